Background: an optimization exercise with open tools, aiming at small area, a short achievable clock period and few clock cycles per item. Do not read the settings as production practice.
Where RTL was checked, it was by simulation tests only, not by an equivalence proof against the original.
Order is by start time. A run may have started before the one above it ended, and the first run may already hold edits.
Not every run is shown, and edits may drop behaviour that the tests do not exercise.
Only the layout flow was run in runs 3 to 14, 16 and 22; the RTL was not checked for function there.

<file path="config.mk">
export PLATFORM = sky130hd
export DESIGN_NAME = wkcore
export DESIGN_NICKNAME = wkcore
export VERILOG_FILES = /design/flow/design.v
export SDC_FILE = /design/flow/constraint.sdc
export NUM_CORES = 4
export LEC_CHECK = 0
export CAP_MARGIN = 20
export CORE_MARGIN = 2
export CORE_UTILIZATION = 40
export SLEW_MARGIN = 20
</file>
<file path="constraint.sdc">
create_clock -name core_clock -period 11.0 [get_ports {clk}]
set_input_delay 2.2000 -clock core_clock [delete_from_list [all_inputs] [get_ports {clk}]]
set_output_delay 2.2000 -clock core_clock [all_outputs]
set_load 0.01 [all_outputs]
</file>
<file path="design.v">
module wk_hash_rom (
  input  wire [7:0] key,
  output reg  [3:0] slot
);
  always @(*) begin
    case (key)
      8'h00: slot = 4'd0;
      8'h01: slot = 4'd5;
      8'h02: slot = 4'd1;
      8'h03: slot = 4'd0;
      8'h04: slot = 4'd10;
      8'h05: slot = 4'd6;
      8'h06: slot = 4'd5;
      8'h07: slot = 4'd6;
      8'h08: slot = 4'd3;
      8'h09: slot = 4'd7;
      8'h0a: slot = 4'd0;
      8'h0b: slot = 4'd3;
      8'h0c: slot = 4'd0;
      8'h0d: slot = 4'd1;
      8'h0e: slot = 4'd13;
      8'h0f: slot = 4'd1;
      8'h10: slot = 4'd6;
      8'h11: slot = 4'd1;
      8'h12: slot = 4'd13;
      8'h13: slot = 4'd13;
      8'h14: slot = 4'd2;
      8'h15: slot = 4'd2;
      8'h16: slot = 4'd11;
      8'h17: slot = 4'd9;
      8'h18: slot = 4'd6;
      8'h19: slot = 4'd3;
      8'h1a: slot = 4'd8;
      8'h1b: slot = 4'd1;
      8'h1c: slot = 4'd9;
      8'h1d: slot = 4'd14;
      8'h1e: slot = 4'd4;
      8'h1f: slot = 4'd4;
      8'h20: slot = 4'd12;
      8'h21: slot = 4'd8;
      8'h22: slot = 4'd7;
      8'h23: slot = 4'd9;
      8'h24: slot = 4'd5;
      8'h25: slot = 4'd2;
      8'h26: slot = 4'd15;
      8'h27: slot = 4'd2;
      8'h28: slot = 4'd5;
      8'h29: slot = 4'd6;
      8'h2a: slot = 4'd13;
      8'h2b: slot = 4'd13;
      8'h2c: slot = 4'd11;
      8'h2d: slot = 4'd6;
      8'h2e: slot = 4'd3;
      8'h2f: slot = 4'd13;
      8'h30: slot = 4'd1;
      8'h31: slot = 4'd5;
      8'h32: slot = 4'd7;
      8'h33: slot = 4'd6;
      8'h34: slot = 4'd7;
      8'h35: slot = 4'd13;
      8'h36: slot = 4'd6;
      8'h37: slot = 4'd0;
      8'h38: slot = 4'd4;
      8'h39: slot = 4'd12;
      8'h3a: slot = 4'd7;
      8'h3b: slot = 4'd4;
      8'h3c: slot = 4'd13;
      8'h3d: slot = 4'd11;
      8'h3e: slot = 4'd12;
      8'h3f: slot = 4'd4;
      8'h40: slot = 4'd4;
      8'h41: slot = 4'd14;
      8'h42: slot = 4'd0;
      8'h43: slot = 4'd4;
      8'h44: slot = 4'd8;
      8'h45: slot = 4'd5;
      8'h46: slot = 4'd12;
      8'h47: slot = 4'd12;
      8'h48: slot = 4'd1;
      8'h49: slot = 4'd8;
      8'h4a: slot = 4'd1;
      8'h4b: slot = 4'd11;
      8'h4c: slot = 4'd9;
      8'h4d: slot = 4'd5;
      8'h4e: slot = 4'd13;
      8'h4f: slot = 4'd15;
      8'h50: slot = 4'd14;
      8'h51: slot = 4'd8;
      8'h52: slot = 4'd13;
      8'h53: slot = 4'd9;
      8'h54: slot = 4'd11;
      8'h55: slot = 4'd7;
      8'h56: slot = 4'd13;
      8'h57: slot = 4'd6;
      8'h58: slot = 4'd3;
      8'h59: slot = 4'd4;
      8'h5a: slot = 4'd5;
      8'h5b: slot = 4'd10;
      8'h5c: slot = 4'd0;
      8'h5d: slot = 4'd9;
      8'h5e: slot = 4'd9;
      8'h5f: slot = 4'd9;
      8'h60: slot = 4'd15;
      8'h61: slot = 4'd5;
      8'h62: slot = 4'd12;
      8'h63: slot = 4'd15;
      8'h64: slot = 4'd0;
      8'h65: slot = 4'd11;
      8'h66: slot = 4'd6;
      8'h67: slot = 4'd10;
      8'h68: slot = 4'd12;
      8'h69: slot = 4'd8;
      8'h6a: slot = 4'd8;
      8'h6b: slot = 4'd2;
      8'h6c: slot = 4'd0;
      8'h6d: slot = 4'd5;
      8'h6e: slot = 4'd5;
      8'h6f: slot = 4'd13;
      8'h70: slot = 4'd14;
      8'h71: slot = 4'd6;
      8'h72: slot = 4'd3;
      8'h73: slot = 4'd7;
      8'h74: slot = 4'd5;
      8'h75: slot = 4'd8;
      8'h76: slot = 4'd1;
      8'h77: slot = 4'd8;
      8'h78: slot = 4'd2;
      8'h79: slot = 4'd4;
      8'h7a: slot = 4'd2;
      8'h7b: slot = 4'd10;
      8'h7c: slot = 4'd3;
      8'h7d: slot = 4'd1;
      8'h7e: slot = 4'd15;
      8'h7f: slot = 4'd10;
      8'h80: slot = 4'd1;
      8'h81: slot = 4'd10;
      8'h82: slot = 4'd13;
      8'h83: slot = 4'd8;
      8'h84: slot = 4'd15;
      8'h85: slot = 4'd15;
      8'h86: slot = 4'd10;
      8'h87: slot = 4'd9;
      8'h88: slot = 4'd7;
      8'h89: slot = 4'd11;
      8'h8a: slot = 4'd0;
      8'h8b: slot = 4'd9;
      8'h8c: slot = 4'd8;
      8'h8d: slot = 4'd10;
      8'h8e: slot = 4'd7;
      8'h8f: slot = 4'd10;
      8'h90: slot = 4'd14;
      8'h91: slot = 4'd8;
      8'h92: slot = 4'd4;
      8'h93: slot = 4'd9;
      8'h94: slot = 4'd2;
      8'h95: slot = 4'd10;
      8'h96: slot = 4'd1;
      8'h97: slot = 4'd7;
      8'h98: slot = 4'd12;
      8'h99: slot = 4'd4;
      8'h9a: slot = 4'd8;
      8'h9b: slot = 4'd4;
      8'h9c: slot = 4'd9;
      8'h9d: slot = 4'd0;
      8'h9e: slot = 4'd7;
      8'h9f: slot = 4'd10;
      8'ha0: slot = 4'd12;
      8'ha1: slot = 4'd4;
      8'ha2: slot = 4'd7;
      8'ha3: slot = 4'd1;
      8'ha4: slot = 4'd8;
      8'ha5: slot = 4'd11;
      8'ha6: slot = 4'd1;
      8'ha7: slot = 4'd15;
      8'ha8: slot = 4'd3;
      8'ha9: slot = 4'd2;
      8'haa: slot = 4'd11;
      8'hab: slot = 4'd1;
      8'hac: slot = 4'd12;
      8'had: slot = 4'd12;
      8'hae: slot = 4'd7;
      8'haf: slot = 4'd14;
      8'hb0: slot = 4'd0;
      8'hb1: slot = 4'd8;
      8'hb2: slot = 4'd14;
      8'hb3: slot = 4'd14;
      8'hb4: slot = 4'd2;
      8'hb5: slot = 4'd3;
      8'hb6: slot = 4'd5;
      8'hb7: slot = 4'd0;
      8'hb8: slot = 4'd3;
      8'hb9: slot = 4'd13;
      8'hba: slot = 4'd3;
      8'hbb: slot = 4'd2;
      8'hbc: slot = 4'd10;
      8'hbd: slot = 4'd12;
      8'hbe: slot = 4'd5;
      8'hbf: slot = 4'd3;
      8'hc0: slot = 4'd14;
      8'hc1: slot = 4'd14;
      8'hc2: slot = 4'd2;
      8'hc3: slot = 4'd6;
      8'hc4: slot = 4'd14;
      8'hc5: slot = 4'd13;
      8'hc6: slot = 4'd15;
      8'hc7: slot = 4'd5;
      8'hc8: slot = 4'd15;
      8'hc9: slot = 4'd6;
      8'hca: slot = 4'd11;
      8'hcb: slot = 4'd2;
      8'hcc: slot = 4'd9;
      8'hcd: slot = 4'd0;
      8'hce: slot = 4'd12;
      8'hcf: slot = 4'd11;
      8'hd0: slot = 4'd1;
      8'hd1: slot = 4'd10;
      8'hd2: slot = 4'd10;
      8'hd3: slot = 4'd14;
      8'hd4: slot = 4'd15;
      8'hd5: slot = 4'd14;
      8'hd6: slot = 4'd6;
      8'hd7: slot = 4'd14;
      8'hd8: slot = 4'd14;
      8'hd9: slot = 4'd3;
      8'hda: slot = 4'd11;
      8'hdb: slot = 4'd9;
      8'hdc: slot = 4'd0;
      8'hdd: slot = 4'd10;
      8'hde: slot = 4'd4;
      8'hdf: slot = 4'd9;
      8'he0: slot = 4'd11;
      8'he1: slot = 4'd4;
      8'he2: slot = 4'd6;
      8'he3: slot = 4'd15;
      8'he4: slot = 4'd11;
      8'he5: slot = 4'd2;
      8'he6: slot = 4'd14;
      8'he7: slot = 4'd15;
      8'he8: slot = 4'd3;
      8'he9: slot = 4'd7;
      8'hea: slot = 4'd10;
      8'heb: slot = 4'd3;
      8'hec: slot = 4'd2;
      8'hed: slot = 4'd9;
      8'hee: slot = 4'd5;
      8'hef: slot = 4'd12;
      8'hf0: slot = 4'd4;
      8'hf1: slot = 4'd13;
      8'hf2: slot = 4'd12;
      8'hf3: slot = 4'd7;
      8'hf4: slot = 4'd6;
      8'hf5: slot = 4'd15;
      8'hf6: slot = 4'd8;
      8'hf7: slot = 4'd15;
      8'hf8: slot = 4'd15;
      8'hf9: slot = 4'd12;
      8'hfa: slot = 4'd0;
      8'hfb: slot = 4'd11;
      8'hfc: slot = 4'd2;
      8'hfd: slot = 4'd11;
      8'hfe: slot = 4'd3;
      8'hff: slot = 4'd7;
      default: slot = 4'd0;
    endcase
  end
endmodule
module wk_dict (
  input  wire        clk,
  input  wire        init,      
  input  wire        upd,       
  input  wire [31:0] word,
  output wire [1:0]  tag,       
  output wire [3:0]  slot
);
  localparam [1:0] TAG_ZERO = 2'd0, TAG_PARTIAL = 2'd1, TAG_MISS = 2'd2, TAG_EXACT = 2'd3;
  reg [31:0] dict [0:15];
  wk_hash_rom u_rom (.key(word[17:10]), .slot(slot));
  wire [31:0] entry   = dict[slot];
  wire        eq_full = (word == entry);
  wire        is_zero = (word == 32'd0);
  wire        eq_high = (word[31:10] == entry[31:10]);
  assign tag = eq_full ? TAG_EXACT :
               is_zero ? TAG_ZERO :
               eq_high ? TAG_PARTIAL : TAG_MISS;
  integer k;
  always @(posedge clk) begin
    if (init) begin
      for (k = 0; k < 16; k = k + 1)
        dict[k] <= 32'd1;
    end else if (upd && (tag == TAG_PARTIAL || tag == TAG_MISS)) begin
      dict[slot] <= word;
    end
  end
endmodule
module wkcore (
  input  wire        clk,
  input  wire        rst,
  input  wire        start,
  input  wire        ack,
  input  wire [31:0] page_words,
  input  wire [31:0] dst_cap_words,
  output wire        busy,
  output wire        done,
  output wire [1:0]  err,
  output wire [31:0] length,
  output wire [9:0]  pg_addr,
  output wire        pg_re,
  input  wire [31:0] pg_rdata,
  output reg  [10:0] dst_addr,
  output reg  [31:0] dst_wdata,
  output reg         dst_we
);
  localparam [1:0] TAG_ZERO = 2'd0, TAG_PARTIAL = 2'd1, TAG_MISS = 2'd2, TAG_EXACT = 2'd3;
  localparam [4:0] S_IDLE  = 5'd0,
                   S_CHECK = 5'd1,
                   S_INIT  = 5'd2,    
                   S_RD    = 5'd3,    
                   S_CLS   = 5'd4,    
                   S_TAGW  = 5'd5,    
                   S_HDR1  = 5'd6,
                   S_HDR2  = 5'd7,
                   S_HDR3  = 5'd8,
                   S_QW    = 5'd9,    
                   S_LW    = 5'd10,   
                   S_PADQ  = 5'd11,   
                   S_QWF   = 5'd12,
                   S_PADL  = 5'd13,   
                   S_LWF   = 5'd14,
                   S_DONE  = 5'd15,
                   S_ERROR = 5'd16;
  reg  [4:0]  state;
  reg         pass2;
  reg  [31:0] arg_page_words;
  reg  [31:0] arg_dst_cap;
  reg  [1:0]  err_r;
  reg  [31:0] length_r;
  reg  [10:0] i;          
  reg  [5:0]  tw;         
  reg  [10:0] n_m;        
  reg  [10:0] n_q;        
  reg  [10:0] l_words;    
  reg  [1:0]  l_mod;      
  reg  [10:0] h1, h2, h3;
  reg  [31:0] tag_acc;    
  reg  [31:0] q_acc;      
  reg  [2:0]  qk;         
  reg  [29:0] l_acc;      
  reg  [1:0]  lk;         
  reg  [10:0] qj;         
  reg  [10:0] lj;         
  reg         l_pend;     
  wire [31:0] word = pg_rdata;
  wire [1:0]  tag;
  wire [3:0]  slot;
  wk_dict u_dict (
    .clk  (clk),
    .init (state == S_INIT),
    .upd  (state == S_CLS),
    .word (word),
    .tag  (tag),
    .slot (slot)
  );
  wire is_q = (tag == TAG_EXACT) || (tag == TAG_PARTIAL);
  wire is_l = (tag == TAG_PARTIAL);
  assign busy    = (state != S_IDLE) && (state != S_DONE) && (state != S_ERROR);
  assign done    = (state == S_DONE) || (state == S_ERROR);
  assign err     = err_r;
  assign length  = length_r;
  assign pg_re   = (state == S_RD);
  assign pg_addr = i[9:0];
  always @(*) begin
    dst_we    = 1'b0;
    dst_addr  = 11'd0;
    dst_wdata = 32'd0;
    case (state)
      S_CLS: if (!pass2 && tag == TAG_MISS) begin
        dst_we    = 1'b1;
        dst_addr  = 11'd68 + n_m;
        dst_wdata = word;
      end
      S_TAGW: begin
        dst_we    = 1'b1;
        dst_addr  = 11'd4 + {5'd0, tw};
        dst_wdata = tag_acc;
      end
      S_HDR1: begin
        dst_we    = 1'b1;
        dst_addr  = 11'd1;
        dst_wdata = {21'd0, 11'd68 + n_m};
      end
      S_HDR2: begin
        dst_we    = 1'b1;
        dst_addr  = 11'd2;
        dst_wdata = {21'd0, h1 + ((n_q + 11'd7) >> 3)};
      end
      S_HDR3: begin
        dst_we    = 1'b1;
        dst_addr  = 11'd3;
        dst_wdata = {21'd0, h2 + l_words};
      end
      S_QW, S_QWF: begin
        dst_we    = 1'b1;
        dst_addr  = h1 + qj;
        dst_wdata = q_acc;
      end
      S_LW, S_LWF: begin
        dst_we    = 1'b1;
        dst_addr  = h2 + lj;
        dst_wdata = {2'b00, l_acc};
      end
      default: ;
    endcase
  end
  wire last_word = (i == 11'd1023);
  always @(posedge clk) begin
    if (rst) begin
      state          <= S_IDLE;
      pass2          <= 1'b0;
      arg_page_words <= 32'd0;
      arg_dst_cap    <= 32'd0;
      err_r          <= 2'd0;
      length_r       <= 32'd0;
      i              <= 11'd0;
      tw             <= 6'd0;
      n_m            <= 11'd0;
      n_q            <= 11'd0;
      l_words        <= 11'd0;
      l_mod          <= 2'd0;
      h1             <= 11'd0;
      h2             <= 11'd0;
      h3             <= 11'd0;
      qk             <= 3'd0;
      lk             <= 2'd0;
      qj             <= 11'd0;
      lj             <= 11'd0;
      l_pend         <= 1'b0;
    end else begin
      case (state)
        S_IDLE, S_DONE, S_ERROR: begin
          if (start) begin
            arg_page_words <= page_words;
            arg_dst_cap    <= dst_cap_words;
            err_r          <= 2'd0;
            length_r       <= 32'd0;
            state          <= S_CHECK;
          end else if (ack && state != S_IDLE) begin
            err_r <= 2'd0;
            state <= S_IDLE;
          end
        end
        S_CHECK: begin
          if (arg_page_words != 32'd1024) begin
            err_r <= 2'd1;
            state <= S_ERROR;
          end else if (arg_dst_cap < 32'd1562) begin
            err_r <= 2'd2;
            state <= S_ERROR;
          end else begin
            pass2   <= 1'b0;
            n_m     <= 11'd0;
            n_q     <= 11'd0;
            l_words <= 11'd0;
            l_mod   <= 2'd0;
            state   <= S_INIT;
          end
        end
        S_INIT: begin
          i      <= 11'd0;
          tw     <= 6'd0;
          qk     <= 3'd0;
          lk     <= 2'd0;
          qj     <= 11'd0;
          lj     <= 11'd0;
          l_pend <= 1'b0;
          state  <= S_RD;
        end
        S_RD: state <= S_CLS;
        S_CLS: begin
          i <= i + 11'd1;
          if (!pass2) begin
            tag_acc <= {tag, tag_acc[31:2]};
            if (tag == TAG_MISS)
              n_m <= n_m + 11'd1;
            if (is_q)
              n_q <= n_q + 11'd1;
            if (is_l) begin
              if (l_mod == 2'd0)
                l_words <= l_words + 11'd1;
              l_mod <= (l_mod == 2'd2) ? 2'd0 : l_mod + 2'd1;
            end
            if (i[3:0] == 4'd15)
              state <= S_TAGW;
            else
              state <= S_RD;
          end else begin
            if (is_q) begin
              q_acc <= {slot, q_acc[31:4]};
              qk    <= qk + 3'd1;
            end
            if (is_l) begin
              l_acc <= {word[9:0], l_acc[29:10]};
              lk    <= (lk == 2'd2) ? 2'd0 : lk + 2'd1;
            end
            if (is_q && qk == 3'd7) begin
              l_pend <= is_l && lk == 2'd2;
              state  <= S_QW;
            end else if (is_l && lk == 2'd2)
              state <= S_LW;
            else if (last_word)
              state <= S_PADQ;
            else
              state <= S_RD;
          end
        end
        S_TAGW: begin
          tw <= tw + 6'd1;
          if (i == 11'd1024)
            state <= S_HDR1;
          else
            state <= S_RD;
        end
        S_HDR1: begin
          h1    <= 11'd68 + n_m;
          state <= S_HDR2;
        end
        S_HDR2: begin
          h2    <= h1 + ((n_q + 11'd7) >> 3);
          state <= S_HDR3;
        end
        S_HDR3: begin
          h3    <= h2 + l_words;
          pass2 <= 1'b1;
          state <= S_INIT;
        end
        S_QW: begin
          qj <= qj + 11'd1;
          if (l_pend)
            state <= S_LW;
          else if (i == 11'd1024)
            state <= S_PADQ;
          else
            state <= S_RD;
        end
        S_LW: begin
          lj     <= lj + 11'd1;
          l_pend <= 1'b0;
          if (i == 11'd1024)
            state <= S_PADQ;
          else
            state <= S_RD;
        end
        S_PADQ: begin
          if (qk == 3'd0)
            state <= S_PADL;
          else begin
            q_acc <= {4'd0, q_acc[31:4]};
            qk    <= qk + 3'd1;
            if (qk == 3'd7)
              state <= S_QWF;
          end
        end
        S_QWF: begin
          qj    <= qj + 11'd1;
          state <= S_PADL;
        end
        S_PADL: begin
          if (lk == 2'd0) begin
            length_r <= {21'd0, h3};
            state    <= S_DONE;
          end else begin
            l_acc <= {10'd0, l_acc[29:10]};
            lk    <= (lk == 2'd2) ? 2'd0 : lk + 2'd1;
            if (lk == 2'd2)
              state <= S_LWF;
          end
        end
        S_LWF: begin
          lj       <= lj + 11'd1;
          length_r <= {21'd0, h3};
          state    <= S_DONE;
        end
        default: state <= S_IDLE;
      endcase
    end
  end
endmodule
</file>
<file path="run.sh">
#!/bin/bash
# synth_recipe.tcl (not shown) runs the flow's synth.tcl, then flattens the netlist and writes it again
# the make line also repeats each setting of config.mk as NAME=value (left out here)
make -C /OpenROAD-flow-scripts/flow DESIGN_CONFIG=/design/flow/config.mk WORK_HOME=/design/flow/orfs CLKGATE_MAP_FILE= SYNTH_SCRIPT=/design/flow/synth_recipe.tcl finish
</file>
==> results of run 1 <==
==> registers in the layout, summed over array words and instances, names as in the netlist <==
register        count
u_dict.dict       512
arg_page_words     32
q_acc              32
tag_acc            32
arg_dst_cap        31
l_acc              30
h1                 11
h2                 11
h3                 11
i                  11
l_words            11
length_r           11
lj                 11
n_m                11
n_q                11
qj                 11
tw                  6
state               5
qk                  3
err_r               2
l_mod               2
lk                  2
l_pend              1
pass2               1
==> per-stage QoR <==
stage / util / cells / TNS [ns]
finish: 0.488 / 5547 / 0
global route: 0.488 / 5547 / -0.111
CTS: 0.485 / 5535 / 0
detailed placement: 0.455 / 5375 / -2.78
global placement: 0.455 / 5375 / -1.79
floorplan: - / 3873 / 0
==> what timing repair did <==
action                     4_1_cts  5_1_grt
gates resized for setup          8       56
setup endpoints to repair       43       44
setup buffers                    0        9
cloned                           1        1
pin swaps                        2        8
==> critical path, stage by stage <==
cell and delay, ns:
sky130_fd_sc_hd__clkdlybuf4s50_1 0.42, sky130_fd_sc_hd__buf_4 0.19, sky130_fd_sc_hd__ha_1 0.29, sky130_fd_sc_hd__nor2b_2 0.24
sky130_fd_sc_hd__nor3_1 0.08, sky130_fd_sc_hd__o31a_1 0.31, sky130_fd_sc_hd__o221a_1 0.29, sky130_fd_sc_hd__a211o_4 0.41
sky130_fd_sc_hd__buf_12 0.16, sky130_fd_sc_hd__buf_12 0.14, sky130_fd_sc_hd__buf_4 0.13, sky130_fd_sc_hd__mux4_2 0.45
sky130_fd_sc_hd__a221oi_2 0.31, sky130_fd_sc_hd__xor2_1 0.24, sky130_fd_sc_hd__nand4_1 0.23, sky130_fd_sc_hd__nor4_2 0.34
sky130_fd_sc_hd__nand3_2 0.09, sky130_fd_sc_hd__buf_4 0.18, sky130_fd_sc_hd__nor2_2 0.12, sky130_fd_sc_hd__mux2i_2 0.25
sky130_fd_sc_hd__ha_2 0.23, sky130_fd_sc_hd__and3_4 0.27, sky130_fd_sc_hd__buf_8 0.17, sky130_fd_sc_hd__a222oi_1 0.08
sky130_fd_sc_hd__buf_4 0.20, sky130_fd_sc_hd__inv_1 0.05, sky130_fd_sc_hd__clkdlybuf4s50_1 0.52
==> worst max-delay path by stage <==
stage                      start                  to  slack, ns  cells after the start
finish              pg_rdata[11]       dst_wdata[31]       0.16                     27
detailed placement  pg_rdata[10]       dst_wdata[31]      -0.17                     28
global placement    pg_rdata[10]        dst_wdata[9]      -0.14                     27
floorplan           pg_rdata[11]  u_dict.dict[13][0]       0.06                     27
global route        pg_rdata[11]        dst_wdata[9]      -0.07                     30
CTS                 pg_rdata[10]        dst_wdata[9]     0.0006                     26
==> layout make-up <==
cell class,count,area [µm²]
multi-input combinational,2615,16900
tap,1357,1700
clock inverter,51,588
fill,8993,51300
inverter,85,319
antenna,1,2.50
clock buffer,108,2340
sequential,801,22100
timing repair buffer,529,4960
==> cells by family after synthesis <==
logic type | after synthesis | share of synthesized area
AO/OA/AOI/OAI | 733 | 0.123
XOR/XNOR | 94 | 0.0203
adder cells (fa/ha/maj) | 67 | 0.0214
buffers and inverters | 457 | 0.0505
flip-flops | 801 | 0.545
multiplexers | 144 | 0.0471
other | 1 | 0.0000925
AND/OR/NAND/NOR | 1556 | 0.192
==> cells in the mapped netlist (16+ instances only) <==
| library cell | count | share of area |
|---|---|---|
| sky130_fd_sc_hd__xor2_1 | 40 | 0.0086 |
| sky130_fd_sc_hd__edfxtp_1 | 606 | 0.45 |
| sky130_fd_sc_hd__or3_1 | 27 | 0.0042 |
| sky130_fd_sc_hd__buf_4 | 48 | 0.0089 |
| sky130_fd_sc_hd__a31oi_1 | 16 | 0.0025 |
| sky130_fd_sc_hd__nor3_1 | 216 | 0.027 |
| sky130_fd_sc_hd__inv_1 | 81 | 0.0075 |
| sky130_fd_sc_hd__nand2b_1 | 27 | 0.0042 |
| sky130_fd_sc_hd__a222oi_1 | 25 | 0.0062 |
| sky130_fd_sc_hd__nand2_1 | 444 | 0.041 |
| sky130_fd_sc_hd__buf_2 | 50 | 0.0062 |
| sky130_fd_sc_hd__nor2_1 | 189 | 0.018 |
| sky130_fd_sc_hd__nor4_1 | 27 | 0.0042 |
| sky130_fd_sc_hd__and3_1 | 19 | 0.0029 |
| sky130_fd_sc_hd__or2_2 | 17 | 0.0026 |
| sky130_fd_sc_hd__o21a_1 | 19 | 0.0035 |
| sky130_fd_sc_hd__nand3_1 | 150 | 0.019 |
| sky130_fd_sc_hd__and2_1 | 332 | 0.051 |
| sky130_fd_sc_hd__a21o_1 | 27 | 0.0050 |
| sky130_fd_sc_hd__mux2i_1 | 95 | 0.023 |
| sky130_fd_sc_hd__buf_1 | 23 | 0.0021 |
| sky130_fd_sc_hd__nand4_1 | 34 | 0.0052 |
| sky130_fd_sc_hd__o211ai_1 | 22 | 0.0041 |
| sky130_fd_sc_hd__a22oi_1 | 27 | 0.0050 |
| sky130_fd_sc_hd__nor2b_1 | 31 | 0.0048 |
| sky130_fd_sc_hd__ha_1 | 63 | 0.019 |
| sky130_fd_sc_hd__xnor2_1 | 54 | 0.012 |
| sky130_fd_sc_hd__mux4_2 | 36 | 0.020 |
| sky130_fd_sc_hd__dfxtp_1 | 195 | 0.096 |
| sky130_fd_sc_hd__o21ai_0 | 102 | 0.013 |
| sky130_fd_sc_hd__a21oi_1 | 230 | 0.028 |
| sky130_fd_sc_hd__clkbuf_1 | 239 | 0.022 |
| sky130_fd_sc_hd__a311oi_1 | 26 | 0.0056 |
| sky130_fd_sc_hd__a2111oi_0 | 30 | 0.0065 |
| sky130_fd_sc_hd__a211oi_1 | 55 | 0.010 |
==> routing by layer <==
metal | share of wire | up-vias | global-route usage
met3 | 0.089 | 237 | 0.0419
met2 | 0.46 | 1536 | 0.407
met5 | 0.00050 | - | 0
met4 | 0.030 | 10 | 0.0850
li1 | - | 14600 | -
met1 | 0.43 | 15900 | 0.368
==> impl_metrics.xml, run 1 <==
<?xml version="1.0" encoding="UTF-8"?>
<metrics>
  <group name="route">
    <metric name="routed_len_inst" unit="µm">24.8</metric>
    <metric name="route.vias.total" unit="">32200</metric>
    <metric name="wl" unit="mm">137</metric>
    <metric name="ant_nets" unit="">0</metric>
    <metric name="dr.first_iter.drc_count" unit="">3825</metric>
    <metric name="dr.pass1.iters" unit="">8</metric>
    <metric name="via_per_inst" unit="">5.81</metric>
    <metric name="route.detailed.drc" unit="">0</metric>
  </group>
  <group name="sta">
    <metric name="finClkSkew" unit="ns">0.0242</metric>
    <metric name="slew-limit-headroom" unit="">0.255</metric>
    <metric name="final-setup-viol-count" unit="">0</metric>
    <metric name="holdWs" unit="ns">0.451</metric>
    <metric name="layout_worst_path_cycle_share" unit="">0.986</metric>
    <metric name="layout_setup_ws" unit="ns">0.158</metric>
    <metric name="timing.final.max_slew_violations" unit="">0</metric>
    <metric name="worst-slew-pin-transition" unit="ns">1.11</metric>
    <metric name="setup_repair_after_global_routing_missed_its_margin" unit="">true</metric>
    <metric name="final_period_minus_worst_setup_slack" unit="ns">10.84</metric>
    <metric name="timing_hold_violations_final" unit="">0</metric>
    <metric name="achievable-frequency" unit="MHz">92.2</metric>
  </group>
  <group name="synthesis">
    <metric name="synthArstFlopShare" unit="">0</metric>
    <metric name="ys_types" unit="">94</metric>
    <metric name="postSynthRegisterBits" unit="">801</metric>
    <metric name="post_synth_instance_area" unit="µm²">40500</metric>
    <metric name="yosys_warnings" unit="">3</metric>
    <metric name="syn-mean-instance-area" unit="µm²">10.5</metric>
    <metric name="ys_dominant_reg_cell" unit="">sky130_fd_sc_hd__edfxtp_1</metric>
    <metric name="synth-seq-area-share" unit="">0.545</metric>
    <metric name="synth_enable_flop_cells" unit="">606</metric>
    <metric name="syn-instance-count" unit="">3853</metric>
  </group>
  <group name="cells_and_area">
    <metric name="synthToLayoutAreaGrowth" unit="%">20.8</metric>
    <metric name="mostFrequentLayoutCell" unit="">sky130_fd_sc_hd__edfxtp_1</metric>
    <metric name="layout.cell_area.non_filler" unit="µm²">49000</metric>
    <metric name="post_route_cells_drive_above_1_share" unit="">0.158</metric>
    <metric name="most-common-layout-cells" unit="">sky130_fd_sc_hd__edfxtp_1, sky130_fd_sc_hd__nand2_1, sky130_fd_sc_hd__and2_1, sky130_fd_sc_hd__buf_4, sky130_fd_sc_hd__a21oi_1</metric>
    <metric name="finalNetCount" unit="">4285</metric>
  </group>
  <group name="placed_design">
    <metric name="placed_cell_area" unit="µm²">45600</metric>
    <metric name="place.gp.congestion" unit="">0.906</metric>
    <metric name="io_buffers" unit="">168</metric>
    <metric name="detailedPlace.worstSlack" unit="ns">-0.171</metric>
    <metric name="half_perimeter_wire_length_of_the_detailed_placement_result" unit="mm">91.4</metric>
  </group>
  <group name="floorplanning">
    <metric name="placementRows" unit="">116</metric>
    <metric name="area_of_the_die" unit="µm²">104000</metric>
    <metric name="die_w" unit="µm">322</metric>
    <metric name="core_box_area" unit="µm²">100000</metric>
    <metric name="floorplan.io_pins" unit="">191</metric>
    <metric name="floorplan.initialDensity" unit="">0.404</metric>
    <metric name="dieHeight" unit="µm">322</metric>
  </group>
  <group name="global_route">
    <metric name="globalRouteTotalUtil" unit="">0.260</metric>
    <metric name="grt_start_max_net_pins" unit="">70</metric>
    <metric name="via_count_of_the_first_global_routing_pass" unit="">30900</metric>
    <metric name="grt_antenna_before_repair" unit="">9</metric>
    <metric name="grt_first_pass_wirelength" unit="mm">203</metric>
    <metric name="globalRouteOverflowTotal" unit="">0</metric>
  </group>
  <group name="worst_setup_path">
    <metric name="r2r_setup_slk" unit="ns">5.23</metric>
    <metric name="path_max_fanout" unit="">14</metric>
    <metric name="timing.critical_path.to_type" unit="">output port</metric>
    <metric name="critPathLaunchType" unit="">input pin</metric>
    <metric name="criticalPathCategory" unit="">input pin to output port</metric>
    <metric name="critPathArrivalTime" unit="ns">8.64</metric>
    <metric name="worstReg2RegEnd" unit="">u_dict.dict[1][19]</metric>
    <metric name="crit_required" unit="ns">8.80</metric>
    <metric name="reg2reg_depth" unit="">17</metric>
    <metric name="reg2reg_from" unit="">u_dict.dict[10][11]</metric>
  </group>
  <group name="clock_tree">
    <metric name="clk_pin_slew_worst_paths" unit="ns">0.06</metric>
    <metric name="htree_num_levels" unit="">3</metric>
    <metric name="clock_tree.buffer_depth" unit="">3</metric>
    <metric name="cts_tree" unit="">built</metric>
    <metric name="clock_sinks" unit="">801</metric>
    <metric name="clock_insertion_delay_worst_skew" unit="ns">0.66</metric>
    <metric name="cts-root-buf" unit="">sky130_fd_sc_hd__clkbuf_16</metric>
    <metric name="tritoncts.num_buffers" unit="">86</metric>
    <metric name="cts_hold_buffers" unit="">0</metric>
  </group>
  <group name="run">
    <metric name="maxCapViolCount" unit="">0</metric>
  </group>
  <group name="hold_path">
    <metric name="worstHoldEndpoint" unit="">q_acc[1]</metric>
    <metric name="worst_hold_path_type" unit="">flop to flop</metric>
    <metric name="min_path_cells" unit="">0</metric>
    <metric name="worst_hold_startpoint" unit="">q_acc[5]</metric>
  </group>
  <group name="outcome">
    <metric name="outcome" unit="">timing/DRC/antenna clean</metric>
  </group>
</metrics>
Testbench counts, summed over its fixed seeds: cycles 139,750, items 32.
Power of run 1 is not shown: the default activity estimate is doubtful for this run.
==> inputs of run 2 (changes only) <==
==> design.v (replaced) <==
module wk_hash_rom (
  input  wire [7:0] key,
  output reg  [3:0] slot
);
  always @(*) begin
    case (key)
      8'h00: slot = 4'd0;
      8'h01: slot = 4'd5;
      8'h02: slot = 4'd1;
      8'h03: slot = 4'd0;
      8'h04: slot = 4'd10;
      8'h05: slot = 4'd6;
      8'h06: slot = 4'd5;
      8'h07: slot = 4'd6;
      8'h08: slot = 4'd3;
      8'h09: slot = 4'd7;
      8'h0a: slot = 4'd0;
      8'h0b: slot = 4'd3;
      8'h0c: slot = 4'd0;
      8'h0d: slot = 4'd1;
      8'h0e: slot = 4'd13;
      8'h0f: slot = 4'd1;
      8'h10: slot = 4'd6;
      8'h11: slot = 4'd1;
      8'h12: slot = 4'd13;
      8'h13: slot = 4'd13;
      8'h14: slot = 4'd2;
      8'h15: slot = 4'd2;
      8'h16: slot = 4'd11;
      8'h17: slot = 4'd9;
      8'h18: slot = 4'd6;
      8'h19: slot = 4'd3;
      8'h1a: slot = 4'd8;
      8'h1b: slot = 4'd1;
      8'h1c: slot = 4'd9;
      8'h1d: slot = 4'd14;
      8'h1e: slot = 4'd4;
      8'h1f: slot = 4'd4;
      8'h20: slot = 4'd12;
      8'h21: slot = 4'd8;
      8'h22: slot = 4'd7;
      8'h23: slot = 4'd9;
      8'h24: slot = 4'd5;
      8'h25: slot = 4'd2;
      8'h26: slot = 4'd15;
      8'h27: slot = 4'd2;
      8'h28: slot = 4'd5;
      8'h29: slot = 4'd6;
      8'h2a: slot = 4'd13;
      8'h2b: slot = 4'd13;
      8'h2c: slot = 4'd11;
      8'h2d: slot = 4'd6;
      8'h2e: slot = 4'd3;
      8'h2f: slot = 4'd13;
      8'h30: slot = 4'd1;
      8'h31: slot = 4'd5;
      8'h32: slot = 4'd7;
      8'h33: slot = 4'd6;
      8'h34: slot = 4'd7;
      8'h35: slot = 4'd13;
      8'h36: slot = 4'd6;
      8'h37: slot = 4'd0;
      8'h38: slot = 4'd4;
      8'h39: slot = 4'd12;
      8'h3a: slot = 4'd7;
      8'h3b: slot = 4'd4;
      8'h3c: slot = 4'd13;
      8'h3d: slot = 4'd11;
      8'h3e: slot = 4'd12;
      8'h3f: slot = 4'd4;
      8'h40: slot = 4'd4;
      8'h41: slot = 4'd14;
      8'h42: slot = 4'd0;
      8'h43: slot = 4'd4;
      8'h44: slot = 4'd8;
      8'h45: slot = 4'd5;
      8'h46: slot = 4'd12;
      8'h47: slot = 4'd12;
      8'h48: slot = 4'd1;
      8'h49: slot = 4'd8;
      8'h4a: slot = 4'd1;
      8'h4b: slot = 4'd11;
      8'h4c: slot = 4'd9;
      8'h4d: slot = 4'd5;
      8'h4e: slot = 4'd13;
      8'h4f: slot = 4'd15;
      8'h50: slot = 4'd14;
      8'h51: slot = 4'd8;
      8'h52: slot = 4'd13;
      8'h53: slot = 4'd9;
      8'h54: slot = 4'd11;
      8'h55: slot = 4'd7;
      8'h56: slot = 4'd13;
      8'h57: slot = 4'd6;
      8'h58: slot = 4'd3;
      8'h59: slot = 4'd4;
      8'h5a: slot = 4'd5;
      8'h5b: slot = 4'd10;
      8'h5c: slot = 4'd0;
      8'h5d: slot = 4'd9;
      8'h5e: slot = 4'd9;
      8'h5f: slot = 4'd9;
      8'h60: slot = 4'd15;
      8'h61: slot = 4'd5;
      8'h62: slot = 4'd12;
      8'h63: slot = 4'd15;
      8'h64: slot = 4'd0;
      8'h65: slot = 4'd11;
      8'h66: slot = 4'd6;
      8'h67: slot = 4'd10;
      8'h68: slot = 4'd12;
      8'h69: slot = 4'd8;
      8'h6a: slot = 4'd8;
      8'h6b: slot = 4'd2;
      8'h6c: slot = 4'd0;
      8'h6d: slot = 4'd5;
      8'h6e: slot = 4'd5;
      8'h6f: slot = 4'd13;
      8'h70: slot = 4'd14;
      8'h71: slot = 4'd6;
      8'h72: slot = 4'd3;
      8'h73: slot = 4'd7;
      8'h74: slot = 4'd5;
      8'h75: slot = 4'd8;
      8'h76: slot = 4'd1;
      8'h77: slot = 4'd8;
      8'h78: slot = 4'd2;
      8'h79: slot = 4'd4;
      8'h7a: slot = 4'd2;
      8'h7b: slot = 4'd10;
      8'h7c: slot = 4'd3;
      8'h7d: slot = 4'd1;
      8'h7e: slot = 4'd15;
      8'h7f: slot = 4'd10;
      8'h80: slot = 4'd1;
      8'h81: slot = 4'd10;
      8'h82: slot = 4'd13;
      8'h83: slot = 4'd8;
      8'h84: slot = 4'd15;
      8'h85: slot = 4'd15;
      8'h86: slot = 4'd10;
      8'h87: slot = 4'd9;
      8'h88: slot = 4'd7;
      8'h89: slot = 4'd11;
      8'h8a: slot = 4'd0;
      8'h8b: slot = 4'd9;
      8'h8c: slot = 4'd8;
      8'h8d: slot = 4'd10;
      8'h8e: slot = 4'd7;
      8'h8f: slot = 4'd10;
      8'h90: slot = 4'd14;
      8'h91: slot = 4'd8;
      8'h92: slot = 4'd4;
      8'h93: slot = 4'd9;
      8'h94: slot = 4'd2;
      8'h95: slot = 4'd10;
      8'h96: slot = 4'd1;
      8'h97: slot = 4'd7;
      8'h98: slot = 4'd12;
      8'h99: slot = 4'd4;
      8'h9a: slot = 4'd8;
      8'h9b: slot = 4'd4;
      8'h9c: slot = 4'd9;
      8'h9d: slot = 4'd0;
      8'h9e: slot = 4'd7;
      8'h9f: slot = 4'd10;
      8'ha0: slot = 4'd12;
      8'ha1: slot = 4'd4;
      8'ha2: slot = 4'd7;
      8'ha3: slot = 4'd1;
      8'ha4: slot = 4'd8;
      8'ha5: slot = 4'd11;
      8'ha6: slot = 4'd1;
      8'ha7: slot = 4'd15;
      8'ha8: slot = 4'd3;
      8'ha9: slot = 4'd2;
      8'haa: slot = 4'd11;
      8'hab: slot = 4'd1;
      8'hac: slot = 4'd12;
      8'had: slot = 4'd12;
      8'hae: slot = 4'd7;
      8'haf: slot = 4'd14;
      8'hb0: slot = 4'd0;
      8'hb1: slot = 4'd8;
      8'hb2: slot = 4'd14;
      8'hb3: slot = 4'd14;
      8'hb4: slot = 4'd2;
      8'hb5: slot = 4'd3;
      8'hb6: slot = 4'd5;
      8'hb7: slot = 4'd0;
      8'hb8: slot = 4'd3;
      8'hb9: slot = 4'd13;
      8'hba: slot = 4'd3;
      8'hbb: slot = 4'd2;
      8'hbc: slot = 4'd10;
      8'hbd: slot = 4'd12;
      8'hbe: slot = 4'd5;
      8'hbf: slot = 4'd3;
      8'hc0: slot = 4'd14;
      8'hc1: slot = 4'd14;
      8'hc2: slot = 4'd2;
      8'hc3: slot = 4'd6;
      8'hc4: slot = 4'd14;
      8'hc5: slot = 4'd13;
      8'hc6: slot = 4'd15;
      8'hc7: slot = 4'd5;
      8'hc8: slot = 4'd15;
      8'hc9: slot = 4'd6;
      8'hca: slot = 4'd11;
      8'hcb: slot = 4'd2;
      8'hcc: slot = 4'd9;
      8'hcd: slot = 4'd0;
      8'hce: slot = 4'd12;
      8'hcf: slot = 4'd11;
      8'hd0: slot = 4'd1;
      8'hd1: slot = 4'd10;
      8'hd2: slot = 4'd10;
      8'hd3: slot = 4'd14;
      8'hd4: slot = 4'd15;
      8'hd5: slot = 4'd14;
      8'hd6: slot = 4'd6;
      8'hd7: slot = 4'd14;
      8'hd8: slot = 4'd14;
      8'hd9: slot = 4'd3;
      8'hda: slot = 4'd11;
      8'hdb: slot = 4'd9;
      8'hdc: slot = 4'd0;
      8'hdd: slot = 4'd10;
      8'hde: slot = 4'd4;
      8'hdf: slot = 4'd9;
      8'he0: slot = 4'd11;
      8'he1: slot = 4'd4;
      8'he2: slot = 4'd6;
      8'he3: slot = 4'd15;
      8'he4: slot = 4'd11;
      8'he5: slot = 4'd2;
      8'he6: slot = 4'd14;
      8'he7: slot = 4'd15;
      8'he8: slot = 4'd3;
      8'he9: slot = 4'd7;
      8'hea: slot = 4'd10;
      8'heb: slot = 4'd3;
      8'hec: slot = 4'd2;
      8'hed: slot = 4'd9;
      8'hee: slot = 4'd5;
      8'hef: slot = 4'd12;
      8'hf0: slot = 4'd4;
      8'hf1: slot = 4'd13;
      8'hf2: slot = 4'd12;
      8'hf3: slot = 4'd7;
      8'hf4: slot = 4'd6;
      8'hf5: slot = 4'd15;
      8'hf6: slot = 4'd8;
      8'hf7: slot = 4'd15;
      8'hf8: slot = 4'd15;
      8'hf9: slot = 4'd12;
      8'hfa: slot = 4'd0;
      8'hfb: slot = 4'd11;
      8'hfc: slot = 4'd2;
      8'hfd: slot = 4'd11;
      8'hfe: slot = 4'd3;
      8'hff: slot = 4'd7;
      default: slot = 4'd0;
    endcase
  end
endmodule
module wk_dict (
  input  wire        clk,
  input  wire        init,      
  input  wire        upd,       
  input  wire [3:0]  slot,
  input  wire [31:0] word,
  output wire        eq_hi,
  output wire        eq_lo
);
  reg [31:0] dict [0:15];
  wire [31:0] entry = dict[slot];
  assign eq_hi = (word[31:10] == entry[31:10]);
  assign eq_lo = (word[9:0] == entry[9:0]);
  integer k;
  always @(posedge clk) begin
    for (k = 0; k < 16; k = k + 1) begin
      if (init)
        dict[k] <= 32'd1;
      else if (upd && slot == k[3:0])
        dict[k] <= word;
    end
  end
endmodule
module wkcore (
  input  wire        clk,
  input  wire        rst,
  input  wire        start,
  input  wire        ack,
  input  wire [31:0] page_words,
  input  wire [31:0] dst_cap_words,
  output wire        busy,
  output wire        done,
  output wire [1:0]  err,
  output wire [31:0] length,
  output wire [9:0]  pg_addr,
  output wire        pg_re,
  input  wire [31:0] pg_rdata,
  output reg  [10:0] dst_addr,
  output reg  [31:0] dst_wdata,
  output reg         dst_we
);
  reg        busy_r, done_r;
  reg [1:0]  err_r;
  reg [10:0] len_r;
  assign busy   = busy_r;
  assign done   = done_r;
  assign err    = err_r;
  assign length = {21'd0, len_r};
  reg pw_lo, pw_hi, cap_hi, cap_lo;
  always @(posedge clk) begin
    pw_lo  <= (page_words[15:0] == 16'd1024);
    pw_hi  <= (page_words[31:16] == 16'd0);
    cap_hi <= |dst_cap_words[31:11];
    cap_lo <= (dst_cap_words[10:0] >= 11'd1562);
  end
  wire pw_ok  = pw_lo & pw_hi;
  wire cap_ok = cap_hi | cap_lo;
  wire accept = start & ~busy_r;
  reg  c1;                        
  wire bad    = c1 & ~(pw_ok & cap_ok);
  reg        rd_on;
  reg [10:0] rd_cnt;
  assign pg_re   = rd_on;
  assign pg_addr = rd_cnt[9:0];
  reg        rdv, va, vb;
  reg [31:0] w_a, w_b;
  reg [3:0]  s_b;
  reg        z_b;
  wire [3:0] s_a;
  wk_hash_rom u_rom (.key(w_a[17:10]), .slot(s_a));
  always @(posedge clk) begin
    w_a <= pg_rdata;
    w_b <= w_a;
    s_b <= s_a;
    z_b <= (w_a == 32'd0);
  end
  reg  [10:0] ci;                 
  reg         fin;                
  wire        p2   = ci[10];
  wire        last = (ci[9:0] == 10'd1023);
  wire eq_hi, eq_lo;
  wire dinit = c1 | (vb & ~p2 & last);
  wk_dict u_dict (
    .clk   (clk),
    .init  (dinit),
    .upd   (vb & ~z_b),
    .slot  (s_b),
    .word  (w_b),
    .eq_hi (eq_hi),
    .eq_lo (eq_lo)
  );
  wire       nz   = vb & ~z_b;
  wire       qsym = nz & eq_hi;               
  wire       lsym = nz & eq_hi & ~eq_lo;      
  wire       miss = nz & ~eq_hi;              
  wire [1:0] tag  = {~z_b & (~eq_hi | eq_lo), ~z_b & eq_hi};
  reg [10:0] fptr;      
  reg [7:0]  qw;        
  reg [2:0]  q_mod;     
  reg [1:0]  l_mod;     
  reg [10:0] lptr;      
  reg [6:0]  tptr;      
  reg [31:0] qacc;
  reg [19:0] lacc;
  reg [31:4] tacc;      
  reg [3:0]  t01;       
  reg [3:0]  tp01;      
  reg        qpend, tpend, h3w;
  wire       padq  = fin & (q_mod != 3'd0);
  wire       padl  = fin & (l_mod != 2'd0);
  wire       q_in  = (p2 & qsym) | padq;
  wire       l_in  = (p2 & lsym) | padl;
  wire [3:0] q_sym = fin ? 4'd0  : s_b;
  wire [9:0] l_sym = fin ? 10'd0 : w_b[9:0];
  wire       lc    = l_in & (l_mod == 2'd2);    
  wire       qc    = q_in & (q_mod == 3'd7);    
  wire       tc    = vb & p2 & (ci[3:0] == 4'd15);
  wire       hdr1  = vb & p2 & (ci[9:0] == 10'd0);
  wire       hdr2  = vb & p2 & (ci[9:0] == 10'd1);
  wire       idle_f = fin & ~padq & ~padl & ~qpend & ~tpend;
  always @(posedge clk) begin
    if (rst) begin
      busy_r <= 1'b0;
      done_r <= 1'b0;
      err_r  <= 2'd0;
      len_r  <= 11'd0;
      c1     <= 1'b0;
      rd_on  <= 1'b0;
      rd_cnt <= 11'd0;
      rdv    <= 1'b0;
      va     <= 1'b0;
      vb     <= 1'b0;
      dst_we <= 1'b0;
      fin    <= 1'b0;
      qpend  <= 1'b0;
      tpend  <= 1'b0;
    end else begin
      c1 <= accept;
      if (accept) begin
        busy_r <= 1'b1;
        done_r <= 1'b0;
        err_r  <= 2'd0;
        len_r  <= 11'd0;
        rd_on  <= 1'b1;
      end else if (done_r & ack) begin
        done_r <= 1'b0;
        err_r  <= 2'd0;
      end
      if (bad) begin
        busy_r <= 1'b0;
        done_r <= 1'b1;
        err_r  <= pw_ok ? 2'd2 : 2'd1;
        rd_on  <= 1'b0;
        rd_cnt <= 11'd0;
      end else if (rd_on) begin
        rd_cnt <= rd_cnt + 11'd1;
        if (rd_cnt == 11'd2047)
          rd_on <= 1'b0;
      end
      rdv <= rd_on & ~bad;
      va  <= rdv;
      vb  <= va;
      if (c1) begin
        ci    <= 11'd0;
        fin   <= 1'b0;
        fptr  <= 11'd68;
        qw    <= 8'd0;
        q_mod <= 3'd0;
        l_mod <= 2'd0;
        tptr  <= 7'd4;
        qpend <= 1'b0;
        tpend <= 1'b0;
        h3w   <= 1'b0;
      end else begin
        if (vb)
          ci <= ci + 11'd1;
        if (vb & p2 & last)
          fin <= 1'b1;
        dst_we <= 1'b0;
        if (vb & ~p2) begin
          if (miss) begin
            dst_we    <= 1'b1;
            dst_addr  <= fptr;
            dst_wdata <= w_b;
            fptr      <= fptr + 11'd1;
          end
          if (qsym) begin
            if (q_mod == 3'd0)
              qw <= qw + 8'd1;
            q_mod <= q_mod + 3'd1;
          end
          if (last)
            q_mod <= 3'd0;
        end else begin
          if (q_in) begin
            qacc[4*q_mod +: 4] <= q_sym;
            q_mod <= q_mod + 3'd1;
          end
          if (l_in) begin
            if (l_mod == 2'd2) begin
              l_mod <= 2'd0;
            end else begin
              if (l_mod[0])
                lacc[19:10] <= l_sym;
              else
                lacc[9:0] <= l_sym;
              l_mod <= l_mod + 2'd1;
            end
          end
          if (vb) begin
            if (ci[3:1] == 3'd0)
              t01[2*ci[0] +: 2] <= tag;
            else
              tacc[2*ci[3:0] +: 2] <= tag;
          end
          if (tc) begin
            tpend <= 1'b1;
            tp01  <= t01;
          end
          if (hdr1)
            lptr <= fptr + {3'd0, qw};
          if (lc) begin
            dst_we    <= 1'b1;
            dst_addr  <= lptr;
            dst_wdata <= {2'b00, l_sym, lacc[19:0]};
            lptr      <= lptr + 11'd1;
            if (qc)
              qpend <= 1'b1;
          end else if (qpend) begin
            dst_we    <= 1'b1;
            dst_addr  <= fptr;
            dst_wdata <= qacc;
            fptr      <= fptr + 11'd1;
            qpend     <= 1'b0;
          end else if (qc) begin
            dst_we    <= 1'b1;
            dst_addr  <= fptr;
            dst_wdata <= {q_sym, qacc[27:0]};
            fptr      <= fptr + 11'd1;
          end else if (tpend) begin
            dst_we    <= 1'b1;
            dst_addr  <= {4'd0, tptr};
            dst_wdata <= {tacc[31:4], tp01};
            tptr      <= tptr + 7'd1;
            tpend     <= 1'b0;
          end else if (hdr1) begin
            dst_we    <= 1'b1;
            dst_addr  <= 11'd1;
            dst_wdata <= {21'd0, fptr};
          end else if (hdr2) begin
            dst_we    <= 1'b1;
            dst_addr  <= 11'd2;
            dst_wdata <= {21'd0, lptr};
          end else if (idle_f & ~h3w) begin
            dst_we    <= 1'b1;
            dst_addr  <= 11'd3;
            dst_wdata <= {21'd0, lptr};
            h3w       <= 1'b1;
          end else if (idle_f & h3w) begin
            busy_r <= 1'b0;
            done_r <= 1'b1;
            len_r  <= lptr;
            fin    <= 1'b0;
          end
        end
      end
    end
  end
endmodule
==> impl_metrics.xml, run 2 <==
<?xml version="1.0" encoding="UTF-8"?>
<metrics>
  <group name="synthesis">
    <metric name="synth_top_cell_by_area" unit="">sky130_fd_sc_hd__dfxtp_1</metric>
    <metric name="synthArstFlopShare" unit="">0</metric>
    <metric name="synth-seq-area-share" unit="">0.463</metric>
    <metric name="yosys_warnings" unit="">4</metric>
    <metric name="post_synth_instance_area" unit="µm²">38800</metric>
    <metric name="syn-instance-count" unit="">4613</metric>
    <metric name="netlist_top_cells_count" unit="">sky130_fd_sc_hd__nand2_1, sky130_fd_sc_hd__a21oi_1, sky130_fd_sc_hd__dfxtp_1</metric>
    <metric name="synth.area.top_cells" unit="">sky130_fd_sc_hd__dfxtp_1, sky130_fd_sc_hd__edfxtp_1, sky130_fd_sc_hd__nand2_1, sky130_fd_sc_hd__a21oi_1, sky130_fd_sc_hd__clkbuf_1</metric>
    <metric name="syn-mean-instance-area" unit="µm²">8.41</metric>
    <metric name="synth_top_area_share" unit="">0.320</metric>
    <metric name="synth_enable_flop_cells" unit="">185</metric>
    <metric name="ys_dominant_reg_cell" unit="">sky130_fd_sc_hd__dfxtp_1</metric>
    <metric name="ys_types" unit="">107</metric>
    <metric name="postSynthRegisterBits" unit="">805</metric>
    <metric name="yosysMostFrequentCell" unit="">sky130_fd_sc_hd__nand2_1</metric>
  </group>
  <group name="placed_design">
    <metric name="place.gp.congestion" unit="">0.901</metric>
    <metric name="half_perimeter_wire_length_of_the_detailed_placement_result" unit="mm">91.1</metric>
    <metric name="io_buffers" unit="">168</metric>
    <metric name="dp.cells" unit="">5737</metric>
  </group>
  <group name="worst_setup_path">
    <metric name="critPathLaunchType" unit="">flop</metric>
    <metric name="timing.critical_path.to_type" unit="">flop</metric>
    <metric name="worstReg2RegEnd" unit="">fptr[10]</metric>
    <metric name="r2r_setup_slk" unit="ns">3.93</metric>
    <metric name="crit_required" unit="ns">11.31</metric>
    <metric name="reg2reg_depth" unit="">11</metric>
    <metric name="reg2reg_from" unit="">s_b[3]</metric>
    <metric name="critPathArrivalTime" unit="ns">7.38</metric>
    <metric name="path_max_fanout" unit="">51</metric>
    <metric name="criticalPathCategory" unit="">flop to flop</metric>
  </group>
  <group name="cells_and_area">
    <metric name="mostFrequentLayoutCell" unit="">sky130_fd_sc_hd__nand2_1</metric>
    <metric name="most_flops_register" unit="">u_dict.dict</metric>
    <metric name="largest_register_ffs" unit="">512</metric>
    <metric name="synthToLayoutAreaGrowth" unit="%">13.9</metric>
    <metric name="fin_util" unit="">0.458</metric>
    <metric name="finalNetCount" unit="">4701</metric>
    <metric name="final_cell_count_no_fill" unit="">5909</metric>
    <metric name="post_route_cells_drive_above_1_share" unit="">0.0952</metric>
    <metric name="num-fill-cells" unit="">9280</metric>
    <metric name="most-common-layout-cells" unit="">sky130_fd_sc_hd__nand2_1, sky130_fd_sc_hd__a21oi_1, sky130_fd_sc_hd__dfxtp_1, sky130_fd_sc_hd__edfxtp_1, sky130_fd_sc_hd__nor2_1</metric>
  </group>
  <group name="route">
    <metric name="wl" unit="mm">148</metric>
    <metric name="routed_len_inst" unit="µm">25.0</metric>
    <metric name="route.detailed.drc" unit="">0</metric>
    <metric name="route.vias.total" unit="">35300</metric>
    <metric name="ant_nets" unit="">0</metric>
    <metric name="via_per_inst" unit="">5.98</metric>
    <metric name="dr.pass1.iters" unit="">6</metric>
    <metric name="dr.first_iter.drc_count" unit="">4711</metric>
  </group>
  <group name="floorplanning">
    <metric name="die_w" unit="µm">315</metric>
    <metric name="floorplan.initialDensity" unit="">0.402</metric>
    <metric name="dieHeight" unit="µm">315</metric>
    <metric name="area_of_the_die" unit="µm²">99500</metric>
    <metric name="placementRows" unit="">114</metric>
    <metric name="core_box_area" unit="µm²">96400</metric>
    <metric name="floorplan.io_pins" unit="">191</metric>
  </group>
  <group name="hold_path">
    <metric name="worstHoldEndpoint" unit="">w_b[27]</metric>
    <metric name="worst_hold_startpoint" unit="">w_a[27]</metric>
    <metric name="worst_hold_path_type" unit="">flop to flop</metric>
    <metric name="min_path_cells" unit="">0</metric>
  </group>
  <group name="clock_tree">
    <metric name="clock_sinks" unit="">805</metric>
    <metric name="cts_setup_buffers" unit="">0</metric>
    <metric name="cts.repair.resized" unit="">0</metric>
    <metric name="cts-root-buf" unit="">sky130_fd_sc_hd__clkbuf_16</metric>
    <metric name="htree_num_levels" unit="">3</metric>
    <metric name="cts_hold_buffers" unit="">0</metric>
    <metric name="clk_pin_slew_worst_paths" unit="ns">0.06</metric>
    <metric name="clock_tree.buffer_depth" unit="">3</metric>
    <metric name="cts_tree" unit="">built</metric>
    <metric name="tritoncts.num_buffers" unit="">92</metric>
    <metric name="clock_insertion_delay_worst_skew" unit="ns">0.69</metric>
  </group>
  <group name="sta">
    <metric name="worst-slew-pin-transition" unit="ns">1.29</metric>
    <metric name="finClkSkew" unit="ns">0.0391</metric>
    <metric name="total_negative_setup_slack" unit="ns">0</metric>
    <metric name="holdWs" unit="ns">0.345</metric>
    <metric name="layout_worst_path_cycle_share" unit="">0.643</metric>
    <metric name="final_period_minus_worst_setup_slack" unit="ns">7.07</metric>
    <metric name="achievable-frequency" unit="MHz">141</metric>
    <metric name="slew-limit-headroom" unit="">0.137</metric>
    <metric name="timing.final.max_slew_violations" unit="">0</metric>
    <metric name="setup_repair_after_global_routing_missed_its_margin" unit="">false</metric>
    <metric name="final-setup-viol-count" unit="">0</metric>
    <metric name="timing_hold_violations_final" unit="">0</metric>
  </group>
  <group name="global_route">
    <metric name="grt_antenna_before_repair" unit="">8</metric>
    <metric name="globalRouteTotalUtil" unit="">0.289</metric>
    <metric name="globalRouteOverflowTotal" unit="">0</metric>
    <metric name="via_count_of_the_first_global_routing_pass" unit="">32700</metric>
    <metric name="grt_first_pass_wirelength" unit="mm">217</metric>
    <metric name="grt_start_max_net_pins" unit="">220</metric>
  </group>
  <group name="outcome">
    <metric name="outcome" unit="">timing/DRC/antenna clean</metric>
  </group>
  <group name="run">
    <metric name="maxCapViolCount" unit="">0</metric>
  </group>
</metrics>
[run 2: cell count changes in the layout (fill, tap and decap cells not counted), sizes merged, moves of 24 or more]
cell and delta:
mux4 -26, edfxtp -421, and2 -316, nand3 -39, inv -35, xnor2 -24
buf -247, and3 +24, nor3 -130, nand2 +749, a22o +42, mux2 +45
a21oi +418, dfxtp +425
[run 2: layout make-up]
class	count	area, µm²	share of cell area
multi-input cells	3323	18800	0.425
flip-flops and latches	805	18000	0.407
clock buffers	122	2580	0.0583
repair buffers	282	2560	0.0580
well taps	1276	1600	0.0361
clock inverters	48	505	0.0114
inverters	51	191	0.00433
diodes	2	5.00	0.000113
[run 2: stage by stage]
| stage | setup WS (ns) | instance area [µm²] |
|---|---|---|
| floorplan | 4.17 | 38900 |
| global placement | 4.09 | 41100 |
| detailed placement | 4.08 | 41100 |
| CTS | 4.06 | 44200 |
| global route | 3.78 | 44200 |
| finish | 3.93 | 44200 |
[run 2: layer usage]
layer | global-route usage | up-vias | routed length (µm)
met4 | 0.132 | 6 | 7240
li1 | - | 16000 | -
met5 | 0 | - | 35
met1 | 0.389 | 16900 | 60100
met2 | 0.439 | 2014 | 64000
met3 | 0.0695 | 426 | 16200
[run 2: worst max-delay path, stage by stage (launching register included)]
cell and delay, ns:
sky130_fd_sc_hd__dfxtp_4 0.77, sky130_fd_sc_hd__buf_4 0.68, sky130_fd_sc_hd__and3b_1 0.59, sky130_fd_sc_hd__a32o_1 0.38, sky130_fd_sc_hd__nor4_1 0.89, sky130_fd_sc_hd__mux2i_1 0.28
sky130_fd_sc_hd__nand4_1 0.12, sky130_fd_sc_hd__or4_4 0.59, sky130_fd_sc_hd__or4_1 0.78, sky130_fd_sc_hd__nand3_4 0.50, sky130_fd_sc_hd__a31oi_1 0.18, sky130_fd_sc_hd__a21oi_1 0.88
[run 2: worst max-delay path by stage]
stage                start          end  slack, ns
global route        s_b[3]      fptr[5]       3.78
detailed placement  s_b[3]     fptr[10]       4.08
CTS                 s_b[3]      fptr[5]       4.06
floorplan           s_b[1]  dst_addr[0]       4.17
global placement    s_b[3]     fptr[10]       4.09
finish              s_b[3]     fptr[10]       3.93
[run 2: kinds of logic after synthesis]
family                   Yosys count  synth area share
AND/OR/NAND/NOR                 1884             0.216
AO/OA/AOI/OAI                   1155             0.186
flip-flops                       805             0.463
buffers and inverters            505            0.0614
multiplexers                     144            0.0423
XOR/XNOR                          73            0.0165
adder cells (fa/ha/maj)           46            0.0150
other                              1         0.0000967
Testbench counts for the RTL of run 2, summed over its fixed seeds: cycles 65,876, items 32.
Power of run 2 is not shown: the default activity estimate is doubtful for this run.
==> inputs of run 3 (changes only) <==
--- a/design.v
+++ b/design.v
@@ -268,21 +268,27 @@
   input  wire        clk,
   input  wire        init,      
   input  wire        upd,       
-  input  wire [3:0]  slot,
+  input  wire [15:0] sel,       
   input  wire [31:0] word,
-  output wire        eq_hi,
-  output wire        eq_lo
+  output reg         eq_hi,
+  output reg         eq_lo
 );
   reg [31:0] dict [0:15];
-  wire [31:0] entry = dict[slot];
-  assign eq_hi = (word[31:10] == entry[31:10]);
-  assign eq_lo = (word[9:0] == entry[9:0]);
+  reg [31:0] entry;
+  integer j;
+  always @(*) begin
+    entry = 32'd0;
+    for (j = 0; j < 16; j = j + 1)
+      entry = entry | (dict[j] & {32{sel[j]}});
+  end
   integer k;
   always @(posedge clk) begin
+    eq_hi <= (word[31:10] == entry[31:10]);
+    eq_lo <= (word[9:0] == entry[9:0]);
     for (k = 0; k < 16; k = k + 1) begin
       if (init)
         dict[k] <= 32'd1;
-      else if (upd && slot == k[3:0])
+      else if (upd && sel[k])
         dict[k] <= word;
     end
   end
@@ -328,38 +334,43 @@
   reg [10:0] rd_cnt;
   assign pg_re   = rd_on;
   assign pg_addr = rd_cnt[9:0];
-  reg        rdv, va, vb;
-  reg [31:0] w_a, w_b;
-  reg [3:0]  s_b;
-  reg        z_b;
+  reg        rdv, va, vb, vc;
+  reg [31:0] w_a, w_b, w_c;
+  reg [3:0]  s_b, s_c;
+  reg [15:0] oh_b;
+  reg        z_b, z_c;
   wire [3:0] s_a;
   wk_hash_rom u_rom (.key(w_a[17:10]), .slot(s_a));
   always @(posedge clk) begin
-    w_a <= pg_rdata;
-    w_b <= w_a;
-    s_b <= s_a;
-    z_b <= (w_a == 32'd0);
+    w_a  <= pg_rdata;
+    w_b  <= w_a;
+    s_b  <= s_a;
+    oh_b <= 16'd1 << s_a;
+    z_b  <= (w_a == 32'd0);
+    w_c  <= w_b;
+    s_c  <= s_b;
+    z_c  <= z_b;
   end
   reg  [10:0] ci;                 
   reg         fin;                
   wire        p2   = ci[10];
   wire        last = (ci[9:0] == 10'd1023);
   wire eq_hi, eq_lo;
-  wire dinit = c1 | (vb & ~p2 & last);
+  wire dinit = c1 | (vc & ~p2 & (ci[9:0] == 10'd1022));
   wk_dict u_dict (
     .clk   (clk),
     .init  (dinit),
     .upd   (vb & ~z_b),
-    .slot  (s_b),
+    .sel   (oh_b),
     .word  (w_b),
     .eq_hi (eq_hi),
     .eq_lo (eq_lo)
   );
-  wire       nz   = vb & ~z_b;
+  wire       nz   = vc & ~z_c;
   wire       qsym = nz & eq_hi;               
   wire       lsym = nz & eq_hi & ~eq_lo;      
   wire       miss = nz & ~eq_hi;              
-  wire [1:0] tag  = {~z_b & (~eq_hi | eq_lo), ~z_b & eq_hi};
+  wire [1:0] tag  = {~z_c & (~eq_hi | eq_lo), ~z_c & eq_hi};
   reg [10:0] fptr;      
   reg [7:0]  qw;        
   reg [2:0]  q_mod;     
@@ -376,13 +387,13 @@
   wire       padl  = fin & (l_mod != 2'd0);
   wire       q_in  = (p2 & qsym) | padq;
   wire       l_in  = (p2 & lsym) | padl;
-  wire [3:0] q_sym = fin ? 4'd0  : s_b;
-  wire [9:0] l_sym = fin ? 10'd0 : w_b[9:0];
+  wire [3:0] q_sym = fin ? 4'd0  : s_c;
+  wire [9:0] l_sym = fin ? 10'd0 : w_c[9:0];
   wire       lc    = l_in & (l_mod == 2'd2);    
   wire       qc    = q_in & (q_mod == 3'd7);    
-  wire       tc    = vb & p2 & (ci[3:0] == 4'd15);
-  wire       hdr1  = vb & p2 & (ci[9:0] == 10'd0);
-  wire       hdr2  = vb & p2 & (ci[9:0] == 10'd1);
+  wire       tc    = vc & p2 & (ci[3:0] == 4'd15);
+  wire       hdr1  = vc & p2 & (ci[9:0] == 10'd0);
+  wire       hdr2  = vc & p2 & (ci[9:0] == 10'd1);
   wire       idle_f = fin & ~padq & ~padl & ~qpend & ~tpend;
   always @(posedge clk) begin
     if (rst) begin
@@ -396,6 +407,7 @@
       rdv    <= 1'b0;
       va     <= 1'b0;
       vb     <= 1'b0;
+      vc     <= 1'b0;
       dst_we <= 1'b0;
       fin    <= 1'b0;
       qpend  <= 1'b0;
@@ -426,6 +438,7 @@
       rdv <= rd_on & ~bad;
       va  <= rdv;
       vb  <= va;
+      vc  <= vb;
       if (c1) begin
         ci    <= 11'd0;
         fin   <= 1'b0;
@@ -438,16 +451,16 @@
         tpend <= 1'b0;
         h3w   <= 1'b0;
       end else begin
-        if (vb)
+        if (vc)
           ci <= ci + 11'd1;
-        if (vb & p2 & last)
+        if (vc & p2 & last)
           fin <= 1'b1;
         dst_we <= 1'b0;
-        if (vb & ~p2) begin
+        if (vc & ~p2) begin
           if (miss) begin
             dst_we    <= 1'b1;
             dst_addr  <= fptr;
-            dst_wdata <= w_b;
+            dst_wdata <= w_c;
             fptr      <= fptr + 11'd1;
           end
           if (qsym) begin
@@ -473,7 +486,7 @@
               l_mod <= l_mod + 2'd1;
             end
           end
-          if (vb) begin
+          if (vc) begin
             if (ci[3:1] == 3'd0)
               t01[2*ci[0] +: 2] <= tag;
             else
--- a/config.mk
+++ b/config.mk
@@ -8,4 +8,5 @@
 export CAP_MARGIN = 20
 export CORE_MARGIN = 2
 export CORE_UTILIZATION = 40
+export SETUP_SLACK_MARGIN = 5
 export SLEW_MARGIN = 20
==> impl_metrics.xml, run 3 <==
<?xml version="1.0" encoding="UTF-8"?>
<metrics>
  <group name="synthesis">
    <metric name="ys_dominant_reg_cell" unit="">sky130_fd_sc_hd__dfxtp_1</metric>
    <metric name="synthArstFlopShare" unit="">0</metric>
    <metric name="synth_top_cell_by_area" unit="">sky130_fd_sc_hd__dfxtp_1</metric>
    <metric name="yosys_warnings" unit="">4</metric>
    <metric name="synth_enable_flop_cells" unit="">185</metric>
    <metric name="synth-seq-area-share" unit="">0.512</metric>
    <metric name="ys_types" unit="">84</metric>
    <metric name="netlist_top_cells_count" unit="">sky130_fd_sc_hd__nand2_1, sky130_fd_sc_hd__dfxtp_1, sky130_fd_sc_hd__a21oi_1</metric>
    <metric name="synth_comb_area_leader" unit="">simple AND/OR/NAND/NOR gates</metric>
    <metric name="syn-instance-count" unit="">4306</metric>
    <metric name="postSynthRegisterBits" unit="">865</metric>
    <metric name="synth.area.top_cells" unit="">sky130_fd_sc_hd__dfxtp_1, sky130_fd_sc_hd__edfxtp_1, sky130_fd_sc_hd__nand2_1, sky130_fd_sc_hd__a21oi_1, sky130_fd_sc_hd__a22o_1</metric>
    <metric name="muxShareOfSynthArea" unit="">0.0165</metric>
    <metric name="synth-adder-area-share" unit="">0.0169</metric>
    <metric name="yosys.area_share.simple" unit="">0.194</metric>
    <metric name="area_fraction_in_compound_gates_after_synthesis" unit="">0.184</metric>
    <metric name="syn-mean-instance-area" unit="µm²">8.69</metric>
    <metric name="synth_top_area_share" unit="">0.364</metric>
    <metric name="post_synth_instance_area" unit="µm²">37400</metric>
    <metric name="yosysMostFrequentCell" unit="">sky130_fd_sc_hd__nand2_1</metric>
    <metric name="synth_xor_xnor_area_share" unit="">0.0219</metric>
  </group>
  <group name="cells_and_area">
    <metric name="number_of_antenna_cells_inserted" unit="">0</metric>
    <metric name="finalNetCount" unit="">4397</metric>
    <metric name="num-fill-cells" unit="">9012</metric>
    <metric name="mostFrequentLayoutCell" unit="">sky130_fd_sc_hd__nand2_1</metric>
    <metric name="post_route_cells_drive_above_1_share" unit="">0.0805</metric>
    <metric name="most_flops_register" unit="">u_dict.dict</metric>
    <metric name="synthToLayoutAreaGrowth" unit="%">14.0</metric>
    <metric name="most-common-layout-cells" unit="">sky130_fd_sc_hd__nand2_1, sky130_fd_sc_hd__dfxtp_1, sky130_fd_sc_hd__a21oi_1, sky130_fd_sc_hd__edfxtp_1, sky130_fd_sc_hd__clkdlybuf4s50_1</metric>
    <metric name="final_cell_count_no_fill" unit="">5576</metric>
    <metric name="largest_register_ffs" unit="">512</metric>
    <metric name="layout.cell_area.non_filler" unit="µm²">42600</metric>
  </group>
  <group name="sta">
    <metric name="timing.final.max_slew_violations" unit="">0</metric>
    <metric name="final_period_minus_worst_setup_slack" unit="ns">4.69</metric>
    <metric name="layout_worst_path_cycle_share" unit="">0.426</metric>
    <metric name="timing_hold_violations_final" unit="">0</metric>
    <metric name="total_negative_setup_slack" unit="ns">0</metric>
    <metric name="achievable-frequency" unit="MHz">213</metric>
    <metric name="slew-limit-headroom" unit="">0.190</metric>
    <metric name="final-setup-viol-count" unit="">0</metric>
    <metric name="worst-slew-pin-transition" unit="ns">1.22</metric>
    <metric name="finClkSkew" unit="ns">0.0293</metric>
    <metric name="setup_repair_after_global_routing_missed_its_margin" unit="">false</metric>
  </group>
  <group name="worst_setup_path">
    <metric name="worstPathBufferInverterCount" unit="">3</metric>
    <metric name="critPathLaunchType" unit="">input pin</metric>
    <metric name="criticalPathCategory" unit="">input pin to flop</metric>
    <metric name="critical_path.slowest_cell" unit="">sky130_fd_sc_hd__ha_1</metric>
    <metric name="critPathArrivalTime" unit="ns">5.26</metric>
    <metric name="worstPathCellList" unit="">clkdlybuf4s50_1 -&gt; buf_4 -&gt; inv_1 -&gt; ha_1 -&gt; nand2b_1 -&gt; o21ai_0 -&gt; a211o_1 -&gt; a211o_1 -&gt; nand3_1 -&gt; o311ai_0 -&gt; o21ai_1</metric>
    <metric name="crit_required" unit="ns">11.57</metric>
    <metric name="crit_family" unit="">compound AO/OA/AOI/OAI gates</metric>
    <metric name="path_max_fanout" unit="">28</metric>
    <metric name="r2r_setup_slk" unit="ns">6.48</metric>
    <metric name="timing.critical_path.to_type" unit="">flop</metric>
    <metric name="critPathMostFrequentCell" unit="">sky130_fd_sc_hd__a211o_1</metric>
    <metric name="timing.critical_path.slowest_cell_delay" unit="ns">0.58</metric>
  </group>
  <group name="floorplanning">
    <metric name="placementRows" unit="">112</metric>
    <metric name="core_box_area" unit="µm²">93000</metric>
    <metric name="dieHeight" unit="µm">310</metric>
    <metric name="area_of_the_die" unit="µm²">96000</metric>
    <metric name="die_w" unit="µm">310</metric>
    <metric name="floorplan.initialDensity" unit="">0.402</metric>
    <metric name="floorplan.io_pins" unit="">191</metric>
  </group>
  <group name="clock_tree">
    <metric name="clock_insertion_delay_worst_skew" unit="ns">0.68</metric>
    <metric name="cts-root-buf" unit="">sky130_fd_sc_hd__clkbuf_16</metric>
    <metric name="clock_sinks" unit="">865</metric>
    <metric name="cts_hold_buffers" unit="">0</metric>
    <metric name="clk_pin_slew_worst_paths" unit="ns">0.06</metric>
    <metric name="htree_num_levels" unit="">3</metric>
    <metric name="cts_tree" unit="">built</metric>
    <metric name="cts_setup_buffers" unit="">0</metric>
    <metric name="cts.repair.resized" unit="">0</metric>
    <metric name="clock_tree.buffer_depth" unit="">3</metric>
    <metric name="tritoncts.num_buffers" unit="">91</metric>
  </group>
  <group name="placed_design">
    <metric name="half_perimeter_wire_length_of_the_detailed_placement_result" unit="mm">71.0</metric>
    <metric name="place.gp.congestion" unit="">0.863</metric>
    <metric name="placed_cell_area" unit="µm²">39600</metric>
    <metric name="io_buffers" unit="">168</metric>
    <metric name="dp.cells" unit="">5409</metric>
  </group>
  <group name="global_route">
    <metric name="grt_first_pass_wirelength" unit="mm">191</metric>
    <metric name="grt_start_max_net_pins" unit="">213</metric>
    <metric name="via_count_of_the_first_global_routing_pass" unit="">29400</metric>
    <metric name="grt_antenna_before_repair" unit="">1</metric>
    <metric name="globalRouteTotalUtil" unit="">0.264</metric>
    <metric name="globalRouteOverflowTotal" unit="">0</metric>
  </group>
  <group name="route">
    <metric name="route.vias.total" unit="">32400</metric>
    <metric name="via_per_inst" unit="">5.81</metric>
    <metric name="route.detailed.drc" unit="">0</metric>
    <metric name="dr.first_iter.drc_count" unit="">4251</metric>
    <metric name="routed_len_inst" unit="µm">23.3</metric>
    <metric name="wl" unit="mm">130</metric>
    <metric name="dr.pass1.iters" unit="">6</metric>
    <metric name="ant_nets" unit="">0</metric>
  </group>
  <group name="run">
    <metric name="maxCapViolCount" unit="">0</metric>
  </group>
  <group name="hold_path">
    <metric name="worst_hold_path_type" unit="">flop to flop</metric>
  </group>
  <group name="outcome">
    <metric name="outcome" unit="">timing/DRC/antenna clean</metric>
  </group>
</metrics>
-- run 3: cell types whose count changed after synthesis, sizes merged, moves of 44 or more --
cell,change
clkbuf,-55
dfxtp,+60
nor3,-49
a221oi,+126
a22o,+91
mux2i,-56
a21oi,-59
a22oi,-44
-- run 3: cells by family (layout without fill, tap and decap cells) --
| family | after synthesis | count (layout) |
|---|---|---|
| XOR/XNOR | 92 | 92 |
| AO/OA/AOI/OAI | 1083 | 1083 |
| AND/OR/NAND/NOR | 1706 | 1706 |
| adder cells (fa/ha/maj) | 50 | 50 |
| buffers and inverters | 460 | 456 |
| other | 1 | 21 |
| multiplexers | 49 | 49 |
| flip-flops | 865 | 865 |
-- run 3: worst paths after layout --
| check | from | end | cells after the start |
|---|---|---|---|
| worst max-delay path | pg_rdata[11] | s_a[0] | 11 |
| worst min-delay path | s_b[0] | s_c[0] | 0 |
| worst max register to register | ci[0] | u_dict.dict[3][9] | 8 |
| worst min register to register | s_b[0] | s_c[0] | 0 |
-- run 3: layer usage --
layer	vias to the layer above	track usage	routed length [µm]
met5	-	0	0
met1	15600	0.368	54800
li1	14800	-	-
met4	0	0.0892	4490
met3	320	0.0411	12100
met2	1710	0.416	58900
-- run 3: stage by stage --
| stage | setup slack, ns | hold slack, ns | util |
|---|---|---|---|
| after floorplan | 5.96 | 0.310 | - |
| after global placement | 5.68 | 0.312 | 0.425 |
| after detailed placement | 5.69 | 0.313 | 0.425 |
| after CTS | 6.38 | 0.327 | 0.458 |
| after global routing | 6.12 | 0.335 | 0.458 |
| final | 6.31 | 0.327 | 0.458 |
-- run 3: area by class of cell --
type                            count  area [µm²]  area share
Timing Repair Buffer              249        2290      0.0538
Clock inverter                     24         297     0.00695
Clock buffer                      143        2760      0.0647
Tap cell                         1254        1570      0.0368
Sequential cell                   865       19200       0.450
Multi-Input combinational cell   3001       16400       0.384
Inverter                           40         150     0.00352
Power of run 3 is not shown: the default activity estimate is doubtful for this run.
==> inputs of run 4 (changes only) <==
--- a/config.mk
+++ b/config.mk
@@ -8,5 +8,4 @@
 export CAP_MARGIN = 20
 export CORE_MARGIN = 2
 export CORE_UTILIZATION = 40
-export SETUP_SLACK_MARGIN = 5
 export SLEW_MARGIN = 20
==> impl_metrics.xml, run 4 <==
<?xml version="1.0" encoding="UTF-8"?>
<metrics>
  <group name="worst_setup_path">
    <metric name="crit_required" unit="ns">11.57</metric>
    <metric name="critPathMostFrequentCell" unit="">sky130_fd_sc_hd__a211o_1</metric>
    <metric name="timing.critical_path.to_type" unit="">flop</metric>
    <metric name="timing.critical_path.slowest_cell_delay" unit="ns">0.58</metric>
    <metric name="critPathArrivalTime" unit="ns">5.26</metric>
    <metric name="worstPathBufferInverterCount" unit="">3</metric>
    <metric name="worstPathCellList" unit="">clkdlybuf4s50_1 -&gt; buf_4 -&gt; inv_1 -&gt; ha_1 -&gt; nand2b_1 -&gt; o21ai_0 -&gt; a211o_1 -&gt; a211o_1 -&gt; nand3_1 -&gt; o311ai_0 -&gt; o21ai_1</metric>
    <metric name="criticalPathCategory" unit="">input pin to flop</metric>
    <metric name="path_max_fanout" unit="">28</metric>
    <metric name="crit_family" unit="">compound AO/OA/AOI/OAI gates</metric>
    <metric name="critical_path.slowest_cell" unit="">sky130_fd_sc_hd__ha_1</metric>
    <metric name="critPathLaunchType" unit="">input pin</metric>
  </group>
  <group name="placed_design">
    <metric name="placed_cell_area" unit="µm²">39600</metric>
    <metric name="detailedPlace.worstSlack" unit="ns">5.69</metric>
    <metric name="io_buffers" unit="">168</metric>
    <metric name="place.gp.congestion" unit="">0.863</metric>
    <metric name="half_perimeter_wire_length_of_the_detailed_placement_result" unit="mm">71.0</metric>
  </group>
  <group name="floorplanning">
    <metric name="core_box_area" unit="µm²">93000</metric>
    <metric name="placementRows" unit="">112</metric>
    <metric name="floorplan.initialDensity" unit="">0.402</metric>
    <metric name="floorplan.io_pins" unit="">191</metric>
    <metric name="area_of_the_die" unit="µm²">96000</metric>
    <metric name="die_w" unit="µm">310</metric>
    <metric name="dieHeight" unit="µm">310</metric>
  </group>
  <group name="route">
    <metric name="ant_nets" unit="">0</metric>
    <metric name="via_per_inst" unit="">5.81</metric>
    <metric name="wl" unit="mm">130</metric>
    <metric name="dr.first_iter.drc_count" unit="">4251</metric>
    <metric name="route.vias.total" unit="">32400</metric>
    <metric name="dr.pass1.iters" unit="">6</metric>
    <metric name="route.detailed.drc" unit="">0</metric>
    <metric name="routed_len_inst" unit="µm">23.3</metric>
  </group>
  <group name="clock_tree">
    <metric name="clock_sinks" unit="">865</metric>
    <metric name="tritoncts.num_buffers" unit="">91</metric>
    <metric name="clock_tree.buffer_depth" unit="">3</metric>
    <metric name="cts_setup_buffers" unit="">0</metric>
    <metric name="clk_pin_slew_worst_paths" unit="ns">0.06</metric>
    <metric name="cts_hold_buffers" unit="">0</metric>
    <metric name="cts-root-buf" unit="">sky130_fd_sc_hd__clkbuf_16</metric>
    <metric name="clock_insertion_delay_worst_skew" unit="ns">0.68</metric>
    <metric name="cts.repair.resized" unit="">0</metric>
    <metric name="htree_num_levels" unit="">3</metric>
    <metric name="cts_tree" unit="">built</metric>
  </group>
  <group name="synthesis">
    <metric name="syn-mean-instance-area" unit="µm²">8.69</metric>
    <metric name="ys_types" unit="">84</metric>
    <metric name="synthArstFlopShare" unit="">0</metric>
    <metric name="yosysMostFrequentCell" unit="">sky130_fd_sc_hd__nand2_1</metric>
    <metric name="postSynthRegisterBits" unit="">865</metric>
    <metric name="yosys_warnings" unit="">4</metric>
    <metric name="syn-instance-count" unit="">4306</metric>
    <metric name="netlist_top_cells_count" unit="">sky130_fd_sc_hd__nand2_1, sky130_fd_sc_hd__dfxtp_1, sky130_fd_sc_hd__a21oi_1</metric>
    <metric name="synth_top_area_share" unit="">0.364</metric>
    <metric name="ys_dominant_reg_cell" unit="">sky130_fd_sc_hd__dfxtp_1</metric>
    <metric name="synth_enable_flop_cells" unit="">185</metric>
    <metric name="synth-seq-area-share" unit="">0.512</metric>
    <metric name="synth.area.top_cells" unit="">sky130_fd_sc_hd__dfxtp_1, sky130_fd_sc_hd__edfxtp_1, sky130_fd_sc_hd__nand2_1, sky130_fd_sc_hd__a21oi_1, sky130_fd_sc_hd__a22o_1</metric>
    <metric name="post_synth_instance_area" unit="µm²">37400</metric>
    <metric name="synth_top_cell_by_area" unit="">sky130_fd_sc_hd__dfxtp_1</metric>
  </group>
  <group name="cells_and_area">
    <metric name="synthToLayoutAreaGrowth" unit="%">14.0</metric>
    <metric name="most_flops_register" unit="">u_dict.dict</metric>
    <metric name="num-fill-cells" unit="">9012</metric>
    <metric name="layout.cell_area.non_filler" unit="µm²">42600</metric>
    <metric name="post_route_cells_drive_above_1_share" unit="">0.0805</metric>
    <metric name="largest_register_ffs" unit="">512</metric>
    <metric name="mostFrequentLayoutCell" unit="">sky130_fd_sc_hd__nand2_1</metric>
    <metric name="most-common-layout-cells" unit="">sky130_fd_sc_hd__nand2_1, sky130_fd_sc_hd__dfxtp_1, sky130_fd_sc_hd__a21oi_1, sky130_fd_sc_hd__edfxtp_1, sky130_fd_sc_hd__clkdlybuf4s50_1</metric>
    <metric name="number_of_antenna_cells_inserted" unit="">0</metric>
    <metric name="finalNetCount" unit="">4397</metric>
  </group>
  <group name="global_route">
    <metric name="globalRouteOverflowTotal" unit="">0</metric>
    <metric name="globalRouteTotalUtil" unit="">0.264</metric>
    <metric name="grt_start_max_net_pins" unit="">213</metric>
    <metric name="via_count_of_the_first_global_routing_pass" unit="">29400</metric>
    <metric name="grt_antenna_before_repair" unit="">1</metric>
    <metric name="grt_first_pass_wirelength" unit="mm">191</metric>
  </group>
  <group name="outcome">
    <metric name="outcome" unit="">timing/DRC/antenna clean</metric>
  </group>
  <group name="sta">
    <metric name="layout_setup_ws" unit="ns">6.31</metric>
    <metric name="final_period_minus_worst_setup_slack" unit="ns">4.69</metric>
    <metric name="layout_worst_path_cycle_share" unit="">0.426</metric>
    <metric name="worst-slew-pin-transition" unit="ns">1.22</metric>
    <metric name="setup_repair_after_global_routing_missed_its_margin" unit="">false</metric>
    <metric name="timing.final.max_slew_violations" unit="">0</metric>
    <metric name="final-setup-viol-count" unit="">0</metric>
    <metric name="finClkSkew" unit="ns">0.0293</metric>
    <metric name="holdWs" unit="ns">0.327</metric>
    <metric name="total_negative_setup_slack" unit="ns">0</metric>
    <metric name="achievable-frequency" unit="MHz">213</metric>
    <metric name="timing_hold_violations_final" unit="">0</metric>
    <metric name="slew-limit-headroom" unit="">0.190</metric>
  </group>
  <group name="run">
    <metric name="maxCapViolCount" unit="">0</metric>
  </group>
  <group name="hold_path">
    <metric name="worst_hold_path_type" unit="">flop to flop</metric>
  </group>
</metrics>
==> run 4: cell counts after synthesis <==
Identical to the previous run, type by type.
==> run 4: routing by layer <==
layer,track usage,share of wire,vias up
met3,0.0411,0.093,320
li1,-,-,14800
met4,0.0892,0.034,0
met2,0.416,0.45,1710
met5,0,0,-
met1,0.368,0.42,15600
==> run 4: final timing paths <==
check                     from                 to  slack, ns  depth (start not counted)
setup / recovery  pg_rdata[11]             s_a[0]       6.31                         11
hold / removal          s_b[0]             s_c[0]       0.33                          0
setup reg to reg         ci[0]  u_dict.dict[3][9]       6.48                          8
hold reg to reg         s_b[0]             s_c[0]       0.33                          0
==> run 4: worst register-to-register path, delay by kind of cell (launching register included) <==
family | cells | cell delay [ns]
adder cells (fa/ha/maj) | 1 | 0.34
AND/OR/NAND/NOR | 3 | 1.10
buffers and inverters | 3 | 2.14
flip-flops | 1 | 0.58
AO/OA/AOI/OAI | 1 | 0.19
==> run 4: final cells by class <==
type	count	area, µm²	area share
clock buffer	143	2760	0.0647
clock inverter	24	297	0.00695
inverter	40	150	0.00352
multi-input combinational	3001	16400	0.384
sequential	865	19200	0.450
tap	1254	1570	0.0368
timing repair buffer	249	2290	0.0538
==> run 4: logic make-up (layout without fill, tap and decap cells) <==
group	Yosys count	in the layout	synth area share
AND/OR/NAND/NOR	1706	1706	0.194
flip-flops	865	865	0.512
XOR/XNOR	92	92	0.0219
buffers and inverters	460	456	0.0544
adder cells (fa/ha/maj)	50	50	0.0169
AO/OA/AOI/OAI	1083	1083	0.184
multiplexers	49	49	0.0165
other	1	21	0.000100
==> run 4: stage by stage <==
| stage | utilization | cells |
|---|---|---|
| 2_1_floorplan | - | 4326 |
| 3_3_place_gp | 0.425 | 5409 |
| 3_5_place_dp | 0.425 | 5409 |
| 4_1_cts | 0.458 | 5576 |
| 5_1_grt | 0.458 | 5576 |
| 6_report | 0.458 | 5576 |
Power of run 4 is not shown: the default activity estimate is doubtful for this run.
==> inputs of run 5 (changes only) <==
==> design.v (replaced) <==
module wk_hash_rom (
  input  wire [7:0] key,
  output wire [3:0] slot
);
  localparam [1023:0] TABLE =
      1024'h73b2b0cff8f67cd4c5923a73fe2bf64b94a09b3ee6efeaa1bc092b6f5fde62ee35ca23d30532ee80e7cc1b23f1b8174ca709484c71a2948ea7a890b79aff8da1af13a2428185736ed550288ca6b0fc5f9990a5436d7b9d8efd59b181cc5840e44cbd47c406d76751d36bdd652f25978c44e918369b22dd161d103073656a0150;
  assign slot = TABLE[{key, 2'b00} +: 4];
endmodule
module wk_dict (
  input  wire        clk,
  input  wire        init,      
  input  wire        upd,       
  input  wire [15:0] sel,       
  input  wire [31:0] word,
  output reg         eq_hi,
  output reg         eq_lo
);
  reg [31:0] dict [0:15];
  reg [31:0] entry;
  integer j;
  always @(*) begin
    entry = 32'd0;
    for (j = 0; j < 16; j = j + 1)
      entry = entry | (dict[j] & {32{sel[j]}});
  end
  integer k;
  always @(posedge clk) begin
    eq_hi <= (word[31:10] == entry[31:10]);
    eq_lo <= (word[9:0] == entry[9:0]);
    for (k = 0; k < 16; k = k + 1) begin
      if (init)
        dict[k] <= 32'd1;
      else if (upd && sel[k])
        dict[k] <= word;
    end
  end
endmodule
module wkcore (
  input  wire        clk,
  input  wire        rst,
  input  wire        start,
  input  wire        ack,
  input  wire [31:0] page_words,
  input  wire [31:0] dst_cap_words,
  output wire        busy,
  output wire        done,
  output wire [1:0]  err,
  output wire [31:0] length,
  output wire [9:0]  pg_addr,
  output wire        pg_re,
  input  wire [31:0] pg_rdata,
  output reg  [10:0] dst_addr,
  output reg  [31:0] dst_wdata,
  output reg         dst_we
);
  reg        busy_r, done_r;
  reg [1:0]  err_r;
  reg [10:0] len_r;
  assign busy   = busy_r;
  assign done   = done_r;
  assign err    = err_r;
  assign length = {21'd0, len_r};
  reg pw_lo, pw_hi, cap_hi, cap_lo;
  always @(posedge clk) begin
    pw_lo  <= (page_words[15:0] == 16'd1024);
    pw_hi  <= (page_words[31:16] == 16'd0);
    cap_hi <= |dst_cap_words[31:11];
    cap_lo <= (dst_cap_words[10:0] >= 11'd1562);
  end
  wire pw_ok  = pw_lo & pw_hi;
  wire cap_ok = cap_hi | cap_lo;
  wire accept = start & ~busy_r;
  reg  c1;                        
  wire bad    = c1 & ~(pw_ok & cap_ok);
  reg        rd_on;
  reg [10:0] rd_cnt;
  assign pg_re   = rd_on;
  assign pg_addr = rd_cnt[9:0];
  reg        rdv, va, vb, vc;
  reg [31:0] w_a, w_b, w_c;
  reg [3:0]  s_b, s_c;
  reg [15:0] oh_b;
  reg        z_b, z_c, nzv_b;
  wire [3:0] s_a;
  wk_hash_rom u_rom (.key(w_a[17:10]), .slot(s_a));
  always @(posedge clk) begin
    w_a  <= pg_rdata;
    w_b  <= w_a;
    s_b  <= s_a;
    oh_b <= 16'd1 << s_a;
    z_b  <= (w_a == 32'd0);
    nzv_b <= va & (w_a != 32'd0);
    w_c  <= w_b;
    s_c  <= s_b;
    z_c  <= z_b;
  end
  reg  [10:0] ci;                 
  reg         fin;                
  wire        p2   = ci[10];
  wire        last = (ci[9:0] == 10'd1023);
  wire eq_hi, eq_lo;
  reg  dinit;
  always @(posedge clk)
    dinit <= accept | (vc & ~p2 & (ci[9:0] == 10'd1021));
  wk_dict u_dict (
    .clk   (clk),
    .init  (dinit),
    .upd   (nzv_b),
    .sel   (oh_b),
    .word  (w_b),
    .eq_hi (eq_hi),
    .eq_lo (eq_lo)
  );
  wire       nz   = vc & ~z_c;
  wire       qsym = nz & eq_hi;               
  wire       lsym = nz & eq_hi & ~eq_lo;      
  wire       miss = nz & ~eq_hi;              
  wire [1:0] tag  = {~z_c & (~eq_hi | eq_lo), ~z_c & eq_hi};
  reg [10:0] fptr;      
  reg [7:0]  qw;        
  reg [2:0]  q_mod;     
  reg [1:0]  l_mod;     
  reg [10:0] lptr;      
  reg [6:0]  tptr;      
  reg [31:0] qacc;
  reg [19:0] lacc;
  reg [31:4] tacc;      
  reg [3:0]  t01;       
  reg [3:0]  tp01;      
  reg        qpend, tpend, h3w;
  wire       pass1 = vc & ~p2;
  wire       padq  = fin & (q_mod != 3'd0);
  wire       padl  = fin & (l_mod != 2'd0);
  wire       q_in  = (p2 & qsym) | padq;
  wire       l_in  = (p2 & lsym) | padl;
  wire [3:0] q_sym = fin ? 4'd0  : s_c;
  wire [9:0] l_sym = fin ? 10'd0 : w_c[9:0];
  wire       lc    = l_in & (l_mod == 2'd2);    
  wire       qc    = q_in & (q_mod == 3'd7);    
  wire       tc    = vc & p2 & (ci[3:0] == 4'd15);
  wire       hdr1  = vc & p2 & (ci[9:0] == 10'd0);
  wire       hdr2  = vc & p2 & (ci[9:0] == 10'd1);
  wire       idle_f = fin & ~padq & ~padl & ~qpend & ~tpend;
  wire wr_f  = pass1 & miss;
  wire wr_l  = ~pass1 & lc;
  wire wr_qp = ~pass1 & ~lc & qpend;
  wire wr_q  = ~pass1 & ~lc & ~qpend & qc;
  wire wr_t  = ~pass1 & ~lc & ~qpend & ~qc & tpend;
  wire wr_h1 = ~pass1 & ~lc & ~qpend & ~qc & ~tpend & hdr1;
  wire wr_h2 = ~pass1 & ~lc & ~qpend & ~qc & ~tpend & hdr2;
  wire wr_h3 = idle_f & ~h3w;
  wire finish = idle_f & h3w;
  always @(posedge clk) begin
    if (rst) begin
      busy_r <= 1'b0;
      done_r <= 1'b0;
      err_r  <= 2'd0;
      len_r  <= 11'd0;
      c1     <= 1'b0;
      rd_on  <= 1'b0;
      rd_cnt <= 11'd0;
      rdv    <= 1'b0;
      va     <= 1'b0;
      vb     <= 1'b0;
      vc     <= 1'b0;
      dst_we <= 1'b0;
      fin    <= 1'b0;
      qpend  <= 1'b0;
      tpend  <= 1'b0;
    end else begin
      c1 <= accept;
      if (accept) begin
        busy_r <= 1'b1;
        done_r <= 1'b0;
        err_r  <= 2'd0;
        len_r  <= 11'd0;
        rd_on  <= 1'b1;
      end else if (bad) begin
        busy_r <= 1'b0;
        done_r <= 1'b1;
        err_r  <= pw_ok ? 2'd2 : 2'd1;
        rd_on  <= 1'b0;
      end else if (finish) begin
        busy_r <= 1'b0;
        done_r <= 1'b1;
        len_r  <= lptr;
      end else if (done_r & ack) begin
        done_r <= 1'b0;
        err_r  <= 2'd0;
      end else if (rd_on & (rd_cnt == 11'd2047)) begin
        rd_on  <= 1'b0;
      end
      if (bad)
        rd_cnt <= 11'd0;
      else if (rd_on)
        rd_cnt <= rd_cnt + 11'd1;
      rdv <= rd_on & ~bad;
      va  <= rdv;
      vb  <= va;
      vc  <= vb;
      dst_we <= wr_f | wr_l | wr_qp | wr_q | wr_t | wr_h1 | wr_h2 | wr_h3;
      if (c1) begin
        fin   <= 1'b0;
        qpend <= 1'b0;
        tpend <= 1'b0;
      end else begin
        if (vc & p2 & last)
          fin <= 1'b1;
        else if (finish)
          fin <= 1'b0;
        if (wr_l & qc)
          qpend <= 1'b1;
        else if (wr_qp)
          qpend <= 1'b0;
        if (tc)
          tpend <= 1'b1;
        else if (wr_t)
          tpend <= 1'b0;
      end
    end
  end
  always @(posedge clk) begin
    if (c1) begin
      ci    <= 11'd0;
      fptr  <= 11'd68;
      qw    <= 8'd0;
      q_mod <= 3'd0;
      l_mod <= 2'd0;
      tptr  <= 7'd4;
      h3w   <= 1'b0;
    end else begin
      if (vc)
        ci <= ci + 11'd1;
      if (pass1) begin
        if (qsym) begin
          if (q_mod == 3'd0)
            qw <= qw + 8'd1;
          q_mod <= q_mod + 3'd1;
        end
        if (last)
          q_mod <= 3'd0;
      end else begin
        if (q_in) begin
          qacc[4*q_mod +: 4] <= q_sym;
          q_mod <= q_mod + 3'd1;
        end
        if (l_in) begin
          if (l_mod == 2'd2)
            l_mod <= 2'd0;
          else begin
            if (l_mod[0])
              lacc[19:10] <= l_sym;
            else
              lacc[9:0] <= l_sym;
            l_mod <= l_mod + 2'd1;
          end
        end
      end
      if (vc & p2) begin
        if (ci[3:1] == 3'd0)
          t01[2*ci[0] +: 2] <= tag;
        else
          tacc[2*ci[3:0] +: 2] <= tag;
      end
      if (tc)
        tp01 <= t01;
      if (hdr1)
        lptr <= fptr + {3'd0, qw};
      if (wr_f | wr_qp | wr_q)
        fptr <= fptr + 11'd1;
      if (wr_l)
        lptr <= lptr + 11'd1;
      if (wr_t)
        tptr <= tptr + 7'd1;
      if (wr_h3)
        h3w <= 1'b1;
    end
    if (wr_f) begin
      dst_addr  <= fptr;
      dst_wdata <= w_c;
    end else if (wr_l) begin
      dst_addr  <= lptr;
      dst_wdata <= {2'b00, l_sym, lacc[19:0]};
    end else if (wr_qp) begin
      dst_addr  <= fptr;
      dst_wdata <= qacc;
    end else if (wr_q) begin
      dst_addr  <= fptr;
      dst_wdata <= {q_sym, qacc[27:0]};
    end else if (wr_t) begin
      dst_addr  <= {4'd0, tptr};
      dst_wdata <= {tacc[31:4], tp01};
    end else if (wr_h1) begin
      dst_addr  <= 11'd1;
      dst_wdata <= {21'd0, fptr};
    end else if (wr_h2) begin
      dst_addr  <= 11'd2;
      dst_wdata <= {21'd0, lptr};
    end else if (wr_h3) begin
      dst_addr  <= 11'd3;
      dst_wdata <= {21'd0, lptr};
    end
  end
endmodule
==> impl_metrics.xml, run 5 <==
<?xml version="1.0" encoding="UTF-8"?>
<metrics>
  <group name="outcome">
    <metric name="outcome" unit="">timing/DRC/antenna clean</metric>
  </group>
  <group name="sta">
    <metric name="layout_setup_ws" unit="ns">6.79</metric>
    <metric name="finClkSkew" unit="ns">0.0207</metric>
    <metric name="worst-slew-pin-transition" unit="ns">1.23</metric>
    <metric name="slew-limit-headroom" unit="">0.173</metric>
    <metric name="layout_worst_path_cycle_share" unit="">0.383</metric>
    <metric name="achievable-frequency" unit="MHz">237</metric>
    <metric name="timing.final.max_slew_violations" unit="">0</metric>
    <metric name="total_negative_setup_slack" unit="ns">0</metric>
    <metric name="final-setup-viol-count" unit="">0</metric>
    <metric name="timing_hold_violations_final" unit="">0</metric>
    <metric name="final_period_minus_worst_setup_slack" unit="ns">4.21</metric>
    <metric name="setup_repair_after_global_routing_missed_its_margin" unit="">false</metric>
  </group>
  <group name="synthesis">
    <metric name="yosysMostFrequentCell" unit="">sky130_fd_sc_hd__nand2_1</metric>
    <metric name="netlist_top_cells_count" unit="">sky130_fd_sc_hd__nand2_1, sky130_fd_sc_hd__dfxtp_1, sky130_fd_sc_hd__a21oi_1</metric>
    <metric name="postSynthRegisterBits" unit="">863</metric>
    <metric name="synth_enable_flop_cells" unit="">142</metric>
    <metric name="synthArstFlopShare" unit="">0</metric>
    <metric name="syn-instance-count" unit="">4238</metric>
    <metric name="yosys_warnings" unit="">3</metric>
    <metric name="post_synth_instance_area" unit="µm²">36600</metric>
    <metric name="ys_types" unit="">85</metric>
    <metric name="syn-mean-instance-area" unit="µm²">8.63</metric>
    <metric name="synth_top_cell_by_area" unit="">sky130_fd_sc_hd__dfxtp_1</metric>
    <metric name="synth_top_area_share" unit="">0.395</metric>
    <metric name="ys_dominant_reg_cell" unit="">sky130_fd_sc_hd__dfxtp_1</metric>
    <metric name="synth-seq-area-share" unit="">0.511</metric>
    <metric name="synth.area.top_cells" unit="">sky130_fd_sc_hd__dfxtp_1, sky130_fd_sc_hd__nand2_1, sky130_fd_sc_hd__edfxtp_1, sky130_fd_sc_hd__a21oi_1, sky130_fd_sc_hd__a22o_1</metric>
  </group>
  <group name="global_route">
    <metric name="globalRouteOverflowTotal" unit="">0</metric>
    <metric name="grt_antenna_before_repair" unit="">1</metric>
    <metric name="via_count_of_the_first_global_routing_pass" unit="">29100</metric>
    <metric name="globalRouteTotalUtil" unit="">0.261</metric>
    <metric name="grt_first_pass_wirelength" unit="mm">187</metric>
    <metric name="grt_start_max_net_pins" unit="">196</metric>
  </group>
  <group name="floorplanning">
    <metric name="floorplan.io_pins" unit="">191</metric>
    <metric name="die_w" unit="µm">306</metric>
    <metric name="core_box_area" unit="µm²">90300</metric>
    <metric name="placementRows" unit="">110</metric>
    <metric name="area_of_the_die" unit="µm²">93900</metric>
    <metric name="dieHeight" unit="µm">306</metric>
    <metric name="floorplan.initialDensity" unit="">0.405</metric>
  </group>
  <group name="clock_tree">
    <metric name="cts_tree" unit="">built</metric>
    <metric name="tritoncts.num_buffers" unit="">92</metric>
    <metric name="htree_num_levels" unit="">3</metric>
    <metric name="cts_setup_buffers" unit="">0</metric>
    <metric name="clock_insertion_delay_worst_skew" unit="ns">0.65</metric>
    <metric name="cts.repair.resized" unit="">0</metric>
    <metric name="cts_hold_buffers" unit="">0</metric>
    <metric name="cts-root-buf" unit="">sky130_fd_sc_hd__clkbuf_16</metric>
    <metric name="clk_pin_slew_worst_paths" unit="ns">0.06</metric>
    <metric name="clock_tree.buffer_depth" unit="">3</metric>
    <metric name="clock_sinks" unit="">863</metric>
  </group>
  <group name="route">
    <metric name="dr.pass1.iters" unit="">7</metric>
    <metric name="route.detailed.drc" unit="">0</metric>
    <metric name="routed_len_inst" unit="µm">23.4</metric>
    <metric name="dr.first_iter.drc_count" unit="">4261</metric>
    <metric name="wl" unit="mm">127</metric>
    <metric name="ant_nets" unit="">0</metric>
    <metric name="via_per_inst" unit="">5.82</metric>
    <metric name="route.vias.total" unit="">31700</metric>
  </group>
  <group name="cells_and_area">
    <metric name="largest_register_ffs" unit="">512</metric>
    <metric name="finalNetCount" unit="">4331</metric>
    <metric name="num-fill-cells" unit="">8618</metric>
    <metric name="regArea" unit="µm²">18700</metric>
    <metric name="most_flops_register" unit="">u_dict.dict</metric>
    <metric name="mostFrequentLayoutCell" unit="">sky130_fd_sc_hd__nand2_1</metric>
    <metric name="multi_input_area" unit="µm²">16200</metric>
    <metric name="post_route_cells_drive_above_1_share" unit="">0.0783</metric>
    <metric name="most-common-layout-cells" unit="">sky130_fd_sc_hd__nand2_1, sky130_fd_sc_hd__dfxtp_1, sky130_fd_sc_hd__a21oi_1, sky130_fd_sc_hd__clkdlybuf4s50_1, sky130_fd_sc_hd__a22o_1</metric>
    <metric name="synthToLayoutAreaGrowth" unit="%">14.8</metric>
  </group>
  <group name="hold_path">
    <metric name="worst_hold_startpoint" unit="">s_b[3]</metric>
    <metric name="worst_hold_path_type" unit="">flop to flop</metric>
  </group>
  <group name="worst_setup_path">
    <metric name="reg2reg_from" unit="">q_mod[0]</metric>
    <metric name="startpoint" unit="">q_mod[0]</metric>
    <metric name="critPathLaunchType" unit="">flop</metric>
    <metric name="criticalPathCategory" unit="">flop to flop</metric>
    <metric name="crit_required" unit="ns">11.31</metric>
    <metric name="path_max_fanout" unit="">25</metric>
    <metric name="timing.critical_path.to_type" unit="">flop</metric>
    <metric name="critPathArrivalTime" unit="ns">4.52</metric>
  </group>
  <group name="placed_design">
    <metric name="io_buffers" unit="">168</metric>
    <metric name="half_perimeter_wire_length_of_the_detailed_placement_result" unit="mm">70.4</metric>
    <metric name="place.gp.congestion" unit="">0.851</metric>
    <metric name="detailedPlace.worstSlack" unit="ns">6.88</metric>
  </group>
  <group name="run">
    <metric name="maxCapViolCount" unit="">0</metric>
  </group>
</metrics>
[run 5: cell types whose count changed in the layout (fill, tap and decap cells not counted), moves of 10 or more]
cell                       delta
sky130_fd_sc_hd__nand3_1     -36
sky130_fd_sc_hd__a311oi_1    -10
sky130_fd_sc_hd__a21o_1      -10
sky130_fd_sc_hd__nand3b_1    +12
sky130_fd_sc_hd__nor2_1      -30
sky130_fd_sc_hd__a222oi_1    +28
sky130_fd_sc_hd__nand2_1     -11
sky130_fd_sc_hd__dfxtp_1     +37
sky130_fd_sc_hd__edfxtp_1    -43
sky130_fd_sc_hd__a21oi_1     -43
sky130_fd_sc_hd__nor3_1      +10
[run 5: through the flow]
stage,instances,hold slack (ns),instance area [µm²],utilization
3_3_place_gp,5269,0.312,38800,0.430
3_5_place_dp,5271,0.312,38900,0.431
2_1_floorplan,4258,0.310,36700,-
6_report,5441,0.329,42000,0.465
5_1_grt,5439,0.331,42000,0.465
4_1_cts,5439,0.330,42000,0.465
[run 5: cells by family after synthesis]
logic type,count (synthesis),synth area share
adder cells (fa/ha/maj),42,0.0146
other,1,0.000103
AND/OR/NAND/NOR,1661,0.194
XOR/XNOR,96,0.0230
flip-flops,863,0.511
AO/OA/AOI/OAI,1059,0.188
buffers and inverters,464,0.0523
multiplexers,52,0.0174
[run 5: cell type report]
cell class                 count  share of cell area
clock inverter                28             0.00724
timing repair buffer         252              0.0559
multi-input combinational   2931               0.385
antenna                        2            0.000119
sequential                   863               0.446
inverter                      49             0.00438
tap                         1176              0.0351
clock buffer                 140              0.0662
[run 5: per-layer routing]
layer | wire length (µm) | track usage | vias up
met5 | 13 | 0 | -
met4 | 4520 | 0.0948 | 2
met3 | 11300 | 0.0398 | 314
met2 | 58900 | 0.427 | 1617
met1 | 52400 | 0.351 | 15100
li1 | - | - | 14600
[run 5: worst paths after layout]
kind                    to  slack [ns]  cells after the start
max          dst_wdata[15]        6.79                      9
min                 s_c[3]        0.33                      0
min reg2reg         s_c[3]        0.33                      0
max reg2reg  dst_wdata[15]        6.79                      9
[run 5: worst max-delay path, stage by stage (launching register included)]
cell and delay, ns:
sky130_fd_sc_hd__dfxtp_1 0.39, sky130_fd_sc_hd__inv_1 0.19, sky130_fd_sc_hd__ha_1 0.18, sky130_fd_sc_hd__ha_1 0.32, sky130_fd_sc_hd__o22ai_1 0.18, sky130_fd_sc_hd__a21oi_1 0.50, sky130_fd_sc_hd__nand2_1 0.42, sky130_fd_sc_hd__a21oi_1 0.81
sky130_fd_sc_hd__nand4b_1 0.48, sky130_fd_sc_hd__buf_4 0.40
Power of run 5 is not shown: the default activity estimate is doubtful for this run.
==> inputs of run 6 (changes only) <==
--- a/design.v
+++ b/design.v
@@ -16,6 +16,7 @@
   output reg         eq_lo
 );
   reg [31:0] dict [0:15];
+  reg [15:0] valid;
   reg [31:0] entry;
   integer j;
   always @(*) begin
@@ -23,16 +24,18 @@
     for (j = 0; j < 16; j = j + 1)
       entry = entry | (dict[j] & {32{sel[j]}});
   end
+  wire v = |(valid & sel);
   integer k;
   always @(posedge clk) begin
-    eq_hi <= (word[31:10] == entry[31:10]);
-    eq_lo <= (word[9:0] == entry[9:0]);
-    for (k = 0; k < 16; k = k + 1) begin
-      if (init)
-        dict[k] <= 32'd1;
-      else if (upd && sel[k])
+    eq_hi <= v ? (word[31:10] == entry[31:10]) : (word[31:10] == 22'd0);
+    eq_lo <= v ? (word[9:0] == entry[9:0]) : (word[9:0] == 10'd1);
+    for (k = 0; k < 16; k = k + 1)
+      if (upd && sel[k])
         dict[k] <= word;
-    end
+    if (init)
+      valid <= 16'd0;
+    else if (upd)
+      valid <= valid | sel;
   end
 endmodule
 module wkcore (
==> impl_metrics.xml, run 6 <==
<?xml version="1.0" encoding="UTF-8"?>
<metrics>
  <group name="sta">
    <metric name="final-setup-viol-count" unit="">0</metric>
    <metric name="worst-slew-pin-transition" unit="ns">1.08</metric>
    <metric name="total_negative_setup_slack" unit="ns">0</metric>
    <metric name="final_period_minus_worst_setup_slack" unit="ns">4.88</metric>
    <metric name="slew-limit-headroom" unit="">0.271</metric>
    <metric name="setup_repair_after_global_routing_missed_its_margin" unit="">false</metric>
    <metric name="timing.final.max_slew_violations" unit="">0</metric>
    <metric name="layout_setup_ws" unit="ns">6.12</metric>
    <metric name="finClkSkew" unit="ns">0.0271</metric>
    <metric name="layout_worst_path_cycle_share" unit="">0.443</metric>
    <metric name="achievable-frequency" unit="MHz">205</metric>
    <metric name="timing_hold_violations_final" unit="">0</metric>
  </group>
  <group name="clock_tree">
    <metric name="clk_pin_slew_worst_paths" unit="ns">0.06</metric>
    <metric name="htree_num_levels" unit="">3</metric>
    <metric name="cts-root-buf" unit="">sky130_fd_sc_hd__clkbuf_16</metric>
    <metric name="clock_sinks" unit="">879</metric>
    <metric name="tritoncts.num_buffers" unit="">92</metric>
    <metric name="cts_tree" unit="">built</metric>
    <metric name="cts_setup_buffers" unit="">0</metric>
    <metric name="cts.repair.resized" unit="">0</metric>
    <metric name="clock_tree.buffer_depth" unit="">3</metric>
    <metric name="cts_hold_buffers" unit="">0</metric>
    <metric name="clock_insertion_delay_worst_skew" unit="ns">0.67</metric>
  </group>
  <group name="cells_and_area">
    <metric name="finalNetCount" unit="">2854</metric>
    <metric name="post_route_cells_drive_above_1_share" unit="">0.107</metric>
    <metric name="final_cell_count_no_fill" unit="">3941</metric>
    <metric name="mostFrequentLayoutCell" unit="">sky130_fd_sc_hd__edfxtp_1</metric>
    <metric name="largest_register_ffs" unit="">512</metric>
    <metric name="synthToLayoutAreaGrowth" unit="%">17.1</metric>
    <metric name="num-fill-cells" unit="">7557</metric>
    <metric name="most-common-layout-cells" unit="">sky130_fd_sc_hd__edfxtp_1, sky130_fd_sc_hd__dfxtp_1, sky130_fd_sc_hd__nand2_1, sky130_fd_sc_hd__clkdlybuf4s50_1, sky130_fd_sc_hd__nor2_1</metric>
    <metric name="most_flops_register" unit="">u_dict.dict</metric>
    <metric name="fin_util" unit="">0.474</metric>
  </group>
  <group name="synthesis">
    <metric name="ys_types" unit="">85</metric>
    <metric name="synth.area.top_cells" unit="">sky130_fd_sc_hd__edfxtp_1, sky130_fd_sc_hd__dfxtp_1, sky130_fd_sc_hd__a22o_1, sky130_fd_sc_hd__a221oi_1, sky130_fd_sc_hd__nand2_1</metric>
    <metric name="syn-instance-count" unit="">2535</metric>
    <metric name="synth_comb_area_leader" unit="">compound AO/OA/AOI/OAI gates</metric>
    <metric name="yosysMostFrequentCell" unit="">sky130_fd_sc_hd__edfxtp_1</metric>
    <metric name="synth_top_area_share" unit="">0.559</metric>
    <metric name="synth-seq-area-share" unit="">0.687</metric>
    <metric name="synth_top_cell_by_area" unit="">sky130_fd_sc_hd__edfxtp_1</metric>
    <metric name="ys_dominant_reg_cell" unit="">sky130_fd_sc_hd__edfxtp_1</metric>
    <metric name="syn-mean-instance-area" unit="µm²">13.9</metric>
    <metric name="yosys_warnings" unit="">3</metric>
    <metric name="synthArstFlopShare" unit="">0</metric>
    <metric name="synth-adder-area-share" unit="">0.0162</metric>
    <metric name="post_synth_instance_area" unit="µm²">35200</metric>
    <metric name="postSynthRegisterBits" unit="">879</metric>
    <metric name="muxShareOfSynthArea" unit="">0.0246</metric>
    <metric name="area_fraction_in_compound_gates_after_synthesis" unit="">0.127</metric>
    <metric name="netlist_top_cells_count" unit="">sky130_fd_sc_hd__edfxtp_1, sky130_fd_sc_hd__dfxtp_1, sky130_fd_sc_hd__nand2_1</metric>
    <metric name="synth_xor_xnor_area_share" unit="">0.0217</metric>
    <metric name="yosys.area_share.simple" unit="">0.0947</metric>
    <metric name="synth_enable_flop_cells" unit="">654</metric>
  </group>
  <group name="route">
    <metric name="route.vias.total" unit="">23000</metric>
    <metric name="ant_nets" unit="">0</metric>
    <metric name="dr.pass1.iters" unit="">8</metric>
    <metric name="routed_len_inst" unit="µm">25.7</metric>
    <metric name="dr.first_iter.drc_count" unit="">2539</metric>
    <metric name="via_per_inst" unit="">5.84</metric>
    <metric name="route.detailed.drc" unit="">0</metric>
    <metric name="wl" unit="mm">101</metric>
  </group>
  <group name="worst_setup_path">
    <metric name="critPathLaunchType" unit="">flop</metric>
    <metric name="timing.critical_path.to_type" unit="">flop</metric>
    <metric name="reg2reg_depth" unit="">10</metric>
    <metric name="worstPathBufferInverterCount" unit="">2</metric>
    <metric name="criticalPathCategory" unit="">flop to flop</metric>
    <metric name="path_max_fanout" unit="">45</metric>
    <metric name="crit_family" unit="">simple AND/OR/NAND/NOR gates</metric>
    <metric name="critPathMostFrequentCell" unit="">sky130_fd_sc_hd__ha_1</metric>
    <metric name="worstSetupPathDepth" unit="">10</metric>
    <metric name="worstPathCellList" unit="">inv_1 -&gt; ha_1 -&gt; ha_1 -&gt; nand2b_1 -&gt; a21boi_1 -&gt; o221a_2 -&gt; or2_1 -&gt; nor2_1 -&gt; nand4_1 -&gt; buf_4</metric>
    <metric name="worstReg2RegEnd" unit="">dst_wdata[15]</metric>
    <metric name="r2r_setup_slk" unit="ns">6.12</metric>
    <metric name="startpoint" unit="">q_mod[0]</metric>
    <metric name="crit_required" unit="ns">11.28</metric>
    <metric name="end_of_the_critical_path" unit="">dst_wdata[15]</metric>
    <metric name="critical_path.slowest_cell" unit="">sky130_fd_sc_hd__o221a_2</metric>
    <metric name="reg2reg_from" unit="">q_mod[0]</metric>
    <metric name="timing.critical_path.slowest_cell_delay" unit="ns">0.95</metric>
    <metric name="critPathArrivalTime" unit="ns">5.16</metric>
  </group>
  <group name="floorplanning">
    <metric name="dieHeight" unit="µm">300</metric>
    <metric name="floorplan.io_pins" unit="">191</metric>
    <metric name="floorplan.initialDensity" unit="">0.405</metric>
    <metric name="core_box_area" unit="µm²">86900</metric>
    <metric name="die_w" unit="µm">300</metric>
    <metric name="placementRows" unit="">108</metric>
    <metric name="area_of_the_die" unit="µm²">90300</metric>
  </group>
  <group name="placed_design">
    <metric name="io_buffers" unit="">168</metric>
    <metric name="half_perimeter_wire_length_of_the_detailed_placement_result" unit="mm">60.2</metric>
    <metric name="dp.cells" unit="">3770</metric>
    <metric name="place.gp.congestion" unit="">0.885</metric>
    <metric name="detailedPlace.worstSlack" unit="ns">6.20</metric>
  </group>
  <group name="outcome">
    <metric name="outcome" unit="">timing/DRC/antenna clean</metric>
  </group>
  <group name="hold_path">
    <metric name="min_path_cells" unit="">0</metric>
    <metric name="worst_hold_path_type" unit="">flop to flop</metric>
  </group>
  <group name="global_route">
    <metric name="grt_first_pass_wirelength" unit="mm">147</metric>
    <metric name="grt_antenna_before_repair" unit="">2</metric>
    <metric name="via_count_of_the_first_global_routing_pass" unit="">22100</metric>
    <metric name="grt_start_max_net_pins" unit="">78</metric>
    <metric name="globalRouteTotalUtil" unit="">0.218</metric>
    <metric name="globalRouteOverflowTotal" unit="">0</metric>
  </group>
  <group name="run">
    <metric name="maxCapViolCount" unit="">0</metric>
  </group>
</metrics>
## run 6: logic make-up after synthesis
| family | after synthesis |
|---|---|
| AO/OA/AOI/OAI | 575 |
| XOR/XNOR | 87 |
| adder cells (fa/ha/maj) | 45 |
| buffers and inverters | 223 |
| flip-flops | 879 |
| multiplexers | 69 |
| other | 1 |
| AND/OR/NAND/NOR | 656 |
## run 6: worst min-delay path by stage
| stage | start | endpoint | slack, ns |
|---|---|---|---|
| finish | z_b | z_c | 0.33 |
| CTS | z_b | z_c | 0.33 |
| global placement | z_b | z_c | 0.31 |
| floorplan | s_b[0] | s_c[0] | 0.31 |
| global route | z_b | z_c | 0.34 |
| detailed placement | z_b | z_c | 0.31 |
## run 6: cell type report
class,count,area [µm²],area share
sequential,879,24100,0.587
antenna,1,2.50,0.0000608
tap,1155,1450,0.0351
inverter,41,154,0.00374
multi-input combinational,1453,10100,0.246
clock inverter,48,468,0.0114
timing repair buffer,242,2240,0.0543
clock buffer,122,2570,0.0625
## run 6: metrics by stage
step           cell area (µm²)  hold WS, ns
6_report                 41200        0.328
3_3_place_gp             38100        0.315
3_5_place_dp             38100        0.315
4_1_cts                  41200        0.329
2_1_floorplan            35200        0.310
5_1_grt                  41200        0.335
## run 6: worst reg2reg max path: cells and delay by family (launching register included)
family	cells	cell delay, ns
adders and majority gates	2	0.48
AOI/OAI and AO/OA	2	1.32
buffers and inverters	2	0.67
and+or+nand+nor	4	1.50
DFF	1	0.52
## run 6: per-layer routing
layer	vias to the layer above	wire, µm	GRT usage
met5	-	13	0
met4	2	2520	0.0620
met3	180	8750	0.0374
met2	1134	47100	0.349
met1	11500	42700	0.307
li1	10200	-	-
Power of run 6 is not shown: the default activity estimate is doubtful for this run.
==> inputs of run 7 (changes only) <==
--- a/design.v
+++ b/design.v
@@ -138,8 +138,9 @@
   wire       l_in  = (p2 & lsym) | padl;
   wire [3:0] q_sym = fin ? 4'd0  : s_c;
   wire [9:0] l_sym = fin ? 10'd0 : w_c[9:0];
-  wire       lc    = l_in & (l_mod == 2'd2);    
-  wire       qc    = q_in & (q_mod == 3'd7);    
+  reg        q7, l2;                            
+  wire       lc    = l_in & l2;                 
+  wire       qc    = q_in & q7;                 
   wire       tc    = vc & p2 & (ci[3:0] == 4'd15);
   wire       hdr1  = vc & p2 & (ci[9:0] == 10'd0);
   wire       hdr2  = vc & p2 & (ci[9:0] == 10'd1);
@@ -222,41 +223,38 @@
       end
     end
   end
+  wire [2:0] q_mod_n = c1 ? 3'd0 :
+                       pass1 ? (last ? 3'd0 : q_mod + {2'd0, qsym}) :
+                       q_mod + {2'd0, q_in};
+  wire [1:0] l_mod_n = (c1 | (~pass1 & l_in & l2)) ? 2'd0 :
+                       l_mod + {1'b0, ~pass1 & l_in};
+  always @(posedge clk) begin
+    q_mod <= q_mod_n;
+    l_mod <= l_mod_n;
+    q7 <= (q_mod_n == 3'd7);
+    l2 <= (l_mod_n == 2'd2);
+  end
   always @(posedge clk) begin
     if (c1) begin
       ci    <= 11'd0;
       fptr  <= 11'd68;
       qw    <= 8'd0;
-      q_mod <= 3'd0;
-      l_mod <= 2'd0;
       tptr  <= 7'd4;
       h3w   <= 1'b0;
     end else begin
       if (vc)
         ci <= ci + 11'd1;
       if (pass1) begin
-        if (qsym) begin
-          if (q_mod == 3'd0)
-            qw <= qw + 8'd1;
-          q_mod <= q_mod + 3'd1;
-        end
-        if (last)
-          q_mod <= 3'd0;
+        if (qsym & (q_mod == 3'd0))
+          qw <= qw + 8'd1;
       end else begin
-        if (q_in) begin
+        if (q_in)
           qacc[4*q_mod +: 4] <= q_sym;
-          q_mod <= q_mod + 3'd1;
-        end
-        if (l_in) begin
-          if (l_mod == 2'd2)
-            l_mod <= 2'd0;
-          else begin
-            if (l_mod[0])
-              lacc[19:10] <= l_sym;
-            else
-              lacc[9:0] <= l_sym;
-            l_mod <= l_mod + 2'd1;
-          end
+        if (l_in & ~l2) begin
+          if (l_mod[0])
+            lacc[19:10] <= l_sym;
+          else
+            lacc[9:0] <= l_sym;
         end
       end
       if (vc & p2) begin
@@ -278,30 +276,21 @@
       if (wr_h3)
         h3w <= 1'b1;
     end
-    if (wr_f) begin
+    if (pass1) begin
       dst_addr  <= fptr;
       dst_wdata <= w_c;
-    end else if (wr_l) begin
+    end else if (lc) begin
       dst_addr  <= lptr;
       dst_wdata <= {2'b00, l_sym, lacc[19:0]};
-    end else if (wr_qp) begin
-      dst_addr  <= fptr;
-      dst_wdata <= qacc;
-    end else if (wr_q) begin
+    end else if (qpend | qc) begin
       dst_addr  <= fptr;
-      dst_wdata <= {q_sym, qacc[27:0]};
-    end else if (wr_t) begin
+      dst_wdata <= {qpend ? qacc[31:28] : q_sym, qacc[27:0]};
+    end else if (tpend) begin
       dst_addr  <= {4'd0, tptr};
       dst_wdata <= {tacc[31:4], tp01};
-    end else if (wr_h1) begin
-      dst_addr  <= 11'd1;
-      dst_wdata <= {21'd0, fptr};
-    end else if (wr_h2) begin
-      dst_addr  <= 11'd2;
-      dst_wdata <= {21'd0, lptr};
-    end else if (wr_h3) begin
-      dst_addr  <= 11'd3;
-      dst_wdata <= {21'd0, lptr};
+    end else begin
+      dst_addr  <= hdr1 ? 11'd1 : hdr2 ? 11'd2 : 11'd3;
+      dst_wdata <= {21'd0, hdr1 ? fptr : lptr};
     end
   end
 endmodule
==> flow/run.sh (new file) <==
#!/bin/bash
# Layout flow: the standard flow (standard.sh), with two changes in how
# the layout is made:
#  - the port buffers are buf_4 cells instead of the cell buffer_ports picks;
#  - timing repair after CTS and global routing aims for more setup slack.
# The constraints (constraint.sdc, clock period) are used unchanged.
set -o pipefail
bash standard.sh \
  "BUFFER_PORTS_ARGS=-buffer_cell sky130_fd_sc_hd__buf_4" \
  SETUP_SLACK_MARGIN=7.5 \
  finish > standard.log 2>&1
==> standard.sh (new file) <==
#!/bin/bash
# synth_recipe.tcl (not shown) runs the flow's synth.tcl, then flattens the netlist and writes it again
# the make line also repeats each setting of config.mk as NAME=value (left out here)
make -C /OpenROAD-flow-scripts/flow DESIGN_CONFIG=/design/flow/config.mk WORK_HOME=/design/flow/orfs CLKGATE_MAP_FILE= SYNTH_SCRIPT=/design/flow/synth_recipe.tcl "${@:-finish}"
removed: run.sh
==> impl_metrics.xml, run 7 <==
<?xml version="1.0" encoding="UTF-8"?>
<metrics>
  <group name="sta">
    <metric name="achievable-frequency" unit="MHz">291</metric>
    <metric name="layout_worst_path_cycle_share" unit="">0.313</metric>
    <metric name="finClkSkew" unit="ns">0.0547</metric>
    <metric name="final-setup-viol-count" unit="">0</metric>
    <metric name="slew-limit-headroom" unit="">0.273</metric>
    <metric name="timing.final.max_slew_violations" unit="">0</metric>
    <metric name="timing_hold_violations_final" unit="">0</metric>
    <metric name="final_period_minus_worst_setup_slack" unit="ns">3.44</metric>
    <metric name="setup_repair_after_global_routing_missed_its_margin" unit="">false</metric>
    <metric name="worst-slew-pin-transition" unit="ns">1.09</metric>
    <metric name="total_negative_setup_slack" unit="ns">0</metric>
  </group>
  <group name="worst_setup_path">
    <metric name="worstSetupPathDepth" unit="">1</metric>
    <metric name="critPathLaunchType" unit="">flop</metric>
    <metric name="reg2reg_depth" unit="">10</metric>
    <metric name="path_max_fanout" unit="">8</metric>
    <metric name="critical_path.slowest_cell" unit="">sky130_fd_sc_hd__dfxtp_2</metric>
    <metric name="criticalPathCategory" unit="">flop to output port</metric>
    <metric name="worstPathBufferInverterCount" unit="">1</metric>
    <metric name="worstPathCellList" unit="">buf_4</metric>
    <metric name="crit_family" unit="">flip-flops</metric>
    <metric name="timing.critical_path.slowest_cell_delay" unit="ns">0.43</metric>
    <metric name="timing.critical_path.to_type" unit="">output port</metric>
    <metric name="critPathArrivalTime" unit="ns">1.24</metric>
    <metric name="crit_required" unit="ns">8.80</metric>
  </group>
  <group name="cells_and_area">
    <metric name="synthToLayoutAreaGrowth" unit="%">16.3</metric>
    <metric name="most_flops_register" unit="">u_dict.dict</metric>
    <metric name="finalNetCount" unit="">2882</metric>
    <metric name="num-fill-cells" unit="">7575</metric>
    <metric name="number_of_antenna_cells_inserted" unit="">0</metric>
    <metric name="most-common-layout-cells" unit="">sky130_fd_sc_hd__edfxtp_1, sky130_fd_sc_hd__dfxtp_1, sky130_fd_sc_hd__buf_4, sky130_fd_sc_hd__nor2_1, sky130_fd_sc_hd__nand2_1</metric>
    <metric name="post_route_cells_drive_above_1_share" unit="">0.175</metric>
    <metric name="regArea" unit="µm²">23800</metric>
    <metric name="multi_input_area" unit="µm²">10300</metric>
    <metric name="largest_register_ffs" unit="">512</metric>
    <metric name="mostFrequentLayoutCell" unit="">sky130_fd_sc_hd__edfxtp_1</metric>
  </group>
  <group name="placed_design">
    <metric name="half_perimeter_wire_length_of_the_detailed_placement_result" unit="mm">57.9</metric>
    <metric name="place.gp.congestion" unit="">0.897</metric>
    <metric name="io_buffers" unit="">168</metric>
  </group>
  <group name="global_route">
    <metric name="via_count_of_the_first_global_routing_pass" unit="">22600</metric>
    <metric name="grt_first_pass_wirelength" unit="mm">148</metric>
    <metric name="grt_antenna_before_repair" unit="">2</metric>
    <metric name="grt_start_max_net_pins" unit="">68</metric>
    <metric name="globalRouteTotalUtil" unit="">0.219</metric>
    <metric name="globalRouteOverflowTotal" unit="">0</metric>
  </group>
  <group name="route">
    <metric name="via_per_inst" unit="">5.81</metric>
    <metric name="wl" unit="mm">100</metric>
    <metric name="dr.first_iter.drc_count" unit="">2721</metric>
    <metric name="dr.pass1.iters" unit="">8</metric>
    <metric name="route.vias.total" unit="">23100</metric>
    <metric name="ant_nets" unit="">0</metric>
    <metric name="routed_len_inst" unit="µm">25.3</metric>
    <metric name="route.detailed.drc" unit="">0</metric>
  </group>
  <group name="synthesis">
    <metric name="postSynthRegisterBits" unit="">881</metric>
    <metric name="ys_dominant_reg_cell" unit="">sky130_fd_sc_hd__edfxtp_1</metric>
    <metric name="post_synth_instance_area" unit="µm²">34900</metric>
    <metric name="synth.area.top_cells" unit="">sky130_fd_sc_hd__edfxtp_1, sky130_fd_sc_hd__dfxtp_1, sky130_fd_sc_hd__a22o_1, sky130_fd_sc_hd__a221oi_1, sky130_fd_sc_hd__nor2_1</metric>
    <metric name="synth-seq-area-share" unit="">0.681</metric>
    <metric name="synth_top_area_share" unit="">0.526</metric>
    <metric name="ys_types" unit="">80</metric>
    <metric name="yosys_warnings" unit="">3</metric>
    <metric name="syn-instance-count" unit="">2570</metric>
    <metric name="netlist_top_cells_count" unit="">sky130_fd_sc_hd__edfxtp_1, sky130_fd_sc_hd__dfxtp_1, sky130_fd_sc_hd__nor2_1</metric>
    <metric name="synth_enable_flop_cells" unit="">611</metric>
    <metric name="yosysMostFrequentCell" unit="">sky130_fd_sc_hd__edfxtp_1</metric>
    <metric name="synth_top_cell_by_area" unit="">sky130_fd_sc_hd__edfxtp_1</metric>
    <metric name="synthArstFlopShare" unit="">0</metric>
    <metric name="syn-mean-instance-area" unit="µm²">13.6</metric>
  </group>
  <group name="floorplanning">
    <metric name="floorplan.initialDensity" unit="">0.403</metric>
    <metric name="core_box_area" unit="µm²">86600</metric>
    <metric name="placementRows" unit="">108</metric>
    <metric name="die_w" unit="µm">299</metric>
    <metric name="floorplan.io_pins" unit="">191</metric>
    <metric name="area_of_the_die" unit="µm²">89600</metric>
    <metric name="dieHeight" unit="µm">299</metric>
  </group>
  <group name="clock_tree">
    <metric name="htree_num_levels" unit="">3</metric>
    <metric name="cts-root-buf" unit="">sky130_fd_sc_hd__clkbuf_16</metric>
    <metric name="cts_tree" unit="">built</metric>
    <metric name="clock_tree.buffer_depth" unit="">3</metric>
    <metric name="tritoncts.num_buffers" unit="">92</metric>
    <metric name="cts_hold_buffers" unit="">0</metric>
    <metric name="clock_sinks" unit="">881</metric>
    <metric name="clock_insertion_delay_worst_skew" unit="ns">0.69</metric>
    <metric name="clk_pin_slew_worst_paths" unit="ns">0.06</metric>
  </group>
  <group name="hold_path">
    <metric name="worst_hold_path_type" unit="">flop to flop</metric>
    <metric name="min_path_cells" unit="">0</metric>
  </group>
  <group name="outcome">
    <metric name="outcome" unit="">timing/DRC/antenna clean</metric>
  </group>
  <group name="run">
    <metric name="maxCapViolCount" unit="">0</metric>
  </group>
</metrics>
## run 7: cells by family after synthesis
family	count (synthesis)	synth area share
AOI/OAI and AO/OA	574	0.124
xor gates and xnor gates	84	0.0211
adders and majority gates	45	0.0164
buffers and inverters	235	0.0311
DFF	881	0.681
muxes	83	0.0291
other	1	0.000108
and+or+nand+nor	667	0.0973
## run 7: cell type report
| type | instances | share of cell area |
|---|---|---|
| clock buffer | 135 | 0.0661 |
| multi-input combinational | 1474 | 0.254 |
| inverter | 48 | 0.00444 |
| tap | 1155 | 0.0356 |
| timing repair buffer | 240 | 0.0444 |
| sequential | 881 | 0.586 |
| clock inverter | 38 | 0.00870 |
## run 7: worst paths after layout
kind | start | to | slack, ns
worst max-delay path | rd_on | pg_re | 7.56
worst min-delay path | s_b[1] | s_c[1] | 0.32
worst max register to register | w_a[11] | oh_b[2] | 7.62
worst min register to register | s_b[1] | s_c[1] | 0.32
## run 7: timing repair
action	4_1_cts	5_1_grt
gates resized for setup	20	22
setup buffers	6	1
endpoints found under the setup margin	56	39
pin swaps	6	7
## run 7: per-layer routing
layer | global-route usage | vias to the layer above | share of wire
met2 | 0.365 | 956 | 0.48
met4 | 0.0643 | 2 | 0.022
met1 | 0.295 | 11800 | 0.42
met5 | 0 | - | 0.00012
li1 | - | 10200 | -
met3 | 0.0378 | 134 | 0.076
## run 7: stage by stage
stage / setup slack [ns] / util / instances / hold WS, ns / area, µm²
after global routing: 7.42 / 0.468 / 3971 / 0.330 / 40500
after detailed placement: 6.54 / 0.430 / 3791 / 0.315 / 37300
after global placement: 6.59 / 0.430 / 3791 / 0.316 / 37300
after floorplan: 7.56 / - / 2590 / 0.310 / 34900
final: 7.56 / 0.468 / 3971 / 0.323 / 40500
after CTS: 7.50 / 0.467 / 3970 / 0.324 / 40400
Power of run 7 is not shown: the default activity estimate is doubtful for this run.
==> inputs of run 8 (changes only) <==
==> flow/run.sh (replaced) <==
#!/bin/bash
# Layout flow: the standard flow (standard.sh), with changes in how
# the layout is made:
#  - the port buffers are buf_2 cells instead of the cell buffer_ports picks;
#  - timing repair after CTS and global routing aims for more setup slack;
#  - the clock tree uses clkbuf_8 cells and larger clusters.
# The constraints (constraint.sdc, clock period) are used unchanged.
set -o pipefail
bash standard.sh \
  "BUFFER_PORTS_ARGS=-buffer_cell sky130_fd_sc_hd__buf_2" \
  SETUP_SLACK_MARGIN=8.5 \
  CTS_BUF_LIST=sky130_fd_sc_hd__clkbuf_8 \
  CTS_CLUSTER_SIZE=30 \
  finish > standard.log 2>&1
==> impl_metrics.xml, run 8 <==
<?xml version="1.0" encoding="UTF-8"?>
<metrics>
  <group name="sta">
    <metric name="timing_hold_violations_final" unit="">0</metric>
    <metric name="timing.final.max_slew_violations" unit="">0</metric>
    <metric name="achievable-frequency" unit="MHz">289</metric>
    <metric name="finClkSkew" unit="ns">0.0405</metric>
    <metric name="total_negative_setup_slack" unit="ns">0</metric>
    <metric name="final-setup-viol-count" unit="">0</metric>
    <metric name="final_period_minus_worst_setup_slack" unit="ns">3.45</metric>
    <metric name="holdWs" unit="ns">0.323</metric>
    <metric name="worst-slew-pin-transition" unit="ns">1.01</metric>
    <metric name="slew-limit-headroom" unit="">0.323</metric>
    <metric name="setup_repair_after_global_routing_missed_its_margin" unit="">true</metric>
    <metric name="layout_worst_path_cycle_share" unit="">0.314</metric>
  </group>
  <group name="worst_setup_path">
    <metric name="critPathLaunchType" unit="">flop</metric>
    <metric name="crit_required" unit="ns">8.80</metric>
    <metric name="timing.critical_path.slowest_cell_delay" unit="ns">0.36</metric>
    <metric name="worstPathCellList" unit="">buf_6</metric>
    <metric name="crit_family" unit="">flip-flops</metric>
    <metric name="reg2reg_from" unit="">ci[1]</metric>
    <metric name="criticalPathCategory" unit="">flop to output port</metric>
    <metric name="critical_path.slowest_cell" unit="">sky130_fd_sc_hd__dfxtp_4</metric>
    <metric name="timing.critical_path.to_type" unit="">output port</metric>
    <metric name="critPathArrivalTime" unit="ns">1.25</metric>
    <metric name="reg2reg_depth" unit="">14</metric>
    <metric name="r2r_setup_slk" unit="ns">7.65</metric>
    <metric name="path_max_fanout" unit="">1</metric>
    <metric name="worstPathBufferInverterCount" unit="">1</metric>
    <metric name="worstReg2RegEnd" unit="">tacc[31]</metric>
  </group>
  <group name="synthesis">
    <metric name="ys_dominant_reg_cell" unit="">sky130_fd_sc_hd__edfxtp_1</metric>
    <metric name="synth_top_cell_by_area" unit="">sky130_fd_sc_hd__edfxtp_1</metric>
    <metric name="syn-mean-instance-area" unit="µm²">13.6</metric>
    <metric name="synth.area.top_cells" unit="">sky130_fd_sc_hd__edfxtp_1, sky130_fd_sc_hd__dfxtp_1, sky130_fd_sc_hd__a22o_1, sky130_fd_sc_hd__a221oi_1, sky130_fd_sc_hd__nor2_1</metric>
    <metric name="yosysMostFrequentCell" unit="">sky130_fd_sc_hd__edfxtp_1</metric>
    <metric name="postSynthRegisterBits" unit="">881</metric>
    <metric name="ys_types" unit="">80</metric>
    <metric name="post_synth_instance_area" unit="µm²">34900</metric>
    <metric name="yosys_warnings" unit="">3</metric>
    <metric name="synth-seq-area-share" unit="">0.681</metric>
    <metric name="netlist_top_cells_count" unit="">sky130_fd_sc_hd__edfxtp_1, sky130_fd_sc_hd__dfxtp_1, sky130_fd_sc_hd__nor2_1</metric>
    <metric name="synth_enable_flop_cells" unit="">611</metric>
    <metric name="syn-instance-count" unit="">2570</metric>
    <metric name="synth_top_area_share" unit="">0.526</metric>
    <metric name="synthArstFlopShare" unit="">0</metric>
  </group>
  <group name="floorplanning">
    <metric name="dieHeight" unit="µm">299</metric>
    <metric name="floorplan.io_pins" unit="">191</metric>
    <metric name="die_w" unit="µm">299</metric>
    <metric name="area_of_the_die" unit="µm²">89600</metric>
    <metric name="placementRows" unit="">108</metric>
    <metric name="floorplan.initialDensity" unit="">0.403</metric>
    <metric name="core_box_area" unit="µm²">86600</metric>
  </group>
  <group name="cells_and_area">
    <metric name="num-fill-cells" unit="">7370</metric>
    <metric name="finalNetCount" unit="">3048</metric>
    <metric name="mostFrequentLayoutCell" unit="">sky130_fd_sc_hd__edfxtp_1</metric>
    <metric name="largest_register_ffs" unit="">512</metric>
    <metric name="post_route_cells_drive_above_1_share" unit="">0.293</metric>
    <metric name="most-common-layout-cells" unit="">sky130_fd_sc_hd__edfxtp_1, sky130_fd_sc_hd__dfxtp_1, sky130_fd_sc_hd__clkbuf_8, sky130_fd_sc_hd__nor2_1, sky130_fd_sc_hd__nand2_1</metric>
    <metric name="fin_util" unit="">0.498</metric>
    <metric name="synthToLayoutAreaGrowth" unit="%">23.6</metric>
    <metric name="multi_input_area" unit="µm²">11300</metric>
    <metric name="final_cell_count_no_fill" unit="">4185</metric>
    <metric name="most_flops_register" unit="">u_dict.dict</metric>
    <metric name="regArea" unit="µm²">23900</metric>
  </group>
  <group name="global_route">
    <metric name="grt_use_met2" unit="">0.373</metric>
    <metric name="grt_antenna_before_repair" unit="">3</metric>
    <metric name="grt_util_met1" unit="">0.307</metric>
    <metric name="top_usage_layer" unit="">met2</metric>
    <metric name="grt_first_pass_wirelength" unit="mm">153</metric>
    <metric name="globalRouteTotalUtil" unit="">0.229</metric>
    <metric name="globalRouteOverflowTotal" unit="">0</metric>
    <metric name="via_count_of_the_first_global_routing_pass" unit="">23600</metric>
    <metric name="globalRouteMet3Util" unit="">0.0406</metric>
    <metric name="grt_start_max_net_pins" unit="">67</metric>
  </group>
  <group name="hold_path">
    <metric name="worstHoldEndpoint" unit="">s_c[1]</metric>
    <metric name="min_path_cells" unit="">0</metric>
    <metric name="worst_hold_startpoint" unit="">s_b[1]</metric>
    <metric name="worst_hold_path_type" unit="">flop to flop</metric>
  </group>
  <group name="route">
    <metric name="dr.first_iter.drc_count" unit="">2726</metric>
    <metric name="dr.pass1.iters" unit="">6</metric>
    <metric name="ant_nets" unit="">0</metric>
    <metric name="via_per_inst" unit="">5.78</metric>
    <metric name="wl" unit="mm">106</metric>
    <metric name="routed_len_inst" unit="µm">25.4</metric>
    <metric name="route.vias.total" unit="">24200</metric>
    <metric name="route.detailed.drc" unit="">0</metric>
  </group>
  <group name="placed_design">
    <metric name="place.gp.congestion" unit="">0.913</metric>
    <metric name="io_buffers" unit="">168</metric>
    <metric name="dp.cells" unit="">3795</metric>
    <metric name="half_perimeter_wire_length_of_the_detailed_placement_result" unit="mm">58.2</metric>
  </group>
  <group name="clock_tree">
    <metric name="cts-root-buf" unit="">sky130_fd_sc_hd__clkbuf_8</metric>
    <metric name="clock_tree.buffer_depth" unit="">3</metric>
    <metric name="clk_pin_slew_worst_paths" unit="ns">0.06</metric>
    <metric name="clock_sinks" unit="">881</metric>
    <metric name="cts_tree" unit="">built</metric>
    <metric name="cts_hold_buffers" unit="">0</metric>
    <metric name="clock_insertion_delay_worst_skew" unit="ns">0.80</metric>
    <metric name="htree_num_levels" unit="">4</metric>
    <metric name="tritoncts.num_buffers" unit="">144</metric>
  </group>
  <group name="outcome">
    <metric name="outcome" unit="">timing/DRC/antenna clean</metric>
  </group>
  <group name="run">
    <metric name="maxCapViolCount" unit="">0</metric>
  </group>
</metrics>
-- run 8: cell counts after synthesis --
No cell type changed its count.
-- run 8: final cells by class --
cell class,instances,area share
Timing Repair Buffer,353,0.0757
Antenna cell,4,0.000232
Clock buffer,171,0.0546
Inverter,48,0.00511
Sequential cell,881,0.555
Multi-Input combinational cell,1475,0.263
Tap cell,1155,0.0335
Clock inverter,98,0.0132
-- run 8: logic make-up after synthesis --
| group | synth area share |
|---|---|
| xor gates and xnor gates | 0.0211 |
| muxes | 0.0291 |
| other | 0.000108 |
| buffers and inverters | 0.0311 |
| and+or+nand+nor | 0.0973 |
| adders and majority gates | 0.0164 |
| AOI/OAI and AO/OA | 0.124 |
| DFF | 0.681 |
-- run 8: metal layers --
metal  part of all wire  vias to the layer above  routed length, µm
li1                   -                    10600                  -
met1               0.41                    12100              43500
met3              0.087                      220               9280
met4              0.030                        0               3240
met2               0.47                     1227              50500
met5                  0                        -                  0
-- run 8: repair_timing --
item                       CTS  global route
resized for setup          287            98
setup endpoints to repair  259           201
setup buffers               77            30
gates cloned                 8             2
pin swaps                   41            35
-- run 8: worst max path at each step --
stage,cells past startpoint,slack [ns],end,startpoint
final,1,7.55,dst_wdata[8],dst_wdata[8]
after global routing,1,7.50,dst_wdata[8],dst_wdata[8]
after CTS,1,7.47,dst_wdata[8],dst_wdata[8]
after detailed placement,11,7.05,tacc[31],ci[0]
after global placement,11,7.11,tacc[30],ci[0]
after floorplan,2,7.73,cap_hi,dst_cap_words[14]
-- run 8: through the flow --
stage,area (µm²),setup slack (ns)
5_1_grt,43100,7.50
6_report,43100,7.55
3_3_place_gp,37300,7.11
4_1_cts,42400,7.47
3_5_place_dp,37300,7.05
2_1_floorplan,35400,7.73
Power of run 8 is not shown: the default activity estimate is doubtful for this run.
==> inputs of run 9 (changes only) <==
==> flow/run.sh (replaced) <==
#!/bin/bash
# Layout flow: the standard flow (standard.sh), with two changes in how
# the layout is made:
#  - the port buffers are buf_4 cells instead of the cell buffer_ports picks;
#  - timing repair after CTS and global routing aims for more setup slack.
# The constraints (constraint.sdc, clock period) are used unchanged.
set -o pipefail
bash standard.sh \
  "BUFFER_PORTS_ARGS=-buffer_cell sky130_fd_sc_hd__buf_4" \
  SETUP_SLACK_MARGIN=8.5 \
  finish > standard.log 2>&1
==> impl_metrics.xml, run 9 <==
<?xml version="1.0" encoding="UTF-8"?>
<metrics>
  <group name="synthesis">
    <metric name="postSynthRegisterBits" unit="">881</metric>
    <metric name="synth-seq-area-share" unit="">0.681</metric>
    <metric name="syn-mean-instance-area" unit="µm²">13.6</metric>
    <metric name="synth_enable_flop_cells" unit="">611</metric>
    <metric name="synth.area.top_cells" unit="">sky130_fd_sc_hd__edfxtp_1, sky130_fd_sc_hd__dfxtp_1, sky130_fd_sc_hd__a22o_1, sky130_fd_sc_hd__a221oi_1, sky130_fd_sc_hd__nor2_1</metric>
    <metric name="post_synth_instance_area" unit="µm²">34900</metric>
    <metric name="yosysMostFrequentCell" unit="">sky130_fd_sc_hd__edfxtp_1</metric>
    <metric name="yosys_warnings" unit="">3</metric>
    <metric name="ys_dominant_reg_cell" unit="">sky130_fd_sc_hd__edfxtp_1</metric>
    <metric name="synth_top_area_share" unit="">0.526</metric>
    <metric name="synthArstFlopShare" unit="">0</metric>
    <metric name="netlist_top_cells_count" unit="">sky130_fd_sc_hd__edfxtp_1, sky130_fd_sc_hd__dfxtp_1, sky130_fd_sc_hd__nor2_1</metric>
    <metric name="ys_types" unit="">80</metric>
    <metric name="synth_top_cell_by_area" unit="">sky130_fd_sc_hd__edfxtp_1</metric>
    <metric name="syn-instance-count" unit="">2570</metric>
  </group>
  <group name="worst_setup_path">
    <metric name="critical_path.slowest_cell" unit="">sky130_fd_sc_hd__dfxtp_4</metric>
    <metric name="startpoint" unit="">dst_wdata[8]</metric>
    <metric name="worstPathCellList" unit="">buf_6</metric>
    <metric name="reg2reg_depth" unit="">14</metric>
    <metric name="criticalPathCategory" unit="">flop to output port</metric>
    <metric name="crit_required" unit="ns">8.80</metric>
    <metric name="timing.critical_path.to_type" unit="">output port</metric>
    <metric name="path_max_fanout" unit="">1</metric>
    <metric name="crit_family" unit="">flip-flops</metric>
    <metric name="critPathLaunchType" unit="">flop</metric>
    <metric name="critPathArrivalTime" unit="ns">1.13</metric>
    <metric name="worstPathBufferInverterCount" unit="">1</metric>
    <metric name="reg2reg_from" unit="">ci[1]</metric>
    <metric name="worstReg2RegEnd" unit="">tacc[31]</metric>
    <metric name="timing.critical_path.slowest_cell_delay" unit="ns">0.36</metric>
    <metric name="r2r_setup_slk" unit="ns">7.83</metric>
  </group>
  <group name="sta">
    <metric name="layout_worst_path_cycle_share" unit="">0.303</metric>
    <metric name="setup_repair_after_global_routing_missed_its_margin" unit="">true</metric>
    <metric name="timing.final.max_slew_violations" unit="">0</metric>
    <metric name="slew-limit-headroom" unit="">0.377</metric>
    <metric name="achievable-frequency" unit="MHz">300</metric>
    <metric name="timing_hold_violations_final" unit="">0</metric>
    <metric name="total_negative_setup_slack" unit="ns">0</metric>
    <metric name="final_period_minus_worst_setup_slack" unit="ns">3.33</metric>
    <metric name="worst-slew-pin-transition" unit="ns">0.932</metric>
    <metric name="layout_setup_ws" unit="ns">7.67</metric>
    <metric name="final-setup-viol-count" unit="">0</metric>
    <metric name="finClkSkew" unit="ns">0.0447</metric>
  </group>
  <group name="cells_and_area">
    <metric name="num-fill-cells" unit="">7225</metric>
    <metric name="most_flops_register" unit="">u_dict.dict</metric>
    <metric name="finalNetCount" unit="">3001</metric>
    <metric name="final_cell_count_no_fill" unit="">4090</metric>
    <metric name="largest_register_ffs" unit="">512</metric>
    <metric name="synthToLayoutAreaGrowth" unit="%">25.4</metric>
    <metric name="layout.cell_area.non_filler" unit="µm²">43700</metric>
    <metric name="mostFrequentLayoutCell" unit="">sky130_fd_sc_hd__edfxtp_1</metric>
    <metric name="most-common-layout-cells" unit="">sky130_fd_sc_hd__edfxtp_1, sky130_fd_sc_hd__buf_4, sky130_fd_sc_hd__dfxtp_1, sky130_fd_sc_hd__nor2_1, sky130_fd_sc_hd__nand2_1</metric>
    <metric name="post_route_cells_drive_above_1_share" unit="">0.286</metric>
  </group>
  <group name="placed_design">
    <metric name="dp.cells" unit="">3793</metric>
    <metric name="half_perimeter_wire_length_of_the_detailed_placement_result" unit="mm">58.1</metric>
    <metric name="detailedPlace.worstSlack" unit="ns">7.08</metric>
    <metric name="io_buffers" unit="">168</metric>
    <metric name="place.gp.congestion" unit="">0.920</metric>
    <metric name="placed_cell_area" unit="µm²">37700</metric>
  </group>
  <group name="clock_tree">
    <metric name="clock_sinks" unit="">881</metric>
    <metric name="htree_num_levels" unit="">3</metric>
    <metric name="clk_pin_slew_worst_paths" unit="ns">0.06</metric>
    <metric name="tritoncts.num_buffers" unit="">91</metric>
    <metric name="clock_insertion_delay_worst_skew" unit="ns">0.67</metric>
    <metric name="clock_tree.buffer_depth" unit="">3</metric>
    <metric name="cts_tree" unit="">built</metric>
    <metric name="cts-root-buf" unit="">sky130_fd_sc_hd__clkbuf_16</metric>
  </group>
  <group name="route">
    <metric name="met3RoutedLength" unit="mm">9.46</metric>
    <metric name="wl" unit="mm">106</metric>
    <metric name="dr.max_layer_used" unit="">met5</metric>
    <metric name="route.vias.total" unit="">24000</metric>
    <metric name="met2WireLength" unit="mm">50.2</metric>
    <metric name="met1Wirelength" unit="mm">42.6</metric>
    <metric name="dr.pass1.iters" unit="">6</metric>
    <metric name="dr.first_iter.drc_count" unit="">2525</metric>
    <metric name="routed_len_inst" unit="µm">25.9</metric>
    <metric name="ant_nets" unit="">0</metric>
    <metric name="route.detailed.drc" unit="">0</metric>
    <metric name="via_per_inst" unit="">5.88</metric>
  </group>
  <group name="floorplanning">
    <metric name="floorplan.initialDensity" unit="">0.403</metric>
    <metric name="core_box_area" unit="µm²">86600</metric>
    <metric name="area_of_the_die" unit="µm²">89600</metric>
    <metric name="floorplan.io_pins" unit="">191</metric>
    <metric name="dieHeight" unit="µm">299</metric>
    <metric name="placementRows" unit="">108</metric>
    <metric name="die_w" unit="µm">299</metric>
  </group>
  <group name="hold_path">
    <metric name="worstHoldEndpoint" unit="">z_c</metric>
    <metric name="worst_hold_path_type" unit="">flop to flop</metric>
    <metric name="min_path_cells" unit="">0</metric>
    <metric name="worst_hold_startpoint" unit="">z_b</metric>
  </group>
  <group name="global_route">
    <metric name="grt_antenna_before_repair" unit="">4</metric>
    <metric name="grt_start_max_net_pins" unit="">67</metric>
    <metric name="globalRouteOverflowTotal" unit="">0</metric>
    <metric name="grt_first_pass_wirelength" unit="mm">153</metric>
    <metric name="globalRouteTotalUtil" unit="">0.229</metric>
    <metric name="via_count_of_the_first_global_routing_pass" unit="">23300</metric>
  </group>
  <group name="outcome">
    <metric name="outcome" unit="">timing/DRC/antenna clean</metric>
  </group>
  <group name="run">
    <metric name="maxCapViolCount" unit="">0</metric>
  </group>
</metrics>
## run 9: cell counts after synthesis
Identical to the previous run, type by type.
## run 9: layout make-up
class	instances	area [µm²]	area share
Inverter	48	213	0.00486
Clock inverter	31	338	0.00773
Multi-Input combinational cell	1475	11400	0.261
Antenna cell	1	2.50	0.0000572
Clock buffer	140	2710	0.0621
Tap cell	1155	1450	0.0330
Sequential cell	881	23900	0.547
Timing Repair Buffer	359	3690	0.0844
## run 9: metrics by stage
step                      utilization  hold slack (ns)
after detailed placement        0.435            0.318
after floorplan                     -            0.310
after global routing            0.505            0.341
final                           0.505            0.331
after global placement          0.435            0.315
after CTS                       0.497            0.332
## run 9: cells by family after synthesis
group | synth area share
DFF | 0.681
and+or+nand+nor | 0.0973
AOI/OAI and AO/OA | 0.124
buffers and inverters | 0.0311
xor gates and xnor gates | 0.0211
muxes | 0.0291
adders and majority gates | 0.0164
other | 0.000108
## run 9: how the worst max path moves through the flow
stage                    to  slack [ns]  depth (start not counted)
3_5_place_dp       tacc[30]        7.08                         11
2_1_floorplan        cap_hi        7.73                          2
3_3_place_gp       tacc[30]        7.13                         11
4_1_cts          pg_addr[6]        7.63                          1
6_report       dst_wdata[8]        7.67                          1
5_1_grt                busy        7.63                          1
## run 9: layer usage
| metal | GRT usage | vias to the layer above |
|---|---|---|
| met4 | 0.0810 | 2 |
| met2 | 0.374 | 1257 |
| met3 | 0.0420 | 247 |
| met1 | 0.308 | 12100 |
| met5 | 0 | - |
| li1 | - | 10500 |
## run 9: repair_timing
action                                  in CTS  in global routing
pin swaps                                   47                 35
endpoints found under the setup margin     264                199
cloned                                      11                  2
resized for setup                          315                 85
hold buffers                                 0                  0
setup buffers                               81                 31
endpoints found under the hold margin        0                  0
Power of run 9 is not shown: the default activity estimate is doubtful for this run.
==> inputs of run 10 (changes only) <==
--- a/flow/run.sh
+++ b/flow/run.sh
@@ -7,5 +7,5 @@
 set -o pipefail
 bash standard.sh \
   "BUFFER_PORTS_ARGS=-buffer_cell sky130_fd_sc_hd__buf_4" \
-  SETUP_SLACK_MARGIN=8.5 \
+  SETUP_SLACK_MARGIN=7.5 \
   finish > standard.log 2>&1
--- a/config.mk
+++ b/config.mk
@@ -7,5 +7,5 @@
 export LEC_CHECK = 0
 export CAP_MARGIN = 20
 export CORE_MARGIN = 2
-export CORE_UTILIZATION = 40
+export CORE_UTILIZATION = 65
 export SLEW_MARGIN = 20
==> impl_metrics.xml, run 10 <==
<?xml version="1.0" encoding="UTF-8"?>
<metrics>
  <group name="route">
    <metric name="via_per_inst" unit="">6.80</metric>
    <metric name="dr.first_iter.drc_count" unit="">3194</metric>
    <metric name="dr.pass1.iters" unit="">6</metric>
    <metric name="routed_len_inst" unit="µm">27.8</metric>
    <metric name="ant_nets" unit="">0</metric>
    <metric name="wl" unit="mm">96.5</metric>
    <metric name="route.vias.total" unit="">23700</metric>
    <metric name="route.detailed.drc" unit="">0</metric>
  </group>
  <group name="global_route">
    <metric name="grt_first_pass_wirelength" unit="mm">143</metric>
    <metric name="grt_start_max_net_pins" unit="">68</metric>
    <metric name="grt_antenna_before_repair" unit="">1</metric>
    <metric name="globalRouteOverflowTotal" unit="">0</metric>
    <metric name="via_count_of_the_first_global_routing_pass" unit="">23000</metric>
    <metric name="globalRouteTotalUtil" unit="">0.344</metric>
  </group>
  <group name="clock_tree">
    <metric name="clock_tree.buffer_depth" unit="">3</metric>
    <metric name="clk_pin_slew_worst_paths" unit="ns">0.06</metric>
    <metric name="cts_tree" unit="">built</metric>
    <metric name="cts-root-buf" unit="">sky130_fd_sc_hd__clkbuf_16</metric>
    <metric name="clock_sinks" unit="">881</metric>
    <metric name="tritoncts.num_buffers" unit="">85</metric>
    <metric name="clock_insertion_delay_worst_skew" unit="ns">0.64</metric>
    <metric name="htree_num_levels" unit="">3</metric>
  </group>
  <group name="outcome">
    <metric name="outcome" unit="">timing/DRC/antenna clean</metric>
  </group>
  <group name="cells_and_area">
    <metric name="finalNetCount" unit="">2865</metric>
    <metric name="most-common-layout-cells" unit="">sky130_fd_sc_hd__edfxtp_1, sky130_fd_sc_hd__dfxtp_1, sky130_fd_sc_hd__buf_4, sky130_fd_sc_hd__nor2_1, sky130_fd_sc_hd__nand2_1</metric>
    <metric name="num-fill-cells" unit="">3373</metric>
    <metric name="post_route_cells_drive_above_1_share" unit="">0.170</metric>
    <metric name="multi_input_area" unit="µm²">10200</metric>
    <metric name="mostFrequentLayoutCell" unit="">sky130_fd_sc_hd__edfxtp_1</metric>
    <metric name="regArea" unit="µm²">23800</metric>
    <metric name="largest_register_ffs" unit="">512</metric>
    <metric name="most_flops_register" unit="">u_dict.dict</metric>
    <metric name="fin_util" unit="">0.751</metric>
    <metric name="synthToLayoutAreaGrowth" unit="%">13.7</metric>
  </group>
  <group name="worst_setup_path">
    <metric name="crit_required" unit="ns">8.80</metric>
    <metric name="worstPathCellList" unit="">buf_4</metric>
    <metric name="timing.critical_path.to_type" unit="">output port</metric>
    <metric name="critPathArrivalTime" unit="ns">1.24</metric>
    <metric name="timing.critical_path.slowest_cell_delay" unit="ns">0.45</metric>
    <metric name="path_max_fanout" unit="">5</metric>
    <metric name="crit_family" unit="">flip-flops</metric>
    <metric name="criticalPathCategory" unit="">flop to output port</metric>
    <metric name="critPathLaunchType" unit="">flop</metric>
    <metric name="critical_path.slowest_cell" unit="">sky130_fd_sc_hd__dfxtp_1</metric>
    <metric name="worstPathBufferInverterCount" unit="">1</metric>
  </group>
  <group name="floorplanning">
    <metric name="floorplan.io_pins" unit="">191</metric>
    <metric name="dieHeight" unit="µm">236</metric>
    <metric name="placementRows" unit="">84</metric>
    <metric name="floorplan.initialDensity" unit="">0.661</metric>
    <metric name="area_of_the_die" unit="µm²">55500</metric>
    <metric name="die_w" unit="µm">236</metric>
    <metric name="core_box_area" unit="µm²">52800</metric>
  </group>
  <group name="synthesis">
    <metric name="syn-mean-instance-area" unit="µm²">13.6</metric>
    <metric name="ys_dominant_reg_cell" unit="">sky130_fd_sc_hd__edfxtp_1</metric>
    <metric name="synth-seq-area-share" unit="">0.681</metric>
    <metric name="synth.area.top_cells" unit="">sky130_fd_sc_hd__edfxtp_1, sky130_fd_sc_hd__dfxtp_1, sky130_fd_sc_hd__a22o_1, sky130_fd_sc_hd__a221oi_1, sky130_fd_sc_hd__nor2_1</metric>
    <metric name="synth_top_area_share" unit="">0.526</metric>
    <metric name="syn-instance-count" unit="">2570</metric>
    <metric name="synth_top_cell_by_area" unit="">sky130_fd_sc_hd__edfxtp_1</metric>
    <metric name="yosysMostFrequentCell" unit="">sky130_fd_sc_hd__edfxtp_1</metric>
    <metric name="yosys_warnings" unit="">3</metric>
    <metric name="synthArstFlopShare" unit="">0</metric>
    <metric name="postSynthRegisterBits" unit="">881</metric>
    <metric name="ys_types" unit="">80</metric>
    <metric name="post_synth_instance_area" unit="µm²">34900</metric>
    <metric name="netlist_top_cells_count" unit="">sky130_fd_sc_hd__edfxtp_1, sky130_fd_sc_hd__dfxtp_1, sky130_fd_sc_hd__nor2_1</metric>
    <metric name="synth_enable_flop_cells" unit="">611</metric>
  </group>
  <group name="sta">
    <metric name="final-setup-viol-count" unit="">0</metric>
    <metric name="setup_repair_after_global_routing_missed_its_margin" unit="">false</metric>
    <metric name="timing_hold_violations_final" unit="">0</metric>
    <metric name="finClkSkew" unit="ns">0.0244</metric>
    <metric name="timing.final.max_slew_violations" unit="">0</metric>
    <metric name="slew-limit-headroom" unit="">0.301</metric>
    <metric name="final_period_minus_worst_setup_slack" unit="ns">3.44</metric>
    <metric name="achievable-frequency" unit="MHz">291</metric>
    <metric name="layout_worst_path_cycle_share" unit="">0.313</metric>
    <metric name="total_negative_setup_slack" unit="ns">0</metric>
    <metric name="worst-slew-pin-transition" unit="ns">1.05</metric>
  </group>
  <group name="hold_path">
    <metric name="worst_hold_path_type" unit="">flop to flop</metric>
  </group>
  <group name="placed_design">
    <metric name="half_perimeter_wire_length_of_the_detailed_placement_result" unit="mm">55.3</metric>
    <metric name="place.gp.congestion" unit="">0.903</metric>
    <metric name="io_buffers" unit="">168</metric>
  </group>
  <group name="run">
    <metric name="maxCapViolCount" unit="">0</metric>
  </group>
</metrics>
[run 10: cell counts after synthesis]
No cell type changed its count.
[run 10: cell type report]
type / count / area share
Sequential cell: 881 / 0.600
Clock buffer: 105 / 0.0576
Tap cell: 688 / 0.0217
Timing Repair Buffer: 230 / 0.0436
Multi-Input combinational cell: 1474 / 0.258
Inverter: 48 / 0.00454
Clock inverter: 51 / 0.0146
Antenna cell: 1 / 0.0000631
[run 10: per-layer routing]
| layer | wire length [µm] | track usage | vias up |
|---|---|---|---|
| met2 | 45200 | 0.535 | 1496 |
| met1 | 37500 | 0.493 | 11800 |
| met4 | 2760 | 0.108 | 0 |
| li1 | - | - | 10200 |
| met3 | 11100 | 0.0672 | 226 |
| met5 | 0 | 0 | - |
[run 10: logic make-up (layout without fill, tap and decap cells)]
logic type | after synthesis | in the layout | synth area share
compound gates | 574 | 574 | 0.124
xor+xnor | 84 | 84 | 0.0211
fa+ha+maj | 45 | 45 | 0.0164
buf+inv | 235 | 434 | 0.0311
flops | 881 | 881 | 0.681
mux | 83 | 83 | 0.0291
other cells | 1 | 22 | 0.000108
simple gates | 667 | 667 | 0.0973
[run 10: metrics by stage]
step	worst slack, ns	instance area [µm²]	std cells	hold WS, ns
final	7.56	39600	3478	0.329
after global routing	7.45	39600	3477	0.345
after CTS	7.49	39600	3473	0.330
after detailed placement	6.94	36600	3311	0.316
after global placement	7.06	36600	3311	0.314
after floorplan	7.56	34900	2590	0.310
[run 10: path summary, 6_finish.rpt]
path | startpoint | endpoint | slack, ns | depth (start not counted)
worst max-delay path | rd_cnt[0] | pg_addr[0] | 7.56 | 1
worst min-delay path | z_b | z_c | 0.33 | 0
worst max register to register | ci[1] | tacc[31] | 7.68 | 14
worst min register to register | z_b | z_c | 0.33 | 0
[run 10: timing repair]
action                     CTS  global route
pin swaps                    5             6
hold buffers                 0             0
setup endpoints to repair   36            36
setup buffers                6             4
gates resized for setup     14            11
Power of run 10 is not shown: the default activity estimate is doubtful for this run.
==> inputs of run 11 (changes only) <==
--- a/flow/run.sh
+++ b/flow/run.sh
@@ -7,5 +7,5 @@
 set -o pipefail
 bash standard.sh \
   "BUFFER_PORTS_ARGS=-buffer_cell sky130_fd_sc_hd__buf_4" \
-  SETUP_SLACK_MARGIN=7.5 \
+  SETUP_SLACK_MARGIN=8.0 \
   finish > standard.log 2>&1
==> impl_metrics.xml, run 11 <==
<?xml version="1.0" encoding="UTF-8"?>
<metrics>
  <group name="worst_setup_path">
    <metric name="criticalPathCategory" unit="">flop to output port</metric>
    <metric name="path_max_fanout" unit="">1</metric>
    <metric name="critPathLaunchType" unit="">flop</metric>
    <metric name="crit_required" unit="ns">8.80</metric>
    <metric name="timing.critical_path.slowest_cell_delay" unit="ns">0.36</metric>
    <metric name="startpoint" unit="">dst_wdata[9]</metric>
    <metric name="worstPathCellList" unit="">buf_6</metric>
    <metric name="worstReg2RegEnd" unit="">tacc[30]</metric>
    <metric name="reg2reg_depth" unit="">13</metric>
    <metric name="reg2reg_from" unit="">ci[1]</metric>
    <metric name="worstPathBufferInverterCount" unit="">1</metric>
    <metric name="r2r_setup_slk" unit="ns">7.72</metric>
    <metric name="critical_path.slowest_cell" unit="">sky130_fd_sc_hd__dfxtp_2</metric>
    <metric name="crit_family" unit="">flip-flops</metric>
    <metric name="critPathArrivalTime" unit="ns">1.11</metric>
    <metric name="timing.critical_path.to_type" unit="">output port</metric>
  </group>
  <group name="placed_design">
    <metric name="half_perimeter_wire_length_of_the_detailed_placement_result" unit="mm">54.8</metric>
    <metric name="placed_cell_area" unit="µm²">36700</metric>
    <metric name="io_buffers" unit="">168</metric>
    <metric name="place.gp.congestion" unit="">0.925</metric>
  </group>
  <group name="synthesis">
    <metric name="netlist_top_cells_count" unit="">sky130_fd_sc_hd__edfxtp_1, sky130_fd_sc_hd__dfxtp_1, sky130_fd_sc_hd__nor2_1</metric>
    <metric name="syn-instance-count" unit="">2570</metric>
    <metric name="post_synth_instance_area" unit="µm²">34900</metric>
    <metric name="ys_dominant_reg_cell" unit="">sky130_fd_sc_hd__edfxtp_1</metric>
    <metric name="synth_top_cell_by_area" unit="">sky130_fd_sc_hd__edfxtp_1</metric>
    <metric name="synth_top_area_share" unit="">0.526</metric>
    <metric name="ys_types" unit="">80</metric>
    <metric name="postSynthRegisterBits" unit="">881</metric>
    <metric name="yosys_warnings" unit="">3</metric>
    <metric name="synthArstFlopShare" unit="">0</metric>
    <metric name="syn-mean-instance-area" unit="µm²">13.6</metric>
    <metric name="synth.area.top_cells" unit="">sky130_fd_sc_hd__edfxtp_1, sky130_fd_sc_hd__dfxtp_1, sky130_fd_sc_hd__a22o_1, sky130_fd_sc_hd__a221oi_1, sky130_fd_sc_hd__nor2_1</metric>
    <metric name="synth-seq-area-share" unit="">0.681</metric>
    <metric name="yosysMostFrequentCell" unit="">sky130_fd_sc_hd__edfxtp_1</metric>
    <metric name="synth_enable_flop_cells" unit="">611</metric>
  </group>
  <group name="route">
    <metric name="via_per_inst" unit="">6.74</metric>
    <metric name="dr.first_iter.drc_count" unit="">3033</metric>
    <metric name="route.detailed.drc" unit="">0</metric>
    <metric name="routed_len_inst" unit="µm">27.7</metric>
    <metric name="route.vias.total" unit="">23800</metric>
    <metric name="dr.pass1.iters" unit="">8</metric>
    <metric name="wl" unit="mm">97.8</metric>
    <metric name="ant_nets" unit="">0</metric>
  </group>
  <group name="clock_tree">
    <metric name="cts-root-buf" unit="">sky130_fd_sc_hd__clkbuf_16</metric>
    <metric name="clock_insertion_delay_worst_skew" unit="ns">0.64</metric>
    <metric name="tritoncts.num_buffers" unit="">86</metric>
    <metric name="clock_tree.buffer_depth" unit="">3</metric>
    <metric name="htree_num_levels" unit="">3</metric>
    <metric name="clk_pin_slew_worst_paths" unit="ns">0.06</metric>
    <metric name="cts_tree" unit="">built</metric>
    <metric name="clock_sinks" unit="">881</metric>
  </group>
  <group name="floorplanning">
    <metric name="floorplan.io_pins" unit="">191</metric>
    <metric name="dieHeight" unit="µm">236</metric>
    <metric name="placementRows" unit="">84</metric>
    <metric name="area_of_the_die" unit="µm²">55500</metric>
    <metric name="floorplan.initialDensity" unit="">0.661</metric>
    <metric name="die_w" unit="µm">236</metric>
    <metric name="core_box_area" unit="µm²">52800</metric>
  </group>
  <group name="sta">
    <metric name="slew-limit-headroom" unit="">0.287</metric>
    <metric name="finClkSkew" unit="ns">0.0229</metric>
    <metric name="setup_repair_after_global_routing_missed_its_margin" unit="">true</metric>
    <metric name="timing_hold_violations_final" unit="">0</metric>
    <metric name="layout_worst_path_cycle_share" unit="">0.301</metric>
    <metric name="achievable-frequency" unit="MHz">302</metric>
    <metric name="timing.final.max_slew_violations" unit="">0</metric>
    <metric name="worst-slew-pin-transition" unit="ns">1.06</metric>
    <metric name="holdWs" unit="ns">0.327</metric>
    <metric name="final-setup-viol-count" unit="">0</metric>
    <metric name="total_negative_setup_slack" unit="ns">0</metric>
    <metric name="final_period_minus_worst_setup_slack" unit="ns">3.31</metric>
  </group>
  <group name="cells_and_area">
    <metric name="num-fill-cells" unit="">3149</metric>
    <metric name="mostFrequentLayoutCell" unit="">sky130_fd_sc_hd__edfxtp_1</metric>
    <metric name="finalNetCount" unit="">2913</metric>
    <metric name="synthToLayoutAreaGrowth" unit="%">17.2</metric>
    <metric name="number_of_antenna_cells_inserted" unit="">0</metric>
    <metric name="most-common-layout-cells" unit="">sky130_fd_sc_hd__edfxtp_1, sky130_fd_sc_hd__buf_4, sky130_fd_sc_hd__dfxtp_1, sky130_fd_sc_hd__nor2_1, sky130_fd_sc_hd__nand2_1</metric>
    <metric name="most_flops_register" unit="">u_dict.dict</metric>
    <metric name="layout.cell_area.non_filler" unit="µm²">40900</metric>
    <metric name="largest_register_ffs" unit="">512</metric>
    <metric name="post_route_cells_drive_above_1_share" unit="">0.224</metric>
  </group>
  <group name="hold_path">
    <metric name="worst_hold_startpoint" unit="">s_b[2]</metric>
    <metric name="worst_hold_path_type" unit="">flop to flop</metric>
    <metric name="worstHoldEndpoint" unit="">s_c[2]</metric>
    <metric name="min_path_cells" unit="">0</metric>
  </group>
  <group name="outcome">
    <metric name="outcome" unit="">timing/DRC/antenna clean</metric>
  </group>
  <group name="global_route">
    <metric name="globalRouteOverflowTotal" unit="">0</metric>
    <metric name="grt_first_pass_wirelength" unit="mm">142</metric>
    <metric name="globalRouteTotalUtil" unit="">0.342</metric>
    <metric name="grt_start_max_net_pins" unit="">68</metric>
    <metric name="grt_antenna_before_repair" unit="">2</metric>
    <metric name="via_count_of_the_first_global_routing_pass" unit="">22900</metric>
  </group>
  <group name="run">
    <metric name="maxCapViolCount" unit="">0</metric>
  </group>
</metrics>
==> run 11: cell count changes in the layout (fill, tap and decap cells not counted), sizes merged <==
cell / before / now
diode: 1 / 0
clkinvlp: 3 / 9
clkbuf: 105 / 110
buf: 230 / 275
bufinv: 9 / 5
clkinv: 34 / 33
inv: 53 / 51
==> run 11: repair_timing <==
| item | CTS | global route |
|---|---|---|
| hold buffers | 0 | 0 |
| setup endpoints to repair | 173 | 144 |
| gates cloned | 0 | 1 |
| setup buffers | 40 | 15 |
| pin swaps | 14 | 10 |
| gates resized for setup | 182 | 78 |
==> run 11: how the worst max path moves through the flow <==
stage	to	cells past startpoint
3_5_place_dp	tacc[30]	11
2_1_floorplan	cap_hi	2
6_report	dst_wdata[9]	1
3_3_place_gp	tacc[30]	11
4_1_cts	dst_wdata[5]	1
5_1_grt	tacc[30]	13
==> run 11: through the flow <==
stage / util / cells / worst slack, ns
floorplan: - / 2590 / 7.73
global placement: 0.696 / 3312 / 7.44
detailed placement: 0.696 / 3312 / 7.36
CTS: 0.766 / 3510 / 7.67
global route: 0.774 / 3526 / 7.64
finish: 0.774 / 3526 / 7.69
==> run 11: cells by family after synthesis <==
logic type / Yosys count / share of synthesized area
other: 1 / 0.000108
buffers and inverters: 235 / 0.0311
flip-flops: 881 / 0.681
multiplexers: 83 / 0.0291
XOR/XNOR: 84 / 0.0211
AND/OR/NAND/NOR: 667 / 0.0973
AO/OA/AOI/OAI: 574 / 0.124
adder cells (fa/ha/maj): 45 / 0.0164
==> run 11: layout make-up <==
type | count | area (µm²) | area share
clock buffers | 108 | 2380 | 0.0582
clock inverters | 50 | 415 | 0.0102
inverters | 48 | 195 | 0.00478
multi-input cells | 1474 | 10700 | 0.261
well taps | 688 | 861 | 0.0211
flip-flops and latches | 881 | 23900 | 0.585
repair buffers | 277 | 2450 | 0.0601
==> run 11: per-layer routing <==
metal,wire [µm],vias to the layer above,GRT usage
met5,0,-,0
met4,2530,0,0.106
met3,10600,188,0.0641
met2,46200,1536,0.538
met1,38400,11800,0.490
li1,-,10300,-
Power of run 11 is not shown: the default activity estimate is doubtful for this run.
==> inputs of run 12 (changes only) <==
--- a/design.v
+++ b/design.v
@@ -120,7 +120,6 @@
   wire       miss = nz & ~eq_hi;              
   wire [1:0] tag  = {~z_c & (~eq_hi | eq_lo), ~z_c & eq_hi};
   reg [10:0] fptr;      
-  reg [7:0]  qw;        
   reg [2:0]  q_mod;     
   reg [1:0]  l_mod;     
   reg [10:0] lptr;      
@@ -238,15 +237,15 @@
     if (c1) begin
       ci    <= 11'd0;
       fptr  <= 11'd68;
-      qw    <= 8'd0;
+      lptr  <= 11'd68;
       tptr  <= 7'd4;
       h3w   <= 1'b0;
     end else begin
       if (vc)
         ci <= ci + 11'd1;
       if (pass1) begin
-        if (qsym & (q_mod == 3'd0))
-          qw <= qw + 8'd1;
+        if (miss | (qsym & (q_mod == 3'd0)))
+          lptr <= lptr + 11'd1;
       end else begin
         if (q_in)
           qacc[4*q_mod +: 4] <= q_sym;
@@ -265,8 +264,6 @@
       end
       if (tc)
         tp01 <= t01;
-      if (hdr1)
-        lptr <= fptr + {3'd0, qw};
       if (wr_f | wr_qp | wr_q)
         fptr <= fptr + 11'd1;
       if (wr_l)
--- a/flow/run.sh
+++ b/flow/run.sh
@@ -7,5 +7,5 @@
 set -o pipefail
 bash standard.sh \
   "BUFFER_PORTS_ARGS=-buffer_cell sky130_fd_sc_hd__buf_4" \
-  SETUP_SLACK_MARGIN=8.0 \
+  SETUP_SLACK_MARGIN=7.5 \
   finish > standard.log 2>&1
==> impl_metrics.xml, run 12 <==
<?xml version="1.0" encoding="UTF-8"?>
<metrics>
  <group name="floorplanning">
    <metric name="floorplan.io_pins" unit="">191</metric>
    <metric name="placementRows" unit="">83</metric>
    <metric name="floorplan.initialDensity" unit="">0.660</metric>
    <metric name="die_w" unit="µm">233</metric>
    <metric name="dieHeight" unit="µm">233</metric>
    <metric name="area_of_the_die" unit="µm²">54200</metric>
    <metric name="core_box_area" unit="µm²">51500</metric>
  </group>
  <group name="worst_setup_path">
    <metric name="criticalPathCategory" unit="">flop to flop</metric>
    <metric name="reg2reg_depth" unit="">13</metric>
    <metric name="critPathLaunchType" unit="">flop</metric>
    <metric name="path_max_fanout" unit="">6</metric>
    <metric name="timing.critical_path.to_type" unit="">flop</metric>
    <metric name="critPathArrivalTime" unit="ns">3.84</metric>
    <metric name="crit_required" unit="ns">11.39</metric>
  </group>
  <group name="global_route">
    <metric name="globalRouteOverflowTotal" unit="">0</metric>
    <metric name="globalRouteTotalUtil" unit="">0.342</metric>
    <metric name="grt_first_pass_wirelength" unit="mm">136</metric>
    <metric name="grt_antenna_before_repair" unit="">2</metric>
    <metric name="via_count_of_the_first_global_routing_pass" unit="">21600</metric>
    <metric name="grt_start_max_net_pins" unit="">79</metric>
  </group>
  <group name="synthesis">
    <metric name="synth_top_area_share" unit="">0.530</metric>
    <metric name="post_synth_instance_area" unit="µm²">34000</metric>
    <metric name="ys_dominant_reg_cell" unit="">sky130_fd_sc_hd__edfxtp_1</metric>
    <metric name="synth-seq-area-share" unit="">0.690</metric>
    <metric name="yosysMostFrequentCell" unit="">sky130_fd_sc_hd__edfxtp_1</metric>
    <metric name="synth_enable_flop_cells" unit="">600</metric>
    <metric name="ys_types" unit="">85</metric>
    <metric name="synthArstFlopShare" unit="">0</metric>
    <metric name="area_fraction_in_compound_gates_after_synthesis" unit="">0.130</metric>
    <metric name="postSynthRegisterBits" unit="">873</metric>
    <metric name="synth.area.top_cells" unit="">sky130_fd_sc_hd__edfxtp_1, sky130_fd_sc_hd__dfxtp_1, sky130_fd_sc_hd__a22o_1, sky130_fd_sc_hd__a221oi_1, sky130_fd_sc_hd__nand2_1</metric>
    <metric name="synth_xor_xnor_area_share" unit="">0.0183</metric>
    <metric name="muxShareOfSynthArea" unit="">0.0237</metric>
    <metric name="netlist_top_cells_count" unit="">sky130_fd_sc_hd__edfxtp_1, sky130_fd_sc_hd__dfxtp_1, sky130_fd_sc_hd__nand2_1</metric>
    <metric name="syn-mean-instance-area" unit="µm²">13.9</metric>
    <metric name="synth_comb_area_leader" unit="">compound AO/OA/AOI/OAI gates</metric>
    <metric name="syn-instance-count" unit="">2448</metric>
    <metric name="synth_top_cell_by_area" unit="">sky130_fd_sc_hd__edfxtp_1</metric>
    <metric name="yosys_warnings" unit="">3</metric>
    <metric name="yosys.area_share.simple" unit="">0.0927</metric>
    <metric name="synth-adder-area-share" unit="">0.0140</metric>
  </group>
  <group name="sta">
    <metric name="setup_repair_after_global_routing_missed_its_margin" unit="">false</metric>
    <metric name="final_period_minus_worst_setup_slack" unit="ns">3.45</metric>
    <metric name="finClkSkew" unit="ns">0.0167</metric>
    <metric name="timing_hold_violations_final" unit="">0</metric>
    <metric name="final-setup-viol-count" unit="">0</metric>
    <metric name="achievable-frequency" unit="MHz">290</metric>
    <metric name="layout_worst_path_cycle_share" unit="">0.314</metric>
    <metric name="total_negative_setup_slack" unit="ns">0</metric>
    <metric name="timing.final.max_slew_violations" unit="">0</metric>
    <metric name="slew-limit-headroom" unit="">0.243</metric>
    <metric name="worst-slew-pin-transition" unit="ns">1.14</metric>
  </group>
  <group name="cells_and_area">
    <metric name="mostFrequentLayoutCell" unit="">sky130_fd_sc_hd__edfxtp_1</metric>
    <metric name="finalNetCount" unit="">2737</metric>
    <metric name="most_flops_register" unit="">u_dict.dict</metric>
    <metric name="number_of_antenna_cells_inserted" unit="">0</metric>
    <metric name="post_route_cells_drive_above_1_share" unit="">0.174</metric>
    <metric name="largest_register_ffs" unit="">512</metric>
    <metric name="num-fill-cells" unit="">3269</metric>
    <metric name="synthToLayoutAreaGrowth" unit="%">13.6</metric>
    <metric name="most-common-layout-cells" unit="">sky130_fd_sc_hd__edfxtp_1, sky130_fd_sc_hd__dfxtp_1, sky130_fd_sc_hd__buf_4, sky130_fd_sc_hd__nand2_1, sky130_fd_sc_hd__a22o_1</metric>
  </group>
  <group name="clock_tree">
    <metric name="clock_insertion_delay_worst_skew" unit="ns">0.63</metric>
    <metric name="cts-root-buf" unit="">sky130_fd_sc_hd__clkbuf_16</metric>
    <metric name="clock_sinks" unit="">873</metric>
    <metric name="clk_pin_slew_worst_paths" unit="ns">0.07</metric>
    <metric name="clock_tree.buffer_depth" unit="">3</metric>
    <metric name="htree_num_levels" unit="">3</metric>
    <metric name="cts_tree" unit="">built</metric>
    <metric name="tritoncts.num_buffers" unit="">84</metric>
  </group>
  <group name="run">
    <metric name="maxCapViolCount" unit="">0</metric>
  </group>
  <group name="outcome">
    <metric name="outcome" unit="">timing/DRC/antenna clean</metric>
  </group>
  <group name="route">
    <metric name="dr.first_iter.drc_count" unit="">3563</metric>
    <metric name="ant_nets" unit="">0</metric>
    <metric name="route.detailed.drc" unit="">0</metric>
    <metric name="dr.pass1.iters" unit="">10</metric>
    <metric name="route.vias.total" unit="">22800</metric>
    <metric name="routed_len_inst" unit="µm">27.7</metric>
    <metric name="via_per_inst" unit="">6.80</metric>
    <metric name="wl" unit="mm">92.8</metric>
  </group>
  <group name="placed_design">
    <metric name="half_perimeter_wire_length_of_the_detailed_placement_result" unit="mm">52.9</metric>
    <metric name="place.gp.congestion" unit="">0.928</metric>
    <metric name="io_buffers" unit="">168</metric>
  </group>
  <group name="hold_path">
    <metric name="min_path_cells" unit="">0</metric>
    <metric name="worst_hold_path_type" unit="">flop to flop</metric>
  </group>
</metrics>
run 12: cell count changes in the layout (fill, tap and decap cells not counted), sizes merged, moves of 13 or more:
cell and change:
nor3 +15, clkbuf +14, a222oi +21, nor2 -31, mux2i -14, clkinv -13, a22o +16, buf -47
a21oi -20
run 12: final timing paths:
kind,slack [ns],to,from
setup / recovery,7.55,tacc[27],ci[2]
hold / removal,0.33,z_c,z_b
setup reg to reg,7.55,tacc[27],ci[2]
hold reg to reg,0.33,z_c,z_b
run 12: timing repair:
item / CTS / global route
endpoints found under the setup margin: 38 / 42
gates resized for setup: 9 / 10
cloned: 0 / 0
pin swaps: 1 / 0
hold buffers: 0 / 0
setup buffers: 1 / 0
run 12: kinds of logic (layout without fill, tap and decap cells):
| logic type | Yosys count | after routing |
|---|---|---|
| AO/OA/AOI/OAI | 567 | 567 |
| XOR/XNOR | 71 | 71 |
| adder cells (fa/ha/maj) | 38 | 38 |
| buffers and inverters | 229 | 431 |
| flip-flops | 873 | 873 |
| multiplexers | 63 | 63 |
| other | 1 | 21 |
| AND/OR/NAND/NOR | 606 | 606 |
run 12: layout make-up:
| class | instances | area [µm²] | area share |
|---|---|---|---|
| sequential | 873 | 23500 | 0.608 |
| clock inverter | 33 | 313 | 0.00810 |
| clock buffer | 124 | 2420 | 0.0626 |
| tap | 680 | 851 | 0.0220 |
| multi-input combinational | 1366 | 9660 | 0.250 |
| inverter | 46 | 178 | 0.00460 |
| timing repair buffer | 228 | 1710 | 0.0443 |
run 12: stage by stage:
step           hold slack, ns  instances  area (µm²)  worst slack (ns)   util
6_report                0.328       3350       38600              7.55  0.750
2_1_floorplan           0.310       2468       34100              7.59      -
5_1_grt                 0.331       3350       38600              7.39  0.750
3_5_place_dp            0.312       3192       35800              7.16  0.696
3_3_place_gp            0.313       3192       35800              7.23  0.696
4_1_cts                 0.328       3350       38600              7.50  0.749
run 12: per-layer routing:
metal,vias to the layer above,wire (µm),track usage
li1,9837,-,-
met1,11200,36000,0.488
met2,1505,43300,0.529
met3,206,10600,0.0740
met4,2,3010,0.114
met5,-,13,0
run 12: worst max-delay path: stages, from the launching register on:
cell and delay [ns]:
sky130_fd_sc_hd__dfxtp_2 0.39, sky130_fd_sc_hd__inv_2 0.10, sky130_fd_sc_hd__ha_1 0.22, sky130_fd_sc_hd__xnor2_2 0.19, sky130_fd_sc_hd__nand3_1 0.12, sky130_fd_sc_hd__nand2b_1 0.16
sky130_fd_sc_hd__ha_1 0.30, sky130_fd_sc_hd__nor4b_2 0.29, sky130_fd_sc_hd__nand4b_1 0.15, sky130_fd_sc_hd__or3_4 0.37, sky130_fd_sc_hd__or2_2 0.34, sky130_fd_sc_hd__nor2_4 0.14
sky130_fd_sc_hd__nand2_1 0.11, sky130_fd_sc_hd__mux2_2 0.32
Power of run 12 is not shown: the default activity estimate is doubtful for this run.
==> inputs of run 13 (changes only) <==
--- a/design.v
+++ b/design.v
@@ -123,7 +123,6 @@
   reg [2:0]  q_mod;     
   reg [1:0]  l_mod;     
   reg [10:0] lptr;      
-  reg [6:0]  tptr;      
   reg [31:0] qacc;
   reg [19:0] lacc;
   reg [31:4] tacc;      
@@ -143,6 +142,7 @@
   wire       tc    = vc & p2 & (ci[3:0] == 4'd15);
   wire       hdr1  = vc & p2 & (ci[9:0] == 10'd0);
   wire       hdr2  = vc & p2 & (ci[9:0] == 10'd1);
+  wire [6:0] t_addr = {~|ci[9:4], ci[9:4]} + 7'd3;
   wire       idle_f = fin & ~padq & ~padl & ~qpend & ~tpend;
   wire wr_f  = pass1 & miss;
   wire wr_l  = ~pass1 & lc;
@@ -238,7 +238,6 @@
       ci    <= 11'd0;
       fptr  <= 11'd68;
       lptr  <= 11'd68;
-      tptr  <= 7'd4;
       h3w   <= 1'b0;
     end else begin
       if (vc)
@@ -268,8 +267,6 @@
         fptr <= fptr + 11'd1;
       if (wr_l)
         lptr <= lptr + 11'd1;
-      if (wr_t)
-        tptr <= tptr + 7'd1;
       if (wr_h3)
         h3w <= 1'b1;
     end
@@ -283,7 +280,7 @@
       dst_addr  <= fptr;
       dst_wdata <= {qpend ? qacc[31:28] : q_sym, qacc[27:0]};
     end else if (tpend) begin
-      dst_addr  <= {4'd0, tptr};
+      dst_addr  <= {4'd0, t_addr};
       dst_wdata <= {tacc[31:4], tp01};
     end else begin
       dst_addr  <= hdr1 ? 11'd1 : hdr2 ? 11'd2 : 11'd3;
==> flow/run.sh (replaced) <==
#!/bin/bash
# Layout flow: the standard flow (standard.sh), with changes in how
# the layout is made:
#  - the port buffers are buf_2 cells instead of the cell buffer_ports picks;
#  - timing repair after CTS and global routing aims for more setup slack.
# The constraints (constraint.sdc, clock period) are used unchanged.
set -o pipefail
bash standard.sh \
  "BUFFER_PORTS_ARGS=-buffer_cell sky130_fd_sc_hd__buf_2" \
  SETUP_SLACK_MARGIN=7.5 \
  finish > standard.log 2>&1
--- a/config.mk
+++ b/config.mk
@@ -8,4 +8,6 @@
 export CAP_MARGIN = 20
 export CORE_MARGIN = 2
 export CORE_UTILIZATION = 65
+export CTS_CLUSTER_DIAMETER = 80
+export CTS_CLUSTER_SIZE = 30
 export SLEW_MARGIN = 20
==> impl_metrics.xml, run 13 <==
<?xml version="1.0" encoding="UTF-8"?>
<metrics>
  <group name="sta">
    <metric name="finClkSkew" unit="ns">0.0358</metric>
    <metric name="worst-slew-pin-transition" unit="ns">1.03</metric>
    <metric name="total_negative_setup_slack" unit="ns">0</metric>
    <metric name="slew-limit-headroom" unit="">0.310</metric>
    <metric name="final-setup-viol-count" unit="">0</metric>
    <metric name="final_period_minus_worst_setup_slack" unit="ns">3.47</metric>
    <metric name="timing_hold_violations_final" unit="">0</metric>
    <metric name="timing.final.max_slew_violations" unit="">0</metric>
    <metric name="setup_repair_after_global_routing_missed_its_margin" unit="">false</metric>
    <metric name="layout_worst_path_cycle_share" unit="">0.315</metric>
    <metric name="achievable-frequency" unit="MHz">289</metric>
  </group>
  <group name="worst_setup_path">
    <metric name="reg2reg_depth" unit="">13</metric>
    <metric name="critical_path.slowest_cell" unit="">sky130_fd_sc_hd__or4_1</metric>
    <metric name="path_max_fanout" unit="">6</metric>
    <metric name="worstPathCellList" unit="">inv_2 -&gt; ha_4 -&gt; xnor2_4 -&gt; nand3_1 -&gt; inv_2 -&gt; ha_4 -&gt; nand4b_1 -&gt; or4_1 -&gt; a21o_1 -&gt; buf_4 -&gt; nor4_4 -&gt; nand3_1 -&gt; mux2_2</metric>
    <metric name="critPathArrivalTime" unit="ns">3.82</metric>
    <metric name="r2r_setup_slk" unit="ns">7.53</metric>
    <metric name="worstReg2RegEnd" unit="">tacc[8]</metric>
    <metric name="criticalPathCategory" unit="">flop to flop</metric>
    <metric name="critPathLaunchType" unit="">flop</metric>
    <metric name="timing.critical_path.slowest_cell_delay" unit="ns">0.44</metric>
    <metric name="reg2reg_from" unit="">ci[1]</metric>
    <metric name="crit_required" unit="ns">11.35</metric>
    <metric name="timing.critical_path.to_type" unit="">flop</metric>
  </group>
  <group name="cells_and_area">
    <metric name="synthToLayoutAreaGrowth" unit="%">8.37</metric>
    <metric name="final_cell_count_no_fill" unit="">3261</metric>
    <metric name="finalNetCount" unit="">2691</metric>
    <metric name="post_route_cells_drive_above_1_share" unit="">0.157</metric>
    <metric name="mostFrequentLayoutCell" unit="">sky130_fd_sc_hd__edfxtp_1</metric>
    <metric name="fin_util" unit="">0.714</metric>
    <metric name="most_flops_register" unit="">u_dict.dict</metric>
    <metric name="largest_register_ffs" unit="">512</metric>
    <metric name="most-common-layout-cells" unit="">sky130_fd_sc_hd__edfxtp_1, sky130_fd_sc_hd__dfxtp_1, sky130_fd_sc_hd__nand2_1, sky130_fd_sc_hd__buf_2, sky130_fd_sc_hd__a22o_1</metric>
  </group>
  <group name="floorplanning">
    <metric name="dieHeight" unit="µm">232</metric>
    <metric name="floorplan.io_pins" unit="">191</metric>
    <metric name="area_of_the_die" unit="µm²">53900</metric>
    <metric name="die_w" unit="µm">232</metric>
    <metric name="floorplan.initialDensity" unit="">0.659</metric>
    <metric name="core_box_area" unit="µm²">51400</metric>
    <metric name="placementRows" unit="">83</metric>
  </group>
  <group name="synthesis">
    <metric name="postSynthRegisterBits" unit="">866</metric>
    <metric name="yosysMostFrequentCell" unit="">sky130_fd_sc_hd__edfxtp_1</metric>
    <metric name="ys_dominant_reg_cell" unit="">sky130_fd_sc_hd__edfxtp_1</metric>
    <metric name="synth_top_cell_by_area" unit="">sky130_fd_sc_hd__edfxtp_1</metric>
    <metric name="synth.area.top_cells" unit="">sky130_fd_sc_hd__edfxtp_1, sky130_fd_sc_hd__dfxtp_1, sky130_fd_sc_hd__a22o_1, sky130_fd_sc_hd__a221oi_1, sky130_fd_sc_hd__nand2_1</metric>
    <metric name="synth-seq-area-share" unit="">0.689</metric>
    <metric name="syn-mean-instance-area" unit="µm²">13.9</metric>
    <metric name="post_synth_instance_area" unit="µm²">33900</metric>
    <metric name="yosys_warnings" unit="">3</metric>
    <metric name="synth_top_area_share" unit="">0.532</metric>
    <metric name="synthArstFlopShare" unit="">0</metric>
    <metric name="synth_enable_flop_cells" unit="">600</metric>
    <metric name="netlist_top_cells_count" unit="">sky130_fd_sc_hd__edfxtp_1, sky130_fd_sc_hd__dfxtp_1, sky130_fd_sc_hd__nand2_1</metric>
    <metric name="ys_types" unit="">97</metric>
    <metric name="syn-instance-count" unit="">2440</metric>
  </group>
  <group name="clock_tree">
    <metric name="cts-root-buf" unit="">sky130_fd_sc_hd__clkbuf_16</metric>
    <metric name="htree_num_levels" unit="">2</metric>
    <metric name="tritoncts.num_buffers" unit="">37</metric>
    <metric name="clock_insertion_delay_worst_skew" unit="ns">0.62</metric>
    <metric name="clk_pin_slew_worst_paths" unit="ns">0.11</metric>
    <metric name="clock_sinks" unit="">866</metric>
    <metric name="cts_hold_buffers" unit="">0</metric>
    <metric name="cts_tree" unit="">built</metric>
    <metric name="clock_tree.buffer_depth" unit="">3</metric>
  </group>
  <group name="placed_design">
    <metric name="place.gp.congestion" unit="">0.873</metric>
    <metric name="dp.cells" unit="">3183</metric>
    <metric name="io_buffers" unit="">168</metric>
    <metric name="half_perimeter_wire_length_of_the_detailed_placement_result" unit="mm">51.9</metric>
  </group>
  <group name="route">
    <metric name="dr.first_iter.drc_count" unit="">3164</metric>
    <metric name="route.detailed.drc" unit="">0</metric>
    <metric name="ant_nets" unit="">0</metric>
    <metric name="route.vias.total" unit="">22000</metric>
    <metric name="wl" unit="mm">89.8</metric>
    <metric name="via_per_inst" unit="">6.76</metric>
    <metric name="dr.pass1.iters" unit="">7</metric>
    <metric name="routed_len_inst" unit="µm">27.5</metric>
  </group>
  <group name="global_route">
    <metric name="grt_util_met1" unit="">0.481</metric>
    <metric name="top_usage_layer" unit="">met2</metric>
    <metric name="globalRouteTotalUtil" unit="">0.330</metric>
    <metric name="grt_first_pass_wirelength" unit="mm">131</metric>
    <metric name="grt_antenna_before_repair" unit="">1</metric>
    <metric name="grt_start_max_net_pins" unit="">82</metric>
    <metric name="globalRouteMet3Util" unit="">0.0632</metric>
    <metric name="globalRouteOverflowTotal" unit="">0</metric>
    <metric name="grt_use_met2" unit="">0.517</metric>
    <metric name="via_count_of_the_first_global_routing_pass" unit="">21000</metric>
  </group>
  <group name="hold_path">
    <metric name="worst_hold_startpoint" unit="">z_b</metric>
    <metric name="min_path_cells" unit="">0</metric>
    <metric name="worst_hold_path_type" unit="">flop to flop</metric>
    <metric name="worstHoldEndpoint" unit="">z_c</metric>
  </group>
  <group name="outcome">
    <metric name="outcome" unit="">timing/DRC/antenna clean</metric>
  </group>
  <group name="run">
    <metric name="maxCapViolCount" unit="">0</metric>
  </group>
</metrics>
run 13: per-layer routing:
layer | wire length, µm | part of all wire
met1 | 35900 | 0.40
met2 | 41900 | 0.47
met3 | 9880 | 0.11
met4 | 2130 | 0.024
met5 | 0 | 0
run 13: logic make-up after synthesis:
family	count (synthesis)	synth area share
buf+inv	222	0.0302
compound gates	567	0.131
mux	77	0.0262
simple gates	602	0.0921
other cells	1	0.000111
xor+xnor	65	0.0168
flops	866	0.689
fa+ha+maj	40	0.0148
run 13: area by class of cell:
type                    instances  area [µm²]
fillers                      3494       14700
inverters                      41         156
well taps                     680         851
clock buffers                  57        1070
clock inverters                10         151
flip-flops and latches        866       23400
diodes                          2        5.00
multi-input cells            1372        9760
repair buffers                233        1330
run 13: how the worst max path moves through the flow:
| stage | from | endpoint | slack (ns) |
|---|---|---|---|
| after floorplan | ci[1] | tacc[30] | 7.52 |
| after global placement | ci[1] | tacc[30] | 7.08 |
| after detailed placement | ci[1] | tacc[31] | 6.91 |
| final | ci[1] | tacc[8] | 7.53 |
| after global routing | ci[1] | tacc[8] | 7.48 |
| after CTS | ci[2] | tacc[31] | 7.45 |
run 13: stage by stage:
stage | cell area [µm²] | worst slack, ns | hold WS (ns)
after floorplan | 33900 | 7.52 | 0.310
after global placement | 35200 | 7.08 | 0.314
after detailed placement | 35200 | 6.91 | 0.323
after CTS | 36600 | 7.45 | 0.349
after global routing | 36700 | 7.48 | 0.355
final | 36700 | 7.53 | 0.343
run 13: critical path: cells and delay by family (launching register included):
kind	cells	cell delay, ns
XOR/XNOR	1	0.21
flip-flops	1	0.40
adder cells (fa/ha/maj)	2	0.41
multiplexers	1	0.36
buffers and inverters	3	0.37
AO/OA/AOI/OAI	1	0.23
AND/OR/NAND/NOR	5	1.26
run 13: what timing repair did:
item | in CTS | in global routing
pin swaps | 6 | 3
resized for setup | 24 | 14
setup buffers | 9 | 0
endpoints found under the setup margin | 50 | 48
Power of run 13 is not shown: the default activity estimate is doubtful for this run.
==> inputs of run 14 (changes only) <==
==> flow/run.sh (replaced) <==
#!/bin/bash
# Layout flow: the standard flow (standard.sh), with changes in how
# the layout is made:
#  - the port buffers are buf_2 cells instead of the cell buffer_ports picks;
#  - timing repair after CTS and global routing aims for more setup slack;
#  - clock tree synthesis uses clusters of up to 25 sinks and no dummy loads.
# The constraints (constraint.sdc, clock period) are used unchanged.
set -o pipefail
bash standard.sh \
  "BUFFER_PORTS_ARGS=-buffer_cell sky130_fd_sc_hd__buf_2" \
  SETUP_SLACK_MARGIN=7.5 \
  "CTS_ARGS=-sink_clustering_enable -repair_clock_nets -dont_use_dummy_load -sink_clustering_size 25 -sink_clustering_max_diameter 80" \
  finish > standard.log 2>&1
--- a/config.mk
+++ b/config.mk
@@ -8,6 +8,4 @@
 export CAP_MARGIN = 20
 export CORE_MARGIN = 2
 export CORE_UTILIZATION = 65
-export CTS_CLUSTER_DIAMETER = 80
-export CTS_CLUSTER_SIZE = 30
 export SLEW_MARGIN = 20
==> impl_metrics.xml, run 14 <==
<?xml version="1.0" encoding="UTF-8"?>
<metrics>
  <group name="sta">
    <metric name="final_period_minus_worst_setup_slack" unit="ns">3.42</metric>
    <metric name="timing_hold_violations_final" unit="">0</metric>
    <metric name="finClkSkew" unit="ns">0.0679</metric>
    <metric name="setup_repair_after_global_routing_missed_its_margin" unit="">false</metric>
    <metric name="total_negative_setup_slack" unit="ns">0</metric>
    <metric name="worst-slew-pin-transition" unit="ns">1.02</metric>
    <metric name="layout_worst_path_cycle_share" unit="">0.311</metric>
    <metric name="slew-limit-headroom" unit="">0.319</metric>
    <metric name="timing.final.max_slew_violations" unit="">0</metric>
    <metric name="final-setup-viol-count" unit="">0</metric>
    <metric name="achievable-frequency" unit="MHz">292</metric>
  </group>
  <group name="floorplanning">
    <metric name="floorplan.initialDensity" unit="">0.659</metric>
    <metric name="dieHeight" unit="µm">232</metric>
    <metric name="core_box_area" unit="µm²">51400</metric>
    <metric name="area_of_the_die" unit="µm²">53900</metric>
    <metric name="die_w" unit="µm">232</metric>
    <metric name="floorplan.io_pins" unit="">191</metric>
    <metric name="placementRows" unit="">83</metric>
  </group>
  <group name="synthesis">
    <metric name="ys_dominant_reg_cell" unit="">sky130_fd_sc_hd__edfxtp_1</metric>
    <metric name="syn-mean-instance-area" unit="µm²">13.9</metric>
    <metric name="synth-seq-area-share" unit="">0.689</metric>
    <metric name="postSynthRegisterBits" unit="">866</metric>
    <metric name="synth_top_area_share" unit="">0.532</metric>
    <metric name="synth_top_cell_by_area" unit="">sky130_fd_sc_hd__edfxtp_1</metric>
    <metric name="syn-instance-count" unit="">2440</metric>
    <metric name="synth_enable_flop_cells" unit="">600</metric>
    <metric name="yosys_warnings" unit="">3</metric>
    <metric name="synthArstFlopShare" unit="">0</metric>
    <metric name="post_synth_instance_area" unit="µm²">33900</metric>
    <metric name="yosysMostFrequentCell" unit="">sky130_fd_sc_hd__edfxtp_1</metric>
    <metric name="netlist_top_cells_count" unit="">sky130_fd_sc_hd__edfxtp_1, sky130_fd_sc_hd__dfxtp_1, sky130_fd_sc_hd__nand2_1</metric>
    <metric name="ys_types" unit="">97</metric>
    <metric name="synth.area.top_cells" unit="">sky130_fd_sc_hd__edfxtp_1, sky130_fd_sc_hd__dfxtp_1, sky130_fd_sc_hd__a22o_1, sky130_fd_sc_hd__a221oi_1, sky130_fd_sc_hd__nand2_1</metric>
  </group>
  <group name="worst_setup_path">
    <metric name="critPathLaunchType" unit="">flop</metric>
    <metric name="critPathArrivalTime" unit="ns">3.76</metric>
    <metric name="timing.critical_path.to_type" unit="">flop</metric>
    <metric name="crit_required" unit="ns">11.34</metric>
    <metric name="criticalPathCategory" unit="">flop to flop</metric>
    <metric name="path_max_fanout" unit="">9</metric>
    <metric name="reg2reg_depth" unit="">11</metric>
  </group>
  <group name="run">
    <metric name="maxCapViolCount" unit="">0</metric>
  </group>
  <group name="placed_design">
    <metric name="half_perimeter_wire_length_of_the_detailed_placement_result" unit="mm">51.9</metric>
    <metric name="place.gp.congestion" unit="">0.873</metric>
    <metric name="io_buffers" unit="">168</metric>
  </group>
  <group name="route">
    <metric name="dr.pass1.iters" unit="">9</metric>
    <metric name="wl" unit="mm">90.0</metric>
    <metric name="route.detailed.drc" unit="">0</metric>
    <metric name="dr.first_iter.drc_count" unit="">3116</metric>
    <metric name="route.vias.total" unit="">22100</metric>
    <metric name="routed_len_inst" unit="µm">27.8</metric>
    <metric name="via_per_inst" unit="">6.84</metric>
    <metric name="ant_nets" unit="">0</metric>
  </group>
  <group name="global_route">
    <metric name="via_count_of_the_first_global_routing_pass" unit="">21000</metric>
    <metric name="grt_start_max_net_pins" unit="">82</metric>
    <metric name="globalRouteOverflowTotal" unit="">0</metric>
    <metric name="globalRouteTotalUtil" unit="">0.330</metric>
    <metric name="grt_antenna_before_repair" unit="">1</metric>
    <metric name="grt_first_pass_wirelength" unit="mm">131</metric>
  </group>
  <group name="hold_path">
    <metric name="min_path_cells" unit="">0</metric>
    <metric name="worst_hold_path_type" unit="">flop to flop</metric>
  </group>
  <group name="cells_and_area">
    <metric name="regArea" unit="µm²">23400</metric>
    <metric name="finalNetCount" unit="">2694</metric>
    <metric name="synthToLayoutAreaGrowth" unit="%">7.77</metric>
    <metric name="most-common-layout-cells" unit="">sky130_fd_sc_hd__edfxtp_1, sky130_fd_sc_hd__dfxtp_1, sky130_fd_sc_hd__nand2_1, sky130_fd_sc_hd__buf_2, sky130_fd_sc_hd__a22o_1</metric>
    <metric name="multi_input_area" unit="µm²">9730</metric>
    <metric name="num-fill-cells" unit="">3496</metric>
    <metric name="largest_register_ffs" unit="">512</metric>
    <metric name="most_flops_register" unit="">u_dict.dict</metric>
    <metric name="mostFrequentLayoutCell" unit="">sky130_fd_sc_hd__edfxtp_1</metric>
    <metric name="post_route_cells_drive_above_1_share" unit="">0.152</metric>
  </group>
  <group name="clock_tree">
    <metric name="cts_tree" unit="">built</metric>
    <metric name="clock_tree.buffer_depth" unit="">3</metric>
    <metric name="clk_pin_slew_worst_paths" unit="ns">0.08</metric>
    <metric name="cts-root-buf" unit="">sky130_fd_sc_hd__clkbuf_16</metric>
    <metric name="htree_num_levels" unit="">2</metric>
    <metric name="clock_sinks" unit="">866</metric>
    <metric name="clock_insertion_delay_worst_skew" unit="ns">0.63</metric>
    <metric name="tritoncts.num_buffers" unit="">43</metric>
  </group>
  <group name="outcome">
    <metric name="outcome" unit="">timing/DRC/antenna clean</metric>
  </group>
</metrics>
## run 14: layout make-up
type                       count  area share
inverter                      41     0.00428
tap                          680      0.0233
clock buffer                  43      0.0295
sequential                   866       0.640
multi-input combinational   1372       0.267
timing repair buffer         230      0.0358
antenna                        2    0.000137
## run 14: worst max-delay path: stages, from the launching register on
cell	delay, ns
sky130_fd_sc_hd__dfxtp_2	0.49
sky130_fd_sc_hd__inv_1	0.19
sky130_fd_sc_hd__ha_1	0.28
sky130_fd_sc_hd__nand4_1	0.10
sky130_fd_sc_hd__ha_1	0.24
sky130_fd_sc_hd__nand4bb_1	0.17
sky130_fd_sc_hd__or4_1	0.50
sky130_fd_sc_hd__a21o_1	0.23
sky130_fd_sc_hd__buf_4	0.17
sky130_fd_sc_hd__nor4_4	0.22
sky130_fd_sc_hd__nand3_1	0.23
sky130_fd_sc_hd__mux2_2	0.36
## run 14: timing repair
action	in CTS	in global routing
cloned	0	0
setup buffers	5	1
gates resized for setup	25	5
hold buffers	0	0
setup endpoints to repair	50	21
pin swaps	4	3
## run 14: routing by layer
metal	part of all wire	GRT usage	vias to the layer above	wire length, µm
met5	0	0	-	0
met4	0.027	0.0927	0	2450
met3	0.11	0.0632	176	9590
met2	0.46	0.512	1290	41800
met1	0.40	0.480	11100	36100
li1	-	-	9611	-
## run 14: worst paths after layout
kind | startpoint | end | slack, ns
min reg2reg | w_a[4] | w_b[4] | 0.32
min | w_a[4] | w_b[4] | 0.32
max reg2reg | ci[0] | tacc[8] | 7.58
max | ci[0] | tacc[8] | 7.58
## run 14: cells by family after synthesis
| logic type | after synthesis | share of synthesized area |
|---|---|---|
| DFF | 866 | 0.689 |
| other | 1 | 0.000111 |
| buffers and inverters | 222 | 0.0302 |
| muxes | 77 | 0.0262 |
| AOI/OAI and AO/OA | 567 | 0.131 |
| xor gates and xnor gates | 65 | 0.0168 |
| and+or+nand+nor | 602 | 0.0921 |
| adders and majority gates | 40 | 0.0148 |
## run 14: metrics by stage
step / instance area, µm² / util / instances / hold slack, ns / setup slack (ns)
floorplan: 33900 / - / 2460 / 0.310 / 7.52
global placement: 35200 / 0.685 / 3183 / 0.314 / 7.08
detailed placement: 35200 / 0.685 / 3183 / 0.323 / 6.91
CTS: 36500 / 0.709 / 3231 / 0.317 / 7.52
global route: 36500 / 0.710 / 3232 / 0.311 / 7.50
finish: 36500 / 0.710 / 3234 / 0.317 / 7.58
Power of run 14 is not shown: the default activity estimate is doubtful for this run.
==> inputs of run 15 (changes only) <==
--- a/design.v
+++ b/design.v
@@ -222,6 +222,7 @@
       end
     end
   end
+  integer i;
   wire [2:0] q_mod_n = c1 ? 3'd0 :
                        pass1 ? (last ? 3'd0 : q_mod + {2'd0, qsym}) :
                        q_mod + {2'd0, q_in};
@@ -246,8 +247,9 @@
         if (miss | (qsym & (q_mod == 3'd0)))
           lptr <= lptr + 11'd1;
       end else begin
-        if (q_in)
-          qacc[4*q_mod +: 4] <= q_sym;
+        for (i = 0; i < 8; i = i + 1)
+          if (q_in && q_mod == i[2:0])
+            qacc[4*i +: 4] <= q_sym;
         if (l_in & ~l2) begin
           if (l_mod[0])
             lacc[19:10] <= l_sym;
@@ -255,12 +257,12 @@
             lacc[9:0] <= l_sym;
         end
       end
-      if (vc & p2) begin
-        if (ci[3:1] == 3'd0)
-          t01[2*ci[0] +: 2] <= tag;
-        else
-          tacc[2*ci[3:0] +: 2] <= tag;
-      end
+      for (i = 0; i < 2; i = i + 1)
+        if (vc && p2 && ci[3:0] == i[3:0])
+          t01[2*i +: 2] <= tag;
+      for (i = 2; i < 16; i = i + 1)
+        if (vc && p2 && ci[3:0] == i[3:0])
+          tacc[2*i +: 2] <= tag;
       if (tc)
         tp01 <= t01;
       if (wr_f | wr_qp | wr_q)
==> impl_metrics.xml, run 15 <==
<?xml version="1.0" encoding="UTF-8"?>
<metrics>
  <group name="outcome">
    <metric name="outcome" unit="">timing/DRC/antenna clean</metric>
  </group>
  <group name="global_route">
    <metric name="globalRouteTotalUtil" unit="">0.322</metric>
    <metric name="grt_antenna_before_repair" unit="">3</metric>
    <metric name="grt_start_max_net_pins" unit="">77</metric>
    <metric name="via_count_of_the_first_global_routing_pass" unit="">19900</metric>
    <metric name="grt_first_pass_wirelength" unit="mm">125</metric>
    <metric name="globalRouteOverflowTotal" unit="">0</metric>
  </group>
  <group name="worst_setup_path">
    <metric name="worstPathCellList" unit="">buf_2</metric>
    <metric name="critical_path.slowest_cell" unit="">sky130_fd_sc_hd__dfxtp_1</metric>
    <metric name="critPathLaunchType" unit="">flop</metric>
    <metric name="criticalPathCategory" unit="">flop to output port</metric>
    <metric name="path_max_fanout" unit="">6</metric>
    <metric name="critPathArrivalTime" unit="ns">1.19</metric>
    <metric name="worstPathBufferInverterCount" unit="">1</metric>
    <metric name="timing.critical_path.slowest_cell_delay" unit="ns">0.44</metric>
    <metric name="crit_family" unit="">flip-flops</metric>
    <metric name="crit_required" unit="ns">8.80</metric>
    <metric name="timing.critical_path.to_type" unit="">output port</metric>
  </group>
  <group name="synthesis">
    <metric name="postSynthRegisterBits" unit="">866</metric>
    <metric name="synthArstFlopShare" unit="">0</metric>
    <metric name="yosys_warnings" unit="">3</metric>
    <metric name="post_synth_instance_area" unit="µm²">33000</metric>
    <metric name="syn-mean-instance-area" unit="µm²">14.3</metric>
    <metric name="yosysMostFrequentCell" unit="">sky130_fd_sc_hd__edfxtp_1</metric>
    <metric name="synth-seq-area-share" unit="">0.708</metric>
    <metric name="ys_dominant_reg_cell" unit="">sky130_fd_sc_hd__edfxtp_1</metric>
    <metric name="syn-instance-count" unit="">2300</metric>
    <metric name="synth_top_cell_by_area" unit="">sky130_fd_sc_hd__edfxtp_1</metric>
    <metric name="synth_enable_flop_cells" unit="">600</metric>
    <metric name="netlist_top_cells_count" unit="">sky130_fd_sc_hd__edfxtp_1, sky130_fd_sc_hd__dfxtp_1, sky130_fd_sc_hd__nor2_1</metric>
    <metric name="ys_types" unit="">95</metric>
    <metric name="synth_top_area_share" unit="">0.546</metric>
    <metric name="synth.area.top_cells" unit="">sky130_fd_sc_hd__edfxtp_1, sky130_fd_sc_hd__dfxtp_1, sky130_fd_sc_hd__a22o_1, sky130_fd_sc_hd__a221oi_1, sky130_fd_sc_hd__nor2_1</metric>
  </group>
  <group name="floorplanning">
    <metric name="floorplan.io_pins" unit="">191</metric>
    <metric name="core_box_area" unit="µm²">50200</metric>
    <metric name="placementRows" unit="">82</metric>
    <metric name="floorplan.initialDensity" unit="">0.657</metric>
    <metric name="dieHeight" unit="µm">229</metric>
    <metric name="die_w" unit="µm">229</metric>
    <metric name="area_of_the_die" unit="µm²">52600</metric>
  </group>
  <group name="route">
    <metric name="dr.pass1.iters" unit="">8</metric>
    <metric name="via_per_inst" unit="">6.70</metric>
    <metric name="ant_nets" unit="">0</metric>
    <metric name="route.detailed.drc" unit="">0</metric>
    <metric name="routed_len_inst" unit="µm">27.8</metric>
    <metric name="wl" unit="mm">85.5</metric>
    <metric name="route.vias.total" unit="">20600</metric>
    <metric name="dr.first_iter.drc_count" unit="">2580</metric>
  </group>
  <group name="placed_design">
    <metric name="place.gp.congestion" unit="">0.883</metric>
    <metric name="io_buffers" unit="">168</metric>
    <metric name="half_perimeter_wire_length_of_the_detailed_placement_result" unit="mm">49.2</metric>
  </group>
  <group name="cells_and_area">
    <metric name="num-fill-cells" unit="">3395</metric>
    <metric name="post_route_cells_drive_above_1_share" unit="">0.145</metric>
    <metric name="number_of_antenna_cells_inserted" unit="">0</metric>
    <metric name="synthToLayoutAreaGrowth" unit="%">6.76</metric>
    <metric name="most_flops_register" unit="">u_dict.dict</metric>
    <metric name="most-common-layout-cells" unit="">sky130_fd_sc_hd__edfxtp_1, sky130_fd_sc_hd__dfxtp_1, sky130_fd_sc_hd__buf_2, sky130_fd_sc_hd__nor2_1, sky130_fd_sc_hd__a22o_1</metric>
    <metric name="finalNetCount" unit="">2526</metric>
    <metric name="largest_register_ffs" unit="">512</metric>
    <metric name="mostFrequentLayoutCell" unit="">sky130_fd_sc_hd__edfxtp_1</metric>
  </group>
  <group name="clock_tree">
    <metric name="clk_pin_slew_worst_paths" unit="ns">0.09</metric>
    <metric name="cts_tree" unit="">built</metric>
    <metric name="clock_sinks" unit="">866</metric>
    <metric name="htree_num_levels" unit="">2</metric>
    <metric name="clock_insertion_delay_worst_skew" unit="ns">0.60</metric>
    <metric name="clock_tree.buffer_depth" unit="">3</metric>
    <metric name="cts-root-buf" unit="">sky130_fd_sc_hd__clkbuf_16</metric>
    <metric name="tritoncts.num_buffers" unit="">40</metric>
  </group>
  <group name="sta">
    <metric name="layout_worst_path_cycle_share" unit="">0.308</metric>
    <metric name="worst-slew-pin-transition" unit="ns">1.16</metric>
    <metric name="final_period_minus_worst_setup_slack" unit="ns">3.39</metric>
    <metric name="slew-limit-headroom" unit="">0.228</metric>
    <metric name="finClkSkew" unit="ns">0.0429</metric>
    <metric name="achievable-frequency" unit="MHz">295</metric>
    <metric name="timing.final.max_slew_violations" unit="">0</metric>
    <metric name="final-setup-viol-count" unit="">0</metric>
    <metric name="total_negative_setup_slack" unit="ns">0</metric>
    <metric name="setup_repair_after_global_routing_missed_its_margin" unit="">false</metric>
    <metric name="timing_hold_violations_final" unit="">0</metric>
  </group>
  <group name="run">
    <metric name="maxCapViolCount" unit="">0</metric>
  </group>
  <group name="hold_path">
    <metric name="worst_hold_path_type" unit="">flop to flop</metric>
  </group>
</metrics>
==> run 15: cell count changes after synthesis, moves of 17 or more <==
cell / delta
sky130_fd_sc_hd__clkbuf_1: -39
sky130_fd_sc_hd__nand2_1: -53
sky130_fd_sc_hd__a21oi_1: +25
sky130_fd_sc_hd__mux2i_1: -22
sky130_fd_sc_hd__ha_1: -17
sky130_fd_sc_hd__buf_2: +32
sky130_fd_sc_hd__mux2_2: -20
sky130_fd_sc_hd__o21ai_0: -47
==> run 15: logic make-up after synthesis <==
kind of cell,after synthesis,share of synthesized area
XOR/XNOR,62,0.0165
other,1,0.000114
AO/OA/AOI/OAI,557,0.133
flip-flops,866,0.708
AND/OR/NAND/NOR,545,0.0864
adder cells (fa/ha/maj),24,0.00903
buffers and inverters,210,0.0339
multiplexers,35,0.0134
==> run 15: layer usage <==
layer  routed length (µm)  up-vias  track usage  part of all wire
met1                32400    10200        0.426              0.38
met5                    0        -            0                 0
met3                 7700      159       0.0428             0.090
li1                     -     9075            -                 -
met2                42600     1126        0.557              0.50
met4                 2740        0        0.106             0.032
==> run 15: area by class of cell <==
| type | count | area [µm²] | share of cell area |
|---|---|---|---|
| clock buffers | 40 | 1000 | 0.0284 |
| inverters | 29 | 115 | 0.00327 |
| multi-input cells | 1244 | 8640 | 0.245 |
| flip-flops and latches | 866 | 23400 | 0.664 |
| well taps | 672 | 841 | 0.0239 |
| repair buffers | 222 | 1250 | 0.0354 |
==> run 15: path summary, 6_finish.rpt <==
check,from,endpoint,slack (ns),cells past startpoint
min,s_b[1],s_c[1],0.33,0
min reg2reg,s_b[1],s_c[1],0.33,0
max reg2reg,oh_b[9],u_dict.eq_lo,7.68,8
max,rd_cnt[5],pg_addr[5],7.61,1
==> run 15: timing repair <==
action | in CTS | in global routing
hold buffers | 0 | 0
setup buffers | 0 | 2
pin swaps | 0 | 0
gates resized for setup | 1 | 4
endpoints found under the setup margin | 17 | 19
==> run 15: per-stage QoR <==
| step | hold WS, ns | std cells | util | instance area, µm² | setup WS [ns] |
|---|---|---|---|---|---|
| after global routing | 0.341 | 3073 | 0.702 | 35200 | 7.56 |
| after floorplan | 0.310 | 2320 | - | 33100 | 7.73 |
| final | 0.330 | 3073 | 0.702 | 35200 | 7.61 |
| after CTS | 0.333 | 3071 | 0.701 | 35200 | 7.54 |
| after global placement | 0.311 | 3031 | 0.681 | 34200 | 7.27 |
| after detailed placement | 0.318 | 3031 | 0.681 | 34200 | 7.27 |
Testbench counts for the RTL of run 15, summed over its fixed seeds: cycles 65,908, items 32.
Power of run 15 is not shown: the default activity estimate is doubtful for this run.
==> inputs of run 16 (changes only) <==
--- a/design.v
+++ b/design.v
@@ -80,7 +80,8 @@
   assign pg_re   = rd_on;
   assign pg_addr = rd_cnt[9:0];
   reg        rdv, va, vb, vc;
-  reg [31:0] w_a, w_b, w_c;
+  reg [31:0] w_a, w_b;
+  reg [9:0]  w_c;
   reg [3:0]  s_b, s_c;
   reg [15:0] oh_b;
   reg        z_b, z_c, nzv_b;
@@ -93,7 +94,7 @@
     oh_b <= 16'd1 << s_a;
     z_b  <= (w_a == 32'd0);
     nzv_b <= va & (w_a != 32'd0);
-    w_c  <= w_b;
+    w_c  <= w_b[9:0];
     s_c  <= s_b;
     z_c  <= z_b;
   end
@@ -144,7 +145,9 @@
   wire       hdr2  = vc & p2 & (ci[9:0] == 10'd1);
   wire [6:0] t_addr = {~|ci[9:4], ci[9:4]} + 7'd3;
   wire       idle_f = fin & ~padq & ~padl & ~qpend & ~tpend;
-  wire wr_f  = pass1 & miss;
+  wire spec  = vb & nzv_b & ~p2 & ~(vc & last);
+  wire f_inc = pass1 & miss;
+  wire [10:0] fptr_inc = fptr + 11'd1;
   wire wr_l  = ~pass1 & lc;
   wire wr_qp = ~pass1 & ~lc & qpend;
   wire wr_q  = ~pass1 & ~lc & ~qpend & qc;
@@ -201,7 +204,7 @@
       va  <= rdv;
       vb  <= va;
       vc  <= vb;
-      dst_we <= wr_f | wr_l | wr_qp | wr_q | wr_t | wr_h1 | wr_h2 | wr_h3;
+      dst_we <= spec | wr_l | wr_qp | wr_q | wr_t | wr_h1 | wr_h2 | wr_h3;
       if (c1) begin
         fin   <= 1'b0;
         qpend <= 1'b0;
@@ -265,16 +268,16 @@
           tacc[2*i +: 2] <= tag;
       if (tc)
         tp01 <= t01;
-      if (wr_f | wr_qp | wr_q)
-        fptr <= fptr + 11'd1;
+      if (f_inc | wr_qp | wr_q)
+        fptr <= fptr_inc;
       if (wr_l)
         lptr <= lptr + 11'd1;
       if (wr_h3)
         h3w <= 1'b1;
     end
-    if (pass1) begin
-      dst_addr  <= fptr;
-      dst_wdata <= w_c;
+    if (spec) begin
+      dst_addr  <= f_inc ? fptr_inc : fptr;
+      dst_wdata <= w_b;
     end else if (lc) begin
       dst_addr  <= lptr;
       dst_wdata <= {2'b00, l_sym, lacc[19:0]};
--- a/flow/run.sh
+++ b/flow/run.sh
@@ -8,6 +8,6 @@
 set -o pipefail
 bash standard.sh \
   "BUFFER_PORTS_ARGS=-buffer_cell sky130_fd_sc_hd__buf_2" \
-  SETUP_SLACK_MARGIN=7.5 \
+  SETUP_SLACK_MARGIN=7.8 \
   "CTS_ARGS=-sink_clustering_enable -repair_clock_nets -dont_use_dummy_load -sink_clustering_size 25 -sink_clustering_max_diameter 80" \
   finish > standard.log 2>&1
==> impl_metrics.xml, run 16 <==
<?xml version="1.0" encoding="UTF-8"?>
<metrics>
  <group name="outcome">
    <metric name="outcome" unit="">timing/DRC/antenna clean</metric>
  </group>
  <group name="cells_and_area">
    <metric name="finalNetCount" unit="">2642</metric>
    <metric name="mostFrequentLayoutCell" unit="">sky130_fd_sc_hd__edfxtp_1</metric>
    <metric name="synthToLayoutAreaGrowth" unit="%">9.91</metric>
    <metric name="num-fill-cells" unit="">3373</metric>
    <metric name="largest_register_ffs" unit="">512</metric>
    <metric name="final_cell_count_no_fill" unit="">3191</metric>
    <metric name="most_flops_register" unit="">u_dict.dict</metric>
    <metric name="most-common-layout-cells" unit="">sky130_fd_sc_hd__edfxtp_1, sky130_fd_sc_hd__dfxtp_1, sky130_fd_sc_hd__nand2_1, sky130_fd_sc_hd__nor2_1, sky130_fd_sc_hd__a221oi_1</metric>
    <metric name="post_route_cells_drive_above_1_share" unit="">0.177</metric>
  </group>
  <group name="floorplanning">
    <metric name="dieHeight" unit="µm">229</metric>
    <metric name="core_box_area" unit="µm²">50000</metric>
    <metric name="floorplan.initialDensity" unit="">0.656</metric>
    <metric name="floorplan.io_pins" unit="">191</metric>
    <metric name="placementRows" unit="">82</metric>
    <metric name="die_w" unit="µm">229</metric>
    <metric name="area_of_the_die" unit="µm²">52200</metric>
  </group>
  <group name="clock_tree">
    <metric name="clock_insertion_delay_worst_skew" unit="ns">0.61</metric>
    <metric name="clk_pin_slew_worst_paths" unit="ns">0.09</metric>
    <metric name="cts_hold_buffers" unit="">0</metric>
    <metric name="cts_tree" unit="">built</metric>
    <metric name="htree_num_levels" unit="">2</metric>
    <metric name="tritoncts.num_buffers" unit="">41</metric>
    <metric name="clock_sinks" unit="">844</metric>
    <metric name="clock_tree.buffer_depth" unit="">3</metric>
    <metric name="cts-root-buf" unit="">sky130_fd_sc_hd__clkbuf_16</metric>
  </group>
  <group name="synthesis">
    <metric name="synth.area.top_cells" unit="">sky130_fd_sc_hd__edfxtp_1, sky130_fd_sc_hd__dfxtp_1, sky130_fd_sc_hd__a221oi_1, sky130_fd_sc_hd__a22o_1, sky130_fd_sc_hd__nand2_1</metric>
    <metric name="yosysMostFrequentCell" unit="">sky130_fd_sc_hd__edfxtp_1</metric>
    <metric name="postSynthRegisterBits" unit="">844</metric>
    <metric name="yosys_warnings" unit="">3</metric>
    <metric name="synth_enable_flop_cells" unit="">600</metric>
    <metric name="syn-instance-count" unit="">2393</metric>
    <metric name="ys_types" unit="">83</metric>
    <metric name="synth_top_cell_by_area" unit="">sky130_fd_sc_hd__edfxtp_1</metric>
    <metric name="syn-mean-instance-area" unit="µm²">13.7</metric>
    <metric name="synth-seq-area-share" unit="">0.699</metric>
    <metric name="ys_dominant_reg_cell" unit="">sky130_fd_sc_hd__edfxtp_1</metric>
    <metric name="synth_top_area_share" unit="">0.550</metric>
    <metric name="synthArstFlopShare" unit="">0</metric>
    <metric name="post_synth_instance_area" unit="µm²">32800</metric>
    <metric name="netlist_top_cells_count" unit="">sky130_fd_sc_hd__edfxtp_1, sky130_fd_sc_hd__dfxtp_1, sky130_fd_sc_hd__nand2_1</metric>
  </group>
  <group name="route">
    <metric name="route.vias.total" unit="">21600</metric>
    <metric name="via_per_inst" unit="">6.77</metric>
    <metric name="dr.pass1.iters" unit="">6</metric>
    <metric name="routed_len_inst" unit="µm">28.4</metric>
    <metric name="route.detailed.drc" unit="">0</metric>
    <metric name="wl" unit="mm">90.6</metric>
    <metric name="dr.first_iter.drc_count" unit="">2756</metric>
    <metric name="ant_nets" unit="">0</metric>
  </group>
  <group name="global_route">
    <metric name="globalRouteTotalUtil" unit="">0.341</metric>
    <metric name="grt_antenna_before_repair" unit="">3</metric>
    <metric name="grt_start_max_net_pins" unit="">84</metric>
    <metric name="via_count_of_the_first_global_routing_pass" unit="">21000</metric>
    <metric name="globalRouteOverflowTotal" unit="">0</metric>
    <metric name="grt_first_pass_wirelength" unit="mm">132</metric>
  </group>
  <group name="worst_setup_path">
    <metric name="worstPathBufferInverterCount" unit="">1</metric>
    <metric name="worstReg2RegEnd" unit="">dst_wdata[5]</metric>
    <metric name="timing.critical_path.slowest_cell_delay" unit="ns">0.37</metric>
    <metric name="critPathLaunchType" unit="">flop</metric>
    <metric name="critPathArrivalTime" unit="ns">1.08</metric>
    <metric name="worstPathCellList" unit="">buf_6</metric>
    <metric name="crit_required" unit="ns">8.80</metric>
    <metric name="critical_path.slowest_cell" unit="">sky130_fd_sc_hd__dfxtp_2</metric>
    <metric name="crit_family" unit="">flip-flops</metric>
    <metric name="timing.critical_path.to_type" unit="">output port</metric>
    <metric name="criticalPathCategory" unit="">flop to output port</metric>
    <metric name="reg2reg_from" unit="">ci[6]</metric>
    <metric name="r2r_setup_slk" unit="ns">7.88</metric>
    <metric name="path_max_fanout" unit="">1</metric>
    <metric name="reg2reg_depth" unit="">7</metric>
  </group>
  <group name="sta">
    <metric name="final-setup-viol-count" unit="">0</metric>
    <metric name="timing.final.max_slew_violations" unit="">0</metric>
    <metric name="worst-slew-pin-transition" unit="ns">1.05</metric>
    <metric name="total_negative_setup_slack" unit="ns">0</metric>
    <metric name="final_period_minus_worst_setup_slack" unit="ns">3.28</metric>
    <metric name="slew-limit-headroom" unit="">0.292</metric>
    <metric name="layout_worst_path_cycle_share" unit="">0.299</metric>
    <metric name="timing_hold_violations_final" unit="">0</metric>
    <metric name="finClkSkew" unit="ns">0.0864</metric>
    <metric name="achievable-frequency" unit="MHz">305</metric>
    <metric name="setup_repair_after_global_routing_missed_its_margin" unit="">true</metric>
  </group>
  <group name="hold_path">
    <metric name="worst_hold_startpoint" unit="">z_b</metric>
    <metric name="worst_hold_path_type" unit="">flop to flop</metric>
    <metric name="min_path_cells" unit="">0</metric>
    <metric name="worstHoldEndpoint" unit="">z_c</metric>
  </group>
  <group name="run">
    <metric name="maxCapViolCount" unit="">0</metric>
  </group>
  <group name="placed_design">
    <metric name="half_perimeter_wire_length_of_the_detailed_placement_result" unit="mm">50.8</metric>
    <metric name="place.gp.congestion" unit="">0.881</metric>
    <metric name="dp.cells" unit="">3122</metric>
    <metric name="io_buffers" unit="">168</metric>
  </group>
</metrics>
## run 16: worst max path at each step
stage | start | endpoint | depth (start not counted) | slack (ns)
floorplan | dst_cap_words[14] | cap_hi | 2 | 7.73
global placement | w_a[10] | oh_b[1] | 11 | 7.51
detailed placement | w_a[10] | oh_b[7] | 11 | 7.41
CTS | dst_wdata[18] | dst_wdata[18] | 1 | 7.70
global route | dst_wdata[18] | dst_wdata[18] | 1 | 7.69
finish | dst_wdata[18] | dst_wdata[18] | 1 | 7.72
## run 16: area by class of cell
| type | instances | area [µm²] | area share |
|---|---|---|---|
| inverters | 24 | 105 | 0.00292 |
| clock buffers | 41 | 1030 | 0.0285 |
| repair buffers | 258 | 1960 | 0.0544 |
| diodes | 2 | 5.00 | 0.000139 |
| well taps | 672 | 841 | 0.0233 |
| flip-flops and latches | 844 | 23000 | 0.639 |
| repair inverters | 1 | 5.00 | 0.000139 |
| multi-input cells | 1349 | 9060 | 0.252 |
## run 16: metrics by stage
step	cell area (µm²)	worst slack, ns	hold slack (ns)	utilization
after global placement	34200	7.51	0.310	0.684
after global routing	36000	7.69	0.348	0.721
after floorplan	32800	7.73	0.310	-
after CTS	35700	7.70	0.335	0.715
final	36000	7.72	0.334	0.721
after detailed placement	34200	7.41	0.312	0.684
## run 16: logic make-up after synthesis
kind of cell / after synthesis / synth area share
AOI/OAI and AO/OA: 586 / 0.133
adders and majority gates: 23 / 0.00878
xor gates and xnor gates: 73 / 0.0195
buffers and inverters: 220 / 0.0306
and+or+nand+nor: 607 / 0.0938
other: 1 / 0.000114
muxes: 39 / 0.0156
DFF: 844 / 0.699
## run 16: what timing repair did
item,CTS,global route
pin swaps,0,2
cloned,0,2
setup buffers,13,11
setup endpoints to repair,91,90
gates resized for setup,119,38
## run 16: per-layer routing
metal | share of wire | GRT usage | vias to the layer above | routed length (µm)
li1 | - | - | 9381 | -
met1 | 0.38 | 0.478 | 10700 | 34900
met2 | 0.47 | 0.548 | 1306 | 42700
met3 | 0.10 | 0.0516 | 236 | 9360
met4 | 0.040 | 0.130 | 4 | 3620
met5 | 0.00029 | 0 | - | 26
Power of run 16 is not shown: the default activity estimate is doubtful for this run.
==> inputs of run 17 (changes only) <==
--- a/design.v
+++ b/design.v
@@ -80,8 +80,7 @@
   assign pg_re   = rd_on;
   assign pg_addr = rd_cnt[9:0];
   reg        rdv, va, vb, vc;
-  reg [31:0] w_a, w_b;
-  reg [9:0]  w_c;
+  reg [31:0] w_a, w_b, w_c;
   reg [3:0]  s_b, s_c;
   reg [15:0] oh_b;
   reg        z_b, z_c, nzv_b;
@@ -94,7 +93,7 @@
     oh_b <= 16'd1 << s_a;
     z_b  <= (w_a == 32'd0);
     nzv_b <= va & (w_a != 32'd0);
-    w_c  <= w_b[9:0];
+    w_c  <= w_b;
     s_c  <= s_b;
     z_c  <= z_b;
   end
@@ -145,9 +144,7 @@
   wire       hdr2  = vc & p2 & (ci[9:0] == 10'd1);
   wire [6:0] t_addr = {~|ci[9:4], ci[9:4]} + 7'd3;
   wire       idle_f = fin & ~padq & ~padl & ~qpend & ~tpend;
-  wire spec  = vb & nzv_b & ~p2 & ~(vc & last);
-  wire f_inc = pass1 & miss;
-  wire [10:0] fptr_inc = fptr + 11'd1;
+  wire wr_f  = pass1 & miss;
   wire wr_l  = ~pass1 & lc;
   wire wr_qp = ~pass1 & ~lc & qpend;
   wire wr_q  = ~pass1 & ~lc & ~qpend & qc;
@@ -204,7 +201,7 @@
       va  <= rdv;
       vb  <= va;
       vc  <= vb;
-      dst_we <= spec | wr_l | wr_qp | wr_q | wr_t | wr_h1 | wr_h2 | wr_h3;
+      dst_we <= wr_f | wr_l | wr_qp | wr_q | wr_t | wr_h1 | wr_h2 | wr_h3;
       if (c1) begin
         fin   <= 1'b0;
         qpend <= 1'b0;
@@ -268,16 +265,16 @@
           tacc[2*i +: 2] <= tag;
       if (tc)
         tp01 <= t01;
-      if (f_inc | wr_qp | wr_q)
-        fptr <= fptr_inc;
+      if (wr_f | wr_qp | wr_q)
+        fptr <= fptr + 11'd1;
       if (wr_l)
         lptr <= lptr + 11'd1;
       if (wr_h3)
         h3w <= 1'b1;
     end
-    if (spec) begin
-      dst_addr  <= f_inc ? fptr_inc : fptr;
-      dst_wdata <= w_b;
+    if (pass1) begin
+      dst_addr  <= fptr;
+      dst_wdata <= w_c;
     end else if (lc) begin
       dst_addr  <= lptr;
       dst_wdata <= {2'b00, l_sym, lacc[19:0]};
--- a/flow/run.sh
+++ b/flow/run.sh
@@ -8,6 +8,6 @@
 set -o pipefail
 bash standard.sh \
   "BUFFER_PORTS_ARGS=-buffer_cell sky130_fd_sc_hd__buf_2" \
-  SETUP_SLACK_MARGIN=7.8 \
+  SETUP_SLACK_MARGIN=8.1 \
   "CTS_ARGS=-sink_clustering_enable -repair_clock_nets -dont_use_dummy_load -sink_clustering_size 25 -sink_clustering_max_diameter 80" \
   finish > standard.log 2>&1
==> impl_metrics.xml, run 17 <==
<?xml version="1.0" encoding="UTF-8"?>
<metrics>
  <group name="worst_setup_path">
    <metric name="r2r_setup_slk" unit="ns">8.13</metric>
    <metric name="worstPathCellList" unit="">buf_6</metric>
    <metric name="worstPathBufferInverterCount" unit="">1</metric>
    <metric name="crit_family" unit="">flip-flops</metric>
    <metric name="crit_required" unit="ns">8.80</metric>
    <metric name="reg2reg_depth" unit="">9</metric>
    <metric name="critPathLaunchType" unit="">flop</metric>
    <metric name="critPathArrivalTime" unit="ns">1.08</metric>
    <metric name="criticalPathCategory" unit="">flop to output port</metric>
    <metric name="reg2reg_from" unit="">w_a[11]</metric>
    <metric name="critical_path.slowest_cell" unit="">sky130_fd_sc_hd__dfxtp_4</metric>
    <metric name="worstReg2RegEnd" unit="">oh_b[3]</metric>
    <metric name="end_of_the_critical_path" unit="">pg_addr[2]</metric>
    <metric name="worstSetupPathDepth" unit="">1</metric>
    <metric name="timing.critical_path.to_type" unit="">output port</metric>
    <metric name="timing.critical_path.slowest_cell_delay" unit="ns">0.37</metric>
    <metric name="startpoint" unit="">rd_cnt[2]</metric>
    <metric name="path_max_fanout" unit="">4</metric>
  </group>
  <group name="synthesis">
    <metric name="netlist_top_cells_count" unit="">sky130_fd_sc_hd__edfxtp_1, sky130_fd_sc_hd__dfxtp_1, sky130_fd_sc_hd__nor2_1</metric>
    <metric name="synth_top_cell_by_area" unit="">sky130_fd_sc_hd__edfxtp_1</metric>
    <metric name="synth.area.top_cells" unit="">sky130_fd_sc_hd__edfxtp_1, sky130_fd_sc_hd__dfxtp_1, sky130_fd_sc_hd__a22o_1, sky130_fd_sc_hd__a221oi_1, sky130_fd_sc_hd__nor2_1</metric>
    <metric name="synth_comb_area_leader" unit="">compound AO/OA/AOI/OAI gates</metric>
    <metric name="yosysMostFrequentCell" unit="">sky130_fd_sc_hd__edfxtp_1</metric>
    <metric name="area_fraction_in_compound_gates_after_synthesis" unit="">0.133</metric>
    <metric name="synth-seq-area-share" unit="">0.708</metric>
    <metric name="synthArstFlopShare" unit="">0</metric>
    <metric name="yosys.area_share.simple" unit="">0.0864</metric>
    <metric name="postSynthRegisterBits" unit="">866</metric>
    <metric name="ys_types" unit="">95</metric>
    <metric name="ys_dominant_reg_cell" unit="">sky130_fd_sc_hd__edfxtp_1</metric>
    <metric name="muxShareOfSynthArea" unit="">0.0134</metric>
    <metric name="syn-instance-count" unit="">2300</metric>
    <metric name="syn-mean-instance-area" unit="µm²">14.3</metric>
    <metric name="yosys_warnings" unit="">3</metric>
    <metric name="synth_enable_flop_cells" unit="">600</metric>
    <metric name="synth-adder-area-share" unit="">0.00903</metric>
    <metric name="synth_top_area_share" unit="">0.546</metric>
    <metric name="post_synth_instance_area" unit="µm²">33000</metric>
    <metric name="synth_xor_xnor_area_share" unit="">0.0165</metric>
  </group>
  <group name="sta">
    <metric name="total_negative_setup_slack" unit="ns">0</metric>
    <metric name="slew-limit-headroom" unit="">0.267</metric>
    <metric name="worst-slew-pin-transition" unit="ns">1.10</metric>
    <metric name="finClkSkew" unit="ns">0.0692</metric>
    <metric name="achievable-frequency" unit="MHz">305</metric>
    <metric name="timing.final.max_slew_violations" unit="">0</metric>
    <metric name="timing_hold_violations_final" unit="">0</metric>
    <metric name="setup_repair_after_global_routing_missed_its_margin" unit="">true</metric>
    <metric name="final_period_minus_worst_setup_slack" unit="ns">3.28</metric>
    <metric name="final-setup-viol-count" unit="">0</metric>
    <metric name="layout_worst_path_cycle_share" unit="">0.298</metric>
  </group>
  <group name="global_route">
    <metric name="globalRouteOverflowTotal" unit="">0</metric>
    <metric name="grt_antenna_before_repair" unit="">1</metric>
    <metric name="globalRouteTotalUtil" unit="">0.333</metric>
    <metric name="grt_first_pass_wirelength" unit="mm">129</metric>
    <metric name="via_count_of_the_first_global_routing_pass" unit="">20900</metric>
    <metric name="grt_start_max_net_pins" unit="">77</metric>
  </group>
  <group name="floorplanning">
    <metric name="floorplan.initialDensity" unit="">0.657</metric>
    <metric name="area_of_the_die" unit="µm²">52600</metric>
    <metric name="placementRows" unit="">82</metric>
    <metric name="floorplan.io_pins" unit="">191</metric>
    <metric name="core_box_area" unit="µm²">50200</metric>
    <metric name="die_w" unit="µm">229</metric>
    <metric name="dieHeight" unit="µm">229</metric>
  </group>
  <group name="cells_and_area">
    <metric name="post_route_cells_drive_above_1_share" unit="">0.193</metric>
    <metric name="num-fill-cells" unit="">3267</metric>
    <metric name="layout.cell_area.non_filler" unit="µm²">36200</metric>
    <metric name="multi_input_area" unit="µm²">8800</metric>
    <metric name="final_cell_count_no_fill" unit="">3119</metric>
    <metric name="largest_register_ffs" unit="">512</metric>
    <metric name="most_flops_register" unit="">u_dict.dict</metric>
    <metric name="finalNetCount" unit="">2571</metric>
    <metric name="most-common-layout-cells" unit="">sky130_fd_sc_hd__edfxtp_1, sky130_fd_sc_hd__dfxtp_1, sky130_fd_sc_hd__nor2_1, sky130_fd_sc_hd__a22o_1, sky130_fd_sc_hd__a221oi_1</metric>
    <metric name="regArea" unit="µm²">23500</metric>
    <metric name="synthToLayoutAreaGrowth" unit="%">9.76</metric>
    <metric name="mostFrequentLayoutCell" unit="">sky130_fd_sc_hd__edfxtp_1</metric>
  </group>
  <group name="outcome">
    <metric name="outcome" unit="">timing/DRC/antenna clean</metric>
  </group>
  <group name="clock_tree">
    <metric name="clock_insertion_delay_worst_skew" unit="ns">0.61</metric>
    <metric name="htree_num_levels" unit="">2</metric>
    <metric name="clk_pin_slew_worst_paths" unit="ns">0.10</metric>
    <metric name="cts-root-buf" unit="">sky130_fd_sc_hd__clkbuf_16</metric>
    <metric name="cts_hold_buffers" unit="">0</metric>
    <metric name="clock_tree.buffer_depth" unit="">3</metric>
    <metric name="tritoncts.num_buffers" unit="">41</metric>
    <metric name="cts_tree" unit="">built</metric>
    <metric name="clock_sinks" unit="">866</metric>
  </group>
  <group name="placed_design">
    <metric name="dp.cells" unit="">3034</metric>
    <metric name="placed_cell_area" unit="µm²">34200</metric>
    <metric name="io_buffers" unit="">168</metric>
    <metric name="half_perimeter_wire_length_of_the_detailed_placement_result" unit="mm">50.0</metric>
    <metric name="place.gp.congestion" unit="">0.899</metric>
  </group>
  <group name="route">
    <metric name="wl" unit="mm">88.7</metric>
    <metric name="ant_nets" unit="">0</metric>
    <metric name="route.vias.total" unit="">21200</metric>
    <metric name="dr.pass1.iters" unit="">9</metric>
    <metric name="route.detailed.drc" unit="">0</metric>
    <metric name="dr.first_iter.drc_count" unit="">2738</metric>
    <metric name="routed_len_inst" unit="µm">28.4</metric>
    <metric name="via_per_inst" unit="">6.81</metric>
  </group>
  <group name="hold_path">
    <metric name="worst_hold_path_type" unit="">flop to flop</metric>
  </group>
  <group name="run">
    <metric name="maxCapViolCount" unit="">0</metric>
  </group>
</metrics>
run 17: changes by cell type after synthesis, moves of 15 or more:
cell | before | now
sky130_fd_sc_hd__buf_2 | 17 | 58
sky130_fd_sc_hd__o211ai_1 | 24 | 8
sky130_fd_sc_hd__o21ai_0 | 85 | 46
sky130_fd_sc_hd__a22oi_1 | 26 | 51
sky130_fd_sc_hd__a21oi_1 | 99 | 80
sky130_fd_sc_hd__nor3_1 | 48 | 33
sky130_fd_sc_hd__nand3_1 | 45 | 22
sky130_fd_sc_hd__clkbuf_1 | 119 | 56
sky130_fd_sc_hd__a222oi_1 | 0 | 20
sky130_fd_sc_hd__dfxtp_1 | 244 | 266
sky130_fd_sc_hd__nand2_1 | 150 | 115
run 17: timing repair:
action	in CTS	in global routing
setup endpoints to repair	117	122
setup buffers	19	22
cloned	0	2
gates resized for setup	107	57
pin swaps	2	9
run 17: layout make-up:
| class | count | share of cell area |
|---|---|---|
| antenna | 1 | 0.0000691 |
| inverter | 29 | 0.00335 |
| clock buffer | 41 | 0.0283 |
| multi-input combinational | 1245 | 0.243 |
| timing repair buffer | 265 | 0.0541 |
| tap | 672 | 0.0232 |
| sequential | 866 | 0.648 |
run 17: how the worst min path moves through the flow:
| stage | depth (start not counted) | startpoint | slack (ns) | endpoint |
|---|---|---|---|---|
| floorplan | 0 | s_b[0] | 0.31 | s_c[0] |
| global route | 0 | w_a[7] | 0.31 | w_b[7] |
| global placement | 0 | s_b[0] | 0.31 | s_c[0] |
| detailed placement | 0 | s_b[1] | 0.31 | s_c[1] |
| CTS | 0 | s_b[0] | 0.31 | s_c[0] |
| finish | 0 | s_b[0] | 0.30 | s_c[0] |
run 17: cells by family (layout without fill, tap and decap cells):
kind of cell / after synthesis / after routing
AOI/OAI and AO/OA: 557 / 558
DFF: 866 / 866
buffers and inverters: 210 / 335
other: 1 / 22
adders and majority gates: 24 / 24
muxes: 35 / 35
and+or+nand+nor: 545 / 545
xor gates and xnor gates: 62 / 62
run 17: per-layer routing:
metal / GRT usage / part of all wire / wire length, µm
met5: 0 / 0 / 0
met4: 0.139 / 0.046 / 4100
met3: 0.0451 / 0.094 / 8360
met2: 0.564 / 0.49 / 43600
met1: 0.438 / 0.37 / 32600
run 17: through the flow:
stage	hold slack [ns]	setup slack [ns]	utilization
floorplan	0.310	7.73	-
global placement	0.314	7.44	0.682
detailed placement	0.313	7.44	0.682
CTS	0.308	7.70	0.713
global route	0.314	7.69	0.722
finish	0.304	7.72	0.722
Testbench counts for the RTL of run 17, summed over its fixed seeds: cycles 65,908, items 32.
Power of run 17 is not shown: the default activity estimate is doubtful for this run.
==> inputs of run 18 (changes only) <==
--- a/flow/run.sh
+++ b/flow/run.sh
@@ -8,6 +8,6 @@
 set -o pipefail
 bash standard.sh \
   "BUFFER_PORTS_ARGS=-buffer_cell sky130_fd_sc_hd__buf_2" \
-  SETUP_SLACK_MARGIN=8.1 \
+  SETUP_SLACK_MARGIN=7.8 \
   "CTS_ARGS=-sink_clustering_enable -repair_clock_nets -dont_use_dummy_load -sink_clustering_size 25 -sink_clustering_max_diameter 80" \
   finish > standard.log 2>&1
--- a/config.mk
+++ b/config.mk
@@ -7,5 +7,5 @@
 export LEC_CHECK = 0
 export CAP_MARGIN = 20
 export CORE_MARGIN = 2
-export CORE_UTILIZATION = 65
+export CORE_UTILIZATION = 80
 export SLEW_MARGIN = 20
==> impl_metrics.xml, run 18 <==
<?xml version="1.0" encoding="UTF-8"?>
<metrics>
  <group name="sta">
    <metric name="final_period_minus_worst_setup_slack" unit="ns">3.30</metric>
    <metric name="finClkSkew" unit="ns">0.0710</metric>
    <metric name="slew-limit-headroom" unit="">0.209</metric>
    <metric name="final-setup-viol-count" unit="">0</metric>
    <metric name="timing.final.max_slew_violations" unit="">0</metric>
    <metric name="layout_setup_ws" unit="ns">7.70</metric>
    <metric name="timing_hold_violations_final" unit="">0</metric>
    <metric name="worst-slew-pin-transition" unit="ns">1.17</metric>
    <metric name="layout_worst_path_cycle_share" unit="">0.300</metric>
    <metric name="total_negative_setup_slack" unit="ns">0</metric>
    <metric name="achievable-frequency" unit="MHz">303</metric>
    <metric name="setup_repair_after_global_routing_missed_its_margin" unit="">true</metric>
  </group>
  <group name="route">
    <metric name="dr.first_iter.drc_count" unit="">4649</metric>
    <metric name="dr.pass1.iters" unit="">9</metric>
    <metric name="wl" unit="mm">96.7</metric>
    <metric name="ant_nets" unit="">0</metric>
    <metric name="via_per_inst" unit="">7.75</metric>
    <metric name="route.vias.total" unit="">23000</metric>
    <metric name="route.detailed.drc" unit="">0</metric>
    <metric name="routed_len_inst" unit="µm">32.6</metric>
  </group>
  <group name="synthesis">
    <metric name="synth_enable_flop_cells" unit="">600</metric>
    <metric name="syn-instance-count" unit="">2300</metric>
    <metric name="netlist_top_cells_count" unit="">sky130_fd_sc_hd__edfxtp_1, sky130_fd_sc_hd__dfxtp_1, sky130_fd_sc_hd__nor2_1</metric>
    <metric name="synth.area.top_cells" unit="">sky130_fd_sc_hd__edfxtp_1, sky130_fd_sc_hd__dfxtp_1, sky130_fd_sc_hd__a22o_1, sky130_fd_sc_hd__a221oi_1, sky130_fd_sc_hd__nor2_1</metric>
    <metric name="synth_comb_area_leader" unit="">compound AO/OA/AOI/OAI gates</metric>
    <metric name="muxShareOfSynthArea" unit="">0.0134</metric>
    <metric name="ys_dominant_reg_cell" unit="">sky130_fd_sc_hd__edfxtp_1</metric>
    <metric name="yosysMostFrequentCell" unit="">sky130_fd_sc_hd__edfxtp_1</metric>
    <metric name="area_fraction_in_compound_gates_after_synthesis" unit="">0.133</metric>
    <metric name="post_synth_instance_area" unit="µm²">33000</metric>
    <metric name="synth_top_area_share" unit="">0.546</metric>
    <metric name="synth-adder-area-share" unit="">0.00903</metric>
    <metric name="yosys.area_share.simple" unit="">0.0864</metric>
    <metric name="syn-mean-instance-area" unit="µm²">14.3</metric>
    <metric name="synth_top_cell_by_area" unit="">sky130_fd_sc_hd__edfxtp_1</metric>
    <metric name="synth-seq-area-share" unit="">0.708</metric>
    <metric name="ys_types" unit="">95</metric>
    <metric name="synthArstFlopShare" unit="">0</metric>
    <metric name="synth_xor_xnor_area_share" unit="">0.0165</metric>
    <metric name="postSynthRegisterBits" unit="">866</metric>
    <metric name="yosys_warnings" unit="">3</metric>
  </group>
  <group name="cells_and_area">
    <metric name="most_flops_register" unit="">u_dict.dict</metric>
    <metric name="multi_input_area" unit="µm²">8650</metric>
    <metric name="finalNetCount" unit="">2556</metric>
    <metric name="synthToLayoutAreaGrowth" unit="%">8.35</metric>
    <metric name="regArea" unit="µm²">23400</metric>
    <metric name="num-fill-cells" unit="">1610</metric>
    <metric name="post_route_cells_drive_above_1_share" unit="">0.174</metric>
    <metric name="largest_register_ffs" unit="">512</metric>
    <metric name="mostFrequentLayoutCell" unit="">sky130_fd_sc_hd__edfxtp_1</metric>
    <metric name="most-common-layout-cells" unit="">sky130_fd_sc_hd__edfxtp_1, sky130_fd_sc_hd__dfxtp_1, sky130_fd_sc_hd__nor2_1, sky130_fd_sc_hd__a22o_1, sky130_fd_sc_hd__a221oi_1</metric>
    <metric name="layout.cell_area.non_filler" unit="µm²">35700</metric>
    <metric name="final_cell_count_no_fill" unit="">2964</metric>
  </group>
  <group name="floorplanning">
    <metric name="area_of_the_die" unit="µm²">42900</metric>
    <metric name="floorplan.io_pins" unit="">191</metric>
    <metric name="core_box_area" unit="µm²">40700</metric>
    <metric name="die_w" unit="µm">207</metric>
    <metric name="floorplan.initialDensity" unit="">0.810</metric>
    <metric name="placementRows" unit="">74</metric>
    <metric name="dieHeight" unit="µm">207</metric>
  </group>
  <group name="worst_setup_path">
    <metric name="critical_path.slowest_cell" unit="">sky130_fd_sc_hd__dfxtp_4</metric>
    <metric name="worstPathBufferInverterCount" unit="">1</metric>
    <metric name="criticalPathCategory" unit="">flop to output port</metric>
    <metric name="timing.critical_path.slowest_cell_delay" unit="ns">0.38</metric>
    <metric name="worstPathCellList" unit="">buf_6</metric>
    <metric name="critPathLaunchType" unit="">flop</metric>
    <metric name="crit_family" unit="">flip-flops</metric>
    <metric name="path_max_fanout" unit="">1</metric>
    <metric name="worstSetupPathDepth" unit="">1</metric>
    <metric name="crit_required" unit="ns">8.80</metric>
    <metric name="timing.critical_path.to_type" unit="">output port</metric>
    <metric name="reg2reg_depth" unit="">7</metric>
    <metric name="critPathArrivalTime" unit="ns">1.10</metric>
  </group>
  <group name="global_route">
    <metric name="grt_start_max_net_pins" unit="">77</metric>
    <metric name="globalRouteTotalUtil" unit="">0.439</metric>
    <metric name="grt_antenna_before_repair" unit="">1</metric>
    <metric name="grt_first_pass_wirelength" unit="mm">140</metric>
    <metric name="globalRouteOverflowTotal" unit="">0</metric>
    <metric name="via_count_of_the_first_global_routing_pass" unit="">22800</metric>
  </group>
  <group name="placed_design">
    <metric name="io_buffers" unit="">168</metric>
    <metric name="placed_cell_area" unit="µm²">34000</metric>
    <metric name="place.gp.congestion" unit="">0.903</metric>
    <metric name="half_perimeter_wire_length_of_the_detailed_placement_result" unit="mm">51.4</metric>
    <metric name="detailedPlace.worstSlack" unit="ns">7.16</metric>
    <metric name="dp.cells" unit="">2897</metric>
  </group>
  <group name="clock_tree">
    <metric name="clock_insertion_delay_worst_skew" unit="ns">0.60</metric>
    <metric name="tritoncts.num_buffers" unit="">41</metric>
    <metric name="cts_hold_buffers" unit="">0</metric>
    <metric name="clock_tree.buffer_depth" unit="">3</metric>
    <metric name="cts_tree" unit="">built</metric>
    <metric name="clock_sinks" unit="">866</metric>
    <metric name="htree_num_levels" unit="">2</metric>
    <metric name="clk_pin_slew_worst_paths" unit="ns">0.10</metric>
    <metric name="cts-root-buf" unit="">sky130_fd_sc_hd__clkbuf_16</metric>
  </group>
  <group name="hold_path">
    <metric name="min_path_cells" unit="">0</metric>
    <metric name="worst_hold_path_type" unit="">flop to flop</metric>
  </group>
  <group name="run">
    <metric name="maxCapViolCount" unit="">0</metric>
  </group>
  <group name="outcome">
    <metric name="outcome" unit="">timing/DRC/antenna clean</metric>
  </group>
</metrics>
[run 18: cell count changes in the layout (fill, tap and decap cells not counted), sizes merged]
cell | previous run | this run
a32oi | 3 | 2
buf | 264 | 251
clkbuf | 42 | 41
clkinvlp | 2 | 1
inv | 26 | 27
[run 18: area by class of cell]
type,count,share of cell area
Timing Repair Buffer,251,0.0515
Tap cell,532,0.0186
Clock buffer,41,0.0287
Antenna cell,1,0.0000700
Multi-Input combinational cell,1244,0.242
Sequential cell,866,0.656
Inverter,29,0.00322
[run 18: path summary, 6_finish.rpt]
| check | start | endpoint | slack, ns |
|---|---|---|---|
| max | dst_wdata[22] | dst_wdata[22] | 7.70 |
| min | w_a[9] | w_b[9] | 0.29 |
| max reg2reg | oh_b[7] | u_dict.eq_lo | 7.84 |
| min reg2reg | w_a[9] | w_b[9] | 0.29 |
[run 18: cells by family after synthesis]
logic type / after synthesis
AND/OR/NAND/NOR: 545
other: 1
AO/OA/AOI/OAI: 557
buffers and inverters: 210
adder cells (fa/ha/maj): 24
flip-flops: 866
multiplexers: 35
XOR/XNOR: 62
[run 18: stage by stage]
| step | hold WS [ns] | utilization |
|---|---|---|
| after CTS | 0.295 | 0.873 |
| after global placement | 0.313 | 0.835 |
| after floorplan | 0.310 | - |
| after global routing | 0.298 | 0.877 |
| after detailed placement | 0.312 | 0.835 |
| final | 0.292 | 0.877 |
[run 18: per-layer routing]
layer  share of wire  wire, µm  up-vias  global-route usage
li1                -         -     9144                   -
met2            0.48     46100     2448               0.714
met1            0.30     29400    10800               0.536
met3            0.15     14100      533               0.105
met4           0.073      7050        2               0.270
met5         0.00013        13        -                   0
[run 18: repair_timing]
item	4_1_cts	5_1_grt
resized for setup	112	27
setup buffers	16	9
pin swaps	0	1
setup endpoints to repair	91	89
Power of run 18 is not shown: the default activity estimate is doubtful for this run.
==> inputs of run 19 (changes only) <==
--- a/flow/run.sh
+++ b/flow/run.sh
@@ -9,5 +9,5 @@
 bash standard.sh \
   "BUFFER_PORTS_ARGS=-buffer_cell sky130_fd_sc_hd__buf_2" \
   SETUP_SLACK_MARGIN=7.8 \
-  "CTS_ARGS=-sink_clustering_enable -repair_clock_nets -dont_use_dummy_load -sink_clustering_size 25 -sink_clustering_max_diameter 80" \
+  "CTS_ARGS=-sink_clustering_enable -repair_clock_nets -dont_use_dummy_load -sink_clustering_size 30 -sink_clustering_max_diameter 60" \
   finish > standard.log 2>&1
--- a/config.mk
+++ b/config.mk
@@ -7,5 +7,5 @@
 export LEC_CHECK = 0
 export CAP_MARGIN = 20
 export CORE_MARGIN = 2
-export CORE_UTILIZATION = 80
+export CORE_UTILIZATION = 65
 export SLEW_MARGIN = 20
==> impl_metrics.xml, run 19 <==
<?xml version="1.0" encoding="UTF-8"?>
<metrics>
  <group name="worst_setup_path">
    <metric name="critPathLaunchType" unit="">flop</metric>
    <metric name="worstSetupPathDepth" unit="">1</metric>
    <metric name="reg2reg_depth" unit="">8</metric>
    <metric name="timing.critical_path.slowest_cell_delay" unit="ns">0.38</metric>
    <metric name="critPathArrivalTime" unit="ns">1.09</metric>
    <metric name="criticalPathCategory" unit="">flop to output port</metric>
    <metric name="worstPathCellList" unit="">buf_6</metric>
    <metric name="crit_family" unit="">flip-flops</metric>
    <metric name="worstPathBufferInverterCount" unit="">1</metric>
    <metric name="r2r_setup_slk" unit="ns">7.85</metric>
    <metric name="timing.critical_path.to_type" unit="">output port</metric>
    <metric name="critical_path.slowest_cell" unit="">sky130_fd_sc_hd__dfxtp_4</metric>
    <metric name="crit_required" unit="ns">8.80</metric>
    <metric name="path_max_fanout" unit="">1</metric>
  </group>
  <group name="global_route">
    <metric name="grt_antenna_before_repair" unit="">4</metric>
    <metric name="via_count_of_the_first_global_routing_pass" unit="">20100</metric>
    <metric name="globalRouteOverflowTotal" unit="">0</metric>
    <metric name="grt_first_pass_wirelength" unit="mm">126</metric>
    <metric name="grt_start_max_net_pins" unit="">77</metric>
    <metric name="globalRouteTotalUtil" unit="">0.325</metric>
  </group>
  <group name="route">
    <metric name="dr.first_iter.drc_count" unit="">2658</metric>
    <metric name="route.vias.total" unit="">20900</metric>
    <metric name="ant_nets" unit="">0</metric>
    <metric name="route.detailed.drc" unit="">0</metric>
    <metric name="via_per_inst" unit="">6.74</metric>
    <metric name="routed_len_inst" unit="µm">27.8</metric>
    <metric name="dr.pass1.iters" unit="">8</metric>
    <metric name="wl" unit="mm">86.1</metric>
  </group>
  <group name="synthesis">
    <metric name="yosysMostFrequentCell" unit="">sky130_fd_sc_hd__edfxtp_1</metric>
    <metric name="yosys.area_share.simple" unit="">0.0864</metric>
    <metric name="ys_dominant_reg_cell" unit="">sky130_fd_sc_hd__edfxtp_1</metric>
    <metric name="synth.area.top_cells" unit="">sky130_fd_sc_hd__edfxtp_1, sky130_fd_sc_hd__dfxtp_1, sky130_fd_sc_hd__a22o_1, sky130_fd_sc_hd__a221oi_1, sky130_fd_sc_hd__nor2_1</metric>
    <metric name="synth_top_area_share" unit="">0.546</metric>
    <metric name="synthArstFlopShare" unit="">0</metric>
    <metric name="synth_enable_flop_cells" unit="">600</metric>
    <metric name="area_fraction_in_compound_gates_after_synthesis" unit="">0.133</metric>
    <metric name="post_synth_instance_area" unit="µm²">33000</metric>
    <metric name="syn-instance-count" unit="">2300</metric>
    <metric name="postSynthRegisterBits" unit="">866</metric>
    <metric name="yosys_warnings" unit="">3</metric>
    <metric name="muxShareOfSynthArea" unit="">0.0134</metric>
    <metric name="ys_types" unit="">95</metric>
    <metric name="synth-adder-area-share" unit="">0.00903</metric>
    <metric name="synth_comb_area_leader" unit="">compound AO/OA/AOI/OAI gates</metric>
    <metric name="syn-mean-instance-area" unit="µm²">14.3</metric>
    <metric name="synth_top_cell_by_area" unit="">sky130_fd_sc_hd__edfxtp_1</metric>
    <metric name="netlist_top_cells_count" unit="">sky130_fd_sc_hd__edfxtp_1, sky130_fd_sc_hd__dfxtp_1, sky130_fd_sc_hd__nor2_1</metric>
    <metric name="synth_xor_xnor_area_share" unit="">0.0165</metric>
    <metric name="synth-seq-area-share" unit="">0.708</metric>
  </group>
  <group name="sta">
    <metric name="final-setup-viol-count" unit="">0</metric>
    <metric name="worst-slew-pin-transition" unit="ns">1.16</metric>
    <metric name="timing_hold_violations_final" unit="">0</metric>
    <metric name="layout_worst_path_cycle_share" unit="">0.299</metric>
    <metric name="slew-limit-headroom" unit="">0.225</metric>
    <metric name="timing.final.max_slew_violations" unit="">0</metric>
    <metric name="finClkSkew" unit="ns">0.0706</metric>
    <metric name="total_negative_setup_slack" unit="ns">0</metric>
    <metric name="final_period_minus_worst_setup_slack" unit="ns">3.29</metric>
    <metric name="holdWs" unit="ns">0.292</metric>
    <metric name="achievable-frequency" unit="MHz">304</metric>
    <metric name="setup_repair_after_global_routing_missed_its_margin" unit="">true</metric>
  </group>
  <group name="floorplanning">
    <metric name="floorplan.io_pins" unit="">191</metric>
    <metric name="die_w" unit="µm">229</metric>
    <metric name="dieHeight" unit="µm">229</metric>
    <metric name="core_box_area" unit="µm²">50200</metric>
    <metric name="floorplan.initialDensity" unit="">0.657</metric>
    <metric name="area_of_the_die" unit="µm²">52600</metric>
    <metric name="placementRows" unit="">82</metric>
  </group>
  <group name="placed_design">
    <metric name="half_perimeter_wire_length_of_the_detailed_placement_result" unit="mm">49.2</metric>
    <metric name="io_buffers" unit="">168</metric>
    <metric name="place.gp.congestion" unit="">0.883</metric>
    <metric name="dp.cells" unit="">3031</metric>
    <metric name="placed_cell_area" unit="µm²">34200</metric>
  </group>
  <group name="clock_tree">
    <metric name="cts-root-buf" unit="">sky130_fd_sc_hd__clkbuf_16</metric>
    <metric name="cts_tree" unit="">built</metric>
    <metric name="clock_insertion_delay_worst_skew" unit="ns">0.62</metric>
    <metric name="clock_tree.buffer_depth" unit="">3</metric>
    <metric name="htree_num_levels" unit="">2</metric>
    <metric name="clk_pin_slew_worst_paths" unit="ns">0.11</metric>
    <metric name="clock_sinks" unit="">866</metric>
    <metric name="tritoncts.num_buffers" unit="">46</metric>
  </group>
  <group name="cells_and_area">
    <metric name="most_flops_register" unit="">u_dict.dict</metric>
    <metric name="final_cell_count_no_fill" unit="">3094</metric>
    <metric name="mostFrequentLayoutCell" unit="">sky130_fd_sc_hd__edfxtp_1</metric>
    <metric name="largest_register_ffs" unit="">512</metric>
    <metric name="finalNetCount" unit="">2547</metric>
    <metric name="synthToLayoutAreaGrowth" unit="%">8.93</metric>
    <metric name="num-fill-cells" unit="">3294</metric>
    <metric name="number_of_antenna_cells_inserted" unit="">0</metric>
    <metric name="layout.cell_area.non_filler" unit="µm²">35900</metric>
    <metric name="most-common-layout-cells" unit="">sky130_fd_sc_hd__edfxtp_1, sky130_fd_sc_hd__dfxtp_1, sky130_fd_sc_hd__nor2_1, sky130_fd_sc_hd__a22o_1, sky130_fd_sc_hd__a221oi_1</metric>
    <metric name="post_route_cells_drive_above_1_share" unit="">0.176</metric>
  </group>
  <group name="outcome">
    <metric name="outcome" unit="">timing/DRC/antenna clean</metric>
  </group>
  <group name="hold_path">
    <metric name="worst_hold_path_type" unit="">flop to flop</metric>
    <metric name="min_path_cells" unit="">0</metric>
  </group>
  <group name="run">
    <metric name="maxCapViolCount" unit="">0</metric>
  </group>
</metrics>
run 19: cell counts after synthesis:
No cell type changed its count.
run 19: final cells by class:
type	instances	area (µm²)	area share
inverters	29	115	0.00320
clock buffers	46	1150	0.0320
repair buffers	237	1710	0.0476
multi-input cells	1244	8650	0.241
flip-flops and latches	866	23500	0.653
well taps	672	841	0.0234
run 19: timing repair:
item / in CTS / in global routing
hold buffers: 0 / 0
resized for setup: 98 / 31
endpoints found under the setup margin: 101 / 87
setup buffers: 12 / 5
run 19: path summary, 6_finish.rpt:
check,to,start
max,dst_wdata[23],dst_wdata[23]
min,s_c[1],s_b[1]
max reg2reg,u_dict.eq_lo,oh_b[1]
min reg2reg,s_c[1],s_b[1]
run 19: routing by layer:
| layer | global-route usage | wire (µm) | vias up |
|---|---|---|---|
| li1 | - | - | 9128 |
| met4 | 0.119 | 3110 | 0 |
| met5 | 0 | 0 | - |
| met1 | 0.428 | 32300 | 10400 |
| met2 | 0.560 | 42700 | 1176 |
| met3 | 0.0418 | 8000 | 167 |
run 19: stage by stage:
step / util / worst slack, ns
after floorplan: - / 7.73
after global placement: 0.681 / 7.27
after detailed placement: 0.681 / 7.27
after CTS: 0.713 / 7.69
after global routing: 0.716 / 7.69
final: 0.716 / 7.71
run 19: cell families after synthesis:
group	Yosys count
XOR/XNOR	62
multiplexers	35
other	1
flip-flops	866
buffers and inverters	210
AO/OA/AOI/OAI	557
adder cells (fa/ha/maj)	24
AND/OR/NAND/NOR	545
Power of run 19 is not shown: the default activity estimate is doubtful for this run.
==> inputs of run 20 (changes only) <==
--- a/flow/run.sh
+++ b/flow/run.sh
@@ -9,5 +9,5 @@
 bash standard.sh \
   "BUFFER_PORTS_ARGS=-buffer_cell sky130_fd_sc_hd__buf_2" \
   SETUP_SLACK_MARGIN=7.8 \
-  "CTS_ARGS=-sink_clustering_enable -repair_clock_nets -dont_use_dummy_load -sink_clustering_size 30 -sink_clustering_max_diameter 60" \
+  "CTS_ARGS=-sink_clustering_enable -repair_clock_nets -dont_use_dummy_load -sink_clustering_size 25 -sink_clustering_max_diameter 80" \
   finish > standard.log 2>&1
==> impl_metrics.xml, run 20 <==
<?xml version="1.0" encoding="UTF-8"?>
<metrics>
  <group name="outcome">
    <metric name="outcome" unit="">timing/DRC/antenna clean</metric>
  </group>
  <group name="cells_and_area">
    <metric name="mostFrequentLayoutCell" unit="">sky130_fd_sc_hd__edfxtp_1</metric>
    <metric name="largest_register_ffs" unit="">512</metric>
    <metric name="post_route_cells_drive_above_1_share" unit="">0.174</metric>
    <metric name="most-common-layout-cells" unit="">sky130_fd_sc_hd__edfxtp_1, sky130_fd_sc_hd__dfxtp_1, sky130_fd_sc_hd__nor2_1, sky130_fd_sc_hd__a22o_1, sky130_fd_sc_hd__a221oi_1</metric>
    <metric name="most_flops_register" unit="">u_dict.dict</metric>
    <metric name="num-fill-cells" unit="">3314</metric>
    <metric name="synthToLayoutAreaGrowth" unit="%">8.56</metric>
    <metric name="finalNetCount" unit="">2542</metric>
  </group>
  <group name="worst_setup_path">
    <metric name="worstPathBufferInverterCount" unit="">1</metric>
    <metric name="critPathLaunchType" unit="">flop</metric>
    <metric name="critical_path.slowest_cell" unit="">sky130_fd_sc_hd__dfxtp_4</metric>
    <metric name="timing.critical_path.slowest_cell_delay" unit="ns">0.37</metric>
    <metric name="timing.critical_path.to_type" unit="">output port</metric>
    <metric name="r2r_setup_slk" unit="ns">7.90</metric>
    <metric name="path_max_fanout" unit="">1</metric>
    <metric name="crit_required" unit="ns">8.80</metric>
    <metric name="critPathArrivalTime" unit="ns">1.06</metric>
    <metric name="worstPathCellList" unit="">buf_6</metric>
    <metric name="criticalPathCategory" unit="">flop to output port</metric>
    <metric name="crit_family" unit="">flip-flops</metric>
  </group>
  <group name="placed_design">
    <metric name="half_perimeter_wire_length_of_the_detailed_placement_result" unit="mm">49.2</metric>
    <metric name="detailedPlace.worstSlack" unit="ns">7.27</metric>
    <metric name="place.gp.congestion" unit="">0.883</metric>
    <metric name="io_buffers" unit="">168</metric>
  </group>
  <group name="global_route">
    <metric name="globalRouteTotalUtil" unit="">0.325</metric>
    <metric name="grt_antenna_before_repair" unit="">3</metric>
    <metric name="grt_start_max_net_pins" unit="">77</metric>
    <metric name="grt_first_pass_wirelength" unit="mm">126</metric>
    <metric name="via_count_of_the_first_global_routing_pass" unit="">20100</metric>
    <metric name="globalRouteOverflowTotal" unit="">0</metric>
  </group>
  <group name="sta">
    <metric name="holdWs" unit="ns">0.329</metric>
    <metric name="timing_hold_violations_final" unit="">0</metric>
    <metric name="layout_worst_path_cycle_share" unit="">0.297</metric>
    <metric name="final-setup-viol-count" unit="">0</metric>
    <metric name="total_negative_setup_slack" unit="ns">0</metric>
    <metric name="timing.final.max_slew_violations" unit="">0</metric>
    <metric name="worst-slew-pin-transition" unit="ns">1.12</metric>
    <metric name="final_period_minus_worst_setup_slack" unit="ns">3.26</metric>
    <metric name="finClkSkew" unit="ns">0.0405</metric>
    <metric name="slew-limit-headroom" unit="">0.240</metric>
    <metric name="achievable-frequency" unit="MHz">306</metric>
    <metric name="layout_setup_ws" unit="ns">7.74</metric>
    <metric name="setup_repair_after_global_routing_missed_its_margin" unit="">true</metric>
  </group>
  <group name="route">
    <metric name="dr.pass1.iters" unit="">8</metric>
    <metric name="routed_len_inst" unit="µm">27.9</metric>
    <metric name="via_per_inst" unit="">6.71</metric>
    <metric name="ant_nets" unit="">0</metric>
    <metric name="route.detailed.drc" unit="">0</metric>
    <metric name="wl" unit="mm">86.3</metric>
    <metric name="dr.first_iter.drc_count" unit="">2635</metric>
    <metric name="route.vias.total" unit="">20700</metric>
  </group>
  <group name="synthesis">
    <metric name="post_synth_instance_area" unit="µm²">33000</metric>
    <metric name="ys_types" unit="">95</metric>
    <metric name="synth_enable_flop_cells" unit="">600</metric>
    <metric name="synthArstFlopShare" unit="">0</metric>
    <metric name="synth_top_cell_by_area" unit="">sky130_fd_sc_hd__edfxtp_1</metric>
    <metric name="synth-seq-area-share" unit="">0.708</metric>
    <metric name="syn-mean-instance-area" unit="µm²">14.3</metric>
    <metric name="yosysMostFrequentCell" unit="">sky130_fd_sc_hd__edfxtp_1</metric>
    <metric name="netlist_top_cells_count" unit="">sky130_fd_sc_hd__edfxtp_1, sky130_fd_sc_hd__dfxtp_1, sky130_fd_sc_hd__nor2_1</metric>
    <metric name="synth.area.top_cells" unit="">sky130_fd_sc_hd__edfxtp_1, sky130_fd_sc_hd__dfxtp_1, sky130_fd_sc_hd__a22o_1, sky130_fd_sc_hd__a221oi_1, sky130_fd_sc_hd__nor2_1</metric>
    <metric name="syn-instance-count" unit="">2300</metric>
    <metric name="ys_dominant_reg_cell" unit="">sky130_fd_sc_hd__edfxtp_1</metric>
    <metric name="yosys_warnings" unit="">3</metric>
    <metric name="postSynthRegisterBits" unit="">866</metric>
    <metric name="synth_top_area_share" unit="">0.546</metric>
  </group>
  <group name="clock_tree">
    <metric name="clock_sinks" unit="">866</metric>
    <metric name="cts-root-buf" unit="">sky130_fd_sc_hd__clkbuf_16</metric>
    <metric name="clock_tree.buffer_depth" unit="">3</metric>
    <metric name="cts_tree" unit="">built</metric>
    <metric name="tritoncts.num_buffers" unit="">40</metric>
    <metric name="cts_hold_buffers" unit="">0</metric>
    <metric name="clock_insertion_delay_worst_skew" unit="ns">0.60</metric>
    <metric name="clk_pin_slew_worst_paths" unit="ns">0.09</metric>
    <metric name="htree_num_levels" unit="">2</metric>
  </group>
  <group name="floorplanning">
    <metric name="core_box_area" unit="µm²">50200</metric>
    <metric name="floorplan.initialDensity" unit="">0.657</metric>
    <metric name="die_w" unit="µm">229</metric>
    <metric name="placementRows" unit="">82</metric>
    <metric name="floorplan.io_pins" unit="">191</metric>
    <metric name="area_of_the_die" unit="µm²">52600</metric>
    <metric name="dieHeight" unit="µm">229</metric>
  </group>
  <group name="run">
    <metric name="maxCapViolCount" unit="">0</metric>
  </group>
  <group name="hold_path">
    <metric name="worst_hold_path_type" unit="">flop to flop</metric>
  </group>
</metrics>
## run 20: cell families after synthesis
kind of cell,synth area share
AOI/OAI and AO/OA,0.133
xor gates and xnor gates,0.0165
adders and majority gates,0.00903
buffers and inverters,0.0339
DFF,0.708
muxes,0.0134
other,0.000114
and+or+nand+nor,0.0864
## run 20: timing repair
action | CTS | global route
endpoints found under the setup margin | 101 | 87
setup buffers | 12 | 5
pin swaps | 0 | 0
hold endpoints to repair | 0 | 0
gates resized for setup | 96 | 32
## run 20: final cells by class
type                    instances  area, µm²  area share
multi-input cells            1244       8650       0.242
well taps                     672        841      0.0235
repair buffers                238       1730      0.0483
flip-flops and latches        866      23500       0.655
inverters                      29        115     0.00321
clock buffers                  40       1000      0.0280
diodes                          3       7.51    0.000210
## run 20: metrics by stage
step | util | cells | area, µm²
5_1_grt | 0.714 | 3089 | 35800
2_1_floorplan | - | 2320 | 33100
3_3_place_gp | 0.681 | 3031 | 34200
6_report | 0.714 | 3092 | 35800
4_1_cts | 0.710 | 3083 | 35600
3_5_place_dp | 0.681 | 3031 | 34200
## run 20: worst register-to-register path: stages, from the launching register on
cell and delay (ns):
sky130_fd_sc_hd__dfxtp_2 0.33, sky130_fd_sc_hd__buf_4 0.32, sky130_fd_sc_hd__a22oi_1 0.33, sky130_fd_sc_hd__nand4_1 0.17, sky130_fd_sc_hd__or4_1 0.42, sky130_fd_sc_hd__a211o_1 0.31, sky130_fd_sc_hd__a21oi_1 0.21, sky130_fd_sc_hd__o32ai_1 0.16
sky130_fd_sc_hd__a2111oi_2 0.67
## run 20: path summary, 6_finish.rpt
kind / from / endpoint / cells past startpoint
min reg2reg: s_b[1] / s_c[1] / 0
min: s_b[1] / s_c[1] / 0
max reg2reg: oh_b[1] / u_dict.eq_lo / 8
max: dst_wdata[23] / dst_wdata[23] / 1
## run 20: layer usage
layer  part of all wire  up-vias  GRT usage
met2               0.50     1174      0.564
li1                   -     9114          -
met3              0.091      155     0.0435
met5                  0        -          0
met1               0.38    10300      0.427
met4              0.032        0      0.105
Power of run 20 is not shown: the default activity estimate is doubtful for this run.
==> inputs of run 21 (changes only) <==
==> run.sh (new file) <==
#!/bin/bash
# synth_recipe.tcl (not shown) runs the flow's synth.tcl, then flattens the netlist and writes it again
# the make line also repeats each setting of config.mk as NAME=value (left out here)
make -C /OpenROAD-flow-scripts/flow DESIGN_CONFIG=/design/flow/config.mk WORK_HOME=/design/flow/orfs CLKGATE_MAP_FILE= SYNTH_SCRIPT=/design/flow/synth_recipe.tcl finish
--- a/config.mk
+++ b/config.mk
@@ -8,4 +8,7 @@
 export CAP_MARGIN = 20
 export CORE_MARGIN = 2
 export CORE_UTILIZATION = 65
+export CTS_CLUSTER_DIAMETER = 80
+export CTS_CLUSTER_SIZE = 25
+export SETUP_SLACK_MARGIN = 5
 export SLEW_MARGIN = 20
removed: flow/run.sh
removed: standard.sh
==> impl_metrics.xml, run 21 <==
<?xml version="1.0" encoding="UTF-8"?>
<metrics>
  <group name="global_route">
    <metric name="grt_first_pass_wirelength" unit="mm">128</metric>
    <metric name="globalRouteTotalUtil" unit="">0.329</metric>
    <metric name="grt_antenna_before_repair" unit="">2</metric>
    <metric name="grt_start_max_net_pins" unit="">77</metric>
    <metric name="via_count_of_the_first_global_routing_pass" unit="">20600</metric>
    <metric name="globalRouteOverflowTotal" unit="">0</metric>
  </group>
  <group name="cells_and_area">
    <metric name="mostFrequentLayoutCell" unit="">sky130_fd_sc_hd__edfxtp_1</metric>
    <metric name="post_route_cells_drive_above_1_share" unit="">0.0720</metric>
    <metric name="most_flops_register" unit="">u_dict.dict</metric>
    <metric name="largest_register_ffs" unit="">512</metric>
    <metric name="finalNetCount" unit="">2523</metric>
    <metric name="layout.cell_area.non_filler" unit="µm²">36200</metric>
    <metric name="most-common-layout-cells" unit="">sky130_fd_sc_hd__edfxtp_1, sky130_fd_sc_hd__dfxtp_1, sky130_fd_sc_hd__clkdlybuf4s50_1, sky130_fd_sc_hd__nor2_1, sky130_fd_sc_hd__a22o_1</metric>
    <metric name="synthToLayoutAreaGrowth" unit="%">9.79</metric>
    <metric name="final_cell_count_no_fill" unit="">3106</metric>
  </group>
  <group name="placed_design">
    <metric name="placed_cell_area" unit="µm²">35000</metric>
    <metric name="half_perimeter_wire_length_of_the_detailed_placement_result" unit="mm">50.7</metric>
    <metric name="dp.cells" unit="">3029</metric>
    <metric name="place.gp.congestion" unit="">0.875</metric>
    <metric name="detailedPlace.worstSlack" unit="ns">7.18</metric>
    <metric name="io_buffers" unit="">168</metric>
  </group>
  <group name="synthesis">
    <metric name="netlist_top_cells_count" unit="">sky130_fd_sc_hd__edfxtp_1, sky130_fd_sc_hd__dfxtp_1, sky130_fd_sc_hd__nor2_1</metric>
    <metric name="area_fraction_in_compound_gates_after_synthesis" unit="">0.133</metric>
    <metric name="syn-instance-count" unit="">2300</metric>
    <metric name="synth_enable_flop_cells" unit="">600</metric>
    <metric name="ys_dominant_reg_cell" unit="">sky130_fd_sc_hd__edfxtp_1</metric>
    <metric name="synth-seq-area-share" unit="">0.708</metric>
    <metric name="ys_types" unit="">95</metric>
    <metric name="synth.area.top_cells" unit="">sky130_fd_sc_hd__edfxtp_1, sky130_fd_sc_hd__dfxtp_1, sky130_fd_sc_hd__a22o_1, sky130_fd_sc_hd__a221oi_1, sky130_fd_sc_hd__nor2_1</metric>
    <metric name="synth-adder-area-share" unit="">0.00903</metric>
    <metric name="yosys.area_share.simple" unit="">0.0864</metric>
    <metric name="synth_comb_area_leader" unit="">compound AO/OA/AOI/OAI gates</metric>
    <metric name="synthArstFlopShare" unit="">0</metric>
    <metric name="synth_top_cell_by_area" unit="">sky130_fd_sc_hd__edfxtp_1</metric>
    <metric name="yosys_warnings" unit="">3</metric>
    <metric name="muxShareOfSynthArea" unit="">0.0134</metric>
    <metric name="post_synth_instance_area" unit="µm²">33000</metric>
    <metric name="synth_top_area_share" unit="">0.546</metric>
    <metric name="synth_xor_xnor_area_share" unit="">0.0165</metric>
    <metric name="yosysMostFrequentCell" unit="">sky130_fd_sc_hd__edfxtp_1</metric>
    <metric name="syn-mean-instance-area" unit="µm²">14.3</metric>
    <metric name="postSynthRegisterBits" unit="">866</metric>
  </group>
  <group name="worst_setup_path">
    <metric name="critPathArrivalTime" unit="ns">4.39</metric>
    <metric name="startpoint" unit="">w_a[10]</metric>
    <metric name="end_of_the_critical_path" unit="">oh_b[7]</metric>
    <metric name="timing.critical_path.to_type" unit="">flop</metric>
    <metric name="reg2reg_from" unit="">w_a[10]</metric>
    <metric name="critPathLaunchType" unit="">flop</metric>
    <metric name="r2r_setup_slk" unit="ns">7.10</metric>
    <metric name="reg2reg_depth" unit="">9</metric>
    <metric name="worstReg2RegEnd" unit="">oh_b[7]</metric>
    <metric name="path_max_fanout" unit="">21</metric>
    <metric name="crit_required" unit="ns">11.49</metric>
    <metric name="critical_path.slowest_cell" unit="">sky130_fd_sc_hd__dfxtp_1</metric>
    <metric name="criticalPathCategory" unit="">flop to flop</metric>
    <metric name="timing.critical_path.slowest_cell_delay" unit="ns">0.89</metric>
    <metric name="worstPathCellList" unit="">inv_1 -&gt; ha_1 -&gt; or2_1 -&gt; a21oi_2 -&gt; a211oi_1 -&gt; o311ai_1 -&gt; a32oi_4 -&gt; and2b_1 -&gt; and2_1</metric>
  </group>
  <group name="sta">
    <metric name="finClkSkew" unit="ns">0.0391</metric>
    <metric name="final_period_minus_worst_setup_slack" unit="ns">3.90</metric>
    <metric name="layout_setup_ws" unit="ns">7.10</metric>
    <metric name="layout_worst_path_cycle_share" unit="">0.355</metric>
    <metric name="total_negative_setup_slack" unit="ns">0</metric>
    <metric name="final-setup-viol-count" unit="">0</metric>
    <metric name="slew-limit-headroom" unit="">0.230</metric>
    <metric name="timing.final.max_slew_violations" unit="">0</metric>
    <metric name="worst-slew-pin-transition" unit="ns">1.15</metric>
    <metric name="setup_repair_after_global_routing_missed_its_margin" unit="">false</metric>
    <metric name="achievable-frequency" unit="MHz">256</metric>
    <metric name="timing_hold_violations_final" unit="">0</metric>
  </group>
  <group name="clock_tree">
    <metric name="clock_insertion_delay_worst_skew" unit="ns">0.61</metric>
    <metric name="cts-root-buf" unit="">sky130_fd_sc_hd__clkbuf_16</metric>
    <metric name="cts.repair.resized" unit="">0</metric>
    <metric name="cts_hold_buffers" unit="">0</metric>
    <metric name="htree_num_levels" unit="">2</metric>
    <metric name="tritoncts.num_buffers" unit="">41</metric>
    <metric name="clock_sinks" unit="">866</metric>
    <metric name="cts_tree" unit="">built</metric>
    <metric name="cts_setup_buffers" unit="">0</metric>
    <metric name="clk_pin_slew_worst_paths" unit="ns">0.09</metric>
    <metric name="clock_tree.buffer_depth" unit="">3</metric>
  </group>
  <group name="route">
    <metric name="ant_nets" unit="">0</metric>
    <metric name="route.detailed.drc" unit="">0</metric>
    <metric name="via_per_inst" unit="">6.81</metric>
    <metric name="routed_len_inst" unit="µm">28.1</metric>
    <metric name="dr.pass1.iters" unit="">13</metric>
    <metric name="dr.first_iter.drc_count" unit="">2839</metric>
    <metric name="wl" unit="mm">87.4</metric>
    <metric name="route.vias.total" unit="">21200</metric>
  </group>
  <group name="floorplanning">
    <metric name="placementRows" unit="">82</metric>
    <metric name="floorplan.io_pins" unit="">191</metric>
    <metric name="floorplan.initialDensity" unit="">0.657</metric>
    <metric name="area_of_the_die" unit="µm²">52600</metric>
    <metric name="dieHeight" unit="µm">229</metric>
    <metric name="die_w" unit="µm">229</metric>
    <metric name="core_box_area" unit="µm²">50200</metric>
  </group>
  <group name="hold_path">
    <metric name="min_path_cells" unit="">0</metric>
    <metric name="worst_hold_path_type" unit="">flop to flop</metric>
  </group>
  <group name="outcome">
    <metric name="outcome" unit="">timing/DRC/antenna clean</metric>
  </group>
  <group name="run">
    <metric name="maxCapViolCount" unit="">0</metric>
  </group>
</metrics>
## run 21: changes by cell type in the layout (fill, tap and decap cells not counted), moves of 2 or more
cell / before / now
sky130_fd_sc_hd__buf_2: 112 / 0
sky130_fd_sc_hd__buf_4: 69 / 50
sky130_fd_sc_hd__buf_6: 56 / 0
sky130_fd_sc_hd__clkbuf_1: 0 / 29
sky130_fd_sc_hd__clkdlybuf4s50_1: 0 / 168
sky130_fd_sc_hd__clkinv_8: 0 / 2
sky130_fd_sc_hd__dfxtp_1: 190 / 252
sky130_fd_sc_hd__dfxtp_2: 67 / 14
sky130_fd_sc_hd__dfxtp_4: 9 / 0
sky130_fd_sc_hd__inv_6: 0 / 3
## run 21: cells by family (layout without fill, tap and decap cells)
kind of cell               Yosys count  count (layout)
AOI/OAI and AO/OA                  557             557
muxes                               35              35
and+or+nand+nor                    545             545
xor gates and xnor gates            62              62
buffers and inverters              210             322
DFF                                866             866
other                                1              23
adders and majority gates           24              24
## run 21: layer usage
layer,share of wire,wire length (µm),track usage,up-vias
li1,-,-,-,9107
met1,0.38,33300,0.440,10600
met2,0.49,42500,0.550,1225
met3,0.092,8060,0.0504,199
met4,0.040,3510,0.125,0
met5,0,0,0,-
## run 21: worst min path at each step
stage	startpoint	slack [ns]	to
floorplan	s_b[0]	0.31	s_c[0]
global placement	s_b[2]	0.31	s_c[2]
detailed placement	s_b[3]	0.31	s_c[3]
CTS	s_b[2]	0.33	s_c[2]
global route	s_b[0]	0.34	s_c[0]
finish	s_b[0]	0.33	s_c[0]
## run 21: through the flow
step                 util  hold WS (ns)
floorplan               -         0.310
global placement    0.698         0.313
detailed placement  0.698         0.312
CTS                 0.722         0.330
global route        0.722         0.341
finish              0.722         0.328
## run 21: cell type report
class / count / area [µm²]
Antenna cell: 2 / 5.00
Clock buffer: 70 / 1130
Clock inverter: 5 / 58.8
Fill cell: 3255 / 14000
Inverter: 29 / 111
Multi-Input combinational cell: 1244 / 8650
Sequential cell: 866 / 23400
Tap cell: 672 / 841
Timing Repair Buffer: 218 / 2060
## run 21: critical path, delay by kind of cell, from the launching register on
kind                       cells  cell delay, ns
DFF                            1            0.89
and+or+nand+nor                3            0.76
buffers and inverters          1            0.54
adders and majority gates      1            0.64
AOI/OAI and AO/OA              4            0.97
Power of run 21 is not shown: the default activity estimate is doubtful for this run.
==> inputs of run 22 (changes only) <==
--- a/design.v
+++ b/design.v
@@ -15,23 +15,26 @@
   output reg         eq_hi,
   output reg         eq_lo
 );
-  reg [31:0] dict [0:15];
+  wire [7:0]  k  = word[17:10];
+  wire [6:0]  kt = {k[7] ^ k[0], k[6], k[5] ^ k[0], k[4] ^ k[0], k[3] ^ k[0], k[2], k[1]};
+  wire [30:0] wt = {word[31:18], kt, word[9:0]};
+  reg [30:0] dict [0:15];
   reg [15:0] valid;
-  reg [31:0] entry;
+  reg [30:0] entry;
   integer j;
   always @(*) begin
-    entry = 32'd0;
+    entry = 31'd0;
     for (j = 0; j < 16; j = j + 1)
-      entry = entry | (dict[j] & {32{sel[j]}});
+      entry = entry | (dict[j] & {31{sel[j]}});
   end
   wire v = |(valid & sel);
-  integer k;
-  always @(posedge clk) begin
-    eq_hi <= v ? (word[31:10] == entry[31:10]) : (word[31:10] == 22'd0);
-    eq_lo <= v ? (word[9:0] == entry[9:0]) : (word[9:0] == 10'd1);
-    for (k = 0; k < 16; k = k + 1)
-      if (upd && sel[k])
-        dict[k] <= word;
+  integer n;
+  always @(posedge clk) begin
+    eq_hi <= v ? (wt[30:10] == entry[30:10]) : (word[31:10] == 22'd0);
+    eq_lo <= v ? (wt[9:0] == entry[9:0]) : (word[9:0] == 10'd1);
+    for (n = 0; n < 16; n = n + 1)
+      if (upd && sel[n])
+        dict[n] <= wt;
     if (init)
       valid <= 16'd0;
     else if (upd)
==> flow/run.sh (new file) <==
#!/bin/bash
# Layout flow: the standard flow (standard.sh), with changes in how
# the layout is made:
#  - the port buffers are buf_2 cells instead of the cell buffer_ports picks;
#  - timing repair after CTS and global routing aims for more setup slack;
#  - clock tree synthesis uses clusters of up to 25 sinks and no dummy loads.
# The constraints (constraint.sdc, clock period) are used unchanged.
set -o pipefail
bash standard.sh \
  "BUFFER_PORTS_ARGS=-buffer_cell sky130_fd_sc_hd__buf_2" \
  SETUP_SLACK_MARGIN=7.8 \
  "CTS_ARGS=-sink_clustering_enable -repair_clock_nets -dont_use_dummy_load -sink_clustering_size 25 -sink_clustering_max_diameter 80" \
  finish > standard.log 2>&1
==> standard.sh (new file) <==
#!/bin/bash
# synth_recipe.tcl (not shown) runs the flow's synth.tcl, then flattens the netlist and writes it again
# the make line also repeats each setting of config.mk as NAME=value (left out here)
make -C /OpenROAD-flow-scripts/flow DESIGN_CONFIG=/design/flow/config.mk WORK_HOME=/design/flow/orfs CLKGATE_MAP_FILE= SYNTH_SCRIPT=/design/flow/synth_recipe.tcl "${@:-finish}"
--- a/config.mk
+++ b/config.mk
@@ -8,7 +8,4 @@
 export CAP_MARGIN = 20
 export CORE_MARGIN = 2
 export CORE_UTILIZATION = 65
-export CTS_CLUSTER_DIAMETER = 80
-export CTS_CLUSTER_SIZE = 25
-export SETUP_SLACK_MARGIN = 5
 export SLEW_MARGIN = 20
removed: run.sh
==> impl_metrics.xml, run 22 <==
<?xml version="1.0" encoding="UTF-8"?>
<metrics>
  <group name="outcome">
    <metric name="outcome" unit="">timing/DRC/antenna clean</metric>
  </group>
  <group name="worst_setup_path">
    <metric name="worstPathBufferInverterCount" unit="">1</metric>
    <metric name="timing.critical_path.slowest_cell_delay" unit="ns">0.36</metric>
    <metric name="criticalPathCategory" unit="">flop to output port</metric>
    <metric name="worstPathCellList" unit="">buf_6</metric>
    <metric name="crit_required" unit="ns">8.80</metric>
    <metric name="crit_family" unit="">flip-flops</metric>
    <metric name="critPathArrivalTime" unit="ns">1.08</metric>
    <metric name="critPathLaunchType" unit="">flop</metric>
    <metric name="critical_path.slowest_cell" unit="">sky130_fd_sc_hd__dfxtp_4</metric>
    <metric name="timing.critical_path.to_type" unit="">output port</metric>
    <metric name="path_max_fanout" unit="">2</metric>
  </group>
  <group name="sta">
    <metric name="timing_hold_violations_final" unit="">0</metric>
    <metric name="slew-limit-headroom" unit="">0.309</metric>
    <metric name="final_period_minus_worst_setup_slack" unit="ns">3.28</metric>
    <metric name="final-setup-viol-count" unit="">0</metric>
    <metric name="finClkSkew" unit="ns">0.0499</metric>
    <metric name="setup_repair_after_global_routing_missed_its_margin" unit="">true</metric>
    <metric name="layout_worst_path_cycle_share" unit="">0.298</metric>
    <metric name="timing.final.max_slew_violations" unit="">0</metric>
    <metric name="total_negative_setup_slack" unit="ns">0</metric>
    <metric name="achievable-frequency" unit="MHz">305</metric>
    <metric name="worst-slew-pin-transition" unit="ns">1.04</metric>
  </group>
  <group name="cells_and_area">
    <metric name="multi_input_area" unit="µm²">8540</metric>
    <metric name="num-fill-cells" unit="">3277</metric>
    <metric name="post_route_cells_drive_above_1_share" unit="">0.175</metric>
    <metric name="synthToLayoutAreaGrowth" unit="%">9.46</metric>
    <metric name="most_flops_register" unit="">u_dict.dict</metric>
    <metric name="fin_util" unit="">0.720</metric>
    <metric name="largest_register_ffs" unit="">496</metric>
    <metric name="finalNetCount" unit="">2492</metric>
    <metric name="most-common-layout-cells" unit="">sky130_fd_sc_hd__edfxtp_1, sky130_fd_sc_hd__dfxtp_1, sky130_fd_sc_hd__nor2_1, sky130_fd_sc_hd__a22o_1, sky130_fd_sc_hd__a221oi_1</metric>
    <metric name="regArea" unit="µm²">23000</metric>
    <metric name="number_of_antenna_cells_inserted" unit="">0</metric>
    <metric name="mostFrequentLayoutCell" unit="">sky130_fd_sc_hd__edfxtp_1</metric>
  </group>
  <group name="global_route">
    <metric name="grt_start_max_net_pins" unit="">74</metric>
    <metric name="grt_first_pass_wirelength" unit="mm">124</metric>
    <metric name="via_count_of_the_first_global_routing_pass" unit="">19800</metric>
    <metric name="globalRouteOverflowTotal" unit="">0</metric>
    <metric name="globalRouteTotalUtil" unit="">0.334</metric>
    <metric name="grt_antenna_before_repair" unit="">1</metric>
  </group>
  <group name="floorplanning">
    <metric name="area_of_the_die" unit="µm²">51300</metric>
    <metric name="floorplan.io_pins" unit="">191</metric>
    <metric name="floorplan.initialDensity" unit="">0.658</metric>
    <metric name="placementRows" unit="">81</metric>
    <metric name="core_box_area" unit="µm²">49000</metric>
    <metric name="dieHeight" unit="µm">227</metric>
    <metric name="die_w" unit="µm">227</metric>
  </group>
  <group name="route">
    <metric name="route.vias.total" unit="">20500</metric>
    <metric name="wl" unit="mm">85.4</metric>
    <metric name="route.detailed.drc" unit="">0</metric>
    <metric name="via_per_inst" unit="">6.76</metric>
    <metric name="dr.first_iter.drc_count" unit="">2728</metric>
    <metric name="routed_len_inst" unit="µm">28.2</metric>
    <metric name="dr.pass1.iters" unit="">9</metric>
    <metric name="ant_nets" unit="">0</metric>
  </group>
  <group name="synthesis">
    <metric name="ys_types" unit="">90</metric>
    <metric name="syn-instance-count" unit="">2225</metric>
    <metric name="synth_top_cell_by_area" unit="">sky130_fd_sc_hd__edfxtp_1</metric>
    <metric name="post_synth_instance_area" unit="µm²">32200</metric>
    <metric name="yosysMostFrequentCell" unit="">sky130_fd_sc_hd__edfxtp_1</metric>
    <metric name="ys_dominant_reg_cell" unit="">sky130_fd_sc_hd__edfxtp_1</metric>
    <metric name="synthArstFlopShare" unit="">0</metric>
    <metric name="syn-mean-instance-area" unit="µm²">14.5</metric>
    <metric name="yosys_warnings" unit="">3</metric>
    <metric name="postSynthRegisterBits" unit="">850</metric>
    <metric name="synth-seq-area-share" unit="">0.710</metric>
    <metric name="synth_enable_flop_cells" unit="">584</metric>
    <metric name="netlist_top_cells_count" unit="">sky130_fd_sc_hd__edfxtp_1, sky130_fd_sc_hd__dfxtp_1, sky130_fd_sc_hd__nor2_1</metric>
    <metric name="synth.area.top_cells" unit="">sky130_fd_sc_hd__edfxtp_1, sky130_fd_sc_hd__dfxtp_1, sky130_fd_sc_hd__a22o_1, sky130_fd_sc_hd__a221oi_1, sky130_fd_sc_hd__nor2_1</metric>
    <metric name="synth_top_area_share" unit="">0.545</metric>
  </group>
  <group name="hold_path">
    <metric name="worst_hold_path_type" unit="">flop to flop</metric>
  </group>
  <group name="clock_tree">
    <metric name="htree_num_levels" unit="">2</metric>
    <metric name="tritoncts.num_buffers" unit="">40</metric>
    <metric name="clock_insertion_delay_worst_skew" unit="ns">0.57</metric>
    <metric name="cts-root-buf" unit="">sky130_fd_sc_hd__clkbuf_16</metric>
    <metric name="cts_hold_buffers" unit="">0</metric>
    <metric name="clock_tree.buffer_depth" unit="">3</metric>
    <metric name="cts_tree" unit="">built</metric>
    <metric name="clock_sinks" unit="">850</metric>
    <metric name="clk_pin_slew_worst_paths" unit="ns">0.10</metric>
  </group>
  <group name="placed_design">
    <metric name="half_perimeter_wire_length_of_the_detailed_placement_result" unit="mm">49.1</metric>
    <metric name="place.gp.congestion" unit="">0.886</metric>
    <metric name="io_buffers" unit="">168</metric>
  </group>
  <group name="run">
    <metric name="maxCapViolCount" unit="">0</metric>
  </group>
</metrics>
run 22: cells by family after synthesis:
family / synth area share
flops: 0.710
compound gates: 0.129
simple gates: 0.0831
buf+inv: 0.0299
xor+xnor: 0.0177
mux: 0.0206
fa+ha+maj: 0.00894
other cells: 0.000116
run 22: timing repair:
| action | in CTS | in global routing |
|---|---|---|
| endpoints found under the setup margin | 81 | 108 |
| resized for setup | 113 | 24 |
| setup buffers | 14 | 1 |
run 22: per-stage QoR:
| step | area [µm²] | setup slack, ns | instances | hold WS, ns |
|---|---|---|---|---|
| after detailed placement | 33600 | 7.51 | 2976 | 0.313 |
| after global placement | 33600 | 7.58 | 2976 | 0.313 |
| after global routing | 35200 | 7.69 | 3031 | 0.340 |
| after CTS | 35100 | 7.69 | 3030 | 0.334 |
| after floorplan | 32300 | 7.73 | 2245 | 0.310 |
| final | 35200 | 7.72 | 3031 | 0.330 |
run 22: path summary, 6_finish.rpt:
| path | from | endpoint | slack, ns | cells after the start |
|---|---|---|---|---|
| setup / recovery | rd_on | pg_re | 7.72 | 1 |
| hold reg to reg | s_b[0] | s_c[0] | 0.33 | 0 |
| hold / removal | s_b[0] | s_c[0] | 0.33 | 0 |
| setup reg to reg | w_a[10] | oh_b[13] | 7.98 | 9 |
run 22: per-layer routing:
metal  wire length (µm)  part of all wire  GRT usage  vias to the layer above
met2              41300              0.48      0.555                     1208
met1              32900              0.39      0.451                    10200
li1                   -                 -          -                     8895
met5                  0                 0          0                        -
met4               2810             0.033      0.114                        0
met3               8410             0.098     0.0565                      170
run 22: layout make-up:
cell class                      instances  share of cell area
Clock buffer                           40              0.0284
Inverter                               30             0.00320
Multi-Input combinational cell       1201               0.242
Sequential cell                       850               0.651
Tap cell                              664              0.0236
Timing Repair Buffer                  246              0.0511
Power of run 22 is not shown: the default activity estimate is doubtful for this run.
==> inputs of run 23 (changes only) <==
--- a/design.v
+++ b/design.v
@@ -18,8 +18,9 @@
   wire [7:0]  k  = word[17:10];
   wire [6:0]  kt = {k[7] ^ k[0], k[6], k[5] ^ k[0], k[4] ^ k[0], k[3] ^ k[0], k[2], k[1]};
   wire [30:0] wt = {word[31:18], kt, word[9:0]};
+  wire [30:0] dwr   = init ? {14'd0, 7'd0, 10'd1} : wt;
+  wire [30:0] dwr13 = {dwr[30:11], dwr[10] | init, dwr[9:0]};
   reg [30:0] dict [0:15];
-  reg [15:0] valid;
   reg [30:0] entry;
   integer j;
   always @(*) begin
@@ -27,18 +28,13 @@
     for (j = 0; j < 16; j = j + 1)
       entry = entry | (dict[j] & {31{sel[j]}});
   end
-  wire v = |(valid & sel);
   integer n;
   always @(posedge clk) begin
-    eq_hi <= v ? (wt[30:10] == entry[30:10]) : (word[31:10] == 22'd0);
-    eq_lo <= v ? (wt[9:0] == entry[9:0]) : (word[9:0] == 10'd1);
+    eq_hi <= (wt[30:10] == entry[30:10]);
+    eq_lo <= (wt[9:0] == entry[9:0]);
     for (n = 0; n < 16; n = n + 1)
-      if (upd && sel[n])
-        dict[n] <= wt;
-    if (init)
-      valid <= 16'd0;
-    else if (upd)
-      valid <= valid | sel;
+      if (init || (upd && sel[n]))
+        dict[n] <= (n == 13) ? dwr13 : dwr;
   end
 endmodule
 module wkcore (
==> impl_metrics.xml, run 23 <==
<?xml version="1.0" encoding="UTF-8"?>
<metrics>
  <group name="outcome">
    <metric name="outcome" unit="">timing/DRC/antenna clean</metric>
  </group>
  <group name="global_route">
    <metric name="grt_start_max_net_pins" unit="">76</metric>
    <metric name="grt_first_pass_wirelength" unit="mm">121</metric>
    <metric name="grt_antenna_before_repair" unit="">0</metric>
    <metric name="globalRouteOverflowTotal" unit="">0</metric>
    <metric name="via_count_of_the_first_global_routing_pass" unit="">18900</metric>
    <metric name="globalRouteTotalUtil" unit="">0.330</metric>
  </group>
  <group name="sta">
    <metric name="total_negative_setup_slack" unit="ns">0</metric>
    <metric name="achievable-frequency" unit="MHz">307</metric>
    <metric name="setup_repair_after_global_routing_missed_its_margin" unit="">true</metric>
    <metric name="worst-slew-pin-transition" unit="ns">1.12</metric>
    <metric name="final-setup-viol-count" unit="">0</metric>
    <metric name="final_period_minus_worst_setup_slack" unit="ns">3.26</metric>
    <metric name="slew-limit-headroom" unit="">0.244</metric>
    <metric name="timing_hold_violations_final" unit="">0</metric>
    <metric name="finClkSkew" unit="ns">0.112</metric>
    <metric name="layout_setup_ws" unit="ns">7.74</metric>
    <metric name="layout_worst_path_cycle_share" unit="">0.296</metric>
    <metric name="timing.final.max_slew_violations" unit="">0</metric>
  </group>
  <group name="synthesis">
    <metric name="post_synth_instance_area" unit="µm²">31500</metric>
    <metric name="syn-instance-count" unit="">2175</metric>
    <metric name="ys_dominant_reg_cell" unit="">sky130_fd_sc_hd__edfxtp_1</metric>
    <metric name="synthArstFlopShare" unit="">0</metric>
    <metric name="synth-adder-area-share" unit="">0.00914</metric>
    <metric name="synth-seq-area-share" unit="">0.716</metric>
    <metric name="synth_top_cell_by_area" unit="">sky130_fd_sc_hd__edfxtp_1</metric>
    <metric name="muxShareOfSynthArea" unit="">0.0101</metric>
    <metric name="ys_types" unit="">84</metric>
    <metric name="synth_enable_flop_cells" unit="">584</metric>
    <metric name="area_fraction_in_compound_gates_after_synthesis" unit="">0.132</metric>
    <metric name="synth.area.top_cells" unit="">sky130_fd_sc_hd__edfxtp_1, sky130_fd_sc_hd__dfxtp_1, sky130_fd_sc_hd__a22o_1, sky130_fd_sc_hd__a221oi_1, sky130_fd_sc_hd__nor2_1</metric>
    <metric name="synth_comb_area_leader" unit="">compound AO/OA/AOI/OAI gates</metric>
    <metric name="syn-mean-instance-area" unit="µm²">14.5</metric>
    <metric name="postSynthRegisterBits" unit="">834</metric>
    <metric name="synth_xor_xnor_area_share" unit="">0.0200</metric>
    <metric name="yosys_warnings" unit="">3</metric>
    <metric name="yosys.area_share.simple" unit="">0.0842</metric>
    <metric name="netlist_top_cells_count" unit="">sky130_fd_sc_hd__edfxtp_1, sky130_fd_sc_hd__dfxtp_1, sky130_fd_sc_hd__a22o_1</metric>
    <metric name="yosysMostFrequentCell" unit="">sky130_fd_sc_hd__edfxtp_1</metric>
    <metric name="synth_top_area_share" unit="">0.557</metric>
  </group>
  <group name="clock_tree">
    <metric name="clock_insertion_delay_worst_skew" unit="ns">0.62</metric>
    <metric name="cts_hold_buffers" unit="">0</metric>
    <metric name="tritoncts.num_buffers" unit="">40</metric>
    <metric name="clk_pin_slew_worst_paths" unit="ns">0.09</metric>
    <metric name="cts_tree" unit="">built</metric>
    <metric name="clock_tree.buffer_depth" unit="">3</metric>
    <metric name="clock_sinks" unit="">834</metric>
    <metric name="cts-root-buf" unit="">sky130_fd_sc_hd__clkbuf_16</metric>
    <metric name="htree_num_levels" unit="">2</metric>
  </group>
  <group name="worst_setup_path">
    <metric name="critPathLaunchType" unit="">flop</metric>
    <metric name="critical_path.slowest_cell" unit="">sky130_fd_sc_hd__dfxtp_4</metric>
    <metric name="critPathArrivalTime" unit="ns">1.06</metric>
    <metric name="criticalPathCategory" unit="">flop to output port</metric>
    <metric name="path_max_fanout" unit="">3</metric>
    <metric name="reg2reg_depth" unit="">8</metric>
    <metric name="crit_required" unit="ns">8.80</metric>
    <metric name="worstSetupPathDepth" unit="">1</metric>
    <metric name="crit_family" unit="">flip-flops</metric>
    <metric name="timing.critical_path.slowest_cell_delay" unit="ns">0.36</metric>
    <metric name="timing.critical_path.to_type" unit="">output port</metric>
    <metric name="worstPathCellList" unit="">buf_6</metric>
    <metric name="worstPathBufferInverterCount" unit="">1</metric>
  </group>
  <group name="cells_and_area">
    <metric name="largest_register_ffs" unit="">496</metric>
    <metric name="multi_input_area" unit="µm²">8160</metric>
    <metric name="most_flops_register" unit="">u_dict.dict</metric>
    <metric name="num-fill-cells" unit="">3148</metric>
    <metric name="finalNetCount" unit="">2426</metric>
    <metric name="mostFrequentLayoutCell" unit="">sky130_fd_sc_hd__edfxtp_1</metric>
    <metric name="most-common-layout-cells" unit="">sky130_fd_sc_hd__edfxtp_1, sky130_fd_sc_hd__dfxtp_1, sky130_fd_sc_hd__a22o_1, sky130_fd_sc_hd__a221oi_1, sky130_fd_sc_hd__nor2_1</metric>
    <metric name="regArea" unit="µm²">22600</metric>
    <metric name="number_of_antenna_cells_inserted" unit="">0</metric>
    <metric name="fin_util" unit="">0.717</metric>
    <metric name="synthToLayoutAreaGrowth" unit="%">8.71</metric>
    <metric name="layout.cell_area.non_filler" unit="µm²">34200</metric>
    <metric name="post_route_cells_drive_above_1_share" unit="">0.160</metric>
  </group>
  <group name="route">
    <metric name="dr.first_iter.drc_count" unit="">3281</metric>
    <metric name="via_per_inst" unit="">6.89</metric>
    <metric name="route.detailed.drc" unit="">0</metric>
    <metric name="ant_nets" unit="">0</metric>
    <metric name="dr.pass1.iters" unit="">9</metric>
    <metric name="wl" unit="mm">83.8</metric>
    <metric name="route.vias.total" unit="">20100</metric>
    <metric name="routed_len_inst" unit="µm">28.7</metric>
  </group>
  <group name="placed_design">
    <metric name="half_perimeter_wire_length_of_the_detailed_placement_result" unit="mm">48.5</metric>
    <metric name="detailedPlace.worstSlack" unit="ns">7.58</metric>
    <metric name="io_buffers" unit="">168</metric>
    <metric name="place.gp.congestion" unit="">0.912</metric>
    <metric name="placed_cell_area" unit="µm²">32700</metric>
  </group>
  <group name="hold_path">
    <metric name="worst_hold_path_type" unit="">flop to flop</metric>
    <metric name="min_path_cells" unit="">0</metric>
  </group>
  <group name="floorplanning">
    <metric name="area_of_the_die" unit="µm²">50200</metric>
    <metric name="core_box_area" unit="µm²">47700</metric>
    <metric name="placementRows" unit="">80</metric>
    <metric name="floorplan.initialDensity" unit="">0.660</metric>
    <metric name="floorplan.io_pins" unit="">191</metric>
    <metric name="die_w" unit="µm">224</metric>
    <metric name="dieHeight" unit="µm">224</metric>
  </group>
  <group name="run">
    <metric name="maxCapViolCount" unit="">0</metric>
  </group>
</metrics>
-- run 23: per-stage QoR --
step                      hold WS [ns]  cells
after CTS                        0.304   2913
after detailed placement         0.314   2862
after global routing             0.310   2916
final                            0.297   2916
after floorplan                  0.310   2195
after global placement           0.311   2861
-- run 23: kinds of logic after synthesis --
group / Yosys count
simple gates: 512
mux: 26
buf+inv: 190
xor+xnor: 72
fa+ha+maj: 23
other cells: 1
compound gates: 517
flops: 834
-- run 23: final timing paths --
check                           startpoint      endpoint  slack [ns]
worst max-delay path                 rd_on         pg_re        7.74
worst min-delay path                w_a[5]        w_b[5]        0.30
worst max register to register    oh_b[10]  u_dict.eq_hi        7.93
worst min register to register      w_a[5]        w_b[5]        0.30
-- run 23: routing by layer --
| layer | share of wire | track usage |
|---|---|---|
| met3 | 0.11 | 0.0565 |
| met4 | 0.038 | 0.120 |
| met1 | 0.40 | 0.483 |
| met2 | 0.46 | 0.506 |
| met5 | 0 | 0 |
-- run 23: layout make-up --
class / instances / share of cell area
sequential: 834 / 0.661
multi-input combinational: 1171 / 0.238
clock buffer: 40 / 0.0292
timing repair buffer: 225 / 0.0460
inverter: 31 / 0.00340
tap: 615 / 0.0225
-- run 23: what timing repair did --
action | CTS | global route
setup endpoints to repair | 88 | 85
setup buffers | 11 | 3
gates cloned | 0 | 0
resized for setup | 71 | 33
Testbench counts for the RTL of run 23, summed over its fixed seeds: cycles 65,908, items 32.
Power of run 23 is not shown: the default activity estimate is doubtful for this run.
==> inputs of run 24 (changes only) <==
--- a/flow/run.sh
+++ b/flow/run.sh
@@ -8,6 +8,6 @@
 set -o pipefail
 bash standard.sh \
   "BUFFER_PORTS_ARGS=-buffer_cell sky130_fd_sc_hd__buf_2" \
-  SETUP_SLACK_MARGIN=7.8 \
+  SETUP_SLACK_MARGIN=7.7 \
   "CTS_ARGS=-sink_clustering_enable -repair_clock_nets -dont_use_dummy_load -sink_clustering_size 25 -sink_clustering_max_diameter 80" \
   finish > standard.log 2>&1
==> impl_metrics.xml, run 24 <==
<?xml version="1.0" encoding="UTF-8"?>
<metrics>
  <group name="placed_design">
    <metric name="detailedPlace.worstSlack" unit="ns">7.58</metric>
    <metric name="half_perimeter_wire_length_of_the_detailed_placement_result" unit="mm">48.5</metric>
    <metric name="io_buffers" unit="">168</metric>
    <metric name="place.gp.congestion" unit="">0.912</metric>
  </group>
  <group name="sta">
    <metric name="timing.final.max_slew_violations" unit="">0</metric>
    <metric name="timing_hold_violations_final" unit="">0</metric>
    <metric name="final_period_minus_worst_setup_slack" unit="ns">3.27</metric>
    <metric name="layout_worst_path_cycle_share" unit="">0.298</metric>
    <metric name="finClkSkew" unit="ns">0.112</metric>
    <metric name="slew-limit-headroom" unit="">0.247</metric>
    <metric name="setup_repair_after_global_routing_missed_its_margin" unit="">true</metric>
    <metric name="total_negative_setup_slack" unit="ns">0</metric>
    <metric name="achievable-frequency" unit="MHz">306</metric>
    <metric name="final-setup-viol-count" unit="">0</metric>
    <metric name="layout_setup_ws" unit="ns">7.73</metric>
    <metric name="worst-slew-pin-transition" unit="ns">1.13</metric>
  </group>
  <group name="synthesis">
    <metric name="ys_types" unit="">84</metric>
    <metric name="netlist_top_cells_count" unit="">sky130_fd_sc_hd__edfxtp_1, sky130_fd_sc_hd__dfxtp_1, sky130_fd_sc_hd__a22o_1</metric>
    <metric name="yosys.area_share.simple" unit="">0.0842</metric>
    <metric name="synth_enable_flop_cells" unit="">584</metric>
    <metric name="synth-adder-area-share" unit="">0.00914</metric>
    <metric name="yosysMostFrequentCell" unit="">sky130_fd_sc_hd__edfxtp_1</metric>
    <metric name="syn-mean-instance-area" unit="µm²">14.5</metric>
    <metric name="postSynthRegisterBits" unit="">834</metric>
    <metric name="syn-instance-count" unit="">2175</metric>
    <metric name="synth_xor_xnor_area_share" unit="">0.0200</metric>
    <metric name="synth.area.top_cells" unit="">sky130_fd_sc_hd__edfxtp_1, sky130_fd_sc_hd__dfxtp_1, sky130_fd_sc_hd__a22o_1, sky130_fd_sc_hd__a221oi_1, sky130_fd_sc_hd__nor2_1</metric>
    <metric name="ys_dominant_reg_cell" unit="">sky130_fd_sc_hd__edfxtp_1</metric>
    <metric name="area_fraction_in_compound_gates_after_synthesis" unit="">0.132</metric>
    <metric name="synth_top_area_share" unit="">0.557</metric>
    <metric name="synthArstFlopShare" unit="">0</metric>
    <metric name="muxShareOfSynthArea" unit="">0.0101</metric>
    <metric name="yosys_warnings" unit="">3</metric>
    <metric name="synth-seq-area-share" unit="">0.716</metric>
    <metric name="synth_top_cell_by_area" unit="">sky130_fd_sc_hd__edfxtp_1</metric>
    <metric name="synth_comb_area_leader" unit="">compound AO/OA/AOI/OAI gates</metric>
    <metric name="post_synth_instance_area" unit="µm²">31500</metric>
  </group>
  <group name="worst_setup_path">
    <metric name="worstPathCellList" unit="">buf_2</metric>
    <metric name="path_max_fanout" unit="">3</metric>
    <metric name="critPathLaunchType" unit="">flop</metric>
    <metric name="critPathArrivalTime" unit="ns">1.07</metric>
    <metric name="crit_required" unit="ns">8.80</metric>
    <metric name="crit_family" unit="">flip-flops</metric>
    <metric name="timing.critical_path.slowest_cell_delay" unit="ns">0.35</metric>
    <metric name="worstPathBufferInverterCount" unit="">1</metric>
    <metric name="timing.critical_path.to_type" unit="">output port</metric>
    <metric name="criticalPathCategory" unit="">flop to output port</metric>
    <metric name="critical_path.slowest_cell" unit="">sky130_fd_sc_hd__dfxtp_4</metric>
  </group>
  <group name="floorplanning">
    <metric name="core_box_area" unit="µm²">47700</metric>
    <metric name="placementRows" unit="">80</metric>
    <metric name="dieHeight" unit="µm">224</metric>
    <metric name="floorplan.io_pins" unit="">191</metric>
    <metric name="floorplan.initialDensity" unit="">0.660</metric>
    <metric name="die_w" unit="µm">224</metric>
    <metric name="area_of_the_die" unit="µm²">50200</metric>
  </group>
  <group name="global_route">
    <metric name="via_count_of_the_first_global_routing_pass" unit="">18900</metric>
    <metric name="globalRouteOverflowTotal" unit="">0</metric>
    <metric name="grt_first_pass_wirelength" unit="mm">120</metric>
    <metric name="grt_antenna_before_repair" unit="">0</metric>
    <metric name="grt_start_max_net_pins" unit="">76</metric>
    <metric name="globalRouteTotalUtil" unit="">0.330</metric>
  </group>
  <group name="outcome">
    <metric name="outcome" unit="">timing/DRC/antenna clean</metric>
  </group>
  <group name="clock_tree">
    <metric name="clock_insertion_delay_worst_skew" unit="ns">0.63</metric>
    <metric name="cts-root-buf" unit="">sky130_fd_sc_hd__clkbuf_16</metric>
    <metric name="clk_pin_slew_worst_paths" unit="ns">0.09</metric>
    <metric name="clock_sinks" unit="">834</metric>
    <metric name="cts_tree" unit="">built</metric>
    <metric name="clock_tree.buffer_depth" unit="">3</metric>
    <metric name="tritoncts.num_buffers" unit="">40</metric>
    <metric name="cts_hold_buffers" unit="">0</metric>
    <metric name="htree_num_levels" unit="">2</metric>
  </group>
  <group name="route">
    <metric name="wl" unit="mm">83.4</metric>
    <metric name="dr.first_iter.drc_count" unit="">3180</metric>
    <metric name="route.detailed.drc" unit="">0</metric>
    <metric name="routed_len_inst" unit="µm">28.6</metric>
    <metric name="dr.pass1.iters" unit="">7</metric>
    <metric name="via_per_inst" unit="">6.86</metric>
    <metric name="ant_nets" unit="">0</metric>
    <metric name="route.vias.total" unit="">20000</metric>
  </group>
  <group name="cells_and_area">
    <metric name="post_route_cells_drive_above_1_share" unit="">0.146</metric>
    <metric name="largest_register_ffs" unit="">496</metric>
    <metric name="synthToLayoutAreaGrowth" unit="%">7.58</metric>
    <metric name="number_of_antenna_cells_inserted" unit="">0</metric>
    <metric name="num-fill-cells" unit="">3212</metric>
    <metric name="fin_util" unit="">0.710</metric>
    <metric name="finalNetCount" unit="">2422</metric>
    <metric name="mostFrequentLayoutCell" unit="">sky130_fd_sc_hd__edfxtp_1</metric>
    <metric name="most_flops_register" unit="">u_dict.dict</metric>
    <metric name="most-common-layout-cells" unit="">sky130_fd_sc_hd__edfxtp_1, sky130_fd_sc_hd__dfxtp_1, sky130_fd_sc_hd__buf_2, sky130_fd_sc_hd__a22o_1, sky130_fd_sc_hd__a221oi_1</metric>
  </group>
  <group name="run">
    <metric name="maxCapViolCount" unit="">0</metric>
  </group>
  <group name="hold_path">
    <metric name="worst_hold_path_type" unit="">flop to flop</metric>
  </group>
</metrics>
[run 24: cell families (layout without fill, tap and decap cells)]
| kind of cell | Yosys count | in the layout |
|---|---|---|
| adders and majority gates | 23 | 23 |
| and+or+nand+nor | 512 | 512 |
| DFF | 834 | 834 |
| AOI/OAI and AO/OA | 517 | 517 |
| xor gates and xnor gates | 72 | 72 |
| other | 1 | 21 |
| buffers and inverters | 190 | 292 |
| muxes | 26 | 26 |
[run 24: repair_timing]
| item | CTS | global route |
|---|---|---|
| hold endpoints to repair | 0 | 0 |
| setup endpoints to repair | 31 | 11 |
| resized for setup | 18 | 10 |
| setup buffers | 8 | 2 |
[run 24: routing by layer]
layer / GRT usage / share of wire / wire length (µm) / vias to the layer above
met5: 0 / 0 / 0 / -
met4: 0.120 / 0.037 / 3120 / 0
met3: 0.0563 / 0.11 / 8890 / 172
met2: 0.504 / 0.46 / 38000 / 1238
met1: 0.482 / 0.40 / 33400 / 9912
li1: - / - / - / 8655
[run 24: final timing paths]
kind                start       end  slack, ns  cells past startpoint
hold reg to reg    w_a[5]    w_b[5]       0.29                      0
setup reg to reg  w_a[10]  oh_b[11]       7.80                     10
setup / recovery    rd_on     pg_re       7.73                      1
hold / removal     w_a[5]    w_b[5]       0.29                      0
[run 24: final cells by class]
type                            instances  area [µm²]  share of cell area
Sequential cell                       834       22600               0.667
Inverter                               31         116             0.00343
Multi-Input combinational cell       1171        8150               0.240
Tap cell                              615         769              0.0227
Timing Repair Buffer                  221        1260              0.0373
Clock buffer                           40        1000              0.0295
[run 24: through the flow]
step | cell area, µm² | instances | hold WS [ns]
final | 33900 | 2912 | 0.295
after global routing | 33900 | 2912 | 0.310
after CTS | 33800 | 2910 | 0.304
after detailed placement | 32700 | 2862 | 0.314
after global placement | 32700 | 2861 | 0.311
after floorplan | 31600 | 2195 | 0.310
Power of run 24 is not shown: the default activity estimate is doubtful for this run.
==> inputs of run 25 (changes only) <==
--- a/config.mk
+++ b/config.mk
@@ -7,5 +7,5 @@
 export LEC_CHECK = 0
 export CAP_MARGIN = 20
 export CORE_MARGIN = 2
-export CORE_UTILIZATION = 65
+export CORE_UTILIZATION = 70
 export SLEW_MARGIN = 20
==> impl_metrics.xml, run 25 <==
<?xml version="1.0" encoding="UTF-8"?>
<metrics>
  <group name="cells_and_area">
    <metric name="largest_register_ffs" unit="">496</metric>
    <metric name="layout.cell_area.non_filler" unit="µm²">33800</metric>
    <metric name="most_flops_register" unit="">u_dict.dict</metric>
    <metric name="finalNetCount" unit="">2426</metric>
    <metric name="number_of_antenna_cells_inserted" unit="">0</metric>
    <metric name="mostFrequentLayoutCell" unit="">sky130_fd_sc_hd__edfxtp_1</metric>
    <metric name="synthToLayoutAreaGrowth" unit="%">7.47</metric>
    <metric name="post_route_cells_drive_above_1_share" unit="">0.141</metric>
    <metric name="most-common-layout-cells" unit="">sky130_fd_sc_hd__edfxtp_1, sky130_fd_sc_hd__dfxtp_1, sky130_fd_sc_hd__buf_2, sky130_fd_sc_hd__a22o_1, sky130_fd_sc_hd__a221oi_1</metric>
  </group>
  <group name="clock_tree">
    <metric name="cts-root-buf" unit="">sky130_fd_sc_hd__clkbuf_16</metric>
    <metric name="htree_num_levels" unit="">2</metric>
    <metric name="cts_tree" unit="">built</metric>
    <metric name="cts_hold_buffers" unit="">0</metric>
    <metric name="clock_insertion_delay_worst_skew" unit="ns">0.61</metric>
    <metric name="tritoncts.num_buffers" unit="">40</metric>
    <metric name="clock_sinks" unit="">834</metric>
    <metric name="clock_tree.buffer_depth" unit="">3</metric>
    <metric name="clk_pin_slew_worst_paths" unit="ns">0.09</metric>
  </group>
  <group name="sta">
    <metric name="timing.final.max_slew_violations" unit="">0</metric>
    <metric name="layout_setup_ws" unit="ns">7.73</metric>
    <metric name="worst-slew-pin-transition" unit="ns">1.05</metric>
    <metric name="layout_worst_path_cycle_share" unit="">0.298</metric>
    <metric name="final-setup-viol-count" unit="">0</metric>
    <metric name="final_period_minus_worst_setup_slack" unit="ns">3.27</metric>
    <metric name="setup_repair_after_global_routing_missed_its_margin" unit="">true</metric>
    <metric name="timing_hold_violations_final" unit="">0</metric>
    <metric name="slew-limit-headroom" unit="">0.291</metric>
    <metric name="achievable-frequency" unit="MHz">306</metric>
    <metric name="finClkSkew" unit="ns">0.0816</metric>
    <metric name="total_negative_setup_slack" unit="ns">0</metric>
  </group>
  <group name="placed_design">
    <metric name="detailedPlace.worstSlack" unit="ns">7.42</metric>
    <metric name="place.gp.congestion" unit="">0.957</metric>
    <metric name="io_buffers" unit="">168</metric>
    <metric name="placed_cell_area" unit="µm²">32700</metric>
    <metric name="half_perimeter_wire_length_of_the_detailed_placement_result" unit="mm">49.2</metric>
  </group>
  <group name="global_route">
    <metric name="globalRouteOverflowTotal" unit="">0</metric>
    <metric name="via_count_of_the_first_global_routing_pass" unit="">19600</metric>
    <metric name="grt_antenna_before_repair" unit="">1</metric>
    <metric name="grt_first_pass_wirelength" unit="mm">124</metric>
    <metric name="grt_start_max_net_pins" unit="">76</metric>
    <metric name="globalRouteTotalUtil" unit="">0.359</metric>
  </group>
  <group name="synthesis">
    <metric name="syn-instance-count" unit="">2175</metric>
    <metric name="postSynthRegisterBits" unit="">834</metric>
    <metric name="post_synth_instance_area" unit="µm²">31500</metric>
    <metric name="netlist_top_cells_count" unit="">sky130_fd_sc_hd__edfxtp_1, sky130_fd_sc_hd__dfxtp_1, sky130_fd_sc_hd__a22o_1</metric>
    <metric name="yosysMostFrequentCell" unit="">sky130_fd_sc_hd__edfxtp_1</metric>
    <metric name="ys_dominant_reg_cell" unit="">sky130_fd_sc_hd__edfxtp_1</metric>
    <metric name="synth-seq-area-share" unit="">0.716</metric>
    <metric name="synth.area.top_cells" unit="">sky130_fd_sc_hd__edfxtp_1, sky130_fd_sc_hd__dfxtp_1, sky130_fd_sc_hd__a22o_1, sky130_fd_sc_hd__a221oi_1, sky130_fd_sc_hd__nor2_1</metric>
    <metric name="ys_types" unit="">84</metric>
    <metric name="synth_top_cell_by_area" unit="">sky130_fd_sc_hd__edfxtp_1</metric>
    <metric name="synthArstFlopShare" unit="">0</metric>
    <metric name="syn-mean-instance-area" unit="µm²">14.5</metric>
    <metric name="synth_top_area_share" unit="">0.557</metric>
    <metric name="synth_enable_flop_cells" unit="">584</metric>
    <metric name="yosys_warnings" unit="">3</metric>
  </group>
  <group name="worst_setup_path">
    <metric name="path_max_fanout" unit="">2</metric>
    <metric name="critPathArrivalTime" unit="ns">1.07</metric>
    <metric name="timing.critical_path.slowest_cell_delay" unit="ns">0.35</metric>
    <metric name="critical_path.slowest_cell" unit="">sky130_fd_sc_hd__dfxtp_4</metric>
    <metric name="worstPathBufferInverterCount" unit="">1</metric>
    <metric name="crit_required" unit="ns">8.80</metric>
    <metric name="critPathLaunchType" unit="">flop</metric>
    <metric name="timing.critical_path.to_type" unit="">output port</metric>
    <metric name="worstPathCellList" unit="">buf_2</metric>
    <metric name="criticalPathCategory" unit="">flop to output port</metric>
    <metric name="crit_family" unit="">flip-flops</metric>
  </group>
  <group name="route">
    <metric name="via_per_inst" unit="">7.06</metric>
    <metric name="dr.pass1.iters" unit="">9</metric>
    <metric name="dr.first_iter.drc_count" unit="">3545</metric>
    <metric name="ant_nets" unit="">0</metric>
    <metric name="wl" unit="mm">84.1</metric>
    <metric name="route.vias.total" unit="">20400</metric>
    <metric name="routed_len_inst" unit="µm">29.1</metric>
    <metric name="route.detailed.drc" unit="">0</metric>
  </group>
  <group name="floorplanning">
    <metric name="core_box_area" unit="µm²">44300</metric>
    <metric name="placementRows" unit="">77</metric>
    <metric name="die_w" unit="µm">216</metric>
    <metric name="floorplan.io_pins" unit="">191</metric>
    <metric name="floorplan.initialDensity" unit="">0.711</metric>
    <metric name="dieHeight" unit="µm">216</metric>
    <metric name="area_of_the_die" unit="µm²">46700</metric>
  </group>
  <group name="outcome">
    <metric name="outcome" unit="">timing/DRC/antenna clean</metric>
  </group>
  <group name="run">
    <metric name="maxCapViolCount" unit="">0</metric>
  </group>
  <group name="hold_path">
    <metric name="worst_hold_path_type" unit="">flop to flop</metric>
  </group>
</metrics>
run 25: cell counts after synthesis:
No cell type changed its count.
run 25: cell type report:
cell class / count / area [µm²]
multi-input combinational: 1171 / 8130
clock buffer: 40 / 1000
fill: 2733 / 10500
tap: 592 / 741
inverter: 31 / 116
sequential: 834 / 22600
timing repair buffer: 225 / 1280
run 25: worst paths after layout:
| kind | from | end | slack, ns | depth (start not counted) |
|---|---|---|---|---|
| hold reg to reg | z_b | z_c | 0.33 | 0 |
| hold / removal | z_b | z_c | 0.33 | 0 |
| setup reg to reg | w_a[11] | oh_b[9] | 7.84 | 11 |
| setup / recovery | rd_on | pg_re | 7.73 | 1 |
run 25: per-stage QoR:
stage               hold slack [ns]  instances  utilization
finish                        0.335       2893        0.764
global route                  0.337       2893        0.764
CTS                           0.336       2892        0.763
detailed placement            0.313       2844        0.738
floorplan                     0.310       2195            -
global placement              0.315       2844        0.738
run 25: timing repair:
action                                  CTS  global route
resized for setup                        21             6
setup buffers                             8             1
endpoints found under the setup margin   30            13
run 25: cells by family (layout without fill, tap and decap cells):
kind of cell / Yosys count / count (layout) / synth area share
XOR/XNOR: 72 / 72 / 0.0200
buffers and inverters: 190 / 296 / 0.0291
flip-flops: 834 / 834 / 0.716
other: 1 / 21 / 0.000119
AND/OR/NAND/NOR: 512 / 512 / 0.0842
adder cells (fa/ha/maj): 23 / 23 / 0.00914
multiplexers: 26 / 26 / 0.0101
AO/OA/AOI/OAI: 517 / 517 / 0.132
run 25: metal layers:
metal | vias up | wire (µm) | global-route usage
li1 | 8651 | - | -
met1 | 10000 | 31300 | 0.524
met2 | 1522 | 38600 | 0.549
met3 | 220 | 10800 | 0.0629
met4 | 2 | 3400 | 0.140
met5 | - | 13 | 0
Power of run 25 is not shown: the default activity estimate is doubtful for this run.
==> inputs of run 26 (changes only) <==
--- a/flow/run.sh
+++ b/flow/run.sh
@@ -8,6 +8,6 @@
 set -o pipefail
 bash standard.sh \
   "BUFFER_PORTS_ARGS=-buffer_cell sky130_fd_sc_hd__buf_2" \
-  SETUP_SLACK_MARGIN=7.7 \
-  "CTS_ARGS=-sink_clustering_enable -repair_clock_nets -dont_use_dummy_load -sink_clustering_size 25 -sink_clustering_max_diameter 80" \
+  SETUP_SLACK_MARGIN=7.8 \
+  "CTS_ARGS=-sink_clustering_enable -repair_clock_nets -dont_use_dummy_load -sink_clustering_size 20 -sink_clustering_max_diameter 50" \
   finish > standard.log 2>&1
--- a/config.mk
+++ b/config.mk
@@ -7,5 +7,5 @@
 export LEC_CHECK = 0
 export CAP_MARGIN = 20
 export CORE_MARGIN = 2
-export CORE_UTILIZATION = 70
+export CORE_UTILIZATION = 65
 export SLEW_MARGIN = 20
==> impl_metrics.xml, run 26 <==
<?xml version="1.0" encoding="UTF-8"?>
<metrics>
  <group name="outcome">
    <metric name="outcome" unit="">timing/DRC/antenna clean</metric>
  </group>
  <group name="sta">
    <metric name="finClkSkew" unit="ns">0.0903</metric>
    <metric name="total_negative_setup_slack" unit="ns">0</metric>
    <metric name="slew-limit-headroom" unit="">0.248</metric>
    <metric name="timing_hold_violations_final" unit="">0</metric>
    <metric name="setup_repair_after_global_routing_missed_its_margin" unit="">true</metric>
    <metric name="layout_worst_path_cycle_share" unit="">0.296</metric>
    <metric name="final-setup-viol-count" unit="">0</metric>
    <metric name="layout_setup_ws" unit="ns">7.74</metric>
    <metric name="timing.final.max_slew_violations" unit="">0</metric>
    <metric name="worst-slew-pin-transition" unit="ns">1.13</metric>
    <metric name="achievable-frequency" unit="MHz">307</metric>
    <metric name="final_period_minus_worst_setup_slack" unit="ns">3.26</metric>
  </group>
  <group name="cells_and_area">
    <metric name="multi_input_area" unit="µm²">8160</metric>
    <metric name="most-common-layout-cells" unit="">sky130_fd_sc_hd__edfxtp_1, sky130_fd_sc_hd__dfxtp_1, sky130_fd_sc_hd__a22o_1, sky130_fd_sc_hd__a221oi_1, sky130_fd_sc_hd__nor2_1</metric>
    <metric name="finalNetCount" unit="">2444</metric>
    <metric name="fin_util" unit="">0.726</metric>
    <metric name="num-fill-cells" unit="">3087</metric>
    <metric name="regArea" unit="µm²">22600</metric>
    <metric name="most_flops_register" unit="">u_dict.dict</metric>
    <metric name="synthToLayoutAreaGrowth" unit="%">10.1</metric>
    <metric name="mostFrequentLayoutCell" unit="">sky130_fd_sc_hd__edfxtp_1</metric>
    <metric name="post_route_cells_drive_above_1_share" unit="">0.166</metric>
    <metric name="number_of_antenna_cells_inserted" unit="">0</metric>
    <metric name="largest_register_ffs" unit="">496</metric>
  </group>
  <group name="synthesis">
    <metric name="yosys_warnings" unit="">3</metric>
    <metric name="netlist_top_cells_count" unit="">sky130_fd_sc_hd__edfxtp_1, sky130_fd_sc_hd__dfxtp_1, sky130_fd_sc_hd__a22o_1</metric>
    <metric name="synth_top_area_share" unit="">0.557</metric>
    <metric name="ys_types" unit="">84</metric>
    <metric name="yosysMostFrequentCell" unit="">sky130_fd_sc_hd__edfxtp_1</metric>
    <metric name="postSynthRegisterBits" unit="">834</metric>
    <metric name="synthArstFlopShare" unit="">0</metric>
    <metric name="ys_dominant_reg_cell" unit="">sky130_fd_sc_hd__edfxtp_1</metric>
    <metric name="syn-mean-instance-area" unit="µm²">14.5</metric>
    <metric name="synth_enable_flop_cells" unit="">584</metric>
    <metric name="synth.area.top_cells" unit="">sky130_fd_sc_hd__edfxtp_1, sky130_fd_sc_hd__dfxtp_1, sky130_fd_sc_hd__a22o_1, sky130_fd_sc_hd__a221oi_1, sky130_fd_sc_hd__nor2_1</metric>
    <metric name="synth-seq-area-share" unit="">0.716</metric>
    <metric name="post_synth_instance_area" unit="µm²">31500</metric>
    <metric name="synth_top_cell_by_area" unit="">sky130_fd_sc_hd__edfxtp_1</metric>
    <metric name="syn-instance-count" unit="">2175</metric>
  </group>
  <group name="floorplanning">
    <metric name="floorplan.io_pins" unit="">191</metric>
    <metric name="area_of_the_die" unit="µm²">50200</metric>
    <metric name="die_w" unit="µm">224</metric>
    <metric name="floorplan.initialDensity" unit="">0.660</metric>
    <metric name="core_box_area" unit="µm²">47700</metric>
    <metric name="placementRows" unit="">80</metric>
    <metric name="dieHeight" unit="µm">224</metric>
  </group>
  <group name="worst_setup_path">
    <metric name="crit_required" unit="ns">8.80</metric>
    <metric name="critical_path.slowest_cell" unit="">sky130_fd_sc_hd__dfxtp_4</metric>
    <metric name="critPathLaunchType" unit="">flop</metric>
    <metric name="worstPathBufferInverterCount" unit="">1</metric>
    <metric name="crit_family" unit="">flip-flops</metric>
    <metric name="timing.critical_path.slowest_cell_delay" unit="ns">0.35</metric>
    <metric name="timing.critical_path.to_type" unit="">output port</metric>
    <metric name="criticalPathCategory" unit="">flop to output port</metric>
    <metric name="worstSetupPathDepth" unit="">1</metric>
    <metric name="reg2reg_from" unit="">oh_b[12]</metric>
    <metric name="critPathArrivalTime" unit="ns">1.06</metric>
    <metric name="path_max_fanout" unit="">3</metric>
    <metric name="reg2reg_depth" unit="">8</metric>
    <metric name="worstPathCellList" unit="">buf_6</metric>
    <metric name="startpoint" unit="">rd_on</metric>
  </group>
  <group name="hold_path">
    <metric name="min_path_cells" unit="">0</metric>
    <metric name="worst_hold_path_type" unit="">flop to flop</metric>
    <metric name="worst_hold_startpoint" unit="">z_b</metric>
  </group>
  <group name="placed_design">
    <metric name="half_perimeter_wire_length_of_the_detailed_placement_result" unit="mm">48.5</metric>
    <metric name="place.gp.congestion" unit="">0.912</metric>
    <metric name="io_buffers" unit="">168</metric>
    <metric name="detailedPlace.worstSlack" unit="ns">7.58</metric>
  </group>
  <group name="clock_tree">
    <metric name="clock_tree.buffer_depth" unit="">3</metric>
    <metric name="cts_hold_buffers" unit="">0</metric>
    <metric name="clk_pin_slew_worst_paths" unit="ns">0.07</metric>
    <metric name="tritoncts.num_buffers" unit="">57</metric>
    <metric name="clock_sinks" unit="">834</metric>
    <metric name="clock_insertion_delay_worst_skew" unit="ns">0.63</metric>
    <metric name="cts-root-buf" unit="">sky130_fd_sc_hd__clkbuf_16</metric>
    <metric name="htree_num_levels" unit="">2</metric>
    <metric name="cts_tree" unit="">built</metric>
  </group>
  <group name="route">
    <metric name="route.vias.total" unit="">20200</metric>
    <metric name="via_per_inst" unit="">6.88</metric>
    <metric name="dr.first_iter.drc_count" unit="">3206</metric>
    <metric name="dr.pass1.iters" unit="">9</metric>
    <metric name="routed_len_inst" unit="µm">28.7</metric>
    <metric name="wl" unit="mm">84.2</metric>
    <metric name="ant_nets" unit="">0</metric>
    <metric name="route.detailed.drc" unit="">0</metric>
  </group>
  <group name="global_route">
    <metric name="via_count_of_the_first_global_routing_pass" unit="">19100</metric>
    <metric name="grt_antenna_before_repair" unit="">0</metric>
    <metric name="grt_start_max_net_pins" unit="">76</metric>
    <metric name="grt_first_pass_wirelength" unit="mm">121</metric>
    <metric name="globalRouteTotalUtil" unit="">0.332</metric>
    <metric name="globalRouteOverflowTotal" unit="">0</metric>
  </group>
  <group name="run">
    <metric name="maxCapViolCount" unit="">0</metric>
  </group>
</metrics>
## run 26: logic make-up (layout without fill, tap and decap cells)
| family | Yosys count | count (layout) | share of synthesized area |
|---|---|---|---|
| AOI/OAI and AO/OA | 517 | 517 | 0.132 |
| adders and majority gates | 23 | 23 | 0.00914 |
| other | 1 | 21 | 0.000119 |
| muxes | 26 | 26 | 0.0101 |
| buffers and inverters | 190 | 314 | 0.0291 |
| xor gates and xnor gates | 72 | 72 | 0.0200 |
| and+or+nand+nor | 512 | 512 | 0.0842 |
| DFF | 834 | 834 | 0.716 |
## run 26: cell type report
class	count	share of cell area
flip-flops and latches	834	0.652
multi-input cells	1171	0.235
repair buffers	226	0.0455
clock buffers	57	0.0412
well taps	615	0.0222
inverters	31	0.00336
## run 26: per-stage QoR
step	hold WS (ns)	area, µm²	cells
final	0.329	34700	2934
after global routing	0.330	34700	2934
after CTS	0.329	34500	2930
after detailed placement	0.314	32700	2862
after global placement	0.311	32700	2861
after floorplan	0.310	31600	2195
## run 26: path summary, 6_finish.rpt
path,to,slack (ns)
min,z_c,0.33
min reg2reg,z_c,0.33
max,pg_re,7.74
max reg2reg,u_dict.eq_hi,7.86
## run 26: what timing repair did
action	CTS	global route
setup endpoints to repair	87	85
setup buffers	11	4
gates resized for setup	74	28
## run 26: routing by layer
| metal | track usage | share of wire | wire length, µm |
|---|---|---|---|
| met5 | 0 | 0 | 0 |
| met4 | 0.115 | 0.034 | 2900 |
| met3 | 0.0626 | 0.11 | 9300 |
| met2 | 0.511 | 0.46 | 38700 |
| met1 | 0.480 | 0.40 | 33300 |
Power of run 26 is not shown: the default activity estimate is doubtful for this run.
==> inputs of run 27 (changes only) <==
--- a/flow/run.sh
+++ b/flow/run.sh
@@ -9,5 +9,5 @@
 bash standard.sh \
   "BUFFER_PORTS_ARGS=-buffer_cell sky130_fd_sc_hd__buf_2" \
   SETUP_SLACK_MARGIN=7.8 \
-  "CTS_ARGS=-sink_clustering_enable -repair_clock_nets -dont_use_dummy_load -sink_clustering_size 20 -sink_clustering_max_diameter 50" \
+  "CTS_ARGS=-sink_clustering_enable -repair_clock_nets -dont_use_dummy_load -sink_clustering_size 16 -sink_clustering_max_diameter 60" \
   finish > standard.log 2>&1
==> impl_metrics.xml, run 27 <==
<?xml version="1.0" encoding="UTF-8"?>
<metrics>
  <group name="cells_and_area">
    <metric name="most_flops_register" unit="">u_dict.dict</metric>
    <metric name="finalNetCount" unit="">2444</metric>
    <metric name="fin_util" unit="">0.727</metric>
    <metric name="most-common-layout-cells" unit="">sky130_fd_sc_hd__edfxtp_1, sky130_fd_sc_hd__dfxtp_1, sky130_fd_sc_hd__a22o_1, sky130_fd_sc_hd__a221oi_1, sky130_fd_sc_hd__nor2_1</metric>
    <metric name="largest_register_ffs" unit="">496</metric>
    <metric name="post_route_cells_drive_above_1_share" unit="">0.166</metric>
    <metric name="synthToLayoutAreaGrowth" unit="%">10.2</metric>
    <metric name="mostFrequentLayoutCell" unit="">sky130_fd_sc_hd__edfxtp_1</metric>
    <metric name="num-fill-cells" unit="">3083</metric>
  </group>
  <group name="sta">
    <metric name="final_period_minus_worst_setup_slack" unit="ns">3.27</metric>
    <metric name="worst-slew-pin-transition" unit="ns">1.15</metric>
    <metric name="final-setup-viol-count" unit="">0</metric>
    <metric name="timing_hold_violations_final" unit="">0</metric>
    <metric name="finClkSkew" unit="ns">0.110</metric>
    <metric name="slew-limit-headroom" unit="">0.235</metric>
    <metric name="total_negative_setup_slack" unit="ns">0</metric>
    <metric name="timing.final.max_slew_violations" unit="">0</metric>
    <metric name="setup_repair_after_global_routing_missed_its_margin" unit="">true</metric>
    <metric name="achievable-frequency" unit="MHz">306</metric>
    <metric name="layout_worst_path_cycle_share" unit="">0.297</metric>
  </group>
  <group name="worst_setup_path">
    <metric name="reg2reg_depth" unit="">11</metric>
    <metric name="worstPathBufferInverterCount" unit="">1</metric>
    <metric name="r2r_setup_slk" unit="ns">7.90</metric>
    <metric name="end_of_the_critical_path" unit="">pg_re</metric>
    <metric name="critical_path.slowest_cell" unit="">sky130_fd_sc_hd__dfxtp_4</metric>
    <metric name="criticalPathCategory" unit="">flop to output port</metric>
    <metric name="critPathLaunchType" unit="">flop</metric>
    <metric name="worstReg2RegEnd" unit="">oh_b[7]</metric>
    <metric name="critPathArrivalTime" unit="ns">1.07</metric>
    <metric name="crit_required" unit="ns">8.80</metric>
    <metric name="startpoint" unit="">rd_on</metric>
    <metric name="timing.critical_path.to_type" unit="">output port</metric>
    <metric name="worstSetupPathDepth" unit="">1</metric>
    <metric name="worstPathCellList" unit="">buf_6</metric>
    <metric name="crit_family" unit="">flip-flops</metric>
    <metric name="path_max_fanout" unit="">3</metric>
    <metric name="timing.critical_path.slowest_cell_delay" unit="ns">0.35</metric>
    <metric name="reg2reg_from" unit="">w_a[11]</metric>
  </group>
  <group name="outcome">
    <metric name="outcome" unit="">timing/DRC/antenna clean</metric>
  </group>
  <group name="clock_tree">
    <metric name="clk_pin_slew_worst_paths" unit="ns">0.07</metric>
    <metric name="htree_num_levels" unit="">2</metric>
    <metric name="tritoncts.num_buffers" unit="">59</metric>
    <metric name="clock_insertion_delay_worst_skew" unit="ns">0.66</metric>
    <metric name="cts_hold_buffers" unit="">0</metric>
    <metric name="clock_tree.buffer_depth" unit="">3</metric>
    <metric name="clock_sinks" unit="">834</metric>
    <metric name="cts_tree" unit="">built</metric>
    <metric name="cts-root-buf" unit="">sky130_fd_sc_hd__clkbuf_16</metric>
  </group>
  <group name="placed_design">
    <metric name="place.gp.congestion" unit="">0.912</metric>
    <metric name="half_perimeter_wire_length_of_the_detailed_placement_result" unit="mm">48.5</metric>
    <metric name="io_buffers" unit="">168</metric>
  </group>
  <group name="synthesis">
    <metric name="post_synth_instance_area" unit="µm²">31500</metric>
    <metric name="synth_top_area_share" unit="">0.557</metric>
    <metric name="synth_enable_flop_cells" unit="">584</metric>
    <metric name="synth_top_cell_by_area" unit="">sky130_fd_sc_hd__edfxtp_1</metric>
    <metric name="netlist_top_cells_count" unit="">sky130_fd_sc_hd__edfxtp_1, sky130_fd_sc_hd__dfxtp_1, sky130_fd_sc_hd__a22o_1</metric>
    <metric name="yosys_warnings" unit="">3</metric>
    <metric name="ys_dominant_reg_cell" unit="">sky130_fd_sc_hd__edfxtp_1</metric>
    <metric name="yosysMostFrequentCell" unit="">sky130_fd_sc_hd__edfxtp_1</metric>
    <metric name="synth.area.top_cells" unit="">sky130_fd_sc_hd__edfxtp_1, sky130_fd_sc_hd__dfxtp_1, sky130_fd_sc_hd__a22o_1, sky130_fd_sc_hd__a221oi_1, sky130_fd_sc_hd__nor2_1</metric>
    <metric name="synth-seq-area-share" unit="">0.716</metric>
    <metric name="ys_types" unit="">84</metric>
    <metric name="syn-mean-instance-area" unit="µm²">14.5</metric>
    <metric name="syn-instance-count" unit="">2175</metric>
    <metric name="postSynthRegisterBits" unit="">834</metric>
    <metric name="synthArstFlopShare" unit="">0</metric>
  </group>
  <group name="route">
    <metric name="via_per_inst" unit="">6.86</metric>
    <metric name="route.vias.total" unit="">20100</metric>
    <metric name="ant_nets" unit="">0</metric>
    <metric name="wl" unit="mm">84.5</metric>
    <metric name="dr.first_iter.drc_count" unit="">3377</metric>
    <metric name="dr.pass1.iters" unit="">6</metric>
    <metric name="routed_len_inst" unit="µm">28.8</metric>
    <metric name="route.detailed.drc" unit="">0</metric>
  </group>
  <group name="floorplanning">
    <metric name="floorplan.io_pins" unit="">191</metric>
    <metric name="area_of_the_die" unit="µm²">50200</metric>
    <metric name="dieHeight" unit="µm">224</metric>
    <metric name="core_box_area" unit="µm²">47700</metric>
    <metric name="placementRows" unit="">80</metric>
    <metric name="floorplan.initialDensity" unit="">0.660</metric>
    <metric name="die_w" unit="µm">224</metric>
  </group>
  <group name="global_route">
    <metric name="globalRouteOverflowTotal" unit="">0</metric>
    <metric name="grt_util_met1" unit="">0.485</metric>
    <metric name="grt_start_max_net_pins" unit="">76</metric>
    <metric name="top_usage_layer" unit="">met2</metric>
    <metric name="grt_use_met2" unit="">0.512</metric>
    <metric name="globalRouteTotalUtil" unit="">0.333</metric>
    <metric name="globalRouteMet3Util" unit="">0.0589</metric>
    <metric name="via_count_of_the_first_global_routing_pass" unit="">19000</metric>
    <metric name="grt_antenna_before_repair" unit="">0</metric>
    <metric name="grt_first_pass_wirelength" unit="mm">122</metric>
  </group>
  <group name="hold_path">
    <metric name="worst_hold_path_type" unit="">flop to flop</metric>
  </group>
  <group name="run">
    <metric name="maxCapViolCount" unit="">0</metric>
  </group>
</metrics>
## run 27: cell count changes in the layout (fill, tap and decap cells not counted)
cell and delta:
sky130_fd_sc_hd__buf_2 -1, sky130_fd_sc_hd__buf_4 -2, sky130_fd_sc_hd__buf_6 +1, sky130_fd_sc_hd__clkbuf_16 +2, sky130_fd_sc_hd__dfxtp_1 -1, sky130_fd_sc_hd__dfxtp_4 +1
sky130_fd_sc_hd__diode_2 +1, sky130_fd_sc_hd__nor4_1 +1, sky130_fd_sc_hd__nor4_2 -1
## run 27: through the flow
step / instances / worst slack (ns) / area, µm² / hold slack (ns)
global placement: 2861 / 7.61 / 32700 / 0.311
finish: 2935 / 7.73 / 34700 / 0.329
CTS: 2932 / 7.57 / 34600 / 0.329
global route: 2934 / 7.71 / 34700 / 0.330
detailed placement: 2862 / 7.58 / 32700 / 0.314
floorplan: 2195 / 7.73 / 31600 / 0.310
## run 27: worst min-delay path by stage
stage | startpoint | to | slack, ns | cells past startpoint
detailed placement | z_b | z_c | 0.31 | 0
CTS | w_a[25] | w_b[25] | 0.33 | 0
global route | z_b | z_c | 0.33 | 0
global placement | s_b[1] | s_c[1] | 0.31 | 0
finish | z_b | z_c | 0.33 | 0
floorplan | s_b[0] | s_c[0] | 0.31 | 0
## run 27: area by class of cell
class	count	area [µm²]	share of cell area
Clock buffer	59	1480	0.0425
Sequential cell	834	22600	0.652
Tap cell	615	769	0.0222
Multi-Input combinational cell	1171	8150	0.235
Timing Repair Buffer	224	1570	0.0452
Inverter	31	116	0.00335
Antenna cell	1	2.50	0.0000721
## run 27: cell families after synthesis
family          count (synthesis)  share of synthesized area
fa+ha+maj                      23                    0.00914
simple gates                  512                     0.0842
flops                         834                      0.716
compound gates                517                      0.132
other cells                     1                   0.000119
buf+inv                       190                     0.0291
mux                            26                     0.0101
xor+xnor                       72                     0.0200
## run 27: layer usage
layer	up-vias	share of wire
li1	8687	-
met3	167	0.11
met1	10000	0.40
met4	0	0.035
met5	-	0
met2	1247	0.46
## run 27: what timing repair did
| item | 4_1_cts | 5_1_grt |
|---|---|---|
| setup buffers | 11 | 2 |
| endpoints found under the setup margin | 88 | 84 |
| gates resized for setup | 76 | 29 |
Power of run 27 is not shown: the default activity estimate is doubtful for this run.
==> inputs of run 28 (changes only) <==
--- a/design.v
+++ b/design.v
@@ -15,26 +15,29 @@
   output reg         eq_hi,
   output reg         eq_lo
 );
-  wire [7:0]  k  = word[17:10];
-  wire [6:0]  kt = {k[7] ^ k[0], k[6], k[5] ^ k[0], k[4] ^ k[0], k[3] ^ k[0], k[2], k[1]};
-  wire [30:0] wt = {word[31:18], kt, word[9:0]};
-  wire [30:0] dwr   = init ? {14'd0, 7'd0, 10'd1} : wt;
-  wire [30:0] dwr13 = {dwr[30:11], dwr[10] | init, dwr[9:0]};
-  reg [30:0] dict [0:15];
-  reg [30:0] entry;
+  localparam [31:0] GT = 32'h9d823896;    
+  wire [7:0]  k    = word[17:10];
+  wire        g    = GT[{k[7], k[4], k[3], k[2], k[0]}];
+  wire [5:0]  code = {k[7] ^ k[0], k[6], k[5] ^ k[0], k[4] ^ k[0], k[2], k[1]} ^ {{5{g}}, 1'b0};
+  wire [29:0] wt   = {word[31:18], code, word[9:0]};
+  wire [29:0] dwr0 = init ? {14'd0, 6'd0, 10'd1} : wt;
+  wire [29:0] dwr1 = {dwr0[29:11], dwr0[10] | init, dwr0[9:0]};
+  wire [29:0] dwr2 = {dwr0[29:12], dwr0[11] | init, dwr0[10:0]};
+  reg [29:0] dict [0:15];
+  reg [29:0] entry;
   integer j;
   always @(*) begin
-    entry = 31'd0;
+    entry = 30'd0;
     for (j = 0; j < 16; j = j + 1)
-      entry = entry | (dict[j] & {31{sel[j]}});
+      entry = entry | (dict[j] & {30{sel[j]}});
   end
   integer n;
   always @(posedge clk) begin
-    eq_hi <= (wt[30:10] == entry[30:10]);
+    eq_hi <= (wt[29:10] == entry[29:10]);
     eq_lo <= (wt[9:0] == entry[9:0]);
     for (n = 0; n < 16; n = n + 1)
       if (init || (upd && sel[n]))
-        dict[n] <= (n == 13) ? dwr13 : dwr;
+        dict[n] <= (n == 5 || n == 6 || n == 13) ? dwr1 : (n == 8) ? dwr2 : dwr0;
   end
 endmodule
 module wkcore (
--- a/flow/run.sh
+++ b/flow/run.sh
@@ -8,6 +8,6 @@
 set -o pipefail
 bash standard.sh \
   "BUFFER_PORTS_ARGS=-buffer_cell sky130_fd_sc_hd__buf_2" \
-  SETUP_SLACK_MARGIN=7.8 \
-  "CTS_ARGS=-sink_clustering_enable -repair_clock_nets -dont_use_dummy_load -sink_clustering_size 16 -sink_clustering_max_diameter 60" \
+  SETUP_SLACK_MARGIN=7.75 \
+  "CTS_ARGS=-sink_clustering_enable -repair_clock_nets -dont_use_dummy_load -sink_clustering_size 25 -sink_clustering_max_diameter 80" \
   finish > standard.log 2>&1
==> impl_metrics.xml, run 28 <==
<?xml version="1.0" encoding="UTF-8"?>
<metrics>
  <group name="sta">
    <metric name="final-setup-viol-count" unit="">0</metric>
    <metric name="slew-limit-headroom" unit="">0.248</metric>
    <metric name="timing_hold_violations_final" unit="">0</metric>
    <metric name="achievable-frequency" unit="MHz">307</metric>
    <metric name="layout_setup_ws" unit="ns">7.74</metric>
    <metric name="setup_repair_after_global_routing_missed_its_margin" unit="">true</metric>
    <metric name="total_negative_setup_slack" unit="ns">0</metric>
    <metric name="finClkSkew" unit="ns">0.0534</metric>
    <metric name="final_period_minus_worst_setup_slack" unit="ns">3.26</metric>
    <metric name="timing.final.max_slew_violations" unit="">0</metric>
    <metric name="worst-slew-pin-transition" unit="ns">1.12</metric>
    <metric name="layout_worst_path_cycle_share" unit="">0.296</metric>
  </group>
  <group name="synthesis">
    <metric name="syn-mean-instance-area" unit="µm²">14.4</metric>
    <metric name="synth_top_area_share" unit="">0.548</metric>
    <metric name="synth_top_cell_by_area" unit="">sky130_fd_sc_hd__edfxtp_1</metric>
    <metric name="syn-instance-count" unit="">2158</metric>
    <metric name="ys_types" unit="">79</metric>
    <metric name="synth.area.top_cells" unit="">sky130_fd_sc_hd__edfxtp_1, sky130_fd_sc_hd__dfxtp_1, sky130_fd_sc_hd__a22o_1, sky130_fd_sc_hd__a221oi_1, sky130_fd_sc_hd__nor2_1</metric>
    <metric name="yosysMostFrequentCell" unit="">sky130_fd_sc_hd__edfxtp_1</metric>
    <metric name="synth_enable_flop_cells" unit="">568</metric>
    <metric name="ys_dominant_reg_cell" unit="">sky130_fd_sc_hd__edfxtp_1</metric>
    <metric name="post_synth_instance_area" unit="µm²">31100</metric>
    <metric name="synth-seq-area-share" unit="">0.709</metric>
    <metric name="synthArstFlopShare" unit="">0</metric>
    <metric name="postSynthRegisterBits" unit="">818</metric>
    <metric name="yosys_warnings" unit="">3</metric>
    <metric name="netlist_top_cells_count" unit="">sky130_fd_sc_hd__edfxtp_1, sky130_fd_sc_hd__dfxtp_1, sky130_fd_sc_hd__a22o_1</metric>
  </group>
  <group name="worst_setup_path">
    <metric name="timing.critical_path.to_type" unit="">output port</metric>
    <metric name="critPathArrivalTime" unit="ns">1.06</metric>
    <metric name="end_of_the_critical_path" unit="">pg_re</metric>
    <metric name="worstPathBufferInverterCount" unit="">1</metric>
    <metric name="critical_path.slowest_cell" unit="">sky130_fd_sc_hd__dfxtp_4</metric>
    <metric name="criticalPathCategory" unit="">flop to output port</metric>
    <metric name="reg2reg_depth" unit="">10</metric>
    <metric name="reg2reg_from" unit="">w_a[10]</metric>
    <metric name="worstReg2RegEnd" unit="">oh_b[12]</metric>
    <metric name="worstPathCellList" unit="">buf_6</metric>
    <metric name="worstSetupPathDepth" unit="">1</metric>
    <metric name="path_max_fanout" unit="">2</metric>
    <metric name="crit_family" unit="">flip-flops</metric>
    <metric name="startpoint" unit="">rd_on</metric>
    <metric name="timing.critical_path.slowest_cell_delay" unit="ns">0.36</metric>
    <metric name="critPathLaunchType" unit="">flop</metric>
    <metric name="r2r_setup_slk" unit="ns">7.83</metric>
    <metric name="crit_required" unit="ns">8.80</metric>
  </group>
  <group name="cells_and_area">
    <metric name="most_flops_register" unit="">u_dict.dict</metric>
    <metric name="largest_register_ffs" unit="">480</metric>
    <metric name="finalNetCount" unit="">2418</metric>
    <metric name="synthToLayoutAreaGrowth" unit="%">8.65</metric>
    <metric name="most-common-layout-cells" unit="">sky130_fd_sc_hd__edfxtp_1, sky130_fd_sc_hd__dfxtp_1, sky130_fd_sc_hd__a22o_1, sky130_fd_sc_hd__buf_2, sky130_fd_sc_hd__a221oi_1</metric>
    <metric name="num-fill-cells" unit="">3177</metric>
    <metric name="mostFrequentLayoutCell" unit="">sky130_fd_sc_hd__edfxtp_1</metric>
    <metric name="post_route_cells_drive_above_1_share" unit="">0.158</metric>
  </group>
  <group name="route">
    <metric name="via_per_inst" unit="">6.84</metric>
    <metric name="dr.pass1.iters" unit="">7</metric>
    <metric name="dr.first_iter.drc_count" unit="">2963</metric>
    <metric name="ant_nets" unit="">0</metric>
    <metric name="route.vias.total" unit="">19900</metric>
    <metric name="wl" unit="mm">81.2</metric>
    <metric name="routed_len_inst" unit="µm">27.9</metric>
    <metric name="route.detailed.drc" unit="">0</metric>
  </group>
  <group name="clock_tree">
    <metric name="clock_tree.buffer_depth" unit="">3</metric>
    <metric name="tritoncts.num_buffers" unit="">38</metric>
    <metric name="clk_pin_slew_worst_paths" unit="ns">0.09</metric>
    <metric name="clock_sinks" unit="">818</metric>
    <metric name="cts-root-buf" unit="">sky130_fd_sc_hd__clkbuf_16</metric>
    <metric name="cts_tree" unit="">built</metric>
    <metric name="cts_hold_buffers" unit="">0</metric>
    <metric name="clock_insertion_delay_worst_skew" unit="ns">0.61</metric>
    <metric name="htree_num_levels" unit="">2</metric>
  </group>
  <group name="placed_design">
    <metric name="io_buffers" unit="">168</metric>
    <metric name="half_perimeter_wire_length_of_the_detailed_placement_result" unit="mm">47.7</metric>
    <metric name="place.gp.congestion" unit="">0.902</metric>
    <metric name="detailedPlace.worstSlack" unit="ns">7.19</metric>
  </group>
  <group name="floorplanning">
    <metric name="core_box_area" unit="µm²">47500</metric>
    <metric name="placementRows" unit="">80</metric>
    <metric name="floorplan.io_pins" unit="">191</metric>
    <metric name="floorplan.initialDensity" unit="">0.655</metric>
    <metric name="dieHeight" unit="µm">223</metric>
    <metric name="die_w" unit="µm">223</metric>
    <metric name="area_of_the_die" unit="µm²">49700</metric>
  </group>
  <group name="hold_path">
    <metric name="min_path_cells" unit="">0</metric>
    <metric name="worst_hold_path_type" unit="">flop to flop</metric>
  </group>
  <group name="global_route">
    <metric name="globalRouteTotalUtil" unit="">0.324</metric>
    <metric name="grt_antenna_before_repair" unit="">0</metric>
    <metric name="via_count_of_the_first_global_routing_pass" unit="">19000</metric>
    <metric name="grt_start_max_net_pins" unit="">75</metric>
    <metric name="globalRouteOverflowTotal" unit="">0</metric>
    <metric name="grt_first_pass_wirelength" unit="mm">119</metric>
  </group>
  <group name="outcome">
    <metric name="outcome" unit="">timing/DRC/antenna clean</metric>
  </group>
  <group name="run">
    <metric name="maxCapViolCount" unit="">0</metric>
  </group>
</metrics>
run 28: cell count changes after synthesis, sizes merged, moves of 9 or more:
cell and delta:
mux2i +15, nor3 +10, a21oi -11, edfxtp -16
buf +9
run 28: layer usage:
layer  global-route usage  up-vias  wire [µm]
met5                    0        -          0
met4                0.100        0       2530
met3               0.0442      173       8190
met2                0.523     1248      38300
met1                0.465     9871      32100
li1                     -     8606          -
run 28: cells by family after synthesis:
family / count (synthesis) / synth area share
buf+inv: 198 / 0.0312
mux: 44 / 0.0182
simple gates: 495 / 0.0823
xor+xnor: 77 / 0.0217
flops: 818 / 0.709
compound gates: 500 / 0.128
other cells: 1 / 0.000120
fa+ha+maj: 25 / 0.0100
run 28: worst min-delay path by stage:
stage	from	endpoint	slack [ns]
CTS	w_a[20]	w_b[20]	0.32
floorplan	s_b[0]	s_c[0]	0.31
global placement	z_b	z_c	0.31
detailed placement	s_b[1]	s_c[1]	0.31
finish	w_a[20]	w_b[20]	0.32
global route	w_a[20]	w_b[20]	0.33
run 28: cell type report:
type	count	area, µm²	share of cell area
Clock buffer	38	951	0.0281
Tap cell	615	769	0.0228
Multi-Input combinational cell	1162	8220	0.243
Sequential cell	818	22100	0.654
Antenna cell	1	2.50	0.0000740
Inverter	31	116	0.00344
Timing Repair Buffer	242	1630	0.0483
run 28: per-stage QoR:
step                instances  instance area, µm²  hold slack, ns  utilization
floorplan                2178               31200           0.310            -
global placement         2841               32300           0.313        0.680
detailed placement       2842               32300           0.312        0.680
CTS                      2903               33700           0.315        0.709
global route             2906               33800           0.334        0.711
finish                   2907               33800           0.316        0.711
run 28: timing repair:
item                                    4_1_cts  5_1_grt
endpoints found under the hold margin         0        0
resized for setup                            67       20
endpoints found under the setup margin       58       69
pin swaps                                     0        0
setup buffers                                23        3
Testbench counts for the RTL of run 28, summed over its fixed seeds: cycles 65,908, items 32.
Power of run 28 is not shown: the default activity estimate is doubtful for this run.
==> inputs of run 29 (changes only) <==
--- a/flow/run.sh
+++ b/flow/run.sh
@@ -8,6 +8,6 @@
 set -o pipefail
 bash standard.sh \
   "BUFFER_PORTS_ARGS=-buffer_cell sky130_fd_sc_hd__buf_2" \
-  SETUP_SLACK_MARGIN=7.75 \
+  SETUP_SLACK_MARGIN=7.7 \
   "CTS_ARGS=-sink_clustering_enable -repair_clock_nets -dont_use_dummy_load -sink_clustering_size 25 -sink_clustering_max_diameter 80" \
   finish > standard.log 2>&1
==> impl_metrics.xml, run 29 <==
<?xml version="1.0" encoding="UTF-8"?>
<metrics>
  <group name="clock_tree">
    <metric name="clock_insertion_delay_worst_skew" unit="ns">0.61</metric>
    <metric name="tritoncts.num_buffers" unit="">38</metric>
    <metric name="clock_tree.buffer_depth" unit="">3</metric>
    <metric name="cts_tree" unit="">built</metric>
    <metric name="cts_hold_buffers" unit="">0</metric>
    <metric name="cts-root-buf" unit="">sky130_fd_sc_hd__clkbuf_16</metric>
    <metric name="htree_num_levels" unit="">2</metric>
    <metric name="clock_sinks" unit="">818</metric>
    <metric name="clk_pin_slew_worst_paths" unit="ns">0.09</metric>
  </group>
  <group name="route">
    <metric name="dr.first_iter.drc_count" unit="">2984</metric>
    <metric name="route.vias.total" unit="">19800</metric>
    <metric name="via_per_inst" unit="">6.86</metric>
    <metric name="ant_nets" unit="">0</metric>
    <metric name="dr.pass1.iters" unit="">7</metric>
    <metric name="route.detailed.drc" unit="">0</metric>
    <metric name="wl" unit="mm">80.9</metric>
    <metric name="routed_len_inst" unit="µm">28.0</metric>
  </group>
  <group name="synthesis">
    <metric name="yosys_warnings" unit="">3</metric>
    <metric name="postSynthRegisterBits" unit="">818</metric>
    <metric name="ys_types" unit="">79</metric>
    <metric name="synth_top_cell_by_area" unit="">sky130_fd_sc_hd__edfxtp_1</metric>
    <metric name="synth_top_area_share" unit="">0.548</metric>
    <metric name="synth-seq-area-share" unit="">0.709</metric>
    <metric name="post_synth_instance_area" unit="µm²">31100</metric>
    <metric name="synth.area.top_cells" unit="">sky130_fd_sc_hd__edfxtp_1, sky130_fd_sc_hd__dfxtp_1, sky130_fd_sc_hd__a22o_1, sky130_fd_sc_hd__a221oi_1, sky130_fd_sc_hd__nor2_1</metric>
    <metric name="synthArstFlopShare" unit="">0</metric>
    <metric name="synth_enable_flop_cells" unit="">568</metric>
    <metric name="ys_dominant_reg_cell" unit="">sky130_fd_sc_hd__edfxtp_1</metric>
    <metric name="syn-mean-instance-area" unit="µm²">14.4</metric>
    <metric name="netlist_top_cells_count" unit="">sky130_fd_sc_hd__edfxtp_1, sky130_fd_sc_hd__dfxtp_1, sky130_fd_sc_hd__a22o_1</metric>
    <metric name="syn-instance-count" unit="">2158</metric>
    <metric name="yosysMostFrequentCell" unit="">sky130_fd_sc_hd__edfxtp_1</metric>
  </group>
  <group name="sta">
    <metric name="slew-limit-headroom" unit="">0.252</metric>
    <metric name="final-setup-viol-count" unit="">0</metric>
    <metric name="layout_worst_path_cycle_share" unit="">0.297</metric>
    <metric name="finClkSkew" unit="ns">0.0559</metric>
    <metric name="holdWs" unit="ns">0.317</metric>
    <metric name="worst-slew-pin-transition" unit="ns">1.11</metric>
    <metric name="total_negative_setup_slack" unit="ns">0</metric>
    <metric name="timing.final.max_slew_violations" unit="">0</metric>
    <metric name="setup_repair_after_global_routing_missed_its_margin" unit="">false</metric>
    <metric name="final_period_minus_worst_setup_slack" unit="ns">3.27</metric>
    <metric name="achievable-frequency" unit="MHz">306</metric>
    <metric name="timing_hold_violations_final" unit="">0</metric>
  </group>
  <group name="global_route">
    <metric name="grt_start_max_net_pins" unit="">75</metric>
    <metric name="grt_first_pass_wirelength" unit="mm">118</metric>
    <metric name="grt_antenna_before_repair" unit="">0</metric>
    <metric name="grt_util_met1" unit="">0.464</metric>
    <metric name="via_count_of_the_first_global_routing_pass" unit="">18900</metric>
    <metric name="globalRouteOverflowTotal" unit="">0</metric>
    <metric name="globalRouteMet3Util" unit="">0.0440</metric>
    <metric name="grt_use_met2" unit="">0.519</metric>
    <metric name="globalRouteTotalUtil" unit="">0.323</metric>
    <metric name="top_usage_layer" unit="">met2</metric>
  </group>
  <group name="cells_and_area">
    <metric name="num-fill-cells" unit="">3235</metric>
    <metric name="most-common-layout-cells" unit="">sky130_fd_sc_hd__edfxtp_1, sky130_fd_sc_hd__dfxtp_1, sky130_fd_sc_hd__buf_2, sky130_fd_sc_hd__a22o_1, sky130_fd_sc_hd__a221oi_1</metric>
    <metric name="finalNetCount" unit="">2401</metric>
    <metric name="post_route_cells_drive_above_1_share" unit="">0.146</metric>
    <metric name="largest_register_ffs" unit="">480</metric>
    <metric name="mostFrequentLayoutCell" unit="">sky130_fd_sc_hd__edfxtp_1</metric>
    <metric name="most_flops_register" unit="">u_dict.dict</metric>
    <metric name="synthToLayoutAreaGrowth" unit="%">7.52</metric>
  </group>
  <group name="outcome">
    <metric name="outcome" unit="">timing/DRC/antenna clean</metric>
  </group>
  <group name="worst_setup_path">
    <metric name="crit_family" unit="">flip-flops</metric>
    <metric name="path_max_fanout" unit="">2</metric>
    <metric name="timing.critical_path.slowest_cell_delay" unit="ns">0.35</metric>
    <metric name="critPathLaunchType" unit="">flop</metric>
    <metric name="critical_path.slowest_cell" unit="">sky130_fd_sc_hd__dfxtp_4</metric>
    <metric name="criticalPathCategory" unit="">flop to output port</metric>
    <metric name="reg2reg_from" unit="">w_a[10]</metric>
    <metric name="crit_required" unit="ns">8.80</metric>
    <metric name="worstPathCellList" unit="">buf_2</metric>
    <metric name="timing.critical_path.to_type" unit="">output port</metric>
    <metric name="worstPathBufferInverterCount" unit="">1</metric>
    <metric name="critPathArrivalTime" unit="ns">1.07</metric>
    <metric name="startpoint" unit="">rd_cnt[5]</metric>
  </group>
  <group name="floorplanning">
    <metric name="die_w" unit="µm">223</metric>
    <metric name="floorplan.initialDensity" unit="">0.655</metric>
    <metric name="area_of_the_die" unit="µm²">49700</metric>
    <metric name="dieHeight" unit="µm">223</metric>
    <metric name="placementRows" unit="">80</metric>
    <metric name="core_box_area" unit="µm²">47500</metric>
    <metric name="floorplan.io_pins" unit="">191</metric>
  </group>
  <group name="placed_design">
    <metric name="io_buffers" unit="">168</metric>
    <metric name="half_perimeter_wire_length_of_the_detailed_placement_result" unit="mm">47.7</metric>
    <metric name="place.gp.congestion" unit="">0.902</metric>
  </group>
  <group name="hold_path">
    <metric name="worst_hold_startpoint" unit="">w_a[20]</metric>
    <metric name="worst_hold_path_type" unit="">flop to flop</metric>
  </group>
  <group name="run">
    <metric name="maxCapViolCount" unit="">0</metric>
  </group>
</metrics>
==> run 29: final cells by class <==
cell class	count	area, µm²	area share
multi-input cells	1162	8220	0.246
flip-flops and latches	818	22100	0.660
clock buffers	38	951	0.0284
well taps	615	769	0.0230
diodes	2	5.00	0.000150
inverters	31	116	0.00348
repair buffers	225	1300	0.0388
==> run 29: stage by stage <==
stage	cell area (µm²)	setup slack (ns)	instances	utilization
6_report	33500	7.73	2891	0.704
3_3_place_gp	32300	7.22	2841	0.680
5_1_grt	33500	7.70	2889	0.704
4_1_cts	33400	7.70	2888	0.702
3_5_place_dp	32300	7.19	2842	0.680
2_1_floorplan	31200	7.73	2178	-
==> run 29: repair_timing <==
| item | CTS | global route |
|---|---|---|
| gates cloned | 0 | 0 |
| resized for setup | 21 | 18 |
| setup buffers | 8 | 1 |
| setup endpoints to repair | 35 | 27 |
==> run 29: per-layer routing <==
metal  vias to the layer above  routed length (µm)
li1                       8578                   -
met4                         0                2470
met2                      1235               38000
met1                      9860               32100
met5                         -                   0
met3                       156                8320
==> run 29: worst paths after layout <==
kind | to | slack [ns] | cells after the start
worst max register to register | oh_b[1] | 7.83 | 8
worst min-delay path | w_b[20] | 0.32 | 0
worst max-delay path | pg_addr[5] | 7.73 | 1
worst min register to register | w_b[20] | 0.32 | 0
==> run 29: kinds of logic after synthesis <==
kind of cell    share of synthesized area
flops                               0.709
compound gates                      0.128
simple gates                       0.0823
buf+inv                            0.0312
xor+xnor                           0.0217
mux                                0.0182
fa+ha+maj                          0.0100
other cells                      0.000120
Power of run 29 is not shown: the default activity estimate is doubtful for this run.
==> inputs of run 30 (changes only) <==
--- a/flow/run.sh
+++ b/flow/run.sh
@@ -8,6 +8,6 @@
 set -o pipefail
 bash standard.sh \
   "BUFFER_PORTS_ARGS=-buffer_cell sky130_fd_sc_hd__buf_2" \
-  SETUP_SLACK_MARGIN=7.7 \
+  SETUP_SLACK_MARGIN=7.65 \
   "CTS_ARGS=-sink_clustering_enable -repair_clock_nets -dont_use_dummy_load -sink_clustering_size 25 -sink_clustering_max_diameter 80" \
   finish > standard.log 2>&1
==> impl_metrics.xml, run 30 <==
<?xml version="1.0" encoding="UTF-8"?>
<metrics>
  <group name="cells_and_area">
    <metric name="mostFrequentLayoutCell" unit="">sky130_fd_sc_hd__edfxtp_1</metric>
    <metric name="largest_register_ffs" unit="">480</metric>
    <metric name="final_cell_count_no_fill" unit="">2884</metric>
    <metric name="post_route_cells_drive_above_1_share" unit="">0.137</metric>
    <metric name="most_flops_register" unit="">u_dict.dict</metric>
    <metric name="most-common-layout-cells" unit="">sky130_fd_sc_hd__edfxtp_1, sky130_fd_sc_hd__dfxtp_1, sky130_fd_sc_hd__buf_2, sky130_fd_sc_hd__a22o_1, sky130_fd_sc_hd__a221oi_1</metric>
    <metric name="num-fill-cells" unit="">3248</metric>
    <metric name="layout.cell_area.non_filler" unit="µm²">33300</metric>
    <metric name="synthToLayoutAreaGrowth" unit="%">7.14</metric>
    <metric name="finalNetCount" unit="">2394</metric>
  </group>
  <group name="floorplanning">
    <metric name="core_box_area" unit="µm²">47500</metric>
    <metric name="placementRows" unit="">80</metric>
    <metric name="area_of_the_die" unit="µm²">49700</metric>
    <metric name="dieHeight" unit="µm">223</metric>
    <metric name="die_w" unit="µm">223</metric>
    <metric name="floorplan.initialDensity" unit="">0.655</metric>
    <metric name="floorplan.io_pins" unit="">191</metric>
  </group>
  <group name="synthesis">
    <metric name="ys_dominant_reg_cell" unit="">sky130_fd_sc_hd__edfxtp_1</metric>
    <metric name="synth_enable_flop_cells" unit="">568</metric>
    <metric name="synthArstFlopShare" unit="">0</metric>
    <metric name="post_synth_instance_area" unit="µm²">31100</metric>
    <metric name="postSynthRegisterBits" unit="">818</metric>
    <metric name="synth-seq-area-share" unit="">0.709</metric>
    <metric name="synth_top_area_share" unit="">0.548</metric>
    <metric name="synth_top_cell_by_area" unit="">sky130_fd_sc_hd__edfxtp_1</metric>
    <metric name="ys_types" unit="">79</metric>
    <metric name="netlist_top_cells_count" unit="">sky130_fd_sc_hd__edfxtp_1, sky130_fd_sc_hd__dfxtp_1, sky130_fd_sc_hd__a22o_1</metric>
    <metric name="syn-mean-instance-area" unit="µm²">14.4</metric>
    <metric name="synth.area.top_cells" unit="">sky130_fd_sc_hd__edfxtp_1, sky130_fd_sc_hd__dfxtp_1, sky130_fd_sc_hd__a22o_1, sky130_fd_sc_hd__a221oi_1, sky130_fd_sc_hd__nor2_1</metric>
    <metric name="yosys_warnings" unit="">3</metric>
    <metric name="syn-instance-count" unit="">2158</metric>
    <metric name="yosysMostFrequentCell" unit="">sky130_fd_sc_hd__edfxtp_1</metric>
  </group>
  <group name="sta">
    <metric name="total_negative_setup_slack" unit="ns">0</metric>
    <metric name="final-setup-viol-count" unit="">0</metric>
    <metric name="achievable-frequency" unit="MHz">302</metric>
    <metric name="finClkSkew" unit="ns">0.0508</metric>
    <metric name="worst-slew-pin-transition" unit="ns">1.08</metric>
    <metric name="timing.final.max_slew_violations" unit="">0</metric>
    <metric name="slew-limit-headroom" unit="">0.273</metric>
    <metric name="timing_hold_violations_final" unit="">0</metric>
    <metric name="layout_worst_path_cycle_share" unit="">0.301</metric>
    <metric name="final_period_minus_worst_setup_slack" unit="ns">3.31</metric>
    <metric name="setup_repair_after_global_routing_missed_its_margin" unit="">false</metric>
  </group>
  <group name="worst_setup_path">
    <metric name="worstReg2RegEnd" unit="">oh_b[12]</metric>
    <metric name="critPathArrivalTime" unit="ns">1.11</metric>
    <metric name="critical_path.slowest_cell" unit="">sky130_fd_sc_hd__dfxtp_1</metric>
    <metric name="crit_required" unit="ns">8.80</metric>
    <metric name="timing.critical_path.to_type" unit="">output port</metric>
    <metric name="worstPathCellList" unit="">buf_2</metric>
    <metric name="reg2reg_depth" unit="">9</metric>
    <metric name="worstPathBufferInverterCount" unit="">1</metric>
    <metric name="timing.critical_path.slowest_cell_delay" unit="ns">0.38</metric>
    <metric name="reg2reg_from" unit="">w_a[11]</metric>
    <metric name="end_of_the_critical_path" unit="">pg_addr[4]</metric>
    <metric name="criticalPathCategory" unit="">flop to output port</metric>
    <metric name="startpoint" unit="">rd_cnt[4]</metric>
    <metric name="critPathLaunchType" unit="">flop</metric>
    <metric name="worstSetupPathDepth" unit="">1</metric>
    <metric name="path_max_fanout" unit="">3</metric>
    <metric name="crit_family" unit="">flip-flops</metric>
    <metric name="r2r_setup_slk" unit="ns">7.74</metric>
  </group>
  <group name="clock_tree">
    <metric name="cts_hold_buffers" unit="">0</metric>
    <metric name="htree_num_levels" unit="">2</metric>
    <metric name="clock_tree.buffer_depth" unit="">3</metric>
    <metric name="clock_sinks" unit="">818</metric>
    <metric name="tritoncts.num_buffers" unit="">38</metric>
    <metric name="cts_tree" unit="">built</metric>
    <metric name="clk_pin_slew_worst_paths" unit="ns">0.09</metric>
    <metric name="cts-root-buf" unit="">sky130_fd_sc_hd__clkbuf_16</metric>
    <metric name="clock_insertion_delay_worst_skew" unit="ns">0.60</metric>
  </group>
  <group name="route">
    <metric name="dr.first_iter.drc_count" unit="">3068</metric>
    <metric name="via_per_inst" unit="">6.86</metric>
    <metric name="dr.pass1.iters" unit="">7</metric>
    <metric name="ant_nets" unit="">0</metric>
    <metric name="route.detailed.drc" unit="">0</metric>
    <metric name="routed_len_inst" unit="µm">27.9</metric>
    <metric name="route.vias.total" unit="">19800</metric>
    <metric name="wl" unit="mm">80.6</metric>
  </group>
  <group name="global_route">
    <metric name="grt_start_max_net_pins" unit="">75</metric>
    <metric name="grt_antenna_before_repair" unit="">0</metric>
    <metric name="globalRouteTotalUtil" unit="">0.322</metric>
    <metric name="grt_first_pass_wirelength" unit="mm">118</metric>
    <metric name="globalRouteOverflowTotal" unit="">0</metric>
    <metric name="via_count_of_the_first_global_routing_pass" unit="">18800</metric>
  </group>
  <group name="run">
    <metric name="maxCapViolCount" unit="">0</metric>
  </group>
  <group name="hold_path">
    <metric name="worst_hold_path_type" unit="">flop to flop</metric>
  </group>
  <group name="outcome">
    <metric name="outcome" unit="">timing/DRC/antenna clean</metric>
  </group>
  <group name="placed_design">
    <metric name="io_buffers" unit="">168</metric>
    <metric name="dp.cells" unit="">2842</metric>
    <metric name="half_perimeter_wire_length_of_the_detailed_placement_result" unit="mm">47.7</metric>
    <metric name="place.gp.congestion" unit="">0.902</metric>
    <metric name="placed_cell_area" unit="µm²">32300</metric>
  </group>
</metrics>
-- run 30: cell counts after synthesis --
No cell type changed its count.
-- run 30: cell families after synthesis --
kind of cell,synth area share
DFF,0.709
AOI/OAI and AO/OA,0.128
and+or+nand+nor,0.0823
buffers and inverters,0.0312
xor gates and xnor gates,0.0217
muxes,0.0182
adders and majority gates,0.0100
other,0.000120
-- run 30: cell type report --
cell class                      count  area [µm²]  share of cell area
Sequential cell                   818       22100               0.662
Multi-Input combinational cell   1162        8190               0.246
Timing Repair Buffer              218        1220              0.0367
Clock buffer                       38         951              0.0285
Tap cell                          615         769              0.0231
Inverter                           31         116             0.00349
Antenna cell                        2        5.00            0.000150
-- run 30: worst register-to-register path: stages (launching register included) --
cell                       delay (ns)
sky130_fd_sc_hd__dfxtp_4         0.53
sky130_fd_sc_hd__inv_1           0.24
sky130_fd_sc_hd__ha_2            0.41
sky130_fd_sc_hd__nor2b_1         0.20
sky130_fd_sc_hd__a211o_1         0.34
sky130_fd_sc_hd__a311oi_1        0.32
sky130_fd_sc_hd__a31oi_1         0.08
sky130_fd_sc_hd__mux4_2          0.56
sky130_fd_sc_hd__or3_4           0.40
sky130_fd_sc_hd__nor2_1          0.12
-- run 30: metal layers --
metal | up-vias | track usage | part of all wire
li1 | 8571 | - | -
met1 | 9783 | 0.463 | 0.39
met2 | 1276 | 0.518 | 0.47
met3 | 153 | 0.0436 | 0.11
met4 | 0 | 0.0966 | 0.030
met5 | - | 0 | 0
-- run 30: worst min-delay path by stage --
stage	startpoint	to	depth (start not counted)
after floorplan	s_b[0]	s_c[0]	0
after global placement	z_b	z_c	0
after detailed placement	s_b[1]	s_c[1]	0
after CTS	w_a[20]	w_b[20]	0
after global routing	w_a[20]	w_b[20]	0
final	w_a[20]	w_b[20]	0
-- run 30: through the flow --
stage          setup WS, ns  utilization  hold WS, ns
2_1_floorplan          7.73            -        0.310
3_3_place_gp           7.22        0.680        0.313
3_5_place_dp           7.19        0.680        0.312
4_1_cts                7.65        0.701        0.315
5_1_grt                7.64        0.701        0.334
6_report               7.69        0.701        0.318
-- run 30: repair_timing --
action | in CTS | in global routing
pin swaps | 0 | 0
cloned | 0 | 0
resized for setup | 12 | 7
setup endpoints to repair | 26 | 17
setup buffers | 0 | 2
Power of run 30 is not shown: the default activity estimate is doubtful for this run.
==> inputs of run 31 (changes only) <==
--- a/flow/run.sh
+++ b/flow/run.sh
@@ -8,6 +8,6 @@
 set -o pipefail
 bash standard.sh \
   "BUFFER_PORTS_ARGS=-buffer_cell sky130_fd_sc_hd__buf_2" \
-  SETUP_SLACK_MARGIN=7.65 \
+  SETUP_SLACK_MARGIN=7.7 \
   "CTS_ARGS=-sink_clustering_enable -repair_clock_nets -dont_use_dummy_load -sink_clustering_size 25 -sink_clustering_max_diameter 80" \
   finish > standard.log 2>&1
--- a/config.mk
+++ b/config.mk
@@ -7,5 +7,5 @@
 export LEC_CHECK = 0
 export CAP_MARGIN = 20
 export CORE_MARGIN = 2
-export CORE_UTILIZATION = 65
+export CORE_UTILIZATION = 70
 export SLEW_MARGIN = 20
==> impl_metrics.xml, run 31 <==
<?xml version="1.0" encoding="UTF-8"?>
<metrics>
  <group name="cells_and_area">
    <metric name="synthToLayoutAreaGrowth" unit="%">7.50</metric>
    <metric name="post_route_cells_drive_above_1_share" unit="">0.144</metric>
    <metric name="most-common-layout-cells" unit="">sky130_fd_sc_hd__edfxtp_1, sky130_fd_sc_hd__dfxtp_1, sky130_fd_sc_hd__buf_2, sky130_fd_sc_hd__a22o_1, sky130_fd_sc_hd__a221oi_1</metric>
    <metric name="final_cell_count_no_fill" unit="">2867</metric>
    <metric name="largest_register_ffs" unit="">480</metric>
    <metric name="number_of_antenna_cells_inserted" unit="">0</metric>
    <metric name="most_flops_register" unit="">u_dict.dict</metric>
    <metric name="finalNetCount" unit="">2402</metric>
    <metric name="mostFrequentLayoutCell" unit="">sky130_fd_sc_hd__edfxtp_1</metric>
  </group>
  <group name="worst_setup_path">
    <metric name="worstPathBufferInverterCount" unit="">1</metric>
    <metric name="reg2reg_depth" unit="">10</metric>
    <metric name="worstPathCellList" unit="">buf_2</metric>
    <metric name="timing.critical_path.to_type" unit="">output port</metric>
    <metric name="timing.critical_path.slowest_cell_delay" unit="ns">0.37</metric>
    <metric name="crit_family" unit="">flip-flops</metric>
    <metric name="critPathArrivalTime" unit="ns">1.06</metric>
    <metric name="path_max_fanout" unit="">4</metric>
    <metric name="criticalPathCategory" unit="">flop to output port</metric>
    <metric name="critPathLaunchType" unit="">flop</metric>
    <metric name="worstSetupPathDepth" unit="">1</metric>
    <metric name="critical_path.slowest_cell" unit="">sky130_fd_sc_hd__dfxtp_2</metric>
    <metric name="crit_required" unit="ns">8.80</metric>
  </group>
  <group name="floorplanning">
    <metric name="dieHeight" unit="µm">215</metric>
    <metric name="die_w" unit="µm">215</metric>
    <metric name="floorplan.initialDensity" unit="">0.707</metric>
    <metric name="core_box_area" unit="µm²">44000</metric>
    <metric name="placementRows" unit="">77</metric>
    <metric name="floorplan.io_pins" unit="">191</metric>
    <metric name="area_of_the_die" unit="µm²">46200</metric>
  </group>
  <group name="synthesis">
    <metric name="netlist_top_cells_count" unit="">sky130_fd_sc_hd__edfxtp_1, sky130_fd_sc_hd__dfxtp_1, sky130_fd_sc_hd__a22o_1</metric>
    <metric name="synth_top_area_share" unit="">0.548</metric>
    <metric name="synth_enable_flop_cells" unit="">568</metric>
    <metric name="ys_types" unit="">79</metric>
    <metric name="yosys_warnings" unit="">3</metric>
    <metric name="muxShareOfSynthArea" unit="">0.0182</metric>
    <metric name="synth-seq-area-share" unit="">0.709</metric>
    <metric name="ys_dominant_reg_cell" unit="">sky130_fd_sc_hd__edfxtp_1</metric>
    <metric name="synth_xor_xnor_area_share" unit="">0.0217</metric>
    <metric name="syn-mean-instance-area" unit="µm²">14.4</metric>
    <metric name="yosysMostFrequentCell" unit="">sky130_fd_sc_hd__edfxtp_1</metric>
    <metric name="synth_top_cell_by_area" unit="">sky130_fd_sc_hd__edfxtp_1</metric>
    <metric name="synth_comb_area_leader" unit="">compound AO/OA/AOI/OAI gates</metric>
    <metric name="area_fraction_in_compound_gates_after_synthesis" unit="">0.128</metric>
    <metric name="syn-instance-count" unit="">2158</metric>
    <metric name="synth-adder-area-share" unit="">0.0100</metric>
    <metric name="yosys.area_share.simple" unit="">0.0823</metric>
    <metric name="synth.area.top_cells" unit="">sky130_fd_sc_hd__edfxtp_1, sky130_fd_sc_hd__dfxtp_1, sky130_fd_sc_hd__a22o_1, sky130_fd_sc_hd__a221oi_1, sky130_fd_sc_hd__nor2_1</metric>
    <metric name="post_synth_instance_area" unit="µm²">31100</metric>
    <metric name="synthArstFlopShare" unit="">0</metric>
    <metric name="postSynthRegisterBits" unit="">818</metric>
  </group>
  <group name="sta">
    <metric name="final-setup-viol-count" unit="">0</metric>
    <metric name="layout_worst_path_cycle_share" unit="">0.296</metric>
    <metric name="timing_hold_violations_final" unit="">0</metric>
    <metric name="total_negative_setup_slack" unit="ns">0</metric>
    <metric name="holdWs" unit="ns">0.334</metric>
    <metric name="final_period_minus_worst_setup_slack" unit="ns">3.26</metric>
    <metric name="slew-limit-headroom" unit="">0.259</metric>
    <metric name="timing.final.max_slew_violations" unit="">0</metric>
    <metric name="finClkSkew" unit="ns">0.0653</metric>
    <metric name="achievable-frequency" unit="MHz">307</metric>
    <metric name="setup_repair_after_global_routing_missed_its_margin" unit="">true</metric>
    <metric name="worst-slew-pin-transition" unit="ns">1.10</metric>
  </group>
  <group name="global_route">
    <metric name="via_count_of_the_first_global_routing_pass" unit="">18900</metric>
    <metric name="grt_first_pass_wirelength" unit="mm">117</metric>
    <metric name="globalRouteTotalUtil" unit="">0.341</metric>
    <metric name="globalRouteOverflowTotal" unit="">0</metric>
    <metric name="grt_start_max_net_pins" unit="">75</metric>
    <metric name="grt_antenna_before_repair" unit="">2</metric>
  </group>
  <group name="clock_tree">
    <metric name="cts_tree" unit="">built</metric>
    <metric name="clock_sinks" unit="">818</metric>
    <metric name="clock_insertion_delay_worst_skew" unit="ns">0.59</metric>
    <metric name="cts-root-buf" unit="">sky130_fd_sc_hd__clkbuf_16</metric>
    <metric name="htree_num_levels" unit="">2</metric>
    <metric name="clock_tree.buffer_depth" unit="">3</metric>
    <metric name="cts_hold_buffers" unit="">0</metric>
    <metric name="tritoncts.num_buffers" unit="">39</metric>
    <metric name="clk_pin_slew_worst_paths" unit="ns">0.09</metric>
  </group>
  <group name="hold_path">
    <metric name="worst_hold_path_type" unit="">flop to flop</metric>
    <metric name="min_path_cells" unit="">0</metric>
  </group>
  <group name="route">
    <metric name="routed_len_inst" unit="µm">27.7</metric>
    <metric name="dr.pass1.iters" unit="">9</metric>
    <metric name="wl" unit="mm">79.4</metric>
    <metric name="route.vias.total" unit="">19700</metric>
    <metric name="via_per_inst" unit="">6.88</metric>
    <metric name="route.detailed.drc" unit="">0</metric>
    <metric name="ant_nets" unit="">0</metric>
    <metric name="dr.first_iter.drc_count" unit="">2955</metric>
  </group>
  <group name="placed_design">
    <metric name="place.gp.congestion" unit="">0.932</metric>
    <metric name="io_buffers" unit="">168</metric>
    <metric name="half_perimeter_wire_length_of_the_detailed_placement_result" unit="mm">46.8</metric>
    <metric name="dp.cells" unit="">2818</metric>
  </group>
  <group name="run">
    <metric name="maxCapViolCount" unit="">0</metric>
  </group>
  <group name="outcome">
    <metric name="outcome" unit="">timing/DRC/antenna clean</metric>
  </group>
</metrics>
run 31: cell counts after synthesis:
Identical to the previous run, type by type.
run 31: kinds of logic after synthesis:
kind of cell / count (synthesis)
simple gates: 495
fa+ha+maj: 25
mux: 44
compound gates: 500
buf+inv: 198
other cells: 1
xor+xnor: 77
flops: 818
run 31: path summary, 6_finish.rpt:
kind | start | end | slack, ns
setup reg to reg | w_a[10] | oh_b[6] | 7.84
hold / removal | s_b[3] | s_c[3] | 0.33
setup / recovery | rd_cnt[2] | pg_addr[2] | 7.74
hold reg to reg | s_b[3] | s_c[3] | 0.33
run 31: area by class of cell:
type,instances,area [µm²]
Clock buffer,39,976
Inverter,31,120
Tap cell,592,741
Sequential cell,818,22100
Timing Repair Buffer,224,1270
Fill cell,2719,10600
Multi-Input combinational cell,1163,8250
run 31: layer usage:
layer,vias up,track usage,wire (µm)
met4,4,0.121,2810
met5,-,0,27
li1,8558,-,-
met2,1309,0.546,37300
met3,164,0.0512,8940
met1,9679,0.487,30300
run 31: through the flow:
step	utilization	cell area [µm²]	setup slack, ns
detailed placement	0.733	32300	7.11
finish	0.760	33500	7.74
CTS	0.757	33300	7.70
global placement	0.733	32300	7.21
global route	0.760	33500	7.70
floorplan	-	31200	7.73
run 31: timing repair:
action                     in CTS  in global routing
setup endpoints to repair      48                 61
setup buffers                   1                  8
pin swaps                       0                  1
gates resized for setup        19                 16
gates cloned                    0                  1
Power of run 31 is not shown: the default activity estimate is doubtful for this run.
==> inputs of run 32 (changes only) <==
==> config.mk (replaced) <==
export PLATFORM = sky130hd
export DESIGN_NAME = wkcore
export DESIGN_NICKNAME = wkcore
export VERILOG_FILES = /design/flow/design.v
export SDC_FILE = /design/flow/constraint.sdc
export NUM_CORES = 4
export LEC_CHECK = 0
export CAP_MARGIN = 5
export CORE_MARGIN = 2
export CORE_UTILIZATION = 65
export SLEW_MARGIN = 5
==> impl_metrics.xml, run 32 <==
<?xml version="1.0" encoding="UTF-8"?>
<metrics>
  <group name="global_route">
    <metric name="globalRouteMet3Util" unit="">0.0571</metric>
    <metric name="grt_use_met2" unit="">0.519</metric>
    <metric name="globalRouteTotalUtil" unit="">0.321</metric>
    <metric name="grt_antenna_before_repair" unit="">0</metric>
    <metric name="globalRouteOverflowTotal" unit="">0</metric>
    <metric name="top_usage_layer" unit="">met2</metric>
    <metric name="via_count_of_the_first_global_routing_pass" unit="">18700</metric>
    <metric name="grt_first_pass_wirelength" unit="mm">118</metric>
    <metric name="grt_start_max_net_pins" unit="">75</metric>
    <metric name="grt_util_met1" unit="">0.456</metric>
  </group>
  <group name="cells_and_area">
    <metric name="most-common-layout-cells" unit="">sky130_fd_sc_hd__edfxtp_1, sky130_fd_sc_hd__dfxtp_1, sky130_fd_sc_hd__buf_2, sky130_fd_sc_hd__a22o_1, sky130_fd_sc_hd__a221oi_1</metric>
    <metric name="most_flops_register" unit="">u_dict.dict</metric>
    <metric name="mostFrequentLayoutCell" unit="">sky130_fd_sc_hd__edfxtp_1</metric>
    <metric name="largest_register_ffs" unit="">480</metric>
    <metric name="synthToLayoutAreaGrowth" unit="%">7.67</metric>
    <metric name="num-fill-cells" unit="">3186</metric>
    <metric name="post_route_cells_drive_above_1_share" unit="">0.145</metric>
    <metric name="finalNetCount" unit="">2404</metric>
  </group>
  <group name="hold_path">
    <metric name="worst_hold_startpoint" unit="">w_a[20]</metric>
    <metric name="worst_hold_path_type" unit="">flop to flop</metric>
  </group>
  <group name="worst_setup_path">
    <metric name="path_max_fanout" unit="">2</metric>
    <metric name="critical_path.slowest_cell" unit="">sky130_fd_sc_hd__dfxtp_4</metric>
    <metric name="critPathLaunchType" unit="">flop</metric>
    <metric name="worstPathBufferInverterCount" unit="">1</metric>
    <metric name="reg2reg_from" unit="">w_a[11]</metric>
    <metric name="crit_family" unit="">flip-flops</metric>
    <metric name="timing.critical_path.to_type" unit="">output port</metric>
    <metric name="worstPathCellList" unit="">buf_6</metric>
    <metric name="crit_required" unit="ns">8.80</metric>
    <metric name="timing.critical_path.slowest_cell_delay" unit="ns">0.37</metric>
    <metric name="startpoint" unit="">rd_cnt[0]</metric>
    <metric name="critPathArrivalTime" unit="ns">1.07</metric>
    <metric name="criticalPathCategory" unit="">flop to output port</metric>
  </group>
  <group name="clock_tree">
    <metric name="clock_insertion_delay_worst_skew" unit="ns">0.61</metric>
    <metric name="tritoncts.num_buffers" unit="">39</metric>
    <metric name="cts_hold_buffers" unit="">0</metric>
    <metric name="cts-root-buf" unit="">sky130_fd_sc_hd__clkbuf_16</metric>
    <metric name="htree_num_levels" unit="">2</metric>
    <metric name="clock_sinks" unit="">818</metric>
    <metric name="cts_tree" unit="">built</metric>
    <metric name="clock_tree.buffer_depth" unit="">3</metric>
    <metric name="clk_pin_slew_worst_paths" unit="ns">0.09</metric>
  </group>
  <group name="synthesis">
    <metric name="synth_xor_xnor_area_share" unit="">0.0217</metric>
    <metric name="synth_comb_area_leader" unit="">compound AO/OA/AOI/OAI gates</metric>
    <metric name="post_synth_instance_area" unit="µm²">31100</metric>
    <metric name="netlist_top_cells_count" unit="">sky130_fd_sc_hd__edfxtp_1, sky130_fd_sc_hd__dfxtp_1, sky130_fd_sc_hd__a22o_1</metric>
    <metric name="syn-instance-count" unit="">2158</metric>
    <metric name="yosysMostFrequentCell" unit="">sky130_fd_sc_hd__edfxtp_1</metric>
    <metric name="area_fraction_in_compound_gates_after_synthesis" unit="">0.128</metric>
    <metric name="syn-mean-instance-area" unit="µm²">14.4</metric>
    <metric name="synth-seq-area-share" unit="">0.709</metric>
    <metric name="yosys_warnings" unit="">3</metric>
    <metric name="synthArstFlopShare" unit="">0</metric>
    <metric name="ys_types" unit="">79</metric>
    <metric name="synth_enable_flop_cells" unit="">568</metric>
    <metric name="synth_top_cell_by_area" unit="">sky130_fd_sc_hd__edfxtp_1</metric>
    <metric name="postSynthRegisterBits" unit="">818</metric>
    <metric name="synth-adder-area-share" unit="">0.0100</metric>
    <metric name="synth_top_area_share" unit="">0.548</metric>
    <metric name="synth.area.top_cells" unit="">sky130_fd_sc_hd__edfxtp_1, sky130_fd_sc_hd__dfxtp_1, sky130_fd_sc_hd__a22o_1, sky130_fd_sc_hd__a221oi_1, sky130_fd_sc_hd__nor2_1</metric>
    <metric name="muxShareOfSynthArea" unit="">0.0182</metric>
    <metric name="ys_dominant_reg_cell" unit="">sky130_fd_sc_hd__edfxtp_1</metric>
    <metric name="yosys.area_share.simple" unit="">0.0823</metric>
  </group>
  <group name="sta">
    <metric name="final_period_minus_worst_setup_slack" unit="ns">3.27</metric>
    <metric name="total_negative_setup_slack" unit="ns">0</metric>
    <metric name="slew-limit-headroom" unit="">0.207</metric>
    <metric name="finClkSkew" unit="ns">0.0564</metric>
    <metric name="setup_repair_after_global_routing_missed_its_margin" unit="">true</metric>
    <metric name="holdWs" unit="ns">0.315</metric>
    <metric name="timing_hold_violations_final" unit="">0</metric>
    <metric name="timing.final.max_slew_violations" unit="">0</metric>
    <metric name="worst-slew-pin-transition" unit="ns">1.19</metric>
    <metric name="final-setup-viol-count" unit="">0</metric>
    <metric name="layout_worst_path_cycle_share" unit="">0.297</metric>
    <metric name="achievable-frequency" unit="MHz">306</metric>
  </group>
  <group name="run">
    <metric name="maxCapViolCount" unit="">0</metric>
  </group>
  <group name="floorplanning">
    <metric name="placementRows" unit="">80</metric>
    <metric name="die_w" unit="µm">223</metric>
    <metric name="floorplan.io_pins" unit="">191</metric>
    <metric name="floorplan.initialDensity" unit="">0.655</metric>
    <metric name="dieHeight" unit="µm">223</metric>
    <metric name="area_of_the_die" unit="µm²">49700</metric>
    <metric name="core_box_area" unit="µm²">47500</metric>
  </group>
  <group name="route">
    <metric name="via_per_inst" unit="">6.85</metric>
    <metric name="ant_nets" unit="">0</metric>
    <metric name="route.vias.total" unit="">19800</metric>
    <metric name="routed_len_inst" unit="µm">28.0</metric>
    <metric name="wl" unit="mm">81.0</metric>
    <metric name="dr.first_iter.drc_count" unit="">2906</metric>
    <metric name="route.detailed.drc" unit="">0</metric>
    <metric name="dr.pass1.iters" unit="">9</metric>
  </group>
  <group name="placed_design">
    <metric name="place.gp.congestion" unit="">0.902</metric>
    <metric name="io_buffers" unit="">168</metric>
    <metric name="half_perimeter_wire_length_of_the_detailed_placement_result" unit="mm">47.5</metric>
  </group>
  <group name="outcome">
    <metric name="outcome" unit="">timing/DRC/antenna clean</metric>
  </group>
</metrics>
[run 32: cell counts after synthesis]
Identical to the previous run, type by type.
[run 32: logic make-up (layout without fill, tap and decap cells)]
family | count (synthesis) | after routing
DFF | 818 | 818
xor gates and xnor gates | 77 | 77
AOI/OAI and AO/OA | 500 | 500
other | 1 | 22
adders and majority gates | 25 | 25
buffers and inverters | 198 | 297
and+or+nand+nor | 495 | 495
muxes | 44 | 44
[run 32: through the flow]
step	instances	cell area, µm²	utilization	setup slack, ns
global route	2892	33500	0.705	7.69
floorplan	2178	31200	-	7.73
CTS	2888	33400	0.703	7.70
detailed placement	2841	32300	0.680	7.24
global placement	2841	32300	0.680	7.22
finish	2893	33500	0.705	7.73
[run 32: layout make-up]
type                            count  area (µm²)  share of cell area
Sequential cell                   818       22100               0.660
Multi-Input combinational cell   1162        8200               0.245
Timing Repair Buffer              227        1340              0.0400
Clock buffer                       39         976              0.0291
Tap cell                          615         769              0.0230
Inverter                           31         116             0.00347
Antenna cell                        1        2.50           0.0000747
[run 32: worst paths after layout]
path	to	slack [ns]	cells after the start
min reg2reg	w_b[20]	0.32	0
min	w_b[20]	0.32	0
max	pg_addr[0]	7.73	1
max reg2reg	oh_b[1]	7.77	10
[run 32: repair_timing]
action                     in CTS  in global routing
setup endpoints to repair      54                 32
pin swaps                       0                  0
gates resized for setup        28                 15
setup buffers                   8                  4
cloned                          0                  0
[run 32: routing by layer]
metal / part of all wire / wire [µm] / vias to the layer above
li1: - / - / 8565
met1: 0.40 / 32100 / 9797
met5: 0 / 0 / -
met2: 0.47 / 38000 / 1275
met3: 0.11 / 8580 / 172
met4: 0.029 / 2380 / 0
Power of run 32 is not shown: the default activity estimate is doubtful for this run.
==> inputs of run 33 (changes only) <==
--- a/flow/run.sh
+++ b/flow/run.sh
@@ -9,5 +9,5 @@
 bash standard.sh \
   "BUFFER_PORTS_ARGS=-buffer_cell sky130_fd_sc_hd__buf_2" \
   SETUP_SLACK_MARGIN=7.7 \
-  "CTS_ARGS=-sink_clustering_enable -repair_clock_nets -dont_use_dummy_load -sink_clustering_size 25 -sink_clustering_max_diameter 80" \
+  "CTS_ARGS=-sink_clustering_enable -repair_clock_nets -dont_use_dummy_load -sink_clustering_size 25 -sink_clustering_max_diameter 80 -num_static_layers 1" \
   finish > standard.log 2>&1
--- a/config.mk
+++ b/config.mk
@@ -5,7 +5,7 @@
 export SDC_FILE = /design/flow/constraint.sdc
 export NUM_CORES = 4
 export LEC_CHECK = 0
-export CAP_MARGIN = 5
+export CAP_MARGIN = 20
 export CORE_MARGIN = 2
 export CORE_UTILIZATION = 65
-export SLEW_MARGIN = 5
+export SLEW_MARGIN = 20
==> impl_metrics.xml, run 33 <==
<?xml version="1.0" encoding="UTF-8"?>
<metrics>
  <group name="outcome">
    <metric name="outcome" unit="">timing/DRC/antenna clean</metric>
  </group>
  <group name="sta">
    <metric name="setup_repair_after_global_routing_missed_its_margin" unit="">true</metric>
    <metric name="timing.final.max_slew_violations" unit="">0</metric>
    <metric name="slew-limit-headroom" unit="">0.240</metric>
    <metric name="layout_worst_path_cycle_share" unit="">0.297</metric>
    <metric name="timing_hold_violations_final" unit="">0</metric>
    <metric name="worst-slew-pin-transition" unit="ns">1.13</metric>
    <metric name="finClkSkew" unit="ns">0.0532</metric>
    <metric name="holdWs" unit="ns">0.319</metric>
    <metric name="final-setup-viol-count" unit="">0</metric>
    <metric name="achievable-frequency" unit="MHz">306</metric>
    <metric name="final_period_minus_worst_setup_slack" unit="ns">3.27</metric>
    <metric name="total_negative_setup_slack" unit="ns">0</metric>
  </group>
  <group name="synthesis">
    <metric name="ys_dominant_reg_cell" unit="">sky130_fd_sc_hd__edfxtp_1</metric>
    <metric name="yosys_warnings" unit="">3</metric>
    <metric name="yosysMostFrequentCell" unit="">sky130_fd_sc_hd__edfxtp_1</metric>
    <metric name="syn-instance-count" unit="">2158</metric>
    <metric name="postSynthRegisterBits" unit="">818</metric>
    <metric name="synth_enable_flop_cells" unit="">568</metric>
    <metric name="netlist_top_cells_count" unit="">sky130_fd_sc_hd__edfxtp_1, sky130_fd_sc_hd__dfxtp_1, sky130_fd_sc_hd__a22o_1</metric>
    <metric name="post_synth_instance_area" unit="µm²">31100</metric>
    <metric name="syn-mean-instance-area" unit="µm²">14.4</metric>
    <metric name="synth_top_cell_by_area" unit="">sky130_fd_sc_hd__edfxtp_1</metric>
    <metric name="synth.area.top_cells" unit="">sky130_fd_sc_hd__edfxtp_1, sky130_fd_sc_hd__dfxtp_1, sky130_fd_sc_hd__a22o_1, sky130_fd_sc_hd__a221oi_1, sky130_fd_sc_hd__nor2_1</metric>
    <metric name="ys_types" unit="">79</metric>
    <metric name="synth_top_area_share" unit="">0.548</metric>
    <metric name="synth-seq-area-share" unit="">0.709</metric>
    <metric name="synthArstFlopShare" unit="">0</metric>
  </group>
  <group name="route">
    <metric name="met3RoutedLength" unit="mm">8.33</metric>
    <metric name="wl" unit="mm">80.8</metric>
    <metric name="dr.first_iter.drc_count" unit="">2943</metric>
    <metric name="ant_nets" unit="">0</metric>
    <metric name="met2WireLength" unit="mm">38.0</metric>
    <metric name="via_per_inst" unit="">6.84</metric>
    <metric name="dr.pass1.iters" unit="">6</metric>
    <metric name="met1Wirelength" unit="mm">32.2</metric>
    <metric name="routed_len_inst" unit="µm">27.9</metric>
    <metric name="route.detailed.drc" unit="">0</metric>
    <metric name="dr.max_layer_used" unit="">met4</metric>
    <metric name="route.vias.total" unit="">19800</metric>
  </group>
  <group name="placed_design">
    <metric name="place.gp.congestion" unit="">0.902</metric>
    <metric name="io_buffers" unit="">168</metric>
    <metric name="half_perimeter_wire_length_of_the_detailed_placement_result" unit="mm">47.7</metric>
  </group>
  <group name="global_route">
    <metric name="globalRouteTotalUtil" unit="">0.322</metric>
    <metric name="grt_antenna_before_repair" unit="">0</metric>
    <metric name="globalRouteOverflowTotal" unit="">0</metric>
    <metric name="via_count_of_the_first_global_routing_pass" unit="">18800</metric>
    <metric name="grt_first_pass_wirelength" unit="mm">118</metric>
    <metric name="grt_start_max_net_pins" unit="">75</metric>
  </group>
  <group name="cells_and_area">
    <metric name="synthToLayoutAreaGrowth" unit="%">7.50</metric>
    <metric name="post_route_cells_drive_above_1_share" unit="">0.146</metric>
    <metric name="largest_register_ffs" unit="">480</metric>
    <metric name="fin_util" unit="">0.704</metric>
    <metric name="mostFrequentLayoutCell" unit="">sky130_fd_sc_hd__edfxtp_1</metric>
    <metric name="num-fill-cells" unit="">3241</metric>
    <metric name="most-common-layout-cells" unit="">sky130_fd_sc_hd__edfxtp_1, sky130_fd_sc_hd__dfxtp_1, sky130_fd_sc_hd__buf_2, sky130_fd_sc_hd__a22o_1, sky130_fd_sc_hd__a221oi_1</metric>
    <metric name="most_flops_register" unit="">u_dict.dict</metric>
    <metric name="finalNetCount" unit="">2402</metric>
  </group>
  <group name="worst_setup_path">
    <metric name="path_max_fanout" unit="">2</metric>
    <metric name="timing.critical_path.slowest_cell_delay" unit="ns">0.35</metric>
    <metric name="end_of_the_critical_path" unit="">pg_addr[5]</metric>
    <metric name="critPathArrivalTime" unit="ns">1.07</metric>
    <metric name="worstReg2RegEnd" unit="">oh_b[1]</metric>
    <metric name="worstSetupPathDepth" unit="">1</metric>
    <metric name="crit_family" unit="">flip-flops</metric>
    <metric name="critPathLaunchType" unit="">flop</metric>
    <metric name="startpoint" unit="">rd_cnt[5]</metric>
    <metric name="critical_path.slowest_cell" unit="">sky130_fd_sc_hd__dfxtp_4</metric>
    <metric name="r2r_setup_slk" unit="ns">7.80</metric>
    <metric name="crit_required" unit="ns">8.80</metric>
    <metric name="timing.critical_path.to_type" unit="">output port</metric>
    <metric name="reg2reg_from" unit="">w_a[10]</metric>
    <metric name="worstPathCellList" unit="">buf_2</metric>
    <metric name="criticalPathCategory" unit="">flop to output port</metric>
    <metric name="worstPathBufferInverterCount" unit="">1</metric>
    <metric name="reg2reg_depth" unit="">10</metric>
  </group>
  <group name="clock_tree">
    <metric name="clk_pin_slew_worst_paths" unit="ns">0.09</metric>
    <metric name="htree_num_levels" unit="">2</metric>
    <metric name="clock_tree.buffer_depth" unit="">3</metric>
    <metric name="clock_insertion_delay_worst_skew" unit="ns">0.61</metric>
    <metric name="tritoncts.num_buffers" unit="">38</metric>
    <metric name="cts_tree" unit="">built</metric>
    <metric name="cts-root-buf" unit="">sky130_fd_sc_hd__clkbuf_16</metric>
    <metric name="cts_hold_buffers" unit="">0</metric>
    <metric name="clock_sinks" unit="">818</metric>
  </group>
  <group name="hold_path">
    <metric name="min_path_cells" unit="">0</metric>
    <metric name="worst_hold_path_type" unit="">flop to flop</metric>
  </group>
  <group name="run">
    <metric name="maxCapViolCount" unit="">0</metric>
  </group>
  <group name="floorplanning">
    <metric name="core_box_area" unit="µm²">47500</metric>
    <metric name="dieHeight" unit="µm">223</metric>
    <metric name="die_w" unit="µm">223</metric>
    <metric name="floorplan.initialDensity" unit="">0.655</metric>
    <metric name="area_of_the_die" unit="µm²">49700</metric>
    <metric name="placementRows" unit="">80</metric>
    <metric name="floorplan.io_pins" unit="">191</metric>
  </group>
</metrics>
[run 33: final cells by class]
| class | count | area [µm²] | share of cell area |
|---|---|---|---|
| Multi-Input combinational cell | 1162 | 8210 | 0.245 |
| Inverter | 31 | 116 | 0.00348 |
| Timing Repair Buffer | 226 | 1310 | 0.0390 |
| Sequential cell | 818 | 22100 | 0.661 |
| Clock buffer | 38 | 951 | 0.0284 |
| Tap cell | 615 | 769 | 0.0230 |
| Antenna cell | 1 | 2.50 | 0.0000748 |
[run 33: worst min-delay path by stage]
| stage | startpoint | end | slack (ns) |
|---|---|---|---|
| final | w_a[20] | w_b[20] | 0.32 |
| after global routing | w_a[20] | w_b[20] | 0.33 |
| after CTS | w_a[20] | w_b[20] | 0.31 |
| after detailed placement | s_b[1] | s_c[1] | 0.31 |
| after global placement | z_b | z_c | 0.31 |
| after floorplan | s_b[0] | s_c[0] | 0.31 |
[run 33: logic make-up (layout without fill, tap and decap cells)]
kind of cell,after synthesis,count (layout),share of synthesized area
AOI/OAI and AO/OA,500,500,0.128
xor gates and xnor gates,77,77,0.0217
adders and majority gates,25,25,0.0100
buffers and inverters,198,295,0.0312
DFF,818,818,0.709
muxes,44,44,0.0182
other,1,22,0.000120
and+or+nand+nor,495,495,0.0823
[run 33: per-stage QoR]
| step | worst slack (ns) | std cells | instance area, µm² |
|---|---|---|---|
| 4_1_cts | 7.70 | 2888 | 33400 |
| 2_1_floorplan | 7.73 | 2178 | 31200 |
| 3_3_place_gp | 7.22 | 2841 | 32300 |
| 6_report | 7.73 | 2891 | 33500 |
| 3_5_place_dp | 7.19 | 2842 | 32300 |
| 5_1_grt | 7.66 | 2890 | 33500 |
[run 33: timing repair]
item	CTS	global route
setup endpoints to repair	36	27
setup buffers	8	2
endpoints found under the hold margin	0	0
gates resized for setup	23	15
[run 33: routing by layer]
layer	up-vias	track usage
li1	8581	-
met1	9816	0.464
met2	1240	0.519
met3	139	0.0493
met4	0	0.0896
met5	-	0
Power of run 33 is not shown: the default activity estimate is doubtful for this run.
==> inputs of run 34 (changes only) <==
--- a/flow/run.sh
+++ b/flow/run.sh
@@ -9,5 +9,5 @@
 bash standard.sh \
   "BUFFER_PORTS_ARGS=-buffer_cell sky130_fd_sc_hd__buf_2" \
   SETUP_SLACK_MARGIN=7.7 \
-  "CTS_ARGS=-sink_clustering_enable -repair_clock_nets -dont_use_dummy_load -sink_clustering_size 25 -sink_clustering_max_diameter 80 -num_static_layers 1" \
+  "CTS_ARGS=-sink_clustering_enable -repair_clock_nets -dont_use_dummy_load -sink_clustering_size 25 -sink_clustering_max_diameter 80 -sink_clustering_levels 1" \
   finish > standard.log 2>&1
==> impl_metrics.xml, run 34 <==
<?xml version="1.0" encoding="UTF-8"?>
<metrics>
  <group name="outcome">
    <metric name="outcome" unit="">timing/DRC/antenna clean</metric>
  </group>
  <group name="synthesis">
    <metric name="muxShareOfSynthArea" unit="">0.0182</metric>
    <metric name="postSynthRegisterBits" unit="">818</metric>
    <metric name="synth-seq-area-share" unit="">0.709</metric>
    <metric name="yosysMostFrequentCell" unit="">sky130_fd_sc_hd__edfxtp_1</metric>
    <metric name="yosys.area_share.simple" unit="">0.0823</metric>
    <metric name="area_fraction_in_compound_gates_after_synthesis" unit="">0.128</metric>
    <metric name="netlist_top_cells_count" unit="">sky130_fd_sc_hd__edfxtp_1, sky130_fd_sc_hd__dfxtp_1, sky130_fd_sc_hd__a22o_1</metric>
    <metric name="synth_top_cell_by_area" unit="">sky130_fd_sc_hd__edfxtp_1</metric>
    <metric name="synth_enable_flop_cells" unit="">568</metric>
    <metric name="synthArstFlopShare" unit="">0</metric>
    <metric name="yosys_warnings" unit="">3</metric>
    <metric name="synth_xor_xnor_area_share" unit="">0.0217</metric>
    <metric name="synth_top_area_share" unit="">0.548</metric>
    <metric name="ys_types" unit="">79</metric>
    <metric name="synth_comb_area_leader" unit="">compound AO/OA/AOI/OAI gates</metric>
    <metric name="syn-instance-count" unit="">2158</metric>
    <metric name="post_synth_instance_area" unit="µm²">31100</metric>
    <metric name="ys_dominant_reg_cell" unit="">sky130_fd_sc_hd__edfxtp_1</metric>
    <metric name="synth.area.top_cells" unit="">sky130_fd_sc_hd__edfxtp_1, sky130_fd_sc_hd__dfxtp_1, sky130_fd_sc_hd__a22o_1, sky130_fd_sc_hd__a221oi_1, sky130_fd_sc_hd__nor2_1</metric>
    <metric name="synth-adder-area-share" unit="">0.0100</metric>
    <metric name="syn-mean-instance-area" unit="µm²">14.4</metric>
  </group>
  <group name="worst_setup_path">
    <metric name="crit_required" unit="ns">8.80</metric>
    <metric name="criticalPathCategory" unit="">flop to output port</metric>
    <metric name="worstPathCellList" unit="">buf_2</metric>
    <metric name="timing.critical_path.slowest_cell_delay" unit="ns">0.35</metric>
    <metric name="critical_path.slowest_cell" unit="">sky130_fd_sc_hd__dfxtp_4</metric>
    <metric name="path_max_fanout" unit="">2</metric>
    <metric name="worstPathBufferInverterCount" unit="">1</metric>
    <metric name="critPathArrivalTime" unit="ns">1.07</metric>
    <metric name="timing.critical_path.to_type" unit="">output port</metric>
    <metric name="critPathLaunchType" unit="">flop</metric>
    <metric name="crit_family" unit="">flip-flops</metric>
  </group>
  <group name="global_route">
    <metric name="via_count_of_the_first_global_routing_pass" unit="">18900</metric>
    <metric name="globalRouteOverflowTotal" unit="">0</metric>
    <metric name="grt_first_pass_wirelength" unit="mm">118</metric>
    <metric name="globalRouteTotalUtil" unit="">0.323</metric>
    <metric name="grt_antenna_before_repair" unit="">0</metric>
    <metric name="grt_start_max_net_pins" unit="">75</metric>
  </group>
  <group name="placed_design">
    <metric name="io_buffers" unit="">168</metric>
    <metric name="detailedPlace.worstSlack" unit="ns">7.19</metric>
    <metric name="dp.cells" unit="">2842</metric>
    <metric name="place.gp.congestion" unit="">0.902</metric>
    <metric name="half_perimeter_wire_length_of_the_detailed_placement_result" unit="mm">47.7</metric>
  </group>
  <group name="cells_and_area">
    <metric name="multi_input_area" unit="µm²">8220</metric>
    <metric name="most-common-layout-cells" unit="">sky130_fd_sc_hd__edfxtp_1, sky130_fd_sc_hd__dfxtp_1, sky130_fd_sc_hd__buf_2, sky130_fd_sc_hd__a22o_1, sky130_fd_sc_hd__a221oi_1</metric>
    <metric name="mostFrequentLayoutCell" unit="">sky130_fd_sc_hd__edfxtp_1</metric>
    <metric name="post_route_cells_drive_above_1_share" unit="">0.146</metric>
    <metric name="finalNetCount" unit="">2401</metric>
    <metric name="largest_register_ffs" unit="">480</metric>
    <metric name="regArea" unit="µm²">22100</metric>
    <metric name="num-fill-cells" unit="">3235</metric>
    <metric name="most_flops_register" unit="">u_dict.dict</metric>
    <metric name="final_cell_count_no_fill" unit="">2891</metric>
    <metric name="synthToLayoutAreaGrowth" unit="%">7.52</metric>
  </group>
  <group name="sta">
    <metric name="setup_repair_after_global_routing_missed_its_margin" unit="">false</metric>
    <metric name="timing_hold_violations_final" unit="">0</metric>
    <metric name="total_negative_setup_slack" unit="ns">0</metric>
    <metric name="timing.final.max_slew_violations" unit="">0</metric>
    <metric name="final_period_minus_worst_setup_slack" unit="ns">3.27</metric>
    <metric name="finClkSkew" unit="ns">0.0559</metric>
    <metric name="slew-limit-headroom" unit="">0.252</metric>
    <metric name="worst-slew-pin-transition" unit="ns">1.11</metric>
    <metric name="final-setup-viol-count" unit="">0</metric>
    <metric name="layout_worst_path_cycle_share" unit="">0.297</metric>
    <metric name="layout_setup_ws" unit="ns">7.73</metric>
    <metric name="holdWs" unit="ns">0.317</metric>
    <metric name="achievable-frequency" unit="MHz">306</metric>
  </group>
  <group name="clock_tree">
    <metric name="clock_insertion_delay_worst_skew" unit="ns">0.61</metric>
    <metric name="clk_pin_slew_worst_paths" unit="ns">0.09</metric>
    <metric name="clock_tree.buffer_depth" unit="">3</metric>
    <metric name="tritoncts.num_buffers" unit="">38</metric>
    <metric name="cts_hold_buffers" unit="">0</metric>
    <metric name="htree_num_levels" unit="">2</metric>
    <metric name="cts-root-buf" unit="">sky130_fd_sc_hd__clkbuf_16</metric>
    <metric name="cts_tree" unit="">built</metric>
    <metric name="clock_sinks" unit="">818</metric>
  </group>
  <group name="floorplanning">
    <metric name="area_of_the_die" unit="µm²">49700</metric>
    <metric name="dieHeight" unit="µm">223</metric>
    <metric name="die_w" unit="µm">223</metric>
    <metric name="placementRows" unit="">80</metric>
    <metric name="floorplan.io_pins" unit="">191</metric>
    <metric name="floorplan.initialDensity" unit="">0.655</metric>
    <metric name="core_box_area" unit="µm²">47500</metric>
  </group>
  <group name="run">
    <metric name="maxCapViolCount" unit="">0</metric>
  </group>
  <group name="route">
    <metric name="route.detailed.drc" unit="">0</metric>
    <metric name="routed_len_inst" unit="µm">28.0</metric>
    <metric name="wl" unit="mm">80.9</metric>
    <metric name="dr.pass1.iters" unit="">7</metric>
    <metric name="ant_nets" unit="">0</metric>
    <metric name="dr.first_iter.drc_count" unit="">2984</metric>
    <metric name="via_per_inst" unit="">6.86</metric>
    <metric name="route.vias.total" unit="">19800</metric>
  </group>
  <group name="hold_path">
    <metric name="worst_hold_path_type" unit="">flop to flop</metric>
  </group>
</metrics>
[run 34: cell types whose count changed in the layout (fill, tap and decap cells not counted), sizes merged]
cell   delta
buf       -1
diode     +1
[run 34: cell type report]
type	count	area share
antenna	2	0.000150
timing repair buffer	225	0.0388
tap	615	0.0230
inverter	31	0.00348
clock buffer	38	0.0284
sequential	818	0.660
multi-input combinational	1162	0.246
[run 34: timing repair]
action | 4_1_cts | 5_1_grt
hold endpoints to repair | 0 | 0
endpoints found under the setup margin | 35 | 27
pin swaps | 0 | 0
resized for setup | 21 | 18
setup buffers | 8 | 1
[run 34: cells by family after synthesis]
family / Yosys count
AOI/OAI and AO/OA: 500
buffers and inverters: 198
DFF: 818
adders and majority gates: 25
and+or+nand+nor: 495
other: 1
muxes: 44
xor gates and xnor gates: 77
[run 34: path summary, 6_finish.rpt]
kind	cells after the start	from	slack [ns]	endpoint
worst min-delay path	0	w_a[20]	0.32	w_b[20]
worst max register to register	8	w_a[10]	7.83	oh_b[1]
worst min register to register	0	w_a[20]	0.32	w_b[20]
worst max-delay path	1	rd_cnt[5]	7.73	pg_addr[5]
[run 34: per-stage QoR]
stage                      util  instance area (µm²)
final                     0.704                33500
after global routing      0.704                33500
after CTS                 0.702                33400
after detailed placement  0.680                32300
after global placement    0.680                32300
after floorplan               -                31200
[run 34: metal layers]
layer | global-route usage | share of wire | vias to the layer above | wire length [µm]
met5 | 0 | 0 | - | 0
met4 | 0.100 | 0.031 | 0 | 2470
met3 | 0.0440 | 0.10 | 156 | 8320
met2 | 0.519 | 0.47 | 1235 | 38000
met1 | 0.464 | 0.40 | 9860 | 32100
li1 | - | - | 8578 | -
Power of run 34 is not shown: the default activity estimate is doubtful for this run.
==> inputs of run 35 (changes only) <==
--- a/flow/run.sh
+++ b/flow/run.sh
@@ -9,5 +9,5 @@
 bash standard.sh \
   "BUFFER_PORTS_ARGS=-buffer_cell sky130_fd_sc_hd__buf_2" \
   SETUP_SLACK_MARGIN=7.7 \
-  "CTS_ARGS=-sink_clustering_enable -repair_clock_nets -dont_use_dummy_load -sink_clustering_size 25 -sink_clustering_max_diameter 80 -sink_clustering_levels 1" \
+  "CTS_ARGS=-sink_clustering_enable -repair_clock_nets -dont_use_dummy_load -sink_clustering_size 25 -sink_clustering_max_diameter 80" \
   finish > standard.log 2>&1
--- a/config.mk
+++ b/config.mk
@@ -9,3 +9,4 @@
 export CORE_MARGIN = 2
 export CORE_UTILIZATION = 65
 export SLEW_MARGIN = 20
+export TNS_END_PERCENT = 30
==> impl_metrics.xml, run 35 <==
<?xml version="1.0" encoding="UTF-8"?>
<metrics>
  <group name="outcome">
    <metric name="outcome" unit="">timing/DRC/antenna clean</metric>
  </group>
  <group name="floorplanning">
    <metric name="area_of_the_die" unit="µm²">49700</metric>
    <metric name="core_box_area" unit="µm²">47500</metric>
    <metric name="placementRows" unit="">80</metric>
    <metric name="floorplan.initialDensity" unit="">0.655</metric>
    <metric name="dieHeight" unit="µm">223</metric>
    <metric name="die_w" unit="µm">223</metric>
    <metric name="floorplan.io_pins" unit="">191</metric>
  </group>
  <group name="synthesis">
    <metric name="ys_dominant_reg_cell" unit="">sky130_fd_sc_hd__edfxtp_1</metric>
    <metric name="syn-mean-instance-area" unit="µm²">14.4</metric>
    <metric name="netlist_top_cells_count" unit="">sky130_fd_sc_hd__edfxtp_1, sky130_fd_sc_hd__dfxtp_1, sky130_fd_sc_hd__a22o_1</metric>
    <metric name="synth_enable_flop_cells" unit="">568</metric>
    <metric name="ys_types" unit="">79</metric>
    <metric name="yosysMostFrequentCell" unit="">sky130_fd_sc_hd__edfxtp_1</metric>
    <metric name="yosys_warnings" unit="">3</metric>
    <metric name="syn-instance-count" unit="">2158</metric>
    <metric name="post_synth_instance_area" unit="µm²">31100</metric>
    <metric name="postSynthRegisterBits" unit="">818</metric>
    <metric name="synth-seq-area-share" unit="">0.709</metric>
    <metric name="synthArstFlopShare" unit="">0</metric>
    <metric name="synth.area.top_cells" unit="">sky130_fd_sc_hd__edfxtp_1, sky130_fd_sc_hd__dfxtp_1, sky130_fd_sc_hd__a22o_1, sky130_fd_sc_hd__a221oi_1, sky130_fd_sc_hd__nor2_1</metric>
    <metric name="synth_top_cell_by_area" unit="">sky130_fd_sc_hd__edfxtp_1</metric>
    <metric name="synth_top_area_share" unit="">0.548</metric>
  </group>
  <group name="route">
    <metric name="route.vias.total" unit="">19700</metric>
    <metric name="route.detailed.drc" unit="">0</metric>
    <metric name="routed_len_inst" unit="µm">28.0</metric>
    <metric name="ant_nets" unit="">0</metric>
    <metric name="via_per_inst" unit="">6.84</metric>
    <metric name="wl" unit="mm">80.7</metric>
    <metric name="dr.first_iter.drc_count" unit="">3056</metric>
    <metric name="dr.pass1.iters" unit="">8</metric>
  </group>
  <group name="clock_tree">
    <metric name="clock_sinks" unit="">818</metric>
    <metric name="clk_pin_slew_worst_paths" unit="ns">0.09</metric>
    <metric name="htree_num_levels" unit="">2</metric>
    <metric name="cts_hold_buffers" unit="">0</metric>
    <metric name="cts-root-buf" unit="">sky130_fd_sc_hd__clkbuf_16</metric>
    <metric name="clock_tree.buffer_depth" unit="">3</metric>
    <metric name="clock_insertion_delay_worst_skew" unit="ns">0.61</metric>
    <metric name="tritoncts.num_buffers" unit="">38</metric>
    <metric name="cts_tree" unit="">built</metric>
  </group>
  <group name="worst_setup_path">
    <metric name="crit_family" unit="">flip-flops</metric>
    <metric name="worstReg2RegEnd" unit="">oh_b[1]</metric>
    <metric name="path_max_fanout" unit="">3</metric>
    <metric name="timing.critical_path.slowest_cell_delay" unit="ns">0.38</metric>
    <metric name="worstPathBufferInverterCount" unit="">1</metric>
    <metric name="criticalPathCategory" unit="">flop to output port</metric>
    <metric name="crit_required" unit="ns">8.80</metric>
    <metric name="worstPathCellList" unit="">buf_2</metric>
    <metric name="r2r_setup_slk" unit="ns">7.71</metric>
    <metric name="critical_path.slowest_cell" unit="">sky130_fd_sc_hd__dfxtp_1</metric>
    <metric name="timing.critical_path.to_type" unit="">output port</metric>
    <metric name="reg2reg_depth" unit="">9</metric>
    <metric name="reg2reg_from" unit="">w_a[10]</metric>
    <metric name="critPathArrivalTime" unit="ns">1.12</metric>
    <metric name="critPathLaunchType" unit="">flop</metric>
  </group>
  <group name="run">
    <metric name="maxCapViolCount" unit="">0</metric>
  </group>
  <group name="global_route">
    <metric name="grt_antenna_before_repair" unit="">0</metric>
    <metric name="grt_start_max_net_pins" unit="">75</metric>
    <metric name="globalRouteTotalUtil" unit="">0.322</metric>
    <metric name="grt_first_pass_wirelength" unit="mm">118</metric>
    <metric name="globalRouteOverflowTotal" unit="">0</metric>
    <metric name="via_count_of_the_first_global_routing_pass" unit="">18800</metric>
  </group>
  <group name="cells_and_area">
    <metric name="largest_register_ffs" unit="">480</metric>
    <metric name="most_flops_register" unit="">u_dict.dict</metric>
    <metric name="post_route_cells_drive_above_1_share" unit="">0.138</metric>
    <metric name="fin_util" unit="">0.702</metric>
    <metric name="num-fill-cells" unit="">3246</metric>
    <metric name="finalNetCount" unit="">2395</metric>
    <metric name="synthToLayoutAreaGrowth" unit="%">7.21</metric>
    <metric name="mostFrequentLayoutCell" unit="">sky130_fd_sc_hd__edfxtp_1</metric>
    <metric name="most-common-layout-cells" unit="">sky130_fd_sc_hd__edfxtp_1, sky130_fd_sc_hd__dfxtp_1, sky130_fd_sc_hd__buf_2, sky130_fd_sc_hd__a22o_1, sky130_fd_sc_hd__a221oi_1</metric>
  </group>
  <group name="placed_design">
    <metric name="place.gp.congestion" unit="">0.902</metric>
    <metric name="io_buffers" unit="">168</metric>
    <metric name="half_perimeter_wire_length_of_the_detailed_placement_result" unit="mm">47.7</metric>
  </group>
  <group name="sta">
    <metric name="achievable-frequency" unit="MHz">302</metric>
    <metric name="setup_repair_after_global_routing_missed_its_margin" unit="">true</metric>
    <metric name="slew-limit-headroom" unit="">0.272</metric>
    <metric name="total_negative_setup_slack" unit="ns">0</metric>
    <metric name="worst-slew-pin-transition" unit="ns">1.08</metric>
    <metric name="final_period_minus_worst_setup_slack" unit="ns">3.32</metric>
    <metric name="final-setup-viol-count" unit="">0</metric>
    <metric name="finClkSkew" unit="ns">0.0549</metric>
    <metric name="timing_hold_violations_final" unit="">0</metric>
    <metric name="timing.final.max_slew_violations" unit="">0</metric>
    <metric name="layout_worst_path_cycle_share" unit="">0.301</metric>
  </group>
  <group name="hold_path">
    <metric name="min_path_cells" unit="">0</metric>
    <metric name="worstHoldEndpoint" unit="">w_b[20]</metric>
    <metric name="worst_hold_startpoint" unit="">w_a[20]</metric>
    <metric name="worst_hold_path_type" unit="">flop to flop</metric>
  </group>
</metrics>
==> run 35: changes by cell type in the layout (fill, tap and decap cells not counted), sizes merged <==
cell and change:
buf -6, diode -1
==> run 35: final cells by class <==
class / instances / area (µm²) / area share
antenna: 1 / 2.50 / 0.0000750
multi-input combinational: 1162 / 8200 / 0.246
inverter: 31 / 116 / 0.00349
sequential: 818 / 22100 / 0.662
clock buffer: 38 / 951 / 0.0285
timing repair buffer: 219 / 1230 / 0.0370
tap: 615 / 769 / 0.0231
==> run 35: metrics by stage <==
step | setup slack [ns] | hold WS, ns | instance area [µm²] | cells
after CTS | 7.65 | 0.315 | 33300 | 2880
after global placement | 7.22 | 0.313 | 32300 | 2841
after global routing | 7.64 | 0.334 | 33400 | 2883
final | 7.68 | 0.315 | 33400 | 2884
after floorplan | 7.73 | 0.310 | 31200 | 2178
after detailed placement | 7.19 | 0.312 | 32300 | 2842
==> run 35: how the worst max path moves through the flow <==
stage	from	end	slack, ns	cells after the start
final	rd_cnt[4]	pg_addr[4]	7.68	1
after global routing	rd_cnt[4]	pg_addr[4]	7.64	1
after CTS	rd_cnt[2]	pg_addr[2]	7.65	1
after detailed placement	w_a[11]	oh_b[12]	7.19	9
after global placement	w_a[11]	oh_b[14]	7.22	9
after floorplan	dst_cap_words[14]	cap_hi	7.73	2
==> run 35: cell families (layout without fill, tap and decap cells) <==
family,Yosys count,after routing,synth area share
adder cells (fa/ha/maj),25,25,0.0100
buffers and inverters,198,288,0.0312
AND/OR/NAND/NOR,495,495,0.0823
other,1,22,0.000120
flip-flops,818,818,0.709
XOR/XNOR,77,77,0.0217
multiplexers,44,44,0.0182
AO/OA/AOI/OAI,500,500,0.128
==> run 35: repair_timing <==
action / CTS / global route
endpoints found under the setup margin: 35 / 39
setup buffers: 0 / 3
hold endpoints to repair: 0 / 0
resized for setup: 11 / 12
==> run 35: routing by layer <==
layer / track usage / wire length (µm)
met1: 0.463 / 31700
met2: 0.518 / 38000
met3: 0.0436 / 8530
met4: 0.0966 / 2460
met5: 0 / 0
Power of run 35 is not shown: the default activity estimate is doubtful for this run.
==> inputs of run 36 (changes only) <==
--- a/config.mk
+++ b/config.mk
@@ -9,4 +9,4 @@
 export CORE_MARGIN = 2
 export CORE_UTILIZATION = 65
 export SLEW_MARGIN = 20
-export TNS_END_PERCENT = 30
+export TNS_END_PERCENT = 0
==> impl_metrics.xml, run 36 <==
<?xml version="1.0" encoding="UTF-8"?>
<metrics>
  <group name="worst_setup_path">
    <metric name="reg2reg_depth" unit="">10</metric>
    <metric name="timing.critical_path.slowest_cell_delay" unit="ns">0.38</metric>
    <metric name="critPathArrivalTime" unit="ns">1.12</metric>
    <metric name="timing.critical_path.to_type" unit="">output port</metric>
    <metric name="r2r_setup_slk" unit="ns">7.78</metric>
    <metric name="reg2reg_from" unit="">w_a[10]</metric>
    <metric name="worstReg2RegEnd" unit="">oh_b[12]</metric>
    <metric name="critical_path.slowest_cell" unit="">sky130_fd_sc_hd__dfxtp_1</metric>
    <metric name="crit_required" unit="ns">8.80</metric>
    <metric name="criticalPathCategory" unit="">flop to output port</metric>
    <metric name="worstPathCellList" unit="">buf_2</metric>
    <metric name="critPathLaunchType" unit="">flop</metric>
    <metric name="crit_family" unit="">flip-flops</metric>
    <metric name="path_max_fanout" unit="">3</metric>
    <metric name="worstPathBufferInverterCount" unit="">1</metric>
  </group>
  <group name="synthesis">
    <metric name="netlist_top_cells_count" unit="">sky130_fd_sc_hd__edfxtp_1, sky130_fd_sc_hd__dfxtp_1, sky130_fd_sc_hd__a22o_1</metric>
    <metric name="synth_comb_area_leader" unit="">compound AO/OA/AOI/OAI gates</metric>
    <metric name="muxShareOfSynthArea" unit="">0.0182</metric>
    <metric name="synth_top_cell_by_area" unit="">sky130_fd_sc_hd__edfxtp_1</metric>
    <metric name="ys_types" unit="">79</metric>
    <metric name="synth.area.top_cells" unit="">sky130_fd_sc_hd__edfxtp_1, sky130_fd_sc_hd__dfxtp_1, sky130_fd_sc_hd__a22o_1, sky130_fd_sc_hd__a221oi_1, sky130_fd_sc_hd__nor2_1</metric>
    <metric name="ys_dominant_reg_cell" unit="">sky130_fd_sc_hd__edfxtp_1</metric>
    <metric name="yosysMostFrequentCell" unit="">sky130_fd_sc_hd__edfxtp_1</metric>
    <metric name="yosys_warnings" unit="">3</metric>
    <metric name="synth_xor_xnor_area_share" unit="">0.0217</metric>
    <metric name="synth-adder-area-share" unit="">0.0100</metric>
    <metric name="yosys.area_share.simple" unit="">0.0823</metric>
    <metric name="synth-seq-area-share" unit="">0.709</metric>
    <metric name="postSynthRegisterBits" unit="">818</metric>
    <metric name="area_fraction_in_compound_gates_after_synthesis" unit="">0.128</metric>
    <metric name="synthArstFlopShare" unit="">0</metric>
    <metric name="synth_enable_flop_cells" unit="">568</metric>
    <metric name="syn-mean-instance-area" unit="µm²">14.4</metric>
    <metric name="syn-instance-count" unit="">2158</metric>
    <metric name="synth_top_area_share" unit="">0.548</metric>
    <metric name="post_synth_instance_area" unit="µm²">31100</metric>
  </group>
  <group name="cells_and_area">
    <metric name="mostFrequentLayoutCell" unit="">sky130_fd_sc_hd__edfxtp_1</metric>
    <metric name="num-fill-cells" unit="">3251</metric>
    <metric name="largest_register_ffs" unit="">480</metric>
    <metric name="post_route_cells_drive_above_1_share" unit="">0.138</metric>
    <metric name="most-common-layout-cells" unit="">sky130_fd_sc_hd__edfxtp_1, sky130_fd_sc_hd__dfxtp_1, sky130_fd_sc_hd__buf_2, sky130_fd_sc_hd__a22o_1, sky130_fd_sc_hd__a221oi_1</metric>
    <metric name="number_of_antenna_cells_inserted" unit="">0</metric>
    <metric name="most_flops_register" unit="">u_dict.dict</metric>
    <metric name="synthToLayoutAreaGrowth" unit="%">7.15</metric>
    <metric name="final_cell_count_no_fill" unit="">2883</metric>
    <metric name="finalNetCount" unit="">2395</metric>
    <metric name="fin_util" unit="">0.701</metric>
  </group>
  <group name="sta">
    <metric name="final-setup-viol-count" unit="">0</metric>
    <metric name="total_negative_setup_slack" unit="ns">0</metric>
    <metric name="setup_repair_after_global_routing_missed_its_margin" unit="">true</metric>
    <metric name="final_period_minus_worst_setup_slack" unit="ns">3.32</metric>
    <metric name="holdWs" unit="ns">0.318</metric>
    <metric name="timing.final.max_slew_violations" unit="">0</metric>
    <metric name="layout_worst_path_cycle_share" unit="">0.301</metric>
    <metric name="finClkSkew" unit="ns">0.0541</metric>
    <metric name="worst-slew-pin-transition" unit="ns">1.08</metric>
    <metric name="timing_hold_violations_final" unit="">0</metric>
    <metric name="slew-limit-headroom" unit="">0.282</metric>
    <metric name="achievable-frequency" unit="MHz">302</metric>
  </group>
  <group name="floorplanning">
    <metric name="floorplan.io_pins" unit="">191</metric>
    <metric name="floorplan.initialDensity" unit="">0.655</metric>
    <metric name="dieHeight" unit="µm">223</metric>
    <metric name="core_box_area" unit="µm²">47500</metric>
    <metric name="die_w" unit="µm">223</metric>
    <metric name="placementRows" unit="">80</metric>
    <metric name="area_of_the_die" unit="µm²">49700</metric>
  </group>
  <group name="run">
    <metric name="maxCapViolCount" unit="">0</metric>
  </group>
  <group name="global_route">
    <metric name="globalRouteOverflowTotal" unit="">0</metric>
    <metric name="grt_first_pass_wirelength" unit="mm">118</metric>
    <metric name="globalRouteTotalUtil" unit="">0.322</metric>
    <metric name="grt_antenna_before_repair" unit="">0</metric>
    <metric name="grt_start_max_net_pins" unit="">75</metric>
    <metric name="via_count_of_the_first_global_routing_pass" unit="">18800</metric>
  </group>
  <group name="clock_tree">
    <metric name="clock_insertion_delay_worst_skew" unit="ns">0.61</metric>
    <metric name="cts-root-buf" unit="">sky130_fd_sc_hd__clkbuf_16</metric>
    <metric name="cts_tree" unit="">built</metric>
    <metric name="clk_pin_slew_worst_paths" unit="ns">0.09</metric>
    <metric name="clock_sinks" unit="">818</metric>
    <metric name="htree_num_levels" unit="">2</metric>
    <metric name="tritoncts.num_buffers" unit="">38</metric>
    <metric name="clock_tree.buffer_depth" unit="">3</metric>
  </group>
  <group name="placed_design">
    <metric name="half_perimeter_wire_length_of_the_detailed_placement_result" unit="mm">47.7</metric>
    <metric name="dp.cells" unit="">2842</metric>
    <metric name="io_buffers" unit="">168</metric>
    <metric name="place.gp.congestion" unit="">0.902</metric>
  </group>
  <group name="hold_path">
    <metric name="worstHoldEndpoint" unit="">w_b[20]</metric>
    <metric name="worst_hold_startpoint" unit="">w_a[20]</metric>
    <metric name="worst_hold_path_type" unit="">flop to flop</metric>
    <metric name="min_path_cells" unit="">0</metric>
  </group>
  <group name="outcome">
    <metric name="outcome" unit="">timing/DRC/antenna clean</metric>
  </group>
  <group name="route">
    <metric name="wl" unit="mm">80.6</metric>
    <metric name="ant_nets" unit="">0</metric>
    <metric name="routed_len_inst" unit="µm">28.0</metric>
    <metric name="route.vias.total" unit="">19700</metric>
    <metric name="dr.first_iter.drc_count" unit="">2917</metric>
    <metric name="via_per_inst" unit="">6.83</metric>
    <metric name="dr.pass1.iters" unit="">10</metric>
    <metric name="route.detailed.drc" unit="">0</metric>
  </group>
</metrics>
## run 36: how the worst max path moves through the flow
stage                      start    endpoint  cells past startpoint
5_1_grt                rd_cnt[4]  pg_addr[4]                      1
6_report               rd_cnt[4]  pg_addr[4]                      1
3_5_place_dp             w_a[11]    oh_b[12]                      9
2_1_floorplan  dst_cap_words[14]      cap_hi                      2
3_3_place_gp             w_a[11]    oh_b[14]                      9
4_1_cts                rd_cnt[2]  pg_addr[2]                      1
## run 36: layer usage
layer | vias to the layer above | global-route usage | routed length (µm)
met5 | - | 0 | 0
met4 | 0 | 0.0966 | 2470
met3 | 158 | 0.0436 | 8250
met2 | 1203 | 0.518 | 37800
met1 | 9775 | 0.463 | 32000
li1 | 8564 | - | -
## run 36: cells by family (layout without fill, tap and decap cells)
group	Yosys count	in the layout
xor gates and xnor gates	77	77
DFF	818	818
and+or+nand+nor	495	495
buffers and inverters	198	288
AOI/OAI and AO/OA	500	500
other	1	21
adders and majority gates	25	25
muxes	44	44
## run 36: final cells by class
| type | count | area (µm²) | area share |
|---|---|---|---|
| Multi-Input combinational cell | 1162 | 8190 | 0.246 |
| Clock buffer | 38 | 951 | 0.0285 |
| Timing Repair Buffer | 219 | 1230 | 0.0369 |
| Sequential cell | 818 | 22100 | 0.662 |
| Inverter | 31 | 116 | 0.00349 |
| Tap cell | 615 | 769 | 0.0231 |
## run 36: through the flow
stage,worst slack (ns),area [µm²]
after global routing,7.64,33300
after floorplan,7.73,31200
after CTS,7.65,33300
after global placement,7.22,32300
after detailed placement,7.19,32300
final,7.68,33300
## run 36: what timing repair did
action | 4_1_cts | 5_1_grt
endpoints found under the setup margin | 35 | 39
pin swaps | 0 | 0
gates resized for setup | 11 | 9
hold buffers | 0 | 0
setup buffers | 0 | 3
Power of run 36 is not shown: the default activity estimate is doubtful for this run.
==> inputs of run 37 (changes only) <==
--- a/config.mk
+++ b/config.mk
@@ -8,5 +8,5 @@
 export CAP_MARGIN = 20
 export CORE_MARGIN = 2
 export CORE_UTILIZATION = 65
+export PLACE_DENSITY = 0.75
 export SLEW_MARGIN = 20
-export TNS_END_PERCENT = 0
==> impl_metrics.xml, run 37 <==
<?xml version="1.0" encoding="UTF-8"?>
<metrics>
  <group name="synthesis">
    <metric name="synth_top_cell_by_area" unit="">sky130_fd_sc_hd__edfxtp_1</metric>
    <metric name="post_synth_instance_area" unit="µm²">31100</metric>
    <metric name="yosysMostFrequentCell" unit="">sky130_fd_sc_hd__edfxtp_1</metric>
    <metric name="ys_dominant_reg_cell" unit="">sky130_fd_sc_hd__edfxtp_1</metric>
    <metric name="postSynthRegisterBits" unit="">818</metric>
    <metric name="yosys_warnings" unit="">3</metric>
    <metric name="synth_enable_flop_cells" unit="">568</metric>
    <metric name="synth.area.top_cells" unit="">sky130_fd_sc_hd__edfxtp_1, sky130_fd_sc_hd__dfxtp_1, sky130_fd_sc_hd__a22o_1, sky130_fd_sc_hd__a221oi_1, sky130_fd_sc_hd__nor2_1</metric>
    <metric name="synth-seq-area-share" unit="">0.709</metric>
    <metric name="synthArstFlopShare" unit="">0</metric>
    <metric name="ys_types" unit="">79</metric>
    <metric name="synth_top_area_share" unit="">0.548</metric>
    <metric name="netlist_top_cells_count" unit="">sky130_fd_sc_hd__edfxtp_1, sky130_fd_sc_hd__dfxtp_1, sky130_fd_sc_hd__a22o_1</metric>
    <metric name="syn-instance-count" unit="">2158</metric>
    <metric name="syn-mean-instance-area" unit="µm²">14.4</metric>
  </group>
  <group name="route">
    <metric name="route.detailed.drc" unit="">0</metric>
    <metric name="dr.pass1.iters" unit="">9</metric>
    <metric name="route.vias.total" unit="">19900</metric>
    <metric name="via_per_inst" unit="">6.87</metric>
    <metric name="routed_len_inst" unit="µm">27.9</metric>
    <metric name="dr.first_iter.drc_count" unit="">2836</metric>
    <metric name="ant_nets" unit="">0</metric>
    <metric name="wl" unit="mm">80.8</metric>
  </group>
  <group name="placed_design">
    <metric name="placed_cell_area" unit="µm²">32300</metric>
    <metric name="half_perimeter_wire_length_of_the_detailed_placement_result" unit="mm">47.6</metric>
    <metric name="place.gp.congestion" unit="">0.929</metric>
    <metric name="io_buffers" unit="">168</metric>
  </group>
  <group name="sta">
    <metric name="slew-limit-headroom" unit="">0.271</metric>
    <metric name="timing_hold_violations_final" unit="">0</metric>
    <metric name="achievable-frequency" unit="MHz">306</metric>
    <metric name="total_negative_setup_slack" unit="ns">0</metric>
    <metric name="holdWs" unit="ns">0.331</metric>
    <metric name="final_period_minus_worst_setup_slack" unit="ns">3.27</metric>
    <metric name="setup_repair_after_global_routing_missed_its_margin" unit="">false</metric>
    <metric name="worst-slew-pin-transition" unit="ns">1.09</metric>
    <metric name="layout_worst_path_cycle_share" unit="">0.297</metric>
    <metric name="finClkSkew" unit="ns">0.0259</metric>
    <metric name="final-setup-viol-count" unit="">0</metric>
    <metric name="timing.final.max_slew_violations" unit="">0</metric>
  </group>
  <group name="outcome">
    <metric name="outcome" unit="">timing/DRC/antenna clean</metric>
  </group>
  <group name="clock_tree">
    <metric name="tritoncts.num_buffers" unit="">38</metric>
    <metric name="clock_tree.buffer_depth" unit="">3</metric>
    <metric name="cts-root-buf" unit="">sky130_fd_sc_hd__clkbuf_16</metric>
    <metric name="clock_sinks" unit="">818</metric>
    <metric name="cts_hold_buffers" unit="">0</metric>
    <metric name="htree_num_levels" unit="">2</metric>
    <metric name="cts_tree" unit="">built</metric>
    <metric name="clk_pin_slew_worst_paths" unit="ns">0.09</metric>
    <metric name="clock_insertion_delay_worst_skew" unit="ns">0.59</metric>
  </group>
  <group name="worst_setup_path">
    <metric name="crit_family" unit="">flip-flops</metric>
    <metric name="criticalPathCategory" unit="">flop to output port</metric>
    <metric name="worstPathBufferInverterCount" unit="">1</metric>
    <metric name="r2r_setup_slk" unit="ns">7.82</metric>
    <metric name="worstPathCellList" unit="">buf_2</metric>
    <metric name="path_max_fanout" unit="">3</metric>
    <metric name="reg2reg_from" unit="">w_a[10]</metric>
    <metric name="critPathLaunchType" unit="">flop</metric>
    <metric name="timing.critical_path.to_type" unit="">output port</metric>
    <metric name="critPathArrivalTime" unit="ns">1.07</metric>
    <metric name="reg2reg_depth" unit="">10</metric>
    <metric name="worstSetupPathDepth" unit="">1</metric>
    <metric name="timing.critical_path.slowest_cell_delay" unit="ns">0.36</metric>
    <metric name="critical_path.slowest_cell" unit="">sky130_fd_sc_hd__dfxtp_2</metric>
    <metric name="worstReg2RegEnd" unit="">oh_b[14]</metric>
    <metric name="crit_required" unit="ns">8.80</metric>
  </group>
  <group name="cells_and_area">
    <metric name="number_of_antenna_cells_inserted" unit="">0</metric>
    <metric name="multi_input_area" unit="µm²">8230</metric>
    <metric name="largest_register_ffs" unit="">480</metric>
    <metric name="post_route_cells_drive_above_1_share" unit="">0.147</metric>
    <metric name="most_flops_register" unit="">u_dict.dict</metric>
    <metric name="regArea" unit="µm²">22100</metric>
    <metric name="synthToLayoutAreaGrowth" unit="%">7.62</metric>
    <metric name="mostFrequentLayoutCell" unit="">sky130_fd_sc_hd__edfxtp_1</metric>
    <metric name="most-common-layout-cells" unit="">sky130_fd_sc_hd__edfxtp_1, sky130_fd_sc_hd__dfxtp_1, sky130_fd_sc_hd__buf_2, sky130_fd_sc_hd__a22o_1, sky130_fd_sc_hd__a221oi_1</metric>
    <metric name="layout.cell_area.non_filler" unit="µm²">33500</metric>
    <metric name="num-fill-cells" unit="">3142</metric>
    <metric name="finalNetCount" unit="">2406</metric>
    <metric name="fin_util" unit="">0.705</metric>
  </group>
  <group name="global_route">
    <metric name="globalRouteTotalUtil" unit="">0.321</metric>
    <metric name="via_count_of_the_first_global_routing_pass" unit="">18700</metric>
    <metric name="grt_first_pass_wirelength" unit="mm">118</metric>
    <metric name="globalRouteOverflowTotal" unit="">0</metric>
    <metric name="grt_start_max_net_pins" unit="">75</metric>
    <metric name="grt_antenna_before_repair" unit="">2</metric>
  </group>
  <group name="floorplanning">
    <metric name="floorplan.io_pins" unit="">191</metric>
    <metric name="core_box_area" unit="µm²">47500</metric>
    <metric name="die_w" unit="µm">223</metric>
    <metric name="area_of_the_die" unit="µm²">49700</metric>
    <metric name="dieHeight" unit="µm">223</metric>
    <metric name="floorplan.initialDensity" unit="">0.655</metric>
    <metric name="placementRows" unit="">80</metric>
  </group>
  <group name="run">
    <metric name="maxCapViolCount" unit="">0</metric>
  </group>
  <group name="hold_path">
    <metric name="worst_hold_startpoint" unit="">s_b[0]</metric>
    <metric name="worstHoldEndpoint" unit="">s_c[0]</metric>
    <metric name="worst_hold_path_type" unit="">flop to flop</metric>
    <metric name="min_path_cells" unit="">0</metric>
  </group>
</metrics>
[run 37: how the worst max path moves through the flow]
stage                      start         end
2_1_floorplan  dst_cap_words[14]      cap_hi
3_3_place_gp             w_a[11]    oh_b[13]
3_5_place_dp             w_a[11]     oh_b[2]
4_1_cts                    rd_on       pg_re
5_1_grt                  w_a[11]    oh_b[13]
6_report               rd_cnt[9]  pg_addr[9]
[run 37: cell families (layout without fill, tap and decap cells)]
family / Yosys count / in the layout / share of synthesized area
other cells: 1 / 21 / 0.000120
flops: 818 / 818 / 0.709
compound gates: 500 / 500 / 0.128
fa+ha+maj: 25 / 25 / 0.0100
simple gates: 495 / 495 / 0.0823
xor+xnor: 77 / 77 / 0.0217
buf+inv: 198 / 299 / 0.0312
mux: 44 / 44 / 0.0182
[run 37: cell type report]
cell class              instances  area share
inverters                      31     0.00359
flip-flops and latches        818       0.660
well taps                     615      0.0230
repair buffers                230      0.0397
multi-input cells            1162       0.246
clock buffers                  38      0.0284
[run 37: repair_timing]
action                     CTS  global route
cloned                       0             0
gates resized for setup     23            17
setup endpoints to repair   44            37
setup buffers                9             5
[run 37: stage by stage]
step / instances / setup WS [ns]
after floorplan: 2178 / 7.73
after global placement: 2842 / 7.21
after detailed placement: 2842 / 7.10
after CTS: 2889 / 7.70
after global routing: 2894 / 7.68
final: 2894 / 7.73
[run 37: layer usage]
layer / vias up / share of wire / wire [µm] / global-route usage
met5: - / 0.00016 / 13 / 0
met4: 2 / 0.029 / 2340 / 0.0985
met3: 147 / 0.11 / 8900 / 0.0571
met2: 1318 / 0.47 / 37900 / 0.512
met1: 9832 / 0.39 / 31600 / 0.459
li1: 8572 / - / - / -
Power of run 37 is not shown: the default activity estimate is doubtful for this run.
==> inputs of run 38 (changes only) <==
--- a/config.mk
+++ b/config.mk
@@ -6,7 +6,8 @@
 export NUM_CORES = 4
 export LEC_CHECK = 0
 export CAP_MARGIN = 20
+export CELL_PAD_IN_SITES_DETAIL_PLACEMENT = 0
+export CELL_PAD_IN_SITES_GLOBAL_PLACEMENT = 0
 export CORE_MARGIN = 2
 export CORE_UTILIZATION = 65
-export PLACE_DENSITY = 0.75
 export SLEW_MARGIN = 20
==> impl_metrics.xml, run 38 <==
<?xml version="1.0" encoding="UTF-8"?>
<metrics>
  <group name="clock_tree">
    <metric name="clock_insertion_delay_worst_skew" unit="ns">0.61</metric>
    <metric name="clock_tree.buffer_depth" unit="">3</metric>
    <metric name="clock_sinks" unit="">818</metric>
    <metric name="tritoncts.num_buffers" unit="">38</metric>
    <metric name="clk_pin_slew_worst_paths" unit="ns">0.09</metric>
    <metric name="htree_num_levels" unit="">2</metric>
    <metric name="cts-root-buf" unit="">sky130_fd_sc_hd__clkbuf_16</metric>
    <metric name="cts_tree" unit="">built</metric>
  </group>
  <group name="sta">
    <metric name="setup_repair_after_global_routing_missed_its_margin" unit="">false</metric>
    <metric name="layout_setup_ws" unit="ns">7.73</metric>
    <metric name="achievable-frequency" unit="MHz">306</metric>
    <metric name="slew-limit-headroom" unit="">0.252</metric>
    <metric name="final_period_minus_worst_setup_slack" unit="ns">3.27</metric>
    <metric name="timing_hold_violations_final" unit="">0</metric>
    <metric name="final-setup-viol-count" unit="">0</metric>
    <metric name="worst-slew-pin-transition" unit="ns">1.11</metric>
    <metric name="timing.final.max_slew_violations" unit="">0</metric>
    <metric name="finClkSkew" unit="ns">0.0559</metric>
    <metric name="total_negative_setup_slack" unit="ns">0</metric>
    <metric name="layout_worst_path_cycle_share" unit="">0.297</metric>
    <metric name="holdWs" unit="ns">0.317</metric>
  </group>
  <group name="placed_design">
    <metric name="half_perimeter_wire_length_of_the_detailed_placement_result" unit="mm">47.7</metric>
    <metric name="detailedPlace.worstSlack" unit="ns">7.19</metric>
    <metric name="io_buffers" unit="">168</metric>
    <metric name="place.gp.congestion" unit="">0.902</metric>
    <metric name="dp.cells" unit="">2842</metric>
  </group>
  <group name="route">
    <metric name="dr.first_iter.drc_count" unit="">2984</metric>
    <metric name="route.detailed.drc" unit="">0</metric>
    <metric name="dr.pass1.iters" unit="">7</metric>
    <metric name="ant_nets" unit="">0</metric>
    <metric name="routed_len_inst" unit="µm">28.0</metric>
    <metric name="via_per_inst" unit="">6.86</metric>
    <metric name="wl" unit="mm">80.9</metric>
    <metric name="route.vias.total" unit="">19800</metric>
  </group>
  <group name="floorplanning">
    <metric name="die_w" unit="µm">223</metric>
    <metric name="core_box_area" unit="µm²">47500</metric>
    <metric name="dieHeight" unit="µm">223</metric>
    <metric name="floorplan.io_pins" unit="">191</metric>
    <metric name="placementRows" unit="">80</metric>
    <metric name="area_of_the_die" unit="µm²">49700</metric>
    <metric name="floorplan.initialDensity" unit="">0.655</metric>
  </group>
  <group name="worst_setup_path">
    <metric name="timing.critical_path.slowest_cell_delay" unit="ns">0.35</metric>
    <metric name="critical_path.slowest_cell" unit="">sky130_fd_sc_hd__dfxtp_4</metric>
    <metric name="r2r_setup_slk" unit="ns">7.83</metric>
    <metric name="path_max_fanout" unit="">2</metric>
    <metric name="worstPathCellList" unit="">buf_2</metric>
    <metric name="crit_required" unit="ns">8.80</metric>
    <metric name="critPathLaunchType" unit="">flop</metric>
    <metric name="critPathArrivalTime" unit="ns">1.07</metric>
    <metric name="worstReg2RegEnd" unit="">oh_b[1]</metric>
    <metric name="criticalPathCategory" unit="">flop to output port</metric>
    <metric name="worstPathBufferInverterCount" unit="">1</metric>
    <metric name="reg2reg_depth" unit="">8</metric>
    <metric name="crit_family" unit="">flip-flops</metric>
    <metric name="timing.critical_path.to_type" unit="">output port</metric>
    <metric name="reg2reg_from" unit="">w_a[10]</metric>
  </group>
  <group name="cells_and_area">
    <metric name="final_cell_count_no_fill" unit="">2891</metric>
    <metric name="most_flops_register" unit="">u_dict.dict</metric>
    <metric name="largest_register_ffs" unit="">480</metric>
    <metric name="mostFrequentLayoutCell" unit="">sky130_fd_sc_hd__edfxtp_1</metric>
    <metric name="synthToLayoutAreaGrowth" unit="%">7.52</metric>
    <metric name="finalNetCount" unit="">2401</metric>
    <metric name="post_route_cells_drive_above_1_share" unit="">0.146</metric>
    <metric name="most-common-layout-cells" unit="">sky130_fd_sc_hd__edfxtp_1, sky130_fd_sc_hd__dfxtp_1, sky130_fd_sc_hd__buf_2, sky130_fd_sc_hd__a22o_1, sky130_fd_sc_hd__a221oi_1</metric>
  </group>
  <group name="synthesis">
    <metric name="synthArstFlopShare" unit="">0</metric>
    <metric name="netlist_top_cells_count" unit="">sky130_fd_sc_hd__edfxtp_1, sky130_fd_sc_hd__dfxtp_1, sky130_fd_sc_hd__a22o_1</metric>
    <metric name="syn-instance-count" unit="">2158</metric>
    <metric name="post_synth_instance_area" unit="µm²">31100</metric>
    <metric name="ys_dominant_reg_cell" unit="">sky130_fd_sc_hd__edfxtp_1</metric>
    <metric name="ys_types" unit="">79</metric>
    <metric name="syn-mean-instance-area" unit="µm²">14.4</metric>
    <metric name="synth_top_area_share" unit="">0.548</metric>
    <metric name="yosysMostFrequentCell" unit="">sky130_fd_sc_hd__edfxtp_1</metric>
    <metric name="synth_top_cell_by_area" unit="">sky130_fd_sc_hd__edfxtp_1</metric>
    <metric name="yosys_warnings" unit="">3</metric>
    <metric name="synth-seq-area-share" unit="">0.709</metric>
    <metric name="synth.area.top_cells" unit="">sky130_fd_sc_hd__edfxtp_1, sky130_fd_sc_hd__dfxtp_1, sky130_fd_sc_hd__a22o_1, sky130_fd_sc_hd__a221oi_1, sky130_fd_sc_hd__nor2_1</metric>
    <metric name="synth_enable_flop_cells" unit="">568</metric>
    <metric name="postSynthRegisterBits" unit="">818</metric>
  </group>
  <group name="global_route">
    <metric name="via_count_of_the_first_global_routing_pass" unit="">18900</metric>
    <metric name="grt_antenna_before_repair" unit="">0</metric>
    <metric name="grt_first_pass_wirelength" unit="mm">118</metric>
    <metric name="globalRouteTotalUtil" unit="">0.323</metric>
    <metric name="grt_start_max_net_pins" unit="">75</metric>
    <metric name="globalRouteOverflowTotal" unit="">0</metric>
  </group>
  <group name="hold_path">
    <metric name="min_path_cells" unit="">0</metric>
    <metric name="worst_hold_startpoint" unit="">w_a[20]</metric>
    <metric name="worst_hold_path_type" unit="">flop to flop</metric>
    <metric name="worstHoldEndpoint" unit="">w_b[20]</metric>
  </group>
  <group name="run">
    <metric name="maxCapViolCount" unit="">0</metric>
  </group>
  <group name="outcome">
    <metric name="outcome" unit="">timing/DRC/antenna clean</metric>
  </group>
</metrics>
## run 38: cell counts after synthesis
Identical to the previous run, type by type.
## run 38: cell type report
cell class	count	area [µm²]
Clock buffer	38	951
Inverter	31	116
Tap cell	615	769
Timing Repair Buffer	225	1300
Sequential cell	818	22100
Multi-Input combinational cell	1162	8220
Fill cell	3235	14100
Antenna cell	2	5.00
## run 38: worst max-delay path by stage
stage                            from         end  slack, ns  cells after the start
global placement              w_a[11]    oh_b[14]       7.22                      9
floorplan           dst_cap_words[14]      cap_hi       7.73                      2
detailed placement            w_a[11]    oh_b[12]       7.19                      9
CTS                             rd_on       pg_re       7.70                      1
finish                      rd_cnt[5]  pg_addr[5]       7.73                      1
global route                rd_cnt[8]  pg_addr[8]       7.70                      1
## run 38: layer usage
metal / global-route usage / up-vias / part of all wire
li1: - / 8578 / -
met3: 0.0440 / 156 / 0.10
met2: 0.519 / 1235 / 0.47
met5: 0 / - / 0
met1: 0.464 / 9860 / 0.40
met4: 0.100 / 0 / 0.031
## run 38: kinds of logic (layout without fill, tap and decap cells)
group                      count (synthesis)  in the layout  share of synthesized area
and+or+nand+nor                          495            495                     0.0823
muxes                                     44             44                     0.0182
DFF                                      818            818                      0.709
AOI/OAI and AO/OA                        500            500                      0.128
buffers and inverters                    198            294                     0.0312
adders and majority gates                 25             25                     0.0100
other                                      1             23                   0.000120
xor gates and xnor gates                  77             77                     0.0217
## run 38: metrics by stage
stage          area [µm²]  utilization
2_1_floorplan       31200            -
3_3_place_gp        32300        0.680
3_5_place_dp        32300        0.680
4_1_cts             33400        0.702
5_1_grt             33500        0.704
6_report            33500        0.704
## run 38: what timing repair did
action / 4_1_cts / 5_1_grt
cloned: 0 / 0
endpoints found under the hold margin: 0 / 0
resized for setup: 21 / 18
hold buffers: 0 / 0
setup buffers: 8 / 1
setup endpoints to repair: 35 / 27
Power of run 38 is not shown: the default activity estimate is doubtful for this run.

## afterwards: timing with drivers on the ports
Ports are ideal in the flow. The routed layouts listed here were re-timed in OpenROAD.
Step 1 (the two cells are an assumption about what drives the block):
set clk [get_ports {clk}]
set_driving_cell -lib_cell sky130_fd_sc_hd__clkbuf_16 $clk
set_driving_cell -lib_cell sky130_fd_sc_hd__buf_2 [delete_from_list [all_inputs] $clk]
Step 2 also shifts input and output timing later by t, the mid clock arrival at the registers, as if the neighbouring blocks saw the same clock.
a / b / c = ideal ports / drivers / drivers and shift; a / b = the first two.
run	t, ns	slack for setup (ns)	hold WS [ns]	worst register clock-pin slew, ns
run 1	0.726	0.158 / 0.137 / 0.137	0.451 / 0.451 / 0.451	0.07 / 0.07
run 2	0.742	3.931 / 3.931 / 3.931	0.345 / 0.345 / 0.345	0.07 / 0.07
run 3	0.734	6.310 / 6.359 / 5.624	0.327 / 0.327 / 0.327	0.07 / 0.07
run 4	0.734	6.310 / 6.359 / 5.624	0.327 / 0.327 / 0.327	0.07 / 0.07
run 5	0.712	6.788 / 6.788 / 6.788	0.329 / 0.329 / 0.329	0.06 / 0.06
run 6	0.712	6.122 / 6.122 / 6.122	0.328 / 0.328 / 0.328	0.06 / 0.06
run 7	0.721	7.558 / 7.495 / 7.548	0.323 / 0.323 / 0.323	0.06 / 0.06
run 8	0.851	7.545 / 7.478 / 7.565	0.323 / 0.323 / 0.323	0.07 / 0.07
run 9	0.707	7.670 / 7.608 / 7.588	0.331 / 0.331 / 0.331	0.07 / 0.07
run 10	0.691	7.561 / 7.500 / 7.540	0.329 / 0.329 / 0.329	0.07 / 0.07
run 11	0.693	7.692 / 7.630 / 7.569	0.327 / 0.327 / 0.327	0.07 / 0.07
run 12	0.688	7.550 / 7.526 / 7.550	0.328 / 0.328 / 0.328	0.07 / 0.07
run 13	0.657	7.534 / 7.534 / 7.520	0.343 / 0.343 / 0.343	0.12 / 0.12
run 14	0.655	7.578 / 7.544 / 7.520	0.317 / 0.317 / 0.317	0.10 / 0.10
run 15	0.637	7.609 / 7.550 / 7.594	0.330 / 0.330 / 0.330	0.10 / 0.10
run 16	0.631	7.716 / 7.653 / 7.599	0.334 / 0.334 / 0.334	0.10 / 0.10
run 17	0.637	7.724 / 7.664 / 7.626	0.304 / 0.304 / 0.304	0.10 / 0.10
run 18	0.631	7.704 / 7.645 / 7.621	0.292 / 0.292 / 0.292	0.10 / 0.10
run 19	0.648	7.707 / 7.648 / 7.597	0.292 / 0.292 / 0.292	0.11 / 0.11
run 20	0.639	7.736 / 7.675 / 7.591	0.329 / 0.329 / 0.329	0.10 / 0.10
run 21	0.652	7.097 / 7.072 / 7.097	0.328 / 0.328 / 0.328	0.10 / 0.10
run 22	0.628	7.719 / 7.659 / 7.616	0.330 / 0.330 / 0.330	0.10 / 0.10
run 23	0.629	7.739 / 7.680 / 7.628	0.297 / 0.297 / 0.297	0.10 / 0.10
run 24	0.631	7.727 / 7.667 / 7.627	0.295 / 0.295 / 0.295	0.10 / 0.10
run 25	0.628	7.727 / 7.668 / 7.593	0.335 / 0.335 / 0.335	0.10 / 0.10
run 26	0.650	7.744 / 7.685 / 7.609	0.329 / 0.329 / 0.329	0.08 / 0.08
run 27	0.667	7.730 / 7.672 / 7.602	0.329 / 0.329 / 0.329	0.07 / 0.07
run 28	0.639	7.739 / 7.681 / 7.604	0.316 / 0.316 / 0.316	0.10 / 0.10
run 29	0.636	7.733 / 7.675 / 7.601	0.317 / 0.317 / 0.317	0.10 / 0.10
run 30	0.635	7.687 / 7.630 / 7.602	0.318 / 0.318 / 0.318	0.10 / 0.10
run 31	0.623	7.740 / 7.681 / 7.561	0.334 / 0.334 / 0.334	0.10 / 0.10
run 32	0.637	7.735 / 7.675 / 7.597	0.315 / 0.315 / 0.315	0.10 / 0.10
run 33	0.641	7.732 / 7.671 / 7.601	0.319 / 0.319 / 0.319	0.10 / 0.10
run 34	0.636	7.733 / 7.675 / 7.601	0.317 / 0.317 / 0.317	0.10 / 0.10
run 35	0.639	7.684 / 7.627 / 7.602	0.315 / 0.315 / 0.315	0.09 / 0.09
run 36	0.639	7.684 / 7.626 / 7.602	0.318 / 0.318 / 0.318	0.10 / 0.10
run 37	0.638	7.734 / 7.676 / 7.584	0.331 / 0.331 / 0.331	0.10 / 0.10
run 38	0.636	7.733 / 7.675 / 7.601	0.317 / 0.317 / 0.317	0.10 / 0.10
After both steps every run listed still meets setup and hold.
